Source: an optimization exercise on an open RTL-to-GDS flow (aim: small area, a short achievable clock period and few clock cycles). Production flows keep margins and buffers that such runs may drop.
At most, simulation tests tie the RTL to the original design; equivalence was not proved.
Runs are listed by start time; runs that overlapped did not see each other's results, and the first one shown may already differ from the original design.
Not every run is shown, and edits may drop behaviour that the tests do not exercise.
For runs 7, 9, 11 to 18, 21, 22, 26, 30, 35 to 42, 44 to 55, 65 and 66, only the layout was checked, not whether the RTL still works.

==> design/flow/run.sh <==
#!/bin/bash
# synth_recipe.tcl (not shown) runs the flow's synth.tcl, then flattens the netlist and writes it again
# the make line also repeats each setting of config.mk as NAME=value (left out here)
make -C /OpenROAD-flow-scripts/flow DESIGN_CONFIG=/design/flow/config.mk WORK_HOME=/design/flow/orfs CLKGATE_MAP_FILE= SYNTH_SCRIPT=/design/flow/synth_recipe.tcl finish
==> design/flow/config.mk <==
export PLATFORM = sky130hd
export DESIGN_NAME = boo_encoder
export DESIGN_NICKNAME = boo_encoder
export VERILOG_FILES = /design/flow/design.v
export SDC_FILE = /design/flow/constraint.sdc
export NUM_CORES = 4
export LEC_CHECK = 0
export CAP_MARGIN = 20
export CORE_MARGIN = 2
export CORE_UTILIZATION = 40
export SLEW_MARGIN = 20
==> design/flow/constraint.sdc <==
create_clock -name core_clock -period 5.0 [get_ports {clk}]
set_input_delay 1.0000 -clock core_clock [delete_from_list [all_inputs] [get_ports {clk}]]
set_output_delay 1.0000 -clock core_clock [all_outputs]
set_load 0.01 [all_outputs]
==> design/flow/design.v <==
module boo_classify (
  input  wire       eof,        
  input  wire [7:0] b,          
  input  wire [7:0] lit0,
  input  wire [7:0] lit1,
  input  wire [7:0] lit2,
  input  wire [1:0] lit_n,
  input  wire [6:0] nulls,
  output reg  [7:0] n_lit0,
  output reg  [7:0] n_lit1,
  output reg  [7:0] n_lit2,
  output reg  [1:0] n_lit_n,
  output reg  [6:0] n_nulls,
  output reg  [1:0] tok,        
  output reg  [1:0] tok_len,    
  output reg  [6:0] tok_cnt,    
  output reg        set_rem     
);
  localparam TOK_NONE = 2'd0, TOK_LIT = 2'd1, TOK_NUL = 2'd2, TOK_END = 2'd3;
  always @* begin
    n_lit0  = lit0;
    n_lit1  = lit1;
    n_lit2  = lit2;
    n_lit_n = lit_n;
    n_nulls = nulls;
    tok     = TOK_NONE;
    tok_len = 2'd3;
    tok_cnt = nulls;
    set_rem = 1'b0;
    if (!eof) begin
      if (b == 8'h00) begin
        if (lit_n == 2'd0) begin
          n_nulls = nulls + 7'd1;
          if (n_nulls > 7'd78) begin
            set_rem = 1'b1;
            tok     = TOK_NUL;
            tok_cnt = 7'd78;
          end
        end else begin
          case (lit_n)
            2'd1:    n_lit1 = 8'h00;
            default: n_lit2 = 8'h00;
          endcase
          n_lit_n = lit_n + 2'd1;
        end
      end else if (nulls >= 7'd2) begin
        set_rem = 1'b1;
        tok     = TOK_NUL;
        tok_cnt = nulls;
      end else if (nulls == 7'd1) begin
        n_lit0  = 8'h00;
        n_lit1  = b;
        n_lit_n = 2'd2;
        n_nulls = 7'd0;
      end else begin
        case (lit_n)
          2'd0:    n_lit0 = b;
          2'd1:    n_lit1 = b;
          default: n_lit2 = b;
        endcase
        n_lit_n = lit_n + 2'd1;
      end
      if (tok == TOK_NONE && n_lit_n == 2'd3) begin
        tok     = TOK_LIT;
        tok_len = 2'd3;
      end
    end else begin
      if (nulls >= 7'd2) begin
        tok     = TOK_NUL;
        tok_cnt = nulls;
      end else if (nulls == 7'd1) begin
        n_lit0  = 8'h00;
        n_lit_n = 2'd1;
        n_nulls = 7'd0;
        tok     = TOK_LIT;
        tok_len = 2'd1;
      end else if (lit_n != 2'd0) begin
        tok     = TOK_LIT;
        tok_len = lit_n;
      end else begin
        tok     = TOK_END;
      end
    end
  end
endmodule
module boo_pack (
  input  wire [7:0]  x,
  input  wire [7:0]  y,
  input  wire [7:0]  z,
  output wire [31:0] quad       
);
  wire [5:0] a = x[7:2];
  wire [5:0] b = {x[1:0], y[7:4]};
  wire [5:0] c = {y[3:0], z[7:6]};
  wire [5:0] d = z[5:0];
  assign quad = {{2'b00, a} + 8'd48, {2'b00, b} + 8'd48,
                 {2'b00, c} + 8'd48, {2'b00, d} + 8'd48};
endmodule
module boo_encoder (
  input  wire       clk,
  input  wire       rst,         
  input  wire       in_valid,
  output wire       in_ready,
  input  wire [7:0] in_data,
  input  wire       in_eof,
  input  wire       in_err,
  output wire       out_valid,
  input  wire       out_ready,
  output reg  [7:0] out_data,
  input  wire       out_err,
  output wire [2:0] seq,
  output wire [1:0] err
);
  localparam [3:0] S_HDR    = 4'd0,    
                   S_HOUT   = 4'd1,    
                   S_HCR    = 4'd2,    
                   S_HLF    = 4'd3,
                   S_GET    = 4'd4,    
                   S_ECR    = 4'd5,    
                   S_ELF    = 4'd6,
                   S_CHAR   = 4'd7,    
                   S_PAD    = 4'd8,    
                   S_TCR    = 4'd9,    
                   S_TLF    = 4'd10,
                   S_DONE   = 4'd11,
                   S_ABORT  = 4'd12;
  localparam [2:0] SEQ_START = 3'd0, SEQ_STREAM = 3'd1, SEQ_FINAL = 3'd2,
                   SEQ_DONE  = 3'd3, SEQ_ABORT  = 3'd4;
  localparam [7:0] CH_CR = 8'h0D, CH_LF = 8'h0A, CH_ESC = 8'h7E, CH_0 = 8'h30;
  reg  [3:0]  st;
  reg  [2:0]  seq_r;
  reg  [1:0]  err_r;
  reg  [7:0]  lit0, lit1, lit2;
  reg  [1:0]  lit_n;
  reg  [6:0]  nulls;
  reg  [7:0]  rem;
  reg         rem_valid;
  reg         eof_seen;       
  reg  [6:0]  col;
  reg  [1:0]  fill;
  reg  [31:0] grp;            
  reg         grp4;           
  reg  [1:0]  idx;            
  reg         fin;            
  reg  [7:0]  hbyte;
  assign seq = seq_r;
  assign err = err_r;
  assign in_ready = (st == S_HDR) ||
                    (st == S_GET && !rem_valid && !eof_seen);
  wire in_fire = in_valid && in_ready;
  wire       cl_eof  = rem_valid ? 1'b0 : (eof_seen || in_eof);
  wire [7:0] cl_byte = rem_valid ? rem : in_data;
  wire       cl_go   = (st == S_GET) &&
                       (rem_valid || eof_seen || (in_valid && !in_err));
  wire [7:0] n_lit0, n_lit1, n_lit2;
  wire [1:0] n_lit_n;
  wire [6:0] n_nulls;
  wire [1:0] tok, tok_len;
  wire [6:0] tok_cnt;
  wire       set_rem;
  boo_classify u_cls (
    .eof(cl_eof), .b(cl_byte),
    .lit0(lit0), .lit1(lit1), .lit2(lit2), .lit_n(lit_n), .nulls(nulls),
    .n_lit0(n_lit0), .n_lit1(n_lit1), .n_lit2(n_lit2), .n_lit_n(n_lit_n),
    .n_nulls(n_nulls), .tok(tok), .tok_len(tok_len), .tok_cnt(tok_cnt),
    .set_rem(set_rem)
  );
  wire [31:0] quad;
  boo_pack u_pack (
    .x(n_lit0),
    .y(tok_len >= 2'd2 ? n_lit1 : 8'h00),
    .z(tok_len == 2'd3 ? n_lit2 : 8'h00),
    .quad(quad)
  );
  assign out_valid = (st == S_HOUT) || (st == S_HCR) || (st == S_HLF) ||
                     (st == S_ECR)  || (st == S_ELF) || (st == S_CHAR) ||
                     (st == S_TCR)  || (st == S_TLF);
  wire out_fire = out_valid && out_ready;
  always @* begin
    case (st)
      S_HOUT:               out_data = hbyte;
      S_HCR, S_ECR, S_TCR:  out_data = CH_CR;
      S_HLF, S_ELF, S_TLF:  out_data = CH_LF;
      S_CHAR: begin
        case (idx)
          2'd0:    out_data = grp[31:24];
          2'd1:    out_data = grp[23:16];
          2'd2:    out_data = grp[15:8];
          default: out_data = grp[7:0];
        endcase
      end
      default:              out_data = 8'h00;
    endcase
  end
  function automatic wrap_needed(input [6:0] c, input is4);
    wrap_needed = (c + (is4 ? 7'd4 : 7'd2)) > 7'd72;
  endfunction
  wire last_char = grp4 ? (idx == 2'd3) : (idx == 2'd1);
  always @(posedge clk) begin
    if (rst) begin
      st        <= S_HDR;
      seq_r     <= SEQ_START;
      err_r     <= 2'd0;
      lit_n     <= 2'd0;
      nulls     <= 7'd0;
      rem_valid <= 1'b0;
      eof_seen  <= 1'b0;
      col       <= 7'd0;
      fill      <= 2'd0;
      idx       <= 2'd0;
      fin       <= 1'b0;
      grp4      <= 1'b0;
    end else if (out_fire && out_err) begin
      st    <= S_ABORT;
      seq_r <= SEQ_ABORT;
      err_r <= 2'd2;
    end else begin
      case (st)
        S_HDR: if (in_fire) begin
          if (in_err) begin
            st    <= S_ABORT;
            seq_r <= SEQ_ABORT;
            err_r <= 2'd1;
          end else if (in_eof) begin
            st <= S_HCR;
          end else begin
            hbyte <= in_data;
            st    <= S_HOUT;
          end
        end
        S_HOUT: if (out_fire) st <= S_HDR;
        S_HCR:  if (out_fire) st <= S_HLF;
        S_HLF:  if (out_fire) begin
          st    <= S_GET;
          seq_r <= SEQ_STREAM;
        end
        S_GET: begin
          if (in_fire && in_err) begin
            st    <= S_ABORT;
            seq_r <= SEQ_ABORT;
            err_r <= 2'd1;
          end else if (cl_go) begin
            if (rem_valid) rem_valid <= 1'b0;
            if (in_fire && in_eof) eof_seen <= 1'b1;
            if (set_rem) begin
              rem       <= cl_byte;
              rem_valid <= 1'b1;
            end
            if (tok == 2'd0) begin
              lit0  <= n_lit0;
              lit1  <= n_lit1;
              lit2  <= n_lit2;
              lit_n <= n_lit_n;
              nulls <= n_nulls;
            end else begin
              lit_n <= 2'd0;
              nulls <= 7'd0;
              case (tok)
                2'd1: begin                          
                  grp  <= quad;
                  grp4 <= 1'b1;
                  fill <= 2'd3 - tok_len;
                end
                2'd2: begin                          
                  grp  <= {CH_ESC, {1'b0, tok_cnt} + 8'd48, 16'h0000};
                  grp4 <= 1'b0;
                  fill <= 2'd0;
                end
                default: ;
              endcase
              if (tok == 2'd3) begin                 
                st    <= S_PAD;
                seq_r <= SEQ_FINAL;
              end else begin
                fin <= 1'b0;
                idx <= 2'd0;
                st  <= wrap_needed(col, tok == 2'd1) ? S_ECR : S_CHAR;
              end
            end
          end
        end
        S_ECR: if (out_fire) st <= S_ELF;
        S_ELF: if (out_fire) begin
          col <= 7'd0;
          st  <= S_CHAR;
        end
        S_CHAR: if (out_fire) begin
          if (last_char) begin
            col <= col + (grp4 ? 7'd4 : 7'd2);
            st  <= fin ? S_PAD : S_GET;
          end else begin
            idx <= idx + 2'd1;
          end
        end
        S_PAD: begin
          if (fill != 2'd0) begin
            fill <= fill - 2'd1;
            grp  <= {CH_ESC, CH_0, 16'h0000};
            grp4 <= 1'b0;
            fin  <= 1'b1;
            idx  <= 2'd0;
            st   <= wrap_needed(col, 1'b0) ? S_ECR : S_CHAR;
          end else begin
            st <= S_TCR;
          end
        end
        S_TCR: if (out_fire) st <= S_TLF;
        S_TLF: if (out_fire) begin
          st    <= S_DONE;
          seq_r <= SEQ_DONE;
        end
        default: ;    
      endcase
    end
  end
endmodule
==> impl_results.md, run 1 <==
- Fin crit period: 4.21 ns
- CP endpoint: st[1]
- Final wirelength: 16600 um
- Core Area: 14600 sq um
- CTS H-tree lvls: 3
- Post-route DRC: 0
- Number of port buffers: 29
- Max Fclk: 0.237 GHz
- Routed vias/inst: 5.89
- Startpoint types: primary input
- Post-synthesis sequential area ratio: 44.9%
- Post-CTS Setup Bufs: 0
- Gr ovfl total: 0
- Setup violators final: 0
- Synth Instances: 649
- Hold Path Class: flop to flop
- RD Place Congestion: 0.910
- Antenna cells: 0
- CTS Sinks: 101
- Initial antenna violation count: 0
- Worst Path Arrival: 4.47 ns
- Synth warn: 2
- Total GRT Usage: 20.7%
- Initial core utilization: 41.2%
- Pre-Repair DR Iteration Count: 5
- Routed Antenna Nets: 0
- Total I/O pin count: 30
- Max Clock Skew: 0.0140 ns
- CP startpoint: in_data[5]
- R2r startpoint: nulls[0]
- FF+latch count, synth: 101
- Post-synth EDFFs: 69
- Drt wl/cell: 19.4 um
- Reg clk slew, reported paths: 0.08 ns
- FF-to-FF setup slack: 1.05 ns
- Die ar.: 16100 sq um
- Area delta synth->final: 12.3%
- Ys flop type: edfxtp_1
- Avg Synthesized Cell Area: 9.30 sq um
- Ratio of cells with drive above 1 in the final layout: 8.22%
- Final HPWL DP: 12300 um
- CTS tree: built
- Unrepaired setup endpoints after global routing: no
- Final layout net count: 702
- Reg2reg end: st[1]
- Commonest non-fill, non-tap cell in the layout: nand2_1
- Ys async rst share: 0%
- Hold buffer count at cts: 0
- Drt first-iter violations: 671
- Root Buffer: clkbuf_16
- Die W: 127 um
- Max cap viols: 0
- First-pass GRT wire length: 25900 um
- CTS resizes: 0
- Number of fill cells: 1388
- Synthesized Nets: 687
- Critical path required time: 5.26 ns
- Reg2Reg Depth: 17
- Most frequent cells in the layout: nand2_1, edfxtp_1, nor2_1, a21oi_1, o21ai_0
- Largest net degree at the start of global routing: 36
- Mapped cell area: 6040 sq um
- CTS Buf Count: 9
- Crit Path Max Fanout: 8
- DIE HEIGHT: 127 um
- Max clock buf depth: 2
- Fin crit share: 84.3%
- Hold Vio Cnt, Final: 0
- Worst Max-Slew Pin Slew: 0.941 ns
- Slew margin rel.: 37.1%
- Number of global-route vias before repair: 4654
- Clock Latency Late Sink: 0.36 ns
- # rows: 44
- Run status: timing/DRC/antenna clean
- Pins over their slew limit: 0
- Worst setup EP type: flop
- Critical path type: primary input to flop
- Final TNS setup: 0 ns
- Netlist cell types: 81
- Vias post-DR: 5026
[logic make-up (layout without fill, tap and decap cells)]
logic type | Yosys count | after routing | share of synthesized area, %
simple gates | 248 | 248 | 19.8
compound gates | 183 | 183 | 21.4
flops | 101 | 101 | 44.9
buf+inv | 73 | 93 | 5.24
fa+ha+maj | 23 | 23 | 5.01
mux | 16 | 16 | 2.90
xor+xnor | 5 | 5 | 0.725
[synthesized netlist by cell type, types with 6 or more instances]
library cell	number	area, sq um
nand2_1	75	282
edfxtp_1	69	2070
nor2_1	60	225
a21oi_1	40	200
o21ai_0	39	195
dfxtp_1	32	641
inv_1	31	116
clkbuf_1	24	90.1
ha_1	21	263
nand3_1	20	100
nor3_1	20	100
and3_1	15	93.8
o2bb2ai_1	15	131
mux2i_1	11	110
a31oi_1	10	62.6
and2_1	10	62.6
nand2b_1	10	62.6
a22oi_1	8	60.1
nor2b_1	8	50.1
a21o_1	7	52.6
a222oi_1	7	70.1
nor4_1	7	43.8
a211oi_1	6	45.0
a22o_1	6	52.6
buf_2	6	30.0
[critical path: stages]
cell and delay (ns):
clkdlybuf4s50_1 0.46, nor4_2 0.47, and2_1 0.25, o21ai_2 0.14
mux2i_2 0.21, o2bb2a_4 0.27, nand2b_1 0.09, ha_1 0.21
fa_1 0.42, xnor2_1 0.16, nor2_1 0.05, o311ai_0 0.28
nand3_1 0.11, nand2_1 0.08, nor2_1 0.04, a211oi_1 0.23
[stage by stage]
step                instances  hold WS [ns]  instance area, sq um  setup slack [ns]  util (%)
floorplan                 649         0.442                  6040             0.686         -
CTS                       853         0.465                  6780             0.761      46.3
finish                    853         0.461                  6780             0.785      46.3
detailed placement        837         0.452                  6480             0.402      44.3
global route              853         0.489                  6780             0.523      46.3
global placement          837         0.443                  6480             0.500      44.3
[flip-flops by register name, summed over array words and instances (netlist names)]
register and flops:
lit0 8, nulls 7, eof_seen 1, grp4 1
rem 8, rem_valid 1, lit2 8, st 4
grp 29, err_r 2, col 6, fill 2
fin 1, lit_n 2, hbyte 8, idx 2
lit1 8, seq_r 3
[worst min-delay path by stage]
| stage | start | to | cells past startpoint |
|---|---|---|---|
| 6_report | seq_r[1] | seq_r[1] | 2 |
| 5_1_grt | seq_r[0] | seq_r[0] | 2 |
| 4_1_cts | seq_r[0] | seq_r[0] | 2 |
| 3_5_place_dp | seq_r[1] | seq_r[1] | 2 |
| 3_3_place_gp | seq_r[0] | seq_r[0] | 2 |
| 2_1_floorplan | fill[0] | fill[0] | 1 |
[routing by layer]
metal  wire [um]  part of all wire [%]  vias to the layer above  track usage [%]
met4         224                   1.4                        0             6.08
li1            -                     -                     2442                -
met2        7430                    45                      162             31.3
met5           0                     0                        -                0
met1        7780                    47                     2406             28.7
met3        1130                   6.8                       16             6.12
[final cells by class]
class                   instances  area, sq um  area share [%]
flip-flops and latches        101         2710            40.0
repair buffers                 43          395            5.83
clock buffers                  10          229            3.38
multi-input cells             475         3020            44.5
well taps                     184          230            3.39
clock inverters                 6         70.1            1.03
inverters                      34          128            1.88
Testbench counts, summed over its fixed seeds: cycles 57,884.
Power of run 1 is not shown: the default activity estimate is doubtful for this run.
==> inputs of run 2 (changes only) <==
==> design/flow/design.v (replaced) <==
module boo_encoder (
  input  wire       clk,
  input  wire       rst,         
  input  wire       in_valid,
  output wire       in_ready,
  input  wire [7:0] in_data,
  input  wire       in_eof,
  input  wire       in_err,
  output wire       out_valid,
  input  wire       out_ready,
  output wire [7:0] out_data,
  input  wire       out_err,
  output wire [2:0] seq,
  output wire [1:0] err
);
  localparam [2:0] PH_HDR  = 3'b000,    
                   PH_HLF  = 3'b001,    
                   PH_DAT  = 3'b010,    
                   PH_TRL  = 3'b011,    
                   PH_DONE = 3'b110,
                   PH_ABR  = 3'b100,    
                   PH_ABW  = 3'b101;    
  localparam [1:0] PD_NONE = 2'd0, PD_LF = 2'd1, PD_C3 = 2'd2, PD_ZERO = 2'd3;
  localparam [7:0] CH_CR = 8'h0D, CH_LF = 8'h0A, CH_TL = 8'h7E, CH_0 = 8'h30;
  reg  [2:0] ph;
  reg  [1:0] pend;
  reg        ov;
  reg  [7:0] od;
  reg  [1:0] g;         
  reg  [6:0] acc;       
  reg  [5:0] col;       
  reg  [1:0] fill;      
  reg        hold_v;
  reg        hold_e;
  reg  [7:0] hold_b;
  assign out_valid = ov;
  assign out_data  = od;
  assign seq = {ph[2] & ~ph[1], ph[2] & ph[1], ph[1]};
  assign err = {ph[2] & ~ph[1] & ph[0], ph[2] & ~ph[1] & ~ph[0]};
  assign in_ready = ~hold_v & ~ph[2] & ~(ph[1] & ph[0]);
  wire in_fire  = in_valid & in_ready;
  wire out_fire = ov & out_ready;
  wire slot     = ~ov | out_ready;
  wire rd_fail  = in_fire & in_err;
  wire wr_fail  = out_fire & out_err;
  wire       src_v = hold_v | (in_fire & ~in_err);
  wire [7:0] sb    = hold_v ? hold_b : in_data;
  wire       se    = hold_v ? hold_e : in_eof;
  wire       sz    = (sb == 8'h00);
  wire       hdr   = (ph == PH_HDR);
  wire n0  = (acc == 7'd0);
  wire n1  = (acc == 7'd1);
  wire n78 = (acc == 7'd78);
  wire w4  = (col >= 6'd35);
  wire w2  = (col >= 6'd36);
  function [7:0] T(input [6:0] v);
    T = {1'b0, v} + 8'd48;
  endfunction
  wire sil = ~hdr & ~se & sz & (g == 2'd0) &
             ((pend == PD_C3) | n0 | (~n1 & ~n78));
  reg  [2:0] ph_n;
  reg  [1:0] pend_n, g_n, fill_n;
  reg  [6:0] acc_n;
  reg  [5:0] col_n;
  reg        emit;
  reg  [7:0] ch;
  reg        done;      
  always @* begin
    ph_n   = ph;
    pend_n = pend;
    g_n    = g;
    fill_n = fill;
    acc_n  = acc;
    col_n  = col;
    emit   = 1'b0;
    ch     = 8'h00;
    done   = 1'b0;
    if (pend != PD_NONE) begin
      if (slot) begin
        emit   = 1'b1;
        pend_n = PD_NONE;
        case (pend)
          PD_LF:   ch = CH_LF;
          PD_C3:   begin ch = T({1'b0, acc[5:0]}); acc_n = 7'd0; end
          default: ch = CH_0;
        endcase
      end
      if (src_v && sil && (slot || pend != PD_C3)) begin
        done  = 1'b1;
        acc_n = (pend == PD_C3) ? 7'd1 : acc + 7'd1;
      end
    end else if (src_v && sil) begin
      done  = 1'b1;
      acc_n = acc + 7'd1;
    end else if (src_v && slot) begin
      emit = 1'b1;
      if (hdr) begin
        done = 1'b1;
        if (se) begin
          ch     = CH_CR;
          pend_n = PD_LF;
          ph_n   = PH_HLF;
        end else begin
          ch = sb;
        end
      end else if (!se) begin
        if (g == 2'd1) begin
          ch    = T({1'b0, acc[1:0], sb[7:4]});
          acc_n = {3'b000, sb[3:0]};
          g_n   = 2'd2;
          done  = 1'b1;
        end else if (g == 2'd2) begin
          ch     = T({1'b0, acc[3:0], sb[7:6]});
          acc_n  = {1'b0, sb[5:0]};
          g_n    = 2'd0;
          pend_n = PD_C3;
          done   = 1'b1;
        end else if (sz) begin
          if (n1) begin
            if (w2) begin
              ch     = CH_CR;
              pend_n = PD_LF;
              col_n  = 6'd0;
            end else begin
              ch    = CH_TL;
              acc_n = 7'd2;
              col_n = col + 6'd1;
              done  = 1'b1;
            end
          end else begin                       
            ch    = CH_TL;                     
            acc_n = 7'd1;
            done  = 1'b1;
          end
        end else begin
          if (n0 || n1) begin
            if (w4) begin
              ch     = CH_CR;
              pend_n = PD_LF;
              col_n  = 6'd0;
            end else if (n0) begin
              ch    = T({1'b0, sb[7:2]});
              acc_n = {5'd0, sb[1:0]};
              g_n   = 2'd1;
              col_n = col + 6'd2;
              done  = 1'b1;
            end else begin                     
              ch    = CH_0;
              acc_n = 7'd0;
              g_n   = 2'd1;
              col_n = col + 6'd2;
            end
          end else begin                       
            ch    = T(acc);
            acc_n = 7'd0;
          end
        end
      end else begin                           
        if (g == 2'd1) begin
          ch     = T({1'b0, acc[1:0], 4'd0});
          acc_n  = 7'd0;
          g_n    = 2'd2;
          fill_n = 2'd2;
        end else if (g == 2'd2) begin
          ch     = T({1'b0, acc[3:0], 2'd0});
          acc_n  = 7'd0;
          g_n    = 2'd0;
          pend_n = PD_C3;
          if (fill == 2'd0) fill_n = 2'd1;
        end else if (n1) begin
          if (w4) begin
            ch     = CH_CR;
            pend_n = PD_LF;
            col_n  = 6'd0;
          end else begin
            ch    = CH_0;
            acc_n = 7'd0;
            g_n   = 2'd1;
            col_n = col + 6'd2;
          end
        end else if (!n0) begin
          ch    = T(acc);
          acc_n = 7'd0;
        end else if (fill != 2'd0) begin
          if (w2) begin
            ch     = CH_CR;
            pend_n = PD_LF;
            col_n  = 6'd0;
          end else begin
            ch     = CH_TL;
            pend_n = PD_ZERO;
            fill_n = fill - 2'd1;
            col_n  = col + 6'd1;
          end
        end else begin
          ch     = CH_CR;
          pend_n = PD_LF;
          ph_n   = PH_TRL;
          done   = 1'b1;
        end
      end
    end
    if (out_fire && pend == PD_NONE) begin
      if (ph == PH_HLF && ph_n == PH_HLF) ph_n = PH_DAT;
      if (ph == PH_TRL) ph_n = PH_DONE;
    end
  end
  always @(posedge clk) begin
    if (rst) begin
      ph     <= PH_HDR;
      pend   <= PD_NONE;
      ov     <= 1'b0;
      g      <= 2'd0;
      acc    <= 7'd0;
      col    <= 6'd0;
      fill   <= 2'd0;
      hold_v <= 1'b0;
    end else if (wr_fail) begin
      ph <= PH_ABW;
      ov <= 1'b0;
    end else if (rd_fail) begin
      ph <= PH_ABR;
      ov <= 1'b0;
    end else if (ph[2]) begin
      ov <= 1'b0;                       
    end else if (ph_n == PH_DONE) begin
      ph <= PH_DONE;
      ov <= 1'b0;
    end else begin
      ph   <= ph_n;
      pend <= pend_n;
      g    <= g_n;
      acc  <= acc_n;
      col  <= col_n;
      fill <= fill_n;
      if (slot) ov <= emit;
      if (emit) od <= ch;
      if (hold_v) begin
        if (done) hold_v <= 1'b0;
      end else if (src_v && !done) begin
        hold_v <= 1'b1;
        hold_b <= in_data;
        hold_e <= in_eof;
      end
    end
  end
endmodule
==> impl_results.md, run 2 <==
- Critical path required time: 5.23 ns (was 5.26 ns)
- Critical Path Max Stage Delay: 0.55 ns (was 0.47 ns)
- CTS Sinks: 41 (was 101)
- CP startpoint: in_data[6] (was in_data[5])
- Vias post-DR: 3661 (was 5026)
- Max Clock Skew: 0.0102 ns (was 0.0140 ns)
- Post-DP Area: 3810 sq um (was 6480 sq um)
- Routed vias/inst: 6.60 (was 5.89)
- Critical path type: primary input to flop (unchanged)
- Share of the synthesized area in the top cell type: 14.8% (was 34.3%)
- Crit Path Max Fanout: 8 (unchanged)
- Avg Synthesized Cell Area: 7.94 sq um (was 9.30 sq um)
- Final wirelength: 11400 um (was 16600 um)
- RD Place Congestion: 0.984 (was 0.910)
- Reg clk slew, reported paths: 0.09 ns (was 0.08 ns)
- Synth warn: 1 (was 2)
- Cell count along the critical path: 10 (was 16)
- Die W: 96.9 um (was 127 um)
- Register Area: 991 sq um (was 2710 sq um)
- Worst Max-Slew Pin Slew: 0.973 ns (was 0.941 ns)
- First-pass GRT wire length: 18200 um (was 25900 um)
- Ys flop type: dfxtp_1 (was edfxtp_1)
- Area delta synth->final: 13.3% (was 12.3%)
- Hold Path Class: flop to flop (unchanged)
- CP bufs+invs: 1 (unchanged)
- Setup violators final: 0 (unchanged)
- Final HPWL DP: 8480 um (was 12300 um)
- Most numerous cell in the Yosys netlist: nor2_1 (was nand2_1)
- Final layout net count: 487 (was 702)
- CTS H-tree lvls: 2 (was 3)
- Final TNS setup: 0 ns (unchanged)
- Clock Latency Late Sink: 0.30 ns (was 0.36 ns)
- Number of port buffers: 29 (unchanged)
- FF-to-FF setup slack: 1.48 ns (was 1.05 ns)
- Slew margin rel.: 34.9% (was 37.1%)
- Gr ovfl total: 0 (unchanged)
- Synth area leaders: edfxtp_1, dfxtp_1, ha_1 (was edfxtp_1, dfxtp_1, nand2_1)
- Run status: timing/DRC/antenna clean (unchanged)
- Post-synth EDFFs: 17 (was 69)
- Commonest non-fill, non-tap cell in the layout: nor2_1 (was nand2_1)
- Unrepaired setup endpoints after global routing: no (unchanged)
- DRT met1 WL: 4930 um (was 7780 um)
- CP endpoint: acc[6] (was st[1])
- Startpoint types: primary input (unchanged)
- Die ar.: 9400 sq um (was 16100 sq um)
- CP top delay family: simple AND/OR/NAND/NOR gates (unchanged)
- Post-synthesis sequential area ratio: 28.7% (was 44.9%)
- Synthesized Nets: 473 (was 687)
- Fin crit share: 82.1% (was 84.3%)
==> run 2: cell count changes after synthesis, moves of 7 or more <==
cell	previous run	this run
dfxtp_1	32	24
o21ai_0	39	31
o2bb2ai_1	15	1
nand2_1	75	36
and3_1	15	2
edfxtp_1	69	17
inv_1	31	19
a222oi_1	7	0
a21oi_1	40	32
nor2_1	60	44
==> run 2: per-layer routing <==
metal	track usage, %	vias up
met4	8.34	0
met1	33.5	1694
li1	-	1686
met2	36.2	242
met5	0	-
met3	5.20	39
==> run 2: stage by stage <==
step	setup slack, ns	hold WS, ns	instances
2_1_floorplan	0.879	0.444	435
3_3_place_gp	0.776	0.458	547
3_5_place_dp	0.676	0.472	547
4_1_cts	0.980	0.484	555
5_1_grt	0.638	0.521	555
6_report	0.893	0.482	555
==> run 2: kinds of logic after synthesis <==
kind of cell               share of synthesized area, %
AOI/OAI and AO/OA                                  30.4
xor gates and xnor gates                          0.254
adders and majority gates                          8.33
buffers and inverters                              6.01
DFF                                                28.7
muxes                                              3.37
and+or+nand+nor                                    23.0
==> run 2: area by class of cell <==
cell class              instances  share of cell area (%)
repair buffers                 37                    8.95
well taps                     105                    3.36
clock inverters                 2                   0.863
flip-flops and latches         41                    25.3
clock buffers                   6                    1.85
multi-input cells             345                    57.8
inverters                      19                    1.82
==> run 2: how the worst min path moves through the flow <==
stage            start       to  slack [ns]  cells after the start
2_1_floorplan  fill[1]  fill[1]        0.44                      2
3_3_place_gp   fill[0]  fill[0]        0.46                      2
3_5_place_dp   fill[0]  fill[0]        0.47                      2
4_1_cts        fill[0]  fill[0]        0.48                      2
5_1_grt        fill[0]  fill[0]        0.52                      2
6_report       fill[1]  fill[1]        0.48                      2
Testbench counts for the RTL of run 2, summed over its fixed seeds: cycles 37,663.
Power of run 2 is not shown: the default activity estimate is doubtful for this run.
==> inputs of run 3 (changes only) <==
--- a/design/flow/config.mk
+++ b/design/flow/config.mk
@@ -8,4 +8,5 @@
 export CAP_MARGIN = 20
 export CORE_MARGIN = 2
 export CORE_UTILIZATION = 40
+export SETUP_SLACK_MARGIN = 2.8
 export SLEW_MARGIN = 20
==> impl_results.md, run 3 <==
- Final TNS setup: 0 ns (unchanged)
- Fin crit share: 58.1% (was 82.1%)
- Ys flop type: dfxtp_1 (unchanged)
- Avg Synthesized Cell Area: 7.94 sq um (unchanged)
- Most frequent cells in the layout: buf_4, nor2_1, nand2_1, a21oi_1, buf_6 (was nor2_1, nand2_1, a21oi_1, o21ai_0, clkdlybuf4s50_1)
- Final HPWL DP: 8280 um (was 8480 um)
- Clock Latency Late Sink: 0.30 ns (about the same)
- Drt first-iter violations: 477 (was 460)
- Hold buffer count at cts: 0 (unchanged)
- Dominant cell type by area after synthesis: edfxtp_1 (unchanged)
- Post-synthesis sequential area ratio: 28.7% (unchanged)
- Initial core utilization: 41.6% (unchanged)
- Regs by FF count: hold_b (8), od (8), acc (7) (unchanged)
- Utilization after layout: 60.6% (was 47.1%)
- Worst Path Arrival: 3.15 ns (was 4.34 ns)
- Root Buffer: clkbuf_8 (unchanged)
- Synth area leaders: edfxtp_1, dfxtp_1, ha_1 (unchanged)
- Critical path type: primary input to flop (unchanged)
- Post-synth EDFFs: 17 (unchanged)
- Initial antenna violation count: 0 (unchanged)
- Drt wl/cell: 20.5 um (about the same)
- Max cap viols: 0 (unchanged)
- Final wirelength: 12700 um (was 11400 um)
- Share of the synthesized area in the top cell type: 14.8% (unchanged)
- CTS Sinks: 41 (unchanged)
- CP bufs+invs: 1 (unchanged)
- Routed vias/inst: 6.52 (was 6.60)
- Synth Instances: 435 (unchanged)
- Netlist cell types: 69 (unchanged)
- Fin crit period: 2.90 ns (was 4.11 ns)
- RD Place Congestion: 0.940 (was 0.984)
- CTS Buf Count: 5 (unchanged)
- CP Cell Sequence: buf_6 > mux2i_4 > ha_2 > nor4b_4 > and2_4 > o2111ai_4 > a211oi_2 > o21ai_2 > or4_1 > a21oi_1 (was clkdlybuf4s50_1 > mux2i_1 > ha_1 > nor4b_1 > and2_1 > o2111ai_1 > a211oi_1 > o21ai_1 > or4_1 > a21oi_1)
- Number of port buffers: 29 (unchanged)
- Run status: timing/DRC/antenna clean (unchanged)
- Core Area: 8300 sq um (unchanged)
- Routed Antenna Nets: 0 (unchanged)
- Critical path required time: 5.24 ns (was 5.23 ns)
- CTS H-tree lvls: 2 (unchanged)
- Area delta synth->final: 45.6% (was 13.3%)
- CTS tree: built (unchanged)
- Slowest-stage cell, CP: or4_1 (unchanged)
- Pre-Repair DR Iteration Count: 6 (unchanged)
- Synthesized Nets: 473 (unchanged)
- Vias post-DR: 4043 (was 3661)
- Setup violators final: 0 (unchanged)
- Number of global-route vias before repair: 3911 (was 3351)
- Ratio of cells with drive above 1 in the final layout: 37.1% (was 6.44%)
- # rows: 33 (unchanged)
[run 3: cell counts after synthesis]
Identical to the previous run, type by type.
[run 3: logic make-up after synthesis]
kind of cell | Yosys count | share of synthesized area (%)
buffers and inverters | 49 | 6.01
XOR/XNOR | 1 | 0.254
flip-flops | 41 | 28.7
AO/OA/AOI/OAI | 150 | 30.4
multiplexers | 11 | 3.37
adder cells (fa/ha/maj) | 23 | 8.33
AND/OR/NAND/NOR | 160 | 23.0
[run 3: worst paths after layout]
kind | start | to | slack [ns] | depth (start not counted)
setup / recovery | in_data[7] | acc[6] | 2.10 | 10
setup reg to reg | acc[0] | col[3] | 2.26 | 10
hold / removal | fill[1] | fill[1] | 0.48 | 2
hold reg to reg | fill[1] | fill[1] | 0.48 | 2
[run 3: what timing repair did]
action | 4_1_cts | 5_1_grt
pin swaps | 43 | 34
endpoints found under the setup margin | 55 | 52
hold endpoints to repair | 0 | 0
gates resized for setup | 140 | 45
setup buffers | 56 | 13
[run 3: per-stage QoR]
stage                     cell area (sq um)  setup slack [ns]  cells
after global routing                   5030              1.99    620
after detailed placement               3930              1.02    543
after global placement                 3930              1.09    543
after CTS                              4760              2.13    607
final                                  5030              2.10    620
after floorplan                        3630              2.07    435
[run 3: routing by layer]
metal / GRT usage (%) / vias to the layer above / share of wire [%]
met4: 11.6 / 0 / 4.6
met3: 5.20 / 65 / 8.0
met2: 42.7 / 236 / 46
li1: - / 1817 / -
met1: 34.0 / 1925 / 41
met5: 0 / - / 0
[run 3: cell type report]
type                            instances  area, sq um
Fill cell                             696         3270
Clock inverter                          2         10.0
Sequential cell                        41         1020
Multi-Input combinational cell        345         2790
Inverter                               19         76.3
Timing Repair Buffer                  102          925
Clock buffer                            6         72.6
Tap cell                              105          131
Power of run 3 is not shown: the default activity estimate is doubtful for this run.
==> inputs of run 4 (changes only) <==
--- a/design/flow/config.mk
+++ b/design/flow/config.mk
@@ -8,5 +8,5 @@
 export CAP_MARGIN = 20
 export CORE_MARGIN = 2
 export CORE_UTILIZATION = 40
-export SETUP_SLACK_MARGIN = 2.8
+export SETUP_SLACK_MARGIN = 2.0
 export SLEW_MARGIN = 20
==> impl_results.md, run 4 <==
- Critical Path Max Stage Delay: 0.51 ns (was 0.52 ns)
- Share of the synthesized area in the top cell type: 14.8% (unchanged)
- Vias post-DR: 3761 (was 4043)
- Regs by FF count: hold_b (8), od (8), acc (7) (unchanged)
- Total I/O pin count: 30 (unchanged)
- Synthesized Nets: 473 (unchanged)
- Multi-input gate area: 2540 sq um (was 2790 sq um)
- # rows: 33 (unchanged)
- Clock Latency Late Sink: 0.31 ns (was 0.30 ns)
- Setup violators final: 0 (unchanged)
- Utilization after layout: 52.4% (was 60.6%)
- Final WS setup: 2.05 ns (was 2.10 ns)
- Most numerous cell in the Yosys netlist: nor2_1 (unchanged)
- Ys flop type: dfxtp_1 (unchanged)
- Most frequent cells in the layout: nor2_1, nand2_1, a21oi_1, buf_4, o21ai_0 (was buf_4, nor2_1, nand2_1, a21oi_1, buf_6)
- CTS Sinks: 41 (unchanged)
- Max cap viols: 0 (unchanged)
- Synth warn: 1 (unchanged)
- Final TNS setup: 0 ns (unchanged)
- Cell count along the critical path: 9 (was 10)
- Worst Max-Slew Pin Slew: 0.922 ns (was 0.984 ns)
- CTS Buf Count: 5 (unchanged)
- Critical path required time: 5.06 ns (was 5.24 ns)
- Number of port buffers: 29 (unchanged)
- Design Area, Final: 4350 sq um (was 5030 sq um)
- Hold Path Class: flop to flop (unchanged)
- Synth Instances: 435 (unchanged)
- Slew margin rel.: 38.0% (was 33.9%)
- Antenna cells: 0 (unchanged)
- Ratio of cells with drive above 1 in the final layout: 19.8% (was 37.1%)
- Final layout net count: 511 (was 552)
- Reg clk slew, reported paths: 0.08 ns (was 0.09 ns)
- Ys async rst share: 0% (unchanged)
- Run status: timing/DRC/antenna clean (unchanged)
- Drt wl/cell: 20.7 um (was 20.5 um)
- CTS H-tree lvls: 2 (unchanged)
- Routed Antenna Nets: 0 (unchanged)
- Die W: 96.9 um (unchanged)
- CP top delay family: buffers and inverters (was simple AND/OR/NAND/NOR gates)
- Dominant cell type by area after synthesis: edfxtp_1 (unchanged)
- Max Fclk: 0.339 GHz (was 0.344 GHz)
- Gr ovfl total: 0 (unchanged)
- RD Place Congestion: 0.957 (was 0.940)
- Netlist cell types: 69 (unchanged)
- Max clock buf depth: 2 (unchanged)
- Pre-CTS WS: 0.849 ns (was 1.02 ns)
- CTS tree: built (unchanged)
- Slowest-stage cell, CP: clkdlybuf4s50_1 (was or4_1)
- Post-route DRC: 0 (unchanged)
run 4: cell counts after synthesis:
Identical to the previous run, type by type.
run 4: repair_timing:
action                     in CTS  in global routing
cloned                          2                  0
gates resized for setup        32                 37
pin swaps                       9                 14
setup endpoints to repair      45                 40
setup buffers                  16                  9
run 4: worst min path at each step:
stage | depth (start not counted) | slack, ns | endpoint | start
global placement | 2 | 0.46 | fill[0] | fill[0]
finish | 2 | 0.48 | fill[0] | fill[0]
global route | 2 | 0.50 | fill[0] | fill[0]
detailed placement | 2 | 0.47 | fill[0] | fill[0]
floorplan | 2 | 0.44 | fill[1] | fill[1]
CTS | 2 | 0.48 | fill[0] | fill[0]
run 4: per-layer routing:
| layer | part of all wire [%] | GRT usage [%] | up-vias | wire length, um |
|---|---|---|---|---|
| met5 | 0 | 0 | - | 0 |
| met4 | 4.0 | 8.99 | 0 | 476 |
| met3 | 8.4 | 5.27 | 45 | 1010 |
| met2 | 44 | 38.5 | 207 | 5220 |
| met1 | 44 | 33.8 | 1775 | 5300 |
| li1 | - | - | 1734 | - |
run 4: logic make-up (layout without fill, tap and decap cells):
logic type	count (synthesis)	count (layout)	share of synthesized area (%)
simple gates	160	161	23.0
buf+inv	49	86	6.01
mux	11	11	3.37
fa+ha+maj	23	23	8.33
xor+xnor	1	1	0.254
flops	41	41	28.7
compound gates	150	151	30.4
run 4: cell type report:
class,instances,share of cell area (%)
Clock buffer,5,1.58
Clock inverter,3,0.287
Inverter,19,1.72
Multi-Input combinational cell,347,58.4
Sequential cell,41,23.1
Tap cell,105,3.02
Timing Repair Buffer,59,12.0
run 4: through the flow:
stage / hold slack, ns / std cells
2_1_floorplan: 0.444 / 435
3_3_place_gp: 0.460 / 544
3_5_place_dp: 0.466 / 544
4_1_cts: 0.477 / 570
5_1_grt: 0.496 / 579
6_report: 0.475 / 579
Power of run 4 is not shown: the default activity estimate is doubtful for this run.
==> inputs of run 5 (changes only) <==
--- a/design/flow/config.mk
+++ b/design/flow/config.mk
@@ -8,5 +8,5 @@
 export CAP_MARGIN = 20
 export CORE_MARGIN = 2
 export CORE_UTILIZATION = 40
-export SETUP_SLACK_MARGIN = 2.0
+export SETUP_SLACK_MARGIN = 1.5
 export SLEW_MARGIN = 20
==> impl_results.md, run 5 <==
- Vias post-DR: 3681 (was 3761)
- Reg clk slew, reported paths: 0.08 ns (about the same)
- Area delta synth->final: 18.8% (was 26.0%)
- Hold Vio Cnt, Final: 0 (unchanged)
- Fin crit share: 69.1% (was 58.9%)
- Final layout net count: 495 (was 511)
- Hold buffer count at cts: 0 (unchanged)
- XOR/XNOR Fraction of Synth Area: 0.254% (unchanged)
- Post-synthesis sequential area ratio: 28.7% (unchanged)
- Synth area leaders: edfxtp_1, dfxtp_1, ha_1 (unchanged)
- R2r startpoint: hold_v (was acc[3])
- CP endpoint: col[3] (was od[6])
- Mapped cell area: 3450 sq um (unchanged)
- Hold path depth: 2 (unchanged)
- FF-to-FF setup slack: 1.72 ns (was 2.11 ns)
- Initial antenna violation count: 0 (unchanged)
- Antenna cells: 0 (unchanged)
- Worst Path Arrival: 3.67 ns (was 3.00 ns)
- Synth Instances: 435 (unchanged)
- Post-synthesis mux area share: 3.37% (unchanged)
- Main combinational cell family by area after synthesis: compound AO/OA/AOI/OAI gates (unchanged)
- Max Fclk: 0.289 GHz (was 0.339 GHz)
- CTS Sinks: 41 (unchanged)
- Pins over their slew limit: 0 (unchanged)
- Post-route DRC: 0 (unchanged)
- Max Clock Skew: 0.00922 ns (was 0.0200 ns)
- Netlist cell types: 69 (unchanged)
- Compound-cell area share of the yosys netlist: 30.4% (unchanged)
- Die W: 96.9 um (unchanged)
- Dominant cell type by area after synthesis: edfxtp_1 (unchanged)
- Run status: timing/DRC/antenna clean (unchanged)
- Ys flop type: dfxtp_1 (unchanged)
- Drt wl/cell: 19.9 um (was 20.7 um)
- Worst hold start: fill[0] (unchanged)
- Regs by FF count: hold_b (8), od (8), acc (7) (unchanged)
- Setup violators final: 0 (unchanged)
- Drt first-iter violations: 488 (was 587)
- Root Buffer: clkbuf_8 (unchanged)
- Die ar.: 9400 sq um (unchanged)
- RD Place Congestion: 0.992 (was 0.957)
- Pre-Repair DR Iteration Count: 8 (was 6)
- Share of the synthesized area in the top cell type: 14.8% (unchanged)
- Largest net degree at the start of global routing: 27 (was 19)
- Number of port buffers: 29 (unchanged)
- Critical path type: primary input to flop (unchanged)
- Unrepaired setup endpoints after global routing: yes (unchanged)
- Final HPWL DP: 8240 um (was 8470 um)
- Worst Max-Slew Pin Slew: 0.960 ns (was 0.922 ns)
- Post-synth EDFFs: 17 (unchanged)
- CTS resizes: 10 (was 32)
- Core Area: 8300 sq um (unchanged)
- Reg2Reg Depth: 9 (unchanged)
- Commonest non-fill, non-tap cell in the layout: nor2_1 (unchanged)
- Reg2reg end: acc[6] (was od[6])
- Most frequent cells in the layout: nor2_1, nand2_1, o21ai_0, a21oi_1, clkdlybuf4s50_1 (was nor2_1, nand2_1, a21oi_1, buf_4, o21ai_0)
- Number of fill cells: 836 (was 824)
- Avg Synthesized Cell Area: 7.94 sq um (unchanged)
- CTS Buf Count: 5 (unchanged)
- Hold endpoint: fill[0] (unchanged)
- Synthesized Nets: 473 (unchanged)
- Total I/O pin count: 30 (unchanged)
- Crit Path Max Fanout: 7 (was 9)
- CTS tree: built (unchanged)
- Synth top cells by count: nor2_1, nand2_1, a21oi_1 (unchanged)
- Final wirelength: 11200 um (was 12000 um)
- Fin crit period: 3.46 ns (was 2.95 ns)
- Synthesized-area fraction occupied by and/or/nand/nor cells: 23.0% (unchanged)
- Startpoint types: primary input (unchanged)
- Hold Path Class: flop to flop (unchanged)
- DIE HEIGHT: 96.9 um (unchanged)
- Total GRT Usage: 22.8% (was 24.7%)
==> run 5: cell counts after synthesis <==
Identical to the previous run, type by type.
==> run 5: logic make-up (layout without fill, tap and decap cells) <==
group / Yosys count / in the layout
buffers and inverters: 49 / 72
AOI/OAI and AO/OA: 150 / 150
muxes: 11 / 11
adders and majority gates: 23 / 23
xor gates and xnor gates: 1 / 1
DFF: 41 / 41
and+or+nand+nor: 160 / 160
==> run 5: layer usage <==
| metal | GRT usage, % | part of all wire (%) | vias to the layer above |
|---|---|---|---|
| li1 | - | - | 1699 |
| met1 | 31.9 | 43 | 1707 |
| met2 | 34.4 | 44 | 219 |
| met3 | 4.19 | 8.7 | 56 |
| met4 | 9.32 | 4.6 | 0 |
| met5 | 0 | 0 | - |
==> run 5: final cells by class <==
cell class | count | area, sq um | share of cell area (%)
Multi-Input combinational cell | 345 | 2360 | 57.6
Sequential cell | 41 | 991 | 24.1
Timing Repair Buffer | 45 | 410 | 10.0
Clock buffer | 5 | 68.8 | 1.68
Inverter | 19 | 71.3 | 1.74
Clock inverter | 3 | 68.8 | 1.68
Tap cell | 105 | 131 | 3.20
==> run 5: worst max-delay path: stages <==
cell,delay (ns)
clkdlybuf4s50_1,0.53
mux2i_4,0.10
ha_1,0.24
nor4b_4,0.14
and2_4,0.17
nor3_1,0.54
o21ai_0,0.39
a21boi_2,0.25
a21oi_1,0.08
a211oi_1,0.22
==> run 5: stage by stage <==
stage               util, %  cell area (sq um)  instances  setup slack (ns)  hold WS, ns
floorplan                 -               3460        435              1.56        0.444
global placement       45.9               3810        547             0.734        0.460
detailed placement     45.9               3810        547             0.684        0.468
CTS                    48.1               4000        556              1.36        0.481
global route           49.4               4100        563              1.46        0.509
finish                 49.4               4100        563              1.54        0.477
Power of run 5 is not shown: the default activity estimate is doubtful for this run.
==> inputs of run 6 (changes only) <==
--- a/design/flow/config.mk
+++ b/design/flow/config.mk
@@ -5,8 +5,9 @@
 export SDC_FILE = /design/flow/constraint.sdc
 export NUM_CORES = 4
 export LEC_CHECK = 0
+export ABC_AREA = 1
 export CAP_MARGIN = 20
 export CORE_MARGIN = 2
 export CORE_UTILIZATION = 40
-export SETUP_SLACK_MARGIN = 1.5
+export SETUP_SLACK_MARGIN = 2.0
 export SLEW_MARGIN = 20
==> impl_results.md, run 6 <==
- Ys async rst share: 0% (unchanged)
- Startpoint types: primary input (unchanged)
- GR Layer Usage met3: 4.60% (was 4.19%)
- Critical path required time: 5.03 ns (was 5.21 ns)
- Hold endpoint: fill[1] (was fill[0])
- Ratio of cells with drive above 1 in the final layout: 22.5% (was 11.4%)
- Fin crit period: 2.92 ns (was 3.46 ns)
- Area delta synth->final: 26.2% (was 18.8%)
- CTS Buf Count: 5 (unchanged)
- Final WS setup: 2.08 ns (was 1.54 ns)
- Critical Path Max Stage Delay: 0.48 ns (was 0.54 ns)
- Pins over their slew limit: 0 (unchanged)
- Die W: 99.9 um (was 96.9 um)
- Final TNS setup: 0 ns (unchanged)
- Run status: timing/DRC/antenna clean (unchanged)
- Synth top cells by count: nand2_1, inv_1, nor2_1 (was nor2_1, nand2_1, a21oi_1)
- Reg2reg end: hold_b[7] (was acc[6])
- Busiest grt layer: met2 (unchanged)
- Most frequent cells in the layout: nand2_1, inv_1, nor2_1, o21ai_0, buf_4 (was nor2_1, nand2_1, o21ai_0, a21oi_1, clkdlybuf4s50_1)
- Total I/O pin count: 30 (unchanged)
- Worst Path Arrival: 2.95 ns (was 3.67 ns)
- Gr ovfl total: 0 (unchanged)
- DRT met1 WL: 5310 um (was 4840 um)
- Crit Path Max Fanout: 5 (was 7)
- Met3 wire length: 976 um (was 981 um)
- Core Area: 8810 sq um (was 8300 sq um)
- Pre-CTS WS: 1.24 ns (was 0.684 ns)
- Routed vias/inst: 5.66 (was 6.54)
- Slew margin rel.: 50.1% (was 35.7%)
- Clock Latency Late Sink: 0.30 ns (about the same)
- Synth warn: 1 (unchanged)
- Grt met2 use: 40.8% (was 34.4%)
- Reg2Reg Depth: 20 (was 9)
- CTS tree: built (unchanged)
- Dominant cell type by area after synthesis: edfxtp_1 (unchanged)
- CP top delay family: simple AND/OR/NAND/NOR gates (was compound AO/OA/AOI/OAI gates)
- First-pass GRT wire length: 19700 um (was 17500 um)
- CTS Sinks: 41 (unchanged)
- Synth area leaders: edfxtp_1, dfxtp_1, nand2_1 (was edfxtp_1, dfxtp_1, ha_1)
- Initial core utilization: 41.8% (was 41.6%)
- Most numerous cell in the Yosys netlist: nand2_1 (was nor2_1)
- Unrepaired setup endpoints after global routing: no (was yes)
- Largest net degree at the start of global routing: 22 (was 27)
- Pre-Repair DR Iteration Count: 5 (was 8)
- Setup violators final: 0 (unchanged)
- Post-route DRC: 0 (unchanged)
- Final layout net count: 645 (was 495)
- Max cap viols: 0 (unchanged)
- Initial antenna violation count: 0 (unchanged)
## run 6: cell types whose count changed after synthesis, sizes merged, moves of 9 or more
cell | before | now
nor2 | 44 | 65
o21ai | 33 | 44
nand3 | 20 | 33
clkbuf | 18 | 4
inv | 19 | 82
nand2 | 36 | 140
nor3 | 16 | 7
## run 6: how the worst max path moves through the flow
stage / start / end / slack [ns] / depth (start not counted)
after floorplan: in_data[7] / hold_b[0] / 2.01 / 18
after global placement: in_data[7] / hold_b[4] / 1.35 / 19
after detailed placement: in_data[7] / hold_b[4] / 1.24 / 19
after CTS: in_eof / hold_b[7] / 2.00 / 15
after global routing: in_valid / hold_b[7] / 1.97 / 17
final: in_valid / hold_b[7] / 2.08 / 17
## run 6: per-stage QoR
stage          utilization, %  std cells  hold WS, ns  instance area (sq um)
2_1_floorplan               -        544        0.433                   3690
4_1_cts                  50.8        703        0.473                   4470
6_report                 52.7        716        0.472                   4640
5_1_grt                  52.7        716        0.514                   4640
3_3_place_gp             45.5        666        0.452                   4010
3_5_place_dp             45.5        666        0.460                   4010
## run 6: cell type report
class / count / area [sq um] / share of cell area, %
Tap cell: 108 / 135 / 2.91
Timing Repair Buffer: 72 / 659 / 14.2
Sequential cell: 41 / 996 / 21.5
Multi-Input combinational cell: 403 / 2400 / 51.6
Clock buffer: 5 / 68.8 / 1.48
Inverter: 84 / 322 / 6.93
Clock inverter: 3 / 65.1 / 1.40
## run 6: cells by family after synthesis
family | share of synthesized area [%]
fa+ha+maj | 7.82
flops | 26.9
buf+inv | 11.7
compound gates | 19.5
xor+xnor | 1.90
simple gates | 32.1
## run 6: repair_timing
item / 4_1_cts / 5_1_grt
setup buffers: 28 / 13
resized for setup: 30 / 38
gates cloned: 1 / 0
pin swaps: 16 / 17
endpoints found under the setup margin: 29 / 33
Power of run 6 is not shown: the default activity estimate is doubtful for this run.
==> inputs of run 7 (changes only) <==
==> design/flow/design.v (replaced) <==
module boo_encoder (
  input  wire       clk,
  input  wire       rst,         
  input  wire       in_valid,
  output wire       in_ready,
  input  wire [7:0] in_data,
  input  wire       in_eof,
  input  wire       in_err,
  output wire       out_valid,
  input  wire       out_ready,
  output wire [7:0] out_data,
  input  wire       out_err,
  output wire [2:0] seq,
  output wire [1:0] err
);
  localparam [2:0] PH_HDR  = 3'b000,    
                   PH_HLF  = 3'b001,    
                   PH_DAT  = 3'b010,    
                   PH_TRL  = 3'b011,    
                   PH_DONE = 3'b110,
                   PH_ABR  = 3'b100,    
                   PH_ABW  = 3'b101;    
  localparam [7:0] CH_CR = 8'h0D, CH_LF = 8'h0A, CH_TL = 8'h7E, CH_0 = 8'h30;
  reg  [2:0] ph;
  reg        p_lf, p_c3, p_z;   
  reg        ov;
  reg  [7:0] od;
  reg  [1:0] g;         
  reg  [6:0] acc;       
  reg  [5:0] col;       
  reg  [1:0] fill;      
  reg        hold_v, hold_e, hold_z;
  reg  [7:0] hold_b;
  reg        ir_v, ir_e, ir_z;
  reg  [7:0] ir_b;
  assign out_valid = ov;
  assign out_data  = od;
  assign seq = {ph[2] & ~ph[1], ph[2] & ph[1], ph[1]};
  assign err = {ph[2] & ~ph[1] & ph[0], ph[2] & ~ph[1] & ~ph[0]};
  assign in_ready = ~(hold_v & ir_v);
  wire slot     = ~ov | out_ready;
  wire out_fire = ov & out_ready;
  wire in_fire  = in_valid & in_ready;
  wire rd_fail  = in_fire & in_err;
  wire wr_fail  = out_fire & out_err;
  wire       src_v = hold_v | ir_v;
  wire [7:0] sb    = hold_v ? hold_b : ir_b;
  wire       se    = hold_v ? hold_e : ir_e;
  wire       sz    = hold_v ? hold_z : ir_z;
  wire [7:0] d     = se ? 8'h00 : sb;          
  wire       kE    = se;
  wire       kZ    = ~se & sz;
  wire       kN    = ~se & ~sz;
  wire hdr  = (ph == PH_HDR);
  wire g0   = (g == 2'd0);
  wire g1   = (g == 2'd1);
  wire g2   = (g == 2'd2);
  wire pnd  = p_lf | p_c3 | p_z;
  wire n0   = (acc == 7'd0);
  wire n1   = (acc == 7'd1);
  wire n78  = (acc == 7'd78);
  wire nb   = ~n0 & ~n1;                       
  wire w4   = (col >= 6'd35);
  wire w2   = (col == 6'd36);
  wire f0   = (fill == 2'd0);
  function [7:0] T(input [6:0] v);
    T = {1'b0, v[6:4] + 3'd3, v[3:0]};
  endfunction
  wire sil_ok = ~hdr & g0 & (p_c3 | n0 | (nb & ~n78));
  wire a_lit  = ~hdr & ~g0;                                   
  wire a_run  = ~hdr & g0 & n1 & ~w2;                         
  wire a_cut  = ~hdr & g0 & n78;                              
  wire a_c0   = ~hdr & g0 & n0 & ~w4;                         
  wire a_zl   = ~hdr & g0 & n1 & ~w4;                         
  wire a_tn   = ~hdr & g0 & nb;                               
  wire a_pad  = ~hdr & g0 & n0 & ~f0 & ~w2;                   
  wire a_trl  = ~hdr & g0 & n0 & f0;                          
  wire wz     = ~hdr & g0 & n1 & w2;                          
  wire wn     = ~hdr & g0 & (n0 | n1) & w4;                   
  wire we     = ~hdr & g0 & ((n1 & w4) | (n0 & ~f0 & w2));    
  wire s_lit  = a_lit;
  wire s_run  = kZ & a_run;
  wire s_cut  = kZ & a_cut;
  wire s_c0   = kN & a_c0;
  wire s_zl   = ~kZ & a_zl;
  wire s_tn   = ~kZ & a_tn;
  wire s_pad  = kE & a_pad;
  wire s_trl  = kE & a_trl;
  wire s_wrap = (kZ & wz) | (kN & wn) | (kE & we);
  wire s_hb   = hdr & ~se;
  wire s_he   = hdr & se;
  wire sil     = kZ & sil_ok;
  wire do_pend = pnd & slot;
  wire do_sil  = src_v & sil & (~p_c3 | slot);
  wire do_step = src_v & ~sil & ~pnd & slot;
  wire fin_step = (s_lit & ~se) | s_run | s_cut | s_c0 | s_trl | s_hb | s_he;
  wire done     = do_sil | (do_step & fin_step);
  reg [7:0] ch;
  always @* begin
    if (p_lf)                     ch = CH_LF;
    else if (p_c3)                ch = T({1'b0, acc[5:0]});
    else if (p_z)                 ch = CH_0;
    else if (hdr)                 ch = s_he ? CH_CR : sb;
    else if (s_lit)               ch = g1 ? T({1'b0, acc[1:0], d[7:4]})
                                          : T({1'b0, acc[3:0], d[7:6]});
    else if (s_c0)                ch = T({1'b0, sb[7:2]});
    else if (s_tn)                ch = T(acc);
    else if (s_zl)                ch = CH_0;
    else if (s_run | s_cut | s_pad) ch = CH_TL;
    else                          ch = CH_CR;    
  end
  reg  [2:0] ph_n;
  reg  [6:0] acc_n;
  reg  [5:0] col_n;
  reg  [1:0] g_n, fill_n;
  reg        p_lf_n, p_c3_n, p_z_n;
  always @* begin
    ph_n   = ph;
    acc_n  = acc;
    col_n  = col;
    g_n    = g;
    fill_n = fill;
    p_lf_n = p_lf;
    p_c3_n = p_c3;
    p_z_n  = p_z;
    if (do_pend) begin
      p_lf_n = 1'b0;
      p_c3_n = 1'b0;
      p_z_n  = 1'b0;
      if (p_c3) acc_n = 7'd0;
    end
    if (do_sil) acc_n = p_c3 ? 7'd1 : acc + 7'd1;
    if (do_step) begin
      if (s_lit) begin
        acc_n = {1'b0, d[5:0]};
        g_n   = g1 ? 2'd2 : 2'd0;
        p_c3_n = g2;
        if (se) fill_n = g1 ? 2'd2 : (f0 ? 2'd1 : fill);
      end
      if (s_run) begin
        acc_n = acc + 7'd1;
        col_n = col + 6'd1;
      end
      if (s_cut) acc_n = 7'd1;
      if (s_c0) begin
        acc_n = {1'b0, sb[5:0]};
        g_n   = 2'd1;
        col_n = col + 6'd2;
      end
      if (s_zl) begin
        acc_n = 7'd0;
        g_n   = 2'd1;
        col_n = col + 6'd2;
      end
      if (s_tn) acc_n = 7'd0;
      if (s_pad) begin
        p_z_n  = 1'b1;
        fill_n = fill - 2'd1;
        col_n  = col + 6'd1;
      end
      if (s_wrap) begin
        p_lf_n = 1'b1;
        col_n  = 6'd0;
      end
      if (s_trl) begin
        p_lf_n = 1'b1;
        ph_n   = PH_TRL;
      end
      if (s_he) begin
        p_lf_n = 1'b1;
        ph_n   = PH_HLF;
      end
    end
    if (out_fire && !pnd) begin
      if (ph == PH_HLF && ph_n == PH_HLF) ph_n = PH_DAT;
      if (ph == PH_TRL) ph_n = PH_DONE;
    end
  end
  always @(posedge clk) begin
    if (rst) begin
      ph     <= PH_HDR;
      p_lf   <= 1'b0;
      p_c3   <= 1'b0;
      p_z    <= 1'b0;
      ov     <= 1'b0;
      g      <= 2'd0;
      acc    <= 7'd0;
      col    <= 6'd0;
      fill   <= 2'd0;
      hold_v <= 1'b0;
      ir_v   <= 1'b0;
    end else if (wr_fail) begin
      ph <= PH_ABW;
      ov <= 1'b0;
    end else if (rd_fail) begin
      ph <= PH_ABR;
      ov <= 1'b0;
    end else if (ph[2]) begin
      ov <= 1'b0;                       
    end else if (ph_n == PH_DONE) begin
      ph <= PH_DONE;
      ov <= 1'b0;
    end else begin
      ph   <= ph_n;
      p_lf <= p_lf_n;
      p_c3 <= p_c3_n;
      p_z  <= p_z_n;
      g    <= g_n;
      acc  <= acc_n;
      col  <= col_n;
      fill <= fill_n;
      if (slot) ov <= do_pend | do_step;
      if (slot) od <= ch;               
      if (hold_v) begin
        if (done) hold_v <= 1'b0;
      end else begin
        if (ir_v && !done) hold_v <= 1'b1;
        hold_b <= ir_b;                 
        hold_e <= ir_e;
        hold_z <= ir_z;
      end
      ir_v <= (in_fire & ~in_err) | (ir_v & hold_v);
      if (in_ready) begin
        ir_b <= in_data;                
        ir_e <= in_eof;
        ir_z <= (in_data == 8'h00);
      end
    end
  end
endmodule
--- a/design/flow/config.mk
+++ b/design/flow/config.mk
@@ -5,9 +5,8 @@
 export SDC_FILE = /design/flow/constraint.sdc
 export NUM_CORES = 4
 export LEC_CHECK = 0
-export ABC_AREA = 1
 export CAP_MARGIN = 20
 export CORE_MARGIN = 2
 export CORE_UTILIZATION = 40
-export SETUP_SLACK_MARGIN = 2.0
+export SETUP_SLACK_MARGIN = 2.5
 export SLEW_MARGIN = 20
==> impl_results.md, run 7 <==
- Commonest non-fill, non-tap cell in the layout: nand2_1 (unchanged)
- R2r startpoint: acc[1] (was acc[0])
- CP top delay family: simple AND/OR/NAND/NOR gates (unchanged)
- Ratio of cells with drive above 1 in the final layout: 27.4% (was 22.5%)
- Synth top cells by count: nor2_1, nand2_1, a21oi_1, edfxtp_1, o21ai_0 (was nand2_1, inv_1, nor2_1)
- Crit Path Max Fanout: 5 (unchanged)
- Critical Path Max Stage Delay: 0.50 ns (was 0.48 ns)
- Hold path depth: 2 (unchanged)
- Initial antenna violation count: 0 (unchanged)
- Core Area: 8760 sq um (was 8810 sq um)
- CP bufs+invs: 1 (was 5)
- CTS Buf Count: 5 (unchanged)
- Final layout net count: 502 (was 645)
- Setup violators final: 0 (unchanged)
- Most numerous cell in the Yosys netlist: nor2_1 (was nand2_1)
- CTS tree: built (unchanged)
- Non-Filler Instances: 583 (was 716)
- Regs by FF count: hold_b (8), ir_b (8), od (8) (was hold_b (8), od (8), acc (7))
- Die ar.: 9880 sq um (was 9980 sq um)
- Most frequent CP cell: or3_1 (was nand2_2)
- Placed Cells: 542 (was 666)
- Busiest grt layer: met2 (unchanged)
- Synth Instances: 424 (was 544)
- Clock Latency Late Sink: 0.32 ns (was 0.30 ns)
- First-pass GRT wire length: 18200 um (was 19700 um)
- Max Clock Skew: 0.00594 ns (was 0.00581 ns)
- # rows: 34 (unchanged)
- Worst setup EP type: flop (unchanged)
- Synth warn: 1 (unchanged)
- Worst Path Arrival: 3.28 ns (was 2.95 ns)
- GR Layer Usage met3: 3.51% (was 4.60%)
- Reg2Reg Depth: 9 (was 20)
- Max Fclk: 0.331 GHz (was 0.343 GHz)
- Run status: timing/DRC/antenna clean (unchanged)
- Synth area leaders: edfxtp_1, dfxtp_1, ha_1 (was edfxtp_1, dfxtp_1, nand2_1)
- Post-route DRC: 0 (unchanged)
- Routed vias/inst: 6.35 (was 5.66)
- Share of the synthesized area in the top cell type: 23.1% (was 13.9%)
- Number of port buffers: 29 (unchanged)
- Total I/O pin count: 30 (unchanged)
- Netlist cell types: 66 (was 47)
- Drt wl/cell: 19.6 um (was 17.4 um)
- Gr ovfl total: 0 (unchanged)
- Area delta synth->final: 31.8% (was 26.2%)
- Worst hold start: fill[1] (unchanged)
- Pre-Repair DR Iteration Count: 5 (unchanged)
- Dominant cell type by area after synthesis: edfxtp_1 (unchanged)
- Pins over their slew limit: 0 (unchanged)
- FF-to-FF setup slack: 1.98 ns (was 2.11 ns)
## run 7: metrics by stage
stage	instance area, sq um	setup WS [ns]	hold WS, ns
floorplan	3710	1.99	0.444
finish	4800	1.98	0.481
detailed placement	4050	1.52	0.466
CTS	4490	2.01	0.481
global placement	4050	1.57	0.459
global route	4800	1.92	0.496
## run 7: worst min-delay path, stage by stage (launching register included)
cell	delay (ns)
dfxtp_1	0.31
inv_1	0.06
a211oi_1	0.06
## run 7: final cells by class
class,count,area (sq um),share of cell area [%]
flip-flops and latches,54,1380,28.8
repair buffers,67,617,12.9
multi-input cells,326,2470,51.5
well taps,108,135,2.82
clock inverters,3,42.5,0.886
clock buffers,5,68.8,1.43
inverters,20,78.8,1.64
## run 7: cells by family (layout without fill, tap and decap cells)
kind of cell               Yosys count  count (layout)  share of synthesized area, %
adders and majority gates           13              13                          4.47
muxes                               16              16                          4.60
and+or+nand+nor                    160             160                          22.3
DFF                                 54              54                          37.4
AOI/OAI and AO/OA                  133             133                          25.4
xor gates and xnor gates             4               4                         0.962
buffers and inverters               44              95                          4.88
## run 7: timing repair
action | CTS | global route
gates resized for setup | 49 | 54
setup endpoints to repair | 64 | 53
pin swaps | 16 | 24
setup buffers | 19 | 14
hold buffers | 0 | 0
## run 7: per-layer routing
| layer | wire (um) | part of all wire (%) |
|---|---|---|
| met5 | 0 | 0 |
| met4 | 622 | 5.4 |
| met3 | 777 | 6.8 |
| met2 | 5380 | 47 |
| met1 | 4650 | 41 |
## run 7: worst max-delay path by stage
stage               startpoint     end  slack (ns)  cells past startpoint
floorplan               acc[1]  col[5]        1.99                     11
finish                  acc[1]  col[5]        1.98                      9
global placement     out_ready  col[5]        1.57                      8
global route            acc[1]  acc[3]        1.92                     10
CTS                     acc[1]  col[5]        2.01                      9
detailed placement   out_ready  col[1]        1.52                      8
Power of run 7 is not shown: the default activity estimate is doubtful for this run.
==> inputs of run 8 (changes only) <==
==> design/flow/design.v (replaced) <==
module boo_encoder (
  input  wire       clk,
  input  wire       rst,         
  input  wire       in_valid,
  output wire       in_ready,
  input  wire [7:0] in_data,
  input  wire       in_eof,
  input  wire       in_err,
  output wire       out_valid,
  input  wire       out_ready,
  output wire [7:0] out_data,
  input  wire       out_err,
  output wire [2:0] seq,
  output wire [1:0] err
);
  localparam [2:0] PH_HDR  = 3'b000,    
                   PH_HLF  = 3'b001,    
                   PH_DAT  = 3'b010,    
                   PH_TRL  = 3'b011,    
                   PH_DONE = 3'b110,
                   PH_ABR  = 3'b100,    
                   PH_ABW  = 3'b101;    
  localparam [7:0] CH_CR = 8'h0D, CH_LF = 8'h0A;
  reg  [2:0] ph;
  reg        p_lf, p_c3, p_z;   
  reg        ov;
  reg  [7:0] od;
  reg        g1, g2;            
  reg  [6:0] acc;               
  reg        n0, n1, n78;       
  reg  [5:0] col;               
  reg        w4, w2;            
  reg  [1:0] fill;              
  reg        hold_v, hold_e, hold_z;
  reg  [7:0] hold_b;
  reg        ir_v, ir_e, ir_z;
  reg  [7:0] ir_b;
  assign out_valid = ov;
  assign out_data  = od;
  assign seq = {ph[2] & ~ph[1], ph[2] & ph[1], ph[1]};
  assign err = {ph[2] & ~ph[1] & ph[0], ph[2] & ~ph[1] & ~ph[0]};
  assign in_ready = ~(hold_v & ir_v);
  wire slot     = ~ov | out_ready;
  wire out_fire = ov & out_ready;
  wire in_fire  = in_valid & in_ready;
  wire rd_fail  = in_fire & in_err;
  wire wr_fail  = out_fire & out_err;
  wire       src_v = hold_v | ir_v;
  wire [7:0] sb    = hold_v ? hold_b : ir_b;
  wire       kE    = hold_v ? hold_e : ir_e;
  wire       kZ    = hold_v ? hold_z : ir_z;     
  wire       kN    = ~kE & ~kZ;
  wire hdr = (ph == PH_HDR);
  wire g0  = ~g1 & ~g2;
  wire pnd = p_lf | p_c3 | p_z;
  wire nb  = ~n0 & ~n1;                          
  wire f0  = (fill == 2'd0);
  wire b0  = ~hdr & g0;
  wire sil = kZ & b0 & (p_c3 | n0 | (nb & ~n78));
  wire s_lit  = ~hdr & ~g0;                                 
  wire s_run  = kZ & b0 & n1 & ~w2;                         
  wire s_cut  = kZ & b0 & n78;                              
  wire s_c0   = kN & b0 & n0 & ~w4;                         
  wire s_zl   = ~kZ & b0 & n1 & ~w4;                        
  wire s_tn   = ~kZ & b0 & nb;                              
  wire s_pad  = kE & b0 & n0 & ~f0 & ~w2;                   
  wire s_trl  = kE & b0 & n0 & f0;                          
  wire s_wrap = b0 & ((kZ & n1 & w2) | (kN & (n0 | n1) & w4) |
                      (kE & ((n1 & w4) | (n0 & ~f0 & w2))));
  wire s_hb   = hdr & ~kE;
  wire s_he   = hdr & kE;
  wire do_pend = pnd & slot;
  wire do_sil  = src_v & sil & (~p_c3 | slot);
  wire do_step = src_v & ~sil & ~pnd & slot;
  wire fin_step = (s_lit & ~kE) | s_run | s_cut | s_c0 | s_trl | s_hb | s_he;
  wire done     = do_sil | (do_step & fin_step);
  wire [6:0] v = ({7{p_c3}}               & {1'b0, acc[5:0]}) |
                 ({7{~pnd & s_lit & g1}}  & {1'b0, acc[1:0], sb[7:4]}) |
                 ({7{~pnd & s_lit & g2}}  & {1'b0, acc[3:0], sb[7:6]}) |
                 ({7{~pnd & s_c0}}        & {1'b0, sb[7:2]}) |
                 ({7{~pnd & s_tn}}        & acc) |
                 ({7{~pnd & (s_run | s_cut | s_pad)}} & 7'd78);
  wire [7:0] tv = {1'b0, v[6:4] + 3'd3, v[3:0]};
  wire       c_cr = ~pnd & (s_he | s_wrap | s_trl);
  wire [7:0] ch = p_lf         ? CH_LF :
                  c_cr         ? CH_CR :
                  (~pnd & s_hb) ? sb : tv;
  wire op_load = do_step & (s_lit | s_c0);
  wire op_inc  = (do_sil & ~p_c3) | (do_step & s_run);
  wire op_set1 = (do_sil & p_c3) | (do_step & s_cut);
  wire op_set0 = (do_pend & p_c3) | (do_step & (s_zl | s_tn));
  wire col_clr  = do_step & s_wrap;
  wire col_inc1 = do_step & (s_run | s_pad);
  wire col_inc2 = do_step & (s_c0 | s_zl);
  reg  [2:0] ph_n;
  always @* begin
    ph_n = ph;
    if (do_step & s_trl) ph_n = PH_TRL;
    if (do_step & s_he)  ph_n = PH_HLF;
    if (out_fire && !pnd) begin
      if (ph == PH_HLF && ph_n == PH_HLF) ph_n = PH_DAT;
      if (ph == PH_TRL) ph_n = PH_DONE;
    end
  end
  always @(posedge clk) begin
    if (rst) begin
      ph <= PH_HDR;
      ov <= 1'b0;
    end else if (wr_fail) begin
      ph <= PH_ABW;
      ov <= 1'b0;
    end else if (rd_fail) begin
      ph <= PH_ABR;
      ov <= 1'b0;
    end else if (ph[2]) begin
      ov <= 1'b0;                       
    end else begin
      ph <= ph_n;
      if (ph_n == PH_DONE) ov <= 1'b0;
      else if (slot) ov <= do_pend | do_step;
    end
  end
  always @(posedge clk) begin
    if (rst) begin
      p_lf   <= 1'b0;
      p_c3   <= 1'b0;
      p_z    <= 1'b0;
      g1     <= 1'b0;
      g2     <= 1'b0;
      acc    <= 7'd0;
      n0     <= 1'b1;
      n1     <= 1'b0;
      n78    <= 1'b0;
      col    <= 6'd0;
      w4     <= 1'b0;
      w2     <= 1'b0;
      fill   <= 2'd0;
      hold_v <= 1'b0;
      ir_v   <= 1'b0;
    end else begin
      if (do_pend) begin
        p_lf <= 1'b0;
        p_c3 <= 1'b0;
        p_z  <= 1'b0;
      end
      if (do_step) begin
        if (s_lit & g2) p_c3 <= 1'b1;
        if (s_wrap | s_trl | s_he) p_lf <= 1'b1;
        if (s_pad) p_z <= 1'b1;
        if (s_lit) begin
          g1 <= g0;                     
          g2 <= g1;
        end
        if (s_c0 | s_zl) g1 <= 1'b1;
        if (s_lit & kE) fill <= g1 ? 2'd2 : (f0 ? 2'd1 : fill);
        if (s_pad) fill <= fill - 2'd1;
      end
      if (op_load) begin
        acc <= {1'b0, sb[5:0]};
      end else if (op_inc) begin
        acc <= acc + 7'd1;
        n0  <= 1'b0;
        n1  <= n0;
        n78 <= (acc == 7'd77);
      end else if (op_set1) begin
        acc <= 7'd1;
        n0  <= 1'b0;
        n1  <= 1'b1;
        n78 <= 1'b0;
      end else if (op_set0) begin
        acc <= 7'd0;
        n0  <= 1'b1;
        n1  <= 1'b0;
        n78 <= 1'b0;
      end
      if (col_clr) begin
        col <= 6'd0;
        w4  <= 1'b0;
        w2  <= 1'b0;
      end else if (col_inc1) begin
        col <= col + 6'd1;
        w4  <= (col >= 6'd34);
        w2  <= w4;
      end else if (col_inc2) begin
        col <= col + 6'd2;
        w4  <= (col >= 6'd33);
        w2  <= (col >= 6'd34);
      end
      if (hold_v) begin
        if (done) hold_v <= 1'b0;
      end else if (ir_v && !done) begin
        hold_v <= 1'b1;
      end
      ir_v <= (in_fire & ~in_err) | (ir_v & hold_v);
    end
  end
  always @(posedge clk) begin
    if (slot) od <= ch;
    if (!hold_v) begin
      hold_b <= ir_b;
      hold_e <= ir_e;
      hold_z <= ir_z;
    end
    if (in_ready) begin
      ir_b <= in_eof ? 8'h00 : in_data;
      ir_e <= in_eof;
      ir_z <= ~in_eof & (in_data == 8'h00);
    end
  end
endmodule
--- a/design/flow/config.mk
+++ b/design/flow/config.mk
@@ -8,5 +8,5 @@
 export CAP_MARGIN = 20
 export CORE_MARGIN = 2
 export CORE_UTILIZATION = 40
-export SETUP_SLACK_MARGIN = 2.5
+export SETUP_SLACK_MARGIN = 3.0
 export SLEW_MARGIN = 20
==> impl_results.md, run 8 <==
- DIE HEIGHT: 94.1 um (was 99.4 um)
- CTS tree: built (unchanged)
- Worst setup EP type: flop (unchanged)
- Most frequent CP cell: buf_6 (was or3_1)
- Slew margin rel.: 67.0% (was 54.2%)
- CTS H-tree lvls: 3 (was 2)
- Drt first-iter violations: 249 (was 334)
- Worst Path Arrival: 2.66 ns (was 3.28 ns)
- Crit Path Max Fanout: 6 (was 5)
- Total I/O pin count: 30 (unchanged)
- Avg Synthesized Cell Area: 9.20 sq um (was 8.59 sq um)
- CP Cell Sequence: buf_6 > and2b_2 > or3_4 > buf_6 > nor3_4 > a221oi_4 > a222oi_1 > nor2_1 (was inv_4 > ha_4 > or4b_4 > a2111o_1 > a2111o_2 > or2_4 > or3_1 > or3_1 > nand3_1)
- Die W: 94.1 um (was 99.4 um)
- Pins over their slew limit: 0 (unchanged)
- Initial antenna violation count: 0 (unchanged)
- Number of port buffers: 29 (unchanged)
- Number of fill cells: 641 (was 770)
- Max clock buf depth: 2 (unchanged)
- Area delta synth->final: 49.7% (was 31.8%)
- Max Clock Skew: 0.0126 ns (was 0.00594 ns)
- Critical path type: primary input to flop (was flop to flop)
- Most frequent cells in the layout: nor2_1, buf_4, dfxtp_1, buf_6, edfxtp_1 (was nand2_1, nor2_1, buf_4, edfxtp_1, clkdlybuf4s50_1)
- First-pass GRT wire length: 15200 um (was 18200 um)
- Final layout net count: 459 (was 502)
- Synthesized Nets: 377 (was 452)
- Run status: timing/DRC/antenna clean (unchanged)
- Synth warn: 1 (unchanged)
- Fin crit period: 2.43 ns (was 3.02 ns)
- Setup violators final: 0 (unchanged)
- Startpoint types: primary input (was flop)
- Pre-Repair DR Iteration Count: 8 (was 5)
- Mapped cell area: 3250 sq um (was 3640 sq um)
- FF+latch count, synth: 59 (was 54)
- Unrepaired setup endpoints after global routing: yes (unchanged)
- Vias post-DR: 3218 (was 3702)
- Routed vias/inst: 5.95 (was 6.35)
- Total GRT Usage: 22.3% (was 23.2%)
- Worst Max-Slew Pin Slew: 0.493 ns (was 0.668 ns)
- Drt wl/cell: 18.7 um (was 19.6 um)
- Post-synthesis sequential area ratio: 41.9% (was 37.4%)
- Routed Antenna Nets: 0 (unchanged)
- Post-route DRC: 0 (unchanged)
- Regs by FF count: hold_b (8), ir_b (8), od (8) (unchanged)
- Max Fclk: 0.411 GHz (was 0.331 GHz)
- # rows: 32 (was 34)
- Synth top cells by count: dfxtp_1, nor2_1, nand2_1 (was nor2_1, nand2_1, a21oi_1, edfxtp_1, o21ai_0)
- Core Area: 7810 sq um (was 8760 sq um)
- Post-synth EDFFs: 18 (was 28)
- Final TNS setup: 0 ns (unchanged)
==> run 8: tightest hold or removal path: cells and delay by family (launching register included) <==
family             cells  cell delay, ns
DFF                    1            0.31
AOI/OAI and AO/OA      1            0.05
and+or+nand+nor        1            0.07
==> run 8: cells by family (layout without fill, tap and decap cells) <==
family	Yosys count	in the layout	share of synthesized area, %
compound gates	95	96	21.6
xor+xnor	6	6	1.62
fa+ha+maj	9	9	3.47
buf+inv	33	118	4.43
flops	59	59	41.9
mux	13	13	4.31
simple gates	138	138	22.7
==> run 8: worst paths after layout <==
path | start | to | slack (ns) | cells after the start
worst min-delay path | fill[1] | fill[1] | 0.47 | 2
worst max-delay path | out_ready | acc[4] | 2.57 | 8
worst max register to register | p_c3 | acc[4] | 2.59 | 7
worst min register to register | fill[1] | fill[1] | 0.47 | 2
==> run 8: per-layer routing <==
layer  share of wire (%)  global-route usage, %  up-vias
met2                  49                   36.2      118
met3                 6.3                   5.54       30
met4                 2.4                   5.43        0
li1                    -                      -     1513
met1                  42                   29.9     1557
met5                   0                      0        -
==> run 8: stage by stage <==
step           util, %  area (sq um)  hold WS (ns)  worst slack (ns)  instances
2_1_floorplan        -          3350         0.432              2.33        353
3_3_place_gp      47.0          3670         0.444              1.47        470
3_5_place_dp      47.0          3670         0.449              1.46        470
4_1_cts           57.0          4450         0.463              2.58        523
5_1_grt           62.3          4860         0.508              2.54        541
6_report          62.3          4860         0.472              2.57        541
==> run 8: area by class of cell <==
class / count / area (sq um) / share of cell area, %
clock buffer: 10 / 138 / 2.83
multi-input combinational: 262 / 2280 / 47.0
sequential: 59 / 1380 / 28.4
timing repair buffer: 85 / 793 / 16.3
inverter: 18 / 81.3 / 1.67
clock inverter: 5 / 53.8 / 1.11
tap: 102 / 128 / 2.63
Testbench counts for the RTL of run 8, summed over its fixed seeds: cycles 37,727.
Power of run 8 is not shown: the default activity estimate is doubtful for this run.
==> inputs of run 9 (changes only) <==
--- a/design/flow/design.v
+++ b/design/flow/design.v
@@ -31,24 +31,24 @@
   reg  [5:0] col;               
   reg        w4, w2;            
   reg  [1:0] fill;              
-  reg        hold_v, hold_e, hold_z;
-  reg  [7:0] hold_b;
+  reg        hd_v, hd_e, hd_z;
+  reg  [7:0] hd_b;
   reg        ir_v, ir_e, ir_z;
   reg  [7:0] ir_b;
   assign out_valid = ov;
   assign out_data  = od;
   assign seq = {ph[2] & ~ph[1], ph[2] & ph[1], ph[1]};
   assign err = {ph[2] & ~ph[1] & ph[0], ph[2] & ~ph[1] & ~ph[0]};
-  assign in_ready = ~(hold_v & ir_v);
+  assign in_ready = ~ir_v;
   wire slot     = ~ov | out_ready;
   wire out_fire = ov & out_ready;
   wire in_fire  = in_valid & in_ready;
   wire rd_fail  = in_fire & in_err;
   wire wr_fail  = out_fire & out_err;
-  wire       src_v = hold_v | ir_v;
-  wire [7:0] sb    = hold_v ? hold_b : ir_b;
-  wire       kE    = hold_v ? hold_e : ir_e;
-  wire       kZ    = hold_v ? hold_z : ir_z;     
+  wire       src_v = hd_v;
+  wire [7:0] sb    = hd_b;
+  wire       kE    = hd_e;
+  wire       kZ    = hd_z;                       
   wire       kN    = ~kE & ~kZ;
   wire hdr = (ph == PH_HDR);
   wire g0  = ~g1 & ~g2;
@@ -74,13 +74,19 @@
   wire do_step = src_v & ~sil & ~pnd & slot;
   wire fin_step = (s_lit & ~kE) | s_run | s_cut | s_c0 | s_trl | s_hb | s_he;
   wire done     = do_sil | (do_step & fin_step);
-  wire [6:0] v = ({7{p_c3}}               & {1'b0, acc[5:0]}) |
-                 ({7{~pnd & s_lit & g1}}  & {1'b0, acc[1:0], sb[7:4]}) |
-                 ({7{~pnd & s_lit & g2}}  & {1'b0, acc[3:0], sb[7:6]}) |
-                 ({7{~pnd & s_c0}}        & {1'b0, sb[7:2]}) |
-                 ({7{~pnd & s_tn}}        & acc) |
-                 ({7{~pnd & (s_run | s_cut | s_pad)}} & 7'd78);
-  wire [7:0] tv = {1'b0, v[6:4] + 3'd3, v[3:0]};
+  wire take     = ~hd_v | done;            
+  wire [7:0] in_b = in_eof ? 8'h00 : in_data;
+  wire       in_z = ~in_eof & (in_data == 8'h00);
+  function [7:0] T(input [6:0] v);        
+    T = {1'b0, v[6:4] + 3'd3, v[3:0]};
+  endfunction
+  wire [7:0] tv = ({8{p_c3}}               & T({1'b0, acc[5:0]})) |
+                  ({8{~pnd & s_lit & g1}}  & T({1'b0, acc[1:0], sb[7:4]})) |
+                  ({8{~pnd & s_lit & g2}}  & T({1'b0, acc[3:0], sb[7:6]})) |
+                  ({8{~pnd & s_c0}}        & T({1'b0, sb[7:2]})) |
+                  ({8{~pnd & s_tn}}        & T(acc)) |
+                  ({8{~pnd & (s_run | s_cut | s_pad)}} & 8'h7E) |
+                  ({8{p_z | (~pnd & s_zl)}} & 8'h30);
   wire       c_cr = ~pnd & (s_he | s_wrap | s_trl);
   wire [7:0] ch = p_lf         ? CH_LF :
                   c_cr         ? CH_CR :
@@ -135,7 +141,7 @@
       w4     <= 1'b0;
       w2     <= 1'b0;
       fill   <= 2'd0;
-      hold_v <= 1'b0;
+      hd_v   <= 1'b0;
       ir_v   <= 1'b0;
     end else begin
       if (do_pend) begin
@@ -186,25 +192,21 @@
         w4  <= (col >= 6'd33);
         w2  <= (col >= 6'd34);
       end
-      if (hold_v) begin
-        if (done) hold_v <= 1'b0;
-      end else if (ir_v && !done) begin
-        hold_v <= 1'b1;
-      end
-      ir_v <= (in_fire & ~in_err) | (ir_v & hold_v);
+      if (take) hd_v <= ir_v | (in_fire & ~in_err);
+      ir_v <= (ir_v & ~take) | (in_fire & ~in_err & ~(take & ~ir_v));
     end
   end
   always @(posedge clk) begin
     if (slot) od <= ch;
-    if (!hold_v) begin
-      hold_b <= ir_b;
-      hold_e <= ir_e;
-      hold_z <= ir_z;
+    if (take) begin
+      hd_b <= ir_v ? ir_b : in_b;
+      hd_e <= ir_v ? ir_e : in_eof;
+      hd_z <= ir_v ? ir_z : in_z;
     end
     if (in_ready) begin
-      ir_b <= in_eof ? 8'h00 : in_data;
+      ir_b <= in_b;
       ir_e <= in_eof;
-      ir_z <= ~in_eof & (in_data == 8'h00);
+      ir_z <= in_z;
     end
   end
 endmodule
--- a/design/flow/config.mk
+++ b/design/flow/config.mk
@@ -8,5 +8,5 @@
 export CAP_MARGIN = 20
 export CORE_MARGIN = 2
 export CORE_UTILIZATION = 40
-export SETUP_SLACK_MARGIN = 3.0
+export SETUP_SLACK_MARGIN = 2.5
 export SLEW_MARGIN = 20
==> impl_results.md, run 9 <==
- Run status: timing/DRC/antenna clean (unchanged)
- Share of the synthesized area in the top cell type: 23.7% (was 25.3%)
- Root Buffer: clkbuf_8 (unchanged)
- FF-to-FF setup slack: 2.62 ns (was 2.59 ns)
- Unrepaired setup endpoints after global routing: no (was yes)
- Synth top cells by count: dfxtp_1, nor2_1, nand2_1 (unchanged)
- Max Fclk: 0.412 GHz (was 0.411 GHz)
- Main combinational cell family by area after synthesis: compound AO/OA/AOI/OAI gates (was simple AND/OR/NAND/NOR gates)
- CTS tree: built (unchanged)
- Largest net degree at the start of global routing: 27 (was 23)
- Critical path required time: 4.00 ns (was 5.22 ns)
- Synth Instances: 378 (was 353)
- Crit Path Max Fanout: 9 (was 6)
- Most numerous cell in the Yosys netlist: dfxtp_1
- Slowest-stage cell, CP: clkdlybuf4s50_1 (was or3_4)
- CTS Sinks: 59 (unchanged)
- Startpoint types: flop (was primary input)
- Routed Antenna Nets: 0 (unchanged)
- Synthesized-area fraction occupied by and/or/nand/nor cells: 20.7% (was 22.7%)
- RD Place Congestion: 0.829 (was 0.900)
- Antenna cells: 0 (unchanged)
- Hold Path Class: flop to flop (unchanged)
- Setup violators final: 0 (unchanged)
- Die ar.: 9430 sq um (was 8860 sq um)
- CP top delay family: buffers and inverters (was simple AND/OR/NAND/NOR gates)
- Core Area: 8300 sq um (was 7810 sq um)
- Number of port buffers: 29 (unchanged)
- Synth warn: 1 (unchanged)
- Pre-Repair DR Iteration Count: 5 (was 8)
- CTS Buf Count: 9 (unchanged)
- Dominant cell type by area after synthesis: dfxtp_1 (unchanged)
- Fin crit share: 48.5% (was 48.7%)
- XOR/XNOR Fraction of Synth Area: 1.52% (was 1.62%)
- First-pass GRT wire length: 14500 um (was 15200 um)
- Worst Path Arrival: 1.43 ns (was 2.66 ns)
- Max cap viols: 0 (unchanged)
- DIE HEIGHT: 97.1 um (was 94.1 um)
- Reg clk slew, reported paths: 0.07 ns (about the same)
- Final HPWL DP: 6090 um (was 5830 um)
- Fin crit period: 2.43 ns (about the same)
- Area delta synth->final: 19.1% (was 49.7%)
- Critical path type: flop to output pin (was primary input to flop)
- Ys async rst share: 0% (unchanged)
- Utilization after layout: 49.8% (was 62.3%)
- CP Cell Sequence: and2_1 > clkdlybuf4s50_1 (was buf_6 > and2b_2 > or3_4 > buf_6 > nor3_4 > a221oi_4 > a222oi_1 > nor2_1)
- Ratio of cells with drive above 1 in the final layout: 13.3% (was 41.7%)
- Initial core utilization: 41.8% (was 41.6%)
- Final TNS setup: 0 ns (unchanged)
- Most frequent cells in the layout: dfxtp_1, nor2_1, nand2_1, a21oi_1, clkdlybuf4s50_1 (was nor2_1, buf_4, dfxtp_1, buf_6, edfxtp_1)
- Worst Max-Slew Pin Slew: 0.950 ns (was 0.493 ns)
- Die W: 97.1 um (was 94.1 um)
- Post-DP Area: 3820 sq um (was 3670 sq um)
- Clock Latency Late Sink: 0.35 ns (about the same)
- Post-route DRC: 0 (unchanged)
- Netlist cell types: 76 (was 63)
- Post-synthesis mux area share: 0.325% (was 4.31%)
- Compound-cell area share of the yosys netlist: 27.6% (was 21.6%)
- Synth area leaders: dfxtp_1, edfxtp_1, ha_1 (was dfxtp_1, edfxtp_1, nor2_1)
- # rows: 33 (was 32)
- Hold Vio Cnt, Final: 0 (unchanged)
- Drt wl/cell: 16.8 um (was 18.7 um)
- Post-synth EDFFs: 18 (unchanged)
- Mapped cell area: 3470 sq um (was 3250 sq um)
- Final wirelength: 8730 um (was 10100 um)
- Vias post-DR: 3083 (was 3218)
- Synthesized Nets: 408 (was 377)
- Design Area, Final: 4130 sq um (was 4860 sq um)
- Initial antenna violation count: 0 (unchanged)
- Number of global-route vias before repair: 2880 (was 2867)
- Regs by FF count: hd_b (8), ir_b (8), od (8) (was hold_b (8), ir_b (8), od (8))
- Final layout net count: 440 (was 459)
run 9: final timing paths:
| path | cells past startpoint | from | end |
|---|---|---|---|
| max | 2 | ph[1] | seq[1] |
| min | 1 | ir_e | ir_e |
| max reg2reg | 6 | g1 | od[4] |
| min reg2reg | 1 | ir_e | ir_e |
run 9: through the flow:
step | setup WS, ns | cells
after floorplan | 2.37 | 378
after global placement | 1.50 | 495
after detailed placement | 1.46 | 495
after CTS | 2.49 | 519
after global routing | 2.51 | 520
final | 2.57 | 520
run 9: routing by layer:
metal	vias up	GRT usage [%]	wire length, um
met1	1450	26.9	4240
met4	0	7.91	166
li1	1486	-	-
met5	-	0	0
met3	20	3.60	461
met2	127	27.7	3860
run 9: timing repair:
item	in CTS	in global routing
setup buffers	7	1
pin swaps	3	3
hold buffers	0	0
setup endpoints to repair	32	31
gates cloned	1	0
gates resized for setup	9	5
run 9: logic make-up after synthesis:
group	Yosys count
flops	59
buf+inv	41
compound gates	123
simple gates	133
xor+xnor	6
fa+ha+maj	15
mux	1
run 9: cell type report:
class	instances	area, sq um
clock inverters	7	83.8
well taps	105	131
multi-input cells	278	1950
inverters	23	91.3
repair buffers	39	380
flip-flops and latches	59	1370
clock buffers	9	124
fillers	779	4170
Power of run 9 is not shown: the default activity estimate is doubtful for this run.
==> inputs of run 10 (changes only) <==
==> design/flow/design.v: back to that of run 8 <==
==> impl_results.md, run 10 <==
- Crit Path Max Fanout: 6 (was 9)
- Post-synth EDFFs: 18 (unchanged)
- Area delta synth->final: 27.9% (was 19.1%)
- Pins over their slew limit: 0 (unchanged)
- Synth area leaders: dfxtp_1, edfxtp_1, nor2_1 (was dfxtp_1, edfxtp_1, ha_1)
- Routed vias/inst: 5.93 (about the same)
- Ys flop type: dfxtp_1 (unchanged)
- Reg clk slew, reported paths: 0.07 ns (about the same)
- R2r startpoint: hold_v (was g1)
- Netlist cell types: 63 (was 76)
- CP top delay family: simple AND/OR/NAND/NOR gates (was buffers and inverters)
- Reg2reg end: od[3] (was od[4])
- Regs by FF count: hold_b (8), ir_b (8), od (8) (was hd_b (8), ir_b (8), od (8))
- Clock Latency Late Sink: 0.35 ns (about the same)
- GR Layer Usage met3: 4.82% (was 3.60%)
- Final HPWL DP: 6020 um (was 6090 um)
- Max cap viols: 0 (unchanged)
- Gr ovfl total: 0 (unchanged)
- CTS tree: built (unchanged)
- Setup violators final: 0 (unchanged)
- Ys async rst share: 0% (unchanged)
- Slew margin rel.: 61.5% (was 36.4%)
- FF-to-FF setup slack: 2.60 ns (was 2.62 ns)
- Synthesized Nets: 377 (was 408)
- Drt wl/cell: 17.5 um (was 16.8 um)
- Number of fill cells: 740 (was 779)
- CTS Buf Count: 9 (unchanged)
- Utilization after layout: 53.2% (was 49.8%)
- Busiest grt layer: met2 (unchanged)
- Share of the synthesized area in the top cell type: 25.3% (was 23.7%)
- Worst hold start: fill[1] (was ir_e)
- Total I/O pin count: 30 (unchanged)
- Largest net degree at the start of global routing: 23 (was 27)
- CP bufs+invs: 2 (was 1)
- Post-synthesis sequential area ratio: 41.9% (was 39.3%)
- Commonest non-fill, non-tap cell in the layout: nor2_1 (was dfxtp_1)
- Final WS setup: 2.57 ns (about the same)
- Hold buffer count at cts: 0 (unchanged)
- # rows: 32 (was 33)
- Hold Vio Cnt, Final: 0 (unchanged)
- Vias post-DR: 2990 (was 3083)
- Synth top cells by count: dfxtp_1, nor2_1, nand2_1 (unchanged)
- Antenna cells: 0 (unchanged)
- Register Area: 1380 sq um (was 1370 sq um)
- Hold WS: 0.463 ns (was 0.477 ns)
- Critical path required time: 5.27 ns (was 4.00 ns)
- Max Clock Skew: 0.0103 ns (was 0.0140 ns)
- Core Area: 7810 sq um (was 8300 sq um)
- Final layout net count: 421 (was 440)
- Avg Synthesized Cell Area: 9.20 sq um (was 9.17 sq um)
- CTS Sinks: 59 (unchanged)
- Final wirelength: 8840 um (was 8730 um)
- Routed Antenna Nets: 0 (unchanged)
- DIE HEIGHT: 94.1 um (was 97.1 um)
- Ratio of cells with drive above 1 in the final layout: 20.9% (was 13.3%)
- Critical Path Max Stage Delay: 0.40 ns (was 0.53 ns)
- Max Fclk: 0.411 GHz (was 0.412 GHz)
- Unrepaired setup endpoints after global routing: yes (was no)
- Synth warn: 1 (unchanged)
- First-pass GRT wire length: 14300 um (was 14500 um)
- Pre-CTS WS: 1.43 ns (was 1.46 ns)
- Met3 wire length: 545 um (was 461 um)
- Met2 routed WL: 4050 um (was 3860 um)
- Most frequent CP cell: or3_4
- Run status: timing/DRC/antenna clean (unchanged)
- CP Cell Sequence: buf_6 > and2b_2 > or3_4 > buf_4 > nor4_4 > a32oi_2 > or3_4 > a21oi_2 (was and2_1 > clkdlybuf4s50_1)
- CTS H-tree lvls: 3 (unchanged)
- Met1 usage: 28.4% (was 26.9%)
- Fin crit period: 2.43 ns (about the same)
- Root Buffer: clkbuf_8 (unchanged)
- FF+latch count, synth: 59 (unchanged)
-- run 10: kinds of logic after synthesis --
family	Yosys count	synth area share [%]
AOI/OAI and AO/OA	95	21.6
xor gates and xnor gates	6	1.62
adders and majority gates	9	3.47
buffers and inverters	33	4.43
DFF	59	41.9
muxes	13	4.31
and+or+nand+nor	138	22.7
-- run 10: final cells by class --
class / instances / share of cell area [%]
multi-input combinational: 261 / 46.2
clock inverter: 5 / 1.87
inverter: 18 / 1.75
clock buffer: 11 / 3.40
tap: 102 / 3.07
timing repair buffer: 48 / 10.6
sequential: 59 / 33.1
-- run 10: what timing repair did --
| action | in CTS | in global routing |
|---|---|---|
| endpoints found under the setup margin | 38 | 16 |
| cloned | 0 | 0 |
| resized for setup | 30 | 16 |
| setup buffers | 14 | 4 |
| pin swaps | 11 | 8 |
-- run 10: how the worst max path moves through the flow --
stage	endpoint	startpoint	slack [ns]	cells after the start
6_report	col[5]	out_ready	2.57	8
5_1_grt	od[6]	hold_v	2.47	10
4_1_cts	seq[2]	ph[2]	2.50	3
3_5_place_dp	acc[0]	out_ready	1.43	8
3_3_place_gp	acc[0]	out_ready	1.46	8
2_1_floorplan	col[5]	out_ready	2.33	7
-- run 10: tightest hold or removal path, delay by kind of cell, from the launching register on --
family / cells / cell delay, ns
and+or+nand+nor: 1 / 0.05
DFF: 1 / 0.31
AOI/OAI and AO/OA: 1 / 0.05
-- run 10: stage by stage --
stage          instance area [sq um]  cells
3_5_place_dp                    3630    470
4_1_cts                         4070    500
2_1_floorplan                   3280    353
6_report                        4150    504
3_3_place_gp                    3630    470
5_1_grt                         4150    504
Testbench counts for the RTL of run 10, summed over its fixed seeds: cycles 37,727.
Power of run 10 is not shown: the default activity estimate is doubtful for this run.
==> inputs of run 11 (changes only) <==
==> design/flow/design.v: back to that of run 9 <==
--- a/design/flow/config.mk
+++ b/design/flow/config.mk
@@ -8,5 +8,5 @@
 export CAP_MARGIN = 20
 export CORE_MARGIN = 2
 export CORE_UTILIZATION = 40
-export SETUP_SLACK_MARGIN = 2.5
+export SETUP_SLACK_MARGIN = 3.2
 export SLEW_MARGIN = 20
==> impl_results.md, run 11 <==
- Run status: timing/DRC/antenna clean (unchanged)
- Number of global-route vias before repair: 3250 (was 2822)
- Main combinational cell family by area after synthesis: compound AO/OA/AOI/OAI gates (was simple AND/OR/NAND/NOR gates)
- Critical Path Max Stage Delay: 0.41 ns (was 0.40 ns)
- Reg clk slew, reported paths: 0.08 ns (was 0.07 ns)
- Worst Path Arrival: 2.30 ns (was 2.70 ns)
- Startpoint types: flop (was primary input)
- CP bufs+invs: 1 (was 2)
- CTS Buf Count: 9 (unchanged)
- CP Cell Sequence: buf_12 > or3_4 > and3_4 > o31a_1 > a311o_1 > o221a_1 (was buf_6 > and2b_2 > or3_4 > buf_4 > nor4_4 > a32oi_2 > or3_4 > a21oi_2)
- Ys flop type: dfxtp_1 (unchanged)
- RD Place Congestion: 0.870 (was 0.933)
- Vias post-DR: 3523 (was 2990)
- Fin crit share: 43.9% (was 48.6%)
- Routed Antenna Nets: 0 (unchanged)
- CP startpoint: ph[1] (was out_ready)
- Final HPWL DP: 6190 um (was 6020 um)
- XOR/XNOR Fraction of Synth Area: 1.52% (was 1.62%)
- Final layout net count: 493 (was 421)
- FF+latch count, synth: 59 (unchanged)
- Synth Instances: 378 (was 353)
- Root Buffer: clkbuf_8 (unchanged)
- Final TNS setup: 0 ns (unchanged)
- Routed vias/inst: 6.15 (was 5.93)
- Ys async rst share: 0% (unchanged)
- Avg Synthesized Cell Area: 9.17 sq um (was 9.20 sq um)
- Setup violators final: 0 (unchanged)
- Ratio of cells with drive above 1 in the final layout: 39.3% (was 20.9%)
- Netlist cell types: 76 (was 63)
- Core Area: 8300 sq um (was 7810 sq um)
- First-pass GRT wire length: 16200 um (was 14300 um)
- Final wirelength: 10500 um (was 8840 um)
- Worst setup EP type: flop (unchanged)
- R2r startpoint: ph[1] (was hold_v)
- Max Clock Skew: 0.0114 ns (was 0.0103 ns)
- Critical path type: flop to flop (was primary input to flop)
- Hold Vio Cnt, Final: 0 (unchanged)
- CTS tree: built (unchanged)
- Synth area leaders: dfxtp_1, edfxtp_1, ha_1 (was dfxtp_1, edfxtp_1, nor2_1)
- Slowest-stage cell, CP: or3_4 (unchanged)
- Pins over their slew limit: 0 (unchanged)
- Drt first-iter violations: 470 (was 214)
- Synthesized Nets: 408 (was 377)
- DIE HEIGHT: 97.1 um (was 94.1 um)
- Synthesized-area fraction occupied by and/or/nand/nor cells: 20.7% (was 22.7%)
- Number of port buffers: 29 (unchanged)
- CP top delay family: compound AO/OA/AOI/OAI gates (was simple AND/OR/NAND/NOR gates)
- Adder-cell share of the synthesized area: 5.41% (was 3.47%)
- Area delta synth->final: 40.5% (was 27.9%)
- Pre-Repair DR Iteration Count: 5 (unchanged)
- Regs by FF count: hd_b (8), ir_b (8), od (8) (was hold_b (8), ir_b (8), od (8))
- Unrepaired setup endpoints after global routing: yes (unchanged)
- Max Fclk: 0.456 GHz (was 0.411 GHz)
- Clock Latency Late Sink: 0.35 ns (about the same)
- Largest net degree at the start of global routing: 27 (was 23)
- Mapped cell area: 3470 sq um (was 3250 sq um)
- Drt wl/cell: 18.3 um (was 17.5 um)
- Dominant cell type by area after synthesis: dfxtp_1 (unchanged)
- Post-synthesis sequential area ratio: 39.3% (was 41.9%)
- Hold Path Class: flop to flop (unchanged)
- Critical path required time: 5.11 ns (was 5.27 ns)
- Hold buffer count at cts: 0 (unchanged)
- Number of fill cells: 709 (was 740)
- Commonest non-fill, non-tap cell in the layout: buf_4 (was nor2_1)
- Total GRT Usage: 21.3% (was 21.1%)
- Max clock buf depth: 2 (unchanged)
- Crit Path Max Fanout: 5 (was 6)
- Post-synth EDFFs: 18 (unchanged)
- Post-synthesis mux area share: 0.325% (was 4.31%)
- Initial core utilization: 41.8% (was 41.6%)
- # rows: 33 (was 32)
run 11: logic make-up (layout without fill, tap and decap cells):
logic type,count (synthesis),after routing
flops,59,59
mux,1,1
buf+inv,41,130
compound gates,123,123
simple gates,133,134
fa+ha+maj,15,15
xor+xnor,6,6
run 11: tightest hold or removal path, stage by stage (launching register included):
cell and delay [ns]:
dfxtp_2 0.33, nand2_1 0.05, a21oi_1 0.05
run 11: area by class of cell:
cell class,instances,area share [%]
multi-input combinational,279,46.5
sequential,59,28.6
timing repair buffer,91,16.2
clock buffer,10,3.06
tap,105,2.70
inverter,23,1.88
clock inverter,6,1.08
run 11: through the flow:
stage          worst slack [ns]  cell area (sq um)  utilization [%]  instances
3_5_place_dp               1.48               3870             46.6        495
6_report                   2.81               4870             58.7        573
2_1_floorplan              2.37               3550                -        378
5_1_grt                    2.75               4870             58.7        573
4_1_cts                    2.83               4690             56.6        567
3_3_place_gp               1.51               3870             46.6        495
run 11: worst paths after layout:
kind	end	slack [ns]	cells past startpoint
hold reg to reg	fill[0]	0.47	2
setup / recovery	od[4]	2.81	6
hold / removal	fill[0]	0.47	2
setup reg to reg	od[4]	2.81	6
run 11: timing repair:
action                     4_1_cts  5_1_grt
pin swaps                       41       22
resized for setup              137       33
cloned                           2        0
setup endpoints to repair       69       64
setup buffers                   54        6
run 11: per-layer routing:
layer  vias to the layer above  GRT usage, %  part of all wire, %
li1                       1600             -                    -
met1                      1656          29.2                   43
met2                       216          32.5                   45
met3                        51          4.53                  8.4
met4                         0          9.21                  3.4
met5                         -             0                    0
Power of run 11 is not shown: the default activity estimate is doubtful for this run.
==> inputs of run 12 (changes only) <==
--- a/design/flow/config.mk
+++ b/design/flow/config.mk
@@ -8,5 +8,5 @@
 export CAP_MARGIN = 20
 export CORE_MARGIN = 2
 export CORE_UTILIZATION = 40
-export SETUP_SLACK_MARGIN = 3.2
+export SETUP_SLACK_MARGIN = 2.8
 export SLEW_MARGIN = 20
==> impl_results.md, run 12 <==
- Run status: timing/DRC/antenna clean (unchanged)
- R2r startpoint: ph[2] (was ph[1])
- Critical Path Max Stage Delay: 0.39 ns (was 0.41 ns)
- Initial antenna violation count: 0 (unchanged)
- Final layout net count: 457 (was 493)
- Antenna cells: 0 (unchanged)
- CP Cell Sequence: buf_6 > or3_4 > and3_4 > o31a_1 > a311o_1 > o221a_1 (was buf_12 > or3_4 > and3_4 > o31a_1 > a311o_1 > o221a_1)
- CTS Buf Count: 9 (unchanged)
- Number of global-route vias before repair: 2959 (was 3250)
- Worst setup EP type: flop (unchanged)
- Commonest non-fill, non-tap cell in the layout: nor2_1 (was buf_4)
- Hold endpoint: fill[0] (unchanged)
- Reg2reg end: od[5] (was od[4])
- Max cap viols: 0 (unchanged)
- Most frequent cells in the layout: nor2_1, dfxtp_1, nand2_1, a21oi_1, buf_4 (was buf_4, nor2_1, dfxtp_1, nand2_1)
- Routed Antenna Nets: 0 (unchanged)
- Setup violators final: 0 (unchanged)
- CP startpoint: ph[2] (was ph[1])
- Placed Cells: 495 (unchanged)
- Reg clk slew, reported paths: 0.07 ns (was 0.08 ns)
- Met3 wire length: 440 um (was 881 um)
- Utilization after layout: 52.6% (was 58.7%)
- RD Place Congestion: 0.831 (was 0.870)
- Hold Path Class: flop to flop (unchanged)
- # rows: 33 (unchanged)
- Clock Latency Late Sink: 0.35 ns (about the same)
- Slew margin rel.: 36.4% (was 65.3%)
- Synth area leaders: dfxtp_1, edfxtp_1, ha_1 (unchanged)
- Root Buffer: clkbuf_8 (unchanged)
- Final WS setup: 2.81 ns (about the same)
- Fin crit share: 43.8% (was 43.9%)
- Synth Instances: 378 (unchanged)
- DIE HEIGHT: 97.1 um (unchanged)
- CP bufs+invs: 1 (unchanged)
- Gr ovfl total: 0 (unchanged)
- Synthesized Nets: 408 (unchanged)
- Max Clock Skew: 0.0122 ns (was 0.0114 ns)
- Drt wl/cell: 16.9 um (was 18.3 um)
- Met2 routed WL: 4120 um (was 4730 um)
- Total I/O pin count: 30 (unchanged)
- Number of port buffers: 29 (unchanged)
- Ys async rst share: 0% (unchanged)
- Unrepaired setup endpoints after global routing: yes (unchanged)
- Hold Vio Cnt, Final: 0 (unchanged)
- Avg Synthesized Cell Area: 9.17 sq um (unchanged)
- Routed vias/inst: 5.87 (was 6.15)
- Area delta synth->final: 26.0% (was 40.5%)
- Slowest-stage cell, CP: a311o_1 (was or3_4)
- Grt met2 use: 28.4% (was 32.5%)
- Startpoint types: flop (unchanged)
- Crit Path Max Fanout: 6 (was 5)
- Drt first-iter violations: 296 (was 470)
- Fin crit period: 2.19 ns (about the same)
- Netlist cell types: 76 (unchanged)
- Met1 usage: 26.8% (was 29.2%)
- Busiest grt layer: met2 (unchanged)
- Mapped cell area: 3470 sq um (unchanged)
- Reg2Reg Depth: 6 (unchanged)
- FF-to-FF setup slack: 2.81 ns (about the same)
- Largest net degree at the start of global routing: 27 (unchanged)
- GR Layer Usage met3: 3.38% (was 4.53%)
- Max clock buf depth: 2 (unchanged)
- Critical path required time: 5.10 ns (was 5.11 ns)
- Worst Path Arrival: 2.30 ns (about the same)
- Worst Max-Slew Pin Slew: 0.953 ns (was 0.518 ns)
- CTS tree: built (unchanged)
- Synth top cells by count: dfxtp_1, nor2_1, nand2_1 (unchanged)
- Post-route DRC: 0 (unchanged)
- Die W: 97.1 um (unchanged)
- Worst hold start: fill[0] (unchanged)
- Ys flop type: dfxtp_1 (unchanged)
-- run 12: cell counts after synthesis --
Identical to the previous run, type by type.
-- run 12: cells by family after synthesis --
| logic type | Yosys count | share of synthesized area [%] |
|---|---|---|
| fa+ha+maj | 15 | 5.41 |
| simple gates | 133 | 20.7 |
| xor+xnor | 6 | 1.52 |
| compound gates | 123 | 27.6 |
| buf+inv | 41 | 5.20 |
| flops | 59 | 39.3 |
| mux | 1 | 0.325 |
-- run 12: layout make-up --
type	instances	area (sq um)	share of cell area (%)
clock buffers	9	124	2.84
multi-input cells	278	2040	46.6
inverters	23	91.3	2.09
well taps	105	131	3.01
repair buffers	56	480	11.0
flip-flops and latches	59	1380	31.6
clock inverters	7	124	2.84
-- run 12: through the flow --
step                hold WS [ns]  instance area (sq um)
detailed placement         0.461                   3820
finish                     0.481                   4370
global placement           0.454                   3820
CTS                        0.471                   4240
global route               0.510                   4370
floorplan                  0.427                   3480
-- run 12: worst register-to-register path, delay by kind of cell, from the launching register on --
kind	cells	cell delay, ns
AO/OA/AOI/OAI	3	0.91
AND/OR/NAND/NOR	2	0.57
buffers and inverters	1	0.12
flip-flops	1	0.36
-- run 12: worst max-delay path by stage --
stage	endpoint	slack, ns	cells past startpoint
after global routing	od[5]	2.76	8
after CTS	od[4]	2.80	6
after global placement	hd_b[2]	1.52	6
after detailed placement	hd_b[3]	1.44	6
final	od[5]	2.81	6
after floorplan	hd_b[0]	2.37	5
-- run 12: timing repair --
action | in CTS | in global routing
gates resized for setup | 37 | 29
cloned | 1 | 0
setup endpoints to repair | 58 | 36
pin swaps | 9 | 17
setup buffers | 19 | 6
endpoints found under the hold margin | 0 | 0
Power of run 12 is not shown: the default activity estimate is doubtful for this run.
==> inputs of run 13 (changes only) <==
--- a/design/flow/design.v
+++ b/design/flow/design.v
@@ -77,20 +77,16 @@
   wire take     = ~hd_v | done;            
   wire [7:0] in_b = in_eof ? 8'h00 : in_data;
   wire       in_z = ~in_eof & (in_data == 8'h00);
-  function [7:0] T(input [6:0] v);        
-    T = {1'b0, v[6:4] + 3'd3, v[3:0]};
-  endfunction
-  wire [7:0] tv = ({8{p_c3}}               & T({1'b0, acc[5:0]})) |
-                  ({8{~pnd & s_lit & g1}}  & T({1'b0, acc[1:0], sb[7:4]})) |
-                  ({8{~pnd & s_lit & g2}}  & T({1'b0, acc[3:0], sb[7:6]})) |
-                  ({8{~pnd & s_c0}}        & T({1'b0, sb[7:2]})) |
-                  ({8{~pnd & s_tn}}        & T(acc)) |
-                  ({8{~pnd & (s_run | s_cut | s_pad)}} & 8'h7E) |
-                  ({8{p_z | (~pnd & s_zl)}} & 8'h30);
   wire       c_cr = ~pnd & (s_he | s_wrap | s_trl);
-  wire [7:0] ch = p_lf         ? CH_LF :
-                  c_cr         ? CH_CR :
-                  (~pnd & s_hb) ? sb : tv;
+  wire [6:0] v = ({7{p_lf}}              & 7'd90) |
+                 ({7{c_cr}}              & 7'd93) |
+                 ({7{p_c3}}              & {1'b0, acc[5:0]}) |
+                 ({7{~pnd & s_lit & g1}} & {1'b0, acc[1:0], sb[7:4]}) |
+                 ({7{~pnd & s_lit & g2}} & {1'b0, acc[3:0], sb[7:6]}) |
+                 ({7{~pnd & s_c0}}       & {1'b0, sb[7:2]}) |
+                 ({7{~pnd & s_tn}}       & acc) |
+                 ({7{~pnd & (s_run | s_cut | s_pad)}} & 7'd78);
+  wire [7:0] ch = (~pnd & s_hb) ? sb : {1'b0, v[6:4] + 3'd3, v[3:0]};
   wire op_load = do_step & (s_lit | s_c0);
   wire op_inc  = (do_sil & ~p_c3) | (do_step & s_run);
   wire op_set1 = (do_sil & p_c3) | (do_step & s_cut);
==> impl_results.md, run 13 <==
- Most numerous cell in the Yosys netlist: dfxtp_1 (unchanged)
- Regs by FF count: hd_b (8), ir_b (8), od (8) (unchanged)
- Mapped cell area: 3280 sq um (was 3470 sq um)
- Synthesized Nets: 382 (was 408)
- Hold Vio Cnt, Final: 0 (unchanged)
- Slowest-stage cell, CP: edfxtp_1 (was a311o_1)
- Fin crit period: 2.21 ns (was 2.19 ns)
- Ys flop type: dfxtp_1 (unchanged)
- Max clock buf depth: 2 (unchanged)
- Dominant cell type by area after synthesis: dfxtp_1 (unchanged)
- CTS H-tree lvls: 3 (unchanged)
- Initial core utilization: 40.6% (was 41.8%)
- CTS tree: built (unchanged)
- Synth top cells by count: dfxtp_1, nor2_1, nand2_1 (unchanged)
- Number of fill cells: 754 (was 751)
- Area delta synth->final: 37.8% (was 26.0%)
- Clock Latency Late Sink: 0.35 ns (about the same)
- Unrepaired setup endpoints after global routing: yes (unchanged)
- CP top delay family: compound AO/OA/AOI/OAI gates (unchanged)
- Final HPWL DP: 5930 um (was 6200 um)
- Synth area leaders: dfxtp_1, edfxtp_1, nor2_1 (was dfxtp_1, edfxtp_1, ha_1)
- Number of global-route vias before repair: 3011 (was 2959)
- # rows: 33 (unchanged)
- Post-synth EDFFs: 18 (unchanged)
- CP bufs+invs: 1 (unchanged)
- Run status: timing/DRC/antenna clean (unchanged)
- Max Fclk: 0.453 GHz (was 0.456 GHz)
- Core Area: 8090 sq um (was 8300 sq um)
- Worst Max-Slew Pin Slew: 0.548 ns (was 0.953 ns)
- Hold Path Class: flop to flop (unchanged)
- Largest net degree at the start of global routing: 24 (was 27)
- Avg Synthesized Cell Area: 9.17 sq um (about the same)
- Root Buffer: clkbuf_8 (unchanged)
- Initial antenna violation count: 0 (unchanged)
- Post-synthesis sequential area ratio: 41.4% (was 39.3%)
- Crit Path Max Fanout: 6 (unchanged)
- Critical path required time: 5.09 ns (was 5.10 ns)
- Gr ovfl total: 0 (unchanged)
- Drt wl/cell: 16.9 um (about the same)
- Pins over their slew limit: 0 (unchanged)
- Cell count along the critical path: 9 (was 6)
- Commonest non-fill, non-tap cell in the layout: buf_4 (was nor2_1)
- Final layout net count: 460 (was 457)
- Max Clock Skew: 0.00883 ns (was 0.0122 ns)
- Most frequent cells in the layout: buf_4, nor2_1, dfxtp_1, nand2_1, edfxtp_1 (was nor2_1, dfxtp_1, nand2_1, a21oi_1, buf_4)
- Pre-Repair DR Iteration Count: 5 (was 4)
- Final TNS setup: 0 ns (unchanged)
- RD Place Congestion: 0.901 (was 0.831)
- CTS Sinks: 59 (unchanged)
==> run 13: cell count changes after synthesis, sizes merged, moves of 5 or more <==
| cell | previous run | this run |
|---|---|---|
| a211oi | 8 | 3 |
| a21oi | 26 | 16 |
| a22oi | 4 | 10 |
| ha | 15 | 9 |
| inv | 23 | 13 |
| nand2b | 6 | 1 |
| nor2b | 4 | 9 |
| o22ai | 6 | 1 |
==> run 13: what timing repair did <==
action,CTS,global route
setup endpoints to repair,54,40
hold endpoints to repair,0,0
pin swaps,14,17
setup buffers,30,26
gates resized for setup,64,28
==> run 13: per-stage QoR <==
step           setup slack [ns]  hold slack, ns  area (sq um)  util (%)
6_report                   2.79           0.483          4520      55.9
3_3_place_gp               1.78           0.459          3650      45.1
5_1_grt                    2.67           0.507          4520      55.9
2_1_floorplan              2.67           0.431          3320         -
4_1_cts                    2.70           0.482          4250      52.5
3_5_place_dp               1.71           0.464          3650      45.1
==> run 13: cell type report <==
class,instances,area (sq um),area share (%)
well taps,105,131,2.90
inverters,13,57.6,1.27
clock inverters,5,61.3,1.36
multi-input cells,266,2010,44.3
clock buffers,11,151,3.35
flip-flops and latches,59,1390,30.6
repair buffers,87,731,16.2
==> run 13: worst paths after layout <==
check	startpoint	to
setup reg to reg	hd_e	od[6]
hold reg to reg	ir_z	ir_z
hold / removal	ir_z	ir_z
setup / recovery	hd_e	od[6]
==> run 13: cell families after synthesis <==
group | synth area share, %
AOI/OAI and AO/OA | 23.4
buffers and inverters | 4.53
muxes | 1.90
and+or+nand+nor | 23.4
DFF | 41.4
adders and majority gates | 3.43
xor gates and xnor gates | 1.87
==> run 13: metal layers <==
metal	share of wire (%)	GRT usage, %
met3	5.1	4.71
met2	47	34.5
met5	0	0
met1	45	27.2
met4	2.6	10.0
Power of run 13 is not shown: the default activity estimate is doubtful for this run.
==> inputs of run 14 (changes only) <==
--- a/design/flow/config.mk
+++ b/design/flow/config.mk
@@ -8,5 +8,5 @@
 export CAP_MARGIN = 20
 export CORE_MARGIN = 2
 export CORE_UTILIZATION = 40
-export SETUP_SLACK_MARGIN = 2.8
+export SETUP_SLACK_MARGIN = 2.6
 export SLEW_MARGIN = 20
==> impl_results.md, run 14 <==
- Slowest-stage cell, CP: clkdlybuf4s50_1 (was edfxtp_1)
- Critical path type: flop to output pin (was flop to flop)
- CP bufs+invs: 1 (unchanged)
- Routed vias/inst: 5.82 (was 5.83)
- Reg2reg end: od[6] (unchanged)
- Number of port buffers: 29 (unchanged)
- CTS resizes: 20 (was 64)
- Regs by FF count: hd_b (8), ir_b (8), od (8) (unchanged)
- Total GRT Usage: 19.8% (was 21.4%)
- Pins over their slew limit: 0 (unchanged)
- Worst setup EP type: output pin (was flop)
- Worst Max-Slew Pin Slew: 0.522 ns (was 0.548 ns)
- Hold Vio Cnt, Final: 0 (unchanged)
- Slew margin rel.: 65.2% (was 63.1%)
- Fin crit share: 46.3% (was 44.1%)
- # rows: 33 (unchanged)
- RD Place Congestion: 0.891 (was 0.901)
- CP endpoint: seq[0] (was od[6])
- Fin crit period: 2.32 ns (was 2.21 ns)
- Startpoint types: flop (unchanged)
- Reg2Reg Depth: 8 (was 9)
- Hold path depth: 2 (was 1)
- Hold endpoint: fill[1] (was ir_z)
- Pre-Repair DR Iteration Count: 6 (was 5)
- Cell count along the critical path: 1 (was 9)
- Run status: timing/DRC/antenna clean (unchanged)
- Synth Instances: 358 (unchanged)
- Final layout net count: 419 (was 460)
- Hold buffer count at cts: 0 (unchanged)
- Avg Synthesized Cell Area: 9.17 sq um (unchanged)
- Total I/O pin count: 30 (unchanged)
- Largest net degree at the start of global routing: 24 (unchanged)
- CTS Sinks: 59 (unchanged)
- Dominant cell type by area after synthesis: dfxtp_1 (unchanged)
- Gr ovfl total: 0 (unchanged)
- Ys flop type: dfxtp_1 (unchanged)
- Final wirelength: 8200 um (was 9220 um)
- Post-route DRC: 0 (unchanged)
- Critical Path Max Stage Delay: 0.56 ns (was 0.51 ns)
- Share of the synthesized area in the top cell type: 25.0% (unchanged)
- Worst Path Arrival: 1.32 ns (was 2.30 ns)
- Worst hold start: fill[1] (was ir_z)
- First-pass GRT wire length: 13800 um (was 14700 um)
- Drt wl/cell: 16.2 um (was 16.9 um)
- Final TNS setup: 0 ns (unchanged)
- Hold Path Class: flop to flop (unchanged)
- CP Cell Sequence: clkdlybuf4s50_1 (was buf_4 > nor2b_1 > nor2_2 > o2bb2ai_4 > a21o_1 > a221oi_2 > ha_2 > xor2_2 > a21oi_2)
- Reg clk slew, reported paths: 0.07 ns (about the same)
- CP top delay family: buffers and inverters (was compound AO/OA/AOI/OAI gates)
- Drt first-iter violations: 164 (was 281)
- Setup violators final: 0 (unchanged)
- Clock Latency Late Sink: 0.36 ns (was 0.35 ns)
- FF+latch count, synth: 59 (unchanged)
- CP startpoint: ph[1] (was hd_e)
- Vias post-DR: 2938 (was 3181)
- Final HPWL DP: 5790 um (was 5930 um)
- Synth top cells by count: dfxtp_1, nor2_1, nand2_1 (unchanged)
- Area delta synth->final: 23.3% (was 37.8%)
- Most numerous cell in the Yosys netlist: dfxtp_1 (unchanged)
- R2r startpoint: p_c3 (was hd_e)
- Critical path required time: 4.00 ns (was 5.09 ns)
- Max clock buf depth: 2 (unchanged)
- Crit Path Max Fanout: 7 (was 6)
- Mapped cell area: 3280 sq um (unchanged)
- Number of global-route vias before repair: 2837 (was 3011)
- Most frequent cells in the layout: nor2_1, dfxtp_1, nand2_1, clkdlybuf4s50_1, edfxtp_1 (was buf_4, nor2_1, dfxtp_1, nand2_1, edfxtp_1)
- Max Fclk: 0.432 GHz (was 0.453 GHz)
- Max Clock Skew: 0.0110 ns (was 0.00883 ns)
- Ys async rst share: 0% (unchanged)
- Post-CTS Setup Bufs: 5 (was 30)
- Netlist cell types: 73 (unchanged)
[run 14: changes by cell type in the layout (fill, tap and decap cells not counted), moves of 3 or more]
| cell | change |
|---|---|
| buf_4 | -39 |
| clkdlybuf4s50_1 | +9 |
| dfxtp_1 | +4 |
| dlygate4sd2_1 | -7 |
| inv_6 | +3 |
| nor2_1 | +3 |
| nor3_2 | +3 |
| o21ai_0 | +4 |
| o21ai_1 | -4 |
[run 14: per-stage QoR]
stage | hold slack [ns] | utilization, % | instance area, sq um | worst slack, ns | cells
2_1_floorplan | 0.431 | - | 3290 | 2.64 | 358
3_3_place_gp | 0.462 | 44.7 | 3620 | 1.82 | 473
3_5_place_dp | 0.467 | 44.7 | 3620 | 1.79 | 473
4_1_cts | 0.480 | 47.9 | 3870 | 2.59 | 494
5_1_grt | 0.501 | 50.0 | 4050 | 2.61 | 505
6_report | 0.476 | 50.0 | 4050 | 2.68 | 505
[run 14: per-layer routing]
metal / vias up / global-route usage (%) / wire length [um]
li1: 1426 / - / -
met1: 1403 / 25.3 / 3660
met2: 94 / 31.3 / 3890
met3: 15 / 6.30 / 496
met4: 0 / 7.49 / 147
met5: - / 0 / 0
[run 14: logic make-up (layout without fill, tap and decap cells)]
logic type	Yosys count	in the layout	synth area share (%)
AOI/OAI and AO/OA	107	107	23.4
and+or+nand+nor	137	137	23.4
muxes	6	6	1.90
buffers and inverters	33	75	4.53
xor gates and xnor gates	7	7	1.87
adders and majority gates	9	9	3.43
DFF	59	59	41.4
[run 14: final cells by class]
| cell class | instances | area [sq um] |
|---|---|---|
| clock inverter | 7 | 58.8 |
| inverter | 13 | 55.1 |
| tap | 105 | 131 |
| clock buffer | 9 | 124 |
| timing repair buffer | 46 | 402 |
| multi-input combinational | 266 | 1900 |
| fill | 782 | 4040 |
| sequential | 59 | 1380 |
Power of run 14 is not shown: the default activity estimate is doubtful for this run.
==> inputs of run 15 (changes only) <==
==> design/flow/flow/run.sh (new file) <==
#!/bin/bash
# The standard layout, with plain buffers (not delay cells) on the ports.
set -euo pipefail
bash standard.sh 'BUFFER_PORTS_ARGS=-buffer_cell sky130_fd_sc_hd__buf_2' finish > standard_flow.log 2>&1
==> design/flow/standard.sh (new file) <==
#!/bin/bash
# synth_recipe.tcl (not shown) runs the flow's synth.tcl, then flattens the netlist and writes it again
# the make line also repeats each setting of config.mk as NAME=value (left out here)
make -C /OpenROAD-flow-scripts/flow DESIGN_CONFIG=/design/flow/config.mk WORK_HOME=/design/flow/orfs CLKGATE_MAP_FILE= SYNTH_SCRIPT=/design/flow/synth_recipe.tcl "${@:-finish}"
--- a/design/flow/config.mk
+++ b/design/flow/config.mk
@@ -8,5 +8,5 @@
 export CAP_MARGIN = 20
 export CORE_MARGIN = 2
 export CORE_UTILIZATION = 40
-export SETUP_SLACK_MARGIN = 2.6
+export SETUP_SLACK_MARGIN = 2.8
 export SLEW_MARGIN = 20
removed: design/flow/run.sh
==> impl_results.md, run 15 <==
- Hold Path Class: flop to flop (unchanged)
- Crit Path Max Fanout: 9 (was 7)
- Post-CTS Setup Bufs: 15 (was 5)
- Final layout net count: 425 (was 419)
- Slowest-stage cell, CP: dfxtp_1 (was clkdlybuf4s50_1)
- Number of fill cells: 777 (was 782)
- Hold path depth: 1 (was 2)
- Regs by FF count: hd_b (8), ir_b (8), od (8) (unchanged)
- Dominant cell type by area after synthesis: dfxtp_1 (unchanged)
- CP top delay family: compound AO/OA/AOI/OAI gates (was buffers and inverters)
- Post-synthesis sequential area ratio: 41.4% (unchanged)
- Reg2reg end: od[6] (unchanged)
- Commonest non-fill, non-tap cell in the layout: nor2_1 (unchanged)
- Ys async rst share: 0% (unchanged)
- CTS H-tree lvls: 3 (unchanged)
- Worst Path Arrival: 2.33 ns (was 1.32 ns)
- Pins over their slew limit: 0 (unchanged)
- Fin crit share: 45.0% (was 46.3%)
- Critical Path Max Stage Delay: 0.53 ns (was 0.56 ns)
- Non-Filler Instances: 511 (was 505)
- Final HPWL DP: 5850 um (was 5790 um)
- Slew margin rel.: 66.4% (was 65.2%)
- Routed Antenna Nets: 0 (unchanged)
- RD Place Congestion: 0.921 (was 0.891)
- Max Fclk: 0.445 GHz (was 0.432 GHz)
- Most numerous cell in the Yosys netlist: dfxtp_1 (unchanged)
- # rows: 33 (unchanged)
- Startpoint types: flop (unchanged)
- Share of the synthesized area in the top cell type: 25.0% (unchanged)
- FF-to-FF setup slack: 2.75 ns (was 2.73 ns)
- Clock Latency Late Sink: 0.34 ns (was 0.36 ns)
- Unrepaired setup endpoints after global routing: yes (was no)
- Max clock buf depth: 2 (unchanged)
- Ratio of cells with drive above 1 in the final layout: 29.3% (was 20.3%)
- Post-route DRC: 0 (unchanged)
- Netlist cell types: 73 (unchanged)
- Root Buffer: clkbuf_8 (unchanged)
- Reg2Reg Depth: 7 (was 8)
- Largest net degree at the start of global routing: 24 (unchanged)
- Antenna cells: 0 (unchanged)
- Reg clk slew, reported paths: 0.07 ns (about the same)
- Drt first-iter violations: 367 (was 164)
- Worst Max-Slew Pin Slew: 0.499 ns (was 0.522 ns)
- Hold Vio Cnt, Final: 0 (unchanged)
- DIE HEIGHT: 94.6 um (unchanged)
- Die W: 94.6 um (unchanged)
- Gr ovfl total: 0 (unchanged)
- Routed vias/inst: 5.94 (was 5.82)
- Hold buffer count at cts: 0 (unchanged)
- Synth top cells by count: dfxtp_1, nor2_1, nand2_1 (unchanged)
- Synth area leaders: dfxtp_1, edfxtp_1, nor2_1 (unchanged)
- Drt wl/cell: 16.8 um (was 16.2 um)
- First-pass GRT wire length: 14200 um (was 13800 um)
- Vias post-DR: 3036 (was 2938)
- Worst hold start: ir_e (was fill[1])
- CTS resizes: 26 (was 20)
- Max Clock Skew: 0.00837 ns (was 0.0110 ns)
- Multi-input gate area: 1940 sq um (was 1900 sq um)
- Ys flop type: dfxtp_1 (unchanged)
- Total I/O pin count: 30 (unchanged)
- Synthesized Nets: 382 (unchanged)
- Die ar.: 8950 sq um (unchanged)
- Pre-Repair DR Iteration Count: 5 (was 6)
- Avg Synthesized Cell Area: 9.17 sq um (unchanged)
- Final wirelength: 8590 um (was 8200 um)
- Number of global-route vias before repair: 2801 (was 2837)
- Mapped cell area: 3280 sq um (unchanged)
- Number of port buffers: 29 (unchanged)
- Critical path type: flop to flop (was flop to output pin)
- Run status: timing/DRC/antenna clean (unchanged)
- Synth warn: 1 (unchanged)
run 15: cell families (layout without fill, tap and decap cells):
| group | after synthesis | count (layout) | synth area share (%) |
|---|---|---|---|
| buffers and inverters | 33 | 80 | 4.53 |
| XOR/XNOR | 7 | 7 | 1.87 |
| AO/OA/AOI/OAI | 107 | 107 | 23.4 |
| adder cells (fa/ha/maj) | 9 | 9 | 3.43 |
| AND/OR/NAND/NOR | 137 | 138 | 23.4 |
| multiplexers | 6 | 6 | 1.90 |
| flip-flops | 59 | 59 | 41.4 |
run 15: metrics by stage:
stage          cell area, sq um  hold slack (ns)  utilization, %  worst slack [ns]
2_1_floorplan              3320            0.431               -              2.67
3_3_place_gp               3490            0.463            43.1              2.15
3_5_place_dp               3490            0.457            43.1              2.03
4_1_cts                    3930            0.477            48.5              2.74
5_1_grt                    4020            0.496            49.7              2.67
6_report                   4020            0.478            49.7              2.75
run 15: worst max path at each step:
stage | from | to | slack (ns) | depth (start not counted)
3_5_place_dp | ph[1] | od[6] | 2.03 | 7
2_1_floorplan | out_ready | hd_b[0] | 2.67 | 4
5_1_grt | fill[0] | od[6] | 2.67 | 10
6_report | p_lf | od[6] | 2.75 | 7
3_3_place_gp | ph[0] | od[6] | 2.15 | 7
4_1_cts | fill[0] | od[6] | 2.74 | 10
run 15: metal layers:
metal | routed length (um) | GRT usage, %
met5 | 0 | 0
met4 | 113 | 7.49
met3 | 587 | 3.91
met2 | 3920 | 31.7
met1 | 3970 | 28.0
run 15: final cells by class:
type                    count  area share, %
well taps                 105           3.27
repair buffers             51           8.09
inverters                  13           1.34
clock inverters             5           1.31
flip-flops and latches     59           34.3
clock buffers              11           3.51
multi-input cells         267           48.2
Power of run 15 is not shown: the default activity estimate is doubtful for this run.
==> inputs of run 16 (changes only) <==
--- a/design/flow/config.mk
+++ b/design/flow/config.mk
@@ -8,5 +8,5 @@
 export CAP_MARGIN = 20
 export CORE_MARGIN = 2
 export CORE_UTILIZATION = 40
-export SETUP_SLACK_MARGIN = 2.8
+export SETUP_SLACK_MARGIN = 2.6
 export SLEW_MARGIN = 20
==> impl_results.md, run 16 <==
- Netlist cell types: 73 (unchanged)
- Met3 wire length: 469 um (was 587 um)
- Critical Path Max Stage Delay: 0.42 ns (was 0.53 ns)
- Synth Instances: 358 (unchanged)
- Post-synthesis sequential area ratio: 41.4% (unchanged)
- DRT met1 WL: 3990 um (was 3970 um)
- Worst setup EP type: flop (unchanged)
- Met2 routed WL: 3960 um (was 3920 um)
- Post-DP Area: 3470 sq um (was 3490 sq um)
- Max Fclk: 0.428 GHz (was 0.445 GHz)
- Final TNS setup: 0 ns (unchanged)
- Run status: timing/DRC/antenna clean (unchanged)
- Grt met2 use: 29.9% (was 31.7%)
- Dominant cell type by area after synthesis: dfxtp_1 (unchanged)
- Root Buffer: clkbuf_8 (unchanged)
- RD Place Congestion: 0.911 (was 0.921)
- Routed vias/inst: 5.85 (was 5.94)
- FF+latch count, synth: 59 (unchanged)
- Ys flop type: dfxtp_1 (unchanged)
- Worst Max-Slew Pin Slew: 0.615 ns (was 0.499 ns)
- Initial antenna violation count: 0 (unchanged)
- Avg Synthesized Cell Area: 9.17 sq um (unchanged)
- Total I/O pin count: 30 (unchanged)
- Final HPWL DP: 5800 um (was 5850 um)
- Largest net degree at the start of global routing: 24 (unchanged)
- Reg clk slew, reported paths: 0.07 ns (about the same)
- Routed Antenna Nets: 0 (unchanged)
- Initial core utilization: 40.6% (unchanged)
- Unrepaired setup endpoints after global routing: yes (unchanged)
- Max cap viols: 0 (unchanged)
- Final layout net count: 424 (was 425)
- Fin crit period: 2.34 ns (was 2.25 ns)
- Regs by FF count: hd_b (8), ir_b (8), od (8) (unchanged)
- CTS H-tree lvls: 3 (unchanged)
- Max clock buf depth: 2 (unchanged)
- Number of fill cells: 805 (was 777)
- Synth top cells by count: dfxtp_1, nor2_1, nand2_1 (unchanged)
- Pins over their slew limit: 0 (unchanged)
- Worst Path Arrival: 2.39 ns (was 2.33 ns)
- CTS Sinks: 59 (unchanged)
- Final wirelength: 8560 um (was 8590 um)
- Drt wl/cell: 16.8 um (about the same)
- Synthesized Nets: 382 (unchanged)
- Most frequent cells in the layout: nor2_1, dfxtp_1, buf_2, nand2_1, buf_4 (unchanged)
- Max Clock Skew: 0.00723 ns (was 0.00837 ns)
- Area delta synth->final: 19.8% (was 22.5%)
- Clock Latency Late Sink: 0.33 ns (was 0.34 ns)
- Number of port buffers: 29 (unchanged)
- Utilization after layout: 48.6% (was 49.7%)
- Synth area leaders: dfxtp_1, edfxtp_1, nor2_1 (unchanged)
- Critical path required time: 5.06 ns (was 5.08 ns)
- Synth warn: 1 (unchanged)
- Fin crit share: 46.8% (was 45.0%)
- Die W: 94.6 um (unchanged)
- CTS Buf Count: 9 (unchanged)
- Startpoint types: flop (unchanged)
- Ratio of cells with drive above 1 in the final layout: 25.9% (was 29.3%)
- Setup violators final: 0 (unchanged)
- Vias post-DR: 2981 (was 3036)
- Total GRT Usage: 19.6% (was 20.3%)
- Core Area: 8090 sq um (unchanged)
- Post-route DRC: 0 (unchanged)
- Hold buffer count at cts: 0 (unchanged)
- GR Layer Usage met3: 3.11% (was 3.91%)
- Commonest non-fill, non-tap cell in the layout: nor2_1 (unchanged)
- # rows: 33 (unchanged)
- Antenna cells: 0 (unchanged)
- Post-synth EDFFs: 18 (unchanged)
- Number of global-route vias before repair: 2671 (was 2801)
- Top layer in use: met4 (unchanged)
- Share of the synthesized area in the top cell type: 25.0% (unchanged)
## run 16: cell counts after synthesis
No cell type changed its count.
## run 16: cell type report
type	instances	area, sq um	area share, %
inverter	13	53.8	1.37
clock buffer	11	131	3.34
multi-input combinational	267	1880	47.9
clock inverter	5	53.8	1.37
sequential	59	1370	34.8
timing repair buffer	50	313	7.95
tap	105	131	3.34
## run 16: per-stage QoR
| stage | instances | hold slack, ns | worst slack [ns] |
|---|---|---|---|
| 2_1_floorplan | 358 | 0.431 | 2.64 |
| 3_3_place_gp | 472 | 0.459 | 1.97 |
| 3_5_place_dp | 473 | 0.463 | 2.13 |
| 4_1_cts | 489 | 0.485 | 2.55 |
| 5_1_grt | 510 | 0.501 | 2.54 |
| 6_report | 510 | 0.482 | 2.66 |
## run 16: final timing paths
check / endpoint / cells after the start / slack (ns) / start
setup / recovery: od[6] / 7 / 2.66 / ph[2]
hold / removal: fill[1] / 2 / 0.48 / fill[1]
setup reg to reg: od[6] / 7 / 2.66 / ph[2]
hold reg to reg: fill[1] / 2 / 0.48 / fill[1]
## run 16: cell families (layout without fill, tap and decap cells)
family	Yosys count	count (layout)	share of synthesized area [%]
AO/OA/AOI/OAI	107	107	23.4
adder cells (fa/ha/maj)	9	9	3.43
AND/OR/NAND/NOR	137	138	23.4
XOR/XNOR	7	7	1.87
flip-flops	59	59	41.4
buffers and inverters	33	79	4.53
multiplexers	6	6	1.90
## run 16: critical path, delay by kind of cell, from the launching register on
family / cells / cell delay [ns]
adders and majority gates: 1 / 0.25
xor gates and xnor gates: 1 / 0.13
and+or+nand+nor: 2 / 0.46
DFF: 1 / 0.39
AOI/OAI and AO/OA: 3 / 0.83
## run 16: timing repair
action,in CTS,in global routing
pin swaps,1,7
resized for setup,8,13
setup buffers,0,20
gates cloned,0,1
setup endpoints to repair,17,26
Power of run 16 is not shown: the default activity estimate is doubtful for this run.
==> inputs of run 17 (changes only) <==
--- a/design/flow/config.mk
+++ b/design/flow/config.mk
@@ -8,5 +8,5 @@
 export CAP_MARGIN = 20
 export CORE_MARGIN = 2
 export CORE_UTILIZATION = 40
-export SETUP_SLACK_MARGIN = 2.6
+export SETUP_SLACK_MARGIN = 3.1
 export SLEW_MARGIN = 20
==> impl_results.md, run 17 <==
- CP top delay family: compound AO/OA/AOI/OAI gates (unchanged)
- CP bufs+invs: 2 (was 0)
- Netlist cell types: 73 (unchanged)
- Share of the synthesized area in the top cell type: 25.0% (unchanged)
- Run status: timing/DRC/antenna clean (unchanged)
- Final wirelength: 10400 um (was 8560 um)
- Initial antenna violation count: 0 (unchanged)
- Ys flop type: dfxtp_1 (unchanged)
- RD Place Congestion: 0.907 (was 0.911)
- CTS H-tree lvls: 3 (unchanged)
- Synth area leaders: dfxtp_1, edfxtp_1, nor2_1 (unchanged)
- Utilization after layout: 58.7% (was 48.6%)
- Ratio of cells with drive above 1 in the final layout: 45.4% (was 25.9%)
- Reg clk slew, reported paths: 0.07 ns (about the same)
- Synth warn: 1 (unchanged)
- Fin crit period: 2.22 ns (was 2.34 ns)
- Avg Synthesized Cell Area: 9.17 sq um (unchanged)
- Number of global-route vias before repair: 3074 (was 2671)
- Mapped cell area: 3280 sq um (unchanged)
- Most numerous cell in the Yosys netlist: dfxtp_1 (unchanged)
- Clock Latency Late Sink: 0.34 ns (was 0.33 ns)
- Synth Instances: 358 (unchanged)
- Startpoint types: flop (unchanged)
- Multi-input gate area: 2240 sq um (was 1880 sq um)
- Critical path type: flop to flop (unchanged)
- Critical path required time: 5.06 ns (about the same)
- Synth top cells by count: dfxtp_1, nor2_1, nand2_1 (unchanged)
- Worst setup EP type: flop (unchanged)
- Hold Vio Cnt, Final: 0 (unchanged)
- Final layout net count: 464 (was 424)
- Critical Path Max Stage Delay: 0.45 ns (was 0.42 ns)
- Die ar.: 8950 sq um (unchanged)
- Initial core utilization: 40.6% (unchanged)
- Pre-CTS WS: 2.29 ns (was 2.13 ns)
- Max clock buf depth: 2 (unchanged)
- Post-DP Area: 3540 sq um (was 3470 sq um)
- Post-synth EDFFs: 18 (unchanged)
- Fin crit share: 44.3% (was 46.8%)
- Largest net degree at the start of global routing: 24 (unchanged)
- CP Cell Sequence: nor2b_1 > o21ai_0 > a21boi_1 > o211ai_1 > a32oi_4 > buf_6 > buf_12 (was nor3_4 > nor2_1 > a31o_2 > a222oi_1 > ha_2 > xor2_1 > a21oi_1)
- Max cap viols: 0 (unchanged)
- Ys async rst share: 0% (unchanged)
- Max Clock Skew: 0.00761 ns (was 0.00723 ns)
- # rows: 33 (unchanged)
- Hold Path Class: flop to flop (unchanged)
- Synthesized-area fraction occupied by and/or/nand/nor cells: 23.4% (unchanged)
- Compound-cell area share of the yosys netlist: 23.4% (unchanged)
- Unrepaired setup endpoints after global routing: yes (unchanged)
- Pre-Repair DR Iteration Count: 5 (unchanged)
- Crit Path Max Fanout: 10 (was 8)
- Area delta synth->final: 44.7% (was 19.8%)
- Drt first-iter violations: 422 (was 320)
- Slowest-stage cell, CP: dfxtp_2 (was a222oi_1)
- Design Area, Final: 4750 sq um (was 3930 sq um)
- Max Fclk: 0.451 GHz (was 0.428 GHz)
- Dominant cell type by area after synthesis: dfxtp_1 (unchanged)
- XOR/XNOR Fraction of Synth Area: 1.87% (unchanged)
- Final WS setup: 2.78 ns (was 2.66 ns)
- CTS Sinks: 59 (unchanged)
- Synthesized Nets: 382 (unchanged)
- Pins over their slew limit: 0 (unchanged)
- Post-synthesis sequential area ratio: 41.4% (unchanged)
- CTS Buf Count: 9 (unchanged)
- Post-synthesis mux area share: 1.90% (unchanged)
- Regs by FF count: hd_b (8), ir_b (8), od (8) (unchanged)
- Drt wl/cell: 18.9 um (was 16.8 um)
- Main combinational cell family by area after synthesis: compound AO/OA/AOI/OAI gates (unchanged)
- Most frequent cells in the layout: buf_4, nor2_1, dfxtp_1, buf_6, buf_2 (was nor2_1, dfxtp_1, buf_2, nand2_1, buf_4)
- Number of fill cells: 687 (was 805)
- Routed vias/inst: 6.07 (was 5.85)
- Number of port buffers: 29 (unchanged)
## run 17: cells by family after synthesis
family | count (synthesis)
buffers and inverters | 33
AOI/OAI and AO/OA | 107
xor gates and xnor gates | 7
and+or+nand+nor | 137
adders and majority gates | 9
DFF | 59
muxes | 6
## run 17: layout make-up
type / count / share of cell area, %
clock inverters: 4 / 0.553
flip-flops and latches: 59 / 29.3
well taps: 105 / 2.76
multi-input cells: 267 / 47.1
repair buffers: 90 / 16.1
inverters: 13 / 1.18
clock buffers: 12 / 3.05
## run 17: stage by stage
step	hold WS (ns)	std cells
2_1_floorplan	0.431	358
3_5_place_dp	0.464	472
3_3_place_gp	0.456	472
5_1_grt	0.505	550
4_1_cts	0.490	528
6_report	0.481	550
## run 17: final timing paths
path	startpoint	endpoint	slack (ns)	cells past startpoint
setup / recovery	n1	hd_b[0]	2.78	7
hold / removal	ir_z	ir_z	0.48	1
setup reg to reg	n1	hd_b[0]	2.78	7
hold reg to reg	ir_z	ir_z	0.48	1
## run 17: routing by layer
layer | global-route usage (%) | wire, um
met1 | 30.1 | 4410
met5 | 0 | 0
met2 | 35.3 | 4890
met3 | 5.03 | 787
met4 | 10.0 | 301
## run 17: what timing repair did
action,in CTS,in global routing
setup endpoints to repair,50,49
pin swaps,29,26
cloned,2,0
setup buffers,38,22
gates resized for setup,70,61
hold buffers,0,0
endpoints found under the hold margin,0,0
Power of run 17 is not shown: the default activity estimate is doubtful for this run.
==> inputs of run 18 (changes only) <==
--- a/design/flow/design.v
+++ b/design/flow/design.v
@@ -52,7 +52,7 @@
   wire       kN    = ~kE & ~kZ;
   wire hdr = (ph == PH_HDR);
   wire g0  = ~g1 & ~g2;
-  wire pnd = p_lf | p_c3 | p_z;
+  reg  pnd;                                      
   wire nb  = ~n0 & ~n1;                          
   wire f0  = (fill == 2'd0);
   wire b0  = ~hdr & g0;
@@ -69,31 +69,42 @@
                       (kE & ((n1 & w4) | (n0 & ~f0 & w2))));
   wire s_hb   = hdr & ~kE;
   wire s_he   = hdr & kE;
+  wire st_s   = src_v & ~sil & ~pnd;       
+  wire sil_s  = src_v & sil;               
+  wire sil_n  = sil_s & ~p_c3;
   wire do_pend = pnd & slot;
-  wire do_sil  = src_v & sil & (~p_c3 | slot);
-  wire do_step = src_v & ~sil & ~pnd & slot;
+  wire do_step = st_s & slot;
   wire fin_step = (s_lit & ~kE) | s_run | s_cut | s_c0 | s_trl | s_hb | s_he;
-  wire done     = do_sil | (do_step & fin_step);
-  wire take     = ~hd_v | done;            
+  wire take_s   = ~hd_v | sil_s | (st_s & fin_step);
+  wire take_n   = ~hd_v | sil_n;
+  wire take     = slot ? take_s : take_n;
   wire [7:0] in_b = in_eof ? 8'h00 : in_data;
   wire       in_z = ~in_eof & (in_data == 8'h00);
+  function [3:0] TU(input [2:0] u);       
+    TU = {1'b0, u + 3'd3};
+  endfunction
   wire       c_cr = ~pnd & (s_he | s_wrap | s_trl);
-  wire [6:0] v = ({7{p_lf}}              & 7'd90) |
-                 ({7{c_cr}}              & 7'd93) |
-                 ({7{p_c3}}              & {1'b0, acc[5:0]}) |
-                 ({7{~pnd & s_lit & g1}} & {1'b0, acc[1:0], sb[7:4]}) |
-                 ({7{~pnd & s_lit & g2}} & {1'b0, acc[3:0], sb[7:6]}) |
-                 ({7{~pnd & s_c0}}       & {1'b0, sb[7:2]}) |
-                 ({7{~pnd & s_tn}}       & acc) |
-                 ({7{~pnd & (s_run | s_cut | s_pad)}} & 7'd78);
-  wire [7:0] ch = (~pnd & s_hb) ? sb : {1'b0, v[6:4] + 3'd3, v[3:0]};
-  wire op_load = do_step & (s_lit | s_c0);
-  wire op_inc  = (do_sil & ~p_c3) | (do_step & s_run);
-  wire op_set1 = (do_sil & p_c3) | (do_step & s_cut);
-  wire op_set0 = (do_pend & p_c3) | (do_step & (s_zl | s_tn));
-  wire col_clr  = do_step & s_wrap;
-  wire col_inc1 = do_step & (s_run | s_pad);
-  wire col_inc2 = do_step & (s_c0 | s_zl);
+  wire       c_c1 = ~pnd & s_lit & g1;
+  wire       c_c2 = ~pnd & s_lit & g2;
+  wire       c_c0 = ~pnd & s_c0;
+  wire       c_tn = ~pnd & s_tn;
+  wire       c_tl = ~pnd & (s_run | s_cut | s_pad);
+  wire [3:0] vl = ({4{p_lf}} & 4'hA) |
+                  ({4{c_cr}} & 4'hD) |
+                  ({4{p_c3}} & acc[3:0]) |
+                  ({4{c_c1}} & sb[7:4]) |
+                  ({4{c_c2}} & {acc[1:0], sb[7:6]}) |
+                  ({4{c_c0}} & sb[5:2]) |
+                  ({4{c_tn}} & acc[3:0]) |
+                  ({4{c_tl}} & 4'hE);
+  wire [3:0] vu = ({4{p_c3}} & TU({1'b0, acc[5:4]})) |
+                  ({4{c_c1}} & TU({1'b0, acc[1:0]})) |
+                  ({4{c_c2}} & TU({1'b0, acc[3:2]})) |
+                  ({4{c_c0}} & TU({1'b0, sb[7:6]})) |
+                  ({4{c_tn}} & TU(acc[6:4])) |
+                  ({4{c_tl}} & 4'h7) |
+                  ({4{p_z | (~pnd & s_zl)}} & 4'h3);       
+  wire [7:0] ch = (~pnd & s_hb) ? sb : {vu, vl};
   reg  [2:0] ph_n;
   always @* begin
     ph_n = ph;
@@ -127,6 +138,7 @@
       p_lf   <= 1'b0;
       p_c3   <= 1'b0;
       p_z    <= 1'b0;
+      pnd    <= 1'b0;
       g1     <= 1'b0;
       g2     <= 1'b0;
       acc    <= 7'd0;
@@ -140,53 +152,62 @@
       hd_v   <= 1'b0;
       ir_v   <= 1'b0;
     end else begin
-      if (do_pend) begin
-        p_lf <= 1'b0;
-        p_c3 <= 1'b0;
-        p_z  <= 1'b0;
-      end
-      if (do_step) begin
-        if (s_lit & g2) p_c3 <= 1'b1;
-        if (s_wrap | s_trl | s_he) p_lf <= 1'b1;
-        if (s_pad) p_z <= 1'b1;
-        if (s_lit) begin
-          g1 <= g0;                     
-          g2 <= g1;
+      if (slot) begin
+        if (pnd) begin
+          p_lf <= 1'b0;
+          p_c3 <= 1'b0;
+          p_z  <= 1'b0;
+          pnd  <= 1'b0;
         end
-        if (s_c0 | s_zl) g1 <= 1'b1;
-        if (s_lit & kE) fill <= g1 ? 2'd2 : (f0 ? 2'd1 : fill);
-        if (s_pad) fill <= fill - 2'd1;
-      end
-      if (op_load) begin
-        acc <= {1'b0, sb[5:0]};
-      end else if (op_inc) begin
+        if (st_s) begin
+          if ((s_lit & g2) | s_wrap | s_trl | s_he | s_pad) pnd <= 1'b1;
+          if (s_lit & g2) p_c3 <= 1'b1;
+          if (s_wrap | s_trl | s_he) p_lf <= 1'b1;
+          if (s_pad) p_z <= 1'b1;
+          if (s_lit) begin
+            g1 <= g0;                   
+            g2 <= g1;
+          end
+          if (s_c0 | s_zl) g1 <= 1'b1;
+          if (s_lit & kE) fill <= g1 ? 2'd2 : (f0 ? 2'd1 : fill);
+          if (s_pad) fill <= fill - 2'd1;
+          if (s_wrap) begin
+            col <= 6'd0;
+            w4  <= 1'b0;
+            w2  <= 1'b0;
+          end else if (s_run | s_pad) begin
+            col <= col + 6'd1;
+            w4  <= (col >= 6'd34);
+            w2  <= w4;
+          end else if (s_c0 | s_zl) begin
+            col <= col + 6'd2;
+            w4  <= (col >= 6'd33);
+            w2  <= (col >= 6'd34);
+          end
+        end
+        if (st_s & (s_lit | s_c0)) begin
+          acc <= {1'b0, sb[5:0]};
+        end else if (sil_n | (st_s & s_run)) begin
+          acc <= acc + 7'd1;
+          n0  <= 1'b0;
+          n1  <= n0;
+          n78 <= (acc == 7'd77);
+        end else if ((sil_s & p_c3) | (st_s & s_cut)) begin
+          acc <= 7'd1;
+          n0  <= 1'b0;
+          n1  <= 1'b1;
+          n78 <= 1'b0;
+        end else if ((pnd & p_c3) | (st_s & (s_zl | s_tn))) begin
+          acc <= 7'd0;
+          n0  <= 1'b1;
+          n1  <= 1'b0;
+          n78 <= 1'b0;
+        end
+      end else if (sil_n) begin
         acc <= acc + 7'd1;
         n0  <= 1'b0;
         n1  <= n0;
         n78 <= (acc == 7'd77);
-      end else if (op_set1) begin
-        acc <= 7'd1;
-        n0  <= 1'b0;
-        n1  <= 1'b1;
-        n78 <= 1'b0;
-      end else if (op_set0) begin
-        acc <= 7'd0;
-        n0  <= 1'b1;
-        n1  <= 1'b0;
-        n78 <= 1'b0;
-      end
-      if (col_clr) begin
-        col <= 6'd0;
-        w4  <= 1'b0;
-        w2  <= 1'b0;
-      end else if (col_inc1) begin
-        col <= col + 6'd1;
-        w4  <= (col >= 6'd34);
-        w2  <= w4;
-      end else if (col_inc2) begin
-        col <= col + 6'd2;
-        w4  <= (col >= 6'd33);
-        w2  <= (col >= 6'd34);
       end
       if (take) hd_v <= ir_v | (in_fire & ~in_err);
       ir_v <= (ir_v & ~take) | (in_fire & ~in_err & ~(take & ~ir_v));
--- a/design/flow/config.mk
+++ b/design/flow/config.mk
@@ -8,5 +8,5 @@
 export CAP_MARGIN = 20
 export CORE_MARGIN = 2
 export CORE_UTILIZATION = 40
-export SETUP_SLACK_MARGIN = 3.1
+export SETUP_SLACK_MARGIN = 2.8
 export SLEW_MARGIN = 20
==> impl_results.md, run 18 <==
- Worst Max-Slew Pin Slew: 0.630 ns (was 0.698 ns)
- Placed Cells: 515 (was 472)
- Dominant cell type by area after synthesis: dfxtp_1 (unchanged)
- Final layout net count: 469 (was 464)
- Final HPWL DP: 6450 um (was 5940 um)
- Startpoint types: flop (unchanged)
- Hold path depth: 1 (unchanged)
- XOR/XNOR Fraction of Synth Area: 0.502% (was 1.87%)
- Worst hold start: ir_e (was ir_z)
- Synth area leaders: dfxtp_1, edfxtp_1, ha_1 (was dfxtp_1, edfxtp_1, nor2_1)
- Pre-CTS WS: 2.39 ns (was 2.29 ns)
- Mapped cell area: 3490 sq um (was 3280 sq um)
- Number of global-route vias before repair: 3085 (was 3074)
- Slew margin rel.: 57.7% (was 53.0%)
- Post-synth EDFFs: 18 (unchanged)
- Synth Instances: 398 (was 358)
- Setup violators final: 0 (unchanged)
- Area delta synth->final: 21.4% (was 44.7%)
- Worst setup EP type: flop (unchanged)
- Reg2reg end: acc[6] (was hd_b[0])
- CP Cell Sequence: or4b_4 > a211oi_4 > and2_4 > o21ai_4 > or4_4 > a21oi_2 (was nor2b_1 > o21ai_0 > a21boi_1 > o211ai_1 > a32oi_4 > buf_6 > buf_12)
- Max Clock Skew: 0.0170 ns (was 0.00761 ns)
- Synth top cells by count: dfxtp_1, a21oi_1, nand2_1 (was dfxtp_1, nor2_1, nand2_1)
- Drt wl/cell: 17.2 um (was 18.9 um)
- Root Buffer: clkbuf_8 (unchanged)
- Ys async rst share: 0% (unchanged)
- Main combinational cell family by area after synthesis: compound AO/OA/AOI/OAI gates (unchanged)
- Critical path type: flop to flop (unchanged)
- Share of the synthesized area in the top cell type: 24.1% (was 25.0%)
- Number of port buffers: 29 (unchanged)
- Max Fclk: 0.456 GHz (was 0.451 GHz)
- Slowest-stage cell, CP: or4b_4 (was dfxtp_2)
- Avg Synthesized Cell Area: 8.77 sq um (was 9.17 sq um)
- Initial core utilization: 40.6% (about the same)
- Multi-input gate area: 2120 sq um (was 2240 sq um)
- Max cap viols: 0 (unchanged)
- DIE HEIGHT: 97.4 um (was 94.6 um)
- Final TNS setup: 0 ns (unchanged)
- Die W: 97.4 um (was 94.6 um)
- Number of fill cells: 822 (was 687)
- Regs by FF count: hd_b (8), ir_b (8), od (8) (unchanged)
- Commonest non-fill, non-tap cell in the layout: a21oi_1 (was buf_4)
- Total I/O pin count: 30 (unchanged)
- Synth warn: 1 (unchanged)
- Netlist cell types: 70 (was 73)
- Critical path required time: 5.29 ns (was 5.06 ns)
- FF-to-FF setup slack: 2.81 ns (was 2.78 ns)
- Reg2Reg Depth: 6 (was 7)
- Routed vias/inst: 6.00 (was 6.07)
- Hold buffer count at cts: 0 (unchanged)
- Synthesized Nets: 428 (was 382)
- CTS Buf Count: 9 (unchanged)
- Max clock buf depth: 2 (unchanged)
- Post-synthesis sequential area ratio: 39.6% (was 41.4%)
- Drt first-iter violations: 194 (was 422)
- Pins over their slew limit: 0 (unchanged)
- Initial antenna violation count: 0 (unchanged)
- Hold WS: 0.487 ns (was 0.481 ns)
- Register Area: 1400 sq um (was 1390 sq um)
- Fin crit share: 43.9% (was 44.3%)
- Post-CTS Setup Bufs: 13 (was 38)
- Non-Filler Instances: 552 (was 550)
- Gr ovfl total: 0 (unchanged)
- Die ar.: 9490 sq um (was 8950 sq um)
- CTS tree: built (unchanged)
- # rows: 34 (was 33)
- CTS Sinks: 60 (was 59)
- Hold endpoint: ir_e (was ir_z)
- Run status: timing/DRC/antenna clean (unchanged)
- Most numerous cell in the Yosys netlist: dfxtp_1 (unchanged)
- CTS resizes: 13 (was 70)
run 18: cell types whose count changed after synthesis, sizes merged, moves of 5 or more:
cell	previous run	this run
a21oi	16	37
nor2b	9	4
nor3b	0	5
o21ai	17	23
nand2b	1	7
a22oi	10	2
inv	13	22
ha	9	15
nor2	39	28
run 18: final cells by class:
cell class,count,area share [%]
clock buffer,9,2.92
clock inverter,7,1.39
inverter,23,2.33
multi-input combinational,296,50.1
sequential,60,33.0
tap,108,3.19
timing repair buffer,49,6.97
run 18: layer usage:
layer | GRT usage [%] | vias up | share of wire [%]
li1 | - | 1585 | -
met1 | 26.2 | 1567 | 44
met2 | 31.6 | 133 | 46
met3 | 4.89 | 27 | 7.0
met4 | 8.76 | 0 | 3.0
met5 | 0 | - | 0
run 18: worst max path at each step:
stage          slack [ns]  endpoint
2_1_floorplan        2.76    acc[6]
3_3_place_gp         2.45    acc[6]
3_5_place_dp         2.39    acc[6]
4_1_cts              2.80    err[1]
5_1_grt              2.75     od[0]
6_report             2.81    acc[6]
run 18: stage by stage:
| step | instance area [sq um] | util, % |
|---|---|---|
| global route | 4240 | 49.3 |
| floorplan | 3560 | - |
| CTS | 4050 | 47.1 |
| finish | 4240 | 49.3 |
| global placement | 3730 | 43.4 |
| detailed placement | 3730 | 43.4 |
run 18: kinds of logic after synthesis:
logic type | Yosys count
muxes | 4
DFF | 60
buffers and inverters | 43
xor gates and xnor gates | 2
and+or+nand+nor | 142
AOI/OAI and AO/OA | 132
adders and majority gates | 15
run 18: critical path, delay by kind of cell (launching register included):
kind	cells	cell delay [ns]
AND/OR/NAND/NOR	3	1.22
flip-flops	1	0.43
AO/OA/AOI/OAI	3	0.49
Power of run 18 is not shown: the default activity estimate is doubtful for this run.
==> inputs of run 19 (changes only) <==
--- a/design/flow/design.v
+++ b/design/flow/design.v
@@ -69,15 +69,12 @@
                       (kE & ((n1 & w4) | (n0 & ~f0 & w2))));
   wire s_hb   = hdr & ~kE;
   wire s_he   = hdr & kE;
-  wire st_s   = src_v & ~sil & ~pnd;       
-  wire sil_s  = src_v & sil;               
-  wire sil_n  = sil_s & ~p_c3;
   wire do_pend = pnd & slot;
-  wire do_step = st_s & slot;
+  wire do_sil  = src_v & sil & (~p_c3 | slot);
+  wire do_step = src_v & ~sil & ~pnd & slot;
   wire fin_step = (s_lit & ~kE) | s_run | s_cut | s_c0 | s_trl | s_hb | s_he;
-  wire take_s   = ~hd_v | sil_s | (st_s & fin_step);
-  wire take_n   = ~hd_v | sil_n;
-  wire take     = slot ? take_s : take_n;
+  wire done     = do_sil | (do_step & fin_step);
+  wire take     = ~hd_v | done;            
   wire [7:0] in_b = in_eof ? 8'h00 : in_data;
   wire       in_z = ~in_eof & (in_data == 8'h00);
   function [3:0] TU(input [2:0] u);       
@@ -105,6 +102,13 @@
                   ({4{c_tl}} & 4'h7) |
                   ({4{p_z | (~pnd & s_zl)}} & 4'h3);       
   wire [7:0] ch = (~pnd & s_hb) ? sb : {vu, vl};
+  wire op_load = do_step & (s_lit | s_c0);
+  wire op_inc  = (do_sil & ~p_c3) | (do_step & s_run);
+  wire op_set1 = (do_sil & p_c3) | (do_step & s_cut);
+  wire op_set0 = (do_pend & p_c3) | (do_step & (s_zl | s_tn));
+  wire col_clr  = do_step & s_wrap;
+  wire col_inc1 = do_step & (s_run | s_pad);
+  wire col_inc2 = do_step & (s_c0 | s_zl);
   reg  [2:0] ph_n;
   always @* begin
     ph_n = ph;
@@ -152,62 +156,56 @@
       hd_v   <= 1'b0;
       ir_v   <= 1'b0;
     end else begin
-      if (slot) begin
-        if (pnd) begin
-          p_lf <= 1'b0;
-          p_c3 <= 1'b0;
-          p_z  <= 1'b0;
-          pnd  <= 1'b0;
+      if (do_pend) begin
+        p_lf <= 1'b0;
+        p_c3 <= 1'b0;
+        p_z  <= 1'b0;
+        pnd  <= 1'b0;
+      end
+      if (do_step & ((s_lit & g2) | s_wrap | s_trl | s_he | s_pad))
+        pnd <= 1'b1;
+      if (do_step) begin
+        if (s_lit & g2) p_c3 <= 1'b1;
+        if (s_wrap | s_trl | s_he) p_lf <= 1'b1;
+        if (s_pad) p_z <= 1'b1;
+        if (s_lit) begin
+          g1 <= g0;                     
+          g2 <= g1;
         end
-        if (st_s) begin
-          if ((s_lit & g2) | s_wrap | s_trl | s_he | s_pad) pnd <= 1'b1;
-          if (s_lit & g2) p_c3 <= 1'b1;
-          if (s_wrap | s_trl | s_he) p_lf <= 1'b1;
-          if (s_pad) p_z <= 1'b1;
-          if (s_lit) begin
-            g1 <= g0;                   
-            g2 <= g1;
-          end
-          if (s_c0 | s_zl) g1 <= 1'b1;
-          if (s_lit & kE) fill <= g1 ? 2'd2 : (f0 ? 2'd1 : fill);
-          if (s_pad) fill <= fill - 2'd1;
-          if (s_wrap) begin
-            col <= 6'd0;
-            w4  <= 1'b0;
-            w2  <= 1'b0;
-          end else if (s_run | s_pad) begin
-            col <= col + 6'd1;
-            w4  <= (col >= 6'd34);
-            w2  <= w4;
-          end else if (s_c0 | s_zl) begin
-            col <= col + 6'd2;
-            w4  <= (col >= 6'd33);
-            w2  <= (col >= 6'd34);
-          end
-        end
-        if (st_s & (s_lit | s_c0)) begin
-          acc <= {1'b0, sb[5:0]};
-        end else if (sil_n | (st_s & s_run)) begin
-          acc <= acc + 7'd1;
-          n0  <= 1'b0;
-          n1  <= n0;
-          n78 <= (acc == 7'd77);
-        end else if ((sil_s & p_c3) | (st_s & s_cut)) begin
-          acc <= 7'd1;
-          n0  <= 1'b0;
-          n1  <= 1'b1;
-          n78 <= 1'b0;
-        end else if ((pnd & p_c3) | (st_s & (s_zl | s_tn))) begin
-          acc <= 7'd0;
-          n0  <= 1'b1;
-          n1  <= 1'b0;
-          n78 <= 1'b0;
-        end
-      end else if (sil_n) begin
+        if (s_c0 | s_zl) g1 <= 1'b1;
+        if (s_lit & kE) fill <= g1 ? 2'd2 : (f0 ? 2'd1 : fill);
+        if (s_pad) fill <= fill - 2'd1;
+      end
+      if (op_load) begin
+        acc <= {1'b0, sb[5:0]};
+      end else if (op_inc) begin
         acc <= acc + 7'd1;
         n0  <= 1'b0;
         n1  <= n0;
         n78 <= (acc == 7'd77);
+      end else if (op_set1) begin
+        acc <= 7'd1;
+        n0  <= 1'b0;
+        n1  <= 1'b1;
+        n78 <= 1'b0;
+      end else if (op_set0) begin
+        acc <= 7'd0;
+        n0  <= 1'b1;
+        n1  <= 1'b0;
+        n78 <= 1'b0;
+      end
+      if (col_clr) begin
+        col <= 6'd0;
+        w4  <= 1'b0;
+        w2  <= 1'b0;
+      end else if (col_inc1) begin
+        col <= col + 6'd1;
+        w4  <= (col >= 6'd34);
+        w2  <= w4;
+      end else if (col_inc2) begin
+        col <= col + 6'd2;
+        w4  <= (col >= 6'd33);
+        w2  <= (col >= 6'd34);
       end
       if (take) hd_v <= ir_v | (in_fire & ~in_err);
       ir_v <= (ir_v & ~take) | (in_fire & ~in_err & ~(take & ~ir_v));
--- a/design/flow/config.mk
+++ b/design/flow/config.mk
@@ -8,5 +8,5 @@
 export CAP_MARGIN = 20
 export CORE_MARGIN = 2
 export CORE_UTILIZATION = 40
-export SETUP_SLACK_MARGIN = 2.8
+export SETUP_SLACK_MARGIN = 3.0
 export SLEW_MARGIN = 20
==> impl_results.md, run 19 <==
- CTS tree: built (unchanged)
- RD Place Congestion: 0.866 (was 0.887)
- Share of the synthesized area in the top cell type: 23.8% (was 24.1%)
- Number of fill cells: 750 (was 822)
- Post-route DRC: 0 (unchanged)
- Hold Vio Cnt, Final: 0 (unchanged)
- Worst Path Arrival: 1.21 ns (was 2.48 ns)
- Synth top cells by count: dfxtp_1, nor2_1, nand2_1 (was dfxtp_1, a21oi_1, nand2_1)
- Most numerous cell in the Yosys netlist: dfxtp_1 (unchanged)
- Synth area leaders: dfxtp_1, edfxtp_1, ha_1 (unchanged)
- Drt first-iter violations: 262 (was 194)
- First-pass GRT wire length: 14900 um (was 15300 um)
- FF-to-FF setup slack: 2.90 ns (was 2.81 ns)
- Ys async rst share: 0% (unchanged)
- Critical path required time: 4.00 ns (was 5.29 ns)
- Ys flop type: dfxtp_1 (unchanged)
- Unrepaired setup endpoints after global routing: yes (unchanged)
- Synth Instances: 371 (was 398)
- Worst Max-Slew Pin Slew: 0.634 ns (was 0.630 ns)
- Die ar.: 9580 sq um (was 9490 sq um)
- Max cap viols: 0 (unchanged)
- CTS H-tree lvls: 3 (unchanged)
- Reg2Reg Depth: 11 (was 6)
- Reg clk slew, reported paths: 0.08 ns (about the same)
- Root Buffer: clkbuf_8 (unchanged)
- Routed vias/inst: 5.83 (was 6.00)
- Hold WS: 0.469 ns (was 0.487 ns)
- Ratio of cells with drive above 1 in the final layout: 40.0% (was 25.9%)
- Final wirelength: 9720 um (was 9510 um)
- Pins over their slew limit: 0 (unchanged)
- Crit Path Max Fanout: 4 (was 5)
- Clock Latency Late Sink: 0.35 ns (was 0.36 ns)
- Total I/O pin count: 30 (unchanged)
- Hold Path Class: flop to flop (unchanged)
- Utilization after layout: 53.5% (was 49.3%)
- Antenna cells: 0 (unchanged)
- Critical path type: flop to output pin (was flop to flop)
- CTS Sinks: 60 (unchanged)
- Number of port buffers: 29 (unchanged)
- Main combinational cell family by area after synthesis: simple AND/OR/NAND/NOR gates (was compound AO/OA/AOI/OAI gates)
- Setup violators final: 0 (unchanged)
- Startpoint types: flop (unchanged)
- Compound-cell area share of the yosys netlist: 22.7% (was 26.5%)
- # rows: 34 (unchanged)
- Largest net degree at the start of global routing: 27 (was 31)
- Worst setup EP type: output pin (was flop)
- Pre-Repair DR Iteration Count: 5 (unchanged)
- Most frequent cells in the layout: nand2_1, nor2_1, buf_4, dfxtp_1, buf_2 (was a21oi_1, dfxtp_1, buf_2, nand2_1, nor2_1)
- Initial core utilization: 40.8% (was 40.6%)
- Gr ovfl total: 0 (unchanged)
- Adder-cell share of the synthesized area: 5.32% (was 5.38%)
- Fin crit period: 2.21 ns (was 2.19 ns)
- XOR/XNOR Fraction of Synth Area: 1.74% (was 0.502%)
- Synthesized-area fraction occupied by and/or/nand/nor cells: 24.2% (was 21.6%)
- Drt wl/cell: 17.7 um (was 17.2 um)
- Regs by FF count: hd_b (8), ir_b (8), od (8) (unchanged)
- Routed Antenna Nets: 0 (unchanged)
- Max Clock Skew: 0.0112 ns (was 0.0170 ns)
- FF+latch count, synth: 60 (unchanged)
- Synth warn: 1 (unchanged)
- Final HPWL DP: 5940 um (was 6450 um)
- CTS Buf Count: 9 (unchanged)
- Slew margin rel.: 57.3% (was 57.7%)
- Vias post-DR: 3204 (was 3312)
- Run status: timing/DRC/antenna clean (unchanged)
- Die W: 97.9 um (was 97.4 um)
- Post-synth EDFFs: 18 (unchanged)
- Max clock buf depth: 2 (unchanged)
- Max Fclk: 0.453 GHz (was 0.456 GHz)
- Synthesized Nets: 401 (was 428)
- Mapped cell area: 3530 sq um (was 3490 sq um)
==> run 19: cell count changes in the layout (fill, tap and decap cells not counted), moves of 6 or more <==
cell / delta
buf_6: +12
nor2_1: +7
a21oi_1: -23
buf_4: +11
nor3_1: -8
xnor2_1: +6
==> run 19: final timing paths <==
path / endpoint / from
setup / recovery: err[1] / ph[1]
hold reg to reg: ir_b[6] / ir_b[6]
hold / removal: ir_b[6] / ir_b[6]
setup reg to reg: od[2] / ph[1]
==> run 19: logic make-up after synthesis <==
family	Yosys count
fa+ha+maj	15
compound gates	103
mux	6
buf+inv	39
xor+xnor	7
flops	60
simple gates	141
==> run 19: through the flow <==
step	setup WS, ns	instances	instance area, sq um
after CTS	2.81	529	4180
final	2.79	550	4620
after global routing	2.76	550	4620
after global placement	2.41	491	3730
after detailed placement	2.37	491	3730
after floorplan	2.72	371	3550
==> run 19: worst max-delay path: stages, from the launching register on <==
cell,delay (ns)
dfxtp_4,0.36
and2b_2,0.24
and2_1,0.13
buf_2,0.13
==> run 19: final cells by class <==
type / instances / area, sq um / share of cell area [%]
inverter: 22 / 87.6 / 1.90
timing repair buffer: 70 / 513 / 11.1
multi-input combinational: 274 / 2260 / 48.9
sequential: 60 / 1410 / 30.6
clock buffer: 10 / 138 / 2.98
clock inverter: 6 / 72.6 / 1.57
tap: 108 / 135 / 2.93
==> run 19: timing repair <==
action	CTS	global route
cloned	0	2
gates resized for setup	24	71
pin swaps	8	33
setup buffers	22	19
setup endpoints to repair	43	41
==> run 19: metal layers <==
metal  vias to the layer above  part of all wire (%)  global-route usage [%]
li1                       1519                     -                       -
met4                         0                   1.4                    7.91
met1                      1545                    45                    25.3
met3                        19                   5.5                    4.15
met5                         -                     0                       0
met2                       121                    48                    29.9
Testbench counts for the RTL of run 19, summed over its fixed seeds: cycles 37,727.
Power of run 19 is not shown: the default activity estimate is doubtful for this run.
==> inputs of run 20 (changes only) <==
--- a/design/flow/config.mk
+++ b/design/flow/config.mk
@@ -7,6 +7,6 @@
 export LEC_CHECK = 0
 export CAP_MARGIN = 20
 export CORE_MARGIN = 2
-export CORE_UTILIZATION = 40
-export SETUP_SLACK_MARGIN = 3.0
+export CORE_UTILIZATION = 60
+export SETUP_SLACK_MARGIN = 2.8
 export SLEW_MARGIN = 20
==> impl_results.md, run 20 <==
- Run status: timing/DRC/antenna clean (unchanged)
- Post-synthesis sequential area ratio: 39.2% (unchanged)
- Root Buffer: clkbuf_8 (unchanged)
- Antenna cells: 0 (unchanged)
- Crit Path Max Fanout: 4 (unchanged)
- Multi-input gate area: 2010 sq um (was 2260 sq um)
- Number of global-route vias before repair: 2927 (was 3012)
- Total I/O pin count: 30 (unchanged)
- Clock Latency Late Sink: 0.35 ns (about the same)
- RD Place Congestion: 0.881 (was 0.866)
- Max clock buf depth: 2 (unchanged)
- Unrepaired setup endpoints after global routing: yes (unchanged)
- Post-route DRC: 0 (unchanged)
- Synth area leaders: dfxtp_1, edfxtp_1, ha_1 (unchanged)
- Avg Synthesized Cell Area: 9.50 sq um (unchanged)
- Final HPWL DP: 5830 um (was 5940 um)
- Number of port buffers: 29 (unchanged)
- Worst Path Arrival: 1.19 ns (was 1.21 ns)
- FF+latch count, synth: 60 (unchanged)
- CTS Buf Count: 9 (unchanged)
- Final layout net count: 439 (was 467)
- Dominant cell type by area after synthesis: dfxtp_1 (unchanged)
- Share of the synthesized area in the top cell type: 23.8% (unchanged)
- Worst setup EP type: output pin (unchanged)
- Post-synth EDFFs: 18 (unchanged)
- Non-Filler Instances: 486 (was 550)
- Number of fill cells: 456 (was 750)
- Gr ovfl total: 0 (unchanged)
- Hold Vio Cnt, Final: 0 (unchanged)
- Startpoint types: flop (unchanged)
- DIE HEIGHT: 80.7 um (was 97.9 um)
- Synth top cells by count: dfxtp_1, nor2_1, nand2_1 (unchanged)
- Hold WS: 0.475 ns (was 0.469 ns)
- Vias post-DR: 3019 (was 3204)
- Synth warn: 1 (unchanged)
- Ratio of cells with drive above 1 in the final layout: 26.6% (was 40.0%)
- Ys async rst share: 0% (unchanged)
- Pre-Repair DR Iteration Count: 5 (unchanged)
- CTS tree: built (unchanged)
- Core Area: 5610 sq um (was 8640 sq um)
- Ys flop type: dfxtp_1 (unchanged)
- Setup violators final: 0 (unchanged)
- Netlist cell types: 83 (unchanged)
- Pins over their slew limit: 0 (unchanged)
- Slew margin rel.: 58.6% (was 57.3%)
- Drt first-iter violations: 233 (was 262)
- Fin crit period: 2.19 ns (was 2.21 ns)
- Reg clk slew, reported paths: 0.07 ns (was 0.08 ns)
- Placed Cells: 455 (was 491)
- # rows: 27 (was 34)
- Initial core utilization: 62.9% (was 40.8%)
- Routed Antenna Nets: 0 (unchanged)
- Fin crit share: 43.7% (was 44.2%)
- Critical path required time: 4.00 ns (about the same)
- Routed vias/inst: 6.21 (was 5.83)
- Max Clock Skew: 0.00915 ns (was 0.0112 ns)
- Die W: 80.7 um (was 97.9 um)
- Critical path type: flop to output pin (unchanged)
- Final TNS setup: 0 ns (unchanged)
- CTS H-tree lvls: 3 (unchanged)
- Register Area: 1400 sq um (was 1410 sq um)
- Regs by FF count: hd_b (8), ir_b (8), od (8) (unchanged)
- Most numerous cell in the Yosys netlist: dfxtp_1 (unchanged)
- Design Area, Final: 4030 sq um (was 4620 sq um)
- CTS Sinks: 60 (unchanged)
- Mapped cell area: 3530 sq um (unchanged)
- Largest net degree at the start of global routing: 27 (unchanged)
- Initial antenna violation count: 0 (unchanged)
- Synthesized Nets: 401 (unchanged)
- Post-DP Area: 3670 sq um (was 3730 sq um)
- Total GRT Usage: 27.6% (was 19.0%)
-- run 20: cell counts after synthesis --
No cell type changed its count.
-- run 20: final cells by class --
| type | instances | area share [%] |
|---|---|---|
| Inverter | 22 | 2.17 |
| Clock inverter | 7 | 1.30 |
| Multi-Input combinational cell | 272 | 49.9 |
| Tap cell | 72 | 2.23 |
| Clock buffer | 9 | 3.07 |
| Timing Repair Buffer | 44 | 6.70 |
| Sequential cell | 60 | 34.6 |
-- run 20: layer usage --
layer	GRT usage [%]	share of wire, %	up-vias
li1	-	-	1466
met1	36.4	46	1423
met5	0	0	-
met3	5.73	6.4	14
met4	10.7	1.8	0
met2	44.3	46	116
-- run 20: cells by family after synthesis --
group / synth area share, %
AO/OA/AOI/OAI: 22.7
XOR/XNOR: 1.74
adder cells (fa/ha/maj): 5.32
buffers and inverters: 5.04
flip-flops: 39.2
multiplexers: 1.74
AND/OR/NAND/NOR: 24.2
-- run 20: what timing repair did --
action / CTS / global route
endpoints found under the setup margin: 21 / 25
cloned: 0 / 0
pin swaps: 3 / 2
setup buffers: 4 / 11
gates resized for setup: 10 / 11
hold buffers: 0 / 0
-- run 20: path summary, 6_finish.rpt --
kind | endpoint | startpoint | slack [ns] | cells past startpoint
worst max-delay path | err[0] | ph[1] | 2.81 | 3
worst min-delay path | ir_b[6] | ir_b[6] | 0.47 | 2
worst max register to register | od[4] | fill[0] | 2.90 | 8
worst min register to register | ir_b[6] | ir_b[6] | 0.47 | 2
-- run 20: through the flow --
stage | util, % | setup WS [ns]
after floorplan | - | 2.72
after global placement | 65.5 | 2.44
after detailed placement | 65.5 | 2.40
after CTS | 69.7 | 2.81
after global routing | 71.9 | 2.77
final | 71.9 | 2.81
-- run 20: critical path: stages, from the launching register on --
cell and delay [ns]:
dfxtp_4 0.35, and2b_2 0.23, and2_4 0.14, buf_6 0.11
Power of run 20 is not shown: the default activity estimate is doubtful for this run.
==> inputs of run 21 (changes only) <==
--- a/design/flow/design.v
+++ b/design/flow/design.v
@@ -13,15 +13,11 @@
   output wire [2:0] seq,
   output wire [1:0] err
 );
-  localparam [2:0] PH_HDR  = 3'b000,    
-                   PH_HLF  = 3'b001,    
-                   PH_DAT  = 3'b010,    
-                   PH_TRL  = 3'b011,    
-                   PH_DONE = 3'b110,
-                   PH_ABR  = 3'b100,    
-                   PH_ABW  = 3'b101;    
   localparam [7:0] CH_CR = 8'h0D, CH_LF = 8'h0A;
-  reg  [2:0] ph;
+  reg  [2:0] sq;
+  reg  [1:0] er;
+  reg        hlf;
+  reg        rdy;               
   reg        p_lf, p_c3, p_z;   
   reg        ov;
   reg  [7:0] od;
@@ -37,9 +33,9 @@
   reg  [7:0] ir_b;
   assign out_valid = ov;
   assign out_data  = od;
-  assign seq = {ph[2] & ~ph[1], ph[2] & ph[1], ph[1]};
-  assign err = {ph[2] & ~ph[1] & ph[0], ph[2] & ~ph[1] & ~ph[0]};
-  assign in_ready = ~ir_v;
+  assign seq = sq;
+  assign err = er;
+  assign in_ready = rdy;
   wire slot     = ~ov | out_ready;
   wire out_fire = ov & out_ready;
   wire in_fire  = in_valid & in_ready;
@@ -50,7 +46,9 @@
   wire       kE    = hd_e;
   wire       kZ    = hd_z;                       
   wire       kN    = ~kE & ~kZ;
-  wire hdr = (ph == PH_HDR);
+  wire hdr = (sq == 3'd0) & ~hlf;
+  wire trl = (sq == 3'd2);
+  wire ended = sq[2] | (sq[1] & sq[0]);
   wire g0  = ~g1 & ~g2;
   reg  pnd;                                      
   wire nb  = ~n0 & ~n1;                          
@@ -75,6 +73,7 @@
   wire fin_step = (s_lit & ~kE) | s_run | s_cut | s_c0 | s_trl | s_hb | s_he;
   wire done     = do_sil | (do_step & fin_step);
   wire take     = ~hd_v | done;            
+  wire ir_v_n = (ir_v & ~take) | (in_fire & ~in_err & ~(take & ~ir_v));
   wire [7:0] in_b = in_eof ? 8'h00 : in_data;
   wire       in_z = ~in_eof & (in_data == 8'h00);
   function [3:0] TU(input [2:0] u);       
@@ -109,32 +108,36 @@
   wire col_clr  = do_step & s_wrap;
   wire col_inc1 = do_step & (s_run | s_pad);
   wire col_inc2 = do_step & (s_c0 | s_zl);
-  reg  [2:0] ph_n;
-  always @* begin
-    ph_n = ph;
-    if (do_step & s_trl) ph_n = PH_TRL;
-    if (do_step & s_he)  ph_n = PH_HLF;
-    if (out_fire && !pnd) begin
-      if (ph == PH_HLF && ph_n == PH_HLF) ph_n = PH_DAT;
-      if (ph == PH_TRL) ph_n = PH_DONE;
-    end
-  end
+  wire lf_moves = out_fire & ~pnd;         
   always @(posedge clk) begin
     if (rst) begin
-      ph <= PH_HDR;
-      ov <= 1'b0;
+      sq  <= 3'd0;
+      er  <= 2'd0;
+      hlf <= 1'b0;
+      ov  <= 1'b0;
     end else if (wr_fail) begin
-      ph <= PH_ABW;
+      sq <= 3'd4;
+      er <= 2'd2;
       ov <= 1'b0;
     end else if (rd_fail) begin
-      ph <= PH_ABR;
+      sq <= 3'd4;
+      er <= 2'd1;
       ov <= 1'b0;
-    end else if (ph[2]) begin
+    end else if (ended) begin
       ov <= 1'b0;                       
+    end else if (trl & lf_moves) begin
+      sq <= 3'd3;
+      ov <= 1'b0;
     end else begin
-      ph <= ph_n;
-      if (ph_n == PH_DONE) ov <= 1'b0;
-      else if (slot) ov <= do_pend | do_step;
+      if (do_step & s_he) hlf <= 1'b1;
+      if (do_step & s_trl) begin
+        sq  <= 3'd2;
+        hlf <= 1'b0;
+      end else if (hlf & lf_moves) begin
+        sq  <= 3'd1;
+        hlf <= 1'b0;
+      end
+      if (slot) ov <= do_pend | do_step;
     end
   end
   always @(posedge clk) begin
@@ -155,6 +158,7 @@
       fill   <= 2'd0;
       hd_v   <= 1'b0;
       ir_v   <= 1'b0;
+      rdy    <= 1'b1;
     end else begin
       if (do_pend) begin
         p_lf <= 1'b0;
@@ -208,7 +212,8 @@
         w2  <= (col >= 6'd34);
       end
       if (take) hd_v <= ir_v | (in_fire & ~in_err);
-      ir_v <= (ir_v & ~take) | (in_fire & ~in_err & ~(take & ~ir_v));
+      ir_v <= ir_v_n;
+      rdy  <= ~ir_v_n;
     end
   end
   always @(posedge clk) begin
--- a/design/flow/config.mk
+++ b/design/flow/config.mk
@@ -7,6 +7,6 @@
 export LEC_CHECK = 0
 export CAP_MARGIN = 20
 export CORE_MARGIN = 2
-export CORE_UTILIZATION = 60
+export CORE_UTILIZATION = 40
 export SETUP_SLACK_MARGIN = 2.8
 export SLEW_MARGIN = 20
==> impl_results.md, run 21 <==
- Worst Max-Slew Pin Slew: 0.605 ns (was 0.615 ns)
- Dominant cell type by area after synthesis: edfxtp_1 (was dfxtp_1)
- Crit Path Max Fanout: 7 (was 4)
- RD Place Congestion: 0.927 (was 0.881)
- Max Clock Skew: 0.0125 ns (was 0.00915 ns)
- Fin crit period: 2.13 ns (was 2.19 ns)
- Ys async rst share: 0% (unchanged)
- Max cap viols: 0 (unchanged)
- Critical path required time: 5.11 ns (was 4.00 ns)
- Hold WS: 0.454 ns (was 0.475 ns)
- Run status: timing/DRC/antenna clean (unchanged)
- Routed Antenna Nets: 0 (unchanged)
- Max Fclk: 0.470 GHz (was 0.458 GHz)
- Met1 usage: 26.3% (was 36.4%)
- Mapped cell area: 3600 sq um (was 3530 sq um)
- Avg Synthesized Cell Area: 9.30 sq um (was 9.50 sq um)
- Drt wl/cell: 16.2 um (was 17.0 um)
- Die ar.: 9770 sq um (was 6510 sq um)
- First-pass GRT wire length: 14700 um (was 13800 um)
- Post-route DRC: 0 (unchanged)
- Total GRT Usage: 18.7% (was 27.6%)
- Post-synth EDFFs: 28 (was 18)
- Most numerous cell in the Yosys netlist: nor2_1 (was dfxtp_1)
- FF+latch count, synth: 64 (was 60)
- Core Area: 8720 sq um (was 5610 sq um)
- Hold buffer count at cts: 0 (unchanged)
- Fin crit share: 42.6% (was 43.7%)
- Post-synthesis sequential area ratio: 43.4% (was 39.2%)
- Gr ovfl total: 0 (unchanged)
- Reg clk slew, reported paths: 0.08 ns (was 0.07 ns)
- Setup violators final: 0 (unchanged)
- Die W: 98.8 um (was 80.7 um)
- Ratio of cells with drive above 1 in the final layout: 24.4% (was 26.6%)
- Final WS setup: 2.87 ns (was 2.81 ns)
- Final HPWL DP: 6260 um (was 5830 um)
- Area delta synth->final: 18.4% (was 14.3%)
- Initial core utilization: 41.3% (was 62.9%)
- Routed vias/inst: 5.73 (was 6.21)
- Final TNS setup: 0 ns (unchanged)
- Synth top cells by count: nor2_1, dfxtp_1, nand2_1 (was dfxtp_1, nor2_1, nand2_1)
- Busiest grt layer: met2 (unchanged)
- Critical path type: flop to flop (was flop to output pin)
- Slew margin rel.: 59.3% (was 58.6%)
- Utilization after layout: 48.9% (was 71.9%)
- Number of global-route vias before repair: 2946 (was 2927)
- Pins over their slew limit: 0 (unchanged)
- Largest net degree at the start of global routing: 32 (was 27)
- Netlist cell types: 65 (was 83)
- Final layout net count: 459 (was 439)
- GR Layer Usage met3: 2.70% (was 5.73%)
- Share of the synthesized area in the top cell type: 23.4% (was 23.8%)
- Vias post-DR: 3105 (was 3019)
- Met3 wire length: 488 um (was 532 um)
- Regs by FF count: hd_b (8), ir_b (8), od (8) (unchanged)
- CTS Buf Count: 9 (unchanged)
- Synthesized Nets: 417 (was 401)
- Pre-Repair DR Iteration Count: 5 (unchanged)
- Commonest non-fill, non-tap cell in the layout: nor2_1 (unchanged)
- Number of port buffers: 29 (unchanged)
- CTS tree: built (unchanged)
- Post-DP Area: 3850 sq um (was 3670 sq um)
- CTS Sinks: 64 (was 60)
- Top layer in use: met4 (unchanged)
- Met2 routed WL: 3800 um (was 3810 um)
- Worst Path Arrival: 2.24 ns (was 1.19 ns)
- Final wirelength: 8790 um (was 8270 um)
- Initial antenna violation count: 0 (unchanged)
- Ys flop type: dfxtp_1 (unchanged)
- Antenna cells: 0 (unchanged)
- Synth warn: 1 (unchanged)
- Synth area leaders: edfxtp_1, dfxtp_1, ha_1 (was dfxtp_1, edfxtp_1, ha_1)
==> run 21: cell types whose count changed after synthesis, moves of 4 or more <==
cell | before | now
nor2_1 | 37 | 44
mux2_2 | 1 | 10
nor2b_1 | 5 | 13
edfxtp_1 | 18 | 28
a22o_1 | 7 | 0
dfxtp_1 | 42 | 36
o22a_1 | 4 | 0
nor3_1 | 5 | 11
a21oi_1 | 16 | 24
nand2_1 | 34 | 29
and2_1 | 6 | 1
==> run 21: critical path: stages, from the launching register on <==
cell	delay [ns]
dfxtp_2	0.37
or4_4	0.61
and4b_4	0.24
or2_4	0.26
a221oi_2	0.22
o21ai_1	0.09
o21a_1	0.11
==> run 21: path summary, 6_finish.rpt <==
| path | startpoint | endpoint | slack, ns | depth (start not counted) |
|---|---|---|---|---|
| max reg2reg | sq[2] | od[0] | 2.87 | 6 |
| min reg2reg | er[1] | er[1] | 0.45 | 2 |
| min | er[1] | er[1] | 0.45 | 2 |
| max | sq[2] | od[0] | 2.87 | 6 |
==> run 21: timing repair <==
item / in CTS / in global routing
setup buffers: 4 / 14
pin swaps: 3 / 7
endpoints found under the setup margin: 24 / 32
gates resized for setup: 4 / 13
==> run 21: layout make-up <==
class	instances	area [sq um]
clock buffer	9	124
tap	108	135
inverter	23	93.8
sequential	64	1570
clock inverter	7	103
timing repair buffer	47	280
multi-input combinational	284	1960
fill	817	4460
==> run 21: cell families after synthesis <==
group	Yosys count	share of synthesized area (%)
AND/OR/NAND/NOR	148	22.1
AO/OA/AOI/OAI	101	19.2
flip-flops	64	43.4
buffers and inverters	39	4.49
adder cells (fa/ha/maj)	16	5.49
multiplexers	12	3.69
XOR/XNOR	7	1.70
Power of run 21 is not shown: the default activity estimate is doubtful for this run.
==> inputs of run 22 (changes only) <==
--- a/design/flow/config.mk
+++ b/design/flow/config.mk
@@ -8,5 +8,5 @@
 export CAP_MARGIN = 20
 export CORE_MARGIN = 2
 export CORE_UTILIZATION = 40
-export SETUP_SLACK_MARGIN = 2.8
+export SETUP_SLACK_MARGIN = 3.0
 export SLEW_MARGIN = 20
==> impl_results.md, run 22 <==
- RD Place Congestion: 0.916 (was 0.927)
- Commonest non-fill, non-tap cell in the layout: nor2_1 (unchanged)
- Share of the synthesized area in the top cell type: 23.4% (unchanged)
- Dominant cell type by area after synthesis: edfxtp_1 (unchanged)
- Max clock buf depth: 2 (unchanged)
- Hold path depth: 2 (unchanged)
- Die ar.: 9770 sq um (unchanged)
- Number of global-route vias before repair: 3089 (was 2946)
- Reg2Reg Depth: 6 (unchanged)
- Drt wl/cell: 16.9 um (was 16.2 um)
- Most numerous cell in the Yosys netlist: nor2_1 (unchanged)
- Clock Latency Late Sink: 0.34 ns (was 0.35 ns)
- Critical path type: flop to flop (unchanged)
- Total I/O pin count: 30 (unchanged)
- Post-synth EDFFs: 28 (unchanged)
- Routed Antenna Nets: 0 (unchanged)
- Die W: 98.8 um (unchanged)
- Vias post-DR: 3231 (was 3105)
- Area delta synth->final: 28.5% (was 18.4%)
- Max cap viols: 0 (unchanged)
- Worst hold start: er[0] (was er[1])
- CTS H-tree lvls: 3 (unchanged)
- Final wirelength: 9480 um (was 8790 um)
- Design Area, Final: 4630 sq um (was 4260 sq um)
- Root Buffer: clkbuf_8 (unchanged)
- GR Layer Usage met3: 3.62% (was 2.70%)
- DRT met1 WL: 4270 um (was 4210 um)
- Final HPWL DP: 6140 um (was 6260 um)
- Number of port buffers: 29 (unchanged)
- Initial core utilization: 41.3% (unchanged)
- First-pass GRT wire length: 15100 um (was 14700 um)
- Top layer in use: met4 (unchanged)
- # rows: 34 (unchanged)
- Hold buffer count at cts: 0 (unchanged)
- Routed vias/inst: 5.76 (was 5.73)
- CP bufs+invs: 0 (unchanged)
- Avg Synthesized Cell Area: 9.30 sq um (unchanged)
- Hold Path Class: flop to flop (unchanged)
- Post-DP Area: 3890 sq um (was 3850 sq um)
- CP top delay family: simple AND/OR/NAND/NOR gates (unchanged)
- Worst Max-Slew Pin Slew: 0.621 ns (was 0.605 ns)
- Max Clock Skew: 0.0112 ns (was 0.0125 ns)
- R2r startpoint: hlf (was sq[2])
- Synth area leaders: edfxtp_1, dfxtp_1, ha_1 (unchanged)
- Initial antenna violation count: 0 (unchanged)
- Unrepaired setup endpoints after global routing: yes (unchanged)
- Most frequent cells in the layout: nor2_1, buf_4, dfxtp_1, edfxtp_1, buf_2 (was nor2_1, dfxtp_1, buf_2, nand2_1, edfxtp_1)
- Reg clk slew, reported paths: 0.07 ns (was 0.08 ns)
- Setup violators final: 0 (unchanged)
- FF-to-FF setup slack: 2.87 ns (about the same)
- Largest net degree at the start of global routing: 32 (unchanged)
- Met3 wire length: 526 um (was 488 um)
- Critical path required time: 5.09 ns (was 5.11 ns)
- Gr ovfl total: 0 (unchanged)
- Regs by FF count: hd_b (8), ir_b (8), od (8) (unchanged)
- Final layout net count: 478 (was 459)
- Met2 routed WL: 4510 um (was 3800 um)
- Worst Path Arrival: 2.22 ns (was 2.24 ns)
- Fin crit share: 42.6% (about the same)
- Post-synthesis sequential area ratio: 43.4% (unchanged)
- Fin crit period: 2.13 ns (about the same)
- Hold endpoint: er[0] (was er[1])
- Synth top cells by count: nor2_1, dfxtp_1, nand2_1 (unchanged)
- Max Fclk: 0.470 GHz (about the same)
- Final TNS setup: 0 ns (unchanged)
- Hold Vio Cnt, Final: 0 (unchanged)
- Total GRT Usage: 19.3% (was 18.7%)
- FF+latch count, synth: 64 (unchanged)
- Run status: timing/DRC/antenna clean (unchanged)
- Post-route DRC: 0 (unchanged)
- Drt first-iter violations: 415 (was 346)
## run 22: stage by stage
| step | hold slack, ns | instances | utilization [%] | setup WS [ns] |
|---|---|---|---|---|
| floorplan | 0.444 | 387 | - | 2.76 |
| detailed placement | 0.435 | 508 | 44.6 | 2.43 |
| CTS | 0.449 | 548 | 50.2 | 2.90 |
| global route | 0.479 | 561 | 53.0 | 2.87 |
| global placement | 0.431 | 508 | 44.6 | 2.50 |
| finish | 0.446 | 561 | 53.0 | 2.87 |
## run 22: logic make-up (layout without fill, tap and decap cells)
group	after synthesis	after routing	share of synthesized area (%)
XOR/XNOR	7	7	1.70
buffers and inverters	39	105	4.49
AO/OA/AOI/OAI	101	101	19.2
multiplexers	12	12	3.69
adder cells (fa/ha/maj)	16	16	5.49
AND/OR/NAND/NOR	148	148	22.1
flip-flops	64	64	43.4
## run 22: how the worst max path moves through the flow
stage	start	end	slack, ns	cells after the start
6_report	hlf	od[0]	2.87	6
5_1_grt	out_ready	col[5]	2.87	8
4_1_cts	sq[2]	od[0]	2.90	6
3_5_place_dp	out_ready	acc[4]	2.43	8
3_3_place_gp	out_ready	col[5]	2.50	8
2_1_floorplan	out_ready	col[5]	2.76	7
## run 22: timing repair
| item | 4_1_cts | 5_1_grt |
|---|---|---|
| gates resized for setup | 20 | 35 |
| endpoints found under the setup margin | 42 | 42 |
| setup buffers | 24 | 13 |
| pin swaps | 14 | 15 |
## run 22: area by class of cell
class	instances	area, sq um
Clock inverter	6	85.1
Fill cell	766	4100
Sequential cell	64	1580
Inverter	23	93.8
Multi-Input combinational cell	284	2140
Timing Repair Buffer	66	469
Clock buffer	10	128
Tap cell	108	135
Power of run 22 is not shown: the default activity estimate is doubtful for this run.
==> inputs of run 23 (changes only) <==
==> design/flow/design.v: back to that of run 19 <==
--- a/design/flow/config.mk
+++ b/design/flow/config.mk
@@ -8,5 +8,5 @@
 export CAP_MARGIN = 20
 export CORE_MARGIN = 2
 export CORE_UTILIZATION = 40
-export SETUP_SLACK_MARGIN = 3.0
+export SETUP_SLACK_MARGIN = 2.8
 export SLEW_MARGIN = 20
==> impl_results.md, run 23 <==
- Share of the synthesized area in the top cell type: 23.8% (was 23.4%)
- Total GRT Usage: 18.0% (was 19.3%)
- Final HPWL DP: 6120 um (was 6140 um)
- Startpoint types: flop (unchanged)
- Post-route DRC: 0 (unchanged)
- Core Area: 8640 sq um (was 8720 sq um)
- Largest net degree at the start of global routing: 27 (was 32)
- Pre-CTS WS: 2.36 ns (was 2.43 ns)
- CP Cell Sequence: and2b_2 > and2_4 > buf_6 (was or4_4 > and4b_4 > or2_4 > a221oi_2 > o21ai_1 > o21a_1)
- RD Place Congestion: 0.860 (was 0.916)
- Number of global-route vias before repair: 2816 (was 3089)
- CP top delay family: simple AND/OR/NAND/NOR gates (unchanged)
- Die ar.: 9580 sq um (was 9770 sq um)
- Run status: timing/DRC/antenna clean (unchanged)
- Fin crit period: 2.18 ns (was 2.13 ns)
- Root Buffer: clkbuf_8 (unchanged)
- Critical path type: flop to output pin (was flop to flop)
- Reg2Reg Depth: 5 (was 6)
- Clock Latency Late Sink: 0.35 ns (was 0.34 ns)
- CTS Sinks: 60 (was 64)
- Routed vias/inst: 5.79 (was 5.76)
- Ys flop type: dfxtp_1 (unchanged)
- CTS Buf Count: 9 (unchanged)
- Hold Vio Cnt, Final: 0 (unchanged)
- CTS tree: built (unchanged)
- Most numerous cell in the Yosys netlist: dfxtp_1 (was nor2_1)
- Avg Synthesized Cell Area: 9.50 sq um (was 9.30 sq um)
- Synth top cells by count: dfxtp_1, nor2_1, nand2_1 (was nor2_1, dfxtp_1, nand2_1)
- Ratio of cells with drive above 1 in the final layout: 26.2% (was 33.1%)
- Routed Antenna Nets: 0 (unchanged)
- Critical path required time: 4.00 ns (was 5.09 ns)
- Synthesized Nets: 401 (was 417)
- Synth warn: 1 (unchanged)
- CTS H-tree lvls: 3 (unchanged)
- Initial antenna violation count: 0 (unchanged)
- Regs by FF count: hd_b (8), ir_b (8), od (8) (unchanged)
- Antenna cells: 0 (unchanged)
- Total I/O pin count: 30 (unchanged)
- DIE HEIGHT: 97.9 um (was 98.8 um)
- Critical Path Max Stage Delay: 0.34 ns (was 0.58 ns)
- Fin crit share: 43.6% (was 42.6%)
- Max Fclk: 0.459 GHz (was 0.470 GHz)
- Synth area leaders: dfxtp_1, edfxtp_1, ha_1 (was edfxtp_1, dfxtp_1, ha_1)
- Commonest non-fill, non-tap cell in the layout: nor2_1 (unchanged)
- Drt first-iter violations: 232 (was 415)
- Ys async rst share: 0% (unchanged)
- Hold Path Class: flop to flop (unchanged)
- First-pass GRT wire length: 14000 um (was 15100 um)
- Netlist cell types: 83 (was 65)
run 23: cell count changes in the layout (fill, tap and decap cells not counted), sizes merged, moves of 5 or more:
cell	before	now
buf	66	42
edfxtp	28	18
mux2	10	1
a21oi	24	17
a22o	0	7
and2	1	8
nor2b	13	6
dfxtp	36	42
nand2	29	34
nor2	45	40
nor3	13	8
run 23: repair_timing:
item / in CTS / in global routing
endpoints found under the setup margin: 19 / 26
resized for setup: 9 / 13
setup buffers: 6 / 7
pin swaps: 1 / 4
run 23: layout make-up:
| class | instances | area share [%] |
|---|---|---|
| tap | 108 | 3.28 |
| inverter | 22 | 2.13 |
| sequential | 60 | 33.9 |
| timing repair buffer | 42 | 6.05 |
| multi-input combinational | 272 | 49.2 |
| clock inverter | 7 | 2.40 |
| clock buffer | 9 | 3.01 |
run 23: path summary, 6_finish.rpt:
check        startpoint  endpoint  slack (ns)
max               ph[1]    err[1]        2.82
min reg2reg        ir_e      ir_e        0.48
min                ir_e      ir_e        0.48
max reg2reg        hd_e   hd_b[7]        2.86
run 23: kinds of logic after synthesis:
| kind of cell | after synthesis | share of synthesized area, % |
|---|---|---|
| buf+inv | 39 | 5.04 |
| compound gates | 103 | 22.7 |
| xor+xnor | 7 | 1.74 |
| fa+ha+maj | 15 | 5.32 |
| simple gates | 141 | 24.2 |
| flops | 60 | 39.2 |
| mux | 6 | 1.74 |
run 23: routing by layer:
layer	GRT usage, %	wire length (um)	up-vias
li1	-	-	1452
met1	25.1	4130	1421
met2	27.3	3870	118
met3	4.29	506	18
met4	6.52	125	0
met5	0	0	-
run 23: stage by stage:
step / cell area [sq um] / util (%) / instances
after detailed placement: 3720 / 43.0 / 491
after floorplan: 3530 / - / 371
after CTS: 4010 / 46.4 / 513
after global placement: 3720 / 43.0 / 491
after global routing: 4120 / 47.7 / 520
final: 4120 / 47.7 / 520
Testbench counts for the RTL of run 23, summed over its fixed seeds: cycles 37,727.
Power of run 23 is not shown: the default activity estimate is doubtful for this run.
==> inputs of run 24 (changes only) <==
--- a/design/flow/config.mk
+++ b/design/flow/config.mk
@@ -7,6 +7,6 @@
 export LEC_CHECK = 0
 export CAP_MARGIN = 20
 export CORE_MARGIN = 2
-export CORE_UTILIZATION = 40
+export CORE_UTILIZATION = 70
 export SETUP_SLACK_MARGIN = 2.8
 export SLEW_MARGIN = 20
==> impl_results.md, run 24 <==
- Run status: timing/DRC/antenna clean (unchanged)
- Worst Max-Slew Pin Slew: 0.723 ns (was 0.573 ns)
- Post-route DRC: 0 (unchanged)
- Max Clock Skew: 0.0116 ns (was 0.0111 ns)
- Pre-Repair DR Iteration Count: 5 (unchanged)
- Routed Antenna Nets: 0 (unchanged)
- Number of global-route vias before repair: 2909 (was 2816)
- CTS tree: built (unchanged)
- Ys async rst share: 0% (unchanged)
- Final WS setup: 2.74 ns (was 2.82 ns)
- Most numerous cell in the Yosys netlist: dfxtp_1 (unchanged)
- CTS H-tree lvls: 3 (unchanged)
- Largest net degree at the start of global routing: 27 (unchanged)
- Share of the synthesized area in the top cell type: 23.8% (unchanged)
- Ys flop type: dfxtp_1 (unchanged)
- CTS Sinks: 60 (unchanged)
- First-pass GRT wire length: 14200 um (was 14000 um)
- Routed vias/inst: 6.66 (was 5.79)
- Drt wl/cell: 20.1 um (was 16.6 um)
- Max cap viols: 0 (unchanged)
- FF-to-FF setup slack: 2.78 ns (was 2.86 ns)
- CTS Buf Count: 9 (unchanged)
- Max clock buf depth: 2 (unchanged)
- Post-synth EDFFs: 18 (unchanged)
- Drt first-iter violations: 416 (was 232)
- Worst setup EP type: flop (was output pin)
- Startpoint types: primary input (was flop)
- Initial antenna violation count: 0 (unchanged)
- Hold Path Class: flop to flop (unchanged)
- Synthesized Nets: 401 (unchanged)
- Slew margin rel.: 51.3% (was 61.5%)
- Hold Vio Cnt, Final: 0 (unchanged)
- Synth area leaders: dfxtp_1, edfxtp_1, ha_1 (unchanged)
- Mapped cell area: 3530 sq um (unchanged)
- Worst Path Arrival: 2.31 ns (was 1.18 ns)
- Critical path type: primary input to flop (was flop to output pin)
- Core Area: 4790 sq um (was 8640 sq um)
- CTS resizes: 12 (was 9)
- Final layout net count: 446 (was 437)
- Final TNS setup: 0 ns (unchanged)
- Busiest grt layer: met2 (unchanged)
- Synth Instances: 371 (unchanged)
- GR Layer Usage met3: 8.43% (was 4.29%)
- Vias post-DR: 3249 (was 3009)
- Regs by FF count: hd_b (8), ir_b (8), od (8) (unchanged)
- Max Fclk: 0.443 GHz (was 0.459 GHz)
- Clock Latency Late Sink: 0.36 ns (was 0.35 ns)
- Reg2reg end: hd_b[6] (was hd_b[7])
- Post-CTS Setup Bufs: 9 (was 6)
- Pins over their slew limit: 0 (unchanged)
- Most frequent cells in the layout: nor2_1, nand2_1, dfxtp_1, buf_2, buf_4 (was nor2_1, dfxtp_1, nand2_1, buf_2, inv_1)
- Setup violators final: 0 (unchanged)
- Number of port buffers: 29 (unchanged)
- Synth top cells by count: dfxtp_1, nor2_1, nand2_1 (unchanged)
- Root Buffer: clkbuf_8 (unchanged)
- Total I/O pin count: 30 (unchanged)
- Gr ovfl total: 0 (unchanged)
- Avg Synthesized Cell Area: 9.50 sq um (unchanged)
- Fin crit period: 2.26 ns (was 2.18 ns)
- Commonest non-fill, non-tap cell in the layout: nor2_1 (unchanged)
- Unrepaired setup endpoints after global routing: yes (unchanged)
- # rows: 25 (was 34)
- Hold endpoint: col[4] (was ir_e)
- Met1 usage: 43.5% (was 25.1%)
- Grt met2 use: 55.5% (was 27.3%)
- Worst hold start: col[4] (was ir_e)
- Dominant cell type by area after synthesis: dfxtp_1 (unchanged)
- Die ar.: 5620 sq um (was 9580 sq um)
- Netlist cell types: 83 (unchanged)
- Synth warn: 1 (unchanged)
- Area delta synth->final: 18.9% (was 16.7%)
[run 24: cell counts after synthesis]
Identical to the previous run, type by type.
[run 24: cell type report]
cell class                 count  area (sq um)  area share [%]
clock buffer                   9           124            2.95
clock inverter                 7           124            2.95
inverter                      22          87.6            2.09
multi-input combinational    272          2050            48.9
sequential                    60          1400            33.3
tap                           67          83.8            2.00
timing repair buffer          51           329            7.85
[run 24: how the worst max path moves through the flow]
stage | startpoint | endpoint | slack, ns | cells past startpoint
after detailed placement | out_ready | col[4] | 2.39 | 8
final | out_ready | hd_b[6] | 2.74 | 7
after global placement | out_ready | col[4] | 2.43 | 8
after global routing | g2 | hd_b[6] | 2.74 | 6
after floorplan | out_ready | col[4] | 2.72 | 7
after CTS | ph[1] | err[0] | 2.81 | 3
[run 24: routing by layer]
metal	routed length, um	part of all wire (%)
met1	3880	40
met2	4610	47
met3	841	8.6
met4	457	4.7
met5	0	0
[run 24: metrics by stage]
stage | cells | instance area, sq um | hold WS, ns | utilization [%]
finish | 488 | 4190 | 0.481 | 87.6
global route | 488 | 4190 | 0.509 | 87.6
CTS | 475 | 4020 | 0.487 | 84.0
detailed placement | 450 | 3660 | 0.467 | 76.6
global placement | 450 | 3660 | 0.449 | 76.6
floorplan | 371 | 3530 | 0.427 | -
[run 24: kinds of logic after synthesis]
logic type | after synthesis | share of synthesized area [%]
buf+inv | 39 | 5.04
fa+ha+maj | 15 | 5.32
flops | 60 | 39.2
xor+xnor | 7 | 1.74
simple gates | 141 | 24.2
mux | 6 | 1.74
compound gates | 103 | 22.7
[run 24: worst max-delay path, stage by stage]
cell and delay (ns):
buf_2 0.13, nor2b_4 0.06, buf_4 0.16, nor2_1 0.20, o31ai_2 0.16, a22oi_1 0.32
nand2b_4 0.28
Power of run 24 is not shown: the default activity estimate is doubtful for this run.
==> inputs of run 25 (changes only) <==
--- a/design/flow/config.mk
+++ b/design/flow/config.mk
@@ -7,6 +7,6 @@
 export LEC_CHECK = 0
 export CAP_MARGIN = 20
 export CORE_MARGIN = 2
-export CORE_UTILIZATION = 70
-export SETUP_SLACK_MARGIN = 2.8
+export CORE_UTILIZATION = 60
+export SETUP_SLACK_MARGIN = 2.6
 export SLEW_MARGIN = 20
==> impl_results.md, run 25 <==
- Mapped cell area: 3530 sq um (unchanged)
- Die ar.: 6510 sq um (was 5620 sq um)
- Synthesized Nets: 401 (unchanged)
- Non-Filler Instances: 474 (was 488)
- Slowest-stage cell, CP: dfxtp_2 (was a22oi_1)
- Critical path required time: 4.00 ns (was 5.05 ns)
- Total I/O pin count: 30 (unchanged)
- Synth area leaders: dfxtp_1, edfxtp_1, ha_1 (unchanged)
- Worst setup EP type: output pin (was flop)
- Busiest grt layer: met2 (unchanged)
- Avg Synthesized Cell Area: 9.50 sq um (unchanged)
- CP bufs+invs: 1 (was 2)
- Fin crit share: 45.1% (about the same)
- Run status: timing/DRC/antenna clean (unchanged)
- Worst Path Arrival: 1.25 ns (was 2.31 ns)
- Core Area: 5610 sq um (was 4790 sq um)
- Most numerous cell in the Yosys netlist: dfxtp_1 (unchanged)
- Multi-input gate area: 1980 sq um (was 2050 sq um)
- Dominant cell type by area after synthesis: dfxtp_1 (unchanged)
- Number of port buffers: 29 (unchanged)
- Setup violators final: 0 (unchanged)
- Most frequent cells in the layout: dfxtp_1, nor2_1, nand2_1, buf_2, inv_1 (was nor2_1, nand2_1, dfxtp_1, buf_2, buf_4)
- Ratio of cells with drive above 1 in the final layout: 22.4% (was 28.7%)
- Vias post-DR: 2943 (was 3249)
- Hold WS: 0.472 ns (was 0.481 ns)
- Regs by FF count: hd_b (8), ir_b (8), od (8) (unchanged)
- Pre-Repair DR Iteration Count: 5 (unchanged)
- Grt met2 use: 42.5% (was 55.5%)
- Slew margin rel.: 64.3% (was 51.3%)
- Synth Instances: 371 (unchanged)
- CTS Buf Count: 9 (unchanged)
- Drt first-iter violations: 358 (was 416)
- Met1 usage: 37.7% (was 43.5%)
- DIE HEIGHT: 80.7 um (was 75.0 um)
- Post-synthesis sequential area ratio: 39.2% (unchanged)
- CTS tree: built (unchanged)
- Number of fill cells: 471 (was 245)
- Hold Vio Cnt, Final: 0 (unchanged)
- First-pass GRT wire length: 13600 um (was 14200 um)
- GR Layer Usage met3: 6.18% (was 8.43%)
- Routed vias/inst: 6.21 (was 6.66)
- Reg clk slew, reported paths: 0.07 ns (about the same)
- Largest net degree at the start of global routing: 27 (unchanged)
- Final wirelength: 7850 um (was 9790 um)
- Max Fclk: 0.444 GHz (was 0.443 GHz)
- Register Area: 1390 sq um (was 1400 sq um)
- Startpoint types: flop (was primary input)
- FF+latch count, synth: 60 (unchanged)
- Hold buffer count at cts: 0 (unchanged)
- Critical path type: flop to output pin (was primary input to flop)
- Ys async rst share: 0% (unchanged)
- Worst Max-Slew Pin Slew: 0.531 ns (was 0.723 ns)
- Total GRT Usage: 27.3% (was 33.9%)
- CP top delay family: simple AND/OR/NAND/NOR gates (unchanged)
- Post-synth EDFFs: 18 (unchanged)
- Max Clock Skew: 0.0152 ns (was 0.0116 ns)
- Synth warn: 1 (unchanged)
- # rows: 27 (was 25)
- Hold Path Class: flop to flop (unchanged)
- Pins over their slew limit: 0 (unchanged)
- Crit Path Max Fanout: 8 (was 10)
- Gr ovfl total: 0 (unchanged)
- Ys flop type: dfxtp_1 (unchanged)
- RD Place Congestion: 0.918 (was 0.909)
- Share of the synthesized area in the top cell type: 23.8% (unchanged)
- Netlist cell types: 83 (unchanged)
- Area delta synth->final: 10.1% (was 18.9%)
- Final layout net count: 427 (was 446)
- Critical Path Max Stage Delay: 0.39 ns (was 0.32 ns)
- Clock Latency Late Sink: 0.35 ns (was 0.36 ns)
- Fin crit period: 2.25 ns (was 2.26 ns)
-- run 25: final timing paths --
kind                            startpoint      end  slack, ns  cells past startpoint
worst max-delay path                 ph[1]   err[1]       2.75                      3
worst min-delay path               ir_b[6]  ir_b[6]       0.47                      2
worst max register to register        hd_e    od[4]       2.75                      6
worst min register to register     ir_b[6]  ir_b[6]       0.47                      2
-- run 25: timing repair --
action,4_1_cts,5_1_grt
setup buffers,3,0
endpoints found under the setup margin,10,19
gates resized for setup,0,8
-- run 25: per-stage QoR --
stage / area, sq um / setup WS (ns) / util (%)
floorplan: 3530 / 2.69 / -
global placement: 3670 / 2.35 / 65.4
detailed placement: 3670 / 2.29 / 65.4
CTS: 3860 / 2.61 / 68.9
global route: 3880 / 2.61 / 69.3
finish: 3880 / 2.75 / 69.3
-- run 25: logic make-up after synthesis --
kind of cell | share of synthesized area (%)
adder cells (fa/ha/maj) | 5.32
XOR/XNOR | 1.74
AND/OR/NAND/NOR | 24.2
multiplexers | 1.74
buffers and inverters | 5.04
AO/OA/AOI/OAI | 22.7
flip-flops | 39.2
-- run 25: cell type report --
cell class              instances  area share, %
multi-input cells             272           51.0
flip-flops and latches         60           35.7
repair buffers                 32           4.32
clock buffers                   9           3.19
well taps                      72           2.32
inverters                      22           2.19
clock inverters                 7           1.35
-- run 25: per-layer routing --
metal	wire length, um	vias up	share of wire [%]
met5	0	-	0
met4	107	0	1.4
met3	526	11	6.7
met2	3600	115	46
met1	3620	1382	46
li1	-	1435	-
-- run 25: worst min-delay path, stage by stage, from the launching register on --
cell	delay, ns
dfxtp_1	0.31
nand2_1	0.04
o21ai_0	0.08
Power of run 25 is not shown: the default activity estimate is doubtful for this run.
==> inputs of run 26 (changes only) <==
--- a/design/flow/design.v
+++ b/design/flow/design.v
@@ -25,9 +25,11 @@
   reg        p_lf, p_c3, p_z;   
   reg        ov;
   reg  [7:0] od;
-  reg        g1, g2;            
+  localparam [6:0] M_HDR = 7'b1000000, M_L1 = 7'b0100000, M_L2 = 7'b0010000,
+                   M_N0  = 7'b0001000, M_N1 = 7'b0000100, M_NB = 7'b0000010,
+                   M_N78 = 7'b0000001;
+  reg  [6:0] md;
   reg  [6:0] acc;               
-  reg        n0, n1, n78;       
   reg  [5:0] col;               
   reg        w4, w2;            
   reg  [1:0] fill;              
@@ -50,23 +52,26 @@
   wire       kE    = hd_e;
   wire       kZ    = hd_z;                       
   wire       kN    = ~kE & ~kZ;
-  wire hdr = (ph == PH_HDR);
-  wire g0  = ~g1 & ~g2;
+  wire hdr = md[6];
+  wire g1  = md[5];
+  wire g2  = md[4];
+  wire n0  = md[3];             
+  wire n1  = md[2];
+  wire nb  = md[1] | md[0];     
+  wire n78 = md[0];
   reg  pnd;                                      
-  wire nb  = ~n0 & ~n1;                          
   wire f0  = (fill == 2'd0);
-  wire b0  = ~hdr & g0;
-  wire sil = kZ & b0 & (p_c3 | n0 | (nb & ~n78));
-  wire s_lit  = ~hdr & ~g0;                                 
-  wire s_run  = kZ & b0 & n1 & ~w2;                         
-  wire s_cut  = kZ & b0 & n78;                              
-  wire s_c0   = kN & b0 & n0 & ~w4;                         
-  wire s_zl   = ~kZ & b0 & n1 & ~w4;                        
-  wire s_tn   = ~kZ & b0 & nb;                              
-  wire s_pad  = kE & b0 & n0 & ~f0 & ~w2;                   
-  wire s_trl  = kE & b0 & n0 & f0;                          
-  wire s_wrap = b0 & ((kZ & n1 & w2) | (kN & (n0 | n1) & w4) |
-                      (kE & ((n1 & w4) | (n0 & ~f0 & w2))));
+  wire sil = kZ & (n0 | md[1]);
+  wire s_lit  = g1 | g2;                                    
+  wire s_run  = kZ & n1 & ~w2;                              
+  wire s_cut  = kZ & n78;                                   
+  wire s_c0   = kN & n0 & ~w4;                              
+  wire s_zl   = ~kZ & n1 & ~w4;                             
+  wire s_tn   = ~kZ & nb;                                   
+  wire s_pad  = kE & n0 & ~f0 & ~w2;                        
+  wire s_trl  = kE & n0 & f0;                               
+  wire s_wrap = (kZ & n1 & w2) | (kN & (n0 | n1) & w4) |
+                (kE & ((n1 & w4) | (n0 & ~f0 & w2)));
   wire s_hb   = hdr & ~kE;
   wire s_he   = hdr & kE;
   wire do_pend = pnd & slot;
@@ -143,12 +148,8 @@
       p_c3   <= 1'b0;
       p_z    <= 1'b0;
       pnd    <= 1'b0;
-      g1     <= 1'b0;
-      g2     <= 1'b0;
+      md     <= M_HDR;
       acc    <= 7'd0;
-      n0     <= 1'b1;
-      n1     <= 1'b0;
-      n78    <= 1'b0;
       col    <= 6'd0;
       w4     <= 1'b0;
       w2     <= 1'b0;
@@ -168,32 +169,21 @@
         if (s_lit & g2) p_c3 <= 1'b1;
         if (s_wrap | s_trl | s_he) p_lf <= 1'b1;
         if (s_pad) p_z <= 1'b1;
-        if (s_lit) begin
-          g1 <= g0;                     
-          g2 <= g1;
-        end
-        if (s_c0 | s_zl) g1 <= 1'b1;
         if (s_lit & kE) fill <= g1 ? 2'd2 : (f0 ? 2'd1 : fill);
         if (s_pad) fill <= fill - 2'd1;
       end
-      if (op_load) begin
-        acc <= {1'b0, sb[5:0]};
-      end else if (op_inc) begin
-        acc <= acc + 7'd1;
-        n0  <= 1'b0;
-        n1  <= n0;
-        n78 <= (acc == 7'd77);
-      end else if (op_set1) begin
-        acc <= 7'd1;
-        n0  <= 1'b0;
-        n1  <= 1'b1;
-        n78 <= 1'b0;
-      end else if (op_set0) begin
-        acc <= 7'd0;
-        n0  <= 1'b1;
-        n1  <= 1'b0;
-        n78 <= 1'b0;
-      end
+      if (op_load)      acc <= {1'b0, sb[5:0]};
+      else if (op_inc)  acc <= acc + 7'd1;
+      else if (op_set1) acc <= 7'd1;
+      else if (op_set0) acc <= 7'd0;
+      if (do_sil)                        md <= n0 ? M_N1 :
+                                               (acc == 7'd77) ? M_N78 : M_NB;
+      else if (do_step & s_he)           md <= M_N0;
+      else if (do_step & s_lit)          md <= g1 ? M_L2 : M_N0;
+      else if (do_step & (s_c0 | s_zl))  md <= M_L1;
+      else if (do_step & s_run)          md <= M_NB;
+      else if (do_step & s_cut)          md <= M_N1;
+      else if (do_step & s_tn)           md <= M_N0;
       if (col_clr) begin
         col <= 6'd0;
         w4  <= 1'b0;
--- a/design/flow/config.mk
+++ b/design/flow/config.mk
@@ -8,5 +8,5 @@
 export CAP_MARGIN = 20
 export CORE_MARGIN = 2
 export CORE_UTILIZATION = 60
-export SETUP_SLACK_MARGIN = 2.6
+export SETUP_SLACK_MARGIN = 2.8
 export SLEW_MARGIN = 20
==> impl_results.md, run 26 <==
- Grt met2 use: 44.3% (was 42.5%)
- Fin crit share: 43.2% (was 45.1%)
- Most numerous cell in the Yosys netlist: dfxtp_1 (unchanged)
- Area delta synth->final: 14.3% (was 10.1%)
- RD Place Congestion: 0.933 (was 0.918)
- Initial antenna violation count: 0 (unchanged)
- Total I/O pin count: 30 (unchanged)
- Ratio of cells with drive above 1 in the final layout: 22.4% (about the same)
- GR Layer Usage met3: 6.67% (was 6.18%)
- Final wirelength: 9010 um (was 7850 um)
- Max cap viols: 0 (unchanged)
- Critical path required time: 5.25 ns (was 4.00 ns)
- Multi-input gate area: 2020 sq um (was 1980 sq um)
- Commonest non-fill, non-tap cell in the layout: nor2_1 (was dfxtp_1)
- Crit Path Max Fanout: 9 (was 8)
- Post-synthesis sequential area ratio: 39.7% (was 39.2%)
- Critical path type: primary input to flop (was flop to output pin)
- Drt first-iter violations: 295 (was 358)
- Met3 wire length: 703 um (was 526 um)
- Initial core utilization: 61.1% (was 62.9%)
- Register Area: 1430 sq um (was 1390 sq um)
- Final TNS setup: 0 ns (unchanged)
- # rows: 28 (was 27)
- Mapped cell area: 3580 sq um (was 3530 sq um)
- DIE HEIGHT: 81.2 um (was 80.7 um)
- Fin crit period: 2.16 ns (was 2.25 ns)
- Startpoint types: primary input (was flop)
- Most frequent cells in the layout: nor2_1, dfxtp_1, buf_2, nand2_1, inv_1 (was dfxtp_1, nor2_1, nand2_1, buf_2, inv_1)
- CTS Buf Count: 9 (unchanged)
- Avg Synthesized Cell Area: 9.01 sq um (was 9.50 sq um)
- Post-DP Area: 3710 sq um (was 3670 sq um)
- Synth Instances: 397 (was 371)
- First-pass GRT wire length: 14200 um (was 13600 um)
- Vias post-DR: 3282 (was 2943)
- Synth area leaders: dfxtp_1, edfxtp_1, ha_1 (unchanged)
- Antenna cells: 0 (unchanged)
- Hold WS: 0.457 ns (was 0.472 ns)
- Final layout net count: 459 (was 427)
- Synth top cells by count: dfxtp_1, nor2_1, nand2_1 (unchanged)
- Worst setup EP type: flop (was output pin)
- Final HPWL DP: 6230 um (was 5700 um)
- Root Buffer: clkbuf_8 (unchanged)
- DRT met1 WL: 4010 um (was 3620 um)
- CTS tree: built (unchanged)
- Hold Vio Cnt, Final: 0 (unchanged)
- Unrepaired setup endpoints after global routing: no (unchanged)
- Routed vias/inst: 6.45 (was 6.21)
- Share of the synthesized area in the top cell type: 24.6% (was 23.8%)
- Max clock buf depth: 2 (unchanged)
- Worst Max-Slew Pin Slew: 0.575 ns (was 0.531 ns)
- Run status: timing/DRC/antenna clean (unchanged)
- Slew margin rel.: 61.7% (was 64.3%)
- Hold path depth: 2 (unchanged)
- Drt wl/cell: 17.7 um (was 16.6 um)
- Post-synth EDFFs: 18 (unchanged)
- Worst Path Arrival: 2.41 ns (was 1.25 ns)
- Max Fclk: 0.463 GHz (was 0.444 GHz)
- Setup violators final: 0 (unchanged)
- Die W: 81.2 um (was 80.7 um)
- Dominant cell type by area after synthesis: dfxtp_1 (unchanged)
- Design Area, Final: 4090 sq um (was 3880 sq um)
- Reg clk slew, reported paths: 0.07 ns (about the same)
- FF+latch count, synth: 62 (was 60)
- Busiest grt layer: met2 (unchanged)
- Reg2Reg Depth: 7 (was 6)
- Largest net degree at the start of global routing: 29 (was 27)
- Hold Path Class: flop to flop (unchanged)
- CTS Sinks: 62 (was 60)
- Ys async rst share: 0% (unchanged)
- Core Area: 5850 sq um (was 5610 sq um)
- Total GRT Usage: 28.7% (was 27.3%)
==> run 26: cell count changes in the layout (fill, tap and decap cells not counted), sizes merged, moves of 5 or more <==
cell and delta:
buf +9, o22ai +8, a21oi +7, nor3 +7, a222oi -6, a311oi +6
nand2 -5, nand3 +5
==> run 26: kinds of logic (layout without fill, tap and decap cells) <==
kind of cell             Yosys count  after routing  synth area share (%)
AND/OR/NAND/NOR                  148            148                  21.9
AO/OA/AOI/OAI                    122            122                  25.5
flip-flops                        62             62                  39.7
buffers and inverters             44             81                  5.95
adder cells (fa/ha/maj)           15             15                  5.25
XOR/XNOR                           3              3                 0.735
multiplexers                       3              3                 0.910
==> run 26: cell type report <==
| class | instances | share of cell area [%] |
|---|---|---|
| clock buffer | 9 | 3.03 |
| clock inverter | 7 | 1.38 |
| inverter | 24 | 2.51 |
| multi-input combinational | 291 | 49.5 |
| sequential | 62 | 35.0 |
| tap | 75 | 2.30 |
| timing repair buffer | 41 | 6.31 |
==> run 26: worst paths after layout <==
kind                  start  endpoint  slack [ns]
setup / recovery  out_ready    col[4]        2.84
hold / removal         p_lf      p_lf        0.46
setup reg to reg    fill[1]    col[4]        2.90
hold reg to reg        p_lf      p_lf        0.46
==> run 26: timing repair <==
action | in CTS | in global routing
setup buffers | 3 | 9
resized for setup | 6 | 14
endpoints found under the setup margin | 26 | 34
pin swaps | 1 | 5
==> run 26: worst max-delay path, cell delays in order <==
cell and delay [ns]:
buf_2 0.13, nor2b_4 0.10, buf_12 0.14, nor4_1 0.34, a211o_1 0.36, nor2_1 0.08, mux2_2 0.26
==> run 26: stage by stage <==
stage               std cells  utilization, %  setup slack, ns
global placement          481            63.5             2.43
floorplan                 397               -             2.73
detailed placement        481            63.5             2.32
global route              509            69.8             2.78
finish                    509            69.8             2.84
CTS                       500            67.3             2.71
Power of run 26 is not shown: the default activity estimate is doubtful for this run.
==> inputs of run 27 (changes only) <==
==> design/flow/design.v: back to that of run 19 <==
==> design/flow/flow/run.sh (replaced) <==
#!/bin/bash
# The standard layout, with plain buffers (not delay cells) on the ports and
# a clock tree of larger sink clusters without dummy balancing loads.
set -euo pipefail
bash standard.sh 'BUFFER_PORTS_ARGS=-buffer_cell sky130_fd_sc_hd__buf_2' \
  'CTS_ARGS=-sink_clustering_enable -repair_clock_nets -dont_use_dummy_load -sink_clustering_size 60 -sink_clustering_max_diameter 200' \
  finish > standard_flow.log 2>&1
==> impl_results.md, run 27 <==
- Run status: timing/DRC/antenna clean (unchanged)
- Total GRT Usage: 27.6% (was 28.7%)
- Pre-Repair DR Iteration Count: 5 (unchanged)
- Synth top cells by count: dfxtp_1, nor2_1, nand2_1 (unchanged)
- Core Area: 5610 sq um (was 5850 sq um)
- Most frequent cells in the layout: nor2_1, nand2_1, dfxtp_1, buf_2, inv_1 (was nor2_1, dfxtp_1, buf_2, nand2_1, inv_1)
- Slew margin rel.: 59.3% (was 61.7%)
- Vias post-DR: 3011 (was 3282)
- Post-DP Area: 3670 sq um (was 3710 sq um)
- Compound-cell area share of the yosys netlist: 22.7% (was 25.5%)
- Pins over their slew limit: 0 (unchanged)
- Max Fclk: 0.461 GHz (was 0.463 GHz)
- Area delta synth->final: 12.9% (was 14.3%)
- Die ar.: 6510 sq um (was 6590 sq um)
- Synth Instances: 371 (was 397)
- Fin crit period: 2.17 ns (was 2.16 ns)
- Total I/O pin count: 30 (unchanged)
- Synth area leaders: dfxtp_1, edfxtp_1, ha_1 (unchanged)
- RD Place Congestion: 0.881 (was 0.933)
- Final WS setup: 2.83 ns (was 2.84 ns)
- Synthesized Nets: 401 (was 427)
- Worst Max-Slew Pin Slew: 0.604 ns (was 0.575 ns)
- Hold endpoint: ir_b[6] (was p_lf)
- Avg Synthesized Cell Area: 9.50 sq um (was 9.01 sq um)
- Hold Vio Cnt, Final: 0 (unchanged)
- CTS H-tree lvls: 3 (unchanged)
- First-pass GRT wire length: 13800 um (was 14200 um)
- Netlist cell types: 83 (was 75)
- Adder-cell share of the synthesized area: 5.32% (was 5.25%)
- Number of global-route vias before repair: 2917 (was 2902)
- Root Buffer: clkbuf_8 (unchanged)
- Post-route DRC: 0 (unchanged)
- Gr ovfl total: 0 (unchanged)
- Post-synthesis sequential area ratio: 39.2% (was 39.7%)
- Die W: 80.7 um (was 81.2 um)
- Largest net degree at the start of global routing: 27 (was 29)
- FF-to-FF setup slack: 2.90 ns (about the same)
- Post-synth EDFFs: 18 (unchanged)
- Post-synthesis mux area share: 1.74% (was 0.910%)
- Initial antenna violation count: 0 (unchanged)
- Regs by FF count: hd_b (8), ir_b (8), od (8) (unchanged)
- Design Area, Final: 3980 sq um (was 4090 sq um)
- Fin crit share: 43.4% (was 43.2%)
- Max Clock Skew: 0.0229 ns (was 0.00911 ns)
- Reg2reg end: od[4] (was col[4])
- Critical Path Max Stage Delay: 0.34 ns (was 0.36 ns)
- CTS tree: built (unchanged)
- Routed vias/inst: 6.30 (was 6.45)
- CP Cell Sequence: and2b_2 > and2_4 > buf_6 (was buf_2 > nor2b_4 > buf_12 > nor4_1 > a211o_1 > nor2_1 > mux2_2)
- Pre-CTS WS: 2.40 ns (was 2.32 ns)
- Max cap viols: 0 (unchanged)
- Final layout net count: 438 (was 459)
- Reg2Reg Depth: 8 (was 7)
- Max clock buf depth: 2 (unchanged)
- Crit Path Max Fanout: 4 (was 9)
- Setup violators final: 0 (unchanged)
- Share of the synthesized area in the top cell type: 23.8% (was 24.6%)
- Commonest non-fill, non-tap cell in the layout: nor2_1 (unchanged)
- Critical path required time: 4.00 ns (was 5.25 ns)
- Routed Antenna Nets: 0 (unchanged)
- FF+latch count, synth: 60 (was 62)
- Clock Latency Late Sink: 0.34 ns (was 0.36 ns)
- Worst setup EP type: output pin (was flop)
- Final TNS setup: 0 ns (unchanged)
- CTS Sinks: 60 (was 62)
- Hold Path Class: flop to flop (unchanged)
- Critical path type: flop to output pin (was primary input to flop)
- Synthesized-area fraction occupied by and/or/nand/nor cells: 24.2% (was 21.9%)
- DIE HEIGHT: 80.7 um (was 81.2 um)
- Ratio of cells with drive above 1 in the final layout: 25.9% (was 22.4%)
- Startpoint types: flop (was primary input)
[run 27: cell count changes after synthesis, sizes merged, moves of 5 or more]
cell	before	now
a222oi	0	6
o22ai	9	1
nand2	29	34
a21oi	24	17
nor3	15	8
nand3	15	10
a311oi	7	1
[run 27: timing repair]
action,CTS,global route
gates cloned,0,0
resized for setup,8,16
pin swaps,1,3
setup buffers,4,10
setup endpoints to repair,20,27
[run 27: layout make-up]
cell class / instances / area (sq um) / area share, %
Clock buffer: 9 / 124 / 3.11
Inverter: 22 / 87.6 / 2.20
Multi-Input combinational cell: 272 / 2020 / 50.7
Sequential cell: 60 / 1400 / 35.1
Tap cell: 72 / 90.1 / 2.26
Timing Repair Buffer: 43 / 263 / 6.60
[run 27: routing by layer]
metal,global-route usage [%],routed length (um)
met5,0,0
met3,5.39,562
met1,36.7,3700
met4,11.2,181
met2,44.0,3750
[run 27: worst max path at each step]
stage / slack, ns / from / to
finish: 2.83 / ph[1] / err[0]
global route: 2.78 / out_ready / w4
CTS: 2.79 / out_ready / acc[6]
detailed placement: 2.40 / out_ready / col[4]
global placement: 2.44 / out_ready / col[4]
floorplan: 2.72 / out_ready / col[4]
[run 27: stage by stage]
stage | hold WS [ns] | instances | util [%]
detailed placement | 0.466 | 455 | 65.5
CTS | 0.480 | 468 | 68.6
global placement | 0.457 | 455 | 65.5
global route | 0.504 | 478 | 71.0
floorplan | 0.427 | 371 | -
finish | 0.470 | 478 | 71.0
[run 27: critical path, delay by kind of cell, from the launching register on]
family / cells / cell delay (ns)
buffers and inverters: 1 / 0.11
and+or+nand+nor: 2 / 0.39
DFF: 1 / 0.34
Testbench counts for the RTL of run 27, summed over its fixed seeds: cycles 37,727.
Power of run 27 is not shown: the default activity estimate is doubtful for this run.
==> inputs of run 28 (changes only) <==
==> design/flow/flow/run.sh (replaced) <==
#!/bin/bash
# The standard layout, with plain buffers (not delay cells) on the ports and
# a clock tree without dummy balancing loads.
set -euo pipefail
bash standard.sh 'BUFFER_PORTS_ARGS=-buffer_cell sky130_fd_sc_hd__buf_2' \
  'CTS_ARGS=-sink_clustering_enable -repair_clock_nets -dont_use_dummy_load -buf_list sky130_fd_sc_hd__clkbuf_4 -root_buf sky130_fd_sc_hd__clkbuf_8' \
  finish > standard_flow.log 2>&1
==> impl_results.md, run 28 <==
- Run status: timing/DRC/antenna clean (unchanged)
- Fin crit period: 2.17 ns (unchanged)
- Drt first-iter violations: 206 (unchanged)
- Max clock buf depth: 2 (unchanged)
- Routed Antenna Nets: 0 (unchanged)
- Die W: 80.7 um (unchanged)
- Root Buffer: clkbuf_8 (unchanged)
- Worst hold start: ir_b[6] (unchanged)
- Ratio of cells with drive above 1 in the final layout: 25.9% (unchanged)
- CTS H-tree lvls: 3 (unchanged)
- Vias post-DR: 3011 (unchanged)
- Avg Synthesized Cell Area: 9.50 sq um (unchanged)
- Slew margin rel.: 59.3% (unchanged)
- FF+latch count, synth: 60 (unchanged)
- Fin crit share: 43.4% (unchanged)
- Area delta synth->final: 12.9% (unchanged)
- Startpoint types: flop (unchanged)
- Synth top cells by count: dfxtp_1, nor2_1, nand2_1 (unchanged)
- Clock Latency Late Sink: 0.34 ns (about the same)
- Hold Vio Cnt, Final: 0 (unchanged)
- Drt wl/cell: 17.1 um (unchanged)
- Max cap viols: 0 (unchanged)
- Setup violators final: 0 (unchanged)
- Core Area: 5610 sq um (unchanged)
- Synthesized Nets: 401 (unchanged)
- Crit Path Max Fanout: 4 (unchanged)
- Number of port buffers: 29 (unchanged)
- Initial antenna violation count: 0 (unchanged)
- Max Clock Skew: 0.0229 ns (unchanged)
- Critical path type: flop to output pin (unchanged)
- Commonest non-fill, non-tap cell in the layout: nor2_1 (unchanged)
- Share of the synthesized area in the top cell type: 23.8% (unchanged)
- Netlist cell types: 83 (unchanged)
- Worst Path Arrival: 1.17 ns (about the same)
- Dominant cell type by area after synthesis: dfxtp_1 (unchanged)
- Final wirelength: 8190 um (unchanged)
- Total I/O pin count: 30 (unchanged)
- # rows: 27 (unchanged)
- Mapped cell area: 3530 sq um (unchanged)
- Routed vias/inst: 6.30 (unchanged)
- First-pass GRT wire length: 13800 um (unchanged)
- CTS tree: built (unchanged)
- Reg clk slew, reported paths: 0.06 ns (about the same)
- CTS Buf Count: 9 (unchanged)
- Initial core utilization: 62.9% (unchanged)
- Hold buffer count at cts: 0 (unchanged)
- Post-synthesis sequential area ratio: 39.2% (unchanged)
- GR Layer Usage met3: 5.39% (unchanged)
- Ys flop type: dfxtp_1 (unchanged)
- Ys async rst share: 0% (unchanged)
- Number of fill cells: 464 (unchanged)
- Busiest grt layer: met2 (unchanged)
- Hold Path Class: flop to flop (unchanged)
- Worst setup EP type: output pin (unchanged)
- Max Fclk: 0.461 GHz (unchanged)
- Met1 usage: 36.7% (unchanged)
- Total GRT Usage: 27.6% (unchanged)
- Critical path required time: 4.00 ns (about the same)
- Synth Instances: 371 (unchanged)
- Pins over their slew limit: 0 (unchanged)
- Final HPWL DP: 5830 um (unchanged)
- Most frequent cells in the layout: nor2_1, nand2_1, dfxtp_1, buf_2, inv_1 (unchanged)
- Post-synth EDFFs: 18 (unchanged)
- Final TNS setup: 0 ns (unchanged)
- Unrepaired setup endpoints after global routing: yes (unchanged)
- Synth warn: 1 (unchanged)
- Synth area leaders: dfxtp_1, edfxtp_1, ha_1 (unchanged)
- FF-to-FF setup slack: 2.90 ns (about the same)
- Antenna cells: 0 (unchanged)
- CP startpoint: ph[1] (unchanged)
- Grt met2 use: 44.0% (unchanged)
run 28: cell families (layout without fill, tap and decap cells):
kind of cell,after synthesis,after routing,share of synthesized area [%]
compound gates,103,103,22.7
xor+xnor,7,7,1.74
fa+ha+maj,15,15,5.32
buf+inv,39,74,5.04
flops,60,60,39.2
mux,6,6,1.74
simple gates,141,141,24.2
run 28: layout make-up:
type,instances,area [sq um],share of cell area (%)
inverters,22,87.6,2.20
clock buffers,9,124,3.11
well taps,72,90.1,2.26
flip-flops and latches,60,1400,35.1
repair buffers,43,263,6.60
multi-input cells,272,2020,50.7
run 28: repair_timing:
item | CTS | global route
gates resized for setup | 8 | 16
setup buffers | 4 | 10
endpoints found under the setup margin | 20 | 27
pin swaps | 1 | 3
run 28: worst paths after layout:
| kind | end | depth (start not counted) |
|---|---|---|
| hold / removal | ir_b[6] | 2 |
| setup reg to reg | od[4] | 8 |
| hold reg to reg | ir_b[6] | 2 |
| setup / recovery | err[0] | 3 |
run 28: stage by stage:
| stage | instance area (sq um) | setup slack [ns] | cells | util [%] | hold WS, ns |
|---|---|---|---|---|---|
| 5_1_grt | 3980 | 2.78 | 478 | 71.0 | 0.504 |
| 6_report | 3980 | 2.83 | 478 | 71.0 | 0.470 |
| 2_1_floorplan | 3530 | 2.72 | 371 | - | 0.427 |
| 3_3_place_gp | 3670 | 2.44 | 455 | 65.5 | 0.457 |
| 4_1_cts | 3850 | 2.79 | 468 | 68.6 | 0.480 |
| 3_5_place_dp | 3670 | 2.40 | 455 | 65.5 | 0.466 |
run 28: routing by layer:
metal,routed length [um],up-vias
li1,-,1454
met1,3700,1417
met2,3750,120
met3,562,20
met4,181,0
met5,0,-
run 28: worst max-delay path, cell delays in order (launching register included):
cell     delay, ns
dfxtp_4       0.34
and2b_2       0.23
and2_4        0.16
buf_6         0.11
Power of run 28 is not shown: the default activity estimate is doubtful for this run.
==> inputs of run 29 (changes only) <==
==> design/flow/flow/run.sh (replaced) <==
#!/bin/bash
# The standard layout, with plain buffers (not delay cells) on the ports and
# a clock tree of larger sink clusters without dummy balancing loads.
set -euo pipefail
bash standard.sh 'BUFFER_PORTS_ARGS=-buffer_cell sky130_fd_sc_hd__buf_2' \
  'CTS_ARGS=-sink_clustering_enable -repair_clock_nets -dont_use_dummy_load -sink_clustering_size 30 -sink_clustering_max_diameter 200' \
  finish > standard_flow.log 2>&1
==> impl_results.md, run 29 <==
- Run status: timing/DRC/antenna clean (unchanged)
- Mapped cell area: 3530 sq um (unchanged)
- Synth warn: 1 (unchanged)
- Hold Vio Cnt, Final: 0 (unchanged)
- CTS H-tree lvls: 3 (unchanged)
- Commonest non-fill, non-tap cell in the layout: nor2_1 (unchanged)
- Reg clk slew, reported paths: 0.06 ns (about the same)
- Fin crit share: 43.4% (unchanged)
- CTS Sinks: 60 (unchanged)
- Post-synthesis mux area share: 1.74% (unchanged)
- Hold buffer count at cts: 0 (unchanged)
- Synth Instances: 371 (unchanged)
- Most frequent cells in the layout: nor2_1, nand2_1, dfxtp_1, buf_2, inv_1 (unchanged)
- Critical path type: flop to output pin (unchanged)
- Routed vias/inst: 6.30 (unchanged)
- Adder-cell share of the synthesized area: 5.32% (unchanged)
- Dominant cell type by area after synthesis: dfxtp_1 (unchanged)
- Final TNS setup: 0 ns (unchanged)
- Initial core utilization: 62.9% (unchanged)
- RD Place Congestion: 0.881 (unchanged)
- Netlist cell types: 83 (unchanged)
- Final HPWL DP: 5830 um (unchanged)
- Setup violators final: 0 (unchanged)
- Worst Max-Slew Pin Slew: 0.604 ns (unchanged)
- # rows: 27 (unchanged)
- Root Buffer: clkbuf_8 (unchanged)
- Most numerous cell in the Yosys netlist: dfxtp_1 (unchanged)
- Critical Path Max Stage Delay: 0.34 ns (about the same)
- CTS tree: built (unchanged)
- Share of the synthesized area in the top cell type: 23.8% (unchanged)
- Synth top cells by count: dfxtp_1, nor2_1, nand2_1 (unchanged)
- Vias post-DR: 3011 (unchanged)
- Max Fclk: 0.461 GHz (unchanged)
- Die W: 80.7 um (unchanged)
- Regs by FF count: hd_b (8), ir_b (8), od (8) (unchanged)
- Avg Synthesized Cell Area: 9.50 sq um (unchanged)
- Post-synth EDFFs: 18 (unchanged)
- Initial antenna violation count: 0 (unchanged)
- Synthesized-area fraction occupied by and/or/nand/nor cells: 24.2% (unchanged)
- Largest net degree at the start of global routing: 27 (unchanged)
- Post-route DRC: 0 (unchanged)
- Gr ovfl total: 0 (unchanged)
- Crit Path Max Fanout: 4 (unchanged)
- CP bufs+invs: 1 (unchanged)
- Slew margin rel.: 59.3% (unchanged)
- DIE HEIGHT: 80.7 um (unchanged)
- Hold Path Class: flop to flop (unchanged)
- Max clock buf depth: 2 (unchanged)
- Ratio of cells with drive above 1 in the final layout: 25.9% (unchanged)
- Core Area: 5610 sq um (unchanged)
- Routed Antenna Nets: 0 (unchanged)
- Critical path required time: 4.00 ns (about the same)
- Worst Path Arrival: 1.17 ns (about the same)
- Compound-cell area share of the yosys netlist: 22.7% (unchanged)
- Pre-Repair DR Iteration Count: 5 (unchanged)
- Ys flop type: dfxtp_1 (unchanged)
- CP top delay family: simple AND/OR/NAND/NOR gates (unchanged)
- Utilization after layout: 71.0% (unchanged)
- Final layout net count: 438 (unchanged)
- Slowest-stage cell, CP: dfxtp_4 (unchanged)
- Drt wl/cell: 17.1 um (unchanged)
- Total I/O pin count: 30 (unchanged)
- Ys async rst share: 0% (unchanged)
- Final wirelength: 8190 um (unchanged)
- Startpoint types: flop (unchanged)
- Area delta synth->final: 12.9% (unchanged)
- Fin crit period: 2.17 ns (unchanged)
- Unrepaired setup endpoints after global routing: yes (unchanged)
- Synthesized Nets: 401 (unchanged)
- Number of port buffers: 29 (unchanged)
- XOR/XNOR Fraction of Synth Area: 1.74% (unchanged)
run 29: cell counts after synthesis:
No cell type changed its count.
run 29: tightest hold or removal path, stage by stage (launching register included):
cell and delay, ns:
dfxtp_1 0.31, nand2_1 0.04, o21ai_0 0.08
run 29: metrics by stage:
step	instances	setup slack (ns)	area [sq um]
3_5_place_dp	455	2.40	3670
4_1_cts	468	2.79	3850
3_3_place_gp	455	2.44	3670
6_report	478	2.83	3980
5_1_grt	478	2.78	3980
2_1_floorplan	371	2.72	3530
run 29: cell type report:
cell class	count	area, sq um
fillers	464	1630
inverters	22	87.6
clock buffers	9	124
flip-flops and latches	60	1400
well taps	72	90.1
multi-input cells	272	2020
repair buffers	43	263
run 29: metal layers:
metal  GRT usage [%]  vias up  routed length [um]
li1                -     1454                   -
met1            36.7     1417                3700
met2            44.0      120                3750
met3            5.39       20                 562
met4            11.2        0                 181
met5               0        -                   0
run 29: path summary, 6_finish.rpt:
path	cells past startpoint	slack (ns)	end	startpoint
worst max-delay path	3	2.83	err[0]	ph[1]
worst min-delay path	2	0.47	ir_b[6]	ir_b[6]
worst max register to register	8	2.90	od[4]	fill[0]
worst min register to register	2	0.47	ir_b[6]	ir_b[6]
run 29: cell families after synthesis:
family	Yosys count
muxes	6
adders and majority gates	15
and+or+nand+nor	141
DFF	60
AOI/OAI and AO/OA	103
buffers and inverters	39
xor gates and xnor gates	7
run 29: repair_timing:
action,CTS,global route
pin swaps,1,3
setup buffers,4,10
resized for setup,8,16
setup endpoints to repair,20,27
Power of run 29 is not shown: the default activity estimate is doubtful for this run.
==> inputs of run 30 (changes only) <==
--- a/design/flow/design.v
+++ b/design/flow/design.v
@@ -106,6 +106,7 @@
   wire op_inc  = (do_sil & ~p_c3) | (do_step & s_run);
   wire op_set1 = (do_sil & p_c3) | (do_step & s_cut);
   wire op_set0 = (do_pend & p_c3) | (do_step & (s_zl | s_tn));
+  wire [4:0] col_hi1 = col[5:1] + 5'd1;
   wire col_clr  = do_step & s_wrap;
   wire col_inc1 = do_step & (s_run | s_pad);
   wire col_inc2 = do_step & (s_c0 | s_zl);
@@ -199,11 +200,11 @@
         w4  <= 1'b0;
         w2  <= 1'b0;
       end else if (col_inc1) begin
-        col <= col + 6'd1;
+        col <= col[0] ? {col_hi1, 1'b0} : {col[5:1], 1'b1};
         w4  <= (col >= 6'd34);
         w2  <= w4;
       end else if (col_inc2) begin
-        col <= col + 6'd2;
+        col <= {col_hi1, col[0]};
         w4  <= (col >= 6'd33);
         w2  <= (col >= 6'd34);
       end
==> impl_results.md, run 30 <==
- Hold Path Class: flop to flop (unchanged)
- Netlist cell types: 70 (was 83)
- Setup violators final: 0 (unchanged)
- Routed vias/inst: 6.68 (was 6.30)
- Regs by FF count: hd_b (8), ir_b (8), od (8) (unchanged)
- DIE HEIGHT: 80.1 um (was 80.7 um)
- Total GRT Usage: 29.2% (was 27.6%)
- Crit Path Max Fanout: 12 (was 4)
- Vias post-DR: 3282 (was 3011)
- Number of port buffers: 29 (unchanged)
- Hold Vio Cnt, Final: 0 (unchanged)
- Post-synth EDFFs: 18 (unchanged)
- Final layout net count: 447 (was 438)
- Routed Antenna Nets: 0 (unchanged)
- Multi-input gate area: 2080 sq um (was 2020 sq um)
- Max cap viols: 0 (unchanged)
- Ys flop type: dfxtp_1 (unchanged)
- Worst setup EP type: flop (was output pin)
- Fin crit period: 2.18 ns (was 2.17 ns)
- Max Fclk: 0.459 GHz (was 0.461 GHz)
- Startpoint types: primary input (was flop)
- Initial antenna violation count: 0 (unchanged)
- R2r startpoint: g1 (was fill[0])
- Total I/O pin count: 30 (unchanged)
- Worst Max-Slew Pin Slew: 0.609 ns (was 0.604 ns)
- CTS H-tree lvls: 3 (unchanged)
- Reg clk slew, reported paths: 0.06 ns (about the same)
- Worst Path Arrival: 2.43 ns (was 1.17 ns)
- Initial core utilization: 62.7% (was 62.9%)
- Post-synthesis sequential area ratio: 39.8% (was 39.2%)
- FF+latch count, synth: 60 (unchanged)
- Final TNS setup: 0 ns (unchanged)
- RD Place Congestion: 1.02 (was 0.881)
- Non-Filler Instances: 491 (was 478)
- Utilization after layout: 73.5% (was 71.0%)
- Largest net degree at the start of global routing: 27 (unchanged)
- Fin crit share: 43.6% (was 43.4%)
- Pre-Repair DR Iteration Count: 6 (was 5)
- Critical path required time: 5.25 ns (was 4.00 ns)
- Avg Synthesized Cell Area: 9.02 sq um (was 9.50 sq um)
- Number of global-route vias before repair: 2909 (was 2917)
- Unrepaired setup endpoints after global routing: yes (unchanged)
- # rows: 27 (unchanged)
- Most numerous cell in the Yosys netlist: dfxtp_1 (unchanged)
- Area delta synth->final: 17.2% (was 12.9%)
- Post-route DRC: 0 (unchanged)
- Synth warn: 1 (unchanged)
- Synthesized Nets: 411 (was 401)
- Synth area leaders: dfxtp_1, edfxtp_1, ha_1 (unchanged)
- Placed Cells: 462 (was 455)
- Pins over their slew limit: 0 (unchanged)
- Slew margin rel.: 58.9% (was 59.3%)
- CP startpoint: out_ready (was ph[1])
- Number of fill cells: 411 (was 464)
- Max clock buf depth: 2 (unchanged)
- Ratio of cells with drive above 1 in the final layout: 23.6% (was 25.9%)
- Drt wl/cell: 18.6 um (was 17.1 um)
- CTS Sinks: 60 (unchanged)
- Gr ovfl total: 0 (unchanged)
- Final HPWL DP: 6150 um (was 5830 um)
- Die W: 80.1 um (was 80.7 um)
- First-pass GRT wire length: 14500 um (was 13800 um)
- Worst hold start: ir_b[6] (unchanged)
- Synth top cells by count: dfxtp_1, nand2_1, nor2_1 (was dfxtp_1, nor2_1, nand2_1)
- Synth Instances: 385 (was 371)
- Antenna cells: 0 (unchanged)
- Run status: timing/DRC/antenna clean (unchanged)
- Drt first-iter violations: 502 (was 206)
- Hold buffer count at cts: 0 (unchanged)
- Dominant cell type by area after synthesis: dfxtp_1 (unchanged)
- Hold WS: 0.473 ns (was 0.470 ns)
## run 30: cells by family (layout without fill, tap and decap cells)
logic type      count (synthesis)  count (layout)  share of synthesized area [%]
compound gates                124             125                           26.6
mux                             6               6                           1.76
buf+inv                        45              78                           5.80
flops                          60              60                           39.8
simple gates                  136             136                           21.3
fa+ha+maj                      11              11                           3.96
xor+xnor                        3               3                          0.756
## run 30: path summary, 6_finish.rpt
check | end | slack (ns) | depth (start not counted)
max reg2reg | acc[4] | 2.86 | 6
max | acc[0] | 2.82 | 8
min | ir_b[6] | 0.47 | 2
min reg2reg | ir_b[6] | 0.47 | 2
## run 30: layout make-up
type | instances | share of cell area [%]
Timing Repair Buffer | 48 | 7.37
Tap cell | 72 | 2.21
Multi-Input combinational cell | 281 | 51.2
Sequential cell | 60 | 34.2
Clock buffer | 9 | 3.04
Inverter | 21 | 2.06
## run 30: what timing repair did
action	CTS	global route
setup buffers	5	14
setup endpoints to repair	44	39
gates cloned	0	1
gates resized for setup	13	22
pin swaps	2	3
## run 30: metal layers
layer	up-vias	track usage, %	share of wire, %
li1	1529	-	-
met1	1521	40.7	43
met2	207	45.0	46
met3	25	5.39	9.1
met4	0	11.4	1.9
met5	-	0	0
## run 30: worst max-delay path, cell delays in order
cell and delay, ns:
buf_2 0.13, nor2b_4 0.28, inv_6 0.11, and3_1 0.24
a31oi_4 0.23, buf_4 0.16, nand4_1 0.09, a31oi_1 0.19
## run 30: metrics by stage
stage	setup slack (ns)	instance area, sq um
2_1_floorplan	2.65	3520
3_3_place_gp	1.99	3630
3_5_place_dp	1.90	3630
4_1_cts	2.77	3850
5_1_grt	2.74	4070
6_report	2.82	4070
Power of run 30 is not shown: the default activity estimate is doubtful for this run.
==> inputs of run 31 (changes only) <==
--- a/design/flow/design.v
+++ b/design/flow/design.v
@@ -106,7 +106,6 @@
   wire op_inc  = (do_sil & ~p_c3) | (do_step & s_run);
   wire op_set1 = (do_sil & p_c3) | (do_step & s_cut);
   wire op_set0 = (do_pend & p_c3) | (do_step & (s_zl | s_tn));
-  wire [4:0] col_hi1 = col[5:1] + 5'd1;
   wire col_clr  = do_step & s_wrap;
   wire col_inc1 = do_step & (s_run | s_pad);
   wire col_inc2 = do_step & (s_c0 | s_zl);
@@ -200,11 +199,11 @@
         w4  <= 1'b0;
         w2  <= 1'b0;
       end else if (col_inc1) begin
-        col <= col[0] ? {col_hi1, 1'b0} : {col[5:1], 1'b1};
+        col <= col + 6'd1;
         w4  <= (col >= 6'd34);
         w2  <= w4;
       end else if (col_inc2) begin
-        col <= {col_hi1, col[0]};
+        col <= col + 6'd2;
         w4  <= (col >= 6'd33);
         w2  <= (col >= 6'd34);
       end
--- a/design/flow/config.mk
+++ b/design/flow/config.mk
@@ -10,3 +10,4 @@
 export CORE_UTILIZATION = 60
 export SETUP_SLACK_MARGIN = 2.8
 export SLEW_MARGIN = 20
+export TNS_END_PERCENT = 0
==> impl_results.md, run 31 <==
- Critical path type: flop to output pin (was primary input to flop)
- CTS tree: built (unchanged)
- Synth warn: 1 (unchanged)
- Reg clk slew, reported paths: 0.06 ns (about the same)
- FF+latch count, synth: 60 (unchanged)
- Total GRT Usage: 27.4% (was 29.2%)
- GR Layer Usage met3: 5.39% (unchanged)
- Post-synthesis mux area share: 1.74% (was 1.76%)
- Antenna cells: 0 (unchanged)
- Synthesized Nets: 401 (was 411)
- Initial antenna violation count: 0 (unchanged)
- Reg2Reg Depth: 6 (unchanged)
- Crit Path Max Fanout: 8 (was 12)
- Root Buffer: clkbuf_8 (unchanged)
- Avg Synthesized Cell Area: 9.50 sq um (was 9.02 sq um)
- Hold path depth: 2 (unchanged)
- Hold Vio Cnt, Final: 0 (unchanged)
- Routed Antenna Nets: 0 (unchanged)
- Ratio of cells with drive above 1 in the final layout: 21.3% (was 23.6%)
- Drt first-iter violations: 181 (was 502)
- Post-route DRC: 0 (unchanged)
- Final wirelength: 7890 um (was 9140 um)
- Initial core utilization: 62.9% (was 62.7%)
- Number of global-route vias before repair: 2909 (unchanged)
- Synth Instances: 371 (was 385)
- Vias post-DR: 2931 (was 3282)
- Adder-cell share of the synthesized area: 5.32% (was 3.96%)
- Compound-cell area share of the yosys netlist: 22.7% (was 26.6%)
- DIE HEIGHT: 80.7 um (was 80.1 um)
- Post-synthesis sequential area ratio: 39.2% (was 39.8%)
- RD Place Congestion: 0.881 (was 1.02)
- Design Area, Final: 3840 sq um (was 4070 sq um)
- Slew margin rel.: 61.5% (was 58.9%)
- Total I/O pin count: 30 (unchanged)
- Final TNS setup: 0 ns (unchanged)
- Post-DP Area: 3670 sq um (was 3630 sq um)
- Main combinational cell family by area after synthesis: simple AND/OR/NAND/NOR gates (was compound AO/OA/AOI/OAI gates)
- Met1 usage: 36.5% (was 40.7%)
- Share of the synthesized area in the top cell type: 23.8% (was 24.2%)
- Die W: 80.7 um (was 80.1 um)
- Most frequent cells in the layout: nor2_1, dfxtp_1, nand2_1, buf_2, inv_1 (was dfxtp_1, nand2_1, nor2_1, buf_2, a21oi_1)
- Setup violators final: 0 (unchanged)
- Unrepaired setup endpoints after global routing: yes (unchanged)
- Dominant cell type by area after synthesis: dfxtp_1 (unchanged)
- Max cap viols: 0 (unchanged)
- Mapped cell area: 3530 sq um (was 3470 sq um)
- Hold Path Class: flop to flop (unchanged)
- CTS Buf Count: 9 (unchanged)
- Max clock buf depth: 2 (unchanged)
- Pins over their slew limit: 0 (unchanged)
- Final layout net count: 427 (was 447)
- Startpoint types: flop (was primary input)
- Most numerous cell in the Yosys netlist: dfxtp_1 (unchanged)
- Synth area leaders: dfxtp_1, edfxtp_1, ha_1 (unchanged)
- Netlist cell types: 83 (was 70)
- Clock Latency Late Sink: 0.34 ns (about the same)
- CTS H-tree lvls: 3 (unchanged)
- Number of port buffers: 29 (unchanged)
- Run status: timing/DRC/antenna clean (unchanged)
- Fin crit share: 44.8% (was 43.6%)
- Grt met2 use: 43.8% (was 45.0%)
- Worst Path Arrival: 1.24 ns (was 2.43 ns)
- Critical path required time: 4.00 ns (was 5.25 ns)
- Routed vias/inst: 6.28 (was 6.68)
- Core Area: 5610 sq um (was 5540 sq um)
- Max Fclk: 0.447 GHz (was 0.459 GHz)
- First-pass GRT wire length: 13700 um (was 14500 um)
- Ys async rst share: 0% (unchanged)
- Worst setup EP type: output pin (was flop)
- Die ar.: 6510 sq um (was 6420 sq um)
- Area delta synth->final: 8.94% (was 17.2%)
-- run 31: critical path, cell delays in order, from the launching register on --
cell and delay [ns]:
dfxtp_2 0.39, and2b_2 0.25, and2_1 0.15, buf_2 0.13
-- run 31: logic make-up after synthesis --
group,after synthesis
simple gates,141
mux,6
xor+xnor,7
fa+ha+maj,15
flops,60
compound gates,103
buf+inv,39
-- run 31: per-layer routing --
| metal | share of wire (%) | routed length [um] | vias to the layer above |
|---|---|---|---|
| met3 | 7.5 | 589 | 18 |
| met1 | 45 | 3560 | 1357 |
| li1 | - | - | 1435 |
| met5 | 0 | 0 | - |
| met2 | 45 | 3570 | 121 |
| met4 | 2.2 | 170 | 0 |
-- run 31: final timing paths --
kind	from	to	slack [ns]
min reg2reg	ir_b[6]	ir_b[6]	0.47
min	ir_b[6]	ir_b[6]	0.47
max	ph[1]	err[0]	2.76
max reg2reg	g2	hd_z	2.82
-- run 31: per-stage QoR --
stage | setup WS (ns) | std cells | hold slack, ns | utilization, %
6_report | 2.76 | 467 | 0.470 | 68.5
5_1_grt | 2.68 | 467 | 0.504 | 68.5
4_1_cts | 2.75 | 467 | 0.480 | 68.3
3_5_place_dp | 2.40 | 455 | 0.466 | 65.5
3_3_place_gp | 2.44 | 455 | 0.457 | 65.5
2_1_floorplan | 2.72 | 371 | 0.427 | -
-- run 31: area by class of cell --
type / count / area (sq um)
clock buffers: 9 / 124
fillers: 486 / 1770
inverters: 22 / 87.6
multi-input cells: 272 / 1980
flip-flops and latches: 60 / 1390
well taps: 72 / 90.1
repair buffers: 32 / 168
-- run 31: what timing repair did --
item	in CTS	in global routing
setup endpoints to repair	20	30
gates resized for setup	2	6
pin swaps	1	0
hold buffers	0	0
setup buffers	3	0
Testbench counts for the RTL of run 31, summed over its fixed seeds: cycles 37,727.
Power of run 31 is not shown: the default activity estimate is doubtful for this run.
==> inputs of run 32 (changes only) <==
--- a/design/flow/config.mk
+++ b/design/flow/config.mk
@@ -8,6 +8,5 @@
 export CAP_MARGIN = 20
 export CORE_MARGIN = 2
 export CORE_UTILIZATION = 60
-export SETUP_SLACK_MARGIN = 2.8
+export SETUP_SLACK_MARGIN = 2.7
 export SLEW_MARGIN = 20
-export TNS_END_PERCENT = 0
==> impl_results.md, run 32 <==
- Max Clock Skew: 0.0227 ns (was 0.0239 ns)
- Routed Antenna Nets: 0 (unchanged)
- DIE HEIGHT: 80.7 um (unchanged)
- Final WS setup: 2.78 ns (was 2.76 ns)
- CTS tree: built (unchanged)
- Clock Latency Late Sink: 0.34 ns (about the same)
- RD Place Congestion: 0.881 (unchanged)
- Drt wl/cell: 17.0 um (was 16.9 um)
- Most numerous cell in the Yosys netlist: dfxtp_1 (unchanged)
- Fin crit period: 2.22 ns (was 2.24 ns)
- Ratio of cells with drive above 1 in the final layout: 21.7% (was 21.3%)
- Initial core utilization: 62.9% (unchanged)
- Mapped cell area: 3530 sq um (unchanged)
- Die ar.: 6510 sq um (unchanged)
- Hold endpoint: ir_b[6] (unchanged)
- Crit Path Max Fanout: 8 (unchanged)
- Routed vias/inst: 6.24 (was 6.28)
- Worst Path Arrival: 1.22 ns (was 1.24 ns)
- Vias post-DR: 2921 (was 2931)
- CTS Sinks: 60 (unchanged)
- Reg clk slew, reported paths: 0.06 ns (about the same)
- Worst Max-Slew Pin Slew: 0.590 ns (was 0.572 ns)
- CTS Buf Count: 9 (unchanged)
- Slew margin rel.: 60.3% (was 61.5%)
- Fin crit share: 44.5% (was 44.8%)
- Total I/O pin count: 30 (unchanged)
- FF-to-FF setup slack: 2.83 ns (was 2.82 ns)
- Synth warn: 1 (unchanged)
- Critical path required time: 4.00 ns (about the same)
- Most frequent cells in the layout: nor2_1, dfxtp_1, nand2_1, buf_2, inv_1 (unchanged)
- Reg2Reg Depth: 6 (unchanged)
- Dominant cell type by area after synthesis: dfxtp_1 (unchanged)
- Antenna cells: 0 (unchanged)
- FF+latch count, synth: 60 (unchanged)
- Post-synth EDFFs: 18 (unchanged)
- Final TNS setup: 0 ns (unchanged)
- Startpoint types: flop (unchanged)
- Largest net degree at the start of global routing: 27 (unchanged)
- Regs by FF count: hd_b (8), ir_b (8), od (8) (unchanged)
- Pins over their slew limit: 0 (unchanged)
- Number of port buffers: 29 (unchanged)
- Critical path type: flop to output pin (unchanged)
- Worst hold start: ir_b[6] (unchanged)
- Hold path depth: 2 (unchanged)
- Unrepaired setup endpoints after global routing: no (was yes)
- Synthesized Nets: 401 (unchanged)
- Max cap viols: 0 (unchanged)
- Worst setup EP type: output pin (unchanged)
- First-pass GRT wire length: 13700 um (unchanged)
- Run status: timing/DRC/antenna clean (unchanged)
- Root Buffer: clkbuf_8 (unchanged)
- Final layout net count: 428 (was 427)
- Setup violators final: 0 (unchanged)
- Netlist cell types: 83 (unchanged)
- Number of global-route vias before repair: 2909 (unchanged)
- Commonest non-fill, non-tap cell in the layout: nor2_1
- Share of the synthesized area in the top cell type: 23.8% (unchanged)
- Hold Path Class: flop to flop (unchanged)
- Die W: 80.7 um (unchanged)
- Gr ovfl total: 0 (unchanged)
- Final wirelength: 7970 um (was 7890 um)
- Drt first-iter violations: 209 (was 181)
- Avg Synthesized Cell Area: 9.50 sq um (unchanged)
- Initial antenna violation count: 0 (unchanged)
- Max Fclk: 0.450 GHz (was 0.447 GHz)
- Max clock buf depth: 2 (unchanged)
- Post-synthesis sequential area ratio: 39.2% (unchanged)
- Post-route DRC: 0 (unchanged)
- Total GRT Usage: 27.4% (unchanged)
- Area delta synth->final: 9.26% (was 8.94%)
- Ys flop type: dfxtp_1 (unchanged)
-- run 32: worst max path at each step --
stage / from / to / slack [ns] / depth (start not counted)
after global routing: out_ready / acc[6] / 2.70 / 8
after CTS: out_ready / col[4] / 2.73 / 8
after global placement: out_ready / col[4] / 2.44 / 8
final: ph[1] / err[0] / 2.78 / 3
after detailed placement: out_ready / col[4] / 2.40 / 8
after floorplan: out_ready / col[4] / 2.72 / 7
-- run 32: worst max-delay path: stages, from the launching register on --
cell,delay [ns]
dfxtp_4,0.38
and2b_2,0.24
and2_1,0.15
buf_2,0.13
-- run 32: final cells by class --
| type | count | area (sq um) | share of cell area [%] |
|---|---|---|---|
| Inverter | 22 | 87.6 | 2.27 |
| Multi-Input combinational cell | 272 | 1980 | 51.5 |
| Sequential cell | 60 | 1390 | 36.1 |
| Clock buffer | 9 | 124 | 3.22 |
| Timing Repair Buffer | 33 | 175 | 4.55 |
| Tap cell | 72 | 90.1 | 2.34 |
-- run 32: cell families after synthesis --
group,synth area share (%)
compound gates,22.7
flops,39.2
buf+inv,5.04
xor+xnor,1.74
fa+ha+maj,5.32
mux,1.74
simple gates,24.2
-- run 32: what timing repair did --
action,4_1_cts,5_1_grt
hold buffers,0,0
resized for setup,2,9
pin swaps,0,2
endpoints found under the hold margin,0,0
setup endpoints to repair,13,26
setup buffers,3,1
-- run 32: metrics by stage --
stage               cells  instance area, sq um  hold slack, ns
CTS                   467                  3830           0.480
detailed placement    455                  3670           0.466
global route          468                  3850           0.504
floorplan             371                  3530           0.427
global placement      455                  3670           0.457
finish                468                  3850           0.470
-- run 32: layer usage --
layer  global-route usage, %  part of all wire [%]
met1                    36.5                    46
met2                    43.8                    46
met3                    5.39                   6.5
met4                    11.2                   2.0
met5                       0                     0
Power of run 32 is not shown: the default activity estimate is doubtful for this run.
==> inputs of run 33 (changes only) <==
--- a/design/flow/config.mk
+++ b/design/flow/config.mk
@@ -8,5 +8,5 @@
 export CAP_MARGIN = 20
 export CORE_MARGIN = 2
 export CORE_UTILIZATION = 60
-export SETUP_SLACK_MARGIN = 2.7
+export SETUP_SLACK_MARGIN = 2.9
 export SLEW_MARGIN = 20
==> impl_results.md, run 33 <==
- Die ar.: 6510 sq um (unchanged)
- Area delta synth->final: 16.7% (was 9.26%)
- DIE HEIGHT: 80.7 um (unchanged)
- CTS Buf Count: 9 (unchanged)
- Post-route DRC: 0 (unchanged)
- Pre-Repair DR Iteration Count: 5 (unchanged)
- Max cap viols: 0 (unchanged)
- Gr ovfl total: 0 (unchanged)
- Final wirelength: 8530 um (was 7970 um)
- Max Fclk: 0.459 GHz (was 0.450 GHz)
- Root Buffer: clkbuf_8 (unchanged)
- Clock Latency Late Sink: 0.35 ns (was 0.34 ns)
- Run status: timing/DRC/antenna clean (unchanged)
- Hold buffer count at cts: 0 (unchanged)
- Fin crit period: 2.18 ns (was 2.22 ns)
- Hold Vio Cnt, Final: 0 (unchanged)
- Total I/O pin count: 30 (unchanged)
- Worst Path Arrival: 1.18 ns (was 1.22 ns)
- Design Area, Final: 4110 sq um (was 3850 sq um)
- Slew margin rel.: 56.5% (was 60.3%)
- CTS Sinks: 60 (unchanged)
- Drt wl/cell: 17.5 um (was 17.0 um)
- Total GRT Usage: 28.0% (was 27.4%)
- CTS H-tree lvls: 3 (unchanged)
- Ys flop type: dfxtp_1 (unchanged)
- Antenna cells: 0 (unchanged)
- Final WS setup: 2.82 ns (was 2.78 ns)
- Hold WS: 0.461 ns (was 0.470 ns)
- Ys async rst share: 0% (unchanged)
- Number of port buffers: 29 (unchanged)
- Startpoint types: flop (unchanged)
- # rows: 27 (unchanged)
- Unrepaired setup endpoints after global routing: yes (was no)
- Pins over their slew limit: 0 (unchanged)
- Number of global-route vias before repair: 2912 (was 2909)
- FF+latch count, synth: 60 (unchanged)
- Reg clk slew, reported paths: 0.06 ns (about the same)
- Multi-input gate area: 2070 sq um (was 1980 sq um)
- Mapped cell area: 3530 sq um (unchanged)
- Largest net degree at the start of global routing: 27 (unchanged)
- Netlist cell types: 83 (unchanged)
- Non-Filler Instances: 488 (was 468)
- Worst setup EP type: output pin (unchanged)
- Crit Path Max Fanout: 7 (was 8)
- Avg Synthesized Cell Area: 9.50 sq um (unchanged)
- Post-synth EDFFs: 18 (unchanged)
- Post-DP Area: 3670 sq um (unchanged)
- Max Clock Skew: 0.0200 ns (was 0.0227 ns)
- CTS tree: built (unchanged)
- Drt first-iter violations: 269 (was 209)
- Post-synthesis sequential area ratio: 39.2% (unchanged)
- Synth top cells by count: dfxtp_1, nor2_1, nand2_1 (unchanged)
- Vias post-DR: 3076 (was 2921)
- Max clock buf depth: 2 (unchanged)
- Hold Path Class: flop to flop (unchanged)
- Critical path required time: 4.00 ns (about the same)
- Most frequent cells in the layout: nor2_1, nand2_1, dfxtp_1, buf_2, buf_4 (was nor2_1, dfxtp_1, nand2_1, buf_2, inv_1)
- Initial core utilization: 62.9% (unchanged)
- Setup violators final: 0 (unchanged)
- Commonest non-fill, non-tap cell in the layout: nor2_1 (unchanged)
- Critical path type: flop to output pin (unchanged)
- Dominant cell type by area after synthesis: dfxtp_1 (unchanged)
- Synth Instances: 371 (unchanged)
- Most numerous cell in the Yosys netlist: dfxtp_1 (unchanged)
- Routed vias/inst: 6.30 (was 6.24)
- Ratio of cells with drive above 1 in the final layout: 28.8% (was 21.7%)
- Routed Antenna Nets: 0 (unchanged)
- Number of fill cells: 410 (was 486)
- Final layout net count: 448 (was 428)
- Pre-CTS WS: 2.36 ns (was 2.40 ns)
- Synth area leaders: dfxtp_1, edfxtp_1, ha_1 (unchanged)
run 33: logic make-up (layout without fill, tap and decap cells):
group / after synthesis / count (layout) / synth area share [%]
AO/OA/AOI/OAI: 103 / 103 / 22.7
XOR/XNOR: 7 / 7 / 1.74
adder cells (fa/ha/maj): 15 / 15 / 5.32
buffers and inverters: 39 / 84 / 5.04
flip-flops: 60 / 60 / 39.2
multiplexers: 6 / 6 / 1.74
AND/OR/NAND/NOR: 141 / 141 / 24.2
run 33: layout make-up:
| type | count | share of cell area, % |
|---|---|---|
| Clock buffer | 9 | 3.01 |
| Inverter | 22 | 2.13 |
| Multi-Input combinational cell | 272 | 50.2 |
| Sequential cell | 60 | 34.0 |
| Tap cell | 72 | 2.19 |
| Timing Repair Buffer | 53 | 8.39 |
run 33: routing by layer:
layer	vias to the layer above	global-route usage, %	wire [um]
li1	1468	-	-
met2	108	41.8	4010
met1	1477	38.4	3810
met3	23	5.62	484
met4	0	14.6	221
met5	-	0	0
run 33: what timing repair did:
action | 4_1_cts | 5_1_grt
pin swaps | 5 | 10
endpoints found under the setup margin | 30 | 35
resized for setup | 10 | 26
cloned | 0 | 0
setup buffers | 15 | 9
run 33: worst paths after layout:
kind,startpoint,end,slack (ns),cells after the start
max,ph[2],err[1],2.82,3
min,ir_b[6],ir_b[6],0.46,2
max reg2reg,hd_e,hd_e,2.91,6
min reg2reg,ir_b[6],ir_b[6],0.46,2
run 33: critical path: stages, from the launching register on:
cell and delay (ns):
dfxtp_4 0.37, and2b_2 0.22, and2_4 0.15, buf_6 0.11
Power of run 33 is not shown: the default activity estimate is doubtful for this run.
==> inputs of run 34 (changes only) <==
--- a/design/flow/config.mk
+++ b/design/flow/config.mk
@@ -8,5 +8,6 @@
 export CAP_MARGIN = 20
 export CORE_MARGIN = 2
 export CORE_UTILIZATION = 60
-export SETUP_SLACK_MARGIN = 2.9
+export SETUP_SLACK_MARGIN = 2.8
 export SLEW_MARGIN = 20
+export TNS_END_PERCENT = 20
==> impl_results.md, run 34 <==
- Synth top cells by count: dfxtp_1, nor2_1, nand2_1 (unchanged)
- FF-to-FF setup slack: 2.83 ns (was 2.91 ns)
- Unrepaired setup endpoints after global routing: yes (unchanged)
- Routed Antenna Nets: 0 (unchanged)
- Pre-Repair DR Iteration Count: 6 (was 5)
- Initial core utilization: 62.9% (unchanged)
- Total GRT Usage: 27.5% (was 28.0%)
- Max cap viols: 0 (unchanged)
- Number of global-route vias before repair: 2909 (was 2912)
- Largest net degree at the start of global routing: 27 (unchanged)
- Core Area: 5610 sq um (unchanged)
- Setup violators final: 0 (unchanged)
- Hold buffer count at cts: 0 (unchanged)
- Worst Max-Slew Pin Slew: 0.574 ns (was 0.648 ns)
- Final wirelength: 7960 um (was 8530 um)
- Area delta synth->final: 10.6% (was 16.7%)
- First-pass GRT wire length: 13700 um (was 13900 um)
- Critical path type: flop to output pin (unchanged)
- Total I/O pin count: 30 (unchanged)
- Ratio of cells with drive above 1 in the final layout: 22.3% (was 28.8%)
- Run status: timing/DRC/antenna clean (unchanged)
- Gr ovfl total: 0 (unchanged)
- Share of the synthesized area in the top cell type: 23.8% (unchanged)
- DIE HEIGHT: 80.7 um (unchanged)
- CTS H-tree lvls: 3 (unchanged)
- Post-synth EDFFs: 18 (unchanged)
- CTS Sinks: 60 (unchanged)
- Max clock buf depth: 2 (unchanged)
- Hold WS: 0.470 ns (was 0.461 ns)
- Non-Filler Instances: 472 (was 488)
- Post-route DRC: 0 (unchanged)
- Final HPWL DP: 5830 um (was 5710 um)
- Avg Synthesized Cell Area: 9.50 sq um (unchanged)
- R2r startpoint: g1 (was hd_e)
- CP endpoint: err[0] (was err[1])
- Critical path required time: 4.00 ns (about the same)
- Root Buffer: clkbuf_8 (unchanged)
- Netlist cell types: 83 (unchanged)
- Clock Latency Late Sink: 0.34 ns (was 0.35 ns)
- Reg2reg end: od[2] (was hd_e)
- Number of port buffers: 29 (unchanged)
- Vias post-DR: 2972 (was 3076)
- Dominant cell type by area after synthesis: dfxtp_1 (unchanged)
- Most frequent cells in the layout: dfxtp_1, nor2_1, nand2_1, buf_2, inv_1 (was nor2_1, nand2_1, dfxtp_1, buf_2, buf_4)
- Synthesized Nets: 401 (unchanged)
- Startpoint types: flop (unchanged)
- CTS Buf Count: 9 (unchanged)
- Die W: 80.7 um (unchanged)
- FF+latch count, synth: 60 (unchanged)
- Die ar.: 6510 sq um (unchanged)
- Reg clk slew, reported paths: 0.06 ns (about the same)
- Regs by FF count: hd_b (8), ir_b (8), od (8) (unchanged)
- Crit Path Max Fanout: 8 (was 7)
- Slew margin rel.: 61.4% (was 56.5%)
- Max Clock Skew: 0.0225 ns (was 0.0200 ns)
- Pre-CTS WS: 2.40 ns (was 2.36 ns)
- Initial antenna violation count: 0 (unchanged)
- Synth warn: 1 (unchanged)
- CP startpoint: ph[1] (was ph[2])
- Utilization after layout: 69.5% (was 73.4%)
- Drt first-iter violations: 200 (was 269)
- Ys async rst share: 0% (unchanged)
- Most numerous cell in the Yosys netlist: dfxtp_1 (unchanged)
- Routed vias/inst: 6.30 (about the same)
- RD Place Congestion: 0.881 (was 0.905)
- Worst Path Arrival: 1.24 ns (was 1.18 ns)
- Final layout net count: 432 (was 448)
- Hold Path Class: flop to flop (unchanged)
- Synth Instances: 371 (unchanged)
- Fin crit share: 44.8% (was 43.5%)
- CTS tree: built (unchanged)
[run 34: logic make-up after synthesis]
family | share of synthesized area [%]
AND/OR/NAND/NOR | 24.2
AO/OA/AOI/OAI | 22.7
flip-flops | 39.2
buffers and inverters | 5.04
adder cells (fa/ha/maj) | 5.32
XOR/XNOR | 1.74
multiplexers | 1.74
[run 34: worst min path at each step]
stage	from	to	cells after the start
6_report	ir_b[6]	ir_b[6]	2
5_1_grt	ir_b[0]	ir_b[0]	1
4_1_cts	ir_b[6]	ir_b[6]	2
3_5_place_dp	ir_b[6]	ir_b[6]	2
3_3_place_gp	ir_b[6]	ir_b[6]	2
2_1_floorplan	ir_b[6]	ir_b[6]	2
[run 34: worst max-delay path, cell delays in order (launching register included)]
cell and delay (ns):
dfxtp_2 0.39, and2b_2 0.25, and2_1 0.15, buf_2 0.13
[run 34: timing repair]
action | CTS | global route
pin swaps | 1 | 1
setup buffers | 3 | 5
setup endpoints to repair | 20 | 30
resized for setup | 3 | 8
[run 34: per-layer routing]
metal	vias to the layer above	global-route usage, %	part of all wire, %
li1	1440	-	-
met1	1401	36.5	45
met5	-	0	0
met2	117	43.8	46
met3	14	5.39	7.3
met4	0	11.2	1.6
[run 34: area by class of cell]
| class | count | area (sq um) | share of cell area (%) |
|---|---|---|---|
| Tap cell | 72 | 90.1 | 2.31 |
| Timing Repair Buffer | 37 | 205 | 5.26 |
| Sequential cell | 60 | 1390 | 35.5 |
| Clock buffer | 9 | 124 | 3.18 |
| Inverter | 22 | 87.6 | 2.25 |
| Multi-Input combinational cell | 272 | 2010 | 51.5 |
Power of run 34 is not shown: the default activity estimate is doubtful for this run.
==> inputs of run 35 (changes only) <==
--- a/design/flow/design.v
+++ b/design/flow/design.v
@@ -106,6 +106,7 @@
   wire op_inc  = (do_sil & ~p_c3) | (do_step & s_run);
   wire op_set1 = (do_sil & p_c3) | (do_step & s_cut);
   wire op_set0 = (do_pend & p_c3) | (do_step & (s_zl | s_tn));
+  wire [4:0] col_hi1 = col[5:1] + 5'd1;
   wire col_clr  = do_step & s_wrap;
   wire col_inc1 = do_step & (s_run | s_pad);
   wire col_inc2 = do_step & (s_c0 | s_zl);
@@ -199,11 +200,11 @@
         w4  <= 1'b0;
         w2  <= 1'b0;
       end else if (col_inc1) begin
-        col <= col + 6'd1;
+        col <= col[0] ? {col_hi1, 1'b0} : {col[5:1], 1'b1};
         w4  <= (col >= 6'd34);
         w2  <= w4;
       end else if (col_inc2) begin
-        col <= col + 6'd2;
+        col <= {col_hi1, col[0]};
         w4  <= (col >= 6'd33);
         w2  <= (col >= 6'd34);
       end
--- a/design/flow/config.mk
+++ b/design/flow/config.mk
@@ -8,6 +8,5 @@
 export CAP_MARGIN = 20
 export CORE_MARGIN = 2
 export CORE_UTILIZATION = 60
-export SETUP_SLACK_MARGIN = 2.8
+export SETUP_SLACK_MARGIN = 2.7
 export SLEW_MARGIN = 20
-export TNS_END_PERCENT = 20
==> impl_results.md, run 35 <==
- Run status: timing/DRC/antenna clean (unchanged)
- CP Cell Sequence: buf_2 > nor2b_4 > buf_4 > nor2_1 > a31oi_1 > o221ai_4 (was and2b_2 > and2_1 > buf_2)
- Crit Path Max Fanout: 12 (was 8)
- FF+latch count, synth: 60 (unchanged)
- CP startpoint: out_ready (was ph[1])
- Final HPWL DP: 6070 um (was 5830 um)
- Unrepaired setup endpoints after global routing: no (was yes)
- Pre-Repair DR Iteration Count: 6 (unchanged)
- Reg2reg end: acc[4] (was od[2])
- CP bufs+invs: 2 (was 1)
- Placed Cells: 463 (was 455)
- Critical path required time: 4.98 ns (was 4.00 ns)
- Final TNS setup: 0 ns (unchanged)
- Die W: 80.1 um (was 80.7 um)
- Startpoint types: primary input (was flop)
- Final layout net count: 441 (was 432)
- CTS tree: built (unchanged)
- Reg2Reg Depth: 6 (unchanged)
- R2r startpoint: g1 (unchanged)
- Fin crit share: 45.2% (was 44.8%)
- Most numerous cell in the Yosys netlist: dfxtp_1 (unchanged)
- Dominant cell type by area after synthesis: dfxtp_1 (unchanged)
- Post-synth EDFFs: 18 (unchanged)
- Mapped cell area: 3470 sq um (was 3530 sq um)
- Routed vias/inst: 6.72 (was 6.30)
- Initial core utilization: 62.7% (was 62.9%)
- Largest net degree at the start of global routing: 27 (unchanged)
- Commonest non-fill, non-tap cell in the layout: dfxtp_1 (unchanged)
- Synth Instances: 385 (was 371)
- Hold WS: 0.475 ns (was 0.470 ns)
- CTS Buf Count: 9 (unchanged)
- Non-Filler Instances: 485 (was 472)
- Die ar.: 6420 sq um (was 6510 sq um)
- Pre-CTS WS: 1.91 ns (was 2.40 ns)
- First-pass GRT wire length: 14000 um (was 13700 um)
- Root Buffer: clkbuf_8 (unchanged)
- Core Area: 5540 sq um (was 5610 sq um)
- Register Area: 1390 sq um (about the same)
- Post-synthesis sequential area ratio: 39.8% (was 39.2%)
- Multi-input gate area: 1990 sq um (was 2010 sq um)
- Initial antenna violation count: 0 (unchanged)
- Number of fill cells: 448 (was 481)
- Number of port buffers: 29 (unchanged)
- Synth warn: 1 (unchanged)
- Reg clk slew, reported paths: 0.06 ns (about the same)
- Setup violators final: 0 (unchanged)
- Synth top cells by count: dfxtp_1, nand2_1, nor2_1 (was dfxtp_1, nor2_1, nand2_1)
- Worst hold start: p_z (was ir_b[6])
- Number of global-route vias before repair: 2870 (was 2909)
- Netlist cell types: 70 (was 83)
- DIE HEIGHT: 80.1 um (was 80.7 um)
- CTS Sinks: 60 (unchanged)
- Pins over their slew limit: 0 (unchanged)
- CTS H-tree lvls: 3 (unchanged)
- Total GRT Usage: 28.4% (was 27.5%)
- Routed Antenna Nets: 0 (unchanged)
- Final wirelength: 8750 um (was 7960 um)
- Area delta synth->final: 13.3% (was 10.6%)
- Max clock buf depth: 2 (unchanged)
- Hold endpoint: p_z (was ir_b[6])
- RD Place Congestion: 0.914 (was 0.881)
- Cell count along the critical path: 6 (was 3)
- Hold path depth: 2 (unchanged)
- Design Area, Final: 3940 sq um (was 3900 sq um)
- Most frequent cells in the layout: dfxtp_1, nand2_1, nor2_1, buf_2, a21oi_1 (was dfxtp_1, nor2_1, nand2_1, buf_2, inv_1)
- Avg Synthesized Cell Area: 9.02 sq um (was 9.50 sq um)
- Worst setup EP type: flop (was output pin)
- Synthesized Nets: 411 (was 401)
- Worst Path Arrival: 2.24 ns (was 1.24 ns)
- Drt first-iter violations: 419 (was 200)
- Hold Vio Cnt, Final: 0 (unchanged)
==> run 35: changes by cell type in the layout (fill, tap and decap cells not counted), moves of 4 or more <==
cell,before,now
a21o_1,1,5
a21oi_1,14,25
a221oi_1,2,9
a222oi_1,6,1
buf_4,8,13
ha_1,15,10
nand2b_1,2,6
nor2_1,37,30
o211ai_1,2,6
o21ai_0,15,5
o22a_1,4,0
xnor2_1,6,2
==> run 35: layout make-up <==
type                       instances  area share (%)
sequential                        60            35.3
inverter                          21            2.00
clock buffer                       9            3.15
multi-input combinational        280            50.6
timing repair buffer              43            6.68
tap                               72            2.29
==> run 35: routing by layer <==
layer	vias to the layer above	GRT usage [%]	routed length (um)	part of all wire, %
met4	0	12.0	248	2.8
met5	-	0	0	0
met2	174	43.9	3920	45
li1	1528	-	-	-
met1	1529	39.7	3820	44
met3	26	4.38	765	8.7
==> run 35: cells by family after synthesis <==
| logic type | Yosys count | synth area share, % |
|---|---|---|
| buf+inv | 45 | 5.80 |
| fa+ha+maj | 11 | 3.96 |
| compound gates | 124 | 26.6 |
| xor+xnor | 3 | 0.756 |
| flops | 60 | 39.8 |
| simple gates | 136 | 21.3 |
| mux | 6 | 1.76 |
==> run 35: timing repair <==
action / CTS / global route
resized for setup: 4 / 13
hold buffers: 0 / 0
pin swaps: 1 / 2
setup endpoints to repair: 35 / 33
setup buffers: 1 / 12
==> run 35: worst register-to-register path, cell delays in order, from the launching register on <==
cell	delay (ns)
dfxtp_1	0.43
or2_4	0.39
or4_4	0.52
a21oi_4	0.15
buf_12	0.15
or2b_1	0.25
a311oi_2	0.19
Power of run 35 is not shown: the default activity estimate is doubtful for this run.
==> inputs of run 36 (changes only) <==
--- a/design/flow/config.mk
+++ b/design/flow/config.mk
@@ -8,5 +8,5 @@
 export CAP_MARGIN = 20
 export CORE_MARGIN = 2
 export CORE_UTILIZATION = 60
-export SETUP_SLACK_MARGIN = 2.7
+export SETUP_SLACK_MARGIN = 2.9
 export SLEW_MARGIN = 20
==> impl_results.md, run 36 <==
- Run status: timing/DRC/antenna clean (unchanged)
- Total GRT Usage: 30.9% (was 28.4%)
- Routed vias/inst: 6.81 (was 6.72)
- CP startpoint: n0 (was out_ready)
- Max clock buf depth: 2 (unchanged)
- R2r startpoint: n0 (was g1)
- Hold path depth: 1 (was 2)
- Fin crit period: 2.19 ns (was 2.26 ns)
- Drt wl/cell: 19.8 um (was 18.0 um)
- Final layout net count: 469 (was 441)
- Fin crit share: 43.8% (was 45.2%)
- Synth warn: 1 (unchanged)
- Number of global-route vias before repair: 3088 (was 2870)
- Core Area: 5540 sq um (unchanged)
- Gr ovfl total: 0 (unchanged)
- Pre-Repair DR Iteration Count: 7 (was 6)
- CP bufs+invs: 0 (was 2)
- Synth top cells by count: dfxtp_1, nand2_1, nor2_1 (unchanged)
- Final WS setup: 2.81 ns (was 2.74 ns)
- Synth area leaders: dfxtp_1, edfxtp_1, ha_1 (unchanged)
- Non-Filler Instances: 513 (was 485)
- Mapped cell area: 3470 sq um (unchanged)
- Commonest non-fill, non-tap cell in the layout: buf_4 (was dfxtp_1)
- Post-route DRC: 0 (unchanged)
- Max cap viols: 0 (unchanged)
- CTS H-tree lvls: 3 (unchanged)
- Die ar.: 6420 sq um (unchanged)
- Drt first-iter violations: 648 (was 419)
- Share of the synthesized area in the top cell type: 24.2% (unchanged)
- Placed Cells: 462 (was 463)
- Post-synthesis sequential area ratio: 39.8% (unchanged)
- Setup violators final: 0 (unchanged)
- Max Fclk: 0.457 GHz (was 0.443 GHz)
- Final HPWL DP: 6150 um (was 6070 um)
- Max Clock Skew: 0.0223 ns (was 0.0202 ns)
- CTS Buf Count: 9 (unchanged)
- Pre-CTS WS: 1.90 ns (was 1.91 ns)
- Most frequent cells in the layout: buf_4, dfxtp_1, nand2_1, nor2_1, buf_2 (was dfxtp_1, nand2_1, nor2_1, buf_2, a21oi_1)
- CP top delay family: compound AO/OA/AOI/OAI gates (unchanged)
- Slew margin rel.: 48.8% (was 53.6%)
- Crit Path Max Fanout: 14 (was 12)
- Worst Max-Slew Pin Slew: 0.758 ns (was 0.694 ns)
- Routed Antenna Nets: 0 (unchanged)
- Hold Vio Cnt, Final: 0 (unchanged)
- Post-synth EDFFs: 18 (unchanged)
- Antenna cells: 0 (unchanged)
- RD Place Congestion: 1.02 (was 0.914)
- Dominant cell type by area after synthesis: dfxtp_1 (unchanged)
- First-pass GRT wire length: 15300 um (was 14000 um)
- Post-DP Area: 3630 sq um (was 3640 sq um)
- Area delta synth->final: 24.8% (was 13.3%)
- Worst setup EP type: flop (unchanged)
- Hold Path Class: flop to flop (unchanged)
- FF-to-FF setup slack: 2.81 ns (was 2.84 ns)
- Critical path required time: 5.26 ns (was 4.98 ns)
- Critical Path Max Stage Delay: 0.52 ns (was 0.43 ns)
- DIE HEIGHT: 80.1 um (unchanged)
- Startpoint types: flop (was primary input)
- Reg clk slew, reported paths: 0.07 ns (was 0.06 ns)
- Vias post-DR: 3495 (was 3257)
- Netlist cell types: 70 (unchanged)
- Largest net degree at the start of global routing: 27 (unchanged)
- CTS Sinks: 60 (unchanged)
- Final wirelength: 10100 um (was 8750 um)
- Regs by FF count: hd_b (8), ir_b (8), od (8) (unchanged)
- Slowest-stage cell, CP: dfxtp_2 (was o221ai_4)
- Worst hold start: ir_e (was p_z)
- Avg Synthesized Cell Area: 9.02 sq um (unchanged)
- Clock Latency Late Sink: 0.34 ns (about the same)
- Unrepaired setup endpoints after global routing: yes (was no)
- Pins over their slew limit: 0 (unchanged)
==> run 36: what timing repair did <==
action	4_1_cts	5_1_grt
endpoints found under the setup margin	48	38
resized for setup	28	30
pin swaps	7	12
gates cloned	1	1
setup buffers	16	24
hold buffers	0	0
==> run 36: cell type report <==
| cell class | instances | area, sq um |
|---|---|---|
| Sequential cell | 60 | 1400 |
| Fill cell | 378 | 1200 |
| Inverter | 21 | 83.8 |
| Tap cell | 72 | 90.1 |
| Timing Repair Buffer | 70 | 517 |
| Clock buffer | 9 | 124 |
| Multi-Input combinational cell | 281 | 2120 |
==> run 36: worst max-delay path by stage <==
| stage | endpoint | slack, ns | cells after the start |
|---|---|---|---|
| after global routing | acc[5] | 2.75 | 5 |
| after CTS | acc[4] | 2.86 | 7 |
| after floorplan | acc[4] | 2.65 | 7 |
| final | acc[5] | 2.81 | 5 |
| after global placement | acc[4] | 1.99 | 7 |
| after detailed placement | acc[4] | 1.90 | 7 |
==> run 36: cell families (layout without fill, tap and decap cells) <==
logic type	Yosys count	in the layout	synth area share, %
compound gates	124	125	26.6
xor+xnor	3	3	0.756
fa+ha+maj	11	11	3.96
buf+inv	45	100	5.80
flops	60	60	39.8
mux	6	6	1.76
simple gates	136	136	21.3
==> run 36: per-stage QoR <==
| step | hold WS (ns) | util [%] |
|---|---|---|
| 2_1_floorplan | 0.427 | - |
| 3_3_place_gp | 0.451 | 65.5 |
| 3_5_place_dp | 0.458 | 65.5 |
| 4_1_cts | 0.476 | 72.6 |
| 5_1_grt | 0.493 | 78.3 |
| 6_report | 0.475 | 78.3 |
==> run 36: per-layer routing <==
layer / GRT usage [%] / vias up / share of wire (%)
met5: 0 / - / 0
met4: 13.1 / 0 / 3.7
met3: 5.96 / 54 / 11
met2: 49.0 / 253 / 45
met1: 41.4 / 1615 / 40
li1: - / 1573 / -
Power of run 36 is not shown: the default activity estimate is doubtful for this run.
==> inputs of run 37 (changes only) <==
--- a/design/flow/config.mk
+++ b/design/flow/config.mk
@@ -8,5 +8,6 @@
 export CAP_MARGIN = 20
 export CORE_MARGIN = 2
 export CORE_UTILIZATION = 60
-export SETUP_SLACK_MARGIN = 2.9
+export SETUP_SLACK_MARGIN = 2.8
 export SLEW_MARGIN = 20
+export TNS_END_PERCENT = 20
==> impl_results.md, run 37 <==
- Run status: timing/DRC/antenna clean (unchanged)
- Final wirelength: 8780 um (was 10100 um)
- Critical Path Max Stage Delay: 0.32 ns (was 0.52 ns)
- First-pass GRT wire length: 14200 um (was 15300 um)
- Share of the synthesized area in the top cell type: 24.2% (unchanged)
- Worst Max-Slew Pin Slew: 0.846 ns (was 0.758 ns)
- Most numerous cell in the Yosys netlist: dfxtp_1 (unchanged)
- Final TNS setup: 0 ns (unchanged)
- Slowest-stage cell, CP: a31oi_2 (was dfxtp_2)
- Total I/O pin count: 30 (unchanged)
- Commonest non-fill, non-tap cell in the layout: dfxtp_1 (was buf_4)
- Max clock buf depth: 2 (unchanged)
- Pre-Repair DR Iteration Count: 5 (was 7)
- Drt wl/cell: 18.0 um (was 19.8 um)
- Post-route DRC: 0 (unchanged)
- Ys flop type: dfxtp_1 (unchanged)
- Worst Path Arrival: 2.28 ns (was 2.44 ns)
- Mapped cell area: 3470 sq um (unchanged)
- Routed Antenna Nets: 0 (unchanged)
- R2r startpoint: g1 (was n0)
- Initial core utilization: 62.7% (unchanged)
- Hold Path Class: flop to flop (unchanged)
- Number of global-route vias before repair: 3005 (was 3088)
- Pre-CTS WS: 1.80 ns (was 1.90 ns)
- FF-to-FF setup slack: 2.80 ns (was 2.81 ns)
- CTS H-tree lvls: 3 (unchanged)
- Die W: 80.1 um (unchanged)
- Initial antenna violation count: 0 (unchanged)
- Top layer in use: met4 (unchanged)
- Fin crit share: 44.5% (was 43.8%)
- Largest net degree at the start of global routing: 27 (unchanged)
- Post-synth EDFFs: 18 (unchanged)
- Dominant cell type by area after synthesis: dfxtp_1 (unchanged)
- Critical path required time: 5.05 ns (was 5.26 ns)
- Avg Synthesized Cell Area: 9.02 sq um (unchanged)
- Slew margin rel.: 43.1% (was 48.8%)
- Root Buffer: clkbuf_8 (unchanged)
- Clock Latency Late Sink: 0.35 ns (was 0.34 ns)
- Unrepaired setup endpoints after global routing: yes (unchanged)
- FF+latch count, synth: 60 (unchanged)
- Worst setup EP type: flop (unchanged)
- Gr ovfl total: 0 (unchanged)
- Ratio of cells with drive above 1 in the final layout: 21.0% (was 30.4%)
- Pins over their slew limit: 0 (unchanged)
- CP endpoint: hd_e (was acc[5])
- Hold buffer count at cts: 0 (unchanged)
- Fin crit period: 2.23 ns (was 2.19 ns)
- Max cap viols: 0 (unchanged)
- CP Cell Sequence: buf_2 > nor2b_4 > buf_4 > buf_4 > a2bb2oi_1 > a31oi_2 > o221ai_4 (was nor2b_1 > nand3_1 > a21oi_4 > a221oi_1 > a221oi_2)
- Vias post-DR: 3215 (was 3495)
- Met3 wire length: 714 um (was 1110 um)
- Reg2reg end: acc[4] (was acc[5])
- Number of port buffers: 29 (unchanged)
- Met1 usage: 38.3% (was 41.4%)
- Number of fill cells: 438 (was 378)
- Setup violators final: 0 (unchanged)
- Total GRT Usage: 28.6% (was 30.9%)
- Synth Instances: 385 (unchanged)
- CTS tree: built (unchanged)
- Ys async rst share: 0% (unchanged)
- CTS Buf Count: 9 (unchanged)
- Placed Cells: 463 (was 462)
- Drt first-iter violations: 360 (was 648)
- Regs by FF count: hd_b (8), ir_b (8), od (8) (unchanged)
- Synth top cells by count: dfxtp_1, nand2_1, nor2_1 (unchanged)
- Critical path type: primary input to flop (was flop to flop)
- Area delta synth->final: 14.9% (was 24.8%)
- Post-synthesis sequential area ratio: 39.8% (unchanged)
- Synth area leaders: dfxtp_1, edfxtp_1, ha_1 (unchanged)
- Max Fclk: 0.449 GHz (was 0.457 GHz)
- Busiest grt layer: met2 (unchanged)
## run 37: cell types whose count changed in the layout (fill, tap and decap cells not counted), moves of 3 or more
| cell | delta |
|---|---|
| dfxtp_2 | -6 |
| buf_6 | -3 |
| dfxtp_1 | +8 |
| buf_4 | -21 |
## run 37: final cells by class
type / count / area (sq um) / share of cell area [%]
multi-input cells: 281 / 2040 / 51.1
inverters: 21 / 83.8 / 2.10
well taps: 72 / 90.1 / 2.26
repair buffers: 44 / 270 / 6.77
clock buffers: 9 / 124 / 3.10
flip-flops and latches: 60 / 1390 / 34.7
## run 37: what timing repair did
item,in CTS,in global routing
gates resized for setup,6,18
hold endpoints to repair,0,0
setup endpoints to repair,43,41
pin swaps,1,5
setup buffers,4,10
gates cloned,0,1
## run 37: worst min-delay path by stage
stage / endpoint / slack (ns)
final: ir_b[6] / 0.47
after CTS: p_z / 0.47
after global routing: ir_z / 0.51
after floorplan: ir_b[6] / 0.43
after global placement: ir_b[6] / 0.45
after detailed placement: ir_b[6] / 0.46
## run 37: worst max-delay path: cells and delay by family
family | cells | cell delay [ns]
buf+inv | 3 | 0.41
simple gates | 1 | 0.24
compound gates | 3 | 0.62
## run 37: kinds of logic (layout without fill, tap and decap cells)
logic type,count (synthesis),count (layout),share of synthesized area [%]
buffers and inverters,45,74,5.80
multiplexers,6,6,1.76
XOR/XNOR,3,3,0.756
AO/OA/AOI/OAI,124,125,26.6
flip-flops,60,60,39.8
AND/OR/NAND/NOR,136,136,21.3
adder cells (fa/ha/maj),11,11,3.96
## run 37: metrics by stage
stage | utilization (%) | area (sq um) | hold slack [ns]
floorplan | - | 3510 | 0.427
CTS | 68.8 | 3810 | 0.466
finish | 72.1 | 3990 | 0.466
global placement | 65.5 | 3630 | 0.446
detailed placement | 65.5 | 3630 | 0.456
global route | 72.1 | 3990 | 0.509
Power of run 37 is not shown: the default activity estimate is doubtful for this run.
==> inputs of run 38 (changes only) <==
==> design/flow/design.v: back to that of run 21 <==
--- a/design/flow/config.mk
+++ b/design/flow/config.mk
@@ -10,4 +10,3 @@
 export CORE_UTILIZATION = 60
 export SETUP_SLACK_MARGIN = 2.8
 export SLEW_MARGIN = 20
-export TNS_END_PERCENT = 20
==> impl_results.md, run 38 <==
- Most frequent cells in the layout: nor2_1, dfxtp_1, buf_2, edfxtp_1, nand2_1 (was dfxtp_1, nand2_1, nor2_1, buf_2, a21oi_1)
- Initial antenna violation count: 0 (unchanged)
- Pins over their slew limit: 0 (unchanged)
- CTS tree: built (unchanged)
- Startpoint types: flop (was primary input)
- CTS H-tree lvls: 3 (unchanged)
- Core Area: 5850 sq um (was 5540 sq um)
- Drt first-iter violations: 270 (was 360)
- Final layout net count: 458 (was 443)
- Worst Max-Slew Pin Slew: 0.713 ns (was 0.846 ns)
- Area delta synth->final: 14.3% (was 14.9%)
- Run status: timing/DRC/antenna clean (unchanged)
- RD Place Congestion: 0.922 (was 0.928)
- Ys flop type: dfxtp_1 (unchanged)
- CTS Sinks: 64 (was 60)
- Post-DP Area: 3810 sq um (was 3630 sq um)
- Pre-Repair DR Iteration Count: 5 (unchanged)
- Die W: 81.4 um (was 80.1 um)
- Final WS setup: 2.82 ns (was 2.77 ns)
- CP bufs+invs: 0 (was 3)
- Hold Vio Cnt, Final: 0 (unchanged)
- Placed Cells: 475 (was 463)
- Hold Path Class: flop to flop (unchanged)
- Synth Instances: 387 (was 385)
- Synth warn: 1 (unchanged)
- FF+latch count, synth: 64 (was 60)
- Vias post-DR: 3124 (was 3215)
- Slowest-stage cell, CP: edfxtp_1 (was a31oi_2)
- Root Buffer: clkbuf_8 (unchanged)
- Hold WS: 0.446 ns (was 0.466 ns)
- CTS Buf Count: 9 (unchanged)
- Largest net degree at the start of global routing: 32 (was 27)
- Max Fclk: 0.459 GHz (was 0.449 GHz)
- DIE HEIGHT: 81.4 um (was 80.1 um)
- Main combinational cell family by area after synthesis: simple AND/OR/NAND/NOR gates (was compound AO/OA/AOI/OAI gates)
- Gr ovfl total: 0 (unchanged)
- Avg Synthesized Cell Area: 9.30 sq um (was 9.02 sq um)
- Crit Path Max Fanout: 10 (was 6)
- CP endpoint: od[3] (was hd_e)
- Mapped cell area: 3600 sq um (was 3470 sq um)
- Fin crit period: 2.18 ns (was 2.23 ns)
- Synth area leaders: edfxtp_1, dfxtp_1, ha_1 (was dfxtp_1, edfxtp_1, ha_1)
- Dominant cell type by area after synthesis: edfxtp_1 (was dfxtp_1)
- Clock Latency Late Sink: 0.34 ns (was 0.35 ns)
- Die ar.: 6630 sq um (was 6420 sq um)
- Utilization after layout: 70.3% (was 72.1%)
- Max clock buf depth: 2 (unchanged)
- Critical path type: flop to flop (was primary input to flop)
- Worst Path Arrival: 2.26 ns (was 2.28 ns)
- Most numerous cell in the Yosys netlist: nor2_1 (was dfxtp_1)
- FF-to-FF setup slack: 2.82 ns (was 2.80 ns)
- Post-synth EDFFs: 28 (was 18)
- Adder-cell share of the synthesized area: 5.49% (was 3.96%)
- Total I/O pin count: 30 (unchanged)
- Unrepaired setup endpoints after global routing: yes (unchanged)
- Synthesized-area fraction occupied by and/or/nand/nor cells: 22.1% (was 21.3%)
- CP startpoint: hd_e (was out_ready)
- Synth top cells by count: nor2_1, dfxtp_1, nand2_1 (was dfxtp_1, nand2_1, nor2_1)
- Number of port buffers: 29 (unchanged)
- Share of the synthesized area in the top cell type: 23.4% (was 24.2%)
- Reg2reg end: od[3] (was acc[4])
- Number of fill cells: 472 (was 438)
- Regs by FF count: hd_b (8), ir_b (8), od (8) (unchanged)
- First-pass GRT wire length: 13600 um (was 14200 um)
- Critical Path Max Stage Delay: 0.54 ns (was 0.32 ns)
- Pre-CTS WS: 2.41 ns (was 1.80 ns)
- # rows: 28 (was 27)
- Post-synthesis mux area share: 3.69% (was 1.76%)
- XOR/XNOR Fraction of Synth Area: 1.70% (was 0.756%)
- Ratio of cells with drive above 1 in the final layout: 22.1% (was 21.0%)
- Antenna cells: 0 (unchanged)
run 38: changes by cell type in the layout (fill, tap and decap cells not counted), moves of 7 or more:
cell | previous run | this run
a22o_1 | 7 | 0
a221oi_1 | 9 | 2
edfxtp_1 | 18 | 28
o21ai_0 | 5 | 17
mux2_2 | 1 | 10
nor2_1 | 29 | 44
run 38: final cells by class:
type                            instances  area (sq um)  share of cell area, %
Tap cell                               75          93.8                   2.28
Multi-Input combinational cell        285          1970                   48.0
Clock buffer                            9           124                   3.01
Sequential cell                        64          1560                   38.0
Inverter                               23          91.3                   2.22
Timing Repair Buffer                   45           265                   6.45
run 38: repair_timing:
item | 4_1_cts | 5_1_grt
pin swaps | 4 | 8
setup buffers | 4 | 12
hold buffers | 0 | 0
endpoints found under the setup margin | 11 | 36
resized for setup | 1 | 13
cloned | 0 | 1
run 38: worst min-delay path by stage:
stage / startpoint / endpoint / slack, ns / cells after the start
2_1_floorplan: fill[1] / fill[1] / 0.44 / 2
3_3_place_gp: er[0] / er[0] / 0.43 / 2
3_5_place_dp: er[0] / er[0] / 0.44 / 2
4_1_cts: er[0] / er[0] / 0.45 / 2
5_1_grt: er[0] / er[0] / 0.46 / 2
6_report: er[0] / er[0] / 0.45 / 2
run 38: worst min-delay path: stages, from the launching register on:
cell and delay (ns):
dfxtp_1 0.31, inv_1 0.05, a21oi_1 0.05
run 38: layer usage:
metal | track usage, % | vias to the layer above | wire length, um
met4 | 9.66 | 0 | 195
met2 | 41.4 | 133 | 3810
li1 | - | 1520 | -
met3 | 5.49 | 20 | 541
met5 | 0 | - | 0
met1 | 37.2 | 1451 | 3910
Power of run 38 is not shown: the default activity estimate is doubtful for this run.
==> inputs of run 39 (changes only) <==
--- a/design/flow/config.mk
+++ b/design/flow/config.mk
@@ -8,5 +8,5 @@
 export CAP_MARGIN = 20
 export CORE_MARGIN = 2
 export CORE_UTILIZATION = 60
-export SETUP_SLACK_MARGIN = 2.8
+export SETUP_SLACK_MARGIN = 2.9
 export SLEW_MARGIN = 20
==> impl_results.md, run 39 <==
- DIE HEIGHT: 81.4 um (unchanged)
- Worst setup EP type: flop (unchanged)
- Commonest non-fill, non-tap cell in the layout: nor2_1 (unchanged)
- CTS Buf Count: 9 (unchanged)
- Synth top cells by count: nor2_1, dfxtp_1, nand2_1 (unchanged)
- Number of port buffers: 29 (unchanged)
- Post-synth EDFFs: 28 (unchanged)
- Startpoint types: flop (unchanged)
- Critical Path Max Stage Delay: 0.58 ns (was 0.54 ns)
- Hold path depth: 2 (unchanged)
- Run status: timing/DRC/antenna clean (unchanged)
- Synth area leaders: edfxtp_1, dfxtp_1, ha_1 (unchanged)
- Gr ovfl total: 0 (unchanged)
- Core Area: 5850 sq um (unchanged)
- Reg clk slew, reported paths: 0.06 ns (was 0.07 ns)
- Initial antenna violation count: 0 (unchanged)
- CP top delay family: simple AND/OR/NAND/NOR gates (was compound AO/OA/AOI/OAI gates)
- Pins over their slew limit: 0 (unchanged)
- Root Buffer: clkbuf_8 (unchanged)
- Max clock buf depth: 2 (unchanged)
- Clock Latency Late Sink: 0.35 ns (was 0.34 ns)
- Fin crit share: 42.5% (was 43.6%)
- Worst Path Arrival: 2.21 ns (was 2.26 ns)
- Pre-Repair DR Iteration Count: 5 (unchanged)
- Max Clock Skew: 0.0228 ns (was 0.0202 ns)
- Multi-input gate area: 2020 sq um (was 1970 sq um)
- Regs by FF count: hd_b (8), ir_b (8), od (8) (unchanged)
- # rows: 28 (unchanged)
- Die ar.: 6630 sq um (unchanged)
- Register Area: 1570 sq um (was 1560 sq um)
- Post-synthesis sequential area ratio: 43.4% (unchanged)
- Max cap viols: 0 (unchanged)
- Drt first-iter violations: 261 (was 270)
- Largest net degree at the start of global routing: 32 (unchanged)
- Most frequent cells in the layout: nor2_1, dfxtp_1, edfxtp_1, buf_2, nand2_1 (was nor2_1, dfxtp_1, buf_2, edfxtp_1, nand2_1)
- CTS Sinks: 64 (unchanged)
- Final wirelength: 8710 um (was 8460 um)
- Slew margin rel.: 49.1% (was 52.3%)
- Reg2Reg Depth: 6 (unchanged)
- Hold Vio Cnt, Final: 0 (unchanged)
- R2r startpoint: sq[2] (was hd_e)
- Synth Instances: 387 (unchanged)
- Unrepaired setup endpoints after global routing: yes (unchanged)
- Netlist cell types: 65 (unchanged)
- Worst hold start: er[0] (unchanged)
- Critical path type: flop to flop (unchanged)
- FF+latch count, synth: 64 (unchanged)
- CTS H-tree lvls: 3 (unchanged)
- Synth warn: 1 (unchanged)
- CP bufs+invs: 0 (unchanged)
- Final layout net count: 464 (was 458)
- Routed vias/inst: 6.30 (was 6.24)
- CTS resizes: 5 (was 1)
- Worst Max-Slew Pin Slew: 0.762 ns (was 0.713 ns)
- Critical path required time: 5.09 ns (was 5.08 ns)
- First-pass GRT wire length: 13500 um (was 13600 um)
- Slowest-stage cell, CP: or4_4 (was edfxtp_1)
- Mapped cell area: 3600 sq um (unchanged)
- Ys flop type: dfxtp_1 (unchanged)
- Die W: 81.4 um (unchanged)
- Reg2reg end: od[0] (was od[3])
- Share of the synthesized area in the top cell type: 23.4% (unchanged)
- Hold endpoint: er[0] (unchanged)
- Crit Path Max Fanout: 8 (was 10)
- Vias post-DR: 3194 (was 3124)
- Routed Antenna Nets: 0 (unchanged)
- Max Fclk: 0.471 GHz (was 0.459 GHz)
- Area delta synth->final: 17.3% (was 14.3%)
- Fin crit period: 2.12 ns (was 2.18 ns)
- Initial core utilization: 61.5% (unchanged)
- Drt wl/cell: 17.2 um (was 16.9 um)
[run 39: changes by cell type in the layout (fill, tap and decap cells not counted), moves of 2 or more]
cell     before  now
o21ai_1       3    7
o21ai_0      17   12
dfxtp_4       0    2
buf_4        16   24
dfxtp_1      34   31
[run 39: cell families after synthesis]
group | count (synthesis) | synth area share, %
simple gates | 148 | 22.1
compound gates | 101 | 19.2
flops | 64 | 43.4
buf+inv | 39 | 4.49
fa+ha+maj | 16 | 5.49
mux | 12 | 3.69
xor+xnor | 7 | 1.70
[run 39: worst max path at each step]
stage	start	endpoint	slack (ns)	cells after the start
2_1_floorplan	out_ready	col[5]	2.76	7
3_3_place_gp	out_ready	col[5]	2.53	8
3_5_place_dp	out_ready	col[5]	2.43	8
4_1_cts	out_ready	ir_v	2.86	7
5_1_grt	sq[2]	od[0]	2.84	6
6_report	sq[2]	od[0]	2.88	6
[run 39: per-layer routing]
metal  vias up  global-route usage, %  wire (um)
met5         -                      0          0
met4         0                   12.7        182
met3        20                   3.74        507
met2       143                   41.3       4040
met1      1511                   36.8       3980
li1       1520                      -          -
[run 39: worst min-delay path: cells and delay by family (launching register included)]
kind	cells	cell delay (ns)
flops	1	0.31
compound gates	1	0.05
buf+inv	1	0.05
[run 39: metrics by stage]
stage               area [sq um]  hold slack [ns]  setup WS (ns)  cells  util [%]
floorplan                   3660            0.444           2.76    387         -
global placement            3820            0.428           2.53    475      65.4
detailed placement          3820            0.447           2.43    475      65.4
CTS                         4030            0.456           2.86    493      68.9
global route                4220            0.476           2.84    507      72.1
finish                      4220            0.449           2.88    507      72.1
[run 39: layout make-up]
class,count,share of cell area [%]
multi-input combinational,284,47.8
sequential,64,37.3
timing repair buffer,52,7.59
clock buffer,9,2.94
tap,75,2.22
inverter,23,2.22
Power of run 39 is not shown: the default activity estimate is doubtful for this run.
==> inputs of run 40 (changes only) <==
==> design/flow/design.v: back to that of run 26 <==
--- a/design/flow/config.mk
+++ b/design/flow/config.mk
@@ -8,5 +8,5 @@
 export CAP_MARGIN = 20
 export CORE_MARGIN = 2
 export CORE_UTILIZATION = 60
-export SETUP_SLACK_MARGIN = 2.9
+export SETUP_SLACK_MARGIN = 2.7
 export SLEW_MARGIN = 20
==> impl_results.md, run 40 <==
- Ys flop type: dfxtp_1 (unchanged)
- CP endpoint: md[1] (was od[0])
- Post-synth EDFFs: 18 (was 28)
- Final wirelength: 8780 um (was 8710 um)
- Die ar.: 6590 sq um (was 6630 sq um)
- Ys async rst share: 0% (unchanged)
- Most numerous cell in the Yosys netlist: dfxtp_1 (was nor2_1)
- Max Fclk: 0.441 GHz (was 0.471 GHz)
- Slowest-stage cell, CP: nor2b_4 (was or4_4)
- Hold Path Class: flop to flop (unchanged)
- Hold path depth: 2 (unchanged)
- Clock Latency Late Sink: 0.35 ns (about the same)
- Total I/O pin count: 30 (unchanged)
- Fin crit share: 45.4% (was 42.5%)
- Commonest non-fill, non-tap cell in the layout: nor2_1 (unchanged)
- Synthesized Nets: 427 (was 417)
- Setup violators final: 0 (unchanged)
- Number of port buffers: 29 (unchanged)
- Root Buffer: clkbuf_8 (unchanged)
- Critical path type: primary input to flop (was flop to flop)
- Worst Path Arrival: 2.49 ns (was 2.21 ns)
- Slew margin rel.: 61.9% (was 49.1%)
- CTS tree: built (unchanged)
- DIE HEIGHT: 81.2 um (was 81.4 um)
- Gr ovfl total: 0 (unchanged)
- Antenna cells: 0 (unchanged)
- Number of global-route vias before repair: 2885 (was 2830)
- Max clock buf depth: 2 (unchanged)
- Vias post-DR: 3188 (was 3194)
- Hold Vio Cnt, Final: 0 (unchanged)
- Post-route DRC: 0 (unchanged)
- Critical Path Max Stage Delay: 0.36 ns (was 0.58 ns)
- Reg2Reg Depth: 7 (was 6)
- Pre-Repair DR Iteration Count: 5 (unchanged)
- Largest net degree at the start of global routing: 29 (was 32)
- Pins over their slew limit: 0 (unchanged)
- Dominant cell type by area after synthesis: dfxtp_1 (was edfxtp_1)
- Unrepaired setup endpoints after global routing: no (was yes)
- Worst Max-Slew Pin Slew: 0.571 ns (was 0.762 ns)
- Final TNS setup: 0 ns (unchanged)
- Reg clk slew, reported paths: 0.05 ns (was 0.06 ns)
- Die W: 81.2 um (was 81.4 um)
- Share of the synthesized area in the top cell type: 24.6% (was 23.4%)
- Worst hold start: p_lf (was er[0])
- FF-to-FF setup slack: 2.83 ns (was 2.88 ns)
- Routed vias/inst: 6.43 (was 6.30)
- Reg2reg end: col[4] (was od[0])
- Hold endpoint: p_lf (was er[0])
- CTS Sinks: 62 (was 64)
- Worst setup EP type: flop (unchanged)
- Final layout net count: 453 (was 464)
- Initial antenna violation count: 0 (unchanged)
- Synth top cells by count: dfxtp_1, nor2_1, nand2_1 (was nor2_1, dfxtp_1, nand2_1)
- Final HPWL DP: 6110 um (was 5890 um)
- First-pass GRT wire length: 14100 um (was 13500 um)
- Fin crit period: 2.27 ns (was 2.12 ns)
- Post-synthesis sequential area ratio: 39.7% (was 43.4%)
- Startpoint types: primary input (was flop)
- CTS Buf Count: 9 (unchanged)
- Netlist cell types: 75 (was 65)
- Most frequent cells in the layout: nor2_1, dfxtp_1, buf_2, nand2_1 (was nor2_1, dfxtp_1, edfxtp_1, buf_2, nand2_1)
- CTS H-tree lvls: 3 (unchanged)
- Max Clock Skew: 0.0204 ns (was 0.0228 ns)
- Max cap viols: 0 (unchanged)
- Crit Path Max Fanout: 16 (was 8)
- Run status: timing/DRC/antenna clean (unchanged)
- Routed Antenna Nets: 0 (unchanged)
- Avg Synthesized Cell Area: 9.01 sq um (was 9.30 sq um)
- Regs by FF count: hd_b (8), ir_b (8), od (8) (unchanged)
- FF+latch count, synth: 62 (was 64)
- Core Area: 5850 sq um (unchanged)
## run 40: cell type report
class / instances / area (sq um)
multi-input combinational: 291 / 1990
fill: 495 / 1900
sequential: 62 / 1430
timing repair buffer: 35 / 213
clock buffer: 9 / 124
inverter: 24 / 103
tap: 75 / 93.8
## run 40: worst max-delay path, delay by kind of cell
family	cells	cell delay [ns]
buf+inv	2	0.22
compound gates	3	0.77
simple gates	2	0.50
## run 40: metrics by stage
| stage | instance area [sq um] | hold WS (ns) | utilization, % | setup WS, ns |
|---|---|---|---|---|
| after floorplan | 3580 | 0.422 | - | 2.71 |
| after global placement | 3710 | 0.445 | 63.5 | 2.27 |
| after detailed placement | 3720 | 0.441 | 63.6 | 2.46 |
| after CTS | 3890 | 0.449 | 66.6 | 2.71 |
| after global routing | 3950 | 0.470 | 67.6 | 2.63 |
| final | 3950 | 0.446 | 67.6 | 2.73 |
## run 40: what timing repair did
action / CTS / global route
resized for setup: 2 / 7
pin swaps: 0 / 2
hold buffers: 0 / 0
setup buffers: 3 / 3
endpoints found under the setup margin: 17 / 22
## run 40: kinds of logic (layout without fill, tap and decap cells)
group                    count (synthesis)  in the layout  share of synthesized area, %
AO/OA/AOI/OAI                          122            122                          25.5
XOR/XNOR                                 3              3                         0.735
adder cells (fa/ha/maj)                 15             15                          5.25
buffers and inverters                   44             68                          5.95
flip-flops                              62             62                          39.7
multiplexers                             3              3                         0.910
AND/OR/NAND/NOR                        148            148                          21.9
## run 40: routing by layer
metal	routed length [um]	global-route usage [%]
met5	0	0
met2	3970	42.5
met3	683	5.44
met1	3940	40.5
met4	181	11.4
Power of run 40 is not shown: the default activity estimate is doubtful for this run.
==> inputs of run 41 (changes only) <==
--- a/design/flow/config.mk
+++ b/design/flow/config.mk
@@ -8,5 +8,5 @@
 export CAP_MARGIN = 20
 export CORE_MARGIN = 2
 export CORE_UTILIZATION = 60
-export SETUP_SLACK_MARGIN = 2.7
+export SETUP_SLACK_MARGIN = 2.9
 export SLEW_MARGIN = 20
==> impl_results.md, run 41 <==
- Run status: timing/DRC/antenna clean (unchanged)
- Most frequent cells in the layout: nor2_1, dfxtp_1, nand2_1, buf_2, buf_4 (was nor2_1, dfxtp_1, buf_2, nand2_1)
- Initial core utilization: 61.1% (unchanged)
- CTS Buf Count: 9 (unchanged)
- Drt first-iter violations: 436 (was 360)
- Main combinational cell family by area after synthesis: compound AO/OA/AOI/OAI gates (unchanged)
- Ratio of cells with drive above 1 in the final layout: 26.1% (was 18.1%)
- Total GRT Usage: 29.9% (was 28.4%)
- Synthesized-area fraction occupied by and/or/nand/nor cells: 21.9% (unchanged)
- Crit Path Max Fanout: 4 (was 16)
- Fin crit period: 2.09 ns (was 2.27 ns)
- Share of the synthesized area in the top cell type: 24.6% (unchanged)
- Post-route DRC: 0 (unchanged)
- Commonest non-fill, non-tap cell in the layout: nor2_1 (unchanged)
- Final TNS setup: 0 ns (unchanged)
- Placed Cells: 481 (unchanged)
- Routed Antenna Nets: 0 (unchanged)
- Critical path required time: 5.22 ns (about the same)
- Netlist cell types: 75 (unchanged)
- Synthesized Nets: 427 (unchanged)
- Ys flop type: dfxtp_1 (unchanged)
- Fin crit share: 41.8% (was 45.4%)
- Routed vias/inst: 6.49 (was 6.43)
- Die W: 81.2 um (unchanged)
- Worst Max-Slew Pin Slew: 0.549 ns (was 0.571 ns)
- Regs by FF count: hd_b (8), ir_b (8), od (8) (unchanged)
- Dominant cell type by area after synthesis: dfxtp_1 (unchanged)
- RD Place Congestion: 0.938 (was 1.01)
- # rows: 28 (unchanged)
- Non-Filler Instances: 520 (was 496)
- CP bufs+invs: 3 (was 2)
- Critical Path Max Stage Delay: 0.30 ns (was 0.36 ns)
- Reg clk slew, reported paths: 0.05 ns (about the same)
- Reg2Reg Depth: 6 (was 7)
- Antenna cells: 0 (unchanged)
- Post-DP Area: 3710 sq um (was 3720 sq um)
- Max cap viols: 0 (unchanged)
- Startpoint types: primary input (unchanged)
- CP top delay family: compound AO/OA/AOI/OAI gates (unchanged)
- First-pass GRT wire length: 15000 um (was 14100 um)
- Number of port buffers: 29 (unchanged)
- Max clock buf depth: 2 (unchanged)
- Clock Latency Late Sink: 0.35 ns (about the same)
- DIE HEIGHT: 81.2 um (unchanged)
- Compound-cell area share of the yosys netlist: 25.5% (unchanged)
- Core Area: 5850 sq um (unchanged)
- XOR/XNOR Fraction of Synth Area: 0.735% (unchanged)
- Synth top cells by count: dfxtp_1, nor2_1, nand2_1 (unchanged)
- Most numerous cell in the Yosys netlist: dfxtp_1 (unchanged)
- Total I/O pin count: 30 (unchanged)
- Avg Synthesized Cell Area: 9.01 sq um (unchanged)
- Pre-Repair DR Iteration Count: 5 (unchanged)
- Cell count along the critical path: 8 (was 7)
- Mapped cell area: 3580 sq um (unchanged)
- Area delta synth->final: 19.1% (was 10.5%)
- Utilization after layout: 72.8% (was 67.6%)
- Synth warn: 1 (unchanged)
- CTS H-tree lvls: 3 (unchanged)
- Hold path depth: 2 (unchanged)
- Unrepaired setup endpoints after global routing: yes (was no)
- Max Clock Skew: 0.0272 ns (was 0.0204 ns)
- Adder-cell share of the synthesized area: 5.25% (unchanged)
- FF+latch count, synth: 62 (unchanged)
- Drt wl/cell: 18.1 um (was 17.7 um)
- Number of fill cells: 440 (was 495)
- Hold Path Class: flop to flop (unchanged)
- Gr ovfl total: 0 (unchanged)
- Critical path type: primary input to flop (unchanged)
- Setup violators final: 0 (unchanged)
- Slowest-stage cell, CP: a2111oi_4 (was nor2b_4)
- Post-synth EDFFs: 18 (unchanged)
## run 41: changes by cell type in the layout (fill, tap and decap cells not counted), sizes merged
cell and change:
buf +24
## run 41: path summary, 6_finish.rpt
path,startpoint,end,slack (ns)
worst max-delay path,out_ready,col[4],2.91
worst min-delay path,p_lf,p_lf,0.46
worst max register to register,hd_z,col[4],2.96
worst min register to register,p_lf,p_lf,0.46
## run 41: worst min-delay path, delay by kind of cell (launching register included)
kind	cells	cell delay, ns
buffers and inverters	1	0.05
AO/OA/AOI/OAI	1	0.05
flip-flops	1	0.31
## run 41: cell type report
cell class                      instances  area [sq um]  area share (%)
Timing Repair Buffer                   59           438            10.3
Multi-Input combinational cell        291          2070            48.5
Inverter                               24           105            2.47
Tap cell                               75          93.8            2.20
Clock buffer                            9           124            2.91
Sequential cell                        62          1430            33.6
## run 41: what timing repair did
action | CTS | global route
pin swaps | 3 | 11
hold endpoints to repair | 0 | 0
setup endpoints to repair | 40 | 22
resized for setup | 15 | 22
setup buffers | 14 | 16
## run 41: logic make-up (layout without fill, tap and decap cells)
group	after synthesis	count (layout)
AND/OR/NAND/NOR	148	148
AO/OA/AOI/OAI	122	122
XOR/XNOR	3	3
multiplexers	3	3
flip-flops	62	62
adder cells (fa/ha/maj)	15	15
buffers and inverters	44	92
## run 41: stage by stage
stage | setup WS [ns] | hold WS (ns)
3_5_place_dp | 2.35 | 0.454
6_report | 2.91 | 0.460
5_1_grt | 2.88 | 0.492
2_1_floorplan | 2.73 | 0.422
4_1_cts | 2.90 | 0.463
3_3_place_gp | 2.42 | 0.442
## run 41: per-layer routing
layer / vias to the layer above / part of all wire, % / GRT usage, %
li1: 1586 / - / -
met1: 1585 / 44 / 41.4
met2: 179 / 45 / 46.9
met3: 25 / 8.8 / 6.44
met4: 0 / 2.2 / 8.81
met5: - / 0 / 0
Power of run 41 is not shown: the default activity estimate is doubtful for this run.
==> inputs of run 42 (changes only) <==
--- a/design/flow/config.mk
+++ b/design/flow/config.mk
@@ -8,5 +8,5 @@
 export CAP_MARGIN = 20
 export CORE_MARGIN = 2
 export CORE_UTILIZATION = 60
-export SETUP_SLACK_MARGIN = 2.9
+export SETUP_SLACK_MARGIN = 2.8
 export SLEW_MARGIN = 20
==> impl_results.md, run 42 <==
- CTS tree: built (unchanged)
- Critical path type: primary input to flop (unchanged)
- Fin crit share: 44.2% (was 41.8%)
- Multi-input gate area: 2060 sq um (was 2070 sq um)
- Run status: timing/DRC/antenna clean (unchanged)
- Unrepaired setup endpoints after global routing: yes (unchanged)
- Reg clk slew, reported paths: 0.05 ns (about the same)
- Die W: 81.2 um (unchanged)
- Worst setup EP type: flop (unchanged)
- Pre-Repair DR Iteration Count: 6 (was 5)
- Ys async rst share: 0% (unchanged)
- Root Buffer: clkbuf_8 (unchanged)
- Register Area: 1430 sq um (about the same)
- FF-to-FF setup slack: 2.87 ns (was 2.96 ns)
- Commonest non-fill, non-tap cell in the layout: nor2_1 (unchanged)
- Initial core utilization: 61.1% (unchanged)
- Die ar.: 6590 sq um (unchanged)
- Vias post-DR: 3321 (was 3375)
- Max Fclk: 0.453 GHz (was 0.478 GHz)
- Hold buffer count at cts: 0 (unchanged)
- Gr ovfl total: 0 (unchanged)
- Final layout net count: 460 (was 477)
- Synthesized Nets: 427 (unchanged)
- RD Place Congestion: 0.933 (was 0.938)
- Worst Max-Slew Pin Slew: 0.580 ns (was 0.549 ns)
- Netlist cell types: 75 (unchanged)
- Post-synthesis sequential area ratio: 39.7% (unchanged)
- Final wirelength: 9200 um (was 9390 um)
- Max clock buf depth: 2 (unchanged)
- Routed vias/inst: 6.60 (was 6.49)
- CTS Buf Count: 9 (unchanged)
- Total I/O pin count: 30 (unchanged)
- CTS H-tree lvls: 3 (unchanged)
- Critical path required time: 5.22 ns (about the same)
- Number of fill cells: 451 (was 440)
- Post-route DRC: 0 (unchanged)
- Antenna cells: 0 (unchanged)
- Drt wl/cell: 18.3 um (was 18.1 um)
- Number of port buffers: 29 (unchanged)
- Max cap viols: 0 (unchanged)
- Synth Instances: 397 (unchanged)
- # rows: 28 (unchanged)
- Number of global-route vias before repair: 2852 (was 2997)
- Hold Path Class: flop to flop (unchanged)
- Routed Antenna Nets: 0 (unchanged)
- Synth area leaders: dfxtp_1, edfxtp_1, ha_1 (unchanged)
- Post-synth EDFFs: 18 (unchanged)
- Crit Path Max Fanout: 7 (was 4)
- Ratio of cells with drive above 1 in the final layout: 22.0% (was 26.1%)
- Initial antenna violation count: 0 (unchanged)
- Synth top cells by count: dfxtp_1, nor2_1, nand2_1 (unchanged)
- Dominant cell type by area after synthesis: dfxtp_1 (unchanged)
- Slew margin rel.: 61.3% (was 63.4%)
- First-pass GRT wire length: 14100 um (was 15000 um)
- R2r startpoint: hd_z (unchanged)
- Drt first-iter violations: 290 (was 436)
- Clock Latency Late Sink: 0.35 ns (about the same)
- Core Area: 5850 sq um (unchanged)
- Mapped cell area: 3580 sq um (unchanged)
- Synth warn: 1 (unchanged)
- Avg Synthesized Cell Area: 9.01 sq um (unchanged)
- Share of the synthesized area in the top cell type: 24.6% (unchanged)
- Worst hold start: p_lf (unchanged)
- Setup violators final: 0 (unchanged)
- CTS Sinks: 62 (unchanged)
- Fin crit period: 2.21 ns (was 2.09 ns)
- Max Clock Skew: 0.0247 ns (was 0.0272 ns)
- Most numerous cell in the Yosys netlist: dfxtp_1 (unchanged)
- DIE HEIGHT: 81.2 um (unchanged)
- Startpoint types: primary input (unchanged)
- Worst Path Arrival: 2.43 ns (was 2.31 ns)
## run 42: timing repair
item                       CTS  global route
gates resized for setup      5            21
setup buffers                3            10
setup endpoints to repair   26            35
pin swaps                    1             5
## run 42: final timing paths
check | to | depth (start not counted)
max | md[3] | 7
min | p_lf | 2
max reg2reg | od[5] | 5
min reg2reg | p_lf | 2
## run 42: metrics by stage
step	utilization, %	area [sq um]	setup slack [ns]	cells	hold slack (ns)
finish	69.4	4060	2.79	503	0.456
global route	69.4	4060	2.70	503	0.492
CTS	66.3	3880	2.71	493	0.456
detailed placement	63.5	3710	2.32	481	0.445
global placement	63.5	3710	2.43	481	0.439
floorplan	-	3580	2.73	397	0.422
## run 42: cell type report
class                      instances  area share, %
clock buffer                       9           3.05
sequential                        62           35.2
timing repair buffer              42           6.22
multi-input combinational        291           50.6
inverter                          24           2.53
tap                               75           2.31
## run 42: critical path, cell delays in order
cell,delay [ns]
buf_2,0.13
nor2b_4,0.09
buf_4,0.15
nor3_4,0.36
o21ai_4,0.16
and2_1,0.24
o41ai_2,0.29
## run 42: kinds of logic after synthesis
group,after synthesis,synth area share [%]
simple gates,148,21.9
compound gates,122,25.5
flops,62,39.7
buf+inv,44,5.95
fa+ha+maj,15,5.25
xor+xnor,3,0.735
mux,3,0.910
## run 42: per-layer routing
layer / wire, um / part of all wire [%] / vias to the layer above / track usage, %
li1: - / - / 1542 / -
met1: 3920 / 43 / 1550 / 38.7
met2: 4170 / 45 / 192 / 43.9
met3: 811 / 8.8 / 37 / 7.11
met4: 308 / 3.3 / 0 / 9.49
met5: 0 / 0 / - / 0
Power of run 42 is not shown: the default activity estimate is doubtful for this run.
==> inputs of run 43 (changes only) <==
==> design/flow/design.v: back to that of run 19 <==
==> design/flow/flow/run.sh (replaced) <==
#!/bin/bash
# The standard layout, with plain buffers (not delay cells) on the ports, a
# clock tree without dummy balancing loads, and non-critical gates sized
# back down after timing repair.
set -euo pipefail
bash standard.sh 'BUFFER_PORTS_ARGS=-buffer_cell sky130_fd_sc_hd__buf_2' \
  'CTS_ARGS=-sink_clustering_enable -repair_clock_nets -dont_use_dummy_load' \
  'RECOVER_POWER=100' \
  finish > standard_flow.log 2>&1
==> impl_results.md, run 43 <==
- Routed vias/inst: 6.37 (was 6.60)
- Drt first-iter violations: 222 (was 290)
- Drt wl/cell: 17.3 um (was 18.3 um)
- # rows: 27 (was 28)
- Pins over their slew limit: 0 (unchanged)
- Critical Path Max Stage Delay: 0.63 ns (was 0.36 ns)
- Ys flop type: dfxtp_1 (unchanged)
- Ys async rst share: 0% (unchanged)
- Root Buffer: clkbuf_8 (unchanged)
- Final wirelength: 8270 um (was 9200 um)
- Unrepaired setup endpoints after global routing: yes (unchanged)
- Number of global-route vias before repair: 2917 (was 2852)
- XOR/XNOR Fraction of Synth Area: 1.74% (was 0.735%)
- FF+latch count, synth: 60 (was 62)
- Synthesized Nets: 401 (was 427)
- CTS H-tree lvls: 3 (unchanged)
- Met1 usage: 36.7% (was 38.7%)
- Synth area leaders: dfxtp_1, edfxtp_1, ha_1 (unchanged)
- Routed Antenna Nets: 0 (unchanged)
- Main combinational cell family by area after synthesis: simple AND/OR/NAND/NOR gates (was compound AO/OA/AOI/OAI gates)
- CP Cell Sequence: clkbuf_1 > nor2b_1 > clkinvlp_2 > o2111ai_1 > a31oi_1 > nor3_4 > clkinv_1 > a311oi_1 (was buf_2 > nor2b_4 > buf_4 > nor3_4 > o21ai_4 > and2_1 > o41ai_2)
- Post-route DRC: 0 (unchanged)
- Post-DP Area: 3670 sq um (was 3710 sq um)
- Initial core utilization: 62.9% (was 61.1%)
- Most frequent cells in the layout: nor2_1, dfxtp_1, nand2_1, inv_1, edfxtp_1 (was nor2_1, dfxtp_1, buf_2, nand2_1, inv_1)
- Final TNS setup: 0 ns (unchanged)
- RD Place Congestion: 0.881 (was 0.933)
- Worst Path Arrival: 3.34 ns (was 2.43 ns)
- FF-to-FF setup slack: 2.28 ns (was 2.87 ns)
- Most numerous cell in the Yosys netlist: dfxtp_1 (unchanged)
- Ratio of cells with drive above 1 in the final layout: 17.0% (was 22.0%)
- Largest net degree at the start of global routing: 27 (was 29)
- GR Layer Usage met3: 5.39% (was 7.11%)
- Crit Path Max Fanout: 16 (was 7)
- Netlist cell types: 83 (was 75)
- Synth warn: 1 (unchanged)
- Run status: timing/DRC/antenna clean (unchanged)
- DIE HEIGHT: 80.7 um (was 81.2 um)
- Non-Filler Instances: 478 (was 503)
- Final HPWL DP: 5830 um (was 6230 um)
- Post-synthesis mux area share: 1.74% (was 0.910%)
- Synth top cells by count: dfxtp_1, nor2_1, nand2_1 (unchanged)
- Area delta synth->final: 8.91% (was 13.6%)
- Compound-cell area share of the yosys netlist: 22.7% (was 25.5%)
- Critical path type: primary input to flop (unchanged)
- Total GRT Usage: 27.6% (was 28.3%)
- Fin crit period: 3.09 ns (was 2.21 ns)
- Clock Latency Late Sink: 0.34 ns (was 0.35 ns)
- Busiest grt layer: met2 (unchanged)
- Die W: 80.7 um (was 81.2 um)
- Post-synthesis sequential area ratio: 39.2% (was 39.7%)
- Dominant cell type by area after synthesis: dfxtp_1 (unchanged)
- Mapped cell area: 3530 sq um (was 3580 sq um)
- Slowest-stage cell, CP: clkinvlp_2 (was nor3_4)
- Placed Cells: 455 (was 481)
- Number of port buffers: 29 (unchanged)
- Regs by FF count: hd_b (8), ir_b (8), od (8) (unchanged)
- Worst Max-Slew Pin Slew: 0.786 ns (was 0.580 ns)
- Slew margin rel.: 46.9% (was 61.3%)
- Reg clk slew, reported paths: 0.06 ns (was 0.05 ns)
- First-pass GRT wire length: 13800 um (was 14100 um)
- Grt met2 use: 44.0% (was 43.9%)
- CTS Sinks: 60 (was 62)
- Core Area: 5610 sq um (was 5850 sq um)
- Post-synth EDFFs: 18 (unchanged)
- Worst setup EP type: flop (unchanged)
- Synth Instances: 371 (was 397)
- Final layout net count: 438 (was 460)
- Hold path depth: 2 (unchanged)
- Fin crit share: 61.8% (was 44.2%)
- Initial antenna violation count: 0 (unchanged)
## run 43: cell type report
class,instances,area (sq um)
multi-input cells,272,1920
fillers,499,1770
flip-flops and latches,60,1390
repair buffers,43,239
clock buffers,9,124
well taps,72,90.1
inverters,22,83.8
## run 43: kinds of logic after synthesis
| kind of cell | Yosys count |
|---|---|
| flops | 60 |
| simple gates | 141 |
| fa+ha+maj | 15 |
| mux | 6 |
| buf+inv | 39 |
| compound gates | 103 |
| xor+xnor | 7 |
## run 43: final timing paths
kind | end | startpoint
min | ir_b[6] | ir_b[6]
min reg2reg | ir_b[6] | ir_b[6]
max reg2reg | acc[6] | ov
max | acc[6] | out_ready
## run 43: what timing repair did
item | 4_1_cts | 5_1_grt
hold buffers | 0 | 0
pin swaps | 1 | 3
setup buffers | 4 | 10
endpoints found under the setup margin | 20 | 27
gates resized for setup | 8 | 16
## run 43: worst max-delay path, delay by kind of cell
kind	cells	cell delay, ns
compound gates	3	0.84
simple gates	2	0.66
buf+inv	3	0.84
## run 43: routing by layer
layer / up-vias / share of wire, %
met3: 19 / 6.0
met5: - / 0
met2: 114 / 46
met1: 1461 / 46
met4: 0 / 2.4
li1: 1452 / -
## run 43: per-stage QoR
step / worst slack (ns) / utilization, %
global route: 1.63 / 68.5
global placement: 2.44 / 65.5
CTS: 2.79 / 68.6
finish: 1.91 / 68.5
floorplan: 2.72 / -
detailed placement: 2.40 / 65.5
Testbench counts for the RTL of run 43, summed over its fixed seeds: cycles 37,727.
Power of run 43 is not shown: the default activity estimate is doubtful for this run.
==> inputs of run 44 (changes only) <==
--- a/design/flow/design.v
+++ b/design/flow/design.v
@@ -27,7 +27,6 @@
   reg  [7:0] od;
   reg        g1, g2;            
   reg  [6:0] acc;               
-  reg        n0, n1, n78;       
   reg  [5:0] col;               
   reg        w4, w2;            
   reg  [1:0] fill;              
@@ -53,6 +52,9 @@
   wire hdr = (ph == PH_HDR);
   wire g0  = ~g1 & ~g2;
   reg  pnd;                                      
+  wire n0  = (acc == 7'd0);
+  wire n1  = (acc == 7'd1);
+  wire n78 = (acc == 7'd78);
   wire nb  = ~n0 & ~n1;                          
   wire f0  = (fill == 2'd0);
   wire b0  = ~hdr & g0;
@@ -146,9 +148,6 @@
       g1     <= 1'b0;
       g2     <= 1'b0;
       acc    <= 7'd0;
-      n0     <= 1'b1;
-      n1     <= 1'b0;
-      n78    <= 1'b0;
       col    <= 6'd0;
       w4     <= 1'b0;
       w2     <= 1'b0;
@@ -176,24 +175,10 @@
         if (s_lit & kE) fill <= g1 ? 2'd2 : (f0 ? 2'd1 : fill);
         if (s_pad) fill <= fill - 2'd1;
       end
-      if (op_load) begin
-        acc <= {1'b0, sb[5:0]};
-      end else if (op_inc) begin
-        acc <= acc + 7'd1;
-        n0  <= 1'b0;
-        n1  <= n0;
-        n78 <= (acc == 7'd77);
-      end else if (op_set1) begin
-        acc <= 7'd1;
-        n0  <= 1'b0;
-        n1  <= 1'b1;
-        n78 <= 1'b0;
-      end else if (op_set0) begin
-        acc <= 7'd0;
-        n0  <= 1'b1;
-        n1  <= 1'b0;
-        n78 <= 1'b0;
-      end
+      if (op_load)      acc <= {1'b0, sb[5:0]};
+      else if (op_inc)  acc <= acc + 7'd1;
+      else if (op_set1) acc <= 7'd1;
+      else if (op_set0) acc <= 7'd0;
       if (col_clr) begin
         col <= 6'd0;
         w4  <= 1'b0;
==> design/flow/flow/run.sh (replaced) <==
#!/bin/bash
# The standard layout, with plain buffers (not delay cells) on the ports and
# a clock tree of larger sink clusters without dummy balancing loads.
set -euo pipefail
bash standard.sh 'BUFFER_PORTS_ARGS=-buffer_cell sky130_fd_sc_hd__buf_2' \
  'CTS_ARGS=-sink_clustering_enable -repair_clock_nets -dont_use_dummy_load -sink_clustering_size 30 -sink_clustering_max_diameter 200' \
  finish > standard_flow.log 2>&1
==> impl_results.md, run 44 <==
- Initial core utilization: 62.3% (was 62.9%)
- Die ar.: 6340 sq um (was 6510 sq um)
- Most frequent cells in the layout: buf_4, dfxtp_1, nor2_1, buf_2, a21oi_1 (was nor2_1, dfxtp_1, nand2_1, inv_1, edfxtp_1)
- Synth Instances: 372 (was 371)
- Multi-input gate area: 2220 sq um (was 1920 sq um)
- Slew margin rel.: 55.8% (was 46.9%)
- Avg Synthesized Cell Area: 9.23 sq um (was 9.50 sq um)
- CTS Sinks: 57 (was 60)
- Utilization after layout: 79.1% (was 68.5%)
- Hold path depth: 2 (unchanged)
- First-pass GRT wire length: 15000 um (was 13800 um)
- Share of the synthesized area in the top cell type: 22.7% (was 23.8%)
- Ys async rst share: 0% (unchanged)
- Hold endpoint: fill[0] (was ir_b[6])
- FF+latch count, synth: 57 (was 60)
- RD Place Congestion: 0.949 (was 0.881)
- Worst hold start: fill[0] (was ir_b[6])
- Non-Filler Instances: 508 (was 478)
- Final wirelength: 10300 um (was 8270 um)
- Core Area: 5510 sq um (was 5610 sq um)
- Synthesized Nets: 404 (was 401)
- Drt wl/cell: 20.3 um (was 17.3 um)
- Max Fclk: 0.437 GHz (was 0.324 GHz)
- Post-synth EDFFs: 18 (unchanged)
- Drt first-iter violations: 542 (was 222)
- Post-DP Area: 3610 sq um (was 3670 sq um)
- Worst Path Arrival: 2.49 ns (was 3.34 ns)
- Total GRT Usage: 30.6% (was 27.6%)
- FF-to-FF setup slack: 2.77 ns (was 2.28 ns)
- Design Area, Final: 4360 sq um (was 3840 sq um)
- Run status: timing/DRC/antenna clean (unchanged)
- CTS H-tree lvls: 3 (unchanged)
- Pins over their slew limit: 0 (unchanged)
- Placed Cells: 458 (was 455)
- Initial antenna violation count: 0 (unchanged)
- Number of port buffers: 29 (unchanged)
- Hold Path Class: flop to flop (unchanged)
- Regs by FF count: hd_b (8), ir_b (8), od (8) (unchanged)
- Commonest non-fill, non-tap cell in the layout: buf_4
- Total I/O pin count: 30 (unchanged)
- Synth top cells by count: dfxtp_1, nor2_1, nand2_1 (unchanged)
- Ys flop type: dfxtp_1 (unchanged)
- Ratio of cells with drive above 1 in the final layout: 35.6% (was 17.0%)
- Largest net degree at the start of global routing: 24 (was 27)
- Final HPWL DP: 6120 um (was 5830 um)
- Critical Path Max Stage Delay: 0.33 ns (was 0.63 ns)
- CTS Buf Count: 9 (unchanged)
- Max Clock Skew: 0.0300 ns (was 0.0223 ns)
- Fin crit share: 45.8% (was 61.8%)
- Area delta synth->final: 26.9% (was 8.91%)
- Netlist cell types: 76 (was 83)
- CTS tree: built (unchanged)
- Critical path type: primary input to flop (unchanged)
- Pre-Repair DR Iteration Count: 6 (was 5)
- Reg2Reg Depth: 9 (was 7)
- Root Buffer: clkbuf_8 (unchanged)
- Gr ovfl total: 0 (unchanged)
- Post-synthesis sequential area ratio: 38.5% (was 39.2%)
- Synth warn: 1 (unchanged)
- # rows: 27 (unchanged)
- Crit Path Max Fanout: 6 (was 16)
- CP Cell Sequence: buf_6 > nor2b_4 > clkinv_4 > and2_4 > nand4_1 > buf_6 > a21oi_1 > a211oi_1 > a211oi_1 (was clkbuf_1 > nor2b_1 > clkinvlp_2 > o2111ai_1 > a31oi_1 > nor3_4 > clkinv_1 > a311oi_1)
- Max clock buf depth: 2 (unchanged)
- Routed Antenna Nets: 0 (unchanged)
- Die W: 79.6 um (was 80.7 um)
- Slowest-stage cell, CP: a211oi_1 (was clkinvlp_2)
- Antenna cells: 0 (unchanged)
- Routed vias/inst: 6.86 (was 6.37)
- DIE HEIGHT: 79.6 um (was 80.7 um)
- Synth area leaders: dfxtp_1, edfxtp_1, ha_1 (unchanged)
- Unrepaired setup endpoints after global routing: yes (unchanged)
## run 44: worst max-delay path by stage
stage,depth (start not counted),endpoint,slack [ns]
floorplan,7,col[5],2.64
global placement,8,ph[0],2.28
detailed placement,8,ph[0],2.23
CTS,8,col[5],2.74
global route,8,col[5],2.69
finish,9,acc[2],2.71
## run 44: per-layer routing
metal | GRT usage, % | wire length [um] | up-vias
li1 | - | - | 1543
met1 | 42.6 | 4090 | 1593
met2 | 45.9 | 4630 | 286
met3 | 5.32 | 1170 | 64
met4 | 14.7 | 408 | 0
met5 | 0 | 0 | -
## run 44: worst max-delay path: cells and delay by family
family                 cells  cell delay, ns
AND/OR/NAND/NOR            3            0.55
AO/OA/AOI/OAI              3            0.54
buffers and inverters      3            0.40
## run 44: logic make-up (layout without fill, tap and decap cells)
logic type | after synthesis | in the layout | synth area share (%)
DFF | 57 | 57 | 38.5
buffers and inverters | 39 | 102 | 5.54
adders and majority gates | 17 | 17 | 6.20
AOI/OAI and AO/OA | 120 | 120 | 24.9
muxes | 3 | 3 | 0.911
xor gates and xnor gates | 3 | 3 | 0.766
and+or+nand+nor | 133 | 134 | 23.2
## run 44: final cells by class
class,count,share of cell area [%]
flip-flops and latches,57,30.9
multi-input cells,277,50.9
well taps,72,2.07
clock buffers,9,2.84
repair buffers,70,11.0
inverters,23,2.33
## run 44: timing repair
action | CTS | global route
endpoints found under the setup margin | 41 | 36
pin swaps | 8 | 22
resized for setup | 33 | 50
hold buffers | 0 | 0
setup buffers | 18 | 22
gates cloned | 0 | 1
Power of run 44 is not shown: the default activity estimate is doubtful for this run.
==> inputs of run 45 (changes only) <==
--- a/design/flow/config.mk
+++ b/design/flow/config.mk
@@ -8,5 +8,5 @@
 export CAP_MARGIN = 20
 export CORE_MARGIN = 2
 export CORE_UTILIZATION = 60
-export SETUP_SLACK_MARGIN = 2.8
+export SETUP_SLACK_MARGIN = 2.7
 export SLEW_MARGIN = 20
==> impl_results.md, run 45 <==
- Run status: timing/DRC/antenna clean (unchanged)
- R2r startpoint: acc[0] (was acc[1])
- Final wirelength: 9260 um (was 10300 um)
- Hold path depth: 2 (unchanged)
- Crit Path Max Fanout: 7 (was 6)
- Worst Path Arrival: 2.54 ns (was 2.49 ns)
- Commonest non-fill, non-tap cell in the layout: dfxtp_1 (was buf_4)
- DRT met1 WL: 3910 um (was 4090 um)
- Critical path required time: 5.25 ns (was 5.20 ns)
- Ratio of cells with drive above 1 in the final layout: 29.5% (was 35.6%)
- Max Clock Skew: 0.0242 ns (was 0.0300 ns)
- Total GRT Usage: 28.2% (was 30.6%)
- Synthesized Nets: 404 (unchanged)
- Drt wl/cell: 18.6 um (was 20.3 um)
- Hold Path Class: flop to flop (unchanged)
- Critical path type: flop to flop (was primary input to flop)
- Initial core utilization: 62.3% (unchanged)
- Core Area: 5510 sq um (unchanged)
- Antenna cells: 0 (unchanged)
- Share of the synthesized area in the top cell type: 22.7% (unchanged)
- Mapped cell area: 3430 sq um (unchanged)
- Root Buffer: clkbuf_8 (unchanged)
- CTS Buf Count: 9 (unchanged)
- CTS resizes: 19 (was 33)
- FF+latch count, synth: 57 (unchanged)
- CTS H-tree lvls: 3 (unchanged)
- Final layout net count: 461 (was 470)
- Reg clk slew, reported paths: 0.06 ns (was 0.07 ns)
- Dominant cell type by area after synthesis: dfxtp_1 (unchanged)
- Die W: 79.6 um (unchanged)
- Ys async rst share: 0% (unchanged)
- Ys flop type: dfxtp_1 (unchanged)
- Area delta synth->final: 20.5% (was 26.9%)
- Unrepaired setup endpoints after global routing: yes (unchanged)
- Setup violators final: 0 (unchanged)
- Top layer in use: met4 (unchanged)
- Post-route DRC: 0 (unchanged)
- Clock Latency Late Sink: 0.33 ns (was 0.35 ns)
- Synth area leaders: dfxtp_1, edfxtp_1, ha_1 (unchanged)
- CTS tree: built (unchanged)
- Post-synth EDFFs: 18 (unchanged)
- Vias post-DR: 3308 (was 3486)
- First-pass GRT wire length: 13900 um (was 15000 um)
- FF-to-FF setup slack: 2.71 ns (was 2.77 ns)
- Routed vias/inst: 6.63 (was 6.86)
- Met3 wire length: 866 um (was 1170 um)
- Final TNS setup: 0 ns (unchanged)
- Met2 routed WL: 4120 um (was 4630 um)
- Pre-Repair DR Iteration Count: 7 (was 6)
- Gr ovfl total: 0 (unchanged)
- Max Fclk: 0.436 GHz (was 0.437 GHz)
- Most numerous cell in the Yosys netlist: dfxtp_1 (unchanged)
- Drt first-iter violations: 490 (was 542)
- Initial antenna violation count: 0 (unchanged)
- Worst setup EP type: flop (unchanged)
- Number of port buffers: 29 (unchanged)
- Regs by FF count: hd_b (8), ir_b (8), od (8) (unchanged)
- RD Place Congestion: 1.01 (was 0.949)
- Max cap viols: 0 (unchanged)
- DIE HEIGHT: 79.6 um (unchanged)
- Die ar.: 6340 sq um (unchanged)
- Startpoint types: flop (was primary input)
- Fin crit period: 2.29 ns (about the same)
- # rows: 27 (unchanged)
- Largest net degree at the start of global routing: 24 (unchanged)
- Synth Instances: 372 (unchanged)
- Hold buffer count at cts: 0 (unchanged)
- Synth top cells by count: dfxtp_1, nor2_1, nand2_1 (unchanged)
- Hold Vio Cnt, Final: 0 (unchanged)
- Reg2Reg Depth: 8 (was 9)
- Hold endpoint: ir_b[3] (was fill[0])
## run 45: through the flow
stage	cell area, sq um	setup slack [ns]	hold slack (ns)	util, %	std cells
floorplan	3460	2.64	0.427	-	372
global placement	3600	2.31	0.453	65.4	458
detailed placement	3600	2.26	0.451	65.4	458
CTS	3840	2.69	0.471	69.7	474
global route	4140	2.64	0.486	75.1	499
finish	4140	2.71	0.468	75.1	499
## run 45: worst max-delay path by stage
stage          slack (ns)      end  startpoint  cells after the start
4_1_cts              2.69   col[5]      acc[0]                      8
6_report             2.71    ph[0]      acc[0]                      8
5_1_grt              2.64   col[5]        hd_z                      6
2_1_floorplan        2.64   col[5]   out_ready                      7
3_5_place_dp         2.26   col[5]   out_ready                      8
3_3_place_gp         2.31  hd_b[2]   out_ready                      7
## run 45: kinds of logic after synthesis
group | count (synthesis) | share of synthesized area (%)
muxes | 3 | 0.911
and+or+nand+nor | 133 | 23.2
AOI/OAI and AO/OA | 120 | 24.9
xor gates and xnor gates | 3 | 0.766
adders and majority gates | 17 | 6.20
buffers and inverters | 39 | 5.54
DFF | 57 | 38.5
## run 45: layer usage
metal,vias to the layer above,global-route usage [%]
met5,-,0
met4,0,14.8
met3,42,5.32
met2,223,42.3
met1,1515,38.6
li1,1528,-
## run 45: critical path, stage by stage, from the launching register on
cell,delay (ns)
dfxtp_4,0.38
inv_2,0.08
ha_4,0.19
and4bb_2,0.34
o21bai_4,0.11
a211o_1,0.36
o21a_1,0.17
or4_1,0.40
a31oi_1,0.17
## run 45: layout make-up
| type | count | area [sq um] | area share (%) |
|---|---|---|---|
| multi-input combinational | 277 | 2080 | 50.2 |
| sequential | 57 | 1340 | 32.4 |
| timing repair buffer | 61 | 405 | 9.80 |
| clock buffer | 9 | 124 | 2.99 |
| inverter | 23 | 101 | 2.45 |
| tap | 72 | 90.1 | 2.18 |
Power of run 45 is not shown: the default activity estimate is doubtful for this run.
==> inputs of run 46 (changes only) <==
--- a/design/flow/design.v
+++ b/design/flow/design.v
@@ -22,11 +22,14 @@
                    PH_ABW  = 3'b101;    
   localparam [7:0] CH_CR = 8'h0D, CH_LF = 8'h0A;
   reg  [2:0] ph;
+  reg        hdr;               
+  reg  [1:0] er;                
   reg        p_lf, p_c3, p_z;   
   reg        ov;
   reg  [7:0] od;
   reg        g1, g2;            
   reg  [6:0] acc;               
+  reg        n0, n1, n78;       
   reg  [5:0] col;               
   reg        w4, w2;            
   reg  [1:0] fill;              
@@ -37,7 +40,7 @@
   assign out_valid = ov;
   assign out_data  = od;
   assign seq = {ph[2] & ~ph[1], ph[2] & ph[1], ph[1]};
-  assign err = {ph[2] & ~ph[1] & ph[0], ph[2] & ~ph[1] & ~ph[0]};
+  assign err = er;
   assign in_ready = ~ir_v;
   wire slot     = ~ov | out_ready;
   wire out_fire = ov & out_ready;
@@ -49,12 +52,8 @@
   wire       kE    = hd_e;
   wire       kZ    = hd_z;                       
   wire       kN    = ~kE & ~kZ;
-  wire hdr = (ph == PH_HDR);
   wire g0  = ~g1 & ~g2;
   reg  pnd;                                      
-  wire n0  = (acc == 7'd0);
-  wire n1  = (acc == 7'd1);
-  wire n78 = (acc == 7'd78);
   wire nb  = ~n0 & ~n1;                          
   wire f0  = (fill == 2'd0);
   wire b0  = ~hdr & g0;
@@ -123,18 +122,25 @@
   end
   always @(posedge clk) begin
     if (rst) begin
-      ph <= PH_HDR;
-      ov <= 1'b0;
+      ph  <= PH_HDR;
+      hdr <= 1'b1;
+      er  <= 2'd0;
+      ov  <= 1'b0;
     end else if (wr_fail) begin
-      ph <= PH_ABW;
-      ov <= 1'b0;
+      ph  <= PH_ABW;
+      hdr <= 1'b0;
+      er  <= 2'd2;
+      ov  <= 1'b0;
     end else if (rd_fail) begin
-      ph <= PH_ABR;
-      ov <= 1'b0;
+      ph  <= PH_ABR;
+      hdr <= 1'b0;
+      er  <= 2'd1;
+      ov  <= 1'b0;
     end else if (ph[2]) begin
       ov <= 1'b0;                       
     end else begin
       ph <= ph_n;
+      if (do_step & s_he) hdr <= 1'b0;
       if (ph_n == PH_DONE) ov <= 1'b0;
       else if (slot) ov <= do_pend | do_step;
     end
@@ -148,6 +154,9 @@
       g1     <= 1'b0;
       g2     <= 1'b0;
       acc    <= 7'd0;
+      n0     <= 1'b1;
+      n1     <= 1'b0;
+      n78    <= 1'b0;
       col    <= 6'd0;
       w4     <= 1'b0;
       w2     <= 1'b0;
@@ -175,10 +184,24 @@
         if (s_lit & kE) fill <= g1 ? 2'd2 : (f0 ? 2'd1 : fill);
         if (s_pad) fill <= fill - 2'd1;
       end
-      if (op_load)      acc <= {1'b0, sb[5:0]};
-      else if (op_inc)  acc <= acc + 7'd1;
-      else if (op_set1) acc <= 7'd1;
-      else if (op_set0) acc <= 7'd0;
+      if (op_load) begin
+        acc <= {1'b0, sb[5:0]};
+      end else if (op_inc) begin
+        acc <= acc + 7'd1;
+        n0  <= 1'b0;
+        n1  <= n0;
+        n78 <= (acc == 7'd77);
+      end else if (op_set1) begin
+        acc <= 7'd1;
+        n0  <= 1'b0;
+        n1  <= 1'b1;
+        n78 <= 1'b0;
+      end else if (op_set0) begin
+        acc <= 7'd0;
+        n0  <= 1'b1;
+        n1  <= 1'b0;
+        n78 <= 1'b0;
+      end
       if (col_clr) begin
         col <= 6'd0;
         w4  <= 1'b0;
--- a/design/flow/config.mk
+++ b/design/flow/config.mk
@@ -8,5 +8,5 @@
 export CAP_MARGIN = 20
 export CORE_MARGIN = 2
 export CORE_UTILIZATION = 60
-export SETUP_SLACK_MARGIN = 2.7
+export SETUP_SLACK_MARGIN = 2.8
 export SLEW_MARGIN = 20
==> impl_results.md, run 46 <==
- Run status: timing/DRC/antenna clean (unchanged)
- Number of global-route vias before repair: 2911 (was 2839)
- Synth warn: 1 (unchanged)
- Dominant cell type by area after synthesis: dfxtp_1 (unchanged)
- Max Fclk: 0.453 GHz (was 0.436 GHz)
- Die W: 82.3 um (was 79.6 um)
- Total GRT Usage: 27.6% (was 28.2%)
- Gr ovfl total: 0 (unchanged)
- Synth top cells by count: dfxtp_1, nor2_1, inv_1 (was dfxtp_1, nor2_1, nand2_1)
- Root Buffer: clkbuf_8 (unchanged)
- CTS Sinks: 63 (was 57)
- Critical path required time: 5.19 ns (was 5.25 ns)
- Hold Vio Cnt, Final: 0 (unchanged)
- First-pass GRT wire length: 14200 um (was 13900 um)
- Met3 wire length: 687 um (was 866 um)
- Commonest non-fill, non-tap cell in the layout: dfxtp_1 (unchanged)
- Post-route DRC: 0 (unchanged)
- Post-synth EDFFs: 18 (unchanged)
- Ys flop type: dfxtp_1 (unchanged)
- Worst Max-Slew Pin Slew: 0.706 ns (was 0.528 ns)
- GR Layer Usage met3: 6.09% (was 5.32%)
- Design Area, Final: 4210 sq um (was 4140 sq um)
- CTS tree: built (unchanged)
- Startpoint types: flop (unchanged)
- Fin crit period: 2.21 ns (was 2.29 ns)
- Synth Instances: 400 (was 372)
- Busiest grt layer: met2 (unchanged)
- Met1 usage: 37.9% (was 38.6%)
- Share of the synthesized area in the top cell type: 24.5% (was 22.7%)
- Max Clock Skew: 0.0246 ns (was 0.0242 ns)
- CTS H-tree lvls: 3 (unchanged)
- Unrepaired setup endpoints after global routing: yes (unchanged)
- Fin crit share: 44.2% (was 45.9%)
- Hold buffer count at cts: 0 (unchanged)
- Avg Synthesized Cell Area: 9.19 sq um (was 9.23 sq um)
- Total I/O pin count: 30 (unchanged)
- Final layout net count: 460 (was 461)
- Synthesized Nets: 430 (was 404)
- Max clock buf depth: 2 (unchanged)
- Drt first-iter violations: 263 (was 490)
- Grt met2 use: 41.9% (was 42.3%)
- Regs by FF count: hd_b (8), ir_b (8), od (8) (unchanged)
- CTS Buf Count: 9 (unchanged)
- Routed Antenna Nets: 0 (unchanged)
- Final HPWL DP: 6100 um (was 6010 um)
- Routed vias/inst: 6.61 (was 6.63)
- Post-DP Area: 3860 sq um (was 3600 sq um)
- Reg2Reg Depth: 5 (was 8)
- Final wirelength: 8870 um (was 9260 um)
- Most numerous cell in the Yosys netlist: dfxtp_1 (unchanged)
- Worst Path Arrival: 2.40 ns (was 2.54 ns)
- Crit Path Max Fanout: 14 (was 7)
- Clock Latency Late Sink: 0.35 ns (was 0.33 ns)
- Reg clk slew, reported paths: 0.06 ns (about the same)
- Met2 routed WL: 4050 um (was 4120 um)
- DRT met1 WL: 3990 um (was 3910 um)
- RD Place Congestion: 0.889 (was 1.01)
- Hold Path Class: flop to flop (unchanged)
- Hold path depth: 2 (unchanged)
- Ratio of cells with drive above 1 in the final layout: 22.9% (was 29.5%)
- Netlist cell types: 74 (was 76)
- Ys async rst share: 0% (unchanged)
- Slew margin rel.: 52.9% (was 64.5%)
- Initial core utilization: 62.1% (was 62.3%)
- Die ar.: 6770 sq um (was 6340 sq um)
- Area delta synth->final: 14.6% (was 20.5%)
- Antenna cells: 0 (unchanged)
- Largest net degree at the start of global routing: 39 (was 24)
- Mapped cell area: 3670 sq um (was 3430 sq um)
- Final TNS setup: 0 ns (unchanged)
- DIE HEIGHT: 82.3 um (was 79.6 um)
run 46: changes by cell type in the layout (fill, tap and decap cells not counted), sizes merged, moves of 6 or more:
cell	change
a21oi	-6
buf	-19
dfxtp	+6
nand2b	+7
nor2b	+6
o21ai	-7
run 46: cell families (layout without fill, tap and decap cells):
group	Yosys count	in the layout	synth area share (%)
AND/OR/NAND/NOR	143	143	21.9
AO/OA/AOI/OAI	124	124	25.9
flip-flops	63	63	39.2
buffers and inverters	45	73	5.18
adder cells (fa/ha/maj)	15	15	5.11
XOR/XNOR	5	5	1.19
multiplexers	5	5	1.46
run 46: timing repair:
item | CTS | global route
gates resized for setup | 14 | 19
endpoints found under the setup margin | 46 | 34
pin swaps | 3 | 6
setup buffers | 9 | 3
hold endpoints to repair | 0 | 0
run 46: worst paths after layout:
| path | startpoint | end | slack, ns |
|---|---|---|---|
| worst max-delay path | p_c3 | acc[2] | 2.79 |
| worst min-delay path | er[0] | er[0] | 0.45 |
| worst max register to register | p_c3 | acc[2] | 2.79 |
| worst min register to register | er[0] | er[0] | 0.45 |
run 46: per-stage QoR:
| stage | utilization [%] | setup WS (ns) |
|---|---|---|
| global placement | 65.2 | 1.87 |
| floorplan | - | 2.64 |
| CTS | 69.6 | 2.80 |
| detailed placement | 65.2 | 1.79 |
| global route | 71.2 | 2.71 |
| finish | 71.2 | 2.79 |
run 46: cell type report:
cell class / instances / area, sq um
Multi-Input combinational cell: 292 / 2180
Tap cell: 75 / 93.8
Timing Repair Buffer: 41 / 267
Sequential cell: 63 / 1460
Fill cell: 467 / 1710
Clock buffer: 9 / 124
Inverter: 23 / 88.8
run 46: worst max-delay path, stage by stage (launching register included):
cell      delay, ns
dfxtp_1        0.48
nor4b_1        0.59
nand3_4        0.16
a21oi_4        0.35
nand3b_1       0.33
a311oi_2       0.15
Power of run 46 is not shown: the default activity estimate is doubtful for this run.
==> inputs of run 47 (changes only) <==
--- a/design/flow/design.v
+++ b/design/flow/design.v
@@ -22,16 +22,12 @@
                    PH_ABW  = 3'b101;    
   localparam [7:0] CH_CR = 8'h0D, CH_LF = 8'h0A;
   reg  [2:0] ph;
-  reg        hdr;               
-  reg  [1:0] er;                
   reg        p_lf, p_c3, p_z;   
   reg        ov;
   reg  [7:0] od;
   reg        g1, g2;            
   reg  [6:0] acc;               
-  reg        n0, n1, n78;       
   reg  [5:0] col;               
-  reg        w4, w2;            
   reg  [1:0] fill;              
   reg        hd_v, hd_e, hd_z;
   reg  [7:0] hd_b;
@@ -40,7 +36,7 @@
   assign out_valid = ov;
   assign out_data  = od;
   assign seq = {ph[2] & ~ph[1], ph[2] & ph[1], ph[1]};
-  assign err = er;
+  assign err = {ph[2] & ~ph[1] & ph[0], ph[2] & ~ph[1] & ~ph[0]};
   assign in_ready = ~ir_v;
   wire slot     = ~ov | out_ready;
   wire out_fire = ov & out_ready;
@@ -52,8 +48,14 @@
   wire       kE    = hd_e;
   wire       kZ    = hd_z;                       
   wire       kN    = ~kE & ~kZ;
+  wire hdr = (ph == PH_HDR);
   wire g0  = ~g1 & ~g2;
   reg  pnd;                                      
+  wire w4  = (col >= 6'd35);           
+  wire w2  = (col == 6'd36);           
+  wire n0  = (acc == 7'd0);
+  wire n1  = (acc == 7'd1);
+  wire n78 = (acc == 7'd78);
   wire nb  = ~n0 & ~n1;                          
   wire f0  = (fill == 2'd0);
   wire b0  = ~hdr & g0;
@@ -122,25 +124,18 @@
   end
   always @(posedge clk) begin
     if (rst) begin
-      ph  <= PH_HDR;
-      hdr <= 1'b1;
-      er  <= 2'd0;
-      ov  <= 1'b0;
+      ph <= PH_HDR;
+      ov <= 1'b0;
     end else if (wr_fail) begin
-      ph  <= PH_ABW;
-      hdr <= 1'b0;
-      er  <= 2'd2;
-      ov  <= 1'b0;
+      ph <= PH_ABW;
+      ov <= 1'b0;
     end else if (rd_fail) begin
-      ph  <= PH_ABR;
-      hdr <= 1'b0;
-      er  <= 2'd1;
-      ov  <= 1'b0;
+      ph <= PH_ABR;
+      ov <= 1'b0;
     end else if (ph[2]) begin
       ov <= 1'b0;                       
     end else begin
       ph <= ph_n;
-      if (do_step & s_he) hdr <= 1'b0;
       if (ph_n == PH_DONE) ov <= 1'b0;
       else if (slot) ov <= do_pend | do_step;
     end
@@ -154,12 +149,7 @@
       g1     <= 1'b0;
       g2     <= 1'b0;
       acc    <= 7'd0;
-      n0     <= 1'b1;
-      n1     <= 1'b0;
-      n78    <= 1'b0;
       col    <= 6'd0;
-      w4     <= 1'b0;
-      w2     <= 1'b0;
       fill   <= 2'd0;
       hd_v   <= 1'b0;
       ir_v   <= 1'b0;
@@ -184,37 +174,13 @@
         if (s_lit & kE) fill <= g1 ? 2'd2 : (f0 ? 2'd1 : fill);
         if (s_pad) fill <= fill - 2'd1;
       end
-      if (op_load) begin
-        acc <= {1'b0, sb[5:0]};
-      end else if (op_inc) begin
-        acc <= acc + 7'd1;
-        n0  <= 1'b0;
-        n1  <= n0;
-        n78 <= (acc == 7'd77);
-      end else if (op_set1) begin
-        acc <= 7'd1;
-        n0  <= 1'b0;
-        n1  <= 1'b1;
-        n78 <= 1'b0;
-      end else if (op_set0) begin
-        acc <= 7'd0;
-        n0  <= 1'b1;
-        n1  <= 1'b0;
-        n78 <= 1'b0;
-      end
-      if (col_clr) begin
-        col <= 6'd0;
-        w4  <= 1'b0;
-        w2  <= 1'b0;
-      end else if (col_inc1) begin
-        col <= col + 6'd1;
-        w4  <= (col >= 6'd34);
-        w2  <= w4;
-      end else if (col_inc2) begin
-        col <= col + 6'd2;
-        w4  <= (col >= 6'd33);
-        w2  <= (col >= 6'd34);
-      end
+      if (op_load)      acc <= {1'b0, sb[5:0]};
+      else if (op_inc)  acc <= acc + 7'd1;
+      else if (op_set1) acc <= 7'd1;
+      else if (op_set0) acc <= 7'd0;
+      if (col_clr)       col <= 6'd0;
+      else if (col_inc1) col <= col + 6'd1;
+      else if (col_inc2) col <= col + 6'd2;
       if (take) hd_v <= ir_v | (in_fire & ~in_err);
       ir_v <= (ir_v & ~take) | (in_fire & ~in_err & ~(take & ~ir_v));
     end
==> impl_results.md, run 47 <==
- Pins over their slew limit: 0 (unchanged)
- Initial core utilization: 61.5% (was 62.1%)
- # rows: 27 (was 28)
- Initial antenna violation count: 0 (unchanged)
- Met1 usage: 41.8% (was 37.9%)
- Met3 wire length: 945 um (was 687 um)
- FF+latch count, synth: 55 (was 63)
- Synth warn: 1 (unchanged)
- Synthesized Nets: 392 (was 430)
- Core Area: 5440 sq um (was 5920 sq um)
- CTS resizes: 55 (was 14)
- Synth top cells by count: dfxtp_1, nor2_1, inv_1 (unchanged)
- Slowest-stage cell, CP: dfxtp_4 (was nor4b_1)
- Reg clk slew, reported paths: 0.12 ns (was 0.06 ns)
- Synth Instances: 362 (was 400)
- Critical path required time: 5.06 ns (was 5.19 ns)
- Worst hold start: ir_e (was er[0])
- Run status: timing/DRC/antenna clean (unchanged)
- Routed vias/inst: 6.86 (was 6.61)
- Worst Path Arrival: 2.38 ns (was 2.40 ns)
- Area delta synth->final: 33.9% (was 14.6%)
- Hold endpoint: ir_e (was er[0])
- Top layer in use: met4 (unchanged)
- Routed Antenna Nets: 0 (unchanged)
- Slew margin rel.: 68.9% (was 52.9%)
- Worst setup EP type: flop (unchanged)
- Gr ovfl total: 0 (unchanged)
- CTS tree: built (unchanged)
- Non-Filler Instances: 508 (was 503)
- Worst Max-Slew Pin Slew: 0.467 ns (was 0.706 ns)
- Critical Path Max Stage Delay: 0.38 ns (was 0.59 ns)
- Share of the synthesized area in the top cell type: 22.1% (was 24.5%)
- Most numerous cell in the Yosys netlist: dfxtp_1 (unchanged)
- GR Layer Usage met3: 5.29% (was 6.09%)
- Placed Cells: 449 (was 482)
- Ratio of cells with drive above 1 in the final layout: 41.5% (was 22.9%)
- FF-to-FF setup slack: 2.68 ns (was 2.79 ns)
- RD Place Congestion: 0.907 (was 0.889)
- Hold path depth: 1 (was 2)
- Met2 routed WL: 4890 um (was 4050 um)
- Die ar.: 6190 sq um (was 6770 sq um)
- Total GRT Usage: 30.9% (was 27.6%)
- Avg Synthesized Cell Area: 9.25 sq um (was 9.19 sq um)
- Final wirelength: 10500 um (was 8870 um)
- Post-route DRC: 0 (unchanged)
- Ys async rst share: 0% (unchanged)
- Final HPWL DP: 5930 um (was 6100 um)
- CTS Buf Count: 5 (was 9)
- Grt met2 use: 48.5% (was 41.9%)
- Startpoint types: flop (unchanged)
- Total I/O pin count: 30 (unchanged)
- Reg2Reg Depth: 9 (was 5)
- Root Buffer: clkbuf_8 (unchanged)
- Setup violators final: 0 (unchanged)
- CP Cell Sequence: inv_4 > ha_4 > and4b_2 > buf_6 > a32oi_4 > nor3b_2 > nor3_2 > nor2_2 > o32a_1 (was nor4b_1 > nand3_4 > a21oi_4 > nand3b_1 > a311oi_2)
- Unrepaired setup endpoints after global routing: yes (unchanged)
- Regs by FF count: hd_b (8), ir_b (8), od (8) (unchanged)
- Drt wl/cell: 20.6 um (was 17.6 um)
- Vias post-DR: 3485 (was 3324)
- Max cap viols: 0 (unchanged)
- DIE HEIGHT: 78.7 um (was 82.3 um)
- Final TNS setup: 0 ns (unchanged)
- Clock Latency Late Sink: 0.32 ns (was 0.35 ns)
- DRT met1 WL: 4100 um (was 3990 um)
- Pre-CTS WS: 2.32 ns (was 1.79 ns)
- Dominant cell type by area after synthesis: dfxtp_1 (unchanged)
- Max Fclk: 0.431 GHz (was 0.453 GHz)
- Hold buffer count at cts: 0 (unchanged)
- Post-CTS Setup Bufs: 32 (was 9)
- Antenna cells: 0 (unchanged)
- Fin crit share: 46.4% (was 44.2%)
-- run 47: changes by cell type in the layout (fill, tap and decap cells not counted), sizes merged, moves of 5 or more --
cell | previous run | this run
dfxtp | 45 | 37
a221o | 1 | 6
nor3 | 8 | 14
nand3 | 10 | 16
nand2b | 14 | 3
a221oi | 6 | 1
buf | 41 | 83
nor3b | 8 | 2
a211oi | 12 | 5
-- run 47: final cells by class --
| type | count | area, sq um |
|---|---|---|
| clock buffers | 5 | 68.8 |
| fillers | 321 | 956 |
| inverters | 25 | 114 |
| multi-input cells | 267 | 2240 |
| flip-flops and latches | 55 | 1310 |
| well taps | 72 | 90.1 |
| repair buffers | 84 | 652 |
-- run 47: kinds of logic after synthesis --
logic type,count (synthesis),share of synthesized area [%]
buf+inv,40,4.86
flops,55,38.3
mux,6,1.87
xor+xnor,3,0.785
fa+ha+maj,15,5.61
simple gates,130,22.8
compound gates,113,25.8
-- run 47: worst register-to-register path, stage by stage, from the launching register on --
cell and delay [ns]:
dfxtp_4 0.38, inv_4 0.05, ha_4 0.17, and4b_2 0.28, buf_6 0.14, a32oi_4 0.24, nor3b_2 0.10, nor3_2 0.33
nor2_2 0.10, o32a_1 0.30
-- run 47: through the flow --
step | util (%) | hold slack (ns)
floorplan | - | 0.427
detailed placement | 66.6 | 0.466
global route | 82.4 | 0.520
CTS | 76.6 | 0.494
finish | 82.4 | 0.489
global placement | 66.6 | 0.445
-- run 47: worst max-delay path by stage --
stage              start       to  depth (start not counted)
2_1_floorplan  out_ready   acc[6]                          7
3_3_place_gp   out_ready  hd_b[4]                          7
3_5_place_dp   out_ready   col[5]                          8
4_1_cts            ph[0]    od[3]                          7
5_1_grt           acc[4]    od[3]                          9
6_report          acc[1]    od[3]                          9
Power of run 47 is not shown: the default activity estimate is doubtful for this run.
==> inputs of run 48 (changes only) <==
--- a/design/flow/config.mk
+++ b/design/flow/config.mk
@@ -8,5 +8,5 @@
 export CAP_MARGIN = 20
 export CORE_MARGIN = 2
 export CORE_UTILIZATION = 60
-export SETUP_SLACK_MARGIN = 2.8
+export SETUP_SLACK_MARGIN = 2.7
 export SLEW_MARGIN = 20
==> impl_results.md, run 48 <==
- Post-route DRC: 0 (unchanged)
- Slowest-stage cell, CP: dfxtp_4 (unchanged)
- Post-synthesis sequential area ratio: 38.3% (unchanged)
- Synth Instances: 362 (unchanged)
- Worst Max-Slew Pin Slew: 0.495 ns (was 0.467 ns)
- Run status: timing/DRC/antenna clean (unchanged)
- Number of port buffers: 29 (unchanged)
- Slew margin rel.: 66.7% (was 68.9%)
- Gr ovfl total: 0 (unchanged)
- Root Buffer: clkbuf_8 (unchanged)
- CTS tree: built (unchanged)
- Max Fclk: 0.436 GHz (was 0.431 GHz)
- Reg clk slew, reported paths: 0.11 ns (was 0.12 ns)
- Final layout net count: 451 (was 468)
- Fin crit share: 45.9% (was 46.4%)
- Critical Path Max Stage Delay: 0.41 ns (was 0.38 ns)
- Number of global-route vias before repair: 2870 (was 3110)
- Crit Path Max Fanout: 9 (was 4)
- First-pass GRT wire length: 14300 um (was 15100 um)
- Avg Synthesized Cell Area: 9.25 sq um (unchanged)
- Drt first-iter violations: 373 (was 425)
- Total GRT Usage: 29.3% (was 30.9%)
- Antenna cells: 0 (unchanged)
- Setup violators final: 0 (unchanged)
- Hold buffer count at cts: 0 (unchanged)
- Synth area leaders: dfxtp_1, edfxtp_1, ha_1 (unchanged)
- CTS H-tree lvls: 2 (unchanged)
- Core Area: 5440 sq um (unchanged)
- Most numerous cell in the Yosys netlist: dfxtp_1 (unchanged)
- Largest net degree at the start of global routing: 21 (unchanged)
- Worst Path Arrival: 2.50 ns (was 2.38 ns)
- Ratio of cells with drive above 1 in the final layout: 34.1% (was 41.5%)
- Synth warn: 1 (unchanged)
- Drt wl/cell: 19.0 um (was 20.6 um)
- Initial antenna violation count: 0 (unchanged)
- Final wirelength: 9340 um (was 10500 um)
- Pins over their slew limit: 0 (unchanged)
- Max Clock Skew: 0.0255 ns (was 0.0328 ns)
- Most frequent cells in the layout: buf_4, buf_2, nor2_1, dfxtp_1, a21oi_1 (unchanged)
- Ys flop type: dfxtp_1 (unchanged)
- Pre-Repair DR Iteration Count: 5 (was 6)
- Max clock buf depth: 2 (unchanged)
- DIE HEIGHT: 78.7 um (unchanged)
- # rows: 27 (unchanged)
- Regs by FF count: hd_b (8), ir_b (8), od (8) (unchanged)
- Unrepaired setup endpoints after global routing: yes (unchanged)
- Max cap viols: 0 (unchanged)
- Ys async rst share: 0% (unchanged)
- Critical path type: flop to flop (unchanged)
- Total I/O pin count: 30 (unchanged)
- Synth top cells by count: dfxtp_1, nor2_1, inv_1 (unchanged)
- Hold Vio Cnt, Final: 0 (unchanged)
- FF+latch count, synth: 55 (unchanged)
- RD Place Congestion: 0.973 (was 0.907)
- Synthesized Nets: 392 (unchanged)
- Die ar.: 6190 sq um (unchanged)
- Mapped cell area: 3350 sq um (unchanged)
- Routed vias/inst: 6.67 (was 6.86)
- Fin crit period: 2.29 ns (was 2.32 ns)
- Startpoint types: flop (unchanged)
- Critical path required time: 5.20 ns (was 5.06 ns)
- Initial core utilization: 61.5% (unchanged)
- Hold Path Class: flop to flop (unchanged)
- Die W: 78.7 um (unchanged)
- Post-synth EDFFs: 18 (unchanged)
- Commonest non-fill, non-tap cell in the layout: buf_4 (unchanged)
- Clock Latency Late Sink: 0.32 ns (about the same)
- Netlist cell types: 76 (unchanged)
- Dominant cell type by area after synthesis: dfxtp_1 (unchanged)
- CTS Sinks: 55 (unchanged)
- Final HPWL DP: 6010 um (was 5930 um)
## run 48: cell counts after synthesis
Identical to the previous run, type by type.
## run 48: cells by family after synthesis
group / share of synthesized area (%)
AOI/OAI and AO/OA: 25.8
muxes: 1.87
buffers and inverters: 4.86
and+or+nand+nor: 22.8
xor gates and xnor gates: 0.785
DFF: 38.3
adders and majority gates: 5.61
## run 48: what timing repair did
action                     CTS  global route
gates resized for setup     38            32
setup buffers               11            26
setup endpoints to repair   39            34
pin swaps                    9            15
## run 48: worst paths after layout
check / cells after the start / from / to / slack, ns
setup / recovery: 9 / acc[0] / acc[4] / 2.71
hold / removal: 2 / ir_b[0] / ir_b[0] / 0.48
setup reg to reg: 9 / acc[0] / acc[4] / 2.71
hold reg to reg: 2 / ir_b[0] / ir_b[0] / 0.48
## run 48: metrics by stage
step	util (%)	hold WS, ns	std cells	worst slack, ns	cell area [sq um]
final	76.4	0.480	491	2.71	4160
after global routing	76.4	0.507	491	2.64	4160
after CTS	71.0	0.490	465	2.69	3860
after detailed placement	65.6	0.463	449	2.26	3570
after global placement	65.6	0.442	449	2.31	3570
after floorplan	-	0.427	362	2.70	3400
## run 48: layout make-up
| type | count | area, sq um |
|---|---|---|
| Multi-Input combinational cell | 267 | 2130 |
| Fill cell | 378 | 1280 |
| Inverter | 25 | 111 |
| Timing Repair Buffer | 67 | 447 |
| Sequential cell | 55 | 1310 |
| Tap cell | 72 | 90.1 |
| Clock buffer | 5 | 68.8 |
## run 48: metal layers
| metal | routed length [um] | global-route usage (%) |
|---|---|---|
| met1 | 3910 | 41.3 |
| met5 | 0 | 0 |
| met2 | 4280 | 44.4 |
| met3 | 843 | 6.09 |
| met4 | 310 | 10.9 |
Power of run 48 is not shown: the default activity estimate is doubtful for this run.
==> inputs of run 49 (changes only) <==
--- a/design/flow/config.mk
+++ b/design/flow/config.mk
@@ -8,5 +8,5 @@
 export CAP_MARGIN = 20
 export CORE_MARGIN = 2
 export CORE_UTILIZATION = 60
-export SETUP_SLACK_MARGIN = 2.7
+export SETUP_SLACK_MARGIN = 2.6
 export SLEW_MARGIN = 20
==> impl_results.md, run 49 <==
- Commonest non-fill, non-tap cell in the layout: dfxtp_1 (was buf_4)
- Startpoint types: flop (unchanged)
- Mapped cell area: 3350 sq um (unchanged)
- Hold endpoint: ir_b[5] (was ir_b[0])
- Critical path type: flop to flop (unchanged)
- Vias post-DR: 3080 (was 3275)
- DIE HEIGHT: 78.7 um (unchanged)
- Number of port buffers: 29 (unchanged)
- Dominant cell type by area after synthesis: dfxtp_1 (unchanged)
- CTS Buf Count: 5 (unchanged)
- Final HPWL DP: 5840 um (was 6010 um)
- CTS H-tree lvls: 2 (unchanged)
- Ys flop type: dfxtp_1 (unchanged)
- Run status: timing/DRC/antenna clean (unchanged)
- Die W: 78.7 um (unchanged)
- Non-Filler Instances: 467 (was 491)
- Hold Path Class: flop to flop (unchanged)
- Hold Vio Cnt, Final: 0 (unchanged)
- Cell count along the critical path: 8 (was 9)
- R2r startpoint: col[0] (was acc[0])
- Total GRT Usage: 28.0% (was 29.3%)
- Hold buffer count at cts: 0 (unchanged)
- Initial core utilization: 61.5% (unchanged)
- CTS Sinks: 55 (unchanged)
- Synthesized Nets: 392 (unchanged)
- Synth area leaders: dfxtp_1, edfxtp_1, ha_1 (unchanged)
- Final TNS setup: 0 ns (unchanged)
- Post-route DRC: 0 (unchanged)
- Avg Synthesized Cell Area: 9.25 sq um (unchanged)
- Unrepaired setup endpoints after global routing: yes (unchanged)
- CP startpoint: col[0] (was acc[0])
- Hold path depth: 2 (unchanged)
- CP bufs+invs: 1 (was 2)
- Max Clock Skew: 0.0284 ns (was 0.0255 ns)
- Fin crit share: 48.7% (was 45.9%)
- Drt wl/cell: 18.4 um (was 19.0 um)
- Crit Path Max Fanout: 4 (was 9)
- CTS tree: built (unchanged)
- First-pass GRT wire length: 13800 um (was 14300 um)
- Ys async rst share: 0% (unchanged)
- FF+latch count, synth: 55 (unchanged)
- Pre-Repair DR Iteration Count: 5 (unchanged)
- Die ar.: 6190 sq um (unchanged)
- Clock Latency Late Sink: 0.32 ns (about the same)
- Reg2reg end: od[3] (was acc[4])
- Placed Cells: 449 (unchanged)
- Pins over their slew limit: 0 (unchanged)
- Root Buffer: clkbuf_8 (unchanged)
- Routed vias/inst: 6.60 (was 6.67)
- Number of global-route vias before repair: 2778 (was 2870)
- Reg2Reg Depth: 8 (was 9)
- Max cap viols: 0 (unchanged)
- Number of fill cells: 447 (was 378)
- Largest net degree at the start of global routing: 21 (unchanged)
- Routed Antenna Nets: 0 (unchanged)
- CP endpoint: od[3] (was acc[4])
- Final wirelength: 8590 um (was 9340 um)
- Share of the synthesized area in the top cell type: 22.1% (unchanged)
- Critical Path Max Stage Delay: 0.34 ns (was 0.41 ns)
- Max clock buf depth: 2 (unchanged)
- Drt first-iter violations: 340 (was 373)
- Most numerous cell in the Yosys netlist: dfxtp_1 (unchanged)
- Max Fclk: 0.410 GHz (was 0.436 GHz)
- Post-synthesis sequential area ratio: 38.3% (unchanged)
- Gr ovfl total: 0 (unchanged)
- CP Cell Sequence: inv_1 > ha_1 > nand3_1 > nor3_4 > or3_1 > a31oi_4 > or2_2 > o32a_1 (was inv_4 > ha_1 > and3_1 > o21ai_4 > a21oi_4 > buf_4 > a211oi_4 > a21oi_2 > o311ai_2)
- Post-synth EDFFs: 18 (unchanged)
- Ratio of cells with drive above 1 in the final layout: 26.1% (was 34.1%)
- FF-to-FF setup slack: 2.56 ns (was 2.71 ns)
- Final layout net count: 427 (was 451)
- Worst hold start: ir_b[5] (was ir_b[0])
==> run 49: cells by family after synthesis <==
logic type	Yosys count	synth area share (%)
and+or+nand+nor	130	22.8
AOI/OAI and AO/OA	113	25.8
DFF	55	38.3
buffers and inverters	40	4.86
adders and majority gates	15	5.61
muxes	6	1.87
xor gates and xnor gates	3	0.785
==> run 49: metal layers <==
metal	part of all wire (%)	up-vias	track usage (%)	routed length, um
li1	-	1455	-	-
met1	45	1431	40.1	3880
met2	44	163	42.7	3810
met3	8.3	31	5.17	713
met4	2.1	0	8.95	184
met5	0	-	0	0
==> run 49: worst reg2reg max path, delay by kind of cell, from the launching register on <==
kind	cells	cell delay, ns
DFF	1	0.34
AOI/OAI and AO/OA	2	0.49
and+or+nand+nor	4	1.12
adders and majority gates	1	0.15
buffers and inverters	1	0.10
==> run 49: timing repair <==
item / CTS / global route
gates resized for setup: 21 / 17
setup endpoints to repair: 34 / 33
pin swaps: 5 / 8
setup buffers: 6 / 7
==> run 49: stage by stage <==
stage | hold WS, ns | setup slack, ns | util, % | area (sq um)
finish | 0.483 | 2.56 | 71.4 | 3880
floorplan | 0.427 | 2.63 | - | 3380
detailed placement | 0.459 | 2.21 | 65.4 | 3550
global route | 0.513 | 2.46 | 71.4 | 3880
CTS | 0.489 | 2.58 | 69.4 | 3770
global placement | 0.445 | 2.23 | 65.4 | 3550
==> run 49: final cells by class <==
cell class	instances	area [sq um]	area share [%]
Multi-Input combinational cell	267	2080	53.5
Sequential cell	55	1290	33.2
Timing Repair Buffer	43	263	6.77
Inverter	25	96.3	2.48
Tap cell	72	90.1	2.32
Clock buffer	5	68.8	1.77
Power of run 49 is not shown: the default activity estimate is doubtful for this run.
==> inputs of run 50 (changes only) <==
--- a/design/flow/design.v
+++ b/design/flow/design.v
@@ -50,7 +50,7 @@
   wire       kN    = ~kE & ~kZ;
   wire hdr = (ph == PH_HDR);
   wire g0  = ~g1 & ~g2;
-  reg  pnd;                                      
+  wire pnd = p_lf | p_c3 | p_z;
   wire w4  = (col >= 6'd35);           
   wire w2  = (col == 6'd36);           
   wire n0  = (acc == 7'd0);
@@ -145,7 +145,6 @@
       p_lf   <= 1'b0;
       p_c3   <= 1'b0;
       p_z    <= 1'b0;
-      pnd    <= 1'b0;
       g1     <= 1'b0;
       g2     <= 1'b0;
       acc    <= 7'd0;
@@ -158,10 +157,7 @@
         p_lf <= 1'b0;
         p_c3 <= 1'b0;
         p_z  <= 1'b0;
-        pnd  <= 1'b0;
       end
-      if (do_step & ((s_lit & g2) | s_wrap | s_trl | s_he | s_pad))
-        pnd <= 1'b1;
       if (do_step) begin
         if (s_lit & g2) p_c3 <= 1'b1;
         if (s_wrap | s_trl | s_he) p_lf <= 1'b1;
--- a/design/flow/config.mk
+++ b/design/flow/config.mk
@@ -8,5 +8,5 @@
 export CAP_MARGIN = 20
 export CORE_MARGIN = 2
 export CORE_UTILIZATION = 60
-export SETUP_SLACK_MARGIN = 2.6
+export SETUP_SLACK_MARGIN = 2.8
 export SLEW_MARGIN = 20
==> impl_results.md, run 50 <==
- Max clock buf depth: 2 (unchanged)
- Vias post-DR: 3771 (was 3080)
- Most frequent cells in the layout: buf_4, nor2_1, buf_2, nand2_1, dfxtp_1 (was dfxtp_1, buf_2, nor2_1, a21oi_1, inv_1)
- Synthesized Nets: 386 (was 392)
- CTS resizes: 59 (was 21)
- Pre-CTS WS: 2.17 ns (was 2.21 ns)
- Hold Path Class: flop to flop (unchanged)
- Met2 routed WL: 5270 um (was 3810 um)
- Reg clk slew, reported paths: 0.10 ns (was 0.11 ns)
- Routed vias/inst: 7.37 (was 6.60)
- Reg2Reg Depth: 9 (was 8)
- Grt met2 use: 48.3% (was 42.7%)
- Ys flop type: dfxtp_1 (unchanged)
- Area delta synth->final: 38.9% (was 16.0%)
- Initial antenna violation count: 1 (was 0)
- Number of port buffers: 29 (unchanged)
- Ys async rst share: 0% (unchanged)
- Root Buffer: clkbuf_8 (unchanged)
- FF+latch count, synth: 54 (was 55)
- CP Cell Sequence: inv_4 > ha_4 > and4b_2 > a21oi_4 > a211o_4 > buf_6 > o21ai_0 > nand3_1 > a31oi_1 (was inv_1 > ha_1 > nand3_1 > nor3_4 > or3_1 > a31oi_4 > or2_2 > o32a_1)
- Post-route DRC: 0 (unchanged)
- Pins over their slew limit: 0 (unchanged)
- Critical path type: flop to flop (unchanged)
- Startpoint types: flop (unchanged)
- Largest net degree at the start of global routing: 24 (was 21)
- DRT met1 WL: 4190 um (was 3880 um)
- Die W: 76.7 um (was 78.7 um)
- Initial core utilization: 62.0% (was 61.5%)
- Commonest non-fill, non-tap cell in the layout: buf_4 (was dfxtp_1)
- Worst hold start: ir_b[0] (was ir_b[5])
- Mapped cell area: 3170 sq um (was 3350 sq um)
- Hold endpoint: ir_b[0] (was ir_b[5])
- Non-Filler Instances: 512 (was 467)
- First-pass GRT wire length: 14400 um (was 13800 um)
- Share of the synthesized area in the top cell type: 22.7% (was 22.1%)
- Fin crit period: 2.40 ns (was 2.44 ns)
- Final TNS setup: 0 ns (unchanged)
- RD Place Congestion: 0.960 (was 0.933)
- Die ar.: 5880 sq um (was 6190 sq um)
- Slowest-stage cell, CP: a211o_4 (was dfxtp_1)
- Run status: timing/DRC/antenna clean (unchanged)
- Final HPWL DP: 5940 um (was 5840 um)
- Clock Latency Late Sink: 0.32 ns (about the same)
- Synth Instances: 356 (was 362)
- Post-DP Area: 3390 sq um (was 3550 sq um)
- Worst Path Arrival: 2.62 ns (was 2.50 ns)
- Synth area leaders: dfxtp_1, edfxtp_1, ha_1 (unchanged)
- Slew margin rel.: 53.1% (was 53.4%)
- Reg2reg end: col[2] (was od[3])
- Crit Path Max Fanout: 6 (was 4)
- Worst Max-Slew Pin Slew: 0.698 ns (about the same)
- Placed Cells: 441 (was 449)
- R2r startpoint: acc[5] (was col[0])
- Met3 wire length: 1520 um (was 713 um)
- Post-synthesis sequential area ratio: 39.8% (was 38.3%)
- Busiest grt layer: met2 (unchanged)
- Fin crit share: 47.9% (was 48.7%)
- Final WS setup: 2.60 ns (was 2.56 ns)
- Most numerous cell in the Yosys netlist: dfxtp_1 (unchanged)
- Final layout net count: 473 (was 427)
- CTS tree: built (unchanged)
- FF-to-FF setup slack: 2.60 ns (was 2.56 ns)
- Number of global-route vias before repair: 2920 (was 2778)
- DIE HEIGHT: 76.7 um (was 78.7 um)
- Synth warn: 1 (unchanged)
- Max Clock Skew: 0.0158 ns (was 0.0284 ns)
- Synth top cells by count: dfxtp_1, nor2_1, a21oi_1, inv_1, nand2_1 (was dfxtp_1, nor2_1, inv_1)
- Drt wl/cell: 23.5 um (was 18.4 um)
- Unrepaired setup endpoints after global routing: yes (unchanged)
- Critical path required time: 5.22 ns (was 5.06 ns)
- CTS Sinks: 54 (was 55)
==> run 50: changes by cell type after synthesis, moves of 4 or more <==
cell / before / now
nand2_1: 16 / 22
o221ai_1: 0 / 4
nor3_1: 13 / 9
nor2_1: 27 / 35
a221o_1: 6 / 1
a31oi_1: 3 / 8
a32oi_1: 4 / 0
o22a_1: 6 / 2
==> run 50: cell families after synthesis <==
| logic type | after synthesis | synth area share (%) |
|---|---|---|
| mux | 5 | 1.70 |
| flops | 54 | 39.8 |
| compound gates | 108 | 24.8 |
| simple gates | 132 | 21.8 |
| fa+ha+maj | 15 | 5.92 |
| buf+inv | 37 | 4.66 |
| xor+xnor | 5 | 1.38 |
==> run 50: cell type report <==
class                   count  area [sq um]
clock buffers               5          68.8
well taps                  70          87.6
flip-flops and latches     54          1300
multi-input cells         266          2160
repair buffers             93           672
diodes                      1          2.50
fillers                   236           706
inverters                  23           114
==> run 50: how the worst max path moves through the flow <==
stage	start	cells after the start	slack [ns]	endpoint
3_3_place_gp	out_ready	8	2.25	col[3]
3_5_place_dp	out_ready	8	2.17	col[3]
2_1_floorplan	out_ready	8	2.51	acc[2]
6_report	acc[5]	9	2.60	col[2]
5_1_grt	acc[5]	9	2.58	col[2]
4_1_cts	col[1]	7	2.62	acc[2]
==> run 50: worst max-delay path: cells and delay by family (launching register included) <==
| kind | cells | cell delay (ns) |
|---|---|---|
| AO/OA/AOI/OAI | 4 | 1.06 |
| adder cells (fa/ha/maj) | 1 | 0.17 |
| buffers and inverters | 2 | 0.21 |
| flip-flops | 1 | 0.37 |
| AND/OR/NAND/NOR | 2 | 0.47 |
Power of run 50 is not shown: the default activity estimate is doubtful for this run.
==> inputs of run 51 (changes only) <==
--- a/design/flow/config.mk
+++ b/design/flow/config.mk
@@ -8,5 +8,5 @@
 export CAP_MARGIN = 20
 export CORE_MARGIN = 2
 export CORE_UTILIZATION = 60
-export SETUP_SLACK_MARGIN = 2.8
+export SETUP_SLACK_MARGIN = 2.7
 export SLEW_MARGIN = 20
==> impl_results.md, run 51 <==
- First-pass GRT wire length: 14500 um (was 14400 um)
- Hold Path Class: flop to flop (unchanged)
- CTS Sinks: 54 (unchanged)
- Final HPWL DP: 5790 um (was 5940 um)
- Hold Vio Cnt, Final: 0 (unchanged)
- Non-Filler Instances: 480 (was 512)
- Placed Cells: 441 (unchanged)
- Synth Instances: 356 (unchanged)
- Initial core utilization: 62.0% (unchanged)
- Hold endpoint: fill[1] (was ir_b[0])
- Max Clock Skew: 0.0275 ns (was 0.0158 ns)
- CP Cell Sequence: and4b_2 > o31a_1 > or2_4 > a222oi_1 > o41ai_2 > o22a_1 (was inv_4 > ha_4 > and4b_2 > a21oi_4 > a211o_4 > buf_6 > o21ai_0 > nand3_1 > a31oi_1)
- Largest net degree at the start of global routing: 24 (unchanged)
- Run status: timing/DRC/antenna clean (unchanged)
- Pre-CTS WS: 2.19 ns (was 2.17 ns)
- Reg2reg end: od[5] (was col[2])
- Post-synth EDFFs: 18 (unchanged)
- CTS tree: built (unchanged)
- Routed vias/inst: 6.76 (was 7.37)
- Post-DP Area: 3380 sq um (was 3390 sq um)
- Utilization after layout: 79.7% (was 86.2%)
- Max cap viols: 0 (unchanged)
- Ratio of cells with drive above 1 in the final layout: 35.9% (was 41.7%)
- Synth top cells by count: dfxtp_1, nor2_1, a21oi_1, inv_1, nand2_1 (unchanged)
- Cell count along the critical path: 6 (was 9)
- DIE HEIGHT: 76.7 um (unchanged)
- Share of the synthesized area in the top cell type: 22.7% (unchanged)
- Worst Path Arrival: 2.39 ns (was 2.62 ns)
- CTS H-tree lvls: 2 (unchanged)
- CP top delay family: compound AO/OA/AOI/OAI gates (unchanged)
- Total I/O pin count: 30 (unchanged)
- Critical path type: flop to flop (unchanged)
- Commonest non-fill, non-tap cell in the layout: nor2_1 (was buf_4)
- Worst hold start: fill[1] (was ir_b[0])
- Ys async rst share: 0% (unchanged)
- Gr ovfl total: 0 (unchanged)
- Final WS setup: 2.66 ns (was 2.60 ns)
- Die ar.: 5880 sq um (unchanged)
- Drt first-iter violations: 474 (was 678)
- Routed Antenna Nets: 0 (unchanged)
- RD Place Congestion: 1.03 (was 0.960)
- Initial antenna violation count: 0 (was 1)
- CP bufs+invs: 0 (was 2)
- Final layout net count: 442 (was 473)
- Regs by FF count: hd_b (8), ir_b (8), od (8) (unchanged)
- Root Buffer: clkbuf_8 (unchanged)
- FF-to-FF setup slack: 2.66 ns (was 2.60 ns)
- Total GRT Usage: 30.6% (was 30.9%)
- Antenna cells: 0 (was 1)
- Dominant cell type by area after synthesis: dfxtp_1 (unchanged)
- Slew margin rel.: 57.9% (was 53.1%)
- Final wirelength: 9530 um (was 12000 um)
- Most frequent cells in the layout: nor2_1, buf_4, buf_2, dfxtp_1, nand2_1 (was buf_4, nor2_1, buf_2, nand2_1, dfxtp_1)
- Number of port buffers: 29 (unchanged)
- Avg Synthesized Cell Area: 8.90 sq um (unchanged)
- # rows: 26 (unchanged)
- Hold WS: 0.486 ns (was 0.472 ns)
- CTS Buf Count: 5 (unchanged)
- Max Fclk: 0.426 GHz (was 0.417 GHz)
- Pins over their slew limit: 0 (unchanged)
- R2r startpoint: acc[6] (was acc[5])
- Synthesized Nets: 386 (unchanged)
- Die W: 76.7 um (unchanged)
- Number of global-route vias before repair: 2957 (was 2920)
- Worst setup EP type: flop (unchanged)
- Setup violators final: 0 (unchanged)
- Fin crit period: 2.34 ns (was 2.40 ns)
- Number of fill cells: 325 (was 236)
- Crit Path Max Fanout: 8 (was 6)
- Fin crit share: 46.9% (was 47.9%)
- Drt wl/cell: 19.8 um (was 23.5 um)
## run 51: changes by cell type in the layout (fill, tap and decap cells not counted), moves of 5 or more
cell and change:
inv_2 +5, inv_4 -6, buf_6 -5, buf_4 -25
## run 51: cell families after synthesis
family	Yosys count	synth area share, %
simple gates	132	21.8
compound gates	108	24.8
flops	54	39.8
fa+ha+maj	15	5.92
xor+xnor	5	1.38
buf+inv	37	4.66
mux	5	1.70
## run 51: layout make-up
type	count	area (sq um)	area share, %
clock buffer	5	68.8	1.69
inverter	23	98.8	2.43
multi-input combinational	266	2130	52.3
sequential	54	1290	31.8
tap	70	87.6	2.15
timing repair buffer	62	393	9.66
## run 51: worst max path at each step
| stage | start | to | slack, ns |
|---|---|---|---|
| 2_1_floorplan | out_ready | acc[2] | 2.51 |
| 3_3_place_gp | out_ready | acc[3] | 2.23 |
| 3_5_place_dp | out_ready | col[3] | 2.19 |
| 4_1_cts | col[1] | acc[2] | 2.67 |
| 5_1_grt | out_ready | col[4] | 2.58 |
| 6_report | acc[6] | od[5] | 2.66 |
## run 51: worst reg2reg max path: stages (launching register included)
cell and delay, ns:
dfxtp_1 0.58, and4b_2 0.33, o31a_1 0.13, or2_4 0.24, a222oi_1 0.45, o41ai_2 0.14
o22a_1 0.21
## run 51: what timing repair did
item,CTS,global route
gates resized for setup,52,40
hold buffers,0,0
pin swaps,14,23
gates cloned,1,0
setup buffers,17,16
endpoints found under the setup margin,35,33
## run 51: routing by layer
| layer | GRT usage [%] | up-vias | part of all wire (%) |
|---|---|---|---|
| li1 | - | 1466 | - |
| met1 | 40.0 | 1502 | 40 |
| met2 | 50.2 | 223 | 46 |
| met3 | 5.76 | 54 | 9.7 |
| met4 | 12.2 | 0 | 4.4 |
| met5 | 0 | - | 0 |
Power of run 51 is not shown: the default activity estimate is doubtful for this run.
==> inputs of run 52 (changes only) <==
--- a/design/flow/config.mk
+++ b/design/flow/config.mk
@@ -8,5 +8,5 @@
 export CAP_MARGIN = 20
 export CORE_MARGIN = 2
 export CORE_UTILIZATION = 60
-export SETUP_SLACK_MARGIN = 2.7
+export SETUP_SLACK_MARGIN = 2.6
 export SLEW_MARGIN = 20
==> impl_results.md, run 52 <==
- Slew margin rel.: 58.5% (was 57.9%)
- Post-synth EDFFs: 18 (unchanged)
- Number of global-route vias before repair: 2824 (was 2957)
- Synthesized Nets: 386 (unchanged)
- Gr ovfl total: 0 (unchanged)
- Area delta synth->final: 19.4% (was 28.4%)
- Pins over their slew limit: 0 (unchanged)
- Dominant cell type by area after synthesis: dfxtp_1 (unchanged)
- Initial antenna violation count: 0 (unchanged)
- Vias post-DR: 3023 (was 3245)
- Worst setup EP type: flop (unchanged)
- Routed Antenna Nets: 0 (unchanged)
- Netlist cell types: 65 (unchanged)
- CTS Sinks: 54 (unchanged)
- DIE HEIGHT: 76.7 um (unchanged)
- Drt wl/cell: 18.2 um (was 19.8 um)
- Fin crit period: 2.42 ns (was 2.34 ns)
- Post-CTS Setup Bufs: 4 (was 17)
- Regs by FF count: hd_b (8), ir_b (8), od (8) (unchanged)
- Run status: timing/DRC/antenna clean (unchanged)
- Most frequent cells in the layout: nor2_1, dfxtp_1, buf_2, nand2_1, a21oi_1 (was nor2_1, buf_4, buf_2, dfxtp_1, nand2_1)
- RD Place Congestion: 0.980 (was 1.03)
- Die ar.: 5880 sq um (unchanged)
- Max clock buf depth: 2 (unchanged)
- Ys async rst share: 0% (unchanged)
- Initial core utilization: 62.0% (unchanged)
- CTS Buf Count: 5 (unchanged)
- Pre-Repair DR Iteration Count: 5 (was 10)
- Final layout net count: 424 (was 442)
- Post-synthesis sequential area ratio: 39.8% (unchanged)
- Clock Latency Late Sink: 0.32 ns (was 0.31 ns)
- CTS resizes: 31 (was 52)
- Total GRT Usage: 29.3% (was 30.6%)
- Utilization after layout: 74.1% (was 79.7%)
- Routed vias/inst: 6.54 (was 6.76)
- Worst Path Arrival: 2.60 ns (was 2.39 ns)
- Most numerous cell in the Yosys netlist: dfxtp_1 (unchanged)
- First-pass GRT wire length: 13900 um (was 14500 um)
- Hold Vio Cnt, Final: 0 (unchanged)
- Share of the synthesized area in the top cell type: 22.7% (unchanged)
- Antenna cells: 0 (unchanged)
- Ys flop type: dfxtp_1 (unchanged)
- Final HPWL DP: 5820 um (was 5790 um)
- Core Area: 5110 sq um (unchanged)
- Setup violators final: 0 (unchanged)
- Final TNS setup: 0 ns (unchanged)
- CTS H-tree lvls: 2 (unchanged)
- Synth top cells by count: dfxtp_1, nor2_1, a21oi_1, inv_1, nand2_1 (unchanged)
- # rows: 26 (unchanged)
- Number of port buffers: 29 (unchanged)
- Fin crit share: 48.3% (was 46.9%)
- Largest net degree at the start of global routing: 24 (unchanged)
- Hold buffer count at cts: 0 (unchanged)
- Startpoint types: flop (unchanged)
- Unrepaired setup endpoints after global routing: yes (unchanged)
- Root Buffer: clkbuf_8 (unchanged)
- Total I/O pin count: 30 (unchanged)
- Final wirelength: 8390 um (was 9530 um)
- FF+latch count, synth: 54 (unchanged)
- CTS tree: built (unchanged)
- Design Area, Final: 3780 sq um (was 4070 sq um)
- Synth area leaders: dfxtp_1, edfxtp_1, ha_1 (unchanged)
- Max Clock Skew: 0.0328 ns (was 0.0275 ns)
- Ratio of cells with drive above 1 in the final layout: 26.8% (was 35.9%)
- Commonest non-fill, non-tap cell in the layout: nor2_1 (unchanged)
- Reg clk slew, reported paths: 0.08 ns (was 0.10 ns)
- Post-route DRC: 0 (unchanged)
- Synth Instances: 356 (unchanged)
- Critical path type: flop to flop (unchanged)
- Max Fclk: 0.414 GHz (was 0.426 GHz)
- Mapped cell area: 3170 sq um (unchanged)
-- run 52: changes by cell type in the layout (fill, tap and decap cells not counted), sizes merged --
cell	delta
buf	-19
nor3	+1
-- run 52: final timing paths --
check,start,to,slack (ns),depth (start not counted)
worst min-delay path,fill[1],fill[1],0.48,2
worst max-delay path,g1,col[3],2.58,6
worst min register to register,fill[1],fill[1],0.48,2
worst max register to register,g1,col[3],2.58,6
-- run 52: critical path, cell delays in order (launching register included) --
cell and delay [ns]:
dfxtp_1 0.42, nor2_2 0.34, nand2_1 0.31, a211oi_2 0.44
nand2_1 0.22, o21ai_1 0.21, mux2_2 0.34
-- run 52: per-stage QoR --
stage	hold WS, ns	cells
after floorplan	0.427	356
after global placement	0.447	441
after detailed placement	0.463	441
after CTS	0.483	451
after global routing	0.502	462
final	0.480	462
-- run 52: metal layers --
metal  vias to the layer above  GRT usage, %  wire, um
li1                       1426             -         -
met2                       161          46.4      3860
met4                         0          11.8       166
met3                        16          5.76       721
met5                         -             0         0
met1                      1420          39.4      3640
-- run 52: cells by family (layout without fill, tap and decap cells) --
logic type | count (synthesis) | after routing | share of synthesized area (%)
compound gates | 108 | 109 | 24.8
xor+xnor | 5 | 5 | 1.38
fa+ha+maj | 15 | 15 | 5.92
buf+inv | 37 | 71 | 4.66
flops | 54 | 54 | 39.8
mux | 5 | 5 | 1.70
simple gates | 132 | 133 | 21.8
-- run 52: final cells by class --
cell class                 instances  area (sq um)  share of cell area [%]
multi-input combinational        267          2000                    52.9
sequential                        54          1280                    33.9
tap                               70          87.6                    2.32
timing repair buffer              43           250                    6.62
clock buffer                       5          68.8                    1.82
inverter                          23          93.8                    2.48
Power of run 52 is not shown: the default activity estimate is doubtful for this run.
==> inputs of run 53 (changes only) <==
--- a/design/flow/design.v
+++ b/design/flow/design.v
@@ -80,31 +80,16 @@
   wire take     = ~hd_v | done;            
   wire [7:0] in_b = in_eof ? 8'h00 : in_data;
   wire       in_z = ~in_eof & (in_data == 8'h00);
-  function [3:0] TU(input [2:0] u);       
-    TU = {1'b0, u + 3'd3};
-  endfunction
   wire       c_cr = ~pnd & (s_he | s_wrap | s_trl);
-  wire       c_c1 = ~pnd & s_lit & g1;
-  wire       c_c2 = ~pnd & s_lit & g2;
-  wire       c_c0 = ~pnd & s_c0;
-  wire       c_tn = ~pnd & s_tn;
-  wire       c_tl = ~pnd & (s_run | s_cut | s_pad);
-  wire [3:0] vl = ({4{p_lf}} & 4'hA) |
-                  ({4{c_cr}} & 4'hD) |
-                  ({4{p_c3}} & acc[3:0]) |
-                  ({4{c_c1}} & sb[7:4]) |
-                  ({4{c_c2}} & {acc[1:0], sb[7:6]}) |
-                  ({4{c_c0}} & sb[5:2]) |
-                  ({4{c_tn}} & acc[3:0]) |
-                  ({4{c_tl}} & 4'hE);
-  wire [3:0] vu = ({4{p_c3}} & TU({1'b0, acc[5:4]})) |
-                  ({4{c_c1}} & TU({1'b0, acc[1:0]})) |
-                  ({4{c_c2}} & TU({1'b0, acc[3:2]})) |
-                  ({4{c_c0}} & TU({1'b0, sb[7:6]})) |
-                  ({4{c_tn}} & TU(acc[6:4])) |
-                  ({4{c_tl}} & 4'h7) |
-                  ({4{p_z | (~pnd & s_zl)}} & 4'h3);       
-  wire [7:0] ch = (~pnd & s_hb) ? sb : {vu, vl};
+  wire [6:0] v = ({7{p_lf}}              & 7'd90) |
+                 ({7{c_cr}}              & 7'd93) |
+                 ({7{p_c3}}              & {1'b0, acc[5:0]}) |
+                 ({7{~pnd & s_lit & g1}} & {1'b0, acc[1:0], sb[7:4]}) |
+                 ({7{~pnd & s_lit & g2}} & {1'b0, acc[3:0], sb[7:6]}) |
+                 ({7{~pnd & s_c0}}       & {1'b0, sb[7:2]}) |
+                 ({7{~pnd & s_tn}}       & acc) |
+                 ({7{~pnd & (s_run | s_cut | s_pad)}} & 7'd78);
+  wire [7:0] ch = (~pnd & s_hb) ? sb : {1'b0, v[6:4] + 3'd3, v[3:0]};
   wire op_load = do_step & (s_lit | s_c0);
   wire op_inc  = (do_sil & ~p_c3) | (do_step & s_run);
   wire op_set1 = (do_sil & p_c3) | (do_step & s_cut);
--- a/design/flow/config.mk
+++ b/design/flow/config.mk
@@ -8,5 +8,5 @@
 export CAP_MARGIN = 20
 export CORE_MARGIN = 2
 export CORE_UTILIZATION = 60
-export SETUP_SLACK_MARGIN = 2.6
+export SETUP_SLACK_MARGIN = 2.8
 export SLEW_MARGIN = 20
==> impl_results.md, run 53 <==
- Drt wl/cell: 21.1 um (was 18.2 um)
- Startpoint types: flop (unchanged)
- Final WS setup: 2.34 ns (was 2.58 ns)
- Most numerous cell in the Yosys netlist: dfxtp_1 (unchanged)
- Post-synth EDFFs: 18 (unchanged)
- Most frequent cells in the layout: nor2_1, buf_4, buf_2, dfxtp_1, a21oi_1 (was nor2_1, dfxtp_1, buf_2, nand2_1, a21oi_1)
- Synth Instances: 343 (was 356)
- Pre-CTS WS: 2.12 ns (was 2.20 ns)
- Max Fclk: 0.376 GHz (was 0.414 GHz)
- RD Place Congestion: 0.969 (was 0.980)
- Gr ovfl total: 0 (unchanged)
- Compound-cell area share of the yosys netlist: 23.8% (was 24.8%)
- Final HPWL DP: 5830 um (was 5820 um)
- Reg clk slew, reported paths: 0.11 ns (was 0.08 ns)
- Placed Cells: 426 (was 441)
- Vias post-DR: 3273 (was 3023)
- Synthesized-area fraction occupied by and/or/nand/nor cells: 23.5% (was 21.8%)
- Hold Path Class: flop to flop (unchanged)
- Worst Max-Slew Pin Slew: 0.645 ns (was 0.618 ns)
- Total GRT Usage: 31.6% (was 29.3%)
- Clock Latency Late Sink: 0.32 ns (about the same)
- Main combinational cell family by area after synthesis: compound AO/OA/AOI/OAI gates (unchanged)
- Largest net degree at the start of global routing: 21 (was 24)
- Routed vias/inst: 6.80 (was 6.54)
- Design Area, Final: 4290 sq um (was 3780 sq um)
- Hold WS: 0.472 ns (was 0.480 ns)
- Synth top cells by count: dfxtp_1, nor2_1, a21oi_1 (was dfxtp_1, nor2_1, a21oi_1, inv_1, nand2_1)
- Share of the synthesized area in the top cell type: 23.2% (was 22.7%)
- Max Clock Skew: 0.0287 ns (was 0.0328 ns)
- Root Buffer: clkbuf_8 (unchanged)
- DIE HEIGHT: 75.9 um (was 76.7 um)
- Area delta synth->final: 38.3% (was 19.4%)
- Die W: 75.9 um (was 76.7 um)
- Number of fill cells: 262 (was 394)
- CTS H-tree lvls: 2 (unchanged)
- Critical path required time: 5.07 ns (was 5.18 ns)
- Total I/O pin count: 30 (unchanged)
- Fin crit share: 53.1% (was 48.3%)
- Worst Path Arrival: 2.72 ns (was 2.60 ns)
- Number of global-route vias before repair: 2881 (was 2824)
- Post-synthesis sequential area ratio: 40.6% (was 39.8%)
- Setup violators final: 0 (unchanged)
- Netlist cell types: 69 (was 65)
- CP Cell Sequence: or4_4 > buf_12 > nor4_4 > o21ai_2 > o22ai_2 > a221o_1 > nor3_2 > ha_2 > xnor2_2 > a21oi_2 (was nor2_2 > nand2_1 > a211oi_2 > nand2_1 > o21ai_1 > mux2_2)
- Mapped cell area: 3100 sq um (was 3170 sq um)
- Slew margin rel.: 56.7% (was 58.5%)
- Fin crit period: 2.66 ns (was 2.42 ns)
- Utilization after layout: 85.1% (was 74.1%)
- Critical path type: flop to flop (unchanged)
- Synth area leaders: dfxtp_1, edfxtp_1, nor2_1 (was dfxtp_1, edfxtp_1, ha_1)
- Critical Path Max Stage Delay: 0.60 ns (was 0.44 ns)
- Adder-cell share of the synthesized area: 4.03% (was 5.92%)
- Synthesized Nets: 368 (was 386)
- Max cap viols: 0 (unchanged)
- Register Area: 1290 sq um (was 1280 sq um)
- CTS tree: built (unchanged)
- Multi-input gate area: 2170 sq um (was 2000 sq um)
- Unrepaired setup endpoints after global routing: yes (unchanged)
- Pre-Repair DR Iteration Count: 8 (was 5)
- CTS Sinks: 54 (unchanged)
- Antenna cells: 0 (unchanged)
- Initial antenna violation count: 0 (unchanged)
- Non-Filler Instances: 481 (was 462)
- Run status: timing/DRC/antenna clean (unchanged)
- Final layout net count: 438 (was 424)
- Initial core utilization: 61.5% (was 62.0%)
- Post-route DRC: 0 (unchanged)
- FF+latch count, synth: 54 (unchanged)
- Crit Path Max Fanout: 6 (was 9)
- Slowest-stage cell, CP: or4_4 (was a211oi_2)
- Post-synthesis mux area share: 1.37% (was 1.70%)
==> run 53: cell types whose count changed after synthesis, moves of 4 or more <==
cell,before,now
a22oi_1,6,11
and3_1,5,1
ha_1,15,10
inv_1,23,17
o221ai_1,4,0
xor2_1,0,4
==> run 53: area by class of cell <==
type	count	area share (%)
Clock buffer	5	1.60
Multi-Input combinational cell	256	50.5
Sequential cell	54	30.1
Inverter	17	1.60
Timing Repair Buffer	79	14.2
Tap cell	70	2.04
==> run 53: final timing paths <==
kind	slack (ns)	cells past startpoint	endpoint	startpoint
max	2.34	10	od[6]	acc[3]
min	0.47	2	ir_b[6]	ir_b[6]
max reg2reg	2.34	10	od[6]	acc[3]
min reg2reg	0.47	2	ir_b[6]	ir_b[6]
==> run 53: kinds of logic after synthesis <==
logic type      after synthesis
simple gates                131
compound gates              104
flops                        54
buf+inv                      33
fa+ha+maj                    10
xor+xnor                      7
mux                           4
==> run 53: what timing repair did <==
action                     4_1_cts  5_1_grt
setup buffers                   35       14
setup endpoints to repair       44       43
cloned                           1        0
pin swaps                       35       21
gates resized for setup         79       29
hold buffers                     0        0
==> run 53: critical path: cells and delay by family, from the launching register on <==
family / cells / cell delay, ns
flops: 1 / 0.39
compound gates: 4 / 0.58
buf+inv: 1 / 0.17
simple gates: 3 / 0.91
xor+xnor: 1 / 0.15
fa+ha+maj: 1 / 0.21
==> run 53: per-layer routing <==
layer	wire (um)	track usage, %
met1	4080	44.6
met2	4780	49.8
met3	917	5.12
met4	374	10.2
met5	0	0
Power of run 53 is not shown: the default activity estimate is doubtful for this run.
==> inputs of run 54 (changes only) <==
--- a/design/flow/config.mk
+++ b/design/flow/config.mk
@@ -8,5 +8,5 @@
 export CAP_MARGIN = 20
 export CORE_MARGIN = 2
 export CORE_UTILIZATION = 60
-export SETUP_SLACK_MARGIN = 2.8
+export SETUP_SLACK_MARGIN = 2.7
 export SLEW_MARGIN = 20
==> impl_results.md, run 54 <==
- Max cap viols: 0 (unchanged)
- Drt first-iter violations: 365 (was 582)
- R2r startpoint: acc[3] (unchanged)
- Cell count along the critical path: 9 (was 10)
- Total GRT Usage: 30.0% (was 31.6%)
- Unrepaired setup endpoints after global routing: yes (unchanged)
- Most frequent CP cell: buf_4
- Netlist cell types: 69 (unchanged)
- Slowest-stage cell, CP: or4_4 (unchanged)
- Reg clk slew, reported paths: 0.09 ns (was 0.11 ns)
- Synth top cells by count: dfxtp_1, nor2_1, a21oi_1 (unchanged)
- Routed vias/inst: 6.72 (was 6.80)
- Synthesized Nets: 368 (unchanged)
- CTS resizes: 47 (was 79)
- Fin crit share: 52.0% (was 53.1%)
- Number of port buffers: 29 (unchanged)
- Run status: timing/DRC/antenna clean (unchanged)
- Fin crit period: 2.60 ns (was 2.66 ns)
- Most frequent cells in the layout: nor2_1, buf_4, buf_2, dfxtp_1, a21oi_1 (unchanged)
- Post-CTS Setup Bufs: 19 (was 35)
- Regs by FF count: hd_b (8), ir_b (8), od (8) (unchanged)
- Total I/O pin count: 30 (unchanged)
- Max Clock Skew: 0.0243 ns (was 0.0287 ns)
- Largest net degree at the start of global routing: 21 (unchanged)
- Hold Path Class: flop to flop (unchanged)
- Synth Instances: 343 (unchanged)
- Hold endpoint: fill[1] (was ir_b[6])
- First-pass GRT wire length: 14000 um (was 14500 um)
- Mapped cell area: 3100 sq um (unchanged)
- DIE HEIGHT: 75.9 um (unchanged)
- Vias post-DR: 3154 (was 3273)
- CP top delay family: simple AND/OR/NAND/NOR gates (unchanged)
- CTS H-tree lvls: 2 (unchanged)
- Number of global-route vias before repair: 2876 (was 2881)
- Worst hold start: fill[1] (was ir_b[6])
- Area delta synth->final: 30.0% (was 38.3%)
- CTS tree: built (unchanged)
- CTS Sinks: 54 (unchanged)
- Crit Path Max Fanout: 5 (was 6)
- Critical path type: flop to flop (unchanged)
- Clock Latency Late Sink: 0.32 ns (about the same)
- Max clock buf depth: 2 (unchanged)
- Pins over their slew limit: 0 (unchanged)
- Post-synthesis sequential area ratio: 40.6% (unchanged)
- Reg2Reg Depth: 9 (was 10)
- Final TNS setup: 0 ns (unchanged)
- Final layout net count: 426 (was 438)
- Root Buffer: clkbuf_8 (unchanged)
- RD Place Congestion: 1.02 (was 0.969)
- Drt wl/cell: 19.6 um (was 21.1 um)
- Most numerous cell in the Yosys netlist: dfxtp_1 (unchanged)
- Initial core utilization: 61.5% (unchanged)
- FF-to-FF setup slack: 2.40 ns (was 2.34 ns)
- Ratio of cells with drive above 1 in the final layout: 38.6% (was 43.3%)
- Reg2reg end: acc[3] (was od[6])
- CP endpoint: acc[3] (was od[6])
- Die ar.: 5760 sq um (unchanged)
- CP startpoint: acc[3] (unchanged)
- Synth area leaders: dfxtp_1, edfxtp_1, nor2_1 (unchanged)
- FF+latch count, synth: 54 (unchanged)
- Worst setup EP type: flop (unchanged)
- CTS Buf Count: 5 (unchanged)
- Hold buffer count at cts: 0 (unchanged)
- CP bufs+invs: 3 (was 1)
- Dominant cell type by area after synthesis: dfxtp_1 (unchanged)
- Final HPWL DP: 5590 um (was 5830 um)
- Synth warn: 1 (unchanged)
- Pre-Repair DR Iteration Count: 7 (was 8)
- Initial antenna violation count: 0 (unchanged)
- # rows: 26 (unchanged)
- Die W: 75.9 um (unchanged)
run 54: cell types whose count changed in the layout (fill, tap and decap cells not counted), sizes merged:
cell	delta
buf	-12
run 54: layout make-up:
| type | count | area (sq um) |
|---|---|---|
| well taps | 70 | 87.6 |
| flip-flops and latches | 54 | 1290 |
| inverters | 17 | 68.8 |
| repair buffers | 67 | 462 |
| clock buffers | 5 | 68.8 |
| fillers | 295 | 1010 |
| multi-input cells | 256 | 2050 |
run 54: per-stage QoR:
| step | util [%] | hold slack (ns) | worst slack (ns) | instance area (sq um) | std cells |
|---|---|---|---|---|---|
| 2_1_floorplan | - | 0.427 | 2.49 | 3160 | 343 |
| 3_3_place_gp | 65.6 | 0.442 | 2.19 | 3310 | 427 |
| 3_5_place_dp | 65.6 | 0.448 | 2.13 | 3310 | 427 |
| 4_1_cts | 74.0 | 0.462 | 2.39 | 3730 | 452 |
| 5_1_grt | 80.0 | 0.501 | 2.27 | 4030 | 469 |
| 6_report | 80.0 | 0.461 | 2.40 | 4030 | 469 |
run 54: metal layers:
| layer | vias to the layer above | GRT usage, % | wire length, um |
|---|---|---|---|
| met3 | 63 | 5.83 | 811 |
| met4 | 0 | 14.2 | 435 |
| met2 | 223 | 48.4 | 4260 |
| met1 | 1455 | 38.9 | 3670 |
| li1 | 1413 | - | - |
| met5 | - | 0 | 0 |
run 54: worst register-to-register path, stage by stage (launching register included):
cell and delay, ns:
dfxtp_4 0.37, or4_4 0.60, buf_12 0.17, nor4b_2 0.35, a22oi_2 0.14, buf_4 0.17
a211oi_4 0.28, buf_4 0.17, a2bb2oi_1 0.06, a211oi_1 0.20
run 54: cells by family after synthesis:
group	count (synthesis)	synth area share (%)
xor+xnor	7	1.98
buf+inv	33	4.72
fa+ha+maj	10	4.03
flops	54	40.6
compound gates	104	23.8
simple gates	131	23.5
mux	4	1.37
Power of run 54 is not shown: the default activity estimate is doubtful for this run.
==> inputs of run 55 (changes only) <==
--- a/design/flow/config.mk
+++ b/design/flow/config.mk
@@ -8,5 +8,5 @@
 export CAP_MARGIN = 20
 export CORE_MARGIN = 2
 export CORE_UTILIZATION = 60
-export SETUP_SLACK_MARGIN = 2.7
+export SETUP_SLACK_MARGIN = 2.6
 export SLEW_MARGIN = 20
==> impl_results.md, run 55 <==
- Run status: timing/DRC/antenna clean (unchanged)
- Total GRT Usage: 28.5% (was 30.0%)
- Antenna cells: 0 (unchanged)
- FF+latch count, synth: 54 (unchanged)
- Fin crit share: 51.6% (was 52.0%)
- Most numerous cell in the Yosys netlist: dfxtp_1 (unchanged)
- Hold Vio Cnt, Final: 0 (unchanged)
- Synth Instances: 343 (unchanged)
- Final HPWL DP: 5640 um (was 5590 um)
- Hold buffer count at cts: 0 (unchanged)
- Unrepaired setup endpoints after global routing: yes (unchanged)
- Initial antenna violation count: 0 (unchanged)
- Initial core utilization: 61.5% (unchanged)
- Hold Path Class: flop to flop (unchanged)
- Pins over their slew limit: 0 (unchanged)
- Commonest non-fill, non-tap cell in the layout: buf_4
- Routed Antenna Nets: 0 (unchanged)
- Clock Latency Late Sink: 0.32 ns (about the same)
- Largest net degree at the start of global routing: 21 (unchanged)
- CTS Sinks: 54 (unchanged)
- Met3 wire length: 953 um (was 811 um)
- Synth warn: 1 (unchanged)
- Drt wl/cell: 19.5 um (was 19.6 um)
- Pre-Repair DR Iteration Count: 7 (unchanged)
- Critical path type: flop to flop (unchanged)
- Max Fclk: 0.387 GHz (was 0.385 GHz)
- Die ar.: 5760 sq um (unchanged)
- Share of the synthesized area in the top cell type: 23.2% (unchanged)
- Max Clock Skew: 0.0256 ns (was 0.0243 ns)
- Final wirelength: 9180 um (was 9170 um)
- Gr ovfl total: 0 (unchanged)
- Most frequent cells in the layout: buf_4, nor2_1, buf_2, dfxtp_1, a21oi_1 (was nor2_1, buf_4, buf_2, dfxtp_1, a21oi_1)
- Post-synth EDFFs: 18 (unchanged)
- Final layout net count: 427 (was 426)
- Reg clk slew, reported paths: 0.09 ns (about the same)
- Worst setup EP type: flop (unchanged)
- First-pass GRT wire length: 13300 um (was 14000 um)
- # rows: 26 (unchanged)
- Die W: 75.9 um (unchanged)
- Total I/O pin count: 30 (unchanged)
- Drt first-iter violations: 494 (was 365)
- CTS Buf Count: 5 (unchanged)
- Startpoint types: flop (unchanged)
- Ys async rst share: 0% (unchanged)
- Regs by FF count: hd_b (8), ir_b (8), od (8) (unchanged)
- Area delta synth->final: 30.0% (about the same)
- Routed vias/inst: 6.73 (was 6.72)
- Crit Path Max Fanout: 8 (was 5)
- Synthesized Nets: 368 (unchanged)
- Utilization after layout: 80.0% (about the same)
- Dominant cell type by area after synthesis: dfxtp_1 (unchanged)
- RD Place Congestion: 1.04 (was 1.02)
- Worst Path Arrival: 2.63 ns (was 2.80 ns)
- Core Area: 5040 sq um (unchanged)
- Ratio of cells with drive above 1 in the final layout: 37.5% (was 38.6%)
- Critical path required time: 5.05 ns (was 5.21 ns)
- Setup violators final: 0 (unchanged)
- Ys flop type: dfxtp_1 (unchanged)
- Netlist cell types: 69 (unchanged)
- Slew margin rel.: 43.3% (was 43.9%)
- Grt met2 use: 44.7% (was 48.4%)
- Max clock buf depth: 2 (unchanged)
- Vias post-DR: 3162 (was 3154)
- Final TNS setup: 0 ns (unchanged)
- Number of global-route vias before repair: 2759 (was 2876)
- Met1 usage: 37.8% (was 38.9%)
- Avg Synthesized Cell Area: 9.05 sq um (unchanged)
- Fin crit period: 2.58 ns (was 2.60 ns)
- CTS tree: built (unchanged)
- Root Buffer: clkbuf_8 (unchanged)
- Synth top cells by count: dfxtp_1, nor2_1, a21oi_1 (unchanged)
## run 55: cell counts after synthesis
No cell type changed its count.
## run 55: repair_timing
action                                 in CTS  in global routing
endpoints found under the hold margin       0                  0
setup endpoints to repair                  40                 34
setup buffers                              20                 19
gates resized for setup                    52                 36
pin swaps                                  12                 20
## run 55: kinds of logic after synthesis
kind of cell,share of synthesized area (%)
AO/OA/AOI/OAI,23.8
flip-flops,40.6
XOR/XNOR,1.98
multiplexers,1.37
adder cells (fa/ha/maj),4.03
AND/OR/NAND/NOR,23.5
buffers and inverters,4.72
## run 55: worst max-delay path, cell delays in order, from the launching register on
cell and delay, ns:
dfxtp_4 0.41, inv_1 0.12, ha_4 0.22, and3b_2 0.26, nor2_1 0.11, o22a_1 0.21, o22ai_2 0.13, a221o_1 0.28
nor3_2 0.17, ha_2 0.21, xnor2_1 0.12, a21oi_1 0.08
## run 55: metrics by stage
step,worst slack [ns],std cells,hold WS [ns],area [sq um]
2_1_floorplan,2.49,343,0.427,3120
3_3_place_gp,1.85,426,0.441,3270
3_5_place_dp,1.80,426,0.452,3270
4_1_cts,2.43,451,0.462,3700
5_1_grt,2.33,470,0.470,4040
6_report,2.42,470,0.460,4040
## run 55: path summary, 6_finish.rpt
check | start | end | slack [ns] | cells after the start
worst max-delay path | acc[1] | od[6] | 2.42 | 11
worst min-delay path | fill[1] | fill[1] | 0.46 | 2
worst max register to register | acc[1] | od[6] | 2.42 | 11
worst min register to register | fill[1] | fill[1] | 0.46 | 2
## run 55: cell type report
class / instances / area (sq um)
clock buffer: 5 / 68.8
tap: 70 / 87.6
multi-input combinational: 256 / 2070
fill: 308 / 1010
inverter: 17 / 66.3
sequential: 54 / 1290
timing repair buffer: 68 / 449
Power of run 55 is not shown: the default activity estimate is doubtful for this run.
==> inputs of run 56 (changes only) <==
==> design/flow/design.v: back to that of run 19 <==
==> design/flow/flow/run.sh (replaced) <==
#!/bin/bash
# The standard layout, with plain buffers (not delay cells) on the ports and
# a clock tree of a few strong buffers without dummy balancing loads.
set -euo pipefail
bash standard.sh 'BUFFER_PORTS_ARGS=-buffer_cell sky130_fd_sc_hd__buf_2' \
  'CTS_ARGS=-sink_clustering_enable -repair_clock_nets -dont_use_dummy_load -buf_list sky130_fd_sc_hd__clkbuf_16 -root_buf sky130_fd_sc_hd__clkbuf_16 -sink_clustering_size 20 -sink_clustering_max_diameter 300 -sink_buffer_max_cap_derate 0.001' \
  finish > standard_flow.log 2>&1
--- a/design/flow/config.mk
+++ b/design/flow/config.mk
@@ -8,5 +8,5 @@
 export CAP_MARGIN = 20
 export CORE_MARGIN = 2
 export CORE_UTILIZATION = 60
-export SETUP_SLACK_MARGIN = 2.6
+export SETUP_SLACK_MARGIN = 2.8
 export SLEW_MARGIN = 20
==> impl_results.md, run 56 <==
- Fin crit share: 43.1% (was 51.6%)
- Gr ovfl total: 0 (unchanged)
- Max cap viols: 0 (unchanged)
- Pins over their slew limit: 0 (unchanged)
- FF+latch count, synth: 60 (was 54)
- Met1 usage: 36.7% (was 37.8%)
- Hold Path Class: flop to flop (unchanged)
- Grt met2 use: 44.5% (was 44.7%)
- Initial antenna violation count: 0 (unchanged)
- Largest net degree at the start of global routing: 27 (was 21)
- Drt first-iter violations: 245 (was 494)
- CTS Buf Count: 9 (was 5)
- GR Layer Usage met3: 5.28% (was 6.19%)
- Post-synthesis sequential area ratio: 39.2% (was 40.6%)
- Total GRT Usage: 27.8% (was 28.5%)
- Area delta synth->final: 15.9% (was 30.0%)
- Final HPWL DP: 5830 um (was 5640 um)
- Crit Path Max Fanout: 4 (was 8)
- Critical Path Max Stage Delay: 0.33 ns (was 0.41 ns)
- CTS H-tree lvls: 3 (was 2)
- Compound-cell area share of the yosys netlist: 22.7% (was 23.8%)
- Post-synthesis mux area share: 1.74% (was 1.37%)
- Post-route DRC: 0 (unchanged)
- Unrepaired setup endpoints after global routing: yes (unchanged)
- Clock Latency Late Sink: 0.33 ns (was 0.32 ns)
- Max Clock Skew: 0.0174 ns (was 0.0256 ns)
- Die W: 80.7 um (was 75.9 um)
- CTS tree: built (unchanged)
- CP bufs+invs: 1 (unchanged)
- Slowest-stage cell, CP: dfxtp_4 (unchanged)
- Pre-CTS WS: 2.40 ns (was 1.80 ns)
- Netlist cell types: 83 (was 69)
- Synthesized-area fraction occupied by and/or/nand/nor cells: 24.2% (was 23.5%)
- Hold Vio Cnt, Final: 0 (unchanged)
- Number of port buffers: 29 (unchanged)
- Final TNS setup: 0 ns (unchanged)
- Share of the synthesized area in the top cell type: 23.8% (was 23.2%)
- Adder-cell share of the synthesized area: 5.32% (was 4.03%)
- Startpoint types: flop (unchanged)
- CTS Sinks: 60 (was 54)
- Final wirelength: 8400 um (was 9180 um)
- Worst Max-Slew Pin Slew: 0.597 ns (was 0.847 ns)
- Most frequent cells in the layout: nor2_1, dfxtp_1, nand2_1, buf_2, inv_1 (was buf_4, nor2_1, buf_2, dfxtp_1, a21oi_1)
- Ys async rst share: 0% (unchanged)
- # rows: 27 (was 26)
- Die ar.: 6510 sq um (was 5760 sq um)
- Avg Synthesized Cell Area: 9.50 sq um (was 9.05 sq um)
- Critical path required time: 4.00 ns (was 5.05 ns)
- Synth top cells by count: dfxtp_1, nor2_1, nand2_1 (was dfxtp_1, nor2_1, a21oi_1)
- Hold buffer count at cts: 0 (unchanged)
- Synth warn: 1 (unchanged)
- Initial core utilization: 62.9% (was 61.5%)
- Worst setup EP type: output pin (was flop)
- Max Fclk: 0.464 GHz (was 0.387 GHz)
- Number of global-route vias before repair: 2952 (was 2759)
- Pre-Repair DR Iteration Count: 5 (was 7)
- DIE HEIGHT: 80.7 um (was 75.9 um)
- Routed Antenna Nets: 0 (unchanged)
- Reg clk slew, reported paths: 0.05 ns (was 0.09 ns)
- Routed vias/inst: 6.43 (was 6.73)
- Synth area leaders: dfxtp_1, edfxtp_1, ha_1 (was dfxtp_1, edfxtp_1, nor2_1)
- Regs by FF count: hd_b (8), ir_b (8), od (8) (unchanged)
- Total I/O pin count: 30 (unchanged)
- Run status: timing/DRC/antenna clean (unchanged)
- Synth Instances: 371 (was 343)
- Worst Path Arrival: 1.15 ns (was 2.63 ns)
- XOR/XNOR Fraction of Synth Area: 1.74% (was 1.98%)
- Antenna cells: 0 (unchanged)
- Critical path type: flop to output pin (was flop to flop)
- Commonest non-fill, non-tap cell in the layout: nor2_1 (was buf_4)
- Root Buffer: clkbuf_16 (was clkbuf_8)
-- run 56: cell count changes in the layout (fill, tap and decap cells not counted), sizes merged, moves of 5 or more --
cell   previous run  this run
a21oi            25        17
buf              68        46
dfxtp            36        42
ha               10        15
nand2            21        34
nand3            15        10
nor4              9         4
-- run 56: metal layers --
metal / routed length, um / share of wire [%] / vias up
met3: 631 / 7.5 / 28
met4: 205 / 2.4 / 0
met5: 0 / 0 / -
li1: - / - / 1462
met2: 3910 / 47 / 143
met1: 3660 / 44 / 1461
-- run 56: path summary, 6_finish.rpt --
| path | from | to | slack [ns] | depth (start not counted) |
|---|---|---|---|---|
| max | ph[1] | err[0] | 2.85 | 3 |
| min | ir_b[6] | ir_b[6] | 0.47 | 2 |
| max reg2reg | fill[0] | od[4] | 2.87 | 8 |
| min reg2reg | ir_b[6] | ir_b[6] | 0.47 | 2 |
-- run 56: metrics by stage --
step	utilization, %	hold WS, ns	instance area, sq um	instances
floorplan	-	0.427	3530	371
finish	72.9	0.470	4090	481
global placement	65.5	0.457	3670	455
detailed placement	65.5	0.466	3670	455
CTS	70.6	0.477	3960	469
global route	72.9	0.500	4090	481
-- run 56: worst reg2reg max path: cells and delay by family, from the launching register on --
family	cells	cell delay, ns
DFF	1	0.32
adders and majority gates	1	0.21
AOI/OAI and AO/OA	2	0.66
buffers and inverters	1	0.06
and+or+nand+nor	4	0.63
-- run 56: cell type report --
class,instances,area (sq um)
Clock buffer,9,225
Timing Repair Buffer,46,273
Sequential cell,60,1400
Multi-Input combinational cell,272,2020
Inverter,22,87.6
Fill cell,452,1520
Tap cell,72,90.1
-- run 56: timing repair --
action,in CTS,in global routing
resized for setup,9,12
pin swaps,1,3
gates cloned,0,0
setup buffers,5,12
setup endpoints to repair,22,27
Testbench counts for the RTL of run 56, summed over its fixed seeds: cycles 37,727.
Power of run 56 is not shown: the default activity estimate is doubtful for this run.
==> inputs of run 57 (changes only) <==
==> design/flow/flow/run.sh (replaced) <==
#!/bin/bash
# The standard layout, with plain buffers (not delay cells) on the ports and
# a clock tree of a few strong buffers without dummy balancing loads.
set -euo pipefail
bash standard.sh 'BUFFER_PORTS_ARGS=-buffer_cell sky130_fd_sc_hd__buf_2' \
  'CTS_ARGS=-sink_clustering_enable -repair_clock_nets -dont_use_dummy_load -buf_list sky130_fd_sc_hd__clkbuf_16 -root_buf sky130_fd_sc_hd__clkbuf_16 -sink_clustering_size 30 -sink_clustering_max_diameter 300' \
  finish > standard_flow.log 2>&1
==> impl_results.md, run 57 <==
- Gr ovfl total: 0 (unchanged)
- Max cap viols: 0 (unchanged)
- Routed vias/inst: 6.43 (unchanged)
- Non-Filler Instances: 481 (unchanged)
- Post-route DRC: 0 (unchanged)
- CP Cell Sequence: and2b_2 > and2_1 > buf_2 (unchanged)
- Placed Cells: 455 (unchanged)
- CTS tree: built (unchanged)
- Initial antenna violation count: 0 (unchanged)
- Area delta synth->final: 15.9% (unchanged)
- Hold Path Class: flop to flop (unchanged)
- Number of port buffers: 29 (unchanged)
- Drt wl/cell: 17.5 um (unchanged)
- Design Area, Final: 4090 sq um (unchanged)
- CTS H-tree lvls: 3 (unchanged)
- Crit Path Max Fanout: 4 (unchanged)
- Drt first-iter violations: 245 (unchanged)
- Clock Latency Late Sink: 0.33 ns (about the same)
- Initial core utilization: 62.9% (unchanged)
- Max Fclk: 0.464 GHz (unchanged)
- Ratio of cells with drive above 1 in the final layout: 25.9% (unchanged)
- Final TNS setup: 0 ns (unchanged)
- Hold WS: 0.470 ns (unchanged)
- Final WS setup: 2.85 ns (unchanged)
- Worst Path Arrival: 1.15 ns (about the same)
- Most frequent cells in the layout: nor2_1, dfxtp_1, nand2_1, buf_2, inv_1 (unchanged)
- Synth Instances: 371 (unchanged)
- Synthesized-area fraction occupied by and/or/nand/nor cells: 24.2% (unchanged)
- Run status: timing/DRC/antenna clean (unchanged)
- Most numerous cell in the Yosys netlist: dfxtp_1 (unchanged)
- Reg clk slew, reported paths: 0.05 ns (about the same)
- Routed Antenna Nets: 0 (unchanged)
- Die W: 80.7 um (unchanged)
- Largest net degree at the start of global routing: 27 (unchanged)
- Synth top cells by count: dfxtp_1, nor2_1, nand2_1 (unchanged)
- Ys flop type: dfxtp_1 (unchanged)
- Number of fill cells: 452 (unchanged)
- Max Clock Skew: 0.0174 ns (unchanged)
- Setup violators final: 0 (unchanged)
- Compound-cell area share of the yosys netlist: 22.7% (unchanged)
- Critical path required time: 4.00 ns (about the same)
- Startpoint types: flop (unchanged)
- Critical Path Max Stage Delay: 0.33 ns (about the same)
- Regs by FF count: hd_b (8), ir_b (8), od (8) (unchanged)
- Netlist cell types: 83 (unchanged)
- Synth warn: 1 (unchanged)
- Main combinational cell family by area after synthesis: simple AND/OR/NAND/NOR gates (unchanged)
- Hold Vio Cnt, Final: 0 (unchanged)
- Worst Max-Slew Pin Slew: 0.597 ns (unchanged)
- Fin crit share: 43.1% (unchanged)
- Die ar.: 6510 sq um (unchanged)
- First-pass GRT wire length: 13900 um (unchanged)
- Worst setup EP type: output pin (unchanged)
- Pre-CTS WS: 2.40 ns (unchanged)
- Max clock buf depth: 2 (unchanged)
- FF-to-FF setup slack: 2.87 ns (about the same)
- Unrepaired setup endpoints after global routing: yes (unchanged)
- FF+latch count, synth: 60 (unchanged)
- Final wirelength: 8400 um (unchanged)
- Commonest non-fill, non-tap cell in the layout: nor2_1 (unchanged)
- Number of global-route vias before repair: 2952 (unchanged)
- # rows: 27 (unchanged)
- Fin crit period: 2.15 ns (unchanged)
- RD Place Congestion: 0.881 (unchanged)
- DIE HEIGHT: 80.7 um (unchanged)
- CTS Buf Count: 9 (unchanged)
- Adder-cell share of the synthesized area: 5.32% (unchanged)
- Slowest-stage cell, CP: dfxtp_4 (unchanged)
- Mapped cell area: 3530 sq um (unchanged)
- Slew margin rel.: 59.8% (unchanged)
- Post-DP Area: 3670 sq um (unchanged)
[run 57: layer usage]
| layer | vias to the layer above | routed length (um) | track usage (%) |
|---|---|---|---|
| met5 | - | 0 | 0 |
| met2 | 143 | 3910 | 44.5 |
| li1 | 1462 | - | - |
| met1 | 1461 | 3660 | 36.7 |
| met4 | 0 | 205 | 11.7 |
| met3 | 28 | 631 | 5.28 |
[run 57: layout make-up]
type,instances,area [sq um],area share (%)
multi-input combinational,272,2020,49.3
clock buffer,9,225,5.51
sequential,60,1400,34.1
inverter,22,87.6,2.14
timing repair buffer,46,273,6.67
tap,72,90.1,2.20
[run 57: path summary, 6_finish.rpt]
kind / startpoint / endpoint / cells after the start
worst max-delay path: ph[1] / err[0] / 3
worst min register to register: ir_b[6] / ir_b[6] / 2
worst max register to register: fill[0] / od[4] / 8
worst min-delay path: ir_b[6] / ir_b[6] / 2
[run 57: kinds of logic (layout without fill, tap and decap cells)]
| group | after synthesis | count (layout) |
|---|---|---|
| xor gates and xnor gates | 7 | 7 |
| and+or+nand+nor | 141 | 141 |
| buffers and inverters | 39 | 77 |
| muxes | 6 | 6 |
| adders and majority gates | 15 | 15 |
| DFF | 60 | 60 |
| AOI/OAI and AO/OA | 103 | 103 |
[run 57: critical path: cells and delay by family (launching register included)]
family	cells	cell delay, ns
buf+inv	1	0.13
flops	1	0.33
simple gates	2	0.37
[run 57: timing repair]
action	4_1_cts	5_1_grt
pin swaps	1	3
hold buffers	0	0
setup buffers	5	12
resized for setup	9	12
endpoints found under the setup margin	22	27
endpoints found under the hold margin	0	0
Power of run 57 is not shown: the default activity estimate is doubtful for this run.
==> inputs of run 58 (changes only) <==
==> design/flow/flow/run.sh (replaced) <==
#!/bin/bash
# The standard layout, with plain buffers (not delay cells) on the ports and
# a clock tree of a few strong buffers without dummy balancing loads.
set -euo pipefail
bash standard.sh 'BUFFER_PORTS_ARGS=-buffer_cell sky130_fd_sc_hd__buf_2' \
  'CTS_ARGS=-repair_clock_nets -dont_use_dummy_load -buf_list sky130_fd_sc_hd__clkbuf_8' \
  finish > standard_flow.log 2>&1
==> impl_results.md, run 58 <==
- Run status: timing/DRC/antenna clean (unchanged)
- Number of fill cells: 464 (was 452)
- Worst setup EP type: output pin (unchanged)
- Total GRT Usage: 27.6% (was 27.8%)
- Clock Latency Late Sink: 0.34 ns (was 0.33 ns)
- Mapped cell area: 3530 sq um (unchanged)
- Ys flop type: dfxtp_1 (unchanged)
- Synth top cells by count: dfxtp_1, nor2_1, nand2_1 (unchanged)
- Netlist cell types: 83 (unchanged)
- Die W: 80.7 um (unchanged)
- Slew margin rel.: 59.3% (was 59.8%)
- CP Cell Sequence: and2b_2 > and2_4 > buf_6 (was and2b_2 > and2_1 > buf_2)
- Fin crit period: 2.17 ns (was 2.15 ns)
- CP startpoint: ph[1] (unchanged)
- CP endpoint: err[0] (unchanged)
- Utilization after layout: 71.0% (was 72.9%)
- Grt met2 use: 44.0% (was 44.5%)
- CTS Buf Count: 9 (unchanged)
- Slowest-stage cell, CP: dfxtp_4 (unchanged)
- Most numerous cell in the Yosys netlist: dfxtp_1 (unchanged)
- Synth area leaders: dfxtp_1, edfxtp_1, ha_1 (unchanged)
- FF+latch count, synth: 60 (unchanged)
- Number of global-route vias before repair: 2917 (was 2952)
- DRT met1 WL: 3700 um (was 3660 um)
- GR Layer Usage met3: 5.39% (was 5.28%)
- Max Clock Skew: 0.0229 ns (was 0.0174 ns)
- Synth warn: 1 (unchanged)
- Ratio of cells with drive above 1 in the final layout: 25.9% (about the same)
- Hold buffer count at cts: 0 (unchanged)
- Routed vias/inst: 6.30 (was 6.43)
- Synthesized Nets: 401 (unchanged)
- Post-CTS Setup Bufs: 4 (was 5)
- Drt first-iter violations: 206 (was 245)
- # rows: 27 (unchanged)
- Post-synth EDFFs: 18 (unchanged)
- CTS Sinks: 60 (unchanged)
- Final layout net count: 438 (was 441)
- Dominant cell type by area after synthesis: dfxtp_1 (unchanged)
- First-pass GRT wire length: 13800 um (was 13900 um)
- CP top delay family: simple AND/OR/NAND/NOR gates (unchanged)
- Max Fclk: 0.461 GHz (was 0.464 GHz)
- R2r startpoint: fill[0] (unchanged)
- Final TNS setup: 0 ns (unchanged)
- Critical path required time: 4.00 ns (about the same)
- Critical Path Max Stage Delay: 0.34 ns (was 0.33 ns)
- Setup violators final: 0 (unchanged)
- Pins over their slew limit: 0 (unchanged)
- Hold Path Class: flop to flop (unchanged)
- Met2 routed WL: 3750 um (was 3910 um)
- Initial core utilization: 62.9% (unchanged)
- Gr ovfl total: 0 (unchanged)
- Total I/O pin count: 30 (unchanged)
- Vias post-DR: 3011 (was 3094)
- Final wirelength: 8190 um (was 8400 um)
- Cell count along the critical path: 3 (unchanged)
- Number of port buffers: 29 (unchanged)
- CP bufs+invs: 1 (unchanged)
- Ys async rst share: 0% (unchanged)
- Reg2Reg Depth: 8 (unchanged)
- Top layer in use: met4 (unchanged)
- Unrepaired setup endpoints after global routing: yes (unchanged)
- Initial antenna violation count: 0 (unchanged)
- Hold Vio Cnt, Final: 0 (unchanged)
- Share of the synthesized area in the top cell type: 23.8% (unchanged)
- Crit Path Max Fanout: 4 (unchanged)
- CTS H-tree lvls: 3 (unchanged)
- RD Place Congestion: 0.881 (unchanged)
- Max clock buf depth: 2 (unchanged)
- Busiest grt layer: met2 (unchanged)
- Post-route DRC: 0 (unchanged)
- Critical path type: flop to output pin (unchanged)
## run 58: cell counts after synthesis
No cell type changed its count.
## run 58: kinds of logic after synthesis
group	after synthesis	synth area share [%]
compound gates	103	22.7
xor+xnor	7	1.74
fa+ha+maj	15	5.32
buf+inv	39	5.04
flops	60	39.2
mux	6	1.74
simple gates	141	24.2
## run 58: how the worst min path moves through the flow
stage | startpoint | to | slack (ns) | cells past startpoint
floorplan | ir_b[6] | ir_b[6] | 0.43 | 2
global placement | ir_b[6] | ir_b[6] | 0.46 | 2
detailed placement | ir_b[6] | ir_b[6] | 0.47 | 2
CTS | ir_b[6] | ir_b[6] | 0.48 | 2
global route | ir_b[0] | ir_b[0] | 0.50 | 1
finish | ir_b[6] | ir_b[6] | 0.47 | 2
## run 58: cell type report
| type | instances | area [sq um] | share of cell area, % |
|---|---|---|---|
| clock buffer | 9 | 124 | 3.11 |
| inverter | 22 | 87.6 | 2.20 |
| multi-input combinational | 272 | 2020 | 50.7 |
| sequential | 60 | 1400 | 35.1 |
| tap | 72 | 90.1 | 2.26 |
| timing repair buffer | 43 | 263 | 6.60 |
## run 58: stage by stage
step	setup slack, ns	instances	cell area [sq um]	hold slack (ns)
2_1_floorplan	2.72	371	3530	0.427
3_3_place_gp	2.44	455	3670	0.457
3_5_place_dp	2.40	455	3670	0.466
4_1_cts	2.79	468	3850	0.480
5_1_grt	2.78	478	3980	0.504
6_report	2.83	478	3980	0.470
## run 58: worst reg2reg max path: stages, from the launching register on
cell and delay (ns):
dfxtp_1 0.32, inv_1 0.06, ha_1 0.21, and3b_1 0.25, nand2_1 0.14, nand2_1 0.10, a21oi_2 0.28, nand2_1 0.15
o32a_1 0.36
Power of run 58 is not shown: the default activity estimate is doubtful for this run.
==> inputs of run 59 (changes only) <==
==> design/flow/flow/run.sh (replaced) <==
#!/bin/bash
# The standard layout, with plain buffers (not delay cells) on the ports and
# a clock tree of larger sink clusters without dummy balancing loads.
set -euo pipefail
bash standard.sh 'BUFFER_PORTS_ARGS=-buffer_cell sky130_fd_sc_hd__buf_2' \
  'CTS_ARGS=-sink_clustering_enable -repair_clock_nets -dont_use_dummy_load -sink_clustering_size 30 -sink_clustering_max_diameter 200' \
  finish > standard_flow.log 2>&1
--- a/design/flow/config.mk
+++ b/design/flow/config.mk
@@ -8,5 +8,5 @@
 export CAP_MARGIN = 20
 export CORE_MARGIN = 2
 export CORE_UTILIZATION = 60
-export SETUP_SLACK_MARGIN = 2.8
+export SETUP_SLACK_MARGIN = 2.85
 export SLEW_MARGIN = 20
==> impl_results.md, run 59 <==
- RD Place Congestion: 0.931 (was 0.881)
- DIE HEIGHT: 80.7 um (unchanged)
- Clock Latency Late Sink: 0.34 ns (about the same)
- Startpoint types: flop (unchanged)
- Run status: timing/DRC/antenna clean (unchanged)
- FF+latch count, synth: 60 (unchanged)
- Hold buffer count at cts: 0 (unchanged)
- Drt first-iter violations: 268 (was 206)
- CTS Sinks: 60 (unchanged)
- Commonest non-fill, non-tap cell in the layout: nor2_1 (unchanged)
- Crit Path Max Fanout: 4 (unchanged)
- Max clock buf depth: 2 (unchanged)
- CP Cell Sequence: and2b_2 > and2_1 > buf_2 (was and2b_2 > and2_4 > buf_6)
- Critical Path Max Stage Delay: 0.36 ns (was 0.34 ns)
- Ys flop type: dfxtp_1 (unchanged)
- GR Layer Usage met3: 4.38% (was 5.39%)
- Most numerous cell in the Yosys netlist: dfxtp_1 (unchanged)
- Worst Max-Slew Pin Slew: 0.559 ns (was 0.604 ns)
- Core Area: 5610 sq um (unchanged)
- Routed Antenna Nets: 0 (unchanged)
- Pre-CTS WS: 2.35 ns (was 2.40 ns)
- Critical path required time: 4.00 ns (about the same)
- Worst Path Arrival: 1.17 ns (about the same)
- Final TNS setup: 0 ns (unchanged)
- Busiest grt layer: met2 (unchanged)
- Synth warn: 1 (unchanged)
- Synth top cells by count: dfxtp_1, nor2_1, nand2_1 (unchanged)
- Drt wl/cell: 17.4 um (was 17.1 um)
- Final HPWL DP: 5890 um (was 5830 um)
- Regs by FF count: hd_b (8), ir_b (8), od (8) (unchanged)
- Worst setup EP type: output pin (unchanged)
- Root Buffer: clkbuf_8 (unchanged)
- Initial core utilization: 62.9% (unchanged)
- Slew margin rel.: 62.4% (was 59.3%)
- CTS Buf Count: 9 (unchanged)
- Unrepaired setup endpoints after global routing: yes (unchanged)
- Final WS setup: 2.83 ns (about the same)
- Fin crit period: 2.17 ns (about the same)
- Post-synthesis sequential area ratio: 39.2% (unchanged)
- Total GRT Usage: 28.0% (was 27.6%)
- Ys async rst share: 0% (unchanged)
- Max Fclk: 0.460 GHz (was 0.461 GHz)
- Reg clk slew, reported paths: 0.06 ns (about the same)
- Share of the synthesized area in the top cell type: 23.8% (unchanged)
- Netlist cell types: 83 (unchanged)
- Die ar.: 6510 sq um (unchanged)
- Slowest-stage cell, CP: dfxtp_4 (unchanged)
- Fin crit share: 43.5% (was 43.4%)
- Hold WS: 0.466 ns (was 0.470 ns)
- Ratio of cells with drive above 1 in the final layout: 26.9% (was 25.9%)
- Gr ovfl total: 0 (unchanged)
- Total I/O pin count: 30 (unchanged)
- Setup violators final: 0 (unchanged)
- Die W: 80.7 um (unchanged)
- Synth area leaders: dfxtp_1, edfxtp_1, ha_1 (unchanged)
- Mapped cell area: 3530 sq um (unchanged)
- Routed vias/inst: 6.33 (was 6.30)
- Critical path type: flop to output pin (unchanged)
- # rows: 27 (unchanged)
- CTS H-tree lvls: 3 (unchanged)
- Vias post-DR: 3063 (was 3011)
- Avg Synthesized Cell Area: 9.50 sq um (unchanged)
- Post-synth EDFFs: 18 (unchanged)
- Grt met2 use: 43.8% (was 44.0%)
- Synth Instances: 371 (unchanged)
- Number of port buffers: 29 (unchanged)
- Antenna cells: 0 (unchanged)
- Met1 usage: 38.5% (was 36.7%)
- Pins over their slew limit: 0 (unchanged)
- Hold Vio Cnt, Final: 0 (unchanged)
- Most frequent cells in the layout: nor2_1, nand2_1, dfxtp_1, buf_2, inv_1 (unchanged)
-- run 59: area by class of cell --
type                       instances  area, sq um
multi-input combinational        272         2060
fill                             443         1540
sequential                        60         1390
timing repair buffer              49          305
clock buffer                       9          124
tap                               72         90.1
inverter                          22         87.6
-- run 59: critical path, delay by kind of cell, from the launching register on --
family / cells / cell delay (ns)
flip-flops: 1 / 0.36
buffers and inverters: 1 / 0.13
AND/OR/NAND/NOR: 2 / 0.36
-- run 59: logic make-up (layout without fill, tap and decap cells) --
family                     count (synthesis)  after routing  share of synthesized area, %
and+or+nand+nor                          141            141                          24.2
AOI/OAI and AO/OA                        103            103                          22.7
DFF                                       60             60                          39.2
buffers and inverters                     39             80                          5.04
adders and majority gates                 15             15                          5.32
xor gates and xnor gates                   7              7                          1.74
muxes                                      6              6                          1.74
-- run 59: per-layer routing --
metal / vias up / routed length, um
met5: - / 0
met4: 0 / 153
met3: 17 / 485
met2: 115 / 3910
met1: 1474 / 3870
li1: 1457 / -
-- run 59: repair_timing --
item,4_1_cts,5_1_grt
setup buffers,12,8
endpoints found under the setup margin,28,31
resized for setup,10,22
pin swaps,6,5
-- run 59: path summary, 6_finish.rpt --
kind	start	to	slack [ns]	depth (start not counted)
setup reg to reg	n1	hd_e	2.91	6
setup / recovery	ph[1]	err[1]	2.83	3
hold reg to reg	ir_b[6]	ir_b[6]	0.47	2
hold / removal	ir_b[6]	ir_b[6]	0.47	2
-- run 59: through the flow --
step	cells	instance area [sq um]	utilization (%)
global route	484	4070	72.5
global placement	455	3670	65.5
detailed placement	455	3670	65.5
floorplan	371	3530	-
finish	484	4070	72.5
CTS	476	3910	69.8
Power of run 59 is not shown: the default activity estimate is doubtful for this run.
==> inputs of run 60 (changes only) <==
--- a/design/flow/config.mk
+++ b/design/flow/config.mk
@@ -7,6 +7,6 @@
 export LEC_CHECK = 0
 export CAP_MARGIN = 20
 export CORE_MARGIN = 2
-export CORE_UTILIZATION = 60
-export SETUP_SLACK_MARGIN = 2.85
+export CORE_UTILIZATION = 50
+export SETUP_SLACK_MARGIN = 2.8
 export SLEW_MARGIN = 20
==> impl_results.md, run 60 <==
- Run status: timing/DRC/antenna clean (unchanged)
- Startpoint types: flop (unchanged)
- Non-clock buffering overhead in the final layout: 8.14% (was 7.51%)
- CP bufs+invs: 1 (unchanged)
- Number of fill cells: 601 (was 443)
- Most numerous cell in the Yosys netlist: dfxtp_1 (unchanged)
- Inverters: 22 (unchanged)
- Total I/O pin count: 30 (unchanged)
- Pre-Repair DR Iteration Count: 6 (was 7)
- CP top delay family: simple AND/OR/NAND/NOR gates (was flip-flops)
- Synthesized Nets: 401 (unchanged)
- Final wirelength: 8450 um (was 8430 um)
- Unrepaired setup endpoints after global routing: yes (unchanged)
- Slowest-stage cell, CP: dfxtp_4 (unchanged)
- Register Area: 1400 sq um (was 1390 sq um)
- Routed vias/inst: 5.94 (was 6.33)
- CTS H-tree lvls: 3 (unchanged)
- Number of global-route vias before repair: 2770 (was 2881)
- Clock buffer count: 9 (unchanged)
- Final WS setup: 2.79 ns (was 2.83 ns)
- Ratio of cells with drive above 1 in the final layout: 27.1% (was 26.9%)
- # rows: 30 (was 27)
- Max Clock Skew: 0.0285 ns (was 0.0210 ns)
- Pre-CTS WS: 2.35 ns (about the same)
- Hold Vio Cnt, Final: 0 (unchanged)
- Reg clk slew, reported paths: 0.07 ns (was 0.06 ns)
- Regs by FF count: hd_b (8), ir_b (8), od (8) (unchanged)
- CP Cell Sequence: and2b_2 > and2_4 > buf_6 (was and2b_2 > and2_1 > buf_2)
- Pins over their slew limit: 0 (unchanged)
- Num sequential: 60 (unchanged)
- Largest net degree at the start of global routing: 27 (unchanged)
- Post-route DRC: 0 (unchanged)
- Drt first-iter violations: 334 (was 268)
- Fin crit period: 2.21 ns (was 2.17 ns)
- Area-dominant class: multi-input gates (unchanged)
- Routed Antenna Nets: 0 (unchanged)
- Max cap viols: 0 (unchanged)
- Commonest non-fill, non-tap cell in the layout: nor2_1 (unchanged)
- Crit Path Max Fanout: 3 (was 4)
- Vias post-DR: 3030 (was 3063)
- Worst Path Arrival: 1.21 ns (was 1.17 ns)
- Setup violators final: 0 (unchanged)
- Clock Latency Late Sink: 0.35 ns (was 0.34 ns)
- Multi-input combinational area share: 49.6% (was 50.8%)
- RD Place Congestion: 0.876 (was 0.931)
- CTS Sinks: 60 (unchanged)
- Critical path type: flop to output pin (unchanged)
- Die ar.: 7740 sq um (was 6510 sq um)
- Multi-input gate area: 2030 sq um (was 2060 sq um)
- Gr ovfl total: 0 (unchanged)
- Die W: 88.0 um (was 80.7 um)
- Initial antenna violation count: 0 (unchanged)
- Most frequent cells in the layout: nor2_1, nand2_1, dfxtp_1, buf_2, buf_4 (was nor2_1, nand2_1, dfxtp_1, buf_2, inv_1)
- Final layout net count: 446 (was 444)
- Max Fclk: 0.453 GHz (was 0.460 GHz)
- Ys async rst share: 0% (unchanged)
- Slew margin rel.: 61.8% (was 62.4%)
- Fin crit share: 44.1% (was 43.5%)
- Multi-input gate count: 272 (unchanged)
- Post-synth EDFFs: 18 (unchanged)
- Mapped cell area: 3530 sq um (unchanged)
- Synth top cells by count: dfxtp_1, nor2_1, nand2_1 (unchanged)
- Final HPWL DP: 5850 um (was 5890 um)
- Total GRT Usage: 23.3% (was 28.0%)
- Synth Instances: 371 (unchanged)
- Root Buffer: clkbuf_8 (unchanged)
- Non-clock buffer count: 51 (was 49)
- Avg Synthesized Cell Area: 9.50 sq um (unchanged)
- First-pass GRT wire length: 13800 um (was 13900 um)
- Share of the synthesized area in the top cell type: 23.8% (unchanged)
- Area delta synth->final: 16.0% (was 15.3%)
[run 60: cell count changes in the layout (fill, tap and decap cells not counted), moves of 2 or more]
| cell | previous run | this run |
|---|---|---|
| and2_1 | 6 | 4 |
| and2_4 | 0 | 2 |
| buf_2 | 28 | 26 |
| buf_4 | 19 | 21 |
| buf_6 | 2 | 4 |
| nor3_2 | 0 | 2 |
| o21ai_0 | 13 | 15 |
[run 60: tightest hold or removal path, stage by stage, from the launching register on]
cell and delay, ns:
dfxtp_1 0.30, nand2_1 0.04, o21ai_0 0.08
[run 60: per-layer routing]
layer | GRT usage [%] | part of all wire, % | up-vias
li1 | - | - | 1468
met1 | 32.6 | 47 | 1432
met2 | 34.0 | 45 | 105
met3 | 6.13 | 5.2 | 25
met4 | 9.65 | 2.4 | 0
met5 | 0 | 0 | -
[run 60: what timing repair did]
item,CTS,global route
setup endpoints to repair,23,27
setup buffers,11,11
pin swaps,3,2
gates resized for setup,8,20
endpoints found under the hold margin,0,0
hold buffers,0,0
[run 60: kinds of logic after synthesis]
family / synth area share [%]
flip-flops: 39.2
multiplexers: 1.74
AND/OR/NAND/NOR: 24.2
XOR/XNOR: 1.74
adder cells (fa/ha/maj): 5.32
AO/OA/AOI/OAI: 22.7
buffers and inverters: 5.04
[run 60: final timing paths]
path | startpoint | to | cells after the start
min reg2reg | ir_b[6] | ir_b[6] | 2
max | ph[1] | err[1] | 3
max reg2reg | hd_z | acc[1] | 7
min | ir_b[6] | ir_b[6] | 2
[run 60: through the flow]
stage | utilization (%) | area (sq um) | hold WS [ns] | cells
floorplan | - | 3530 | 0.427 | 371
global placement | 54.5 | 3700 | 0.457 | 479
detailed placement | 54.5 | 3700 | 0.458 | 479
CTS | 57.7 | 3920 | 0.471 | 499
global route | 60.2 | 4090 | 0.496 | 510
finish | 60.2 | 4090 | 0.461 | 510
Power of run 60 is not shown: the default activity estimate is doubtful for this run.
==> inputs of run 61 (changes only) <==
--- a/design/flow/config.mk
+++ b/design/flow/config.mk
@@ -7,6 +7,6 @@
 export LEC_CHECK = 0
 export CAP_MARGIN = 20
 export CORE_MARGIN = 2
-export CORE_UTILIZATION = 50
+export CORE_UTILIZATION = 65
 export SETUP_SLACK_MARGIN = 2.8
 export SLEW_MARGIN = 20
==> impl_results.md, run 61 <==
- Run status: timing/DRC/antenna clean (unchanged)
- Synth area leaders: dfxtp_1, edfxtp_1, ha_1 (unchanged)
- Final layout net count: 437 (was 446)
- Design Area, Final: 3940 sq um (was 4090 sq um)
- Vias post-DR: 3036 (was 3030)
- R2r startpoint: hd_e (was hd_z)
- Reg2Reg Depth: 6 (was 7)
- Pre-Repair DR Iteration Count: 6 (unchanged)
- Gr ovfl total: 0 (unchanged)
- Hold Path Class: flop to flop (unchanged)
- Total I/O pin count: 30 (unchanged)
- Die ar.: 6030 sq um (was 7740 sq um)
- Synth top cells by count: dfxtp_1, nor2_1, nand2_1 (unchanged)
- Placed Cells: 453 (was 479)
- Post-synthesis sequential area ratio: 39.2% (unchanged)
- Final wirelength: 7820 um (was 8450 um)
- Reg2reg end: od[4] (was acc[1])
- First-pass GRT wire length: 13100 um (was 13800 um)
- Final HPWL DP: 5590 um (was 5850 um)
- DIE HEIGHT: 77.7 um (was 88.0 um)
- Worst setup EP type: flop (was output pin)
- Final TNS setup: 0 ns (unchanged)
- Ys flop type: dfxtp_1 (unchanged)
- Utilization after layout: 76.1% (was 60.2%)
- Die W: 77.7 um (was 88.0 um)
- CTS tree: built (unchanged)
- Fin crit share: 43.4% (was 44.1%)
- Max clock buf depth: 2 (unchanged)
- Clock Latency Late Sink: 0.34 ns (was 0.35 ns)
- Post-synth EDFFs: 18 (unchanged)
- CP startpoint: out_ready (was ph[1])
- FF-to-FF setup slack: 2.89 ns (was 2.90 ns)
- Total GRT Usage: 27.2% (was 23.3%)
- Avg Synthesized Cell Area: 9.50 sq um (unchanged)
- Drt first-iter violations: 322 (was 334)
- Final WS setup: 2.83 ns (was 2.79 ns)
- Synthesized Nets: 401 (unchanged)
- FF+latch count, synth: 60 (unchanged)
- Max Fclk: 0.461 GHz (was 0.453 GHz)
- Post-DP Area: 3670 sq um (was 3700 sq um)
- Most frequent cells in the layout: nor2_1, dfxtp_1, nand2_1, buf_2, inv_1 (was nor2_1, nand2_1, dfxtp_1, buf_2, buf_4)
- Fin crit period: 2.17 ns (was 2.21 ns)
- Largest net degree at the start of global routing: 27 (unchanged)
- Max Clock Skew: 0.0231 ns (was 0.0285 ns)
- Drt wl/cell: 16.5 um (was 16.6 um)
- Share of the synthesized area in the top cell type: 23.8% (unchanged)
- Ratio of cells with drive above 1 in the final layout: 24.4% (was 27.1%)
- Worst Path Arrival: 2.44 ns (was 1.21 ns)
- Initial core utilization: 68.2% (was 51.9%)
- Synth warn: 1 (unchanged)
- RD Place Congestion: 0.906 (was 0.876)
- CTS Sinks: 60 (unchanged)
- Synth Instances: 371 (unchanged)
- Pins over their slew limit: 0 (unchanged)
- Slew margin rel.: 59.7% (was 61.8%)
- CTS Buf Count: 9 (unchanged)
- # rows: 26 (was 30)
- Non-Filler Instances: 475 (was 510)
- Most numerous cell in the Yosys netlist: dfxtp_1 (unchanged)
- Pre-CTS WS: 2.37 ns (was 2.35 ns)
- CTS H-tree lvls: 3 (unchanged)
- Max cap viols: 0 (unchanged)
- Routed vias/inst: 6.39 (was 5.94)
- Setup violators final: 0 (unchanged)
- Reg clk slew, reported paths: 0.07 ns (about the same)
- Startpoint types: primary input (was flop)
- Number of fill cells: 379 (was 601)
- Critical path type: primary input to flop (was flop to output pin)
- Hold Vio Cnt, Final: 0 (unchanged)
- Regs by FF count: hd_b (8), ir_b (8), od (8) (unchanged)
- Antenna cells: 0 (unchanged)
run 61: final cells by class:
class,instances,area (sq um),area share (%)
tap,70,87.6,2.22
timing repair buffer,42,253,6.42
clock buffer,9,124,3.15
sequential,60,1390,35.4
multi-input combinational,272,1990,50.6
inverter,22,87.6,2.22
run 61: worst min-delay path by stage:
stage / end / startpoint / depth (start not counted) / slack, ns
2_1_floorplan: ir_b[6] / ir_b[6] / 2 / 0.43
3_3_place_gp: ir_b[6] / ir_b[6] / 2 / 0.45
6_report: ir_b[6] / ir_b[6] / 2 / 0.47
3_5_place_dp: ir_b[6] / ir_b[6] / 2 / 0.45
4_1_cts: ir_b[6] / ir_b[6] / 2 / 0.47
5_1_grt: ir_e / ir_e / 1 / 0.50
run 61: layer usage:
layer	up-vias	track usage, %	part of all wire, %
met5	-	0	0
met4	0	8.75	1.7
met3	20	7.33	7.9
met2	150	41.7	46
met1	1421	37.2	45
li1	1445	-	-
run 61: what timing repair did:
action,CTS,global route
setup buffers,5,8
pin swaps,3,4
setup endpoints to repair,22,22
gates resized for setup,7,10
hold buffers,0,0
run 61: logic make-up (layout without fill, tap and decap cells):
| family | count (synthesis) | count (layout) | synth area share (%) |
|---|---|---|---|
| buffers and inverters | 39 | 73 | 5.04 |
| flip-flops | 60 | 60 | 39.2 |
| adder cells (fa/ha/maj) | 15 | 15 | 5.32 |
| AO/OA/AOI/OAI | 103 | 103 | 22.7 |
| multiplexers | 6 | 6 | 1.74 |
| AND/OR/NAND/NOR | 141 | 141 | 24.2 |
| XOR/XNOR | 7 | 7 | 1.74 |
run 61: critical path, stage by stage:
cell and delay [ns]:
buf_2 0.13, nor2b_4 0.21, inv_6 0.11, o2111ai_1 0.14
a31oi_2 0.15, nor3_4 0.35, buf_4 0.17, a222oi_1 0.07
nor2_1 0.10
Power of run 61 is not shown: the default activity estimate is doubtful for this run.
==> inputs of run 62 (changes only) <==
--- a/design/flow/config.mk
+++ b/design/flow/config.mk
@@ -7,6 +7,7 @@
 export LEC_CHECK = 0
 export CAP_MARGIN = 20
 export CORE_MARGIN = 2
-export CORE_UTILIZATION = 65
+export CORE_UTILIZATION = 60
+export GPL_TIMING_DRIVEN = 1
 export SETUP_SLACK_MARGIN = 2.8
 export SLEW_MARGIN = 20
==> impl_results.md, run 62 <==
- Run status: timing/DRC/antenna clean (unchanged)
- Final wirelength: 8190 um (was 7820 um)
- Drt first-iter violations: 206 (was 322)
- # rows: 27 (was 26)
- Largest net degree at the start of global routing: 27 (unchanged)
- Drt wl/cell: 17.1 um (was 16.5 um)
- Worst Max-Slew Pin Slew: 0.604 ns (was 0.599 ns)
- Worst Path Arrival: 1.17 ns (was 2.44 ns)
- Share of the synthesized area in the top cell type: 23.8% (unchanged)
- Antenna cells: 0 (unchanged)
- Ys async rst share: 0% (unchanged)
- Most numerous cell in the Yosys netlist: dfxtp_1 (unchanged)
- Pre-Repair DR Iteration Count: 5 (was 6)
- Max Clock Skew: 0.0229 ns (was 0.0231 ns)
- Vias post-DR: 3011 (was 3036)
- Reg2reg end: od[4] (unchanged)
- Clock Latency Late Sink: 0.34 ns (about the same)
- Hold buffer count at cts: 0 (unchanged)
- Fin crit share: 43.4% (about the same)
- Ys flop type: dfxtp_1 (unchanged)
- Placed Cells: 455 (was 453)
- Hold Vio Cnt, Final: 0 (unchanged)
- Reg2Reg Depth: 8 (was 6)
- Critical Path Max Stage Delay: 0.34 ns (was 0.35 ns)
- R2r startpoint: fill[0] (was hd_e)
- Setup violators final: 0 (unchanged)
- Critical path required time: 4.00 ns (was 5.28 ns)
- CP bufs+invs: 1 (was 3)
- Hold endpoint: ir_b[6] (unchanged)
- Post-synthesis sequential area ratio: 39.2% (unchanged)
- Number of port buffers: 29 (unchanged)
- Ratio of cells with drive above 1 in the final layout: 25.9% (was 24.4%)
- Core Area: 5610 sq um (was 5170 sq um)
- Mapped cell area: 3530 sq um (unchanged)
- Synth warn: 1 (unchanged)
- Synthesized Nets: 401 (unchanged)
- Total GRT Usage: 27.6% (was 27.2%)
- Final layout net count: 438 (was 437)
- First-pass GRT wire length: 13800 um (was 13100 um)
- Final TNS setup: 0 ns (unchanged)
- Avg Synthesized Cell Area: 9.50 sq um (unchanged)
- Total I/O pin count: 30 (unchanged)
- Synthesized-area fraction occupied by and/or/nand/nor cells: 24.2% (unchanged)
- XOR/XNOR Fraction of Synth Area: 1.74% (unchanged)
- Synth top cells by count: dfxtp_1, nor2_1, nand2_1 (unchanged)
- Compound-cell area share of the yosys netlist: 22.7% (unchanged)
- Post-synth EDFFs: 18 (unchanged)
- CTS Sinks: 60 (unchanged)
- Die W: 80.7 um (was 77.7 um)
-- run 62: changes by cell type in the layout (fill, tap and decap cells not counted), sizes merged --
cell  before  now
buf       42   43
-- run 62: kinds of logic after synthesis --
group                      count (synthesis)
and+or+nand+nor                          141
xor gates and xnor gates                   7
adders and majority gates                 15
DFF                                       60
buffers and inverters                     39
AOI/OAI and AO/OA                        103
muxes                                      6
-- run 62: layout make-up --
class / instances / area, sq um / share of cell area, %
repair buffers: 43 / 263 / 6.60
flip-flops and latches: 60 / 1400 / 35.1
clock buffers: 9 / 124 / 3.11
well taps: 72 / 90.1 / 2.26
multi-input cells: 272 / 2020 / 50.7
inverters: 22 / 87.6 / 2.20
-- run 62: worst max path at each step --
stage	start	end	slack (ns)	cells past startpoint
2_1_floorplan	out_ready	col[4]	2.72	7
3_3_place_gp	out_ready	col[4]	2.44	8
3_5_place_dp	out_ready	col[4]	2.40	8
4_1_cts	out_ready	acc[6]	2.79	8
5_1_grt	out_ready	w4	2.78	8
6_report	ph[1]	err[0]	2.83	3
-- run 62: layer usage --
metal,GRT usage (%),vias to the layer above
li1,-,1454
met1,36.7,1417
met2,44.0,120
met3,5.39,20
met4,11.2,0
met5,0,-
-- run 62: repair_timing --
item / 4_1_cts / 5_1_grt
pin swaps: 1 / 3
setup buffers: 4 / 10
resized for setup: 8 / 16
setup endpoints to repair: 20 / 27
-- run 62: through the flow --
| stage | utilization, % | area (sq um) | hold slack, ns |
|---|---|---|---|
| 4_1_cts | 68.6 | 3850 | 0.480 |
| 2_1_floorplan | - | 3530 | 0.427 |
| 6_report | 71.0 | 3980 | 0.470 |
| 3_3_place_gp | 65.5 | 3670 | 0.457 |
| 5_1_grt | 71.0 | 3980 | 0.504 |
| 3_5_place_dp | 65.5 | 3670 | 0.466 |
Power of run 62 is not shown: the default activity estimate is doubtful for this run.
==> inputs of run 63 (changes only) <==
--- a/design/flow/config.mk
+++ b/design/flow/config.mk
@@ -8,6 +8,6 @@
 export CAP_MARGIN = 20
 export CORE_MARGIN = 2
 export CORE_UTILIZATION = 60
-export GPL_TIMING_DRIVEN = 1
+export PLACE_DENSITY = 0.8
 export SETUP_SLACK_MARGIN = 2.8
 export SLEW_MARGIN = 20
==> impl_results.md, run 63 <==
- Reg clk slew, reported paths: 0.06 ns (about the same)
- Slew margin rel.: 56.9% (was 59.3%)
- Pins over their slew limit: 0 (unchanged)
- Final layout net count: 443 (was 438)
- Setup violators final: 0 (unchanged)
- Multi-input combinational area share: 50.0% (was 50.7%)
- Fin crit share: 44.2% (was 43.4%)
- Ratio of cells with drive above 1 in the final layout: 26.3% (was 25.9%)
- Tap Cells: 72 (unchanged)
- Critical Path Max Stage Delay: 0.36 ns (was 0.34 ns)
- Hold Path Class: flop to flop (unchanged)
- Unrepaired setup endpoints after global routing: yes (unchanged)
- Worst Path Arrival: 1.21 ns (was 1.17 ns)
- Reg2Reg Depth: 6 (was 8)
- Seq/total area: 34.7% (was 35.1%)
- Ys flop type: dfxtp_1 (unchanged)
- Num sequential: 60 (unchanged)
- CTS Sinks: 60 (unchanged)
- Largest net degree at the start of global routing: 27 (unchanged)
- Pre-Repair DR Iteration Count: 6 (was 5)
- Core Area: 5610 sq um (unchanged)
- Slowest-stage cell, CP: dfxtp_4 (unchanged)
- CP top delay family: simple AND/OR/NAND/NOR gates (unchanged)
- CTS tree: built (unchanged)
- Gr ovfl total: 0 (unchanged)
- Share of the synthesized area in the top cell type: 23.8% (unchanged)
- FF-to-FF setup slack: 2.82 ns (was 2.90 ns)
- Commonest non-fill, non-tap cell in the layout: nor2_1 (unchanged)
- Fin crit period: 2.21 ns (was 2.17 ns)
- Multi-input gate count: 272 (unchanged)
- Area-dominant class: multi-input gates (unchanged)
- CP startpoint: ph[1] (unchanged)
- Final wirelength: 8660 um (was 8190 um)
- CP Cell Sequence: and2b_2 > and2_4 > buf_6 (unchanged)
- Clock buffer count: 9 (unchanged)
- FF+latch count, synth: 60 (unchanged)
- Dominant cell type by area after synthesis: dfxtp_1 (unchanged)
- Synthesized Nets: 401 (unchanged)
- # rows: 27 (unchanged)
- Final TNS setup: 0 ns (unchanged)
- Met2 routed WL: 3950 um (was 3750 um)
- Die W: 80.7 um (unchanged)
- Crit Path Max Fanout: 4 (unchanged)
- RD Place Congestion: 0.895 (was 0.881)
- Most frequent cells in the layout: nor2_1, nand2_1, dfxtp_1, buf_2, inv_1 (unchanged)
- CTS Buf Count: 9 (unchanged)
- Cell count along the critical path: 3 (unchanged)
- Ys async rst share: 0% (unchanged)
- CP endpoint: err[0] (unchanged)
- DIE HEIGHT: 80.7 um (unchanged)
- Register Area: 1400 sq um (unchanged)
- Routed Antenna Nets: 0 (unchanged)
- CP bufs+invs: 1 (unchanged)
- Total GRT Usage: 28.1% (was 27.6%)
- ClkCell Share: 3.08% (was 3.11%)
- Synth area leaders: dfxtp_1, edfxtp_1, ha_1 (unchanged)
- Max Clock Skew: 0.0165 ns (was 0.0229 ns)
- Run status: timing/DRC/antenna clean (unchanged)
- Final HPWL DP: 5890 um (was 5830 um)
- Number of global-route vias before repair: 2931 (was 2917)
- First-pass GRT wire length: 13800 um (about the same)
- Worst setup EP type: output pin (unchanged)
- Met1 usage: 35.2% (was 36.7%)
- Vias post-DR: 3124 (was 3011)
- Root Buffer: clkbuf_8 (unchanged)
- Max clock buf depth: 2 (unchanged)
- Busiest grt layer: met2 (unchanged)
- Total I/O pin count: 30 (unchanged)
- Non-clock buffer count: 48 (was 43)
- Netlist cell types: 83 (unchanged)
- Post-synthesis sequential area ratio: 39.2% (unchanged)
[run 63: cell types whose count changed in the layout (fill, tap and decap cells not counted), sizes merged]
cell,before,now
clkinv,0,1
inv,22,21
buf,43,48
[run 63: repair_timing]
| action | CTS | global route |
|---|---|---|
| setup buffers | 10 | 9 |
| resized for setup | 9 | 17 |
| pin swaps | 4 | 3 |
| setup endpoints to repair | 21 | 28 |
| hold buffers | 0 | 0 |
[run 63: stage by stage]
| step | cell area, sq um | hold slack, ns | instances | setup slack [ns] | utilization, % |
|---|---|---|---|---|---|
| after global placement | 3670 | 0.452 | 455 | 2.44 | 65.5 |
| final | 4020 | 0.466 | 483 | 2.79 | 71.7 |
| after CTS | 3890 | 0.472 | 474 | 2.79 | 69.4 |
| after floorplan | 3530 | 0.427 | 371 | 2.72 | - |
| after detailed placement | 3670 | 0.458 | 455 | 2.37 | 65.5 |
| after global routing | 4020 | 0.504 | 483 | 2.73 | 71.7 |
[run 63: logic make-up after synthesis]
logic type	after synthesis	share of synthesized area, %
AND/OR/NAND/NOR	141	24.2
AO/OA/AOI/OAI	103	22.7
flip-flops	60	39.2
buffers and inverters	39	5.04
adder cells (fa/ha/maj)	15	5.32
XOR/XNOR	7	1.74
multiplexers	6	1.74
[run 63: worst reg2reg max path, delay by kind of cell, from the launching register on]
kind               cells  cell delay (ns)
DFF                    1             0.52
AOI/OAI and AO/OA      4             0.91
and+or+nand+nor        2             0.46
[run 63: how the worst min path moves through the flow]
stage	startpoint	depth (start not counted)	end
floorplan	ir_b[6]	2	ir_b[6]
detailed placement	ir_b[6]	2	ir_b[6]
CTS	ir_b[6]	2	ir_b[6]
global placement	ir_b[6]	2	ir_b[6]
global route	ir_e	1	ir_e
finish	ir_b[6]	2	ir_b[6]
Power of run 63 is not shown: the default activity estimate is doubtful for this run.
==> inputs of run 64 (changes only) <==
--- a/design/flow/config.mk
+++ b/design/flow/config.mk
@@ -8,6 +8,5 @@
 export CAP_MARGIN = 20
 export CORE_MARGIN = 2
 export CORE_UTILIZATION = 60
-export PLACE_DENSITY = 0.8
-export SETUP_SLACK_MARGIN = 2.8
+export SETUP_SLACK_MARGIN = 2.75
 export SLEW_MARGIN = 20
==> impl_results.md, run 64 <==
- Run status: timing/DRC/antenna clean (unchanged)
- Max cap viols: 0 (unchanged)
- Multi-input gate area: 2000 sq um (was 2010 sq um)
- Commonest non-fill, non-tap cell in the layout: nor2_1 (unchanged)
- Max clock buf depth: 2 (unchanged)
- Hold endpoint: ir_b[6] (unchanged)
- Synth warn: 1 (unchanged)
- Max Fclk: 0.459 GHz (was 0.453 GHz)
- Max Clock Skew: 0.0217 ns (was 0.0165 ns)
- Share of the synthesized area in the top cell type: 23.8% (unchanged)
- Hold buffer count at cts: 0 (unchanged)
- Number of port buffers: 29 (unchanged)
- Slew margin rel.: 61.7% (was 56.9%)
- Crit Path Max Fanout: 7 (was 4)
- CTS H-tree lvls: 3 (unchanged)
- Netlist cell types: 83 (unchanged)
- Reg2Reg Depth: 6 (unchanged)
- First-pass GRT wire length: 13700 um (was 13800 um)
- FF+latch count, synth: 60 (unchanged)
- Root Buffer: clkbuf_8 (unchanged)
- Total I/O pin count: 30 (unchanged)
- CTS Buf Count: 9 (unchanged)
- Synthesized Nets: 401 (unchanged)
- Regs by FF count: hd_b (8), ir_b (8), od (8) (unchanged)
- Largest net degree at the start of global routing: 27 (unchanged)
- Ys flop type: dfxtp_1 (unchanged)
- Ratio of cells with drive above 1 in the final layout: 23.6% (was 26.3%)
- Hold Path Class: flop to flop (unchanged)
- Startpoint types: flop (unchanged)
- CTS tree: built (unchanged)
- Setup violators final: 0 (unchanged)
- Register Area: 1390 sq um (was 1400 sq um)
- Pins over their slew limit: 0 (unchanged)
- Total GRT Usage: 27.4% (was 28.1%)
- Clock Latency Late Sink: 0.34 ns (was 0.35 ns)
- Fin crit period: 2.18 ns (was 2.21 ns)
- Post-synth EDFFs: 18 (unchanged)
- Synth Instances: 371 (unchanged)
- Initial core utilization: 62.9% (unchanged)
- Mapped cell area: 3530 sq um (unchanged)
- Most numerous cell in the Yosys netlist: dfxtp_1 (unchanged)
- R2r startpoint: w2 (unchanged)
- Hold path depth: 2 (unchanged)
- DIE HEIGHT: 80.7 um (unchanged)
- Post-route DRC: 0 (unchanged)
- Drt first-iter violations: 210 (was 305)
- Initial antenna violation count: 0 (unchanged)
- Dominant cell type by area after synthesis: dfxtp_1 (unchanged)
- Critical path required time: 4.00 ns (about the same)
- Gr ovfl total: 0 (unchanged)
- Worst setup EP type: output pin (unchanged)
- Ys async rst share: 0% (unchanged)
- Number of fill cells: 473 (was 432)
- Most frequent cells in the layout: nor2_1, dfxtp_1, nand2_1, buf_2, inv_1 (was nor2_1, nand2_1, dfxtp_1, buf_2, inv_1)
- Routed vias/inst: 6.20 (was 6.47)
- Final layout net count: 435 (was 443)
- Number of global-route vias before repair: 2909 (was 2931)
- Reg2reg end: hd_z (was hd_b[7])
- Core Area: 5610 sq um (unchanged)
- Hold Vio Cnt, Final: 0 (unchanged)
- Drt wl/cell: 16.9 um (was 17.9 um)
- FF-to-FF setup slack: 2.89 ns (was 2.82 ns)
- Die ar.: 6510 sq um (unchanged)
- Worst Max-Slew Pin Slew: 0.569 ns (was 0.641 ns)
- Area delta synth->final: 11.2% (was 14.0%)
- Final HPWL DP: 5830 um (was 5890 um)
- Routed Antenna Nets: 0 (unchanged)
- Fin crit share: 43.6% (was 44.2%)
- RD Place Congestion: 0.881 (was 0.895)
- Final wirelength: 8020 um (was 8660 um)
- Die W: 80.7 um (unchanged)
## run 64: layer usage
layer,global-route usage (%),wire length (um),vias to the layer above
met2,43.8,3670,119
li1,-,-,1446
met1,36.5,3640,1362
met4,11.2,172,0
met3,5.39,542,17
met5,0,0,-
## run 64: kinds of logic after synthesis
logic type	count (synthesis)	synth area share [%]
flops	60	39.2
xor+xnor	7	1.74
compound gates	103	22.7
simple gates	141	24.2
mux	6	1.74
buf+inv	39	5.04
fa+ha+maj	15	5.32
## run 64: worst max path at each step
stage                         start      to  slack [ns]  cells after the start
after CTS                     ph[1]  err[1]        2.75                      3
after global placement    out_ready  col[4]        2.44                      8
after detailed placement  out_ready  col[4]        2.40                      8
after floorplan           out_ready  col[4]        2.72                      7
after global routing      out_ready  col[5]        2.76                      8
final                         ph[2]  err[0]        2.82                      3
## run 64: layout make-up
class / count / share of cell area [%]
tap: 72 / 2.30
clock buffer: 9 / 3.16
inverter: 22 / 2.23
sequential: 60 / 35.5
multi-input combinational: 272 / 51.0
timing repair buffer: 40 / 5.81
## run 64: metrics by stage
step	hold slack, ns	instance area, sq um	cells	worst slack, ns	util [%]
after CTS	0.480	3830	467	2.75	68.3
after detailed placement	0.466	3670	455	2.40	65.5
after global routing	0.504	3920	475	2.76	69.9
after global placement	0.457	3670	455	2.44	65.5
after floorplan	0.427	3530	371	2.72	-
final	0.470	3920	475	2.82	69.9
## run 64: timing repair
| item | CTS | global route |
|---|---|---|
| pin swaps | 1 | 2 |
| gates resized for setup | 2 | 12 |
| endpoints found under the setup margin | 16 | 26 |
| setup buffers | 3 | 8 |
## run 64: worst max-delay path, cell delays in order (launching register included)
cell,delay (ns)
dfxtp_2,0.35
and2b_2,0.22
and2_1,0.15
buf_2,0.13
Power of run 64 is not shown: the default activity estimate is doubtful for this run.
==> inputs of run 65 (changes only) <==
--- a/design/flow/design.v
+++ b/design/flow/design.v
@@ -40,7 +40,10 @@
   assign seq = {ph[2] & ~ph[1], ph[2] & ph[1], ph[1]};
   assign err = {ph[2] & ~ph[1] & ph[0], ph[2] & ~ph[1] & ~ph[0]};
   assign in_ready = ~ir_v;
-  wire slot     = ~ov | out_ready;
+  reg        sk_v, sk_t, od_t;    
+  reg  [7:0] sk;
+  wire slot     = ~sk_v;
+  wire od_free  = ~ov | out_ready;
   wire out_fire = ov & out_ready;
   wire in_fire  = in_valid & in_ready;
   wire rd_fail  = in_fire & in_err;
@@ -71,7 +74,9 @@
   wire s_he   = hdr & kE;
   wire do_pend = pnd & slot;
   wire do_sil  = src_v & sil & (~p_c3 | slot);
-  wire do_step = src_v & ~sil & ~pnd & slot;
+  wire do_step = src_v & ~sil & ~pnd & slot & (ph != PH_HLF);
+  wire emit    = do_pend | do_step;
+  wire tag     = p_lf & ph[0];             
   wire fin_step = (s_lit & ~kE) | s_run | s_cut | s_c0 | s_trl | s_hb | s_he;
   wire done     = do_sil | (do_step & fin_step);
   wire take     = ~hd_v | done;            
@@ -114,7 +119,7 @@
     ph_n = ph;
     if (do_step & s_trl) ph_n = PH_TRL;
     if (do_step & s_he)  ph_n = PH_HLF;
-    if (out_fire && !pnd) begin
+    if (out_fire && od_t) begin
       if (ph == PH_HLF && ph_n == PH_HLF) ph_n = PH_DAT;
       if (ph == PH_TRL) ph_n = PH_DONE;
     end
@@ -134,7 +139,7 @@
     end else begin
       ph <= ph_n;
       if (ph_n == PH_DONE) ov <= 1'b0;
-      else if (slot) ov <= do_pend | do_step;
+      else if (od_free) ov <= sk_v | emit;
     end
   end
   always @(posedge clk) begin
@@ -155,7 +160,9 @@
       fill   <= 2'd0;
       hd_v   <= 1'b0;
       ir_v   <= 1'b0;
+      sk_v   <= 1'b0;
     end else begin
+      sk_v <= ~od_free & (sk_v | emit);
       if (do_pend) begin
         p_lf <= 1'b0;
         p_c3 <= 1'b0;
@@ -212,7 +219,14 @@
     end
   end
   always @(posedge clk) begin
-    if (slot) od <= ch;
+    if (od_free) begin
+      od   <= sk_v ? sk : ch;
+      od_t <= sk_v ? sk_t : tag;
+    end
+    if (!sk_v) begin
+      sk   <= ch;
+      sk_t <= tag;
+    end
     if (take) begin
       hd_b <= ir_v ? ir_b : in_b;
       hd_e <= ir_v ? ir_e : in_eof;
--- a/design/flow/config.mk
+++ b/design/flow/config.mk
@@ -8,5 +8,5 @@
 export CAP_MARGIN = 20
 export CORE_MARGIN = 2
 export CORE_UTILIZATION = 60
-export SETUP_SLACK_MARGIN = 2.75
+export SETUP_SLACK_MARGIN = 2.8
 export SLEW_MARGIN = 20
==> impl_results.md, run 65 <==
- Mapped cell area: 3770 sq um (was 3530 sq um)
- Clock Latency Late Sink: 0.35 ns (was 0.34 ns)
- Max cap viols: 0 (unchanged)
- Utilization after layout: 73.5% (was 69.9%)
- Placed Cells: 503 (was 455)
- Grt met2 use: 38.3% (was 43.8%)
- Setup violators final: 0 (unchanged)
- Die ar.: 6930 sq um (was 6510 sq um)
- Initial core utilization: 62.9% (about the same)
- Ys flop type: dfxtp_1 (unchanged)
- Gr ovfl total: 0 (unchanged)
- Largest net degree at the start of global routing: 26 (was 27)
- Total I/O pin count: 30 (unchanged)
- Core Area: 5990 sq um (was 5610 sq um)
- Most frequent cells in the layout: nand2_1, dfxtp_1, nor2_1, buf_2, buf_4 (was nor2_1, dfxtp_1, nand2_1, buf_2, inv_1)
- Total GRT Usage: 25.7% (was 27.4%)
- FF+latch count, synth: 71 (was 60)
- Met1 usage: 36.1% (was 36.5%)
- Pins over their slew limit: 0 (unchanged)
- Post-DP Area: 3900 sq um (was 3670 sq um)
- Routed Antenna Nets: 0 (unchanged)
- Number of fill cells: 454 (was 473)
- Pre-CTS WS: 2.30 ns (was 2.40 ns)
- Final layout net count: 496 (was 435)
- Hold buffer count at cts: 0 (unchanged)
- CTS tree: built (unchanged)
- Run status: timing/DRC/antenna clean (unchanged)
- Ys async rst share: 0% (unchanged)
- Routed vias/inst: 6.27 (was 6.20)
- Synth Instances: 421 (was 371)
- Vias post-DR: 3381 (was 2944)
- Max Fclk: 0.461 GHz (was 0.459 GHz)
- # rows: 28 (was 27)
- Design Area, Final: 4400 sq um (was 3920 sq um)
- Critical path type: flop to output pin (unchanged)
- Non-Filler Instances: 539 (was 475)
- Number of global-route vias before repair: 3099 (was 2909)
- Initial antenna violation count: 0 (unchanged)
- Max Clock Skew: 0.0262 ns (was 0.0217 ns)
- Final TNS setup: 0 ns (unchanged)
- CTS H-tree lvls: 3 (unchanged)
- CTS Buf Count: 9 (unchanged)
- Ratio of cells with drive above 1 in the final layout: 24.6% (was 23.6%)
- GR Layer Usage met3: 4.77% (was 5.39%)
- Drt first-iter violations: 483 (was 210)
- Busiest grt layer: met2 (unchanged)
- CTS Sinks: 71 (was 60)
- Max clock buf depth: 2 (unchanged)
- Area delta synth->final: 16.9% (was 11.2%)
- RD Place Congestion: 0.913 (was 0.881)
- Synthesized Nets: 451 (was 401)
- Fin crit period: 2.17 ns (was 2.18 ns)
- Drt wl/cell: 17.2 um (was 16.9 um)
- Synth warn: 1 (unchanged)
- Most numerous cell in the Yosys netlist: dfxtp_1 (unchanged)
- Critical path required time: 4.00 ns (about the same)
- Startpoint types: flop (unchanged)
- Synth area leaders: dfxtp_1, edfxtp_1, ha_1 (unchanged)
- Antenna cells: 0 (unchanged)
- Crit Path Max Fanout: 8 (was 7)
- DIE HEIGHT: 83.2 um (was 80.7 um)
- FF-to-FF setup slack: 2.84 ns (was 2.89 ns)
- Final WS setup: 2.83 ns (was 2.82 ns)
- Dominant cell type by area after synthesis: dfxtp_1 (unchanged)
- Root Buffer: clkbuf_8 (unchanged)
- Post-route DRC: 0 (unchanged)
- Reg clk slew, reported paths: 0.06 ns (about the same)
- Commonest non-fill, non-tap cell in the layout: nand2_1 (was nor2_1)
- Avg Synthesized Cell Area: 8.95 sq um (was 9.50 sq um)
- Worst Path Arrival: 1.17 ns (was 1.18 ns)
- Final wirelength: 9290 um (was 8020 um)
## run 65: cell count changes in the layout (fill, tap and decap cells not counted), sizes merged, moves of 4 or more
cell and delta:
buf +15, dfxtp +10, nand2 +10, nand3 +8, nor3 +7, o31ai +7
a222oi -4, o22a -4, o31a +4
## run 65: worst paths after layout
kind | startpoint | end | depth (start not counted)
max | ph[2] | err[1] | 3
min reg2reg | sk[4] | sk[4] | 2
max reg2reg | sk_v | col[4] | 6
min | sk[4] | sk[4] | 2
## run 65: cells by family (layout without fill, tap and decap cells)
group | Yosys count | after routing | synth area share, %
flip-flops | 71 | 71 | 42.8
AND/OR/NAND/NOR | 165 | 165 | 21.9
adder cells (fa/ha/maj) | 15 | 15 | 4.98
AO/OA/AOI/OAI | 115 | 115 | 22.4
XOR/XNOR | 8 | 8 | 1.86
buffers and inverters | 44 | 87 | 5.28
multiplexers | 3 | 3 | 0.831
## run 65: critical path, stage by stage (launching register included)
cell and delay (ns):
dfxtp_4 0.41, clkinvlp_4 0.17, nor3_2 0.12, buf_2 0.15
## run 65: metal layers
layer | up-vias | routed length (um)
li1 | 1626 | -
met1 | 1558 | 4080
met2 | 166 | 4260
met3 | 31 | 672
met4 | 0 | 278
met5 | - | 0
## run 65: cell type report
type / count / area, sq um / area share [%]
clock buffers: 9 / 124 / 2.81
inverters: 22 / 86.3 / 1.96
multi-input cells: 306 / 2120 / 48.0
flip-flops and latches: 71 / 1640 / 37.2
well taps: 75 / 93.8 / 2.13
repair buffers: 56 / 345 / 7.84
## run 65: repair_timing
item / CTS / global route
resized for setup: 26 / 26
pin swaps: 5 / 9
setup endpoints to repair: 44 / 28
setup buffers: 9 / 18
Power of run 65 is not shown: the default activity estimate is doubtful for this run.
==> inputs of run 66 (changes only) <==
--- a/design/flow/config.mk
+++ b/design/flow/config.mk
@@ -8,5 +8,5 @@
 export CAP_MARGIN = 20
 export CORE_MARGIN = 2
 export CORE_UTILIZATION = 60
-export SETUP_SLACK_MARGIN = 2.8
+export SETUP_SLACK_MARGIN = 3.0
 export SLEW_MARGIN = 20
==> impl_results.md, run 66 <==
- Run status: timing/DRC/antenna clean (unchanged)
- Crit Path Max Fanout: 4 (was 8)
- # rows: 28 (unchanged)
- Worst setup EP type: flop (was output pin)
- Pre-CTS WS: 2.42 ns (was 2.30 ns)
- DIE HEIGHT: 83.2 um (unchanged)
- Ratio of cells with drive above 1 in the final layout: 32.5% (was 24.6%)
- Setup violators final: 0 (unchanged)
- Ys async rst share: 0% (unchanged)
- Post-synthesis sequential area ratio: 42.8% (unchanged)
- Most frequent cells in the layout: nand2_1, dfxtp_1, buf_4, nor2_1, buf_2 (was nand2_1, dfxtp_1, nor2_1, buf_2, buf_4)
- Avg Synthesized Cell Area: 8.95 sq um (unchanged)
- Slew margin rel.: 51.3% (was 51.5%)
- Synth warn: 1 (unchanged)
- Mapped cell area: 3770 sq um (unchanged)
- Post-synthesis mux area share: 0.831% (unchanged)
- Initial antenna violation count: 0 (unchanged)
- Non-Filler Instances: 555 (was 539)
- Hold Vio Cnt, Final: 0 (unchanged)
- Clock Latency Late Sink: 0.35 ns (about the same)
- Post-DP Area: 3970 sq um (was 3900 sq um)
- Final WS setup: 2.88 ns (was 2.83 ns)
- Vias post-DR: 3586 (was 3381)
- Drt wl/cell: 18.7 um (was 17.2 um)
- Utilization after layout: 79.1% (was 73.5%)
- FF+latch count, synth: 71 (unchanged)
- Root Buffer: clkbuf_8 (unchanged)
- Max clock buf depth: 2 (unchanged)
- Max cap viols: 0 (unchanged)
- Hold WS: 0.461 ns (was 0.466 ns)
- Final TNS setup: 0 ns (unchanged)
- XOR/XNOR Fraction of Synth Area: 1.86% (unchanged)
- Total I/O pin count: 30 (unchanged)
- Die ar.: 6930 sq um (unchanged)
- Netlist cell types: 69 (unchanged)
- Reg clk slew, reported paths: 0.06 ns (about the same)
- Pre-Repair DR Iteration Count: 5 (was 7)
- Placed Cells: 503 (unchanged)
- CTS Sinks: 71 (unchanged)
- Total GRT Usage: 29.1% (was 25.7%)
- Max Fclk: 0.471 GHz (was 0.461 GHz)
- Adder-cell share of the synthesized area: 4.98% (unchanged)
- Synth top cells by count: dfxtp_1, nand2_1, nor2_1 (unchanged)
- Gr ovfl total: 0 (unchanged)
- Largest net degree at the start of global routing: 26 (unchanged)
- Max Clock Skew: 0.0303 ns (was 0.0262 ns)
- Hold buffer count at cts: 0 (unchanged)
- Final wirelength: 10400 um (was 9290 um)
- Dominant cell type by area after synthesis: dfxtp_1 (unchanged)
- Startpoint types: flop (unchanged)
- Synth area leaders: dfxtp_1, edfxtp_1, ha_1 (unchanged)
- Routed vias/inst: 6.46 (was 6.27)
- Routed Antenna Nets: 0 (unchanged)
- Core Area: 5990 sq um (unchanged)
- Worst Max-Slew Pin Slew: 0.722 ns (was 0.719 ns)
- Most numerous cell in the Yosys netlist: dfxtp_1 (unchanged)
- Fin crit share: 42.5% (was 43.4%)
- Share of the synthesized area in the top cell type: 27.6% (unchanged)
- Pins over their slew limit: 0 (unchanged)
- CTS Buf Count: 9 (unchanged)
- Initial core utilization: 62.9% (unchanged)
- Ys flop type: dfxtp_1 (unchanged)
- Main combinational cell family by area after synthesis: compound AO/OA/AOI/OAI gates (unchanged)
- Area delta synth->final: 25.8% (was 16.9%)
- Critical path type: flop to flop (was flop to output pin)
- Critical path required time: 5.25 ns (was 4.00 ns)
- Synth Instances: 421 (unchanged)
- Number of global-route vias before repair: 3335 (was 3099)
- CTS H-tree lvls: 3 (unchanged)
- Design Area, Final: 4740 sq um (was 4400 sq um)
- Drt first-iter violations: 399 (was 483)
==> run 66: cell counts after synthesis <==
No cell type changed its count.
==> run 66: path summary, 6_finish.rpt <==
kind              startpoint  slack (ns)  cells past startpoint  endpoint
setup / recovery     fill[0]        2.88                      8    col[4]
hold / removal         sk[4]        0.46                      2     sk[4]
setup reg to reg     fill[0]        2.88                      8    col[4]
hold reg to reg        sk[4]        0.46                      2     sk[4]
==> run 66: critical path, stage by stage (launching register included) <==
cell and delay (ns):
dfxtp_2 0.35, inv_2 0.06, ha_4 0.16, nand4bb_4 0.21, a2111oi_4 0.42, and3_1 0.25
nand3_2 0.09, a2111o_1 0.42, o31ai_1 0.07
==> run 66: cell families (layout without fill, tap and decap cells) <==
| logic type | Yosys count | count (layout) |
|---|---|---|
| XOR/XNOR | 8 | 8 |
| adder cells (fa/ha/maj) | 15 | 15 |
| AND/OR/NAND/NOR | 165 | 165 |
| buffers and inverters | 44 | 103 |
| AO/OA/AOI/OAI | 115 | 115 |
| flip-flops | 71 | 71 |
| multiplexers | 3 | 3 |
==> run 66: cell type report <==
class	count	area (sq um)
clock buffer	9	124
sequential	71	1650
timing repair buffer	72	513
fill	397	1250
multi-input combinational	306	2280
tap	75	93.8
inverter	22	87.6
==> run 66: layer usage <==
metal  global-route usage, %  wire [um]  up-vias
li1                        -          -     1666
met4                    12.7        250        0
met1                    38.5       4390     1705
met5                       0          0        -
met2                    46.8       4900      185
met3                    4.97        820       30
==> run 66: timing repair <==
action	in CTS	in global routing
setup endpoints to repair	55	40
gates resized for setup	53	28
pin swaps	19	17
setup buffers	28	15
Power of run 66 is not shown: the default activity estimate is doubtful for this run.

## afterwards: timing with drivers on the ports
How much do the figures lean on ideal ports? The routed layouts below were timed once more, with nothing changed but the port constraints. Step 1 sets driving cells, clkbuf_16 on the clock port and buf_2 on the other inputs (assumed; they add their load-dependent delay and slew). Step 2 also shifts input and output timing later by t, the mid clock arrival at the registers, as if the neighbouring blocks saw the same clock. Three values: ideal, step 1, step 2; two values: the first two.
run	shift t [ns]	setup slack, ns	latest minus earliest clock arrival (ns)
run 1	0.395	0.785 / 0.807 / 0.412	0.014 / 0.014
run 2	0.326	0.893 / 0.902 / 0.576	0.011 / 0.010
run 3	0.328	2.095 / 2.092 / 1.764	0.009 / 0.010
run 4	0.340	2.053 / 2.067 / 1.727	0.020 / 0.020
run 5	0.326	1.543 / 1.548 / 1.222	0.010 / 0.010
run 6	0.332	2.081 / 2.088 / 1.756	0.005 / 0.006
run 7	0.346	1.981 / 1.981 / 1.981	0.006 / 0.006
run 8	0.372	2.565 / 2.555 / 2.182	0.012 / 0.013
run 9	0.372	2.575 / 2.545 / 2.278	0.014 / 0.014
run 10	0.372	2.569 / 2.561 / 2.189	0.010 / 0.010
run 11	0.373	2.807 / 2.785 / 2.568	0.011 / 0.012
run 12	0.373	2.808 / 2.808 / 2.548	0.012 / 0.012
run 13	0.379	2.794 / 2.794 / 2.439	0.009 / 0.009
run 14	0.383	2.683 / 2.650 / 2.377	0.011 / 0.011
run 15	0.362	2.752 / 2.752 / 2.496	0.008 / 0.009
run 16	0.356	2.662 / 2.662 / 2.333	0.008 / 0.007
run 17	0.373	2.783 / 2.783 / 2.500	0.008 / 0.008
run 18	0.379	2.807 / 2.807 / 2.503	0.017 / 0.017
run 19	0.370	2.791 / 2.764 / 2.580	0.011 / 0.012
run 20	0.371	2.814 / 2.786 / 2.512	0.009 / 0.010
run 21	0.374	2.872 / 2.872 / 2.517	0.013 / 0.012
run 22	0.366	2.871 / 2.871 / 2.603	0.012 / 0.011
run 23	0.378	2.821 / 2.791 / 2.529	0.011 / 0.011
run 24	0.379	2.743 / 2.732 / 2.361	0.012 / 0.012
run 25	0.371	2.745 / 2.714 / 2.388	0.015 / 0.015
run 26	0.385	2.839 / 2.845 / 2.463	0.009 / 0.009
run 27	0.360	2.829 / 2.801 / 2.532	0.023 / 0.024
run 28	0.360	2.829 / 2.801 / 2.532	0.023 / 0.024
run 29	0.360	2.829 / 2.801 / 2.532	0.023 / 0.024
run 30	0.358	2.821 / 2.832 / 2.474	0.025 / 0.025
run 31	0.361	2.762 / 2.733 / 2.446	0.024 / 0.024
run 32	0.360	2.776 / 2.747 / 2.448	0.023 / 0.022
run 33	0.366	2.824 / 2.794 / 2.515	0.020 / 0.020
run 34	0.360	2.761 / 2.732 / 2.511	0.022 / 0.023
run 35	0.365	2.742 / 2.751 / 2.386	0.021 / 0.020
run 36	0.358	2.812 / 2.812 / 2.485	0.022 / 0.022
run 37	0.364	2.773 / 2.777 / 2.412	0.019 / 0.019
run 38	0.357	2.822 / 2.822 / 2.512	0.020 / 0.020
run 39	0.368	2.875 / 2.875 / 2.558	0.023 / 0.023
run 40	0.368	2.731 / 2.739 / 2.371	0.021 / 0.020
run 41	0.363	2.909 / 2.884 / 2.524	0.027 / 0.028
run 42	0.367	2.792 / 2.801 / 2.434	0.025 / 0.024
run 43	0.362	1.909 / 1.917 / 1.555	0.022 / 0.023
run 44	0.364	2.709 / 2.704 / 2.340	0.030 / 0.030
run 45	0.353	2.705 / 2.705 / 2.375	0.025 / 0.025
run 46	0.364	2.791 / 2.790 / 2.501	0.025 / 0.025
run 47	0.334	2.681 / 2.681 / 2.511	0.032 / 0.033
run 48	0.336	2.707 / 2.707 / 2.400	0.026 / 0.026
run 49	0.334	2.564 / 2.564 / 2.327	0.028 / 0.028
run 50	0.338	2.605 / 2.605 / 2.316	0.015 / 0.016
run 51	0.329	2.655 / 2.655 / 2.339	0.028 / 0.027
run 52	0.335	2.584 / 2.584 / 2.331	0.033 / 0.033
run 53	0.331	2.343 / 2.343 / 2.343	0.028 / 0.028
run 54	0.334	2.401 / 2.401 / 2.294	0.025 / 0.024
run 55	0.333	2.419 / 2.419 / 2.286	0.026 / 0.026
run 56	0.355	2.846 / 2.813 / 2.519	0.017 / 0.017
run 57	0.355	2.846 / 2.813 / 2.519	0.017 / 0.017
run 58	0.360	2.829 / 2.801 / 2.532	0.023 / 0.024
run 59	0.361	2.826 / 2.793 / 2.573	0.021 / 0.021
run 60	0.365	2.794 / 2.764 / 2.513	0.028 / 0.028
run 61	0.359	2.830 / 2.802 / 2.482	0.024 / 0.024
run 62	0.360	2.829 / 2.801 / 2.532	0.023 / 0.024
run 63	0.371	2.791 / 2.763 / 2.517	0.017 / 0.017
run 64	0.361	2.820 / 2.791 / 2.528	0.022 / 0.022
run 65	0.364	2.831 / 2.803 / 2.843	0.026 / 0.026
run 66	0.366	2.877 / 2.872 / 2.708	0.030 / 0.031
After both steps every run listed still meets setup and hold. For run 41, which loses most, drivers alone change the setup slack by -0.025 ns; drivers and shift together by -0.385 ns.
